Source: an optimization exercise on an open RTL-to-GDS flow (aim: a short achievable clock period and few clock cycles). Production flows keep margins and buffers that such runs may drop.
Where RTL was checked, it was by simulation tests only, not by an equivalence proof against the original.
The runs stand in the order in which they began. Some may have run side by side, so a run need not build on the results above it, and the first need not be the original design.
Not every run is shown, and edits may drop behaviour that the tests do not exercise.
For runs 4 to 9, 11 and 15 to 19, only the layout was checked, not whether the RTL still works.
Power figures rest on the tool's default switching activity, not on a simulated workload.

==> flow/design.v <==
`timescale 1ns/1ps
module cvb (
    input  wire        clk,
    input  wire        rst,           
    input  wire        host_wr,
    input  wire [2:0]  host_waddr,
    input  wire [15:0] host_wdata,
    input  wire [2:0]  host_raddr,
    output reg  [15:0] host_rdata,
    output wire        busy,
    output wire [2:0]  outcome,
    output reg         mem_en,
    output reg         mem_we,
    output reg  [15:0] mem_addr,
    output reg  [7:0]  mem_wdata,
    input  wire [7:0]  mem_rdata,
    output reg         poll_en,
    output reg  [1:0]  poll_sel,      
    input  wire        poll_ans,
    output reg         put_en,
    output reg  [7:0]  put_data,
    output reg         get_en,
    input  wire [7:0]  get_data,
    output reg         chs_valid,
    output reg  [7:0]  chs_data,
    input  wire        chs_ready,
    input  wire        chs_err,
    input  wire        chr_valid,
    input  wire [7:0]  chr_data,
    input  wire        chr_err,
    output reg         chr_ready
);
    localparam [2:0] O_NONE    = 3'd0,
                     O_OK      = 3'd1,
                     O_TIMEOUT = 3'd2,
                     O_CHERR   = 3'd3,
                     O_MALF    = 3'd4,
                     O_INVAL   = 3'd5,
                     O_NOTF    = 3'd6,
                     O_ILLEGAL = 3'd7;
    localparam [7:0] LIMIT_RESET = 8'd16;
    localparam [4:0] S_IDLE   = 5'd0,
                     W_TXRDY  = 5'd1,
                     W_RD     = 5'd2,
                     W_PUT    = 5'd3,
                     W_TXC    = 5'd4,
                     R_PUT    = 5'd5,
                     R_RXRDY  = 5'd6,
                     R_GET    = 5'd7,
                     E_HDR0   = 5'd8,
                     E_HDR1   = 5'd9,
                     E_RD     = 5'd10,
                     E_ACC    = 5'd11,
                     E_TR0    = 5'd12,
                     E_TR1    = 5'd13,
                     E_SRD    = 5'd14,
                     E_SLAT   = 5'd15,
                     E_SEND   = 5'd16,
                     D_RECV   = 5'd17,
                     D_CHECK  = 5'd18,
                     Y_RD0    = 5'd19,
                     Y_CMP0   = 5'd20,
                     Y_RD1    = 5'd21,
                     Y_CMP1   = 5'd22;
    reg [15:0] ptr, len, res;
    reg [7:0]  fill, limit;
    reg [2:0]  status;
    reg [4:0]  state;
    reg [7:0]  cnt;
    reg [15:0] idx;
    reg [15:0] sum;
    reg [7:0]  txb;
    assign busy    = (state != S_IDLE);
    assign outcome = status;
    wire [15:0] cur_addr = ptr + idx;
    wire        last_idx = (idx + 16'd1 == len);
    wire [15:0] byte_w   = idx[0] ? {mem_rdata, 8'h00} : {8'h00, mem_rdata};
    wire [15:0] rbyte_w  = idx[0] ? {chr_data, 8'h00} : {8'h00, chr_data};
    wire        cmd_wr   = host_wr && (host_waddr == 3'd0) && (state == S_IDLE);
    always @(*) begin
        case (host_raddr)
            3'd1:    host_rdata = {13'd0, status};
            3'd2:    host_rdata = ptr;
            3'd3:    host_rdata = len;
            3'd4:    host_rdata = {8'd0, fill};
            3'd5:    host_rdata = {8'd0, limit};
            3'd6:    host_rdata = res;
            default: host_rdata = 16'd0;
        endcase
    end
    always @(*) begin
        mem_en    = 1'b0;
        mem_we    = 1'b0;
        mem_addr  = cur_addr;
        mem_wdata = 8'h00;
        poll_en   = 1'b0;
        poll_sel  = 2'd0;
        put_en    = 1'b0;
        put_data  = 8'h00;
        get_en    = 1'b0;
        chs_valid = 1'b0;
        chs_data  = txb;
        chr_ready = 1'b0;
        case (state)
            W_TXRDY: begin
                poll_en  = (cnt != limit);
                poll_sel = 2'd0;
            end
            W_RD: begin
                mem_en = 1'b1;
            end
            W_PUT: begin
                put_en   = 1'b1;
                put_data = mem_rdata;
            end
            W_TXC: begin
                poll_en  = (cnt != limit);
                poll_sel = 2'd1;
            end
            R_PUT: begin
                put_en   = 1'b1;
                put_data = fill;
            end
            R_RXRDY: begin
                poll_en  = (cnt != limit);
                poll_sel = 2'd2;
            end
            R_GET: begin
                get_en    = 1'b1;
                mem_en    = 1'b1;
                mem_we    = 1'b1;
                mem_wdata = get_data;
            end
            E_HDR0: begin
                mem_en    = 1'b1;
                mem_we    = 1'b1;
                mem_addr  = ptr;
                mem_wdata = 8'h20;
            end
            E_HDR1: begin
                mem_en    = 1'b1;
                mem_we    = 1'b1;
                mem_addr  = ptr + 16'd1;
                mem_wdata = 8'h40;
            end
            E_RD, E_SRD: begin
                mem_en = 1'b1;
            end
            Y_RD0: begin
                mem_en = !last_idx;
            end
            E_TR0: begin
                mem_en    = 1'b1;
                mem_we    = 1'b1;
                mem_addr  = ptr + 16'd30;
                mem_wdata = ~sum[7:0];
            end
            E_TR1: begin
                mem_en    = 1'b1;
                mem_we    = 1'b1;
                mem_addr  = ptr + 16'd31;
                mem_wdata = ~sum[15:8];
            end
            E_SEND: begin
                chs_valid = 1'b1;
            end
            D_RECV: begin
                chr_ready = 1'b1;
                if (chr_valid && !chr_err) begin
                    mem_en    = 1'b1;
                    mem_we    = 1'b1;
                    mem_wdata = chr_data;
                end
            end
            Y_RD1: begin
                mem_en   = 1'b1;
                mem_addr = cur_addr + 16'd1;
            end
            default: ;
        endcase
    end
    always @(posedge clk) begin
        if (rst) begin
            ptr    <= 16'd0;
            len    <= 16'd0;
            fill   <= 8'd0;
            limit  <= LIMIT_RESET;
            res    <= 16'd0;
            status <= O_NONE;
            state  <= S_IDLE;
            cnt    <= 8'd0;
            idx    <= 16'd0;
            sum    <= 16'd0;
            txb    <= 8'd0;
        end else begin
            case (state)
                S_IDLE: begin
                    cnt <= 8'd0;
                    idx <= 16'd0;
                    sum <= 16'd0;
                    if (host_wr) begin
                        case (host_waddr)
                            3'd2: ptr   <= host_wdata;
                            3'd3: len   <= host_wdata;
                            3'd4: fill  <= host_wdata[7:0];
                            3'd5: limit <= host_wdata[7:0];
                            default: ;
                        endcase
                    end
                    if (cmd_wr) begin
                        case (host_wdata[7:0])
                            8'h01: begin
                                if (ptr == 16'd0 || len == 16'd0) status <= O_INVAL;
                                else state <= W_TXRDY;
                            end
                            8'h02: begin
                                if (ptr == 16'd0 || len == 16'd0) status <= O_INVAL;
                                else state <= R_PUT;
                            end
                            8'h03: begin
                                if (ptr == 16'd0) status <= O_INVAL;
                                else state <= E_HDR0;
                            end
                            8'h04: begin
                                if (ptr == 16'd0) status <= O_INVAL;
                                else state <= D_RECV;
                            end
                            8'h05: begin
                                if (ptr == 16'd0 || len == 16'd0) begin
                                    status <= O_INVAL;
                                    res    <= 16'd0;
                                end else begin
                                    state <= Y_RD0;
                                end
                            end
                            default: status <= O_ILLEGAL;
                        endcase
                    end
                end
                W_TXRDY: begin
                    if (cnt == limit) begin
                        status <= O_TIMEOUT;
                        state  <= S_IDLE;
                    end else if (poll_ans) begin
                        state <= W_RD;
                    end else begin
                        cnt <= cnt + 8'd1;
                    end
                end
                W_RD: state <= W_PUT;
                W_PUT: begin
                    cnt   <= 8'd0;
                    state <= W_TXC;
                end
                W_TXC: begin
                    if (cnt == limit) begin
                        status <= O_TIMEOUT;
                        state  <= S_IDLE;
                    end else if (poll_ans) begin
                        if (last_idx) begin
                            status <= O_OK;
                            state  <= S_IDLE;
                        end else begin
                            idx   <= idx + 16'd1;
                            cnt   <= 8'd0;
                            state <= W_TXRDY;
                        end
                    end else begin
                        cnt <= cnt + 8'd1;
                    end
                end
                R_PUT: begin
                    cnt   <= 8'd0;
                    state <= R_RXRDY;
                end
                R_RXRDY: begin
                    if (cnt == limit) begin
                        status <= O_TIMEOUT;
                        state  <= S_IDLE;
                    end else if (poll_ans) begin
                        state <= R_GET;
                    end else begin
                        cnt <= cnt + 8'd1;
                    end
                end
                R_GET: begin
                    if (last_idx) begin
                        status <= O_OK;
                        state  <= S_IDLE;
                    end else begin
                        idx   <= idx + 16'd1;
                        state <= R_PUT;
                    end
                end
                E_HDR0: state <= E_HDR1;
                E_HDR1: begin
                    idx   <= 16'd0;
                    sum   <= 16'd0;
                    state <= E_RD;
                end
                E_RD: state <= E_ACC;
                E_ACC: begin
                    sum <= sum + byte_w;
                    if (idx == 16'd29) begin
                        state <= E_TR0;
                    end else begin
                        idx   <= idx + 16'd1;
                        state <= E_RD;
                    end
                end
                E_TR0: state <= E_TR1;
                E_TR1: begin
                    idx   <= 16'd0;
                    state <= E_SRD;
                end
                E_SRD: state <= E_SLAT;
                E_SLAT: begin
                    txb   <= mem_rdata;
                    state <= E_SEND;
                end
                E_SEND: begin
                    if (chs_ready) begin
                        if (idx == 16'd31) begin
                            status <= chs_err ? O_CHERR : O_OK;
                            state  <= S_IDLE;
                        end else begin
                            idx   <= idx + 16'd1;
                            state <= E_SRD;
                        end
                    end
                end
                D_RECV: begin
                    if (chr_valid) begin
                        if (chr_err) begin
                            status <= O_CHERR;
                            state  <= S_IDLE;
                        end else begin
                            sum <= sum + rbyte_w;
                            if (idx == 16'd31) begin
                                state <= D_CHECK;
                            end else begin
                                idx <= idx + 16'd1;
                            end
                        end
                    end
                end
                D_CHECK: begin
                    status <= (sum == 16'hFFFF) ? O_OK : O_MALF;
                    state  <= S_IDLE;
                end
                Y_RD0: begin
                    if (last_idx) begin
                        res    <= 16'd0;
                        status <= O_NOTF;
                        state  <= S_IDLE;
                    end else begin
                        state <= Y_CMP0;
                    end
                end
                Y_CMP0: begin
                    if (mem_rdata == 8'h20) begin
                        state <= Y_RD1;
                    end else begin
                        idx   <= idx + 16'd1;
                        state <= Y_RD0;
                    end
                end
                Y_RD1: state <= Y_CMP1;
                Y_CMP1: begin
                    if (mem_rdata == 8'h40) begin
                        res    <= cur_addr;
                        status <= O_OK;
                        state  <= S_IDLE;
                    end else begin
                        idx   <= idx + 16'd1;
                        state <= Y_RD0;
                    end
                end
                default: state <= S_IDLE;
            endcase
        end
    end
endmodule
==> flow/run.sh <==
#!/bin/bash
# synth_recipe.tcl (not shown) runs the flow's synth.tcl, then flattens the netlist and writes it again
# the make line also repeats each setting of config.mk as NAME=value (left out here)
make -C /OpenROAD-flow-scripts/flow DESIGN_CONFIG=/design/flow/config.mk WORK_HOME=/design/flow/orfs CLKGATE_MAP_FILE= SYNTH_SCRIPT=/design/flow/synth_recipe.tcl finish
==> flow/config.mk <==
export PLATFORM = sky130hd
export DESIGN_NAME = cvb
export DESIGN_NICKNAME = cvb
export VERILOG_FILES = /design/flow/design.v
export SDC_FILE = /design/flow/constraint.sdc
export NUM_CORES = 4
export LEC_CHECK = 0
export CAP_MARGIN = 20
export CORE_MARGIN = 2
export CORE_UTILIZATION = 40
export PLACE_DENSITY = 0.6
export SLEW_MARGIN = 20
==> flow/constraint.sdc <==
create_clock -name core_clock -period 6.0 [get_ports {clk}]
set_input_delay 1.2000 -clock core_clock [delete_from_list [all_inputs] [get_ports {clk}]]
set_output_delay 1.2000 -clock core_clock [all_outputs]
set_load 0.01 [all_outputs]
==> impl_metrics.py, run 1 <==
metrics = {
    "finish": {
        "finalNonFillerCells": 1783,
        "area_growth_pct": 20.7,
        "utilization": 0.490,
        "fin_area_um2": 12300,
        "nets": 1534,
        "drive_gt1_frac": 0.0702,
        "n_antenna_cell": 0,
    },
    "synth": {
        "synth_seq_cells": 120,
        "postSynthCellCount": 1367,
        "synth_seq_area_share": 0.237,
        "synth_cell_type_count": 86,
        "yosys_warnings": 1,
        "synth_area_per_cell_um2": 7.43,
        "synth.cell_area_um2": 10200,
        "synth_edf_count": 0,
        "async_flop_share": 0,
        "synth-main-ff-cell": "dfxtp_1",
    },
    "die": {
        "initial_core_util": 0.406,
        "fp.dieW_um": 163,
        "boundaryPins": 123,
        "die_h_um": 163,
        "die_area_um2": 26700,
        "coreArea_um2": 25000,
        "rows": 58,
    },
    "hold_path": {
        "hold_start": "res[10]",
        "min_path_type": "flop to flop",
    },
    "detailed_routing": {
        "avgViaCountPerCell": 6.07,
        "final_antenna_net_count": 0,
        "drc": 0,
        "wirelength_um": 37000,
        "drt_iter0_drc": 1064,
        "dr.pass1.iters": 6,
        "post_drt_wl_per_cell_um": 20.8,
        "via_count": 10800,
    },
    "placed_design": {
        "dp.cells": 1752,
        "port_buffers": 122,
        "place.gp.congestion": 0.935,
        "dpl.hpwl_um": 27900,
        "placed_area_um2": 11600,
    },
    "critical_path": {
        "path_max_fanout": 9,
        "regToRegStartpoint": "state[1]",
        "worst-path-buf-inv": 1,
        "crit_path_start": "ptr[0]",
        "crit_top_cell": "xor2_1",
        "cp.required_ps": 4800,
        "critical_path_class": "flop to output port",
        "max_stage_delay_ps": 560,
        "arrival_ps": 4580,
        "end_kind": "output port",
        "cp_slowest_cell": "clkdlybuf4s50_1",
        "worstPathCellList": "ha_1 > fa_1 > a211oi_1 > o21bai_1 > a21oi_1 > xor2_1 > o41a_1 > nor4_4 > nor4b_2 > xor2_1 > nand3_1 > o211ai_1 > clkdlybuf4s50_1",
        "critPathLaunchType": "flop",
        "ff2ff_setup_slack_ps": 1580,
        "path_delay_family": "compound AO/OA/AOI/OAI gates",
    },
    "power": {
        "leakagePower_nw": 4.61,
        "p_per_area_nw_per_um2": 176,
        "power_mw": 2.15,
        "ir_worst_vdd_uv": 108,
    },
    "global_routing": {
        "busiest_layer": "met2",
        "met3_usage": 0.0561,
        "grt.met1_usage": 0.349,
        "grt_max_degree": 93,
        "grt_pass1_wl_um": 56900,
        "met2_usage": 0.453,
        "track_usage": 0.274,
        "antenna_found_initial": 0,
        "grt_pass1_vias": 10100,
        "grt-ovfl-total": 0,
    },
    "timing": {
        "rsz0062_at_grt": "yes",
        "slew_headroom": 0.303,
        "fin_skew_ps": 11.7,
        "fmax_mhz": 173,
        "period_minus_slack_ps": 5780,
        "maxSlewViolCount": 0,
        "fin_crit_sh": 0.963,
        "worst_slew_pin_slew_ps": 1040,
        "tns_ps": 0,
        "setup_viol": 0,
        "finalHoldViolCount": 0,
    },
    "clock_tree": {
        "cts_tree": "done",
        "ctsRootBufferMaster": "clkbuf_16",
        "htree_num_levels": 4,
        "clockBufferDepth": 2,
        "clkLatencyLatePin_ps": 430,
        "numCtsBuffers": 17,
        "path_clk_slew_ps": 60,
        "postCtsSetupRepairBufs": 0,
        "cts_hold_buf": 0,
        "cts.sinks": 120,
    },
    "flow_run": {
        "maxCapViolations": 0,
    },
    "run_status": {
        "status": "timing/DRC/antenna clean",
    },
}
[state kept, by name (all words and copies together), names as in the netlist]
name	count
ptr	16
cnt	8
limit	8
idx	16
len	16
fill	8
txb	8
sum	16
state	5
status	3
res	16
[cell type report]
class                   count  area, um2
fillers                  2518      12800
repair buffers            155       1470
multi-input cells        1110       7210
clock inverters            13        194
well taps                 330        413
inverters                  37        139
clock buffers              18        439
flip-flops and latches    120       2400
[synthesized netlist by cell type (15+ instances only)]
master | instances | area (um2)
mux2i_1 | 85 | 851
nor2_1 | 182 | 683
nand2_1 | 124 | 465
and3_1 | 15 | 93.8
a31oi_1 | 22 | 138
a22o_1 | 15 | 131
o211ai_1 | 19 | 143
xnor2_1 | 46 | 403
nor4_1 | 17 | 106
clkbuf_1 | 71 | 267
inv_1 | 35 | 131
xor2_1 | 27 | 236
nor2b_1 | 20 | 125
ha_1 | 37 | 463
and2_1 | 17 | 106
or3_1 | 20 | 125
nor3_1 | 27 | 135
nand2b_1 | 17 | 106
o21ai_0 | 68 | 340
dfxtp_1 | 120 | 2400
nand3_1 | 34 | 170
a22oi_1 | 16 | 120
a21oi_1 | 99 | 495
nand4_1 | 16 | 100
[final timing paths]
kind                        to  depth (start not counted)
setup / recovery  mem_addr[15]                         13
hold / removal         res[10]                          2
setup reg to reg       sum[12]                         19
hold reg to reg        res[10]                          2
[worst register-to-register path, delay by kind of cell (launching register included)]
family | cells | cell delay (ps)
AOI/OAI and AO/OA | 7 | 1490
xor gates and xnor gates | 1 | 110
adders and majority gates | 2 | 380
buffers and inverters | 3 | 620
DFF | 1 | 350
muxes | 1 | 390
and+or+nand+nor | 5 | 980
[per-layer routing]
metal,share of wire,vias to the layer above
met4,0.036,0
li1,-,5174
met1,0.43,5100
met5,0,-
met2,0.47,479
met3,0.073,75
[cells in the final DEF (no fill, tap or decap), types with 35 or more instances in the layout]
cell type | Yosys | layout
clkdlybuf4s50_1 | 0 | 121
dfxtp_1 | 120 | 120
inv_1 | 35 | 35
a21oi_1 | 99 | 99
nor2_1 | 182 | 182
nand2_1 | 124 | 124
mux2i_1 | 85 | 85
o21ai_0 | 68 | 68
ha_1 | 37 | 37
xnor2_1 | 46 | 46
[where the power goes]
group	switching [mW]	internal [mW]	total [mW]
registers	0.0139	0.805	0.819
clock network	0.424	0.709	1.13
logic	0.113	0.0891	0.202
total	0.551	1.60	2.15
[stage by stage]
stage               worst slack, ps  hold WS (ps)
floorplan                      1540           432
global placement                687           443
detailed placement              638           444
CTS                             164           453
global route                   -124           488
finish                          225           458
[cell families (layout without fill, tap and decap cells)]
group | Yosys count | after routing | share of synthesized area
adder cells (fa/ha/maj) | 39 | 39 | 0.0495
buffers and inverters | 137 | 223 | 0.0565
AO/OA/AOI/OAI | 370 | 370 | 0.246
AND/OR/NAND/NOR | 537 | 537 | 0.258
multiplexers | 91 | 91 | 0.0904
flip-flops | 120 | 120 | 0.237
XOR/XNOR | 73 | 73 | 0.0630
[repair_timing]
item                                    4_1_cts  5_1_grt
gates resized for setup                       0        1
endpoints found under the setup margin        0        2
hold endpoints to repair                      0        0
Testbench counts, summed over its fixed seeds: cycles 72,430.
==> inputs of run 2 (changes only) <==
==> flow/design.v (replaced) <==
`timescale 1ns/1ps
module cvb (
    input  wire        clk,
    input  wire        rst,           
    input  wire        host_wr,
    input  wire [2:0]  host_waddr,
    input  wire [15:0] host_wdata,
    input  wire [2:0]  host_raddr,
    output reg  [15:0] host_rdata,
    output wire        busy,
    output wire [2:0]  outcome,
    output wire        mem_en,
    output wire        mem_we,
    output wire [15:0] mem_addr,
    output wire [7:0]  mem_wdata,
    input  wire [7:0]  mem_rdata,
    output wire        poll_en,
    output wire [1:0]  poll_sel,      
    input  wire        poll_ans,
    output wire        put_en,
    output wire [7:0]  put_data,
    output wire        get_en,
    input  wire [7:0]  get_data,
    output wire        chs_valid,
    output wire [7:0]  chs_data,
    input  wire        chs_ready,
    input  wire        chs_err,
    input  wire        chr_valid,
    input  wire [7:0]  chr_data,
    input  wire        chr_err,
    output wire        chr_ready
);
    localparam [2:0] O_NONE    = 3'd0,
                     O_OK      = 3'd1,
                     O_TIMEOUT = 3'd2,
                     O_CHERR   = 3'd3,
                     O_MALF    = 3'd4,
                     O_INVAL   = 3'd5,
                     O_NOTF    = 3'd6,
                     O_ILLEGAL = 3'd7;
    localparam [7:0] LIMIT_RESET = 8'd16;
    reg [15:0] ptr, len, res;
    reg [7:0]  fill, limit;
    reg [2:0]  status;
    reg        busy_r;
    reg        m_wr, m_wtr, m_enc, m_dec, m_rsy;
    reg [1:0]  sub;               
    reg        mem_en_r, mem_we_r;
    reg [15:0] maddr;
    reg [7:0]  wreg;
    reg        poll_en_r, put_en_r, get_en_r, chr_ready_r;
    reg [1:0]  poll_sel_r;
    reg [7:0]  rem;               
    reg [15:0] left;              
    reg        rdp;               
    reg [7:0]  pbuf;              
    reg [7:0]  q0, q1, q2, q3;    
    reg [2:0]  qn;
    reg [15:0] rp;                
    reg [4:0]  rleft;             
    reg [1:0]  hdr_pend, trl_pend, trl_push;
    reg [4:0]  scnt;              
    reg [7:0]  rb;                
    reg        rbv, rbpar, apar;
    reg [15:0] sum;
    reg [7:0]  b30;
    reg [15:0] oaddr;             
    reg [14:0] oleft;             
    reg        rk_nb, rk_last;    
    reg        dk_nb, dk_last;    
    reg [15:0] daddr;             
    reg        hv, hc, h40;       
    reg [15:0] haddr;
    reg        exp40;             
    reg [15:0] npair;             
    assign busy      = busy_r;
    assign outcome   = status;
    wire dec_wr = m_dec & chr_valid & ~chr_err;
    assign mem_en    = mem_en_r | dec_wr;
    assign mem_we    = mem_we_r | dec_wr;
    assign mem_addr  = maddr;
    assign mem_wdata = m_wtr ? get_data : (m_dec ? chr_data : wreg);
    assign poll_en   = poll_en_r;
    assign poll_sel  = poll_sel_r;
    assign put_en    = put_en_r;
    assign put_data  = m_wtr ? fill : (rdp ? mem_rdata : pbuf);
    assign get_en    = get_en_r;
    assign chs_valid = (qn != 3'd0);
    assign chs_data  = q0;
    assign chr_ready = chr_ready_r;
    always @(*) begin
        case (host_raddr)
            3'd1:    host_rdata = {13'd0, status};
            3'd2:    host_rdata = ptr;
            3'd3:    host_rdata = len;
            3'd4:    host_rdata = {8'd0, fill};
            3'd5:    host_rdata = {8'd0, limit};
            3'd6:    host_rdata = res;
            default: host_rdata = 16'd0;
        endcase
    end
    wire        cmd_wr  = host_wr && (host_waddr == 3'd0) && !busy_r;
    wire [7:0]  opc     = host_wdata[7:0];
    wire        ptr_z   = (ptr == 16'd0);
    wire        len_z   = (len == 16'd0);
    wire        lim_z   = (limit == 8'd0);
    wire        lastp   = (rem == 8'd1);
    wire        lastb   = (left == 16'd1);
    wire        pop      = m_enc & (qn != 3'd0) & chs_ready;
    wire        sum_done = (rleft == 5'd0) & ~(mem_en_r & ~mem_we_r) & ~rdp & ~rbv;
    wire        push_t   = m_enc & sum_done & (trl_push != 2'd0) & (qn != 3'd4);
    wire        push     = (m_enc & rdp) | push_t;
    wire [7:0]  pushd    = rdp ? mem_rdata : (trl_push[0] ? ~sum[7:0] : ~sum[15:8]);
    wire [2:0]  qa       = qn - {2'd0, pop};           
    wire [2:0]  qn_next  = qa + {2'd0, push};
    wire        rd_now   = mem_en_r & ~mem_we_r;
    wire        is20    = (mem_rdata == 8'h20);
    wire        is40    = (mem_rdata == 8'h40);
    wire        arr_nb  = rdp & dk_nb;
    wire        arr_odd = rdp & ~dk_nb;
    wire        nb_now  = mem_en_r & rk_nb;
    wire        found   = arr_nb & (exp40 ? is40 : is20);
    wire        a_cand  = is40 | (is20 & ~dk_last);
    wire        use_h   = arr_nb;                         
    wire        use_a   = arr_odd & ~nb_now;
    wire        s_cand  = use_h ? (hv & hc) : (use_a & a_cand);
    wire        s_40    = use_h ? h40 : is40;
    wire [15:0] s_addr  = use_h ? haddr : daddr;
    always @(posedge clk) begin
        if (rst) begin
            ptr    <= 16'd0;
            len    <= 16'd0;
            fill   <= 8'd0;
            limit  <= LIMIT_RESET;
            res    <= 16'd0;
            status <= O_NONE;
            busy_r <= 1'b0;
            m_wr <= 1'b0; m_wtr <= 1'b0; m_enc <= 1'b0; m_dec <= 1'b0; m_rsy <= 1'b0;
            sub  <= 2'd0;
            mem_en_r <= 1'b0; mem_we_r <= 1'b0;
            poll_en_r <= 1'b0; put_en_r <= 1'b0; get_en_r <= 1'b0; chr_ready_r <= 1'b0;
            poll_sel_r <= 2'd0;
            rdp  <= 1'b0;
            qn   <= 3'd0;
            rbv  <= 1'b0;
            hv   <= 1'b0;
            rk_nb <= 1'b0;
            dk_nb <= 1'b0;
        end else begin
            rdp     <= rd_now;
            dk_nb   <= rk_nb;
            dk_last <= rk_last;
            daddr   <= maddr;
            if (rdp) pbuf <= mem_rdata;
            if (!busy_r) begin
                if (host_wr) begin
                    case (host_waddr)
                        3'd2: ptr   <= host_wdata;
                        3'd3: len   <= host_wdata;
                        3'd4: fill  <= host_wdata[7:0];
                        3'd5: limit <= host_wdata[7:0];
                        default: ;
                    endcase
                end
                if (cmd_wr) begin
                    case (opc)
                        8'h01: begin
                            if (ptr_z || len_z) status <= O_INVAL;
                            else if (lim_z) status <= O_TIMEOUT;
                            else begin
                                busy_r    <= 1'b1;
                                m_wr      <= 1'b1;
                                sub       <= 2'd0;
                                poll_en_r <= 1'b1;
                                poll_sel_r <= 2'd0;
                                rem       <= limit;
                                left      <= len;
                                mem_en_r  <= 1'b1;
                                mem_we_r  <= 1'b0;
                                maddr     <= ptr;
                            end
                        end
                        8'h02: begin
                            if (ptr_z || len_z) status <= O_INVAL;
                            else begin
                                busy_r   <= 1'b1;
                                m_wtr    <= 1'b1;
                                sub      <= 2'd0;
                                put_en_r <= 1'b1;
                                left     <= len;
                                maddr    <= ptr;
                            end
                        end
                        8'h03: begin
                            if (ptr_z) status <= O_INVAL;
                            else begin
                                busy_r   <= 1'b1;
                                m_enc    <= 1'b1;
                                q0       <= 8'h20;
                                q1       <= 8'h40;
                                qn       <= 3'd2;
                                mem_en_r <= 1'b1;
                                mem_we_r <= 1'b0;
                                maddr    <= ptr + 16'd2;
                                rp       <= ptr + 16'd3;
                                rleft    <= 5'd27;
                                hdr_pend <= 2'b11;
                                trl_pend <= 2'b11;
                                trl_push <= 2'b11;
                                sum      <= 16'h4020;
                                apar     <= 1'b0;
                                rbv      <= 1'b0;
                                scnt     <= 5'd0;
                            end
                        end
                        8'h04: begin
                            if (ptr_z) status <= O_INVAL;
                            else begin
                                busy_r      <= 1'b1;
                                m_dec       <= 1'b1;
                                chr_ready_r <= 1'b1;
                                maddr       <= ptr;
                                scnt        <= 5'd0;
                                sum         <= 16'd0;
                                rbv         <= 1'b0;
                            end
                        end
                        8'h05: begin
                            if (ptr_z || len_z) begin
                                status <= O_INVAL;
                                res    <= 16'd0;
                            end else if (len == 16'd1) begin
                                status <= O_NOTF;
                                res    <= 16'd0;
                            end else begin
                                busy_r   <= 1'b1;
                                m_rsy    <= 1'b1;
                                mem_en_r <= 1'b1;
                                mem_we_r <= 1'b0;
                                maddr    <= ptr + 16'd1;
                                rk_nb    <= 1'b0;
                                rk_last  <= (len[15:1] == 15'd1) & ~len[0];
                                oaddr    <= ptr + 16'd3;
                                oleft    <= len[15:1] - 15'd1;
                                hv       <= 1'b0;
                            end
                        end
                        default: status <= O_ILLEGAL;
                    endcase
                end
            end
            if (m_wr) begin
                mem_en_r <= 1'b0;
                if (mem_en_r) maddr <= maddr + 16'd1;
                case (sub)
                    2'd0: begin                           
                        if (poll_ans) begin
                            sub       <= 2'd1;
                            poll_en_r <= 1'b0;
                            put_en_r  <= 1'b1;
                            mem_en_r  <= ~lastb;          
                        end else if (lastp) begin
                            status    <= O_TIMEOUT;
                            busy_r    <= 1'b0;
                            m_wr      <= 1'b0;
                            poll_en_r <= 1'b0;
                        end else begin
                            rem <= rem - 8'd1;
                        end
                    end
                    2'd1: begin                           
                        sub        <= 2'd2;
                        put_en_r   <= 1'b0;
                        poll_en_r  <= 1'b1;
                        poll_sel_r <= 2'd1;
                        rem        <= limit;
                    end
                    default: begin                        
                        if (poll_ans) begin
                            if (lastb) begin
                                status    <= O_OK;
                                busy_r    <= 1'b0;
                                m_wr      <= 1'b0;
                                poll_en_r <= 1'b0;
                            end else begin
                                left       <= left - 16'd1;
                                sub        <= 2'd0;
                                poll_sel_r <= 2'd0;
                                rem        <= limit;
                            end
                        end else if (lastp) begin
                            status    <= O_TIMEOUT;
                            busy_r    <= 1'b0;
                            m_wr      <= 1'b0;
                            poll_en_r <= 1'b0;
                        end else begin
                            rem <= rem - 8'd1;
                        end
                    end
                endcase
            end
            if (m_wtr) begin
                case (sub)
                    2'd0: begin                           
                        put_en_r <= 1'b0;
                        if (lim_z) begin
                            status <= O_TIMEOUT;
                            busy_r <= 1'b0;
                            m_wtr  <= 1'b0;
                        end else begin
                            sub        <= 2'd1;
                            poll_en_r  <= 1'b1;
                            poll_sel_r <= 2'd2;
                            rem        <= limit;
                        end
                    end
                    2'd1: begin                           
                        if (poll_ans) begin
                            sub       <= 2'd2;
                            poll_en_r <= 1'b0;
                            get_en_r  <= 1'b1;
                            mem_en_r  <= 1'b1;
                            mem_we_r  <= 1'b1;
                        end else if (lastp) begin
                            status    <= O_TIMEOUT;
                            busy_r    <= 1'b0;
                            m_wtr     <= 1'b0;
                            poll_en_r <= 1'b0;
                        end else begin
                            rem <= rem - 8'd1;
                        end
                    end
                    default: begin                        
                        get_en_r <= 1'b0;
                        mem_en_r <= 1'b0;
                        mem_we_r <= 1'b0;
                        maddr    <= maddr + 16'd1;
                        if (lastb) begin
                            status <= O_OK;
                            busy_r <= 1'b0;
                            m_wtr  <= 1'b0;
                        end else begin
                            left     <= left - 16'd1;
                            sub      <= 2'd0;
                            put_en_r <= 1'b1;
                        end
                    end
                endcase
            end
            if (m_enc | m_dec) begin
                if (rbv) sum <= sum + (rbpar ? {rb, 8'h00} : {8'h00, rb});
            end
            if (m_enc) begin
                if (pop) begin
                    q0 <= q1; q1 <= q2; q2 <= q3;
                end
                if (push) begin
                    case (qa[1:0])
                        2'd0: q0 <= pushd;
                        2'd1: q1 <= pushd;
                        2'd2: q2 <= pushd;
                        default: q3 <= pushd;
                    endcase
                end
                qn <= qn_next;
                if (push_t) trl_push <= trl_push[0] ? 2'b10 : 2'b00;
                rbv   <= rdp;
                rb    <= mem_rdata;
                rbpar <= apar;
                if (rdp) apar <= ~apar;
                if (rleft != 5'd0 && ({1'b0, qn_next} + {3'd0, rd_now}) <= 4'd3) begin
                    mem_en_r <= 1'b1;
                    mem_we_r <= 1'b0;
                    maddr    <= rp;
                    rp       <= rp + 16'd1;
                    rleft    <= rleft - 5'd1;
                end else if (hdr_pend != 2'b00) begin
                    mem_en_r <= 1'b1;
                    mem_we_r <= 1'b1;
                    maddr    <= hdr_pend[0] ? ptr : ptr + 16'd1;
                    wreg     <= hdr_pend[0] ? 8'h20 : 8'h40;
                    hdr_pend <= hdr_pend[0] ? 2'b10 : 2'b00;
                end else if (sum_done && trl_pend != 2'b00) begin
                    mem_en_r <= 1'b1;
                    mem_we_r <= 1'b1;
                    maddr    <= trl_pend[0] ? ptr + 16'd30 : ptr + 16'd31;
                    wreg     <= trl_pend[0] ? ~sum[7:0] : ~sum[15:8];
                    trl_pend <= trl_pend[0] ? 2'b10 : 2'b00;
                end else begin
                    mem_en_r <= 1'b0;
                    mem_we_r <= 1'b0;
                end
                if (pop) begin
                    scnt <= scnt + 5'd1;
                    if (scnt == 5'd31) begin
                        status   <= chs_err ? O_CHERR : O_OK;
                        busy_r   <= 1'b0;
                        m_enc    <= 1'b0;
                        qn       <= 3'd0;
                        mem_en_r <= 1'b0;
                        mem_we_r <= 1'b0;
                    end
                end
            end
            if (m_dec) begin
                rbv <= 1'b0;
                if (chr_valid) begin
                    if (chr_err) begin
                        status      <= O_CHERR;
                        busy_r      <= 1'b0;
                        m_dec       <= 1'b0;
                        chr_ready_r <= 1'b0;
                    end else begin
                        maddr <= maddr + 16'd1;
                        scnt  <= scnt + 5'd1;
                        rb    <= chr_data;
                        rbv   <= (scnt < 5'd30);
                        rbpar <= scnt[0];
                        if (scnt == 5'd30) b30 <= chr_data;
                        if (scnt == 5'd31) begin
                            status      <= ((chr_data == ~sum[15:8]) && (b30 == ~sum[7:0])) ? O_OK : O_MALF;
                            busy_r      <= 1'b0;
                            m_dec       <= 1'b0;
                            chr_ready_r <= 1'b0;
                        end
                    end
                end
            end
            if (m_rsy) begin
                if (use_h) hv <= 1'b0;
                if (arr_odd & nb_now) begin
                    hv    <= 1'b1;
                    hc    <= a_cand;
                    h40   <= is40;
                    haddr <= daddr;
                end
                if (found) begin
                    res      <= npair;
                    status   <= O_OK;
                    busy_r   <= 1'b0;
                    m_rsy    <= 1'b0;
                    mem_en_r <= 1'b0;
                    hv       <= 1'b0;
                    rk_nb    <= 1'b0;
                end else if (s_cand) begin
                    mem_en_r <= 1'b1;
                    rk_nb    <= 1'b1;
                    rk_last  <= 1'b0;
                    maddr    <= s_40 ? s_addr - 16'd1 : s_addr + 16'd1;
                    npair    <= s_40 ? s_addr - 16'd1 : s_addr;
                    exp40    <= ~s_40;
                end else if (oleft != 15'd0) begin
                    mem_en_r <= 1'b1;
                    rk_nb    <= 1'b0;
                    rk_last  <= (oleft == 15'd1) & ~len[0];
                    maddr    <= oaddr;
                    oaddr    <= oaddr + 16'd2;
                    oleft    <= oleft - 15'd1;
                end else begin
                    mem_en_r <= 1'b0;
                    rk_nb    <= 1'b0;
                    if (!mem_en_r) begin
                        res    <= 16'd0;
                        status <= O_NOTF;
                        busy_r <= 1'b0;
                        m_rsy  <= 1'b0;
                    end
                end
            end
        end
    end
endmodule
==> run 2 against run 1 <==
Effect of this change: largest power group is now registers; clock-buffer cell count grew 38; register-to-register slack worse by 260 ps; sequential cell count grew 209; via count grew 97%; global-route usage grew 1.3 points; total power rose to 2.6 times the previous value; sequential share of layout area grew 16 points; highest routed layer unchanged; critical endpoint is now host_rdata[1]; critical path type is now input port to output port.
==> impl_metrics.py, run 2 <==
metrics = {
    "placed_design": {
        "placed_area_um2": 24100,
        "place.gp.congestion": 0.962,
        "dpl.hpwl_um": 62400,
        "port_buffers": 122,
        "dp.cells": 3263,
    },
    "timing": {
        "worst_slew_pin_slew_ps": 1080,
        "maxSlewViolCount": 0,
        "slew_headroom": 0.262,
        "finalHoldViolCount": 0,
        "period_minus_slack_ps": 5050,
        "fmax_mhz": 198,
        "fin_skew_ps": 23.5,
        "rsz0062_at_grt": "no",
        "fin_crit_sh": 0.841,
        "tns_ps": 0,
        "setup_viol": 0,
    },
    "power": {
        "power_mw": 5.68,
        "netSwitchingFraction": 0.260,
        "seq_power_share": 0.463,
        "ir_worst_vdd_uv": 164,
        "switching_power_mw": 1.48,
        "clockPowerShare": 0.436,
        "combPwrFrac": 0.102,
        "p_int_mw": 4.20,
        "leakagePower_nw": 9.01,
        "p_per_area_nw_per_um2": 224,
    },
    "flow_run": {
        "maxCapViolations": 0,
    },
    "clock_tree": {
        "cts.sinks": 329,
        "clkLatencyLatePin_ps": 580,
        "clockBufferDepth": 3,
        "ctsRootBufferMaster": "clkbuf_16",
        "cts_hold_buf": 0,
        "path_clk_slew_ps": 60,
        "cts_resized": 0,
        "cts_tree": "done",
        "postCtsSetupRepairBufs": 0,
        "numCtsBuffers": 40,
        "htree_num_levels": 2,
    },
    "synth": {
        "synth_seq_cells": 329,
        "synth_edf_count": 238,
        "synth_commonest_cells": "nor2_1, nand2_1, edfxtp_1",
        "synth_area_leaders": "edfxtp_1, dfxtp_1, nor2_1",
        "synth-main-ff-cell": "edfxtp_1",
        "yosys_warnings": 1,
        "postSynthCellCount": 2525,
        "synth_seq_area_share": 0.407,
        "yosys.cell_count.top_type": "nor2_1",
        "yosysTopAreaCell": "edfxtp_1",
        "synth.cell_area_um2": 22000,
        "synth_top_cell_area_share": 0.324,
        "async_flop_share": 0,
        "synth_cell_type_count": 93,
        "synth_area_per_cell_um2": 8.72,
    },
    "global_routing": {
        "grt_max_degree": 81,
        "antenna_found_initial": 0,
        "grt_pass1_wl_um": 125000,
        "grt-ovfl-total": 0,
        "track_usage": 0.288,
        "grt_pass1_vias": 19700,
    },
    "critical_path": {
        "worstRegToRegCells": 18,
        "end_kind": "output port",
        "arrival_ps": 3850,
        "path_max_fanout": 15,
        "cp.required_ps": 4800,
        "critPathLaunchType": "input port",
        "critical_path_class": "input port to output port",
    },
    "die": {
        "die_h_um": 239,
        "initial_core_util": 0.402,
        "die_area_um2": 57000,
        "coreArea_um2": 54800,
        "fp.dieW_um": 239,
        "rows": 86,
        "boundaryPins": 123,
    },
    "detailed_routing": {
        "wirelength_um": 84300,
        "avgViaCountPerCell": 6.39,
        "dr.pass1.iters": 6,
        "final_antenna_net_count": 0,
        "drt_iter0_drc": 2668,
        "via_count": 21300,
        "post_drt_wl_per_cell_um": 25.3,
        "drc": 0,
    },
    "finish": {
        "most-common-layout-cells": "nor2_1, nand2_1, edfxtp_1",
        "n_antenna_cell": 0,
        "drive_gt1_frac": 0.0707,
        "finalNonFillerCells": 3335,
        "num-fill-cells": 5313,
        "final_common_cell": "nor2_1",
        "nets": 2699,
        "fin_area_um2": 25400,
        "area_growth_pct": 15.2,
        "utilization": 0.463,
    },
    "hold_path": {
        "min_path_type": "flop to flop",
        "holdPathStages": 0,
    },
    "run_status": {
        "status": "timing/DRC/antenna clean",
    },
}
==> run 2: cell type report <==
cell class / instances / area (um2) / area share
multi-input combinational: 1966 / 12200 / 0.481
sequential: 329 / 8970 / 0.353
timing repair buffer: 195 / 1760 / 0.0695
clock buffer: 56 / 1130 / 0.0447
tap: 704 / 881 / 0.0347
inverter: 69 / 264 / 0.0104
clock inverter: 16 / 171 / 0.00675
==> run 2: power groups by stage <==
| stage | logic, mW | clock network, mW | registers, mW |
|---|---|---|---|
| after floorplan | 0.377 | 0 | 2.63 |
| after global placement | 0.561 | 0 | 2.67 |
| after detailed placement | 0.566 | 0 | 2.67 |
| after CTS | 0.570 | 2.51 | 2.63 |
| after global routing | 0.626 | 2.59 | 2.64 |
| final | 0.577 | 2.47 | 2.63 |
==> run 2: final timing paths <==
kind	startpoint	to	slack (ps)
worst max-delay path	host_raddr[2]	host_rdata[1]	950
worst min-delay path	daddr[0]	haddr[0]	450
worst max register to register	rleft[0]	maddr[6]	1320
worst min register to register	daddr[0]	haddr[0]	450
==> run 2: cell families (layout without fill, tap and decap cells) <==
group                    after synthesis  count (layout)  synth area share
multiplexers                         110             110            0.0511
adder cells (fa/ha/maj)               44              44            0.0253
flip-flops                           329             329             0.407
AND/OR/NAND/NOR                      948             948             0.206
XOR/XNOR                             110             110            0.0444
buffers and inverters                230             336            0.0408
AO/OA/AOI/OAI                        754             754             0.226
==> run 2: critical path, stage by stage <==
cell and delay [ps]:
clkdlybuf4s50_1 830, inv_1 330, nor2_1 550, a221oi_1 200, a31oi_1 170, clkdlybuf4s50_1 560
==> run 2: metal layers <==
metal,GRT usage,vias to the layer above,share of wire
li1,-,9694,-
met1,0.411,10300,0.44
met2,0.434,1112,0.44
met3,0.0500,172,0.088
met4,0.106,0,0.039
met5,0,-,0
==> run 2: stage by stage <==
stage                     hold WS [ps]  worst slack, ps
final                              455              952
after CTS                          452             1000
after global routing               471              816
after floorplan                    419              231
after detailed placement           437              877
after global placement             435              916
Testbench counts for the RTL of run 2, summed over its fixed seeds: cycles 35,352.
==> inputs of run 3 (changes only) <==
--- a/flow/config.mk
+++ b/flow/config.mk
@@ -6,7 +6,9 @@
 export NUM_CORES = 4
 export LEC_CHECK = 0
+export ABC_CLOCK_PERIOD_IN_PS = 3000
 export CAP_MARGIN = 20
 export CORE_MARGIN = 2
 export CORE_UTILIZATION = 40
 export PLACE_DENSITY = 0.6
+export SETUP_SLACK_MARGIN = 3.0
 export SLEW_MARGIN = 20
==> run 3 against run 2 <==
Effect of this change: combinational power increased by 29%; clock skew increased by 1.5 ps; synthesized area is the same; still clean; synthesized cell count unchanged.
==> impl_metrics.py, run 3 <==
metrics = {
    "synth": {
        "synth.cell_area_um2": 22000,
        "synth-main-ff-cell": "edfxtp_1",
        "yosysTopAreaCell": "edfxtp_1",
        "yosys.cell_count.top_type": "nor2_1",
        "synth_area_per_cell_um2": 8.72,
        "synth_commonest_cells": "nor2_1, nand2_1, edfxtp_1",
        "synth_edf_count": 238,
        "synth_seq_area_share": 0.407,
        "yosys_warnings": 1,
        "synth_area_leaders": "edfxtp_1, dfxtp_1, nor2_1",
        "synth_seq_cells": 329,
        "synth_top_cell_area_share": 0.324,
        "synth_cell_type_count": 93,
        "postSynthCellCount": 2525,
        "async_flop_share": 0,
    },
    "timing": {
        "fmax_mhz": 265,
        "maxSlewViolCount": 0,
        "finalHoldViolCount": 0,
        "fin_crit_sh": 0.629,
        "tns_ps": 0,
        "rsz0062_at_grt": "yes",
        "fin_skew_ps": 25.0,
        "slew_headroom": 0.284,
        "fin_ws_ps": 2230,
        "worst_slew_pin_slew_ps": 1070,
        "setup_viol": 0,
        "period_minus_slack_ps": 3770,
    },
    "global_routing": {
        "grt_max_degree": 114,
        "grt_pass1_vias": 21000,
        "grt_pass1_wl_um": 133000,
        "grt-ovfl-total": 0,
        "antenna_found_initial": 1,
        "track_usage": 0.305,
    },
    "clock_tree": {
        "ctsRootBufferMaster": "clkbuf_16",
        "cts.sinks": 329,
        "numCtsBuffers": 41,
        "path_clk_slew_ps": 70,
        "cts_tree": "done",
        "clockBufferDepth": 3,
        "htree_num_levels": 2,
        "clkLatencyLatePin_ps": 580,
    },
    "critical_path": {
        "cp_slowest_cell": "or4_1",
        "arrival_ps": 4090,
        "critPathLaunchType": "flop",
        "worstPathCellList": "inv_2 > ha_4 > nor4b_4 > buf_4 > nand3_4 > a311o_1 > nand2_2 > ha_4 > ha_4 > xor3_2 > a311o_2 > buf_8 > o211ai_1 > a21oi_1 > or4_1",
        "path_delay_family": "compound AO/OA/AOI/OAI gates",
        "worst-path-buf-inv": 3,
        "path_max_fanout": 4,
        "crit_top_cell": "ha_4",
        "cp.required_ps": 6320,
        "max_stage_delay_ps": 480,
        "end_kind": "flop",
        "critical_path_class": "flop to flop",
    },
    "power": {
        "leakagePower_nw": 11.1,
        "p_per_area_nw_per_um2": 199,
        "power_mw": 5.93,
        "ir_worst_vdd_uv": 209,
    },
    "finish": {
        "final_common_cell": "nor2_1",
        "drive_gt1_frac": 0.264,
        "finalNonFillerCells": 3554,
        "area_growth_pct": 35.1,
        "most-common-layout-cells": "nor2_1, edfxtp_1, nand2_1",
        "n_antenna_cell": 0,
        "nets": 2916,
    },
    "die": {
        "fp.dieW_um": 239,
        "coreArea_um2": 54800,
        "initial_core_util": 0.402,
        "boundaryPins": 123,
        "rows": 86,
        "die_h_um": 239,
        "die_area_um2": 57000,
    },
    "placed_design": {
        "place.gp.congestion": 0.996,
        "dpl.hpwl_um": 62400,
        "pre_cts_slack_ps": 830,
        "port_buffers": 122,
        "dp.cells": 3240,
    },
    "run_status": {
        "status": "timing/DRC/antenna clean",
    },
    "hold_path": {
        "min_path_type": "flop to flop",
    },
    "detailed_routing": {
        "via_count": 22900,
        "drt_iter0_drc": 2646,
        "avgViaCountPerCell": 6.43,
        "wirelength_um": 91300,
        "final_antenna_net_count": 0,
        "dr.pass1.iters": 6,
        "post_drt_wl_per_cell_um": 25.7,
        "drc": 0,
    },
    "flow_run": {
        "maxCapViolations": 0,
    },
}
[run 3: cell count changes in the layout (fill, tap and decap cells not counted), moves of 30 or more]
cell	change
a21oi_1	-33
o21ai_0	-73
buf_2	+30
buf_4	+112
clkdlybuf4s50_1	-76
nor2_1	-34
nand2_1	-30
o21ai_1	+56
buf_6	+75
[run 3: repair_timing]
action / in CTS / in global routing
gates resized for setup: 519 / 221
hold buffers: 0 / 0
setup endpoints to repair: 272 / 173
pin swaps: 88 / 101
setup buffers: 146 / 80
gates cloned: 9 / 4
[run 3: stage by stage]
stage / instance area (um2) / hold WS [ps] / util
floorplan: 23100 / 419 / -
global placement: 24600 / 428 / 0.450
detailed placement: 24700 / 434 / 0.450
CTS: 28300 / 438 / 0.516
global route: 29800 / 453 / 0.543
finish: 29800 / 436 / 0.543
[run 3: path summary, 6_finish.rpt]
path / from / endpoint / slack (ps) / depth (start not counted)
max: rleft[1] / maddr[6] / 2230 / 15
min: daddr[2] / haddr[2] / 440 / 0
max reg2reg: rleft[1] / maddr[6] / 2230 / 15
min reg2reg: daddr[2] / haddr[2] / 440 / 0
[run 3: cells by family (layout without fill, tap and decap cells)]
group | Yosys count | count (layout) | synth area share
and+or+nand+nor | 948 | 954 | 0.206
xor gates and xnor gates | 110 | 110 | 0.0444
muxes | 110 | 110 | 0.0511
DFF | 329 | 329 | 0.407
buffers and inverters | 230 | 549 | 0.0408
adders and majority gates | 44 | 44 | 0.0253
AOI/OAI and AO/OA | 754 | 754 | 0.226
[run 3: final cells by class]
| cell class | count | area, um2 |
|---|---|---|
| Timing Repair Buffer | 405 | 4010 |
| Clock buffer | 56 | 1160 |
| Tap cell | 704 | 881 |
| Inverter | 69 | 293 |
| Multi-Input combinational cell | 1972 | 14200 |
| Sequential cell | 329 | 8990 |
| Clock inverter | 19 | 191 |
| Fill cell | 4892 | 25000 |
[run 3: worst reg2reg max path, delay by kind of cell (launching register included)]
family / cells / cell delay, ps
AND/OR/NAND/NOR: 4 / 830
AO/OA/AOI/OAI: 4 / 1150
adder cells (fa/ha/maj): 3 / 410
flip-flops: 1 / 410
buffers and inverters: 3 / 440
XOR/XNOR: 1 / 290
[run 3: power breakdown]
group	total, mW	leakage [nW]	internal, mW	switching [mW]
clock network	2.55	0.657	1.49	1.06
logic	0.746	7.39	0.325	0.421
registers	2.63	3.02	2.52	0.113
total	5.93	11.1	4.34	1.59
[run 3: metal layers]
metal | vias up | share of wire | global-route usage
met4 | 0 | 0.045 | 0.120
met1 | 11100 | 0.41 | 0.422
met3 | 285 | 0.10 | 0.0570
li1 | 10100 | - | -
met5 | - | 0 | 0
met2 | 1384 | 0.45 | 0.470
==> inputs of run 4 (changes only) <==
--- a/flow/design.v
+++ b/flow/design.v
@@ -55,9 +55,11 @@
     reg        rdp;               
     reg [7:0]  pbuf;              
-    reg [7:0]  q0, q1, q2, q3;    
+    reg [7:0]  q0, q1, q2, q3, q4;  
     reg [2:0]  qn;
     reg [15:0] rp;                
     reg [4:0]  rleft;             
-    reg [1:0]  hdr_pend, trl_pend, trl_push;
+    reg [1:0]  trl_push;
+    reg [2:0]  wn;                
+    reg [15:0] wa, wb;            
     reg [4:0]  scnt;              
     reg [7:0]  rb;                
@@ -109,5 +111,5 @@
     wire        pop      = m_enc & (qn != 3'd0) & chs_ready;
     wire        sum_done = (rleft == 5'd0) & ~(mem_en_r & ~mem_we_r) & ~rdp & ~rbv;
-    wire        push_t   = m_enc & sum_done & (trl_push != 2'd0) & (qn != 3'd4);
+    wire        push_t   = m_enc & sum_done & (trl_push != 2'd0) & (qn != 3'd5);
     wire        push     = (m_enc & rdp) | push_t;
     wire [7:0]  pushd    = rdp ? mem_rdata : (trl_push[0] ? ~sum[7:0] : ~sum[15:8]);
@@ -115,4 +117,6 @@
     wire [2:0]  qn_next  = qa + {2'd0, push};
     wire        rd_now   = mem_en_r & ~mem_we_r;
+    wire        rd_ok    = (rleft != 5'd0) & (({1'b0, qn} + {3'd0, rdp} + {3'd0, rd_now}) <= 4'd4);
+    wire        wr_ok    = ~wn[2] & (~wn[1] | sum_done);
     wire        is20    = (mem_rdata == 8'h20);
     wire        is40    = (mem_rdata == 8'h40);
@@ -205,6 +209,7 @@
                                 rp       <= ptr + 16'd3;
                                 rleft    <= 5'd27;
-                                hdr_pend <= 2'b11;
-                                trl_pend <= 2'b11;
+                                wn       <= 3'd0;
+                                wa       <= ptr;
+                                wb       <= ptr + 16'd30;
                                 trl_push <= 2'b11;
                                 sum      <= 16'h4020;
@@ -353,12 +358,13 @@
             if (m_enc) begin
                 if (pop) begin
-                    q0 <= q1; q1 <= q2; q2 <= q3;
+                    q0 <= q1; q1 <= q2; q2 <= q3; q3 <= q4;
                 end
                 if (push) begin
-                    case (qa[1:0])
-                        2'd0: q0 <= pushd;
-                        2'd1: q1 <= pushd;
-                        2'd2: q2 <= pushd;
-                        default: q3 <= pushd;
+                    case (qa)
+                        3'd0: q0 <= pushd;
+                        3'd1: q1 <= pushd;
+                        3'd2: q2 <= pushd;
+                        3'd3: q3 <= pushd;
+                        default: q4 <= pushd;
                     endcase
                 end
@@ -369,5 +375,5 @@
                 rbpar <= apar;
                 if (rdp) apar <= ~apar;
-                if (rleft != 5'd0 && ({1'b0, qn_next} + {3'd0, rd_now}) <= 4'd3) begin
+                if (rd_ok) begin
                     mem_en_r <= 1'b1;
                     mem_we_r <= 1'b0;
@@ -375,16 +381,11 @@
                     rp       <= rp + 16'd1;
                     rleft    <= rleft - 5'd1;
-                end else if (hdr_pend != 2'b00) begin
+                end else if (wr_ok) begin
                     mem_en_r <= 1'b1;
                     mem_we_r <= 1'b1;
-                    maddr    <= hdr_pend[0] ? ptr : ptr + 16'd1;
-                    wreg     <= hdr_pend[0] ? 8'h20 : 8'h40;
-                    hdr_pend <= hdr_pend[0] ? 2'b10 : 2'b00;
-                end else if (sum_done && trl_pend != 2'b00) begin
-                    mem_en_r <= 1'b1;
-                    mem_we_r <= 1'b1;
-                    maddr    <= trl_pend[0] ? ptr + 16'd30 : ptr + 16'd31;
-                    wreg     <= trl_pend[0] ? ~sum[7:0] : ~sum[15:8];
-                    trl_pend <= trl_pend[0] ? 2'b10 : 2'b00;
+                    maddr    <= wa;
+                    wa       <= wn[0] ? wb : wa + 16'd1;
+                    wreg     <= wn[1] ? (wn[0] ? ~sum[15:8] : ~sum[7:0]) : (wn[0] ? 8'h40 : 8'h20);
+                    wn       <= wn + 3'd1;
                 end else begin
                     mem_en_r <= 1'b0;
==> run 4 against run 3 <==
Effect of this change: first-iteration DRC count up 5.3%; fmax increased by 7.1%; total power grew 12%; critical path type is now input port to output port; critical endpoint is now host_rdata[0]; register-to-register slack improved by 570 ps; synthesized area grew 7.9%; synthesized cell count is 5.3% higher; largest cell class unchanged; die area increased by 7.7%; final cell count increased by 7.0%.
==> impl_metrics.py, run 4 <==
metrics = {
    "detailed_routing": {
        "via_count": 24100,
        "final_antenna_net_count": 0,
        "drc": 0,
        "drt_iter0_drc": 2787,
        "dr.pass1.iters": 6,
        "post_drt_wl_per_cell_um": 25.8,
        "avgViaCountPerCell": 6.32,
        "wirelength_um": 98100,
    },
    "finish": {
        "utilization": 0.549,
        "most-common-layout-cells": "edfxtp_1, nor2_1, nand2_1",
        "final_common_cell": "edfxtp_1",
        "nets": 3098,
        "num-fill-cells": 5142,
        "drive_gt1_frac": 0.279,
        "area_growth_pct": 36.2,
    },
    "global_routing": {
        "grt-ovfl-total": 0,
        "grt_pass1_wl_um": 142000,
        "track_usage": 0.306,
        "grt_pass1_vias": 22100,
        "antenna_found_initial": 2,
        "grt_max_degree": 101,
    },
    "power": {
        "leakagePower_nw": 12.0,
        "ir_worst_vdd_uv": 204,
        "p_per_area_nw_per_um2": 206,
    },
    "synth": {
        "synth_cell_type_count": 86,
        "yosysTopAreaCell": "edfxtp_1",
        "synth_seq_cells": 368,
        "synth.cell_area_um2": 23800,
        "synth_top_cell_area_share": 0.350,
        "synth_area_per_cell_um2": 8.94,
        "synth_seq_area_share": 0.427,
        "synth_commonest_cells": "nor2_1, edfxtp_1, nand2_1",
        "synth_edf_count": 277,
        "postSynthCellCount": 2659,
        "synth_area_leaders": "edfxtp_1, dfxtp_1, nor2_1",
        "synth-main-ff-cell": "edfxtp_1",
        "yosys_warnings": 1,
        "async_flop_share": 0,
        "yosys.cell_count.top_type": "nor2_1",
    },
    "critical_path": {
        "cp.required_ps": 4800,
        "cp_slowest_cell": "a221o_1",
        "max_stage_delay_ps": 320,
        "critPathLaunchType": "input port",
        "path_max_fanout": 4,
        "worst-path-buf-inv": 4,
        "worstPathCellList": "buf_6 > buf_8 > buf_12 > mux2_4 > a221o_1 > buf_2",
        "end_kind": "output port",
        "path_delay_family": "buffers and inverters",
        "arrival_ps": 2320,
        "critical_path_class": "input port to output port",
    },
    "placed_design": {
        "port_buffers": 122,
        "place.gp.congestion": 0.952,
        "dpl.hpwl_um": 64100,
    },
    "clock_tree": {
        "clockBufferDepth": 3,
        "clkLatencyLatePin_ps": 590,
        "cts.sinks": 368,
        "cts_tree": "done",
        "ctsRootBufferMaster": "clkbuf_16",
        "htree_num_levels": 2,
        "numCtsBuffers": 44,
        "path_clk_slew_ps": 60,
        "cts_hold_buf": 0,
    },
    "hold_path": {
        "min_path_type": "flop to flop",
    },
    "timing": {
        "fin_skew_ps": 15.4,
        "maxSlewViolCount": 0,
        "tns_ps": 0,
        "rsz0062_at_grt": "yes",
        "fin_hold_ws_ps": 447,
        "worst_slew_pin_slew_ps": 1020,
        "fmax_mhz": 284,
        "slew_headroom": 0.318,
        "setup_viol": 0,
        "fin_crit_sh": 0.587,
        "finalHoldViolCount": 0,
        "period_minus_slack_ps": 3520,
    },
    "flow_run": {
        "maxCapViolations": 0,
    },
    "die": {
        "die_area_um2": 61400,
        "initial_core_util": 0.403,
        "die_h_um": 248,
        "fp.dieW_um": 248,
        "boundaryPins": 123,
        "rows": 89,
        "coreArea_um2": 58900,
    },
    "run_status": {
        "status": "timing/DRC/antenna clean",
    },
}
==> run 4: changes by cell type in the layout (fill, tap and decap cells not counted), moves of 10 or more <==
cell      previous run  this run
o21ai_0            110        87
nor2_1             252       270
nand2_1            231       254
a211oi_1            29        42
edfxtp_1           238       277
a21oi_1            122       134
xor2_1              51        63
buf_4              185       230
buf_12              29        39
a31oi_1             42        61
nand3_1             56        71
==> run 4: area by class of cell <==
class	count	area (um2)	share of cell area
clock inverters	15	194	0.00599
flip-flops and latches	368	10200	0.314
diodes	2	5.00	0.000155
repair buffers	457	4490	0.139
repair inverters	1	8.76	0.000271
well taps	773	967	0.0299
inverters	65	284	0.00878
clock buffers	63	1350	0.0416
multi-input cells	2060	14900	0.460
==> run 4: logic make-up (layout without fill, tap and decap cells) <==
family                     Yosys count  in the layout  share of synthesized area
AOI/OAI and AO/OA                  729            729                      0.203
xor gates and xnor gates           129            129                     0.0475
adders and majority gates           47             47                     0.0254
buffers and inverters              236            601                     0.0390
DFF                                368            368                      0.427
muxes                              121            121                     0.0520
other                                0              2                          0
and+or+nand+nor                   1029           1034                      0.206
==> run 4: path summary, 6_finish.rpt <==
kind | startpoint | to | slack [ps] | cells past startpoint
setup / recovery | host_raddr[2] | host_rdata[0] | 2480 | 6
hold reg to reg | daddr[5] | haddr[5] | 450 | 0
hold / removal | daddr[5] | haddr[5] | 450 | 0
setup reg to reg | mem_en_r | maddr[8] | 2800 | 15
==> run 4: per-layer routing <==
layer  global-route usage  vias up  wire length, um
met5                    0        -                0
met4                0.103        0             3900
met3               0.0490      248             9500
met2                0.477     1373            43700
met1                0.432    11800            41000
li1                     -    10700                -
==> run 4: through the flow <==
stage	worst slack [ps]	instance area, um2	cells	total power, mW
floorplan	1180	24900	2659	3.39
global placement	1080	26400	3436	3.64
detailed placement	1060	26400	3437	3.65
CTS	2450	30600	3716	6.61
global route	2470	32400	3802	6.85
finish	2480	32400	3804	6.67
==> run 4: what timing repair did <==
item	CTS	global route
setup endpoints to repair	321	186
pin swaps	92	93
resized for setup	556	237
gates cloned	7	6
setup buffers	194	80
hold endpoints to repair	0	0
==> run 4: power by group <==
group	switching, mW	total (mW)	leakage [nW]	internal, mW
Sequential	0.126	2.96	3.40	2.83
Clock	1.16	2.89	0.753	1.73
Combinational	0.470	0.827	7.89	0.357
Total	1.75	6.67	12.0	4.92
==> run 4: worst register-to-register path: stages (launching register included) <==
cell      delay [ps]
dfxtp_4          340
nor2b_4          160
inv_2             70
fa_2             380
inv_2             90
ha_4             210
nor2b_4          110
o211a_4          200
o21ai_4           60
and3b_4          250
buf_12           140
buf_4            130
a221oi_4         350
a211oi_2          90
a221oi_4         290
nand2_1           90
==> inputs of run 5 (changes only) <==
--- a/flow/config.mk
+++ b/flow/config.mk
@@ -6,9 +6,9 @@
 export NUM_CORES = 4
 export LEC_CHECK = 0
-export ABC_CLOCK_PERIOD_IN_PS = 3000
+export ABC_CLOCK_PERIOD_IN_PS = 1500
 export CAP_MARGIN = 20
 export CORE_MARGIN = 2
 export CORE_UTILIZATION = 40
 export PLACE_DENSITY = 0.6
-export SETUP_SLACK_MARGIN = 3.0
+export SETUP_SLACK_MARGIN = 3.5
 export SLEW_MARGIN = 20
==> run 5 against run 4 <==
Effect of this change: clock-buffer cell count shrank 2; setup slack better by 25 ps; final cell count grew 4.2%; sequential cell count unchanged; total power is 0.54% higher; first-iteration DRC count up 11%; die area is the same; wire length grew 5.8%; largest power group unchanged.
==> impl_metrics.py, run 5 <==
metrics = {
    "synth": {
        "synthMuxAreaShare": 0.0520,
        "yosysTopAreaCell": "edfxtp_1",
        "synth_seq_cells": 368,
        "synth_seq_area_share": 0.427,
        "postSynthCellCount": 2659,
        "synth-main-ff-cell": "edfxtp_1",
        "synth.cell_area_um2": 23800,
        "synth_compound_area_frac": 0.203,
        "async_flop_share": 0,
        "yosys.cell_count.top_type": "nor2_1",
        "synth_cell_type_count": 86,
        "yosys.area_share.simple": 0.206,
        "synth_top_cell_area_share": 0.350,
        "synth_xor_area_frac": 0.0475,
        "synth_edf_count": 277,
        "synth_area_per_cell_um2": 8.94,
        "synth_area_leaders": "edfxtp_1, dfxtp_1, nor2_1",
        "synth_comb_area_leader": "simple AND/OR/NAND/NOR gates",
        "synth_commonest_cells": "nor2_1, edfxtp_1, nand2_1",
        "synth_fa_ha_area_frac": 0.0254,
        "yosys_warnings": 1,
    },
    "timing": {
        "maxSlewViolCount": 0,
        "worst_slew_pin_slew_ps": 986,
        "fin_crit_sh": 0.583,
        "fmax_mhz": 286,
        "setup_viol": 0,
        "slew_headroom": 0.341,
        "rsz0062_at_grt": "yes",
        "tns_ps": 0,
        "fin_skew_ps": 21.1,
        "fin_hold_ws_ps": 453,
        "period_minus_slack_ps": 3500,
        "finalHoldViolCount": 0,
    },
    "detailed_routing": {
        "dr.pass1.iters": 6,
        "post_drt_wl_per_cell_um": 26.2,
        "wirelength_um": 104000,
        "drt_iter0_drc": 3105,
        "final_antenna_net_count": 0,
        "avgViaCountPerCell": 6.35,
        "via_count": 25200,
        "drc": 0,
    },
    "clock_tree": {
        "cts.sinks": 368,
        "cts_hold_buf": 0,
        "clockBufferDepth": 3,
        "cts_tree": "done",
        "numCtsBuffers": 45,
        "path_clk_slew_ps": 60,
        "htree_num_levels": 2,
        "clkLatencyLatePin_ps": 600,
        "ctsRootBufferMaster": "clkbuf_16",
    },
    "global_routing": {
        "grt_max_degree": 105,
        "antenna_found_initial": 1,
        "grt-ovfl-total": 0,
        "track_usage": 0.320,
        "grt_pass1_vias": 23400,
        "grt_pass1_wl_um": 149000,
    },
    "die": {
        "boundaryPins": 123,
        "coreArea_um2": 58900,
        "rows": 89,
        "initial_core_util": 0.403,
        "fp.dieW_um": 248,
        "die_area_um2": 61400,
        "die_h_um": 248,
    },
    "critical_path": {
        "arrival_ps": 2300,
        "path_max_fanout": 5,
        "cp.required_ps": 4800,
        "end_kind": "output port",
        "critPathLaunchType": "input port",
        "critical_path_class": "input port to output port",
    },
    "power": {
        "p_per_area_nw_per_um2": 190,
        "leakagePower_nw": 13.2,
        "ir_worst_vdd_uv": 227,
        "power_mw": 6.71,
    },
    "run_status": {
        "status": "timing/DRC/antenna clean",
    },
    "placed_design": {
        "port_buffers": 122,
        "place.gp.congestion": 0.964,
        "dpl.hpwl_um": 64400,
    },
    "hold_path": {
        "min_path_type": "flop to flop",
    },
    "finish": {
        "most-common-layout-cells": "edfxtp_1, buf_4, nor2_1",
        "area_growth_pct": 48.6,
        "n_antenna_cell": 0,
        "nets": 3255,
        "drive_gt1_frac": 0.388,
        "final_common_cell": "edfxtp_1",
    },
    "flow_run": {
        "maxCapViolations": 0,
    },
}
## run 5: path summary, 6_finish.rpt
path              slack (ps)  cells past startpoint          start             to
hold reg to reg          450                      0       daddr[0]       haddr[0]
setup / recovery        2500                      8  host_raddr[2]  host_rdata[0]
hold / removal           450                      0       daddr[0]       haddr[0]
setup reg to reg        2810                      8         len[2]       maddr[7]
## run 5: cell families after synthesis
family / Yosys count
compound gates: 729
xor+xnor: 129
fa+ha+maj: 47
buf+inv: 236
flops: 368
mux: 121
simple gates: 1029
## run 5: repair_timing
action	4_1_cts	5_1_grt
pin swaps	235	156
cloned	17	5
endpoints found under the setup margin	423	378
setup buffers	323	94
resized for setup	987	308
## run 5: per-layer routing
layer / wire (um) / up-vias / global-route usage
met5: 0 / - / 0
met4: 4780 / 0 / 0.124
met3: 10700 / 330 / 0.0646
met2: 46300 / 1548 / 0.494
met1: 42000 / 12300 / 0.440
li1: - / 11000 / -
## run 5: area by class of cell
cell class | instances | area (um2)
timing repair buffer | 608 | 6220
fill | 4792 | 23600
multi-input combinational | 2065 | 16100
sequential | 368 | 10200
timing repair inverter | 1 | 8.76
clock inverter | 23 | 214
tap | 773 | 967
inverter | 65 | 287
clock buffer | 61 | 1300
## run 5: report_power, final
part / leakage [nW] / switching, mW / internal, mW / total [mW]
logic: 9.08 / 0.519 / 0.404 / 0.923
registers: 3.40 / 0.127 / 2.83 / 2.96
clock network: 0.755 / 1.17 / 1.66 / 2.83
## run 5: through the flow
step / worst slack (ps) / instances / util / cell area (um2)
2_1_floorplan: 1180 / 2659 / - / 25100
3_3_place_gp: 1080 / 3441 / 0.451 / 26600
3_5_place_dp: 1010 / 3441 / 0.451 / 26600
4_1_cts: 2580 / 3865 / 0.564 / 33200
5_1_grt: 2460 / 3964 / 0.600 / 35300
6_report: 2500 / 3964 / 0.600 / 35300
## run 5: worst max-delay path, stage by stage
cell and delay [ps]:
buf_6 90, buf_12 130, buf_6 110, nand3b_1 70, o21ai_1 90, nor2b_1 160
a221o_1 280, buf_2 150
==> inputs of run 6 (changes only) <==
==> flow/design.v (replaced) <==
`timescale 1ns/1ps
module cvb (
    input  wire        clk,
    input  wire        rst,           
    input  wire        host_wr,
    input  wire [2:0]  host_waddr,
    input  wire [15:0] host_wdata,
    input  wire [2:0]  host_raddr,
    output reg  [15:0] host_rdata,
    output wire        busy,
    output wire [2:0]  outcome,
    output wire        mem_en,
    output wire        mem_we,
    output wire [15:0] mem_addr,
    output wire [7:0]  mem_wdata,
    input  wire [7:0]  mem_rdata,
    output wire        poll_en,
    output wire [1:0]  poll_sel,      
    input  wire        poll_ans,
    output wire        put_en,
    output wire [7:0]  put_data,
    output wire        get_en,
    input  wire [7:0]  get_data,
    output wire        chs_valid,
    output wire [7:0]  chs_data,
    input  wire        chs_ready,
    input  wire        chs_err,
    input  wire        chr_valid,
    input  wire [7:0]  chr_data,
    input  wire        chr_err,
    output wire        chr_ready
);
    localparam [2:0] O_NONE    = 3'd0,
                     O_OK      = 3'd1,
                     O_TIMEOUT = 3'd2,
                     O_CHERR   = 3'd3,
                     O_MALF    = 3'd4,
                     O_INVAL   = 3'd5,
                     O_NOTF    = 3'd6,
                     O_ILLEGAL = 3'd7;
    localparam [7:0] LIMIT_RESET = 8'd16;
    reg [15:0] ptr, len, res;
    reg [7:0]  fill, limit;
    reg [2:0]  status;
    reg        ptr_nz, len_nz, len_ge2, lim_nz, lim_gt1;
    reg        busy_r;
    reg        m_wr, m_wtr, m_enc, m_dec, m_rsy;
    reg [1:0]  sub;               
    reg        mem_en_r, mem_we_r;
    reg [15:0] maddr;
    reg [7:0]  wreg;              
    reg        poll_en_r, put_en_r, get_en_r, chr_ready_r;
    reg [1:0]  poll_sel_r;
    reg [7:0]  rem;               
    reg [15:0] left;              
    reg        rdp;               
    reg [7:0]  pbuf;              
    reg [7:0]  q0, q1, q2, q3, q4;  
    reg [2:0]  qn;
    reg [15:0] rp;                
    reg [4:0]  rleft;             
    reg [1:0]  trl_push;
    reg [2:0]  wn;                
    reg [15:0] wa, wb;            
    reg [4:0]  scnt;              
    reg [7:0]  rb;                
    reg        rbv, rbpar, apar;
    reg [15:0] sum;
    reg [7:0]  b30;
    reg [15:0] oaddr;             
    reg [15:0] oleft;             
    reg        rk_nb, rk_first, rk_last;    
    reg        dk_nb, dk_first, dk_last;    
    reg [15:0] daddr;             
    reg        hv, hc, h40;       
    reg [15:0] haddr;
    reg        exp40;             
    reg [15:0] npair;             
    wire        cmd_wr  = host_wr & (host_waddr == 3'd0) & ~busy_r;
    wire        op_lo   = (host_wdata[7:3] == 5'd0);
    wire        op1     = op_lo & (host_wdata[2:0] == 3'd1);
    wire        op2     = op_lo & (host_wdata[2:0] == 3'd2);
    wire        op3     = op_lo & (host_wdata[2:0] == 3'd3);
    wire        op4     = op_lo & (host_wdata[2:0] == 3'd4);
    wire        op5     = op_lo & (host_wdata[2:0] == 3'd5);
    wire        st_wr   = cmd_wr & op1 & ptr_nz & len_nz & lim_nz;
    wire        st_wtr  = cmd_wr & op2 & ptr_nz & len_nz;
    wire        st_enc  = cmd_wr & op3 & ptr_nz;
    wire        st_dec  = cmd_wr & op4 & ptr_nz;
    wire        st_rsy  = cmd_wr & op5 & ptr_nz & len_ge2;
    assign busy      = busy_r;
    assign outcome   = status;
    wire dec_w = (m_dec | st_dec) & chr_valid & ~chr_err;
    assign mem_en    = mem_en_r | st_wr | st_enc | st_rsy | dec_w;
    assign mem_we    = mem_we_r | st_enc | dec_w;
    assign mem_addr  = busy_r ? maddr : ptr;
    assign mem_wdata = m_wtr ? get_data :
                       ((m_dec | (~busy_r & ~host_wdata[0])) ? chr_data : wreg);
    assign poll_en   = poll_en_r | st_wr;
    assign poll_sel  = poll_sel_r & {2{busy_r}};
    assign put_en    = put_en_r | st_wtr;
    assign put_data  = (rdp & m_wr) ? mem_rdata : (m_wr ? pbuf : fill);
    assign get_en    = get_en_r;
    assign chs_valid = (qn != 3'd0) | st_enc;
    assign chs_data  = q0;
    assign chr_ready = chr_ready_r | st_dec;
    always @(*) begin
        case (host_raddr)
            3'd1:    host_rdata = {13'd0, status};
            3'd2:    host_rdata = ptr;
            3'd3:    host_rdata = len;
            3'd4:    host_rdata = {8'd0, fill};
            3'd5:    host_rdata = {8'd0, limit};
            3'd6:    host_rdata = res;
            default: host_rdata = 16'd0;
        endcase
    end
    wire        hw_ok   = host_wr & ~busy_r;
    wire [15:0] ptr_n   = (hw_ok && host_waddr == 3'd2) ? host_wdata : ptr;
    wire [15:0] len_n   = (hw_ok && host_waddr == 3'd3) ? host_wdata : len;
    wire [7:0]  lim_n   = (hw_ok && host_waddr == 3'd5) ? host_wdata[7:0] : limit;
    wire        lastp   = (rem == 8'd1);
    wire        lastb   = (left == 16'd1);
    wire        rd_now   = mem_en_r & ~mem_we_r;
    wire        pop      = m_enc & (qn != 3'd0) & chs_ready;
    wire        sum_done = (rleft == 5'd0) & ~rd_now & ~rdp & ~rbv;
    wire        push_t   = m_enc & sum_done & (trl_push != 2'd0) & (qn != 3'd5);
    wire        push     = (m_enc & rdp) | push_t;
    wire [7:0]  pushd    = rdp ? mem_rdata : (trl_push[0] ? ~sum[7:0] : ~sum[15:8]);
    wire [2:0]  qa       = qn - {2'd0, pop};           
    wire [2:0]  qn_next  = qa + {2'd0, push};
    wire        rd_ok    = (rleft != 5'd0) & (({1'b0, qn} + {3'd0, rdp} + {3'd0, rd_now}) <= 4'd4);
    wire        wr_ok    = ~wn[2] & (~wn[1] | sum_done);
    wire        is20    = (mem_rdata == 8'h20);
    wire        is40    = (mem_rdata == 8'h40);
    wire        arr_nb  = rdp & dk_nb;
    wire        arr_ev  = rdp & ~dk_nb;
    wire        nb_now  = mem_en_r & rk_nb;
    wire        found   = arr_nb & (exp40 ? is40 : is20);
    wire        a_cand  = (is40 & ~dk_first) | (is20 & ~dk_last);
    wire        use_h   = arr_nb;                         
    wire        use_a   = arr_ev & ~nb_now;
    wire        s_cand  = use_h ? (hv & hc) : (use_a & a_cand);
    wire        s_40    = use_h ? h40 : is40;
    wire [15:0] s_addr  = use_h ? haddr : daddr;
    wire [15:0] rsy_n   = {1'b0, len[15:1]} + {15'd0, len[0]};    
    reg         fin;
    reg  [2:0]  fcode;
    always @(posedge clk) begin
        fin   = 1'b0;
        fcode = O_OK;
        if (rst) begin
            ptr    <= 16'd0;
            len    <= 16'd0;
            fill   <= 8'd0;
            limit  <= LIMIT_RESET;
            res    <= 16'd0;
            status <= O_NONE;
            ptr_nz <= 1'b0; len_nz <= 1'b0; len_ge2 <= 1'b0;
            lim_nz <= 1'b1; lim_gt1 <= 1'b1;
            busy_r <= 1'b0;
            m_wr <= 1'b0; m_wtr <= 1'b0; m_enc <= 1'b0; m_dec <= 1'b0; m_rsy <= 1'b0;
            sub  <= 2'd0;
            mem_en_r <= 1'b0; mem_we_r <= 1'b0;
            poll_en_r <= 1'b0; put_en_r <= 1'b0; get_en_r <= 1'b0; chr_ready_r <= 1'b0;
            poll_sel_r <= 2'd0;
            wreg <= 8'h20;
            q0   <= 8'h20;
            rdp  <= 1'b0;
            qn   <= 3'd0;
            rbv  <= 1'b0;
            hv   <= 1'b0;
            rk_nb <= 1'b0;
            dk_nb <= 1'b0;
        end else begin
            rdp      <= rd_now;
            dk_nb    <= rk_nb;
            dk_first <= rk_first;
            dk_last  <= rk_last;
            daddr    <= maddr;
            if (rdp) pbuf <= mem_rdata;
            ptr     <= ptr_n;
            len     <= len_n;
            limit   <= lim_n;
            ptr_nz  <= (ptr_n != 16'd0);
            len_nz  <= (len_n != 16'd0);
            len_ge2 <= (len_n[15:1] != 15'd0);
            lim_nz  <= (lim_n != 8'd0);
            lim_gt1 <= (lim_n[7:1] != 7'd0);
            if (hw_ok && host_waddr == 3'd4) fill <= host_wdata[7:0];
            if (cmd_wr) begin
                if (op1) begin
                    if (!(ptr_nz && len_nz)) begin
                        fin = 1'b1; fcode = O_INVAL;
                    end else if (!lim_nz) begin
                        fin = 1'b1; fcode = O_TIMEOUT;
                    end else if (poll_ans) begin
                        busy_r   <= 1'b1;
                        m_wr     <= 1'b1;
                        sub      <= 2'd1;
                        put_en_r <= 1'b1;
                        mem_en_r <= len_ge2;
                        mem_we_r <= 1'b0;
                        maddr    <= ptr + 16'd1;
                        left     <= len;
                        rdp      <= 1'b1;
                    end else if (!lim_gt1) begin
                        fin = 1'b1; fcode = O_TIMEOUT;
                    end else begin
                        busy_r     <= 1'b1;
                        m_wr       <= 1'b1;
                        sub        <= 2'd0;
                        poll_en_r  <= 1'b1;
                        poll_sel_r <= 2'd0;
                        rem        <= limit - 8'd1;
                        maddr      <= ptr + 16'd1;
                        left       <= len;
                        rdp        <= 1'b1;
                    end
                end else if (op2) begin
                    if (!(ptr_nz && len_nz)) begin
                        fin = 1'b1; fcode = O_INVAL;
                    end else if (!lim_nz) begin
                        fin = 1'b1; fcode = O_TIMEOUT;
                    end else begin
                        busy_r     <= 1'b1;
                        m_wtr      <= 1'b1;
                        sub        <= 2'd1;
                        poll_en_r  <= 1'b1;
                        poll_sel_r <= 2'd2;
                        rem        <= limit;
                        maddr      <= ptr;
                        left       <= len;
                    end
                end else if (op3) begin
                    if (!ptr_nz) begin
                        fin = 1'b1; fcode = O_INVAL;
                    end else begin
                        busy_r   <= 1'b1;
                        m_enc    <= 1'b1;
                        q0       <= chs_ready ? 8'h40 : 8'h20;
                        q1       <= 8'h40;
                        qn       <= chs_ready ? 3'd1 : 3'd2;
                        scnt     <= {4'd0, chs_ready};
                        mem_en_r <= 1'b1;
                        mem_we_r <= 1'b0;
                        maddr    <= ptr + 16'd2;
                        rp       <= ptr + 16'd3;
                        rleft    <= 5'd27;
                        wn       <= 3'd1;
                        wa       <= ptr + 16'd1;
                        wb       <= ptr + 16'd30;
                        trl_push <= 2'b11;
                        sum      <= 16'h4020;
                        apar     <= 1'b0;
                        rbv      <= 1'b0;
                    end
                end else if (op4) begin
                    if (!ptr_nz) begin
                        fin = 1'b1; fcode = O_INVAL;
                    end else if (chr_valid && chr_err) begin
                        fin = 1'b1; fcode = O_CHERR;
                    end else begin
                        busy_r      <= 1'b1;
                        m_dec       <= 1'b1;
                        chr_ready_r <= 1'b1;
                        sum         <= 16'd0;
                        rb          <= chr_data;
                        rbpar       <= 1'b0;
                        rbv         <= chr_valid;
                        maddr       <= chr_valid ? ptr + 16'd1 : ptr;
                        scnt        <= {4'd0, chr_valid};
                    end
                end else if (op5) begin
                    if (!(ptr_nz && len_nz)) begin
                        fin = 1'b1; fcode = O_INVAL;
                        res <= 16'd0;
                    end else if (!len_ge2) begin
                        fin = 1'b1; fcode = O_NOTF;
                        res <= 16'd0;
                    end else begin
                        busy_r   <= 1'b1;
                        m_rsy    <= 1'b1;
                        rdp      <= 1'b1;
                        dk_nb    <= 1'b0;
                        dk_first <= 1'b1;
                        dk_last  <= 1'b0;
                        daddr    <= ptr;
                        hv       <= 1'b0;
                        mem_en_r <= (len[15:2] != 14'd0) | (len[1] & len[0]);
                        mem_we_r <= 1'b0;
                        maddr    <= ptr + 16'd2;
                        rk_nb    <= 1'b0;
                        rk_first <= 1'b0;
                        rk_last  <= (rsy_n == 16'd2) & len[0];
                        oaddr    <= ptr + 16'd4;
                        oleft    <= (rsy_n == 16'd1) ? 16'd0 : rsy_n - 16'd2;
                    end
                end else begin
                    fin = 1'b1; fcode = O_ILLEGAL;
                end
            end
            if (m_wr) begin
                mem_en_r <= 1'b0;
                if (mem_en_r) maddr <= maddr + 16'd1;
                case (sub)
                    2'd0: begin                           
                        if (poll_ans) begin
                            sub       <= 2'd1;
                            poll_en_r <= 1'b0;
                            put_en_r  <= 1'b1;
                            mem_en_r  <= ~lastb;          
                        end else if (lastp) begin
                            fin = 1'b1; fcode = O_TIMEOUT;
                        end else begin
                            rem <= rem - 8'd1;
                        end
                    end
                    2'd1: begin                           
                        sub        <= 2'd2;
                        put_en_r   <= 1'b0;
                        poll_en_r  <= 1'b1;
                        poll_sel_r <= 2'd1;
                        rem        <= limit;
                    end
                    default: begin                        
                        if (poll_ans) begin
                            if (lastb) begin
                                fin = 1'b1; fcode = O_OK;
                            end else begin
                                left       <= left - 16'd1;
                                sub        <= 2'd0;
                                poll_sel_r <= 2'd0;
                                rem        <= limit;
                            end
                        end else if (lastp) begin
                            fin = 1'b1; fcode = O_TIMEOUT;
                        end else begin
                            rem <= rem - 8'd1;
                        end
                    end
                endcase
            end
            if (m_wtr) begin
                case (sub)
                    2'd0: begin                           
                        put_en_r   <= 1'b0;
                        sub        <= 2'd1;
                        poll_en_r  <= 1'b1;
                        rem        <= limit;
                    end
                    2'd1: begin                           
                        if (poll_ans) begin
                            sub       <= 2'd2;
                            poll_en_r <= 1'b0;
                            get_en_r  <= 1'b1;
                            mem_en_r  <= 1'b1;
                            mem_we_r  <= 1'b1;
                        end else if (lastp) begin
                            fin = 1'b1; fcode = O_TIMEOUT;
                        end else begin
                            rem <= rem - 8'd1;
                        end
                    end
                    default: begin                        
                        get_en_r <= 1'b0;
                        mem_en_r <= 1'b0;
                        mem_we_r <= 1'b0;
                        maddr    <= maddr + 16'd1;
                        if (lastb) begin
                            fin = 1'b1; fcode = O_OK;
                        end else begin
                            left     <= left - 16'd1;
                            sub      <= 2'd0;
                            put_en_r <= 1'b1;
                        end
                    end
                endcase
            end
            if (m_enc | m_dec) begin
                if (rbv) sum <= sum + (rbpar ? {rb, 8'h00} : {8'h00, rb});
            end
            if (m_enc) begin
                if (pop) begin
                    q0 <= q1; q1 <= q2; q2 <= q3; q3 <= q4;
                end
                if (push) begin
                    case (qa)
                        3'd0: q0 <= pushd;
                        3'd1: q1 <= pushd;
                        3'd2: q2 <= pushd;
                        3'd3: q3 <= pushd;
                        default: q4 <= pushd;
                    endcase
                end
                qn <= qn_next;
                if (push_t) trl_push <= trl_push[0] ? 2'b10 : 2'b00;
                rbv   <= rdp;
                rb    <= mem_rdata;
                rbpar <= apar;
                if (rdp) apar <= ~apar;
                if (rd_ok) begin
                    mem_en_r <= 1'b1;
                    mem_we_r <= 1'b0;
                    maddr    <= rp;
                    rp       <= rp + 16'd1;
                    rleft    <= rleft - 5'd1;
                end else if (wr_ok) begin
                    mem_en_r <= 1'b1;
                    mem_we_r <= 1'b1;
                    maddr    <= wa;
                    wa       <= wn[0] ? wb : wa + 16'd1;
                    wreg     <= wn[1] ? (wn[0] ? ~sum[15:8] : ~sum[7:0]) : (wn[0] ? 8'h40 : 8'h20);
                    wn       <= wn + 3'd1;
                end else begin
                    mem_en_r <= 1'b0;
                    mem_we_r <= 1'b0;
                end
                if (pop) begin
                    scnt <= scnt + 5'd1;
                    if (scnt == 5'd31) begin
                        fin = 1'b1; fcode = chs_err ? O_CHERR : O_OK;
                    end
                end
            end
            if (m_dec) begin
                rbv <= 1'b0;
                if (chr_valid) begin
                    if (chr_err) begin
                        fin = 1'b1; fcode = O_CHERR;
                    end else begin
                        maddr <= maddr + 16'd1;
                        scnt  <= scnt + 5'd1;
                        rb    <= chr_data;
                        rbv   <= (scnt < 5'd30);
                        rbpar <= scnt[0];
                        if (scnt == 5'd30) b30 <= chr_data;
                        if (scnt == 5'd31) begin
                            fin = 1'b1;
                            fcode = ((chr_data == ~sum[15:8]) && (b30 == ~sum[7:0])) ? O_OK : O_MALF;
                        end
                    end
                end
            end
            if (m_rsy) begin
                if (use_h) hv <= 1'b0;
                if (arr_ev & nb_now) begin
                    hv    <= 1'b1;
                    hc    <= a_cand;
                    h40   <= is40;
                    haddr <= daddr;
                end
                if (found) begin
                    res <= npair;
                    fin = 1'b1; fcode = O_OK;
                end else if (s_cand) begin
                    mem_en_r <= 1'b1;
                    rk_nb    <= 1'b1;
                    rk_first <= 1'b0;
                    rk_last  <= 1'b0;
                    maddr    <= s_40 ? s_addr - 16'd1 : s_addr + 16'd1;
                    npair    <= s_40 ? s_addr - 16'd1 : s_addr;
                    exp40    <= ~s_40;
                end else if (oleft != 16'd0) begin
                    mem_en_r <= 1'b1;
                    rk_nb    <= 1'b0;
                    rk_first <= 1'b0;
                    rk_last  <= (oleft == 16'd1) & len[0];
                    maddr    <= oaddr;
                    oaddr    <= oaddr + 16'd2;
                    oleft    <= oleft - 16'd1;
                end else begin
                    mem_en_r <= 1'b0;
                    rk_nb    <= 1'b0;
                    if (!mem_en_r) begin
                        res <= 16'd0;
                        fin = 1'b1; fcode = O_NOTF;
                    end
                end
            end
            if (fin) begin
                status      <= fcode;
                busy_r      <= 1'b0;
                m_wr        <= 1'b0;
                m_wtr       <= 1'b0;
                m_enc       <= 1'b0;
                m_dec       <= 1'b0;
                m_rsy       <= 1'b0;
                mem_en_r    <= 1'b0;
                mem_we_r    <= 1'b0;
                poll_en_r   <= 1'b0;
                put_en_r    <= 1'b0;
                get_en_r    <= 1'b0;
                chr_ready_r <= 1'b0;
                qn          <= 3'd0;
                q0          <= 8'h20;
                wreg        <= 8'h20;
                hv          <= 1'b0;
                rk_nb       <= 1'b0;
            end
        end
    end
endmodule
--- a/flow/config.mk
+++ b/flow/config.mk
@@ -6,9 +6,9 @@
 export NUM_CORES = 4
 export LEC_CHECK = 0
-export ABC_CLOCK_PERIOD_IN_PS = 1500
+export ABC_CLOCK_PERIOD_IN_PS = 3000
 export CAP_MARGIN = 20
 export CORE_MARGIN = 2
 export CORE_UTILIZATION = 40
 export PLACE_DENSITY = 0.6
-export SETUP_SLACK_MARGIN = 3.5
+export SETUP_SLACK_MARGIN = 3.0
 export SLEW_MARGIN = 20
==> run 6 against run 5 <==
Effect of this change: register-to-register slack lost 110 ps; sequential cell count grew 7; clock-buffer cell count shrank 2; via count grew 14%; fmax shrank 15%; hold slack gained 0.66 ps; critical endpoint is now mem_en; highest routed layer is now met5.
==> impl_metrics.py, run 6 <==
metrics = {
    "run_status": {
        "status": "timing/DRC/antenna clean",
    },
    "power": {
        "p_per_area_nw_per_um2": 184,
        "seq_power_share": 0.438,
        "clockPowerShare": 0.434,
        "netSwitchingFraction": 0.276,
        "switching_power_mw": 1.89,
        "combPwrFrac": 0.128,
        "ir_worst_vdd_uv": 210,
        "p_int_mw": 4.95,
        "leakagePower_nw": 13.6,
    },
    "detailed_routing": {
        "drc": 0,
        "avgViaCountPerCell": 6.56,
        "post_drt_wl_per_cell_um": 27.7,
        "wirelength_um": 121000,
        "dr.pass1.iters": 9,
        "drt_iter0_drc": 3366,
        "final_antenna_net_count": 0,
        "via_count": 28700,
    },
    "clock_tree": {
        "htree_num_levels": 2,
        "ctsRootBufferMaster": "clkbuf_16",
        "path_clk_slew_ps": 60,
        "clkLatencyLatePin_ps": 610,
        "cts_hold_buf": 0,
        "numCtsBuffers": 47,
        "clockBufferDepth": 3,
        "cts_tree": "done",
        "cts.sinks": 375,
    },
    "synth": {
        "postSynthCellCount": 3097,
        "synth.cell_area_um2": 26300,
        "synth_area_per_cell_um2": 8.50,
        "synth_area_leaders": "edfxtp_1, dfxtp_1, nand2_1",
        "synth_top_cell_area_share": 0.301,
        "synth_edf_count": 264,
        "synth_seq_cells": 375,
        "yosys.cell_count.top_type": "nand2_1",
        "synth_seq_area_share": 0.385,
        "synth_cell_type_count": 96,
        "yosysTopAreaCell": "edfxtp_1",
        "async_flop_share": 0,
        "synth-main-ff-cell": "edfxtp_1",
        "yosys_warnings": 1,
        "synth_commonest_cells": "nand2_1, nor2_1, edfxtp_1",
    },
    "critical_path": {
        "ff2ff_setup_slack_ps": 2700,
        "regToRegStartpoint": "rdp",
        "arrival_ps": 2940,
        "r2r-end": "oaddr[9]",
        "worstRegToRegCells": 10,
        "path_max_fanout": 6,
        "cp.required_ps": 4800,
        "critical_path_class": "input port to output port",
        "end_kind": "output port",
        "critPathLaunchType": "input port",
    },
    "timing": {
        "setup_viol": 0,
        "finalHoldViolCount": 0,
        "fin_crit_sh": 0.689,
        "slew_headroom": 0.218,
        "worst_slew_pin_slew_ps": 1170,
        "period_minus_slack_ps": 4140,
        "fmax_mhz": 242,
        "maxSlewViolCount": 0,
        "fin_skew_ps": 22.2,
        "rsz0062_at_grt": "yes",
        "tns_ps": 0,
    },
    "finish": {
        "area_growth_pct": 41.5,
        "most-common-layout-cells": "nand2_1, edfxtp_1, nor2_1",
        "fin_area_um2": 37300,
        "drive_gt1_frac": 0.326,
        "multi_input_area_um2": 18200,
        "seq_area_um2": 10200,
        "finalNonFillerCells": 4367,
        "num-fill-cells": 5579,
        "final_common_cell": "nand2_1",
        "nets": 3567,
    },
    "global_routing": {
        "track_usage": 0.338,
        "grt_max_degree": 147,
        "antenna_found_initial": 2,
        "grt_pass1_vias": 26400,
        "grt-ovfl-total": 0,
        "grt_pass1_wl_um": 173000,
    },
    "hold_path": {
        "hold_start": "daddr[14]",
        "min_path_type": "flop to flop",
        "holdPathStages": 0,
        "min_to": "haddr[14]",
    },
    "die": {
        "initial_core_util": 0.402,
        "fp.dieW_um": 261,
        "die_h_um": 261,
        "coreArea_um2": 65500,
        "rows": 94,
        "boundaryPins": 123,
        "die_area_um2": 67900,
    },
    "placed_design": {
        "dp.cells": 3936,
        "port_buffers": 122,
        "placed_area_um2": 29300,
        "place.gp.congestion": 0.986,
        "dpl.hpwl_um": 79800,
    },
    "flow_run": {
        "maxCapViolations": 0,
    },
}
## run 6: cell types whose count changed after synthesis, sizes merged, moves of 23 or more
cell	before	now
nor2	318	295
a21oi	166	195
xnor2	66	92
nand2	278	389
o21ai	164	205
nand3	83	120
clkbuf	132	170
## run 6: final cells by class
class                   instances  share of cell area
clock inverters                29             0.00709
inverters                      79             0.00914
repair buffers                539               0.156
diodes                          2            0.000134
flip-flops and latches        375               0.274
well taps                     864              0.0290
clock buffers                  59              0.0353
multi-input cells            2420               0.490
## run 6: critical path, cell delays in order
cell	delay, ps
buf_12	110
or4_4	620
buf_6	170
nor4_4	170
a32oi_2	170
o21ai_2	300
buf_2	190
## run 6: what timing repair did
action	4_1_cts	5_1_grt
setup buffers	216	105
pin swaps	173	170
gates cloned	13	7
gates resized for setup	818	350
setup endpoints to repair	371	318
## run 6: power groups by stage
stage	Clock, mW	Sequential, mW	Combinational, mW
2_1_floorplan	0	2.97	0.492
4_1_cts	2.99	2.99	0.789
6_report	2.97	3.00	0.873
5_1_grt	3.07	3.00	0.925
3_5_place_dp	0	3.04	0.689
3_3_place_gp	0	3.04	0.680
## run 6: metal layers
metal  up-vias  part of all wire  track usage
met4         2             0.062        0.163
met5         -          0.000099            0
met2      1936              0.44        0.532
met1     13900              0.38        0.443
li1      12400                 -            -
met3       475              0.11       0.0691
## run 6: worst max-delay path by stage
stage,from,endpoint,slack (ps),cells after the start
3_5_place_dp,host_wdata[7],chs_valid,780,7
6_report,host_wdata[7],mem_en,1860,7
3_3_place_gp,host_wdata[7],mem_en,840,8
5_1_grt,host_wdata[7],mem_en,1850,7
2_1_floorplan,rst,busy_r,1600,5
4_1_cts,host_wdata[3],mem_en,1850,7
## run 6: logic make-up (layout without fill, tap and decap cells)
logic type / count (synthesis) / after routing / share of synthesized area
AND/OR/NAND/NOR: 1217 / 1219 / 0.224
multiplexers: 122 / 122 / 0.0476
other: 0 / 2 / 0
XOR/XNOR: 157 / 157 / 0.0522
adder cells (fa/ha/maj): 51 / 51 / 0.0248
buffers and inverters: 304 / 706 / 0.0448
AO/OA/AOI/OAI: 871 / 871 / 0.221
flip-flops: 375 / 375 / 0.385
## run 6: through the flow
step | utilization | setup slack [ps] | power (mW) | hold slack, ps
4_1_cts | 0.532 | 1850 | 6.76 | 453
6_report | 0.569 | 1860 | 6.85 | 453
3_5_place_dp | 0.448 | 775 | 3.73 | 442
5_1_grt | 0.569 | 1850 | 7.00 | 464
3_3_place_gp | 0.448 | 836 | 3.72 | 430
2_1_floorplan | - | 1600 | 3.46 | 419
==> inputs of run 7 (changes only) <==
==> flow/design.v: back to that of run 4 <==
--- a/flow/config.mk
+++ b/flow/config.mk
@@ -6,5 +6,5 @@
 export NUM_CORES = 4
 export LEC_CHECK = 0
-export ABC_CLOCK_PERIOD_IN_PS = 3000
+export ABC_CLOCK_PERIOD_IN_PS = 100
 export CAP_MARGIN = 20
 export CORE_MARGIN = 2
==> run 7 against run 6 <==
Effect of this change: first-iteration DRC count is 17% lower; sequential share of layout area grew 4.1 points; wire length shrank 19%; highest routed layer is now met4.
==> impl_metrics.py, run 7 <==
metrics = {
    "run_status": {
        "status": "timing/DRC/antenna clean",
    },
    "detailed_routing": {
        "final_antenna_net_count": 0,
        "dr.pass1.iters": 6,
        "via_count": 24100,
        "wirelength_um": 98100,
        "drc": 0,
        "post_drt_wl_per_cell_um": 25.8,
        "avgViaCountPerCell": 6.32,
        "drt_iter0_drc": 2787,
    },
    "die": {
        "boundaryPins": 123,
        "die_h_um": 248,
        "coreArea_um2": 58900,
        "rows": 89,
        "initial_core_util": 0.403,
        "die_area_um2": 61400,
        "fp.dieW_um": 248,
    },
    "critical_path": {
        "cp.required_ps": 4800,
        "end_kind": "output port",
        "r2r-end": "maddr[8]",
        "critical_path_class": "input port to output port",
        "regToRegStartpoint": "mem_en_r",
        "worstRegToRegCells": 15,
        "cp_slowest_cell": "a221o_1",
        "worstPathCellList": "buf_6 > buf_8 > buf_12 > mux2_4 > a221o_1 > buf_2",
        "crit_path_start": "host_raddr[2]",
        "arrival_ps": 2320,
        "worstSetupEndpoint": "host_rdata[0]",
        "path_max_fanout": 4,
        "critPathLaunchType": "input port",
        "ff2ff_setup_slack_ps": 2800,
        "max_stage_delay_ps": 320,
    },
    "placed_design": {
        "placed_area_um2": 26400,
        "dpl.hpwl_um": 64100,
        "place.gp.congestion": 0.952,
        "port_buffers": 122,
    },
    "finish": {
        "drive_gt1_frac": 0.279,
        "multi_input_area_um2": 14900,
        "nets": 3098,
        "area_growth_pct": 36.2,
        "most-common-layout-cells": "edfxtp_1, nor2_1, nand2_1",
        "num-fill-cells": 5142,
        "final_common_cell": "edfxtp_1",
        "seq_area_um2": 10200,
        "fin_area_um2": 32400,
    },
    "clock_tree": {
        "path_clk_slew_ps": 60,
        "htree_num_levels": 2,
        "cts.sinks": 368,
        "cts_hold_buf": 0,
        "clkLatencyLatePin_ps": 590,
        "ctsRootBufferMaster": "clkbuf_16",
        "numCtsBuffers": 44,
        "cts_tree": "done",
        "clockBufferDepth": 3,
    },
    "timing": {
        "rsz0062_at_grt": "yes",
        "fin_crit_sh": 0.587,
        "slew_headroom": 0.318,
        "tns_ps": 0,
        "finalHoldViolCount": 0,
        "setup_viol": 0,
        "period_minus_slack_ps": 3520,
        "fin_skew_ps": 15.4,
        "maxSlewViolCount": 0,
        "worst_slew_pin_slew_ps": 1020,
        "fmax_mhz": 284,
    },
    "global_routing": {
        "grt-ovfl-total": 0,
        "grt_pass1_wl_um": 142000,
        "grt_pass1_vias": 22100,
        "antenna_found_initial": 2,
        "track_usage": 0.306,
        "grt_max_degree": 101,
    },
    "synth": {
        "postSynthCellCount": 2659,
        "synth_area_per_cell_um2": 8.94,
        "synth_area_leaders": "edfxtp_1, dfxtp_1, nor2_1",
        "yosysTopAreaCell": "edfxtp_1",
        "synth.cell_area_um2": 23800,
        "synth_seq_cells": 368,
        "yosys_warnings": 1,
        "synth-main-ff-cell": "edfxtp_1",
        "synth_seq_area_share": 0.427,
        "synth_commonest_cells": "nor2_1, edfxtp_1, nand2_1",
        "yosys.cell_count.top_type": "nor2_1",
        "synth_top_cell_area_share": 0.350,
        "async_flop_share": 0,
        "synth_cell_type_count": 86,
        "synth_edf_count": 277,
    },
    "hold_path": {
        "min_path_type": "flop to flop",
        "holdPathStages": 0,
    },
    "power": {
        "leakagePower_nw": 12.0,
        "ir_worst_vdd_uv": 204,
        "power_mw": 6.67,
        "p_per_area_nw_per_um2": 206,
    },
    "flow_run": {
        "maxCapViolations": 0,
    },
}
## run 7: changes by cell type in the layout (fill, tap and decap cells not counted), sizes merged, moves of 26 or more
cell,previous run,this run
nand2,389,279
buf,483,392
o21ai,205,164
nand3,120,84
a21oi,195,166
xnor2,92,66
## run 7: stage by stage
step | setup slack [ps] | hold WS (ps) | utilization | std cells
2_1_floorplan | 1180 | 419 | - | 2659
3_3_place_gp | 1080 | 434 | 0.448 | 3436
3_5_place_dp | 1060 | 435 | 0.448 | 3437
4_1_cts | 2450 | 449 | 0.520 | 3716
5_1_grt | 2470 | 463 | 0.549 | 3802
6_report | 2480 | 447 | 0.549 | 3804
## run 7: worst max-delay path: cells and delay by family
kind | cells | cell delay [ps]
compound gates | 1 | 320
buf+inv | 4 | 490
mux | 1 | 300
## run 7: metal layers
layer  vias up  wire length [um]  global-route usage
met2      1373             43700               0.477
met4         0              3900               0.103
met5         -                 0                   0
met1     11800             41000               0.432
li1      10700                 -                   -
met3       248              9500              0.0490
## run 7: area by class of cell
type | count | share of cell area
Timing Repair inverter | 1 | 0.000271
Tap cell | 773 | 0.0299
Timing Repair Buffer | 457 | 0.139
Multi-Input combinational cell | 2060 | 0.460
Sequential cell | 368 | 0.314
Clock inverter | 15 | 0.00599
Inverter | 65 | 0.00878
Clock buffer | 63 | 0.0416
Antenna cell | 2 | 0.000155
## run 7: cell families after synthesis
family	synth area share
buf+inv	0.0390
compound gates	0.203
xor+xnor	0.0475
simple gates	0.206
fa+ha+maj	0.0254
mux	0.0520
flops	0.427
## run 7: how the worst min path moves through the flow
stage / startpoint / endpoint / slack [ps]
2_1_floorplan: daddr[2] / haddr[2] / 420
3_3_place_gp: daddr[5] / haddr[5] / 430
3_5_place_dp: daddr[5] / haddr[5] / 440
4_1_cts: daddr[5] / haddr[5] / 450
5_1_grt: daddr[5] / haddr[5] / 460
6_report: daddr[5] / haddr[5] / 450
## run 7: where the power goes
group | total [mW] | internal [mW] | switching [mW]
Sequential | 2.96 | 2.83 | 0.126
Combinational | 0.827 | 0.357 | 0.470
Clock | 2.89 | 1.73 | 1.16
Total | 6.67 | 4.92 | 1.75
## run 7: what timing repair did
item,in CTS,in global routing
pin swaps,92,93
setup buffers,194,80
endpoints found under the setup margin,321,186
gates resized for setup,556,237
gates cloned,7,6
==> inputs of run 8 (changes only) <==
==> flow/design.v (replaced) <==
`timescale 1ns/1ps
module cvb (
    input  wire        clk,
    input  wire        rst,           
    input  wire        host_wr,
    input  wire [2:0]  host_waddr,
    input  wire [15:0] host_wdata,
    input  wire [2:0]  host_raddr,
    output reg  [15:0] host_rdata,
    output wire        busy,
    output wire [2:0]  outcome,
    output wire        mem_en,
    output wire        mem_we,
    output wire [15:0] mem_addr,
    output wire [7:0]  mem_wdata,
    input  wire [7:0]  mem_rdata,
    output wire        poll_en,
    output wire [1:0]  poll_sel,      
    input  wire        poll_ans,
    output wire        put_en,
    output wire [7:0]  put_data,
    output wire        get_en,
    input  wire [7:0]  get_data,
    output wire        chs_valid,
    output wire [7:0]  chs_data,
    input  wire        chs_ready,
    input  wire        chs_err,
    input  wire        chr_valid,
    input  wire [7:0]  chr_data,
    input  wire        chr_err,
    output wire        chr_ready
);
    localparam [2:0] O_NONE    = 3'd0,
                     O_OK      = 3'd1,
                     O_TIMEOUT = 3'd2,
                     O_CHERR   = 3'd3,
                     O_MALF    = 3'd4,
                     O_INVAL   = 3'd5,
                     O_NOTF    = 3'd6,
                     O_ILLEGAL = 3'd7;
    localparam [7:0] LIMIT_RESET = 8'd16;
    reg [15:0] ptr, len, res;
    reg [7:0]  fill, limit;
    reg [2:0]  status;
    reg        ptr_nz, len_nz, len_ge2, len_ge3, len_eq3, lim_nz, lim_gt1;
    reg        ok_wr, ok_wtr, ok_rsy;
    reg        busy_r;
    reg        m_wr, m_wtr, m_enc, m_dec, m_rsy;
    reg [1:0]  sub;               
    reg        mem_en_r, mem_we_r;
    reg [15:0] maddr;
    reg [7:0]  wreg;
    reg        poll_en_r, put_en_r, get_en_r, chr_ready_r;
    reg [1:0]  poll_sel_r;
    reg [7:0]  rem;               
    reg [15:0] left;              
    reg        rdp;               
    reg [7:0]  pbuf;              
    reg [7:0]  q0, q1, q2, q3, q4;  
    reg [2:0]  qn;
    reg [15:0] rp;                
    reg [4:0]  rleft;             
    reg        rleft_nz;
    reg [2:0]  occ;               
    reg [1:0]  trl_push;
    reg [2:0]  wn;                
    reg [15:0] wa, wb;            
    reg [4:0]  scnt;              
    reg [7:0]  rb;                
    reg        rbv, rbpar, apar;
    reg [15:0] sum;
    reg [7:0]  b30;
    reg [15:0] oaddr;             
    reg [15:0] oleft;             
    reg        rk_nb, rk_first, rk_last;    
    reg        dk_nb, dk_first, dk_last;    
    reg [15:0] daddr;             
    reg [15:0] dp1, dm1;          
    reg [15:0] hp1, hm1;          
    reg        hv, hc, h40;       
    reg [15:0] haddr;
    reg        exp40;             
    reg [15:0] npair;             
    wire        cmd_wr  = host_wr & (host_waddr == 3'd0) & ~busy_r;
    wire        cmdz    = cmd_wr & (host_wdata[7:3] == 5'd0);
    wire [2:0]  opb     = host_wdata[2:0];
    wire        op1     = (opb == 3'd1);
    wire        op2     = (opb == 3'd2);
    wire        op3     = (opb == 3'd3);
    wire        op4     = (opb == 3'd4);
    wire        op5     = (opb == 3'd5);
    wire        st_wr   = cmdz & op1 & ok_wr;
    wire        st_wtr  = cmdz & op2 & ok_wtr;
    wire        st_enc  = cmdz & op3 & ptr_nz;
    wire        st_dec  = cmdz & op4 & ptr_nz;
    wire        st_rsy  = cmdz & op5 & ok_rsy;
    assign busy      = busy_r;
    assign outcome   = status;
    wire dec_w = (m_dec | st_dec) & chr_valid & ~chr_err;
    assign mem_en    = mem_en_r | st_wr | st_rsy | dec_w;
    assign mem_we    = mem_we_r | dec_w;
    assign mem_addr  = busy_r ? maddr : ptr;
    assign mem_wdata = m_wtr ? get_data : ((m_dec | ~busy_r) ? chr_data : wreg);
    assign poll_en   = poll_en_r | st_wr;
    assign poll_sel  = poll_sel_r & {2{busy_r}};
    assign put_en    = put_en_r | st_wtr;
    assign put_data  = (rdp & m_wr) ? mem_rdata : (m_wr ? pbuf : fill);
    assign get_en    = get_en_r;
    assign chs_valid = (qn != 3'd0) | st_enc;
    assign chs_data  = q0;
    assign chr_ready = chr_ready_r | st_dec;
    always @(*) begin
        case (host_raddr)
            3'd1:    host_rdata = {13'd0, status};
            3'd2:    host_rdata = ptr;
            3'd3:    host_rdata = len;
            3'd4:    host_rdata = {8'd0, fill};
            3'd5:    host_rdata = {8'd0, limit};
            3'd6:    host_rdata = res;
            default: host_rdata = 16'd0;
        endcase
    end
    wire        hw_ok   = host_wr & ~busy_r;
    wire [15:0] ptr_n   = (hw_ok && host_waddr == 3'd2) ? host_wdata : ptr;
    wire [15:0] len_n   = (hw_ok && host_waddr == 3'd3) ? host_wdata : len;
    wire [7:0]  lim_n   = (hw_ok && host_waddr == 3'd5) ? host_wdata[7:0] : limit;
    wire        lastp   = (rem == 8'd1);
    wire        lastb   = (left == 16'd1);
    wire        rd_now   = mem_en_r & ~mem_we_r;
    wire        pop      = m_enc & (qn != 3'd0) & chs_ready;
    wire        sum_done = ~rleft_nz & ~rd_now & ~rdp & ~rbv;
    wire        push_t   = m_enc & sum_done & (trl_push != 2'd0) & (qn != 3'd5);
    wire        push     = (m_enc & rdp) | push_t;
    wire [7:0]  pushd    = rdp ? mem_rdata : (trl_push[0] ? ~sum[7:0] : ~sum[15:8]);
    wire [2:0]  qa       = qn - {2'd0, pop};           
    wire [2:0]  qn_next  = qa + {2'd0, push};
    wire        rd_ok    = rleft_nz & (occ <= 3'd4);
    wire        wr_ok    = ~wn[2] & (~wn[1] | sum_done);
    wire        is20    = (mem_rdata == 8'h20);
    wire        is40    = (mem_rdata == 8'h40);
    wire        arr_nb  = rdp & dk_nb;
    wire        arr_ev  = rdp & ~dk_nb;
    wire        nb_now  = mem_en_r & rk_nb;
    wire        found   = arr_nb & (exp40 ? is40 : is20);
    wire        a_cand  = (is40 & ~dk_first) | (is20 & ~dk_last);
    wire        use_h   = arr_nb;                         
    wire        use_a   = arr_ev & ~nb_now;
    wire        s_cand  = use_h ? (hv & hc) : (use_a & a_cand);
    wire        s_40    = use_h ? h40 : is40;
    wire [15:0] s_nb    = use_h ? (h40 ? hm1 : hp1) : (is40 ? dm1 : dp1);
    wire [15:0] s_pair  = use_h ? (h40 ? hm1 : haddr) : (is40 ? dm1 : daddr);
    wire [15:0] rsy_n   = {1'b0, len[15:1]} + {15'd0, len[0]};    
    reg         fin;
    reg  [2:0]  fcode;
    always @(posedge clk) begin
        fin   = 1'b0;
        fcode = O_OK;
        if (rst) begin
            ptr    <= 16'd0;
            len    <= 16'd0;
            fill   <= 8'd0;
            limit  <= LIMIT_RESET;
            res    <= 16'd0;
            status <= O_NONE;
            ptr_nz <= 1'b0; len_nz <= 1'b0; len_ge2 <= 1'b0; len_ge3 <= 1'b0; len_eq3 <= 1'b0;
            lim_nz <= 1'b1; lim_gt1 <= 1'b1;
            ok_wr  <= 1'b0; ok_wtr <= 1'b0; ok_rsy <= 1'b0;
            busy_r <= 1'b0;
            m_wr <= 1'b0; m_wtr <= 1'b0; m_enc <= 1'b0; m_dec <= 1'b0; m_rsy <= 1'b0;
            sub  <= 2'd0;
            mem_en_r <= 1'b0; mem_we_r <= 1'b0;
            poll_en_r <= 1'b0; put_en_r <= 1'b0; get_en_r <= 1'b0; chr_ready_r <= 1'b0;
            poll_sel_r <= 2'd0;
            q0   <= 8'h20;
            rdp  <= 1'b0;
            qn   <= 3'd0;
            rbv  <= 1'b0;
            hv   <= 1'b0;
            rk_nb <= 1'b0;
            dk_nb <= 1'b0;
        end else begin
            rdp      <= rd_now;
            dk_nb    <= rk_nb;
            dk_first <= rk_first;
            dk_last  <= rk_last;
            daddr    <= maddr;
            dp1      <= maddr + 16'd1;
            dm1      <= maddr - 16'd1;
            if (rdp) pbuf <= mem_rdata;
            ptr     <= ptr_n;
            len     <= len_n;
            limit   <= lim_n;
            ptr_nz  <= (ptr_n != 16'd0);
            len_nz  <= (len_n != 16'd0);
            len_ge2 <= (len_n[15:1] != 15'd0);
            len_ge3 <= (len_n[15:2] != 14'd0) | (len_n[1] & len_n[0]);
            len_eq3 <= (len_n == 16'd3);
            lim_nz  <= (lim_n != 8'd0);
            lim_gt1 <= (lim_n[7:1] != 7'd0);
            ok_wr   <= (ptr_n != 16'd0) & (len_n != 16'd0) & (lim_n != 8'd0);
            ok_wtr  <= (ptr_n != 16'd0) & (len_n != 16'd0);
            ok_rsy  <= (ptr_n != 16'd0) & (len_n[15:1] != 15'd0);
            if (hw_ok && host_waddr == 3'd4) fill <= host_wdata[7:0];
            if (!busy_r) begin
                left       <= len;
                rem        <= opb[1] ? limit : limit - 8'd1;
                sub        <= {1'b0, opb[1] | poll_ans};
                poll_sel_r <= opb[1] ? 2'd2 : 2'd0;
                maddr      <= (opb[0] & (opb[1] | opb[2])) ? ptr + 16'd2 :
                              ((opb[0] & ~opb[1] & ~opb[2]) | (opb[2] & ~opb[0] & chr_valid)) ? ptr + 16'd1 :
                              ptr;
                rdp        <= opb[0] & ~opb[1];
                q1         <= 8'h40;
                rp         <= ptr + 16'd3;
                rleft      <= 5'd27;
                rleft_nz   <= 1'b1;
                occ        <= chs_ready ? 3'd2 : 3'd3;
                wn         <= 3'd0;
                wa         <= ptr;
                wb         <= ptr + 16'd30;
                trl_push   <= 2'b11;
                apar       <= 1'b0;
                sum        <= opb[2] ? 16'd0 : 16'h4020;
                scnt       <= {4'd0, opb[2] ? chr_valid : chs_ready};
                rb         <= chr_data;
                rbpar      <= 1'b0;
                rbv        <= opb[2] & chr_valid;
                dk_nb      <= 1'b0;
                dk_first   <= 1'b1;
                dk_last    <= 1'b0;
                daddr      <= ptr;
                dp1        <= ptr + 16'd1;
                dm1        <= ptr - 16'd1;
                hv         <= 1'b0;
                rk_nb      <= 1'b0;
                rk_first   <= 1'b0;
                rk_last    <= len_eq3;
                oaddr      <= ptr + 16'd4;
                oleft      <= len_ge3 ? rsy_n - 16'd2 : 16'd0;
                busy_r      <= (st_wr & (poll_ans | lim_gt1)) | (st_wtr & lim_nz) | st_enc |
                               (st_dec & ~(chr_valid & chr_err)) | st_rsy;
                m_wr        <= st_wr & (poll_ans | lim_gt1);
                m_wtr       <= st_wtr & lim_nz;
                m_enc       <= st_enc;
                m_dec       <= st_dec & ~(chr_valid & chr_err);
                m_rsy       <= st_rsy;
                mem_en_r    <= (st_wr & poll_ans & len_ge2) | st_enc | (st_rsy & len_ge3);
                mem_we_r    <= 1'b0;
                poll_en_r   <= (st_wr & ~poll_ans & lim_gt1) | (st_wtr & lim_nz);
                put_en_r    <= st_wr & poll_ans;
                get_en_r    <= 1'b0;
                chr_ready_r <= st_dec & ~(chr_valid & chr_err);
                q0          <= (st_enc & chs_ready) ? 8'h40 : 8'h20;
                qn          <= st_enc ? (chs_ready ? 3'd1 : 3'd2) : 3'd0;
                if (cmd_wr) begin
                    if (host_wdata[7:3] != 5'd0 || opb == 3'd0 || opb[2:1] == 2'b11) begin
                        status <= O_ILLEGAL;
                    end else if (op1) begin
                        if (!(ptr_nz && len_nz)) begin
                            status <= O_INVAL;
                        end else if (!lim_nz || (!poll_ans && !lim_gt1)) begin
                            status <= O_TIMEOUT;
                        end
                    end else if (op2) begin
                        if (!(ptr_nz && len_nz)) begin
                            status <= O_INVAL;
                        end else if (!lim_nz) begin
                            status <= O_TIMEOUT;
                        end
                    end else if (op3) begin
                        if (!ptr_nz) begin
                            status <= O_INVAL;
                        end
                    end else if (op4) begin
                        if (!ptr_nz) begin
                            status <= O_INVAL;
                        end else if (chr_valid && chr_err) begin
                            status <= O_CHERR;
                        end
                    end else begin
                        if (!(ptr_nz && len_nz)) begin
                            status <= O_INVAL;
                            res <= 16'd0;
                        end else if (!len_ge2) begin
                            status <= O_NOTF;
                            res <= 16'd0;
                        end
                    end
                end
            end
            if (m_wr) begin
                mem_en_r <= 1'b0;
                if (mem_en_r) maddr <= maddr + 16'd1;
                case (sub)
                    2'd0: begin                           
                        if (poll_ans) begin
                            sub       <= 2'd1;
                            poll_en_r <= 1'b0;
                            put_en_r  <= 1'b1;
                            mem_en_r  <= ~lastb;          
                        end else if (lastp) begin
                            fin = 1'b1; fcode = O_TIMEOUT;
                        end else begin
                            rem <= rem - 8'd1;
                        end
                    end
                    2'd1: begin                           
                        sub        <= 2'd2;
                        put_en_r   <= 1'b0;
                        poll_en_r  <= 1'b1;
                        poll_sel_r <= 2'd1;
                        rem        <= limit;
                    end
                    default: begin                        
                        if (poll_ans) begin
                            if (lastb) begin
                                fin = 1'b1; fcode = O_OK;
                            end else begin
                                left       <= left - 16'd1;
                                sub        <= 2'd0;
                                poll_sel_r <= 2'd0;
                                rem        <= limit;
                            end
                        end else if (lastp) begin
                            fin = 1'b1; fcode = O_TIMEOUT;
                        end else begin
                            rem <= rem - 8'd1;
                        end
                    end
                endcase
            end
            if (m_wtr) begin
                case (sub)
                    2'd0: begin                           
                        put_en_r   <= 1'b0;
                        sub        <= 2'd1;
                        poll_en_r  <= 1'b1;
                        rem        <= limit;
                    end
                    2'd1: begin                           
                        if (poll_ans) begin
                            sub       <= 2'd2;
                            poll_en_r <= 1'b0;
                            get_en_r  <= 1'b1;
                            mem_en_r  <= 1'b1;
                            mem_we_r  <= 1'b1;
                        end else if (lastp) begin
                            fin = 1'b1; fcode = O_TIMEOUT;
                        end else begin
                            rem <= rem - 8'd1;
                        end
                    end
                    default: begin                        
                        get_en_r <= 1'b0;
                        mem_en_r <= 1'b0;
                        mem_we_r <= 1'b0;
                        maddr    <= maddr + 16'd1;
                        if (lastb) begin
                            fin = 1'b1; fcode = O_OK;
                        end else begin
                            left     <= left - 16'd1;
                            sub      <= 2'd0;
                            put_en_r <= 1'b1;
                        end
                    end
                endcase
            end
            if (m_enc | m_dec) begin
                if (rbv) sum <= sum + (rbpar ? {rb, 8'h00} : {8'h00, rb});
            end
            if (m_enc) begin
                if (pop) begin
                    q0 <= q1; q1 <= q2; q2 <= q3; q3 <= q4;
                end
                if (push) begin
                    case (qa)
                        3'd0: q0 <= pushd;
                        3'd1: q1 <= pushd;
                        3'd2: q2 <= pushd;
                        3'd3: q3 <= pushd;
                        default: q4 <= pushd;
                    endcase
                end
                qn <= qn_next;
                occ <= occ - {2'd0, pop} + {2'd0, push_t} + {2'd0, rd_ok};
                if (push_t) trl_push <= trl_push[0] ? 2'b10 : 2'b00;
                rbv   <= rdp;
                rb    <= mem_rdata;
                rbpar <= apar;
                if (rdp) apar <= ~apar;
                if (rd_ok) begin
                    mem_en_r <= 1'b1;
                    mem_we_r <= 1'b0;
                    maddr    <= rp;
                    rp       <= rp + 16'd1;
                    rleft    <= rleft - 5'd1;
                    rleft_nz <= (rleft != 5'd1);
                end else if (wr_ok) begin
                    mem_en_r <= 1'b1;
                    mem_we_r <= 1'b1;
                    maddr    <= wa;
                    wa       <= wn[0] ? wb : wa + 16'd1;
                    wreg     <= wn[1] ? (wn[0] ? ~sum[15:8] : ~sum[7:0]) : (wn[0] ? 8'h40 : 8'h20);
                    wn       <= wn + 3'd1;
                end else begin
                    mem_en_r <= 1'b0;
                    mem_we_r <= 1'b0;
                end
                if (pop) begin
                    scnt <= scnt + 5'd1;
                    if (scnt == 5'd31) begin
                        fin = 1'b1; fcode = chs_err ? O_CHERR : O_OK;
                    end
                end
            end
            if (m_dec) begin
                rbv <= 1'b0;
                if (chr_valid) begin
                    if (chr_err) begin
                        fin = 1'b1; fcode = O_CHERR;
                    end else begin
                        maddr <= maddr + 16'd1;
                        scnt  <= scnt + 5'd1;
                        rb    <= chr_data;
                        rbv   <= (scnt < 5'd30);
                        rbpar <= scnt[0];
                        if (scnt == 5'd30) b30 <= chr_data;
                        if (scnt == 5'd31) begin
                            fin = 1'b1;
                            fcode = ((chr_data == ~sum[15:8]) && (b30 == ~sum[7:0])) ? O_OK : O_MALF;
                        end
                    end
                end
            end
            if (m_rsy) begin
                if (use_h) hv <= 1'b0;
                if (arr_ev & nb_now) begin
                    hv    <= 1'b1;
                    hc    <= a_cand;
                    h40   <= is40;
                    haddr <= daddr;
                    hp1   <= dp1;
                    hm1   <= dm1;
                end
                if (found) begin
                    res <= npair;
                    fin = 1'b1; fcode = O_OK;
                end else if (s_cand) begin
                    mem_en_r <= 1'b1;
                    rk_nb    <= 1'b1;
                    rk_first <= 1'b0;
                    rk_last  <= 1'b0;
                    maddr    <= s_nb;
                    npair    <= s_pair;
                    exp40    <= ~s_40;
                end else if (oleft != 16'd0) begin
                    mem_en_r <= 1'b1;
                    rk_nb    <= 1'b0;
                    rk_first <= 1'b0;
                    rk_last  <= (oleft == 16'd1) & len[0];
                    maddr    <= oaddr;
                    oaddr    <= oaddr + 16'd2;
                    oleft    <= oleft - 16'd1;
                end else begin
                    mem_en_r <= 1'b0;
                    rk_nb    <= 1'b0;
                    if (!mem_en_r) begin
                        res <= 16'd0;
                        fin = 1'b1; fcode = O_NOTF;
                    end
                end
            end
            if (fin) begin
                status      <= fcode;
                busy_r      <= 1'b0;
                m_wr        <= 1'b0;
                m_wtr       <= 1'b0;
                m_enc       <= 1'b0;
                m_dec       <= 1'b0;
                m_rsy       <= 1'b0;
                mem_en_r    <= 1'b0;
                mem_we_r    <= 1'b0;
                poll_en_r   <= 1'b0;
                put_en_r    <= 1'b0;
                get_en_r    <= 1'b0;
                chr_ready_r <= 1'b0;
                qn          <= 3'd0;
                q0          <= 8'h20;
                hv          <= 1'b0;
                rk_nb       <= 1'b0;
            end
        end
    end
endmodule
--- a/flow/config.mk
+++ b/flow/config.mk
@@ -6,5 +6,5 @@
 export NUM_CORES = 4
 export LEC_CHECK = 0
-export ABC_CLOCK_PERIOD_IN_PS = 100
+export ABC_CLOCK_PERIOD_IN_PS = 3000
 export CAP_MARGIN = 20
 export CORE_MARGIN = 2
==> run 8 against run 7 <==
Effect of this change: global-route usage is 3.4 points lower; non-clock buffer count shrank 71; first-iteration DRC count grew 3.4%; clock skew up 25 ps; clock power grew 12%; utilization down 2.9 points; via count grew 0.58%; critical path depth up 3; clock-buffer cell count did not move; synthesized area is 10% higher; total power increased by 12%.
==> impl_metrics.py, run 8 <==
metrics = {
    "hold_path": {
        "min_path_type": "flop to flop",
    },
    "clock_tree": {
        "cts.sinks": 446,
        "clkLatencyLatePin_ps": 640,
        "htree_num_levels": 2,
        "path_clk_slew_ps": 70,
        "ctsRootBufferMaster": "clkbuf_16",
        "numCtsBuffers": 52,
        "cts_tree": "done",
        "clockBufferDepth": 3,
    },
    "critical_path": {
        "critical_path_class": "input port to output port",
        "r2r-end": "daddr[1]",
        "worstRegToRegCells": 26,
        "ff2ff_setup_slack_ps": 2520,
        "critPathLaunchType": "input port",
        "worstSetupEndpoint": "mem_we",
        "end_kind": "output port",
        "arrival_ps": 3000,
        "regToRegStartpoint": "busy_r",
        "cp.required_ps": 4800,
        "crit_path_start": "host_waddr[1]",
        "path_max_fanout": 4,
    },
    "finish": {
        "nets": 3157,
        "n_antenna_cell": 0,
        "area_growth_pct": 28.4,
        "num-fill-cells": 5847,
        "drive_gt1_frac": 0.232,
        "final_common_cell": "edfxtp_1",
        "fin_area_um2": 33700,
        "most-common-layout-cells": "edfxtp_1, nand2_1, nor2_1",
    },
    "synth": {
        "yosysTopAreaCell": "edfxtp_1",
        "synth_seq_cells": 446,
        "yosys_warnings": 1,
        "yosys.cell_count.top_type": "edfxtp_1",
        "async_flop_share": 0,
        "synth_edf_count": 338,
        "synth-main-ff-cell": "edfxtp_1",
        "postSynthCellCount": 2795,
        "synth_area_per_cell_um2": 9.39,
        "synth.cell_area_um2": 26200,
        "synth_cell_type_count": 87,
        "synth_seq_area_share": 0.469,
        "synth_area_leaders": "edfxtp_1, dfxtp_1, nand2_1",
        "synth_top_cell_area_share": 0.387,
        "synth_commonest_cells": "edfxtp_1, nand2_1, nor2_1",
    },
    "detailed_routing": {
        "post_drt_wl_per_cell_um": 24.1,
        "avgViaCountPerCell": 6.13,
        "wirelength_um": 95300,
        "dr.pass1.iters": 7,
        "final_antenna_net_count": 0,
        "drt_iter0_drc": 2882,
        "via_count": 24200,
        "drc": 0,
    },
    "die": {
        "rows": 93,
        "initial_core_util": 0.406,
        "boundaryPins": 123,
        "die_h_um": 260,
        "fp.dieW_um": 260,
        "die_area_um2": 67700,
        "coreArea_um2": 64700,
    },
    "placed_design": {
        "placed_area_um2": 28600,
        "port_buffers": 122,
        "place.gp.congestion": 0.961,
        "dpl.hpwl_um": 63000,
        "pre_cts_slack_ps": 865,
    },
    "timing": {
        "maxSlewViolCount": 0,
        "fin_ws_ps": 1800,
        "setup_viol": 0,
        "finalHoldViolCount": 0,
        "fmax_mhz": 238,
        "rsz0062_at_grt": "yes",
        "slew_headroom": 0.343,
        "worst_slew_pin_slew_ps": 983,
        "tns_ps": 0,
        "fin_crit_sh": 0.700,
        "period_minus_slack_ps": 4200,
        "fin_skew_ps": 40.4,
    },
    "global_routing": {
        "grt_max_degree": 129,
        "grt_pass1_vias": 22700,
        "grt_pass1_wl_um": 142000,
        "antenna_found_initial": 1,
        "grt-ovfl-total": 0,
        "track_usage": 0.272,
    },
    "run_status": {
        "status": "timing/DRC/antenna clean",
    },
    "power": {
        "ir_worst_vdd_uv": 210,
        "leakagePower_nw": 12.4,
        "p_per_area_nw_per_um2": 222,
    },
    "flow_run": {
        "maxCapViolations": 0,
    },
}
## run 8: per-stage QoR
| step | cells | total power, mW | utilization | hold WS, ps |
|---|---|---|---|---|
| 6_report | 3950 | 7.46 | 0.520 | 434 |
| 5_1_grt | 3950 | 7.68 | 0.520 | 447 |
| 3_5_place_dp | 3641 | 4.18 | 0.442 | 435 |
| 3_3_place_gp | 3641 | 4.16 | 0.442 | 435 |
| 4_1_cts | 3879 | 7.44 | 0.503 | 427 |
| 2_1_floorplan | 2795 | 3.95 | - | 426 |
## run 8: logic make-up (layout without fill, tap and decap cells)
| family | after synthesis | after routing | share of synthesized area |
|---|---|---|---|
| AND/OR/NAND/NOR | 1019 | 1021 | 0.185 |
| AO/OA/AOI/OAI | 765 | 765 | 0.193 |
| flip-flops | 446 | 446 | 0.469 |
| buffers and inverters | 262 | 560 | 0.0394 |
| XOR/XNOR | 161 | 161 | 0.0537 |
| multiplexers | 91 | 91 | 0.0351 |
| adder cells (fa/ha/maj) | 51 | 51 | 0.0252 |
## run 8: per-layer routing
metal | global-route usage | up-vias | part of all wire
li1 | - | 10900 | -
met1 | 0.381 | 11900 | 0.43
met2 | 0.429 | 1166 | 0.46
met3 | 0.0405 | 178 | 0.079
met4 | 0.0960 | 2 | 0.034
met5 | 0 | - | 0.00013
## run 8: layout make-up
class | instances | area [um2] | area share
multi-input cells | 2089 | 14300 | 0.426
flip-flops and latches | 446 | 12300 | 0.367
clock buffers | 63 | 1390 | 0.0412
inverters | 76 | 339 | 0.0101
repair buffers | 386 | 3890 | 0.115
well taps | 855 | 1070 | 0.0318
repair inverters | 1 | 5.00 | 0.000149
clock inverters | 34 | 308 | 0.00914
## run 8: power breakdown
| group | internal [mW] | switching [mW] |
|---|---|---|
| Clock | 1.83 | 1.40 |
| Combinational | 0.298 | 0.394 |
| Sequential | 3.42 | 0.124 |
| Total | 5.55 | 1.92 |
## run 8: worst min path at each step
stage	depth (start not counted)	startpoint	endpoint
CTS	0	dp1[1]	hp1[1]
global route	0	dp1[1]	hp1[1]
global placement	0	dm1[1]	hm1[1]
finish	0	dp1[1]	hp1[1]
floorplan	0	daddr[0]	haddr[0]
detailed placement	0	dm1[9]	hm1[9]
## run 8: worst max-delay path, stage by stage
cell and delay [ps]:
buf_8 100, or4b_4 540, nor4_4 290, buf_4 200, nand2_4 60, o21ai_2 140
and3b_1 210, or2_4 160, buf_6 100
## run 8: what timing repair did
action,4_1_cts,5_1_grt
gates cloned,10,1
gates resized for setup,594,157
setup endpoints to repair,279,166
setup buffers,131,70
pin swaps,68,80
hold buffers,0,0
==> inputs of run 9 (changes only) <==
==> flow/design.v (replaced) <==
`timescale 1ns/1ps
module cvb (
    input  wire        clk,
    input  wire        rst,           
    input  wire        host_wr,
    input  wire [2:0]  host_waddr,
    input  wire [15:0] host_wdata,
    input  wire [2:0]  host_raddr,
    output wire [15:0] host_rdata,
    output wire        busy,
    output wire [2:0]  outcome,
    output wire        mem_en,
    output wire        mem_we,
    output wire [15:0] mem_addr,
    output wire [7:0]  mem_wdata,
    input  wire [7:0]  mem_rdata,
    output wire        poll_en,
    output wire [1:0]  poll_sel,      
    input  wire        poll_ans,
    output wire        put_en,
    output wire [7:0]  put_data,
    output wire        get_en,
    input  wire [7:0]  get_data,
    output wire        chs_valid,
    output wire [7:0]  chs_data,
    input  wire        chs_ready,
    input  wire        chs_err,
    input  wire        chr_valid,
    input  wire [7:0]  chr_data,
    input  wire        chr_err,
    output wire        chr_ready
);
    localparam [2:0] O_NONE    = 3'd0,
                     O_OK      = 3'd1,
                     O_TIMEOUT = 3'd2,
                     O_CHERR   = 3'd3,
                     O_MALF    = 3'd4,
                     O_INVAL   = 3'd5,
                     O_NOTF    = 3'd6,
                     O_ILLEGAL = 3'd7;
    localparam [7:0] LIMIT_RESET = 8'd16;
    reg [15:0] ptr, len, res;
    reg [7:0]  fill, limit;
    reg [2:0]  status;
    reg        busy_r;
    reg        m_wr, m_wtr, m_enc, m_dec, m_rsy;
    reg [1:0]  sub;               
    reg        mem_en_r, mem_we_r;
    reg [15:0] maddr;
    reg [7:0]  wreg;
    reg        poll_en_r, put_en_r, get_en_r, chr_ready_r;
    reg [1:0]  poll_sel_r;
    reg [7:0]  rem;               
    reg [15:0] left;              
    reg        rdp;               
    reg [7:0]  pbuf;              
    reg [7:0]  q0, q1, q2, q3, q4;  
    reg [2:0]  qn;
    reg [15:0] rp;                
    reg [4:0]  rleft;             
    reg [1:0]  trl_push;
    reg [2:0]  wn;                
    reg [15:0] wa, wb;            
    reg [4:0]  scnt;              
    reg [7:0]  rb;                
    reg        rbv, rbpar, apar;
    reg [15:0] sum;
    reg [7:0]  b30;
    reg [15:0] oaddr;             
    reg [14:0] oleft;             
    reg        rk_nb, rk_last;    
    reg        dk_nb, dk_last;    
    reg [15:0] daddr;             
    reg        hv, hc, h40;       
    reg [15:0] haddr;
    reg        exp40;             
    reg [15:0] npair;             
    assign busy      = busy_r;
    assign outcome   = status;
    wire dec_wr = m_dec & chr_valid & ~chr_err;
    assign mem_en    = mem_en_r | dec_wr;
    assign mem_we    = mem_we_r | dec_wr;
    assign mem_addr  = maddr;
    assign mem_wdata = m_wtr ? get_data : (m_dec ? chr_data : wreg);
    assign poll_en   = poll_en_r;
    assign poll_sel  = poll_sel_r;
    assign put_en    = put_en_r;
    assign put_data  = m_wtr ? fill : (rdp ? mem_rdata : pbuf);
    assign get_en    = get_en_r;
    assign chs_valid = (qn != 3'd0);
    assign chs_data  = q0;
    assign chr_ready = chr_ready_r;
    cvb_rdmux u_rdmux (
        .a(host_raddr), .status(status), .ptr(ptr), .len(len), .fill(fill), .limit(limit),
        .res(res), .q(host_rdata)
    );
    wire        cmd_wr  = host_wr && (host_waddr == 3'd0) && !busy_r;
    wire [7:0]  opc     = host_wdata[7:0];
    wire        ptr_z   = (ptr == 16'd0);
    wire        len_z   = (len == 16'd0);
    wire        lim_z   = (limit == 8'd0);
    wire        lastp   = (rem == 8'd1);
    wire        lastb   = (left == 16'd1);
    wire        pop      = m_enc & (qn != 3'd0) & chs_ready;
    wire        sum_done = (rleft == 5'd0) & ~(mem_en_r & ~mem_we_r) & ~rdp & ~rbv;
    wire        push_t   = m_enc & sum_done & (trl_push != 2'd0) & (qn != 3'd5);
    wire        push     = (m_enc & rdp) | push_t;
    wire [7:0]  pushd    = rdp ? mem_rdata : (trl_push[0] ? ~sum[7:0] : ~sum[15:8]);
    wire [2:0]  qa       = qn - {2'd0, pop};           
    wire [2:0]  qn_next  = qa + {2'd0, push};
    wire        rd_now   = mem_en_r & ~mem_we_r;
    wire        rd_ok    = (rleft != 5'd0) & (({1'b0, qn} + {3'd0, rdp} + {3'd0, rd_now}) <= 4'd4);
    wire        wr_ok    = ~wn[2] & (~wn[1] | sum_done);
    wire        is20    = (mem_rdata == 8'h20);
    wire        is40    = (mem_rdata == 8'h40);
    wire        arr_nb  = rdp & dk_nb;
    wire        arr_odd = rdp & ~dk_nb;
    wire        nb_now  = mem_en_r & rk_nb;
    wire        found   = arr_nb & (exp40 ? is40 : is20);
    wire        a_cand  = is40 | (is20 & ~dk_last);
    wire        use_h   = arr_nb;                         
    wire        use_a   = arr_odd & ~nb_now;
    wire        s_cand  = use_h ? (hv & hc) : (use_a & a_cand);
    wire        s_40    = use_h ? h40 : is40;
    wire [15:0] s_addr  = use_h ? haddr : daddr;
    always @(posedge clk) begin
        if (rst) begin
            ptr    <= 16'd0;
            len    <= 16'd0;
            fill   <= 8'd0;
            limit  <= LIMIT_RESET;
            res    <= 16'd0;
            status <= O_NONE;
            busy_r <= 1'b0;
            m_wr <= 1'b0; m_wtr <= 1'b0; m_enc <= 1'b0; m_dec <= 1'b0; m_rsy <= 1'b0;
            sub  <= 2'd0;
            mem_en_r <= 1'b0; mem_we_r <= 1'b0;
            poll_en_r <= 1'b0; put_en_r <= 1'b0; get_en_r <= 1'b0; chr_ready_r <= 1'b0;
            poll_sel_r <= 2'd0;
            rdp  <= 1'b0;
            qn   <= 3'd0;
            rbv  <= 1'b0;
            hv   <= 1'b0;
            rk_nb <= 1'b0;
            dk_nb <= 1'b0;
        end else begin
            rdp     <= rd_now;
            dk_nb   <= rk_nb;
            dk_last <= rk_last;
            daddr   <= maddr;
            if (rdp) pbuf <= mem_rdata;
            if (!busy_r) begin
                if (host_wr) begin
                    case (host_waddr)
                        3'd2: ptr   <= host_wdata;
                        3'd3: len   <= host_wdata;
                        3'd4: fill  <= host_wdata[7:0];
                        3'd5: limit <= host_wdata[7:0];
                        default: ;
                    endcase
                end
                if (cmd_wr) begin
                    case (opc)
                        8'h01: begin
                            if (ptr_z || len_z) status <= O_INVAL;
                            else if (lim_z) status <= O_TIMEOUT;
                            else begin
                                busy_r    <= 1'b1;
                                m_wr      <= 1'b1;
                                sub       <= 2'd0;
                                poll_en_r <= 1'b1;
                                poll_sel_r <= 2'd0;
                                rem       <= limit;
                                left      <= len;
                                mem_en_r  <= 1'b1;
                                mem_we_r  <= 1'b0;
                                maddr     <= ptr;
                            end
                        end
                        8'h02: begin
                            if (ptr_z || len_z) status <= O_INVAL;
                            else begin
                                busy_r   <= 1'b1;
                                m_wtr    <= 1'b1;
                                sub      <= 2'd0;
                                put_en_r <= 1'b1;
                                left     <= len;
                                maddr    <= ptr;
                            end
                        end
                        8'h03: begin
                            if (ptr_z) status <= O_INVAL;
                            else begin
                                busy_r   <= 1'b1;
                                m_enc    <= 1'b1;
                                q0       <= 8'h20;
                                q1       <= 8'h40;
                                qn       <= 3'd2;
                                mem_en_r <= 1'b1;
                                mem_we_r <= 1'b0;
                                maddr    <= ptr + 16'd2;
                                rp       <= ptr + 16'd3;
                                rleft    <= 5'd27;
                                wn       <= 3'd0;
                                wa       <= ptr;
                                wb       <= ptr + 16'd30;
                                trl_push <= 2'b11;
                                sum      <= 16'h4020;
                                apar     <= 1'b0;
                                rbv      <= 1'b0;
                                scnt     <= 5'd0;
                            end
                        end
                        8'h04: begin
                            if (ptr_z) status <= O_INVAL;
                            else begin
                                busy_r      <= 1'b1;
                                m_dec       <= 1'b1;
                                chr_ready_r <= 1'b1;
                                maddr       <= ptr;
                                scnt        <= 5'd0;
                                sum         <= 16'd0;
                                rbv         <= 1'b0;
                            end
                        end
                        8'h05: begin
                            if (ptr_z || len_z) begin
                                status <= O_INVAL;
                                res    <= 16'd0;
                            end else if (len == 16'd1) begin
                                status <= O_NOTF;
                                res    <= 16'd0;
                            end else begin
                                busy_r   <= 1'b1;
                                m_rsy    <= 1'b1;
                                mem_en_r <= 1'b1;
                                mem_we_r <= 1'b0;
                                maddr    <= ptr + 16'd1;
                                rk_nb    <= 1'b0;
                                rk_last  <= (len[15:1] == 15'd1) & ~len[0];
                                oaddr    <= ptr + 16'd3;
                                oleft    <= len[15:1] - 15'd1;
                                hv       <= 1'b0;
                            end
                        end
                        default: status <= O_ILLEGAL;
                    endcase
                end
            end
            if (m_wr) begin
                mem_en_r <= 1'b0;
                if (mem_en_r) maddr <= maddr + 16'd1;
                case (sub)
                    2'd0: begin                           
                        if (poll_ans) begin
                            sub       <= 2'd1;
                            poll_en_r <= 1'b0;
                            put_en_r  <= 1'b1;
                            mem_en_r  <= ~lastb;          
                        end else if (lastp) begin
                            status    <= O_TIMEOUT;
                            busy_r    <= 1'b0;
                            m_wr      <= 1'b0;
                            poll_en_r <= 1'b0;
                        end else begin
                            rem <= rem - 8'd1;
                        end
                    end
                    2'd1: begin                           
                        sub        <= 2'd2;
                        put_en_r   <= 1'b0;
                        poll_en_r  <= 1'b1;
                        poll_sel_r <= 2'd1;
                        rem        <= limit;
                    end
                    default: begin                        
                        if (poll_ans) begin
                            if (lastb) begin
                                status    <= O_OK;
                                busy_r    <= 1'b0;
                                m_wr      <= 1'b0;
                                poll_en_r <= 1'b0;
                            end else begin
                                left       <= left - 16'd1;
                                sub        <= 2'd0;
                                poll_sel_r <= 2'd0;
                                rem        <= limit;
                            end
                        end else if (lastp) begin
                            status    <= O_TIMEOUT;
                            busy_r    <= 1'b0;
                            m_wr      <= 1'b0;
                            poll_en_r <= 1'b0;
                        end else begin
                            rem <= rem - 8'd1;
                        end
                    end
                endcase
            end
            if (m_wtr) begin
                case (sub)
                    2'd0: begin                           
                        put_en_r <= 1'b0;
                        if (lim_z) begin
                            status <= O_TIMEOUT;
                            busy_r <= 1'b0;
                            m_wtr  <= 1'b0;
                        end else begin
                            sub        <= 2'd1;
                            poll_en_r  <= 1'b1;
                            poll_sel_r <= 2'd2;
                            rem        <= limit;
                        end
                    end
                    2'd1: begin                           
                        if (poll_ans) begin
                            sub       <= 2'd2;
                            poll_en_r <= 1'b0;
                            get_en_r  <= 1'b1;
                            mem_en_r  <= 1'b1;
                            mem_we_r  <= 1'b1;
                        end else if (lastp) begin
                            status    <= O_TIMEOUT;
                            busy_r    <= 1'b0;
                            m_wtr     <= 1'b0;
                            poll_en_r <= 1'b0;
                        end else begin
                            rem <= rem - 8'd1;
                        end
                    end
                    default: begin                        
                        get_en_r <= 1'b0;
                        mem_en_r <= 1'b0;
                        mem_we_r <= 1'b0;
                        maddr    <= maddr + 16'd1;
                        if (lastb) begin
                            status <= O_OK;
                            busy_r <= 1'b0;
                            m_wtr  <= 1'b0;
                        end else begin
                            left     <= left - 16'd1;
                            sub      <= 2'd0;
                            put_en_r <= 1'b1;
                        end
                    end
                endcase
            end
            if (m_enc | m_dec) begin
                if (rbv) sum <= sum + (rbpar ? {rb, 8'h00} : {8'h00, rb});
            end
            if (m_enc) begin
                if (pop) begin
                    q0 <= q1; q1 <= q2; q2 <= q3; q3 <= q4;
                end
                if (push) begin
                    case (qa)
                        3'd0: q0 <= pushd;
                        3'd1: q1 <= pushd;
                        3'd2: q2 <= pushd;
                        3'd3: q3 <= pushd;
                        default: q4 <= pushd;
                    endcase
                end
                qn <= qn_next;
                if (push_t) trl_push <= trl_push[0] ? 2'b10 : 2'b00;
                rbv   <= rdp;
                rb    <= mem_rdata;
                rbpar <= apar;
                if (rdp) apar <= ~apar;
                if (rd_ok) begin
                    mem_en_r <= 1'b1;
                    mem_we_r <= 1'b0;
                    maddr    <= rp;
                    rp       <= rp + 16'd1;
                    rleft    <= rleft - 5'd1;
                end else if (wr_ok) begin
                    mem_en_r <= 1'b1;
                    mem_we_r <= 1'b1;
                    maddr    <= wa;
                    wa       <= wn[0] ? wb : wa + 16'd1;
                    wreg     <= wn[1] ? (wn[0] ? ~sum[15:8] : ~sum[7:0]) : (wn[0] ? 8'h40 : 8'h20);
                    wn       <= wn + 3'd1;
                end else begin
                    mem_en_r <= 1'b0;
                    mem_we_r <= 1'b0;
                end
                if (pop) begin
                    scnt <= scnt + 5'd1;
                    if (scnt == 5'd31) begin
                        status   <= chs_err ? O_CHERR : O_OK;
                        busy_r   <= 1'b0;
                        m_enc    <= 1'b0;
                        qn       <= 3'd0;
                        mem_en_r <= 1'b0;
                        mem_we_r <= 1'b0;
                    end
                end
            end
            if (m_dec) begin
                rbv <= 1'b0;
                if (chr_valid) begin
                    if (chr_err) begin
                        status      <= O_CHERR;
                        busy_r      <= 1'b0;
                        m_dec       <= 1'b0;
                        chr_ready_r <= 1'b0;
                    end else begin
                        maddr <= maddr + 16'd1;
                        scnt  <= scnt + 5'd1;
                        rb    <= chr_data;
                        rbv   <= (scnt < 5'd30);
                        rbpar <= scnt[0];
                        if (scnt == 5'd30) b30 <= chr_data;
                        if (scnt == 5'd31) begin
                            status      <= ((chr_data == ~sum[15:8]) && (b30 == ~sum[7:0])) ? O_OK : O_MALF;
                            busy_r      <= 1'b0;
                            m_dec       <= 1'b0;
                            chr_ready_r <= 1'b0;
                        end
                    end
                end
            end
            if (m_rsy) begin
                if (use_h) hv <= 1'b0;
                if (arr_odd & nb_now) begin
                    hv    <= 1'b1;
                    hc    <= a_cand;
                    h40   <= is40;
                    haddr <= daddr;
                end
                if (found) begin
                    res      <= npair;
                    status   <= O_OK;
                    busy_r   <= 1'b0;
                    m_rsy    <= 1'b0;
                    mem_en_r <= 1'b0;
                    hv       <= 1'b0;
                    rk_nb    <= 1'b0;
                end else if (s_cand) begin
                    mem_en_r <= 1'b1;
                    rk_nb    <= 1'b1;
                    rk_last  <= 1'b0;
                    maddr    <= s_40 ? s_addr - 16'd1 : s_addr + 16'd1;
                    npair    <= s_40 ? s_addr - 16'd1 : s_addr;
                    exp40    <= ~s_40;
                end else if (oleft != 15'd0) begin
                    mem_en_r <= 1'b1;
                    rk_nb    <= 1'b0;
                    rk_last  <= (oleft == 15'd1) & ~len[0];
                    maddr    <= oaddr;
                    oaddr    <= oaddr + 16'd2;
                    oleft    <= oleft - 15'd1;
                end else begin
                    mem_en_r <= 1'b0;
                    rk_nb    <= 1'b0;
                    if (!mem_en_r) begin
                        res    <= 16'd0;
                        status <= O_NOTF;
                        busy_r <= 1'b0;
                        m_rsy  <= 1'b0;
                    end
                end
            end
        end
    end
endmodule
module cvb_rdmux (
    input  wire [2:0]  a,
    input  wire [2:0]  status,
    input  wire [15:0] ptr, len, res,
    input  wire [7:0]  fill, limit,
    output reg  [15:0] q
);
    always @(*) begin
        case (a)
            3'd1:    q = {13'd0, status};
            3'd2:    q = ptr;
            3'd3:    q = len;
            3'd4:    q = {8'd0, fill};
            3'd5:    q = {8'd0, limit};
            3'd6:    q = res;
            default: q = 16'd0;
        endcase
    end
endmodule
--- a/flow/config.mk
+++ b/flow/config.mk
@@ -6,5 +6,4 @@
 export NUM_CORES = 4
 export LEC_CHECK = 0
-export ABC_CLOCK_PERIOD_IN_PS = 3000
 export CAP_MARGIN = 20
 export CORE_MARGIN = 2
@@ -13,2 +12,4 @@
 export SETUP_SLACK_MARGIN = 3.0
 export SLEW_MARGIN = 20
+export SYNTH_HIERARCHICAL = 1
+export SYNTH_MINIMUM_KEEP_SIZE = 0
==> run 9 against run 8 <==
Effect of this change: still clean on timing, DRC and antenna; final cell count fell by 7.6%; setup slack improved by 670 ps; sequential cell count down 78; clock skew down 16 ps; first-iteration DRC count is 22% lower; synthesized cell count down 8.3%; die area shrank 10%; hold slack improved by 31 ps; clock power shrank 14%; non-clock buffer count decreased by 1; via count decreased by 6.3%; fmax increased by 19%.
==> impl_metrics.py, run 9 <==
metrics = {
    "run_status": {
        "status": "timing/DRC/antenna clean",
    },
    "synth": {
        "synth_area_per_cell_um2": 9.15,
        "yosys_warnings": 8,
        "synth_area_leaders": "edfxtp_1, dfxtp_1, mux2i_1",
        "synth_seq_area_share": 0.432,
        "yosysTopAreaCell": "edfxtp_1",
        "synth_cell_type_count": 97,
        "postSynthCellCount": 2564,
        "async_flop_share": 0,
        "synth_commonest_cells": "nor2_1, nand2_1, edfxtp_1",
        "yosys.cell_count.top_type": "nor2_1",
        "synth.cell_area_um2": 23500,
        "synth_seq_cells": 368,
        "synth-main-ff-cell": "edfxtp_1",
        "synth_edf_count": 277,
        "synth_top_cell_area_share": 0.355,
    },
    "timing": {
        "slew_headroom": 0.316,
        "fin_crit_sh": 0.589,
        "maxSlewViolCount": 0,
        "tns_ps": 0,
        "period_minus_slack_ps": 3530,
        "worst_slew_pin_slew_ps": 1030,
        "fmax_mhz": 283,
        "finalHoldViolCount": 0,
        "setup_viol": 0,
        "fin_skew_ps": 24.9,
        "rsz0062_at_grt": "yes",
    },
    "critical_path": {
        "crit_top_cell": "buf_12",
        "critical_path_class": "input port to output port",
        "max_stage_delay_ps": 300,
        "arrival_ps": 2330,
        "cp.required_ps": 4800,
        "cp_slowest_cell": "a221o_1",
        "worstRegToRegCells": 15,
        "end_kind": "output port",
        "regToRegStartpoint": "rdp",
        "worstPathCellList": "buf_12 > buf_12 > nor2b_4 > buf_6 > a22o_1 > a221o_1 > buf_2",
        "path_max_fanout": 5,
        "critPathLaunchType": "input port",
        "crit_path_start": "host_raddr[0]",
    },
    "clock_tree": {
        "numCtsBuffers": 43,
        "path_clk_slew_ps": 60,
        "cts_hold_buf": 0,
        "clockBufferDepth": 3,
        "clkLatencyLatePin_ps": 590,
        "htree_num_levels": 2,
        "cts_tree": "done",
        "ctsRootBufferMaster": "clkbuf_16",
        "cts.sinks": 368,
    },
    "power": {
        "p_int_mw": 4.78,
        "seq_power_share": 0.459,
        "clockPowerShare": 0.432,
        "netSwitchingFraction": 0.257,
        "ir_worst_vdd_uv": 216,
        "switching_power_mw": 1.65,
        "combPwrFrac": 0.108,
        "leakagePower_nw": 11.6,
        "power_mw": 6.43,
        "p_per_area_nw_per_um2": 206,
    },
    "global_routing": {
        "met2_usage": 0.451,
        "grt_pass1_wl_um": 132000,
        "met3_usage": 0.0414,
        "antenna_found_initial": 0,
        "grt_max_degree": 77,
        "grt-ovfl-total": 0,
        "grt.met1_usage": 0.388,
        "grt_pass1_vias": 21100,
        "busiest_layer": "met2",
        "track_usage": 0.284,
    },
    "die": {
        "rows": 88,
        "boundaryPins": 123,
        "die_area_um2": 60600,
        "initial_core_util": 0.406,
        "coreArea_um2": 57800,
        "die_h_um": 246,
        "fp.dieW_um": 246,
    },
    "detailed_routing": {
        "via_count": 22700,
        "dr.pass1.iters": 7,
        "final_antenna_net_count": 0,
        "drt_iter0_drc": 2247,
        "drc": 0,
        "avgViaCountPerCell": 6.21,
        "wirelength_um": 90100,
        "post_drt_wl_per_cell_um": 24.7,
    },
    "placed_design": {
        "dpl.hpwl_um": 60900,
        "place.gp.congestion": 0.976,
        "port_buffers": 122,
    },
    "hold_path": {
        "hold_start": "daddr[13]",
        "holdPathStages": 0,
        "min_path_type": "flop to flop",
    },
    "finish": {
        "nets": 2950,
        "area_growth_pct": 32.7,
        "final_common_cell": "edfxtp_1",
        "n_antenna_cell": 0,
        "most-common-layout-cells": "edfxtp_1, nor2_1, nand2_1",
        "drive_gt1_frac": 0.278,
    },
    "flow_run": {
        "maxCapViolations": 0,
    },
}
## run 9: power groups by stage
stage | logic, mW | clock network [mW] | registers [mW]
2_1_floorplan | 0.387 | 0 | 2.95
3_3_place_gp | 0.567 | 0 | 3.00
3_5_place_dp | 0.575 | 0 | 3.00
4_1_cts | 0.645 | 2.80 | 2.95
5_1_grt | 0.747 | 2.90 | 2.96
6_report | 0.695 | 2.78 | 2.95
## run 9: cell families after synthesis
family                     share of synthesized area
xor gates and xnor gates                      0.0504
DFF                                            0.432
AOI/OAI and AO/OA                              0.194
buffers and inverters                         0.0374
adders and majority gates                     0.0257
muxes                                         0.0553
and+or+nand+nor                                0.205
## run 9: timing repair
action	CTS	global route
resized for setup	532	244
endpoints found under the setup margin	388	206
setup buffers	110	104
gates cloned	11	4
pin swaps	97	127
## run 9: per-layer routing
metal  wire (um)  part of all wire
met5           0                 0
met4        4120             0.046
met3        6970             0.077
met2       41300              0.46
met1       37700              0.42
## run 9: worst max-delay path: cells and delay by family
| kind | cells | cell delay (ps) |
|---|---|---|
| buffers and inverters | 4 | 500 |
| AND/OR/NAND/NOR | 1 | 130 |
| AO/OA/AOI/OAI | 2 | 490 |
## run 9: final timing paths
check / end / slack [ps]
worst min-delay path: haddr[13] / 470
worst max register to register: maddr[7] / 2680
worst min register to register: haddr[13] / 470
worst max-delay path: host_rdata[4] / 2470
## run 9: per-stage QoR
step	utilization	instance area [um2]	setup slack, ps	std cells	hold WS (ps)
floorplan	-	24400	1350	2564	426
global placement	0.450	26000	1370	3339	438
detailed placement	0.450	26000	1280	3339	448
CTS	0.508	29400	2450	3540	463
global route	0.539	31100	2450	3649	484
finish	0.539	31100	2470	3649	466
## run 9: layout make-up
| cell class | instances | area [um2] |
|---|---|---|
| fillers | 5128 | 26700 |
| multi-input cells | 1988 | 14600 |
| flip-flops and latches | 368 | 10200 |
| repair buffers | 385 | 3650 |
| clock buffers | 61 | 1190 |
| well taps | 765 | 957 |
| clock inverters | 19 | 267 |
| inverters | 62 | 259 |
| repair inverters | 1 | 8.76 |
## run 9: modules after synthesis, one instance, submodules excluded
module	flops+latches	cell area, um2	times used
cvb_rdmux	0	636	1
cvb	368	22800	1
==> inputs of run 10 (changes only) <==
==> flow/design.v (replaced) <==
`timescale 1ns/1ps
module cvb (
    input  wire        clk,
    input  wire        rst,           
    input  wire        host_wr,
    input  wire [2:0]  host_waddr,
    input  wire [15:0] host_wdata,
    input  wire [2:0]  host_raddr,
    output wire [15:0] host_rdata,
    output wire        busy,
    output wire [2:0]  outcome,
    output wire        mem_en,
    output wire        mem_we,
    output wire [15:0] mem_addr,
    output wire [7:0]  mem_wdata,
    input  wire [7:0]  mem_rdata,
    output wire        poll_en,
    output wire [1:0]  poll_sel,      
    input  wire        poll_ans,
    output wire        put_en,
    output wire [7:0]  put_data,
    output wire        get_en,
    input  wire [7:0]  get_data,
    output wire        chs_valid,
    output wire [7:0]  chs_data,
    input  wire        chs_ready,
    input  wire        chs_err,
    input  wire        chr_valid,
    input  wire [7:0]  chr_data,
    input  wire        chr_err,
    output wire        chr_ready
);
    localparam [2:0] O_NONE    = 3'd0,
                     O_OK      = 3'd1,
                     O_TIMEOUT = 3'd2,
                     O_CHERR   = 3'd3,
                     O_MALF    = 3'd4,
                     O_INVAL   = 3'd5,
                     O_NOTF    = 3'd6,
                     O_ILLEGAL = 3'd7;
    localparam [7:0] LIMIT_RESET = 8'd16;
    reg [15:0] ptr, len, res;
    reg [7:0]  fill, limit;
    reg [2:0]  status;
    reg        ptr_nz, len_nz, len_ge2, len_ge3, len_eq3, lim_nz, lim_gt1;
    reg        ok_wr, ok_wtr, ok_rsy;
    reg        busy_r;
    reg        m_wr, m_wtr, m_enc, m_dec, m_rsy;
    reg [1:0]  sub;               
    reg        mem_en_r, mem_we_r;
    reg [15:0] maddr;
    reg [7:0]  wreg;
    reg        poll_en_r, put_en_r, get_en_r, chr_ready_r;
    reg [1:0]  poll_sel_r;
    reg [7:0]  rem;               
    reg [15:0] left;              
    reg        rdp;               
    reg [7:0]  pbuf;              
    reg [7:0]  q0, q1, q2, q3, q4;  
    reg [2:0]  qn;
    reg [15:0] rp;                
    reg [4:0]  rleft;             
    reg        rleft_nz;
    reg [2:0]  occ;               
    reg [1:0]  trl_push;
    reg [2:0]  wn;                
    reg [15:0] wa, wb;            
    reg [4:0]  scnt;              
    reg [7:0]  rb;                
    reg        rbv, rbpar, apar;
    reg [15:0] sum;
    reg [7:0]  b30;
    reg [15:0] oaddr;             
    reg [15:0] oleft;             
    reg        rk_nb, rk_first, rk_last;    
    reg        dk_nb, dk_first, dk_last;    
    reg [15:0] daddr;             
    reg [15:0] dp1, dm1;          
    reg [15:0] hp1, hm1;          
    reg        hv, hc, h40;       
    reg [15:0] haddr;
    reg        exp40;             
    reg [15:0] npair;             
    wire        cmd_wr  = host_wr & (host_waddr == 3'd0) & ~busy_r;
    wire        cmdz    = cmd_wr & (host_wdata[7:3] == 5'd0);
    wire [2:0]  opb     = host_wdata[2:0];
    wire        op1     = (opb == 3'd1);
    wire        op2     = (opb == 3'd2);
    wire        op3     = (opb == 3'd3);
    wire        op4     = (opb == 3'd4);
    wire        op5     = (opb == 3'd5);
    wire        st_wr, st_wtr, st_enc, st_dec, st_rsy;
    cvb_start u_start (
        .host_wr(host_wr), .host_waddr(host_waddr), .opc(host_wdata[7:0]), .busy(busy_r),
        .ok_wr(ok_wr), .ok_wtr(ok_wtr), .ok_ed(ptr_nz), .ok_rsy(ok_rsy),
        .chr_valid(chr_valid), .chr_err(chr_err), .m_dec(m_dec),
        .mem_en_r(mem_en_r), .mem_we_r(mem_we_r), .poll_en_r(poll_en_r), .put_en_r(put_en_r),
        .chs_valid_r(qn != 3'd0), .chr_ready_r(chr_ready_r),
        .st_wr(st_wr), .st_wtr(st_wtr), .st_enc(st_enc), .st_dec(st_dec), .st_rsy(st_rsy),
        .mem_en(mem_en), .mem_we(mem_we), .poll_en(poll_en), .put_en(put_en),
        .chs_valid(chs_valid), .chr_ready(chr_ready)
    );
    cvb_rdmux u_rdmux (
        .a(host_raddr), .status(status), .ptr(ptr), .len(len), .fill(fill), .limit(limit),
        .res(res), .q(host_rdata)
    );
    assign busy      = busy_r;
    assign outcome   = status;
    assign mem_addr  = busy_r ? maddr : ptr;
    assign mem_wdata = m_wtr ? get_data : ((m_dec | ~busy_r) ? chr_data : wreg);
    assign poll_sel  = poll_sel_r & {2{busy_r}};
    assign put_data  = (rdp & m_wr) ? mem_rdata : (m_wr ? pbuf : fill);
    assign get_en    = get_en_r;
    assign chs_data  = q0;
    wire        hw_ok   = host_wr & ~busy_r;
    wire [15:0] ptr_n   = (hw_ok && host_waddr == 3'd2) ? host_wdata : ptr;
    wire [15:0] len_n   = (hw_ok && host_waddr == 3'd3) ? host_wdata : len;
    wire [7:0]  lim_n   = (hw_ok && host_waddr == 3'd5) ? host_wdata[7:0] : limit;
    wire        lastp   = (rem == 8'd1);
    wire        lastb   = (left == 16'd1);
    wire        rd_now   = mem_en_r & ~mem_we_r;
    wire        pop      = m_enc & (qn != 3'd0) & chs_ready;
    wire        sum_done = ~rleft_nz & ~rd_now & ~rdp & ~rbv;
    wire        push_t   = m_enc & sum_done & (trl_push != 2'd0) & (qn != 3'd5);
    wire        push     = (m_enc & rdp) | push_t;
    wire [7:0]  pushd    = rdp ? mem_rdata : (trl_push[0] ? ~sum[7:0] : ~sum[15:8]);
    wire [2:0]  qa       = qn - {2'd0, pop};           
    wire [2:0]  qn_next  = qa + {2'd0, push};
    wire        rd_ok    = rleft_nz & (occ <= 3'd4);
    wire        wr_ok    = ~wn[2] & (~wn[1] | sum_done);
    wire        is20    = (mem_rdata == 8'h20);
    wire        is40    = (mem_rdata == 8'h40);
    wire        arr_nb  = rdp & dk_nb;
    wire        arr_ev  = rdp & ~dk_nb;
    wire        nb_now  = mem_en_r & rk_nb;
    wire        found   = arr_nb & (exp40 ? is40 : is20);
    wire        a_cand  = (is40 & ~dk_first) | (is20 & ~dk_last);
    wire        use_h   = arr_nb;                         
    wire        use_a   = arr_ev & ~nb_now;
    wire        s_cand  = use_h ? (hv & hc) : (use_a & a_cand);
    wire        s_40    = use_h ? h40 : is40;
    wire [15:0] s_nb    = use_h ? (h40 ? hm1 : hp1) : (is40 ? dm1 : dp1);
    wire [15:0] s_pair  = use_h ? (h40 ? hm1 : haddr) : (is40 ? dm1 : daddr);
    wire [15:0] rsy_n   = {1'b0, len[15:1]} + {15'd0, len[0]};    
    reg         fin;
    reg  [2:0]  fcode;
    always @(posedge clk) begin
        fin   = 1'b0;
        fcode = O_OK;
        if (rst) begin
            ptr    <= 16'd0;
            len    <= 16'd0;
            fill   <= 8'd0;
            limit  <= LIMIT_RESET;
            res    <= 16'd0;
            status <= O_NONE;
            ptr_nz <= 1'b0; len_nz <= 1'b0; len_ge2 <= 1'b0; len_ge3 <= 1'b0; len_eq3 <= 1'b0;
            lim_nz <= 1'b1; lim_gt1 <= 1'b1;
            ok_wr  <= 1'b0; ok_wtr <= 1'b0; ok_rsy <= 1'b0;
            busy_r <= 1'b0;
            m_wr <= 1'b0; m_wtr <= 1'b0; m_enc <= 1'b0; m_dec <= 1'b0; m_rsy <= 1'b0;
            sub  <= 2'd0;
            mem_en_r <= 1'b0; mem_we_r <= 1'b0;
            poll_en_r <= 1'b0; put_en_r <= 1'b0; get_en_r <= 1'b0; chr_ready_r <= 1'b0;
            poll_sel_r <= 2'd0;
            q0   <= 8'h20;
            rdp  <= 1'b0;
            qn   <= 3'd0;
            rbv  <= 1'b0;
            hv   <= 1'b0;
            rk_nb <= 1'b0;
            dk_nb <= 1'b0;
        end else begin
            rdp      <= rd_now;
            dk_nb    <= rk_nb;
            dk_first <= rk_first;
            dk_last  <= rk_last;
            daddr    <= maddr;
            dp1      <= maddr + 16'd1;
            dm1      <= maddr - 16'd1;
            if (rdp) pbuf <= mem_rdata;
            ptr     <= ptr_n;
            len     <= len_n;
            limit   <= lim_n;
            ptr_nz  <= (ptr_n != 16'd0);
            len_nz  <= (len_n != 16'd0);
            len_ge2 <= (len_n[15:1] != 15'd0);
            len_ge3 <= (len_n[15:2] != 14'd0) | (len_n[1] & len_n[0]);
            len_eq3 <= (len_n == 16'd3);
            lim_nz  <= (lim_n != 8'd0);
            lim_gt1 <= (lim_n[7:1] != 7'd0);
            ok_wr   <= (ptr_n != 16'd0) & (len_n != 16'd0) & (lim_n != 8'd0);
            ok_wtr  <= (ptr_n != 16'd0) & (len_n != 16'd0);
            ok_rsy  <= (ptr_n != 16'd0) & (len_n[15:1] != 15'd0);
            if (hw_ok && host_waddr == 3'd4) fill <= host_wdata[7:0];
            if (!busy_r) begin
                left       <= len;
                rem        <= opb[1] ? limit : limit - 8'd1;
                sub        <= {1'b0, opb[1] | poll_ans};
                poll_sel_r <= opb[1] ? 2'd2 : 2'd0;
                maddr      <= (opb[0] & (opb[1] | opb[2])) ? ptr + 16'd2 :
                              ((opb[0] & ~opb[1] & ~opb[2]) | (opb[2] & ~opb[0] & chr_valid)) ? ptr + 16'd1 :
                              ptr;
                rdp        <= opb[0] & ~opb[1];
                q1         <= 8'h40;
                rp         <= ptr + 16'd3;
                rleft      <= 5'd27;
                rleft_nz   <= 1'b1;
                occ        <= chs_ready ? 3'd2 : 3'd3;
                wn         <= 3'd0;
                wa         <= ptr;
                wb         <= ptr + 16'd30;
                trl_push   <= 2'b11;
                apar       <= 1'b0;
                sum        <= opb[2] ? 16'd0 : 16'h4020;
                scnt       <= {4'd0, opb[2] ? chr_valid : chs_ready};
                rb         <= chr_data;
                rbpar      <= 1'b0;
                rbv        <= opb[2] & chr_valid;
                dk_nb      <= 1'b0;
                dk_first   <= 1'b1;
                dk_last    <= 1'b0;
                daddr      <= ptr;
                dp1        <= ptr + 16'd1;
                dm1        <= ptr - 16'd1;
                hv         <= 1'b0;
                rk_nb      <= 1'b0;
                rk_first   <= 1'b0;
                rk_last    <= len_eq3;
                oaddr      <= ptr + 16'd4;
                oleft      <= len_ge3 ? rsy_n - 16'd2 : 16'd0;
                busy_r      <= (st_wr & (poll_ans | lim_gt1)) | (st_wtr & lim_nz) | st_enc |
                               (st_dec & ~(chr_valid & chr_err)) | st_rsy;
                m_wr        <= st_wr & (poll_ans | lim_gt1);
                m_wtr       <= st_wtr & lim_nz;
                m_enc       <= st_enc;
                m_dec       <= st_dec & ~(chr_valid & chr_err);
                m_rsy       <= st_rsy;
                mem_en_r    <= (st_wr & poll_ans & len_ge2) | st_enc | (st_rsy & len_ge3);
                mem_we_r    <= 1'b0;
                poll_en_r   <= (st_wr & ~poll_ans & lim_gt1) | (st_wtr & lim_nz);
                put_en_r    <= st_wr & poll_ans;
                get_en_r    <= 1'b0;
                chr_ready_r <= st_dec & ~(chr_valid & chr_err);
                q0          <= (st_enc & chs_ready) ? 8'h40 : 8'h20;
                qn          <= st_enc ? (chs_ready ? 3'd1 : 3'd2) : 3'd0;
                if (cmd_wr) begin
                    if (host_wdata[7:3] != 5'd0 || opb == 3'd0 || opb[2:1] == 2'b11) begin
                        status <= O_ILLEGAL;
                    end else if (op1) begin
                        if (!(ptr_nz && len_nz)) begin
                            status <= O_INVAL;
                        end else if (!lim_nz || (!poll_ans && !lim_gt1)) begin
                            status <= O_TIMEOUT;
                        end
                    end else if (op2) begin
                        if (!(ptr_nz && len_nz)) begin
                            status <= O_INVAL;
                        end else if (!lim_nz) begin
                            status <= O_TIMEOUT;
                        end
                    end else if (op3) begin
                        if (!ptr_nz) begin
                            status <= O_INVAL;
                        end
                    end else if (op4) begin
                        if (!ptr_nz) begin
                            status <= O_INVAL;
                        end else if (chr_valid && chr_err) begin
                            status <= O_CHERR;
                        end
                    end else begin
                        if (!(ptr_nz && len_nz)) begin
                            status <= O_INVAL;
                            res <= 16'd0;
                        end else if (!len_ge2) begin
                            status <= O_NOTF;
                            res <= 16'd0;
                        end
                    end
                end
            end
            if (m_wr) begin
                mem_en_r <= 1'b0;
                if (mem_en_r) maddr <= maddr + 16'd1;
                case (sub)
                    2'd0: begin                           
                        if (poll_ans) begin
                            sub       <= 2'd1;
                            poll_en_r <= 1'b0;
                            put_en_r  <= 1'b1;
                            mem_en_r  <= ~lastb;          
                        end else if (lastp) begin
                            fin = 1'b1; fcode = O_TIMEOUT;
                        end else begin
                            rem <= rem - 8'd1;
                        end
                    end
                    2'd1: begin                           
                        sub        <= 2'd2;
                        put_en_r   <= 1'b0;
                        poll_en_r  <= 1'b1;
                        poll_sel_r <= 2'd1;
                        rem        <= limit;
                    end
                    default: begin                        
                        if (poll_ans) begin
                            if (lastb) begin
                                fin = 1'b1; fcode = O_OK;
                            end else begin
                                left       <= left - 16'd1;
                                sub        <= 2'd0;
                                poll_sel_r <= 2'd0;
                                rem        <= limit;
                            end
                        end else if (lastp) begin
                            fin = 1'b1; fcode = O_TIMEOUT;
                        end else begin
                            rem <= rem - 8'd1;
                        end
                    end
                endcase
            end
            if (m_wtr) begin
                case (sub)
                    2'd0: begin                           
                        put_en_r   <= 1'b0;
                        sub        <= 2'd1;
                        poll_en_r  <= 1'b1;
                        rem        <= limit;
                    end
                    2'd1: begin                           
                        if (poll_ans) begin
                            sub       <= 2'd2;
                            poll_en_r <= 1'b0;
                            get_en_r  <= 1'b1;
                            mem_en_r  <= 1'b1;
                            mem_we_r  <= 1'b1;
                        end else if (lastp) begin
                            fin = 1'b1; fcode = O_TIMEOUT;
                        end else begin
                            rem <= rem - 8'd1;
                        end
                    end
                    default: begin                        
                        get_en_r <= 1'b0;
                        mem_en_r <= 1'b0;
                        mem_we_r <= 1'b0;
                        maddr    <= maddr + 16'd1;
                        if (lastb) begin
                            fin = 1'b1; fcode = O_OK;
                        end else begin
                            left     <= left - 16'd1;
                            sub      <= 2'd0;
                            put_en_r <= 1'b1;
                        end
                    end
                endcase
            end
            if (m_enc | m_dec) begin
                if (rbv) sum <= sum + (rbpar ? {rb, 8'h00} : {8'h00, rb});
            end
            if (m_enc) begin
                if (pop) begin
                    q0 <= q1; q1 <= q2; q2 <= q3; q3 <= q4;
                end
                if (push) begin
                    case (qa)
                        3'd0: q0 <= pushd;
                        3'd1: q1 <= pushd;
                        3'd2: q2 <= pushd;
                        3'd3: q3 <= pushd;
                        default: q4 <= pushd;
                    endcase
                end
                qn <= qn_next;
                occ <= occ - {2'd0, pop} + {2'd0, push_t} + {2'd0, rd_ok};
                if (push_t) trl_push <= trl_push[0] ? 2'b10 : 2'b00;
                rbv   <= rdp;
                rb    <= mem_rdata;
                rbpar <= apar;
                if (rdp) apar <= ~apar;
                if (rd_ok) begin
                    mem_en_r <= 1'b1;
                    mem_we_r <= 1'b0;
                    maddr    <= rp;
                    rp       <= rp + 16'd1;
                    rleft    <= rleft - 5'd1;
                    rleft_nz <= (rleft != 5'd1);
                end else if (wr_ok) begin
                    mem_en_r <= 1'b1;
                    mem_we_r <= 1'b1;
                    maddr    <= wa;
                    wa       <= wn[0] ? wb : wa + 16'd1;
                    wreg     <= wn[1] ? (wn[0] ? ~sum[15:8] : ~sum[7:0]) : (wn[0] ? 8'h40 : 8'h20);
                    wn       <= wn + 3'd1;
                end else begin
                    mem_en_r <= 1'b0;
                    mem_we_r <= 1'b0;
                end
                if (pop) begin
                    scnt <= scnt + 5'd1;
                    if (scnt == 5'd31) begin
                        fin = 1'b1; fcode = chs_err ? O_CHERR : O_OK;
                    end
                end
            end
            if (m_dec) begin
                rbv <= 1'b0;
                if (chr_valid) begin
                    if (chr_err) begin
                        fin = 1'b1; fcode = O_CHERR;
                    end else begin
                        maddr <= maddr + 16'd1;
                        scnt  <= scnt + 5'd1;
                        rb    <= chr_data;
                        rbv   <= (scnt < 5'd30);
                        rbpar <= scnt[0];
                        if (scnt == 5'd30) b30 <= chr_data;
                        if (scnt == 5'd31) begin
                            fin = 1'b1;
                            fcode = ((chr_data == ~sum[15:8]) && (b30 == ~sum[7:0])) ? O_OK : O_MALF;
                        end
                    end
                end
            end
            if (m_rsy) begin
                if (use_h) hv <= 1'b0;
                if (arr_ev & nb_now) begin
                    hv    <= 1'b1;
                    hc    <= a_cand;
                    h40   <= is40;
                    haddr <= daddr;
                    hp1   <= dp1;
                    hm1   <= dm1;
                end
                if (found) begin
                    res <= npair;
                    fin = 1'b1; fcode = O_OK;
                end else if (s_cand) begin
                    mem_en_r <= 1'b1;
                    rk_nb    <= 1'b1;
                    rk_first <= 1'b0;
                    rk_last  <= 1'b0;
                    maddr    <= s_nb;
                    npair    <= s_pair;
                    exp40    <= ~s_40;
                end else if (oleft != 16'd0) begin
                    mem_en_r <= 1'b1;
                    rk_nb    <= 1'b0;
                    rk_first <= 1'b0;
                    rk_last  <= (oleft == 16'd1) & len[0];
                    maddr    <= oaddr;
                    oaddr    <= oaddr + 16'd2;
                    oleft    <= oleft - 16'd1;
                end else begin
                    mem_en_r <= 1'b0;
                    rk_nb    <= 1'b0;
                    if (!mem_en_r) begin
                        res <= 16'd0;
                        fin = 1'b1; fcode = O_NOTF;
                    end
                end
            end
            if (fin) begin
                status      <= fcode;
                busy_r      <= 1'b0;
                m_wr        <= 1'b0;
                m_wtr       <= 1'b0;
                m_enc       <= 1'b0;
                m_dec       <= 1'b0;
                m_rsy       <= 1'b0;
                mem_en_r    <= 1'b0;
                mem_we_r    <= 1'b0;
                poll_en_r   <= 1'b0;
                put_en_r    <= 1'b0;
                get_en_r    <= 1'b0;
                chr_ready_r <= 1'b0;
                qn          <= 3'd0;
                q0          <= 8'h20;
                hv          <= 1'b0;
                rk_nb       <= 1'b0;
            end
        end
    end
endmodule
module cvb_start (
    input  wire       host_wr,
    input  wire [2:0] host_waddr,
    input  wire [7:0] opc,
    input  wire       busy,
    input  wire       ok_wr, ok_wtr, ok_ed, ok_rsy,
    input  wire       chr_valid, chr_err, m_dec,
    input  wire       mem_en_r, mem_we_r, poll_en_r, put_en_r, chs_valid_r, chr_ready_r,
    output wire       st_wr, st_wtr, st_enc, st_dec, st_rsy,
    output wire       mem_en, mem_we, poll_en, put_en, chs_valid, chr_ready
);
    wire cmdz = host_wr & (host_waddr == 3'd0) & ~busy & (opc[7:3] == 5'd0);
    assign st_wr  = cmdz & (opc[2:0] == 3'd1) & ok_wr;
    assign st_wtr = cmdz & (opc[2:0] == 3'd2) & ok_wtr;
    assign st_enc = cmdz & (opc[2:0] == 3'd3) & ok_ed;
    assign st_dec = cmdz & (opc[2:0] == 3'd4) & ok_ed;
    assign st_rsy = cmdz & (opc[2:0] == 3'd5) & ok_rsy;
    wire dec_w = (m_dec | st_dec) & chr_valid & ~chr_err;
    assign mem_en    = mem_en_r | st_wr | st_rsy | dec_w;
    assign mem_we    = mem_we_r | dec_w;
    assign poll_en   = poll_en_r | st_wr;
    assign put_en    = put_en_r | st_wtr;
    assign chs_valid = chs_valid_r | st_enc;
    assign chr_ready = chr_ready_r | st_dec;
endmodule
module cvb_rdmux (
    input  wire [2:0]  a,
    input  wire [2:0]  status,
    input  wire [15:0] ptr, len, res,
    input  wire [7:0]  fill, limit,
    output reg  [15:0] q
);
    always @(*) begin
        case (a)
            3'd1:    q = {13'd0, status};
            3'd2:    q = ptr;
            3'd3:    q = len;
            3'd4:    q = {8'd0, fill};
            3'd5:    q = {8'd0, limit};
            3'd6:    q = res;
            default: q = 16'd0;
        endcase
    end
endmodule
==> run 10 against run 9 <==
Effect of this change: combinational power grew 3%; synthesized area grew 12%; utilization shrank 2.7 points; final cell count grew 9.4%; global-route usage shrank 1.6 points; via count grew 7.7%; still clean on timing, DRC and antenna; hold slack lost 24 ps; fmax shrank 1.9%; first-iteration DRC count grew 43%; largest power group unchanged; sequential share of layout area grew 4.2 points; clock skew shrank 5.0 ps.
==> impl_metrics.py, run 10 <==
metrics = {
    "run_status": {
        "status": "timing/DRC/antenna clean",
    },
    "die": {
        "die_h_um": 261,
        "initial_core_util": 0.403,
        "fp.dieW_um": 261,
        "boundaryPins": 123,
        "die_area_um2": 68000,
        "rows": 94,
        "coreArea_um2": 65500,
    },
    "clock_tree": {
        "clockBufferDepth": 3,
        "cts_tree": "done",
        "cts_hold_buf": 0,
        "cts.sinks": 446,
        "ctsRootBufferMaster": "clkbuf_16",
        "numCtsBuffers": 50,
        "htree_num_levels": 2,
        "path_clk_slew_ps": 60,
        "clkLatencyLatePin_ps": 620,
    },
    "critical_path": {
        "worst-path-buf-inv": 4,
        "worstPathCellList": "clkdlybuf4s15_2 > and4bb_2 > buf_6 > nand4_1 > buf_6 > a21oi_2 > buf_2",
        "cp.required_ps": 4800,
        "cp_slowest_cell": "and4bb_2",
        "critical_path_class": "input port to output port",
        "arrival_ps": 2400,
        "crit_top_cell": "buf_6",
        "end_kind": "output port",
        "critPathLaunchType": "input port",
        "path_max_fanout": 3,
        "path_delay_family": "buffers and inverters",
        "max_stage_delay_ps": 350,
    },
    "detailed_routing": {
        "avgViaCountPerCell": 6.11,
        "drt_iter0_drc": 3222,
        "post_drt_wl_per_cell_um": 23.8,
        "drc": 0,
        "via_count": 24400,
        "final_antenna_net_count": 0,
        "dr.pass1.iters": 8,
        "wirelength_um": 95000,
    },
    "global_routing": {
        "track_usage": 0.268,
        "grt-ovfl-total": 0,
        "grt.met1_usage": 0.363,
        "grt_max_degree": 114,
        "met2_usage": 0.428,
        "antenna_found_initial": 2,
        "met3_usage": 0.0419,
        "grt_pass1_wl_um": 141000,
        "grt_pass1_vias": 22700,
        "busiest_layer": "met2",
    },
    "synth": {
        "yosys_warnings": 8,
        "postSynthCellCount": 2851,
        "synth_seq_area_share": 0.467,
        "synth_seq_cells": 446,
        "synth_area_per_cell_um2": 9.25,
        "synth_compound_area_frac": 0.193,
        "async_flop_share": 0,
        "synthMuxAreaShare": 0.0301,
        "synth_top_cell_area_share": 0.385,
        "yosys.cell_count.top_type": "edfxtp_1",
        "yosysTopAreaCell": "edfxtp_1",
        "synth_area_leaders": "edfxtp_1, dfxtp_1, nand2_1",
        "synth_comb_area_leader": "compound AO/OA/AOI/OAI gates",
        "synth.cell_area_um2": 26400,
        "yosys.area_share.simple": 0.192,
        "synth_xor_area_frac": 0.0518,
        "synth-main-ff-cell": "edfxtp_1",
        "synth_cell_type_count": 91,
        "synth_edf_count": 338,
        "synth_commonest_cells": "edfxtp_1, nand2_1, nor2_1",
        "synth_fa_ha_area_frac": 0.0246,
    },
    "finish": {
        "fin_area_um2": 33500,
        "finalNonFillerCells": 3992,
        "num-fill-cells": 5811,
        "multi_input_area_um2": 14400,
        "most-common-layout-cells": "edfxtp_1, nand2_1, nor2_1",
        "drive_gt1_frac": 0.214,
        "final_common_cell": "edfxtp_1",
        "area_growth_pct": 27.2,
        "utilization": 0.512,
        "nets": 3192,
        "seq_area_um2": 12300,
    },
    "hold_path": {
        "min_path_type": "flop to flop",
    },
    "power": {
        "p_per_area_nw_per_um2": 224,
        "leakagePower_nw": 12.4,
        "power_mw": 7.51,
        "ir_worst_vdd_uv": 205,
    },
    "placed_design": {
        "dpl.hpwl_um": 63100,
        "dp.cells": 3707,
        "port_buffers": 122,
        "place.gp.congestion": 0.962,
        "placed_area_um2": 28700,
        "pre_cts_slack_ps": 1170,
    },
    "timing": {
        "slew_headroom": 0.278,
        "tns_ps": 0,
        "fin_hold_ws_ps": 442,
        "fin_crit_sh": 0.600,
        "setup_viol": 0,
        "fmax_mhz": 278,
        "maxSlewViolCount": 0,
        "fin_ws_ps": 2400,
        "fin_skew_ps": 19.9,
        "finalHoldViolCount": 0,
        "period_minus_slack_ps": 3600,
        "worst_slew_pin_slew_ps": 1080,
        "rsz0062_at_grt": "yes",
    },
    "flow_run": {
        "maxCapViolations": 0,
    },
}
-- run 10: changes by cell type after synthesis, moves of 21 or more --
cell | previous run | this run
a31oi_1 | 67 | 42
a21oi_1 | 132 | 239
inv_1 | 61 | 87
a22oi_1 | 28 | 54
edfxtp_1 | 277 | 338
nor2_1 | 287 | 266
nand3_1 | 82 | 112
clkbuf_1 | 115 | 146
mux2i_1 | 108 | 67
xnor2_1 | 71 | 92
nand2_1 | 283 | 337
-- run 10: what timing repair did --
item / in CTS / in global routing
gates cloned: 11 / 3
setup buffers: 97 / 82
pin swaps: 52 / 79
resized for setup: 588 / 197
endpoints found under the setup margin: 268 / 174
-- run 10: power breakdown --
part	leakage (nW)	switching, mW	internal [mW]
sequential	4.13	0.123	3.42
clock	0.817	1.35	1.91
combinational	7.45	0.406	0.307
total	12.4	1.88	5.64
-- run 10: worst paths after layout --
path | startpoint | end | slack, ps | depth (start not counted)
min reg2reg | daddr[1] | haddr[1] | 440 | 0
min | daddr[1] | haddr[1] | 440 | 0
max reg2reg | sub[1] | maddr[14] | 2950 | 7
max | host_wdata[1] | mem_we | 2400 | 7
-- run 10: per-layer routing --
layer,up-vias,wire length [um]
li1,11100,-
met1,11800,39200
met2,1298,43900
met3,227,8040
met4,0,3830
met5,-,0
-- run 10: logic make-up (layout without fill, tap and decap cells) --
| logic type | Yosys count | count (layout) |
|---|---|---|
| fa+ha+maj | 50 | 50 |
| mux | 78 | 78 |
| simple gates | 1056 | 1059 |
| xor+xnor | 156 | 156 |
| flops | 446 | 446 |
| other cells | 0 | 1 |
| buf+inv | 274 | 547 |
| compound gates | 791 | 791 |
-- run 10: cell type report --
type	instances	area share
multi-input combinational	2134	0.428
sequential	446	0.368
timing repair buffer	367	0.110
clock buffer	62	0.0406
tap	864	0.0322
inverter	89	0.0107
clock inverter	29	0.0103
antenna	1	0.0000746
-- run 10: per-module statistics from Yosys, one instance, submodules excluded --
module,cells,copies in the design
cvb_rdmux,87,1
cvb,2731,1
cvb_start,33,1
Testbench counts for the RTL of run 10, summed over its fixed seeds: cycles 34,688.
==> inputs of run 11 (changes only) <==
--- a/flow/design.v
+++ b/flow/design.v
@@ -46,4 +46,5 @@
     reg        ok_wr, ok_wtr, ok_rsy;
     reg        busy_r;
+    reg        idle_r;            
     reg        m_wr, m_wtr, m_enc, m_dec, m_rsy;
     reg [1:0]  sub;               
@@ -82,5 +83,5 @@
     reg        exp40;             
     reg [15:0] npair;             
-    wire        cmd_wr  = host_wr & (host_waddr == 3'd0) & ~busy_r;
+    wire        cmd_wr  = host_wr & (host_waddr == 3'd0) & idle_r;
     wire        cmdz    = cmd_wr & (host_wdata[7:3] == 5'd0);
     wire [2:0]  opb     = host_wdata[2:0];
@@ -90,5 +91,9 @@
     wire        op4     = (opb == 3'd4);
     wire        op5     = (opb == 3'd5);
-    wire        st_wr, st_wtr, st_enc, st_dec, st_rsy;
+    wire        st_wr   = cmdz & op1 & ok_wr;
+    wire        st_wtr  = cmdz & op2 & ok_wtr;
+    wire        st_enc  = cmdz & op3 & ptr_nz;
+    wire        st_dec  = cmdz & op4 & ptr_nz;
+    wire        st_rsy  = cmdz & op5 & ok_rsy;
     cvb_start u_start (
         .host_wr(host_wr), .host_waddr(host_waddr), .opc(host_wdata[7:0]), .busy(busy_r),
@@ -97,5 +102,4 @@
         .mem_en_r(mem_en_r), .mem_we_r(mem_we_r), .poll_en_r(poll_en_r), .put_en_r(put_en_r),
         .chs_valid_r(qn != 3'd0), .chr_ready_r(chr_ready_r),
-        .st_wr(st_wr), .st_wtr(st_wtr), .st_enc(st_enc), .st_dec(st_dec), .st_rsy(st_rsy),
         .mem_en(mem_en), .mem_we(mem_we), .poll_en(poll_en), .put_en(put_en),
         .chs_valid(chs_valid), .chr_ready(chr_ready)
@@ -113,5 +117,5 @@
     assign get_en    = get_en_r;
     assign chs_data  = q0;
-    wire        hw_ok   = host_wr & ~busy_r;
+    wire        hw_ok   = host_wr & idle_r;
     wire [15:0] ptr_n   = (hw_ok && host_waddr == 3'd2) ? host_wdata : ptr;
     wire [15:0] len_n   = (hw_ok && host_waddr == 3'd3) ? host_wdata : len;
@@ -159,4 +163,5 @@
             ok_wr  <= 1'b0; ok_wtr <= 1'b0; ok_rsy <= 1'b0;
             busy_r <= 1'b0;
+            idle_r <= 1'b1;
             m_wr <= 1'b0; m_wtr <= 1'b0; m_enc <= 1'b0; m_dec <= 1'b0; m_rsy <= 1'b0;
             sub  <= 2'd0;
@@ -194,5 +199,5 @@
             ok_rsy  <= (ptr_n != 16'd0) & (len_n[15:1] != 15'd0);
             if (hw_ok && host_waddr == 3'd4) fill <= host_wdata[7:0];
-            if (!busy_r) begin
+            if (idle_r) begin
                 left       <= len;
                 rem        <= opb[1] ? limit : limit - 8'd1;
@@ -232,4 +237,6 @@
                 busy_r      <= (st_wr & (poll_ans | lim_gt1)) | (st_wtr & lim_nz) | st_enc |
                                (st_dec & ~(chr_valid & chr_err)) | st_rsy;
+                idle_r      <= ~((st_wr & (poll_ans | lim_gt1)) | (st_wtr & lim_nz) | st_enc |
+                                 (st_dec & ~(chr_valid & chr_err)) | st_rsy);
                 m_wr        <= st_wr & (poll_ans | lim_gt1);
                 m_wtr       <= st_wtr & lim_nz;
@@ -466,4 +473,5 @@
                 status      <= fcode;
                 busy_r      <= 1'b0;
+                idle_r      <= 1'b1;
                 m_wr        <= 1'b0;
                 m_wtr       <= 1'b0;
@@ -493,13 +501,12 @@
     input  wire       chr_valid, chr_err, m_dec,
     input  wire       mem_en_r, mem_we_r, poll_en_r, put_en_r, chs_valid_r, chr_ready_r,
-    output wire       st_wr, st_wtr, st_enc, st_dec, st_rsy,
     output wire       mem_en, mem_we, poll_en, put_en, chs_valid, chr_ready
 );
     wire cmdz = host_wr & (host_waddr == 3'd0) & ~busy & (opc[7:3] == 5'd0);
-    assign st_wr  = cmdz & (opc[2:0] == 3'd1) & ok_wr;
-    assign st_wtr = cmdz & (opc[2:0] == 3'd2) & ok_wtr;
-    assign st_enc = cmdz & (opc[2:0] == 3'd3) & ok_ed;
-    assign st_dec = cmdz & (opc[2:0] == 3'd4) & ok_ed;
-    assign st_rsy = cmdz & (opc[2:0] == 3'd5) & ok_rsy;
+    wire st_wr  = cmdz & (opc[2:0] == 3'd1) & ok_wr;
+    wire st_wtr = cmdz & (opc[2:0] == 3'd2) & ok_wtr;
+    wire st_enc = cmdz & (opc[2:0] == 3'd3) & ok_ed;
+    wire st_dec = cmdz & (opc[2:0] == 3'd4) & ok_ed;
+    wire st_rsy = cmdz & (opc[2:0] == 3'd5) & ok_rsy;
     wire dec_w = (m_dec | st_dec) & chr_valid & ~chr_err;
     assign mem_en    = mem_en_r | st_wr | st_rsy | dec_w;
==> run 11 against run 10 <==
Effect of this change: still clean on timing, DRC and antenna; clock-buffer cell count increased by 6; clock power increased by 3%; fmax decreased by 5.8%; synthesized cell count increased by 0.88%; setup slack got worse by 220 ps; highest routed layer is now met5.
==> impl_metrics.py, run 11 <==
metrics = {
    "synth": {
        "synth-main-ff-cell": "edfxtp_1",
        "yosysTopAreaCell": "edfxtp_1",
        "synth_area_per_cell_um2": 9.48,
        "synth_top_cell_area_share": 0.372,
        "yosys.area_share.simple": 0.185,
        "synth_area_leaders": "edfxtp_1, dfxtp_1, nor2_1",
        "yosys.cell_count.top_type": "edfxtp_1",
        "synth_edf_count": 338,
        "yosys_warnings": 8,
        "synth_xor_area_frac": 0.0501,
        "synth_fa_ha_area_frac": 0.0246,
        "synthMuxAreaShare": 0.0538,
        "synth.cell_area_um2": 27300,
        "async_flop_share": 0,
        "synth_seq_cells": 447,
        "synth_seq_area_share": 0.452,
        "postSynthCellCount": 2876,
        "synth_comb_area_leader": "compound AO/OA/AOI/OAI gates",
        "synth_cell_type_count": 95,
        "synth_compound_area_frac": 0.193,
        "synth_commonest_cells": "edfxtp_1, nor2_1, nand2_1",
    },
    "finish": {
        "drive_gt1_frac": 0.189,
        "area_growth_pct": 20.5,
        "nets": 3107,
        "final_common_cell": "edfxtp_1",
        "fin_area_um2": 32900,
        "most-common-layout-cells": "edfxtp_1, nor2_1, nand2_1",
        "finalNonFillerCells": 3921,
    },
    "detailed_routing": {
        "post_drt_wl_per_cell_um": 24.8,
        "final_antenna_net_count": 0,
        "via_count": 24300,
        "drt_iter0_drc": 2675,
        "wirelength_um": 97400,
        "avgViaCountPerCell": 6.20,
        "dr.pass1.iters": 6,
        "drc": 0,
    },
    "timing": {
        "slew_headroom": 0.288,
        "maxSlewViolCount": 0,
        "setup_viol": 0,
        "fmax_mhz": 261,
        "fin_skew_ps": 48.1,
        "tns_ps": 0,
        "worst_slew_pin_slew_ps": 1070,
        "period_minus_slack_ps": 3820,
        "fin_crit_sh": 0.637,
        "finalHoldViolCount": 0,
        "rsz0062_at_grt": "yes",
    },
    "critical_path": {
        "path_max_fanout": 4,
        "max_stage_delay_ps": 540,
        "critical_path_class": "input port to output port",
        "cp.required_ps": 4800,
        "arrival_ps": 2620,
        "end_kind": "output port",
        "r2r-end": "maddr[12]",
        "regToRegStartpoint": "mem_en_r",
        "critPathLaunchType": "input port",
        "worstRegToRegCells": 8,
        "worstPathCellList": "buf_8 > or4b_4 > nor4_4 > buf_4 > buf_6 > a311o_1 > buf_2",
        "cp_slowest_cell": "or4b_4",
        "ff2ff_setup_slack_ps": 3040,
    },
    "global_routing": {
        "track_usage": 0.269,
        "grt_pass1_wl_um": 146000,
        "grt_max_degree": 96,
        "antenna_found_initial": 3,
        "grt_pass1_vias": 23200,
        "grt-ovfl-total": 0,
    },
    "placed_design": {
        "port_buffers": 122,
        "dpl.hpwl_um": 67400,
        "placed_area_um2": 29500,
        "dp.cells": 3733,
        "place.gp.congestion": 0.950,
    },
    "die": {
        "coreArea_um2": 67300,
        "fp.dieW_um": 265,
        "die_h_um": 265,
        "initial_core_util": 0.405,
        "boundaryPins": 123,
        "rows": 95,
        "die_area_um2": 70300,
    },
    "clock_tree": {
        "clkLatencyLatePin_ps": 640,
        "cts.sinks": 447,
        "cts_hold_buf": 0,
        "clockBufferDepth": 3,
        "numCtsBuffers": 53,
        "ctsRootBufferMaster": "clkbuf_16",
        "path_clk_slew_ps": 60,
        "cts_tree": "done",
        "htree_num_levels": 2,
    },
    "power": {
        "leakagePower_nw": 12.1,
        "ir_worst_vdd_uv": 203,
        "p_per_area_nw_per_um2": 230,
    },
    "hold_path": {
        "min_to": "hp1[5]",
        "hold_start": "dp1[5]",
        "holdPathStages": 0,
        "min_path_type": "flop to flop",
    },
    "run_status": {
        "status": "timing/DRC/antenna clean",
    },
    "flow_run": {
        "maxCapViolations": 0,
    },
}
## run 11: cell type report
class	count	area, um2
repair buffers	266	2520
fillers	6274	34400
flip-flops and latches	447	12400
inverters	85	334
diodes	1	2.50
clock buffers	68	1510
multi-input cells	2149	14700
clock inverters	32	294
well taps	873	1090
## run 11: through the flow
step | hold slack [ps] | total power, mW | utilization | setup slack (ps)
final | 448 | 7.56 | 0.488 | 2180
after global routing | 454 | 7.79 | 0.488 | 2130
after CTS | 451 | 7.56 | 0.477 | 2180
after detailed placement | 435 | 4.21 | 0.439 | 1120
after global placement | 433 | 4.20 | 0.439 | 1210
after floorplan | 426 | 3.97 | - | 932
## run 11: kinds of logic after synthesis
kind of cell    Yosys count
buf+inv                 281
flops                   447
mux                     143
xor+xnor                156
fa+ha+maj                52
compound gates          772
simple gates           1025
## run 11: timing repair
action	CTS	global route
pin swaps	29	36
cloned	5	1
setup endpoints to repair	291	167
resized for setup	546	118
setup buffers	48	33
## run 11: per-module statistics from Yosys (local to each module, per instance)
module     flip-flops and latches  cells  area (um2)
cvb                           447   2771       26500
cvb_rdmux                       0     87         636
cvb_start                       0     18         170
## run 11: how the worst max path moves through the flow
stage                       start     end  depth (start not counted)
finish              host_waddr[0]  mem_we                          7
global route        host_waddr[0]  mem_we                          7
CTS                 host_waddr[0]  mem_we                          7
detailed placement  host_wdata[4]  mem_we                          5
global placement    host_wdata[4]  mem_we                          5
floorplan                     rst   q4[0]                          3
## run 11: where the power goes
group          leakage [nW]  internal (mW)  total (mW)  switching [mW]
Sequential             4.14           3.43        3.56           0.132
Combinational          7.12          0.272       0.654           0.381
Clock                 0.884           1.92        3.35            1.43
Total                  12.1           5.62        7.56            1.94
## run 11: layer usage
metal / routed length [um] / GRT usage / up-vias
met5: 7 / 0 / -
met4: 4820 / 0.117 / 2
met3: 8230 / 0.0398 / 233
met2: 43500 / 0.422 / 1178
met1: 40800 / 0.370 / 11900
li1: - / - / 11000
## run 11: critical path, delay by kind of cell
kind / cells / cell delay, ps
buffers and inverters: 4 / 510
AND/OR/NAND/NOR: 2 / 750
AO/OA/AOI/OAI: 1 / 160
==> inputs of run 12 (changes only) <==
--- a/flow/design.v
+++ b/flow/design.v
@@ -96,17 +96,46 @@
     wire        st_dec  = cmdz & op4 & ptr_nz;
     wire        st_rsy  = cmdz & op5 & ok_rsy;
-    cvb_start u_start (
+    cvb_o_mem_en u_mem_en (
         .host_wr(host_wr), .host_waddr(host_waddr), .opc(host_wdata[7:0]), .busy(busy_r),
-        .ok_wr(ok_wr), .ok_wtr(ok_wtr), .ok_ed(ptr_nz), .ok_rsy(ok_rsy),
-        .chr_valid(chr_valid), .chr_err(chr_err), .m_dec(m_dec),
-        .mem_en_r(mem_en_r), .mem_we_r(mem_we_r), .poll_en_r(poll_en_r), .put_en_r(put_en_r),
-        .chs_valid_r(qn != 3'd0), .chr_ready_r(chr_ready_r),
-        .mem_en(mem_en), .mem_we(mem_we), .poll_en(poll_en), .put_en(put_en),
-        .chs_valid(chs_valid), .chr_ready(chr_ready)
+        .ok_wr(ok_wr), .ok_ed(ptr_nz), .ok_rsy(ok_rsy), .chr_valid(chr_valid), .chr_err(chr_err),
+        .m_dec(m_dec), .r(mem_en_r), .q(mem_en)
     );
-    cvb_rdmux u_rdmux (
-        .a(host_raddr), .status(status), .ptr(ptr), .len(len), .fill(fill), .limit(limit),
-        .res(res), .q(host_rdata)
+    cvb_o_mem_we u_mem_we (
+        .host_wr(host_wr), .host_waddr(host_waddr), .opc(host_wdata[7:0]), .busy(busy_r),
+        .ok_ed(ptr_nz), .chr_valid(chr_valid), .chr_err(chr_err), .m_dec(m_dec),
+        .r(mem_we_r), .q(mem_we)
+    );
+    cvb_o_op1 u_poll_en (
+        .host_wr(host_wr), .host_waddr(host_waddr), .opc(host_wdata[7:0]), .busy(busy_r),
+        .ok(ok_wr), .r(poll_en_r), .q(poll_en)
+    );
+    cvb_o_op2 u_put_en (
+        .host_wr(host_wr), .host_waddr(host_waddr), .opc(host_wdata[7:0]), .busy(busy_r),
+        .ok(ok_wtr), .r(put_en_r), .q(put_en)
+    );
+    cvb_o_op3 u_chs_valid (
+        .host_wr(host_wr), .host_waddr(host_waddr), .opc(host_wdata[7:0]), .busy(busy_r),
+        .ok(ptr_nz), .r(qn != 3'd0), .q(chs_valid)
+    );
+    cvb_o_op4 u_chr_ready (
+        .host_wr(host_wr), .host_waddr(host_waddr), .opc(host_wdata[7:0]), .busy(busy_r),
+        .ok(ptr_nz), .r(chr_ready_r), .q(chr_ready)
     );
+    cvb_rdbit u_rd0  (.a(host_raddr), .d1(status[0]), .d2(ptr[0]),  .d3(len[0]),  .d4(fill[0]), .d5(limit[0]), .d6(res[0]),  .q(host_rdata[0]));
+    cvb_rdbit u_rd1  (.a(host_raddr), .d1(status[1]), .d2(ptr[1]),  .d3(len[1]),  .d4(fill[1]), .d5(limit[1]), .d6(res[1]),  .q(host_rdata[1]));
+    cvb_rdbit u_rd2  (.a(host_raddr), .d1(status[2]), .d2(ptr[2]),  .d3(len[2]),  .d4(fill[2]), .d5(limit[2]), .d6(res[2]),  .q(host_rdata[2]));
+    cvb_rdbit u_rd3  (.a(host_raddr), .d1(1'b0),      .d2(ptr[3]),  .d3(len[3]),  .d4(fill[3]), .d5(limit[3]), .d6(res[3]),  .q(host_rdata[3]));
+    cvb_rdbit u_rd4  (.a(host_raddr), .d1(1'b0),      .d2(ptr[4]),  .d3(len[4]),  .d4(fill[4]), .d5(limit[4]), .d6(res[4]),  .q(host_rdata[4]));
+    cvb_rdbit u_rd5  (.a(host_raddr), .d1(1'b0),      .d2(ptr[5]),  .d3(len[5]),  .d4(fill[5]), .d5(limit[5]), .d6(res[5]),  .q(host_rdata[5]));
+    cvb_rdbit u_rd6  (.a(host_raddr), .d1(1'b0),      .d2(ptr[6]),  .d3(len[6]),  .d4(fill[6]), .d5(limit[6]), .d6(res[6]),  .q(host_rdata[6]));
+    cvb_rdbit u_rd7  (.a(host_raddr), .d1(1'b0),      .d2(ptr[7]),  .d3(len[7]),  .d4(fill[7]), .d5(limit[7]), .d6(res[7]),  .q(host_rdata[7]));
+    cvb_rdbit u_rd8  (.a(host_raddr), .d1(1'b0),      .d2(ptr[8]),  .d3(len[8]),  .d4(1'b0),    .d5(1'b0),     .d6(res[8]),  .q(host_rdata[8]));
+    cvb_rdbit u_rd9  (.a(host_raddr), .d1(1'b0),      .d2(ptr[9]),  .d3(len[9]),  .d4(1'b0),    .d5(1'b0),     .d6(res[9]),  .q(host_rdata[9]));
+    cvb_rdbit u_rd10 (.a(host_raddr), .d1(1'b0),      .d2(ptr[10]), .d3(len[10]), .d4(1'b0),    .d5(1'b0),     .d6(res[10]), .q(host_rdata[10]));
+    cvb_rdbit u_rd11 (.a(host_raddr), .d1(1'b0),      .d2(ptr[11]), .d3(len[11]), .d4(1'b0),    .d5(1'b0),     .d6(res[11]), .q(host_rdata[11]));
+    cvb_rdbit u_rd12 (.a(host_raddr), .d1(1'b0),      .d2(ptr[12]), .d3(len[12]), .d4(1'b0),    .d5(1'b0),     .d6(res[12]), .q(host_rdata[12]));
+    cvb_rdbit u_rd13 (.a(host_raddr), .d1(1'b0),      .d2(ptr[13]), .d3(len[13]), .d4(1'b0),    .d5(1'b0),     .d6(res[13]), .q(host_rdata[13]));
+    cvb_rdbit u_rd14 (.a(host_raddr), .d1(1'b0),      .d2(ptr[14]), .d3(len[14]), .d4(1'b0),    .d5(1'b0),     .d6(res[14]), .q(host_rdata[14]));
+    cvb_rdbit u_rd15 (.a(host_raddr), .d1(1'b0),      .d2(ptr[15]), .d3(len[15]), .d4(1'b0),    .d5(1'b0),     .d6(res[15]), .q(host_rdata[15]));
     assign busy      = busy_r;
     assign outcome   = status;
@@ -493,44 +522,77 @@
     end
 endmodule
-module cvb_start (
+module cvb_o_mem_en (
     input  wire       host_wr,
     input  wire [2:0] host_waddr,
     input  wire [7:0] opc,
-    input  wire       busy,
-    input  wire       ok_wr, ok_wtr, ok_ed, ok_rsy,
-    input  wire       chr_valid, chr_err, m_dec,
-    input  wire       mem_en_r, mem_we_r, poll_en_r, put_en_r, chs_valid_r, chr_ready_r,
-    output wire       mem_en, mem_we, poll_en, put_en, chs_valid, chr_ready
+    input  wire       busy, ok_wr, ok_ed, ok_rsy, chr_valid, chr_err, m_dec, r,
+    output wire       q
 );
     wire cmdz = host_wr & (host_waddr == 3'd0) & ~busy & (opc[7:3] == 5'd0);
-    wire st_wr  = cmdz & (opc[2:0] == 3'd1) & ok_wr;
-    wire st_wtr = cmdz & (opc[2:0] == 3'd2) & ok_wtr;
-    wire st_enc = cmdz & (opc[2:0] == 3'd3) & ok_ed;
-    wire st_dec = cmdz & (opc[2:0] == 3'd4) & ok_ed;
-    wire st_rsy = cmdz & (opc[2:0] == 3'd5) & ok_rsy;
-    wire dec_w = (m_dec | st_dec) & chr_valid & ~chr_err;
-    assign mem_en    = mem_en_r | st_wr | st_rsy | dec_w;
-    assign mem_we    = mem_we_r | dec_w;
-    assign poll_en   = poll_en_r | st_wr;
-    assign put_en    = put_en_r | st_wtr;
-    assign chs_valid = chs_valid_r | st_enc;
-    assign chr_ready = chr_ready_r | st_dec;
+    wire beat = chr_valid & ~chr_err;
+    assign q = r | (cmdz & (((opc[2:0] == 3'd1) & ok_wr) | ((opc[2:0] == 3'd5) & ok_rsy) |
+                            ((opc[2:0] == 3'd4) & ok_ed & beat))) | (m_dec & beat);
+endmodule
+module cvb_o_mem_we (
+    input  wire       host_wr,
+    input  wire [2:0] host_waddr,
+    input  wire [7:0] opc,
+    input  wire       busy, ok_ed, chr_valid, chr_err, m_dec, r,
+    output wire       q
+);
+    wire cmdz = host_wr & (host_waddr == 3'd0) & ~busy & (opc[7:3] == 5'd0);
+    wire beat = chr_valid & ~chr_err;
+    assign q = r | (((cmdz & (opc[2:0] == 3'd4) & ok_ed) | m_dec) & beat);
+endmodule
+module cvb_o_op1 (
+    input  wire       host_wr,
+    input  wire [2:0] host_waddr,
+    input  wire [7:0] opc,
+    input  wire       busy, ok, r,
+    output wire       q
+);
+    assign q = r | (host_wr & (host_waddr == 3'd0) & ~busy & (opc == 8'h01) & ok);
+endmodule
+module cvb_o_op2 (
+    input  wire       host_wr,
+    input  wire [2:0] host_waddr,
+    input  wire [7:0] opc,
+    input  wire       busy, ok, r,
+    output wire       q
+);
+    assign q = r | (host_wr & (host_waddr == 3'd0) & ~busy & (opc == 8'h02) & ok);
+endmodule
+module cvb_o_op3 (
+    input  wire       host_wr,
+    input  wire [2:0] host_waddr,
+    input  wire [7:0] opc,
+    input  wire       busy, ok, r,
+    output wire       q
+);
+    assign q = r | (host_wr & (host_waddr == 3'd0) & ~busy & (opc == 8'h03) & ok);
+endmodule
+module cvb_o_op4 (
+    input  wire       host_wr,
+    input  wire [2:0] host_waddr,
+    input  wire [7:0] opc,
+    input  wire       busy, ok, r,
+    output wire       q
+);
+    assign q = r | (host_wr & (host_waddr == 3'd0) & ~busy & (opc == 8'h04) & ok);
 endmodule
-module cvb_rdmux (
-    input  wire [2:0]  a,
-    input  wire [2:0]  status,
-    input  wire [15:0] ptr, len, res,
-    input  wire [7:0]  fill, limit,
-    output reg  [15:0] q
+module cvb_rdbit (
+    input  wire [2:0] a,
+    input  wire       d1, d2, d3, d4, d5, d6,
+    output reg        q
 );
     always @(*) begin
         case (a)
-            3'd1:    q = {13'd0, status};
-            3'd2:    q = ptr;
-            3'd3:    q = len;
-            3'd4:    q = {8'd0, fill};
-            3'd5:    q = {8'd0, limit};
-            3'd6:    q = res;
-            default: q = 16'd0;
+            3'd1:    q = d1;
+            3'd2:    q = d2;
+            3'd3:    q = d3;
+            3'd4:    q = d4;
+            3'd5:    q = d5;
+            3'd6:    q = d6;
+            default: q = 1'b0;
         endcase
     end
--- a/flow/config.mk
+++ b/flow/config.mk
@@ -10,5 +10,5 @@
 export CORE_UTILIZATION = 40
 export PLACE_DENSITY = 0.6
-export SETUP_SLACK_MARGIN = 3.0
+export SETUP_SLACK_MARGIN = 2.5
 export SLEW_MARGIN = 20
 export SYNTH_HIERARCHICAL = 1
==> run 12 against run 11 <==
Effect of this change: still clean; non-clock buffer count down 61; die area down 0.28%; fmax up 9.6%; clock-buffer cell count down 2; first-iteration DRC count up 14%; clock power down 1%; setup slack better by 340 ps; via count down 0.39%; largest cell class unchanged; largest power group unchanged; highest routed layer is now met4.
==> impl_metrics.py, run 12 <==
metrics = {
    "run_status": {
        "status": "timing/DRC/antenna clean",
    },
    "hold_path": {
        "min_path_type": "flop to flop",
        "min_to": "hp1[7]",
        "holdPathStages": 0,
        "hold_start": "dp1[7]",
    },
    "critical_path": {
        "worstPathCellList": "buf_6 > buf_8 > nor4b_4 > nand4_1 > nand2_2 > buf_6",
        "ff2ff_setup_slack_ps": 2640,
        "worstRegToRegCells": 8,
        "crit_top_cell": "buf_6",
        "critPathLaunchType": "input port",
        "cp.required_ps": 4800,
        "worst-path-buf-inv": 3,
        "regToRegStartpoint": "left[2]",
        "max_stage_delay_ps": 280,
        "critical_path_class": "input port to output port",
        "path_max_fanout": 3,
        "r2r-end": "rem[6]",
        "path_delay_family": "simple AND/OR/NAND/NOR gates",
        "arrival_ps": 2290,
        "end_kind": "output port",
        "cp_slowest_cell": "nand4_1",
    },
    "synth": {
        "yosys_warnings": 8,
        "synth.cell_area_um2": 27200,
        "yosysTopAreaCell": "edfxtp_1",
        "synth_compound_area_frac": 0.192,
        "synth_cell_type_count": 85,
        "synth_fa_ha_area_frac": 0.0243,
        "synth_edf_count": 338,
        "synth_comb_area_leader": "compound AO/OA/AOI/OAI gates",
        "postSynthCellCount": 2920,
        "synth_area_per_cell_um2": 9.31,
        "synth_xor_area_frac": 0.0519,
        "synthMuxAreaShare": 0.0531,
        "synth_seq_cells": 447,
        "synth_area_leaders": "edfxtp_1, dfxtp_1, nand2_1",
        "synth_top_cell_area_share": 0.373,
        "yosys.cell_count.top_type": "edfxtp_1",
        "synth_commonest_cells": "edfxtp_1, nand2_1, nor2_1",
        "synth_seq_area_share": 0.453,
        "async_flop_share": 0,
        "yosys.area_share.simple": 0.188,
        "synth-main-ff-cell": "edfxtp_1",
    },
    "clock_tree": {
        "path_clk_slew_ps": 60,
        "htree_num_levels": 2,
        "numCtsBuffers": 53,
        "clkLatencyLatePin_ps": 620,
        "clockBufferDepth": 3,
        "cts.sinks": 447,
        "ctsRootBufferMaster": "clkbuf_16",
        "cts_tree": "done",
    },
    "die": {
        "die_h_um": 265,
        "die_area_um2": 70100,
        "fp.dieW_um": 265,
        "boundaryPins": 123,
        "coreArea_um2": 67300,
        "initial_core_util": 0.404,
        "rows": 95,
    },
    "timing": {
        "fmax_mhz": 287,
        "setup_viol": 0,
        "fin_crit_sh": 0.582,
        "tns_ps": 0,
        "worst_slew_pin_slew_ps": 1040,
        "rsz0062_at_grt": "yes",
        "period_minus_slack_ps": 3490,
        "slew_headroom": 0.306,
        "fin_skew_ps": 23.0,
        "finalHoldViolCount": 0,
        "maxSlewViolCount": 0,
        "fin_ws_ps": 2510,
    },
    "finish": {
        "utilization": 0.474,
        "most-common-layout-cells": "edfxtp_1, nand2_1, nor2_1",
        "multi_input_area_um2": 14300,
        "final_common_cell": "edfxtp_1",
        "seq_area_um2": 12300,
        "num-fill-cells": 6312,
        "nets": 3132,
        "drive_gt1_frac": 0.108,
        "area_growth_pct": 17.3,
        "fin_area_um2": 31900,
    },
    "detailed_routing": {
        "drc": 0,
        "avgViaCountPerCell": 6.14,
        "post_drt_wl_per_cell_um": 24.0,
        "wirelength_um": 94700,
        "via_count": 24200,
        "drt_iter0_drc": 3052,
        "final_antenna_net_count": 0,
        "dr.pass1.iters": 10,
    },
    "global_routing": {
        "grt_max_degree": 190,
        "antenna_found_initial": 1,
        "grt_pass1_wl_um": 143000,
        "grt_pass1_vias": 22900,
        "track_usage": 0.264,
        "grt-ovfl-total": 0,
    },
    "power": {
        "ir_worst_vdd_uv": 188,
        "p_per_area_nw_per_um2": 237,
        "leakagePower_nw": 11.7,
    },
    "placed_design": {
        "placed_area_um2": 29400,
        "place.gp.congestion": 0.916,
        "dpl.hpwl_um": 65300,
        "port_buffers": 122,
        "pre_cts_slack_ps": 971,
    },
    "flow_run": {
        "maxCapViolations": 0,
    },
}
## run 12: changes by cell type after synthesis, moves of 14 or more
cell / delta
nand2_1: +101
a21oi_1: +36
nor2_1: -29
a211oi_1: -24
o221ai_1: +21
buf_2: -19
a21boi_0: -14
nor4b_2: +14
## run 12: worst reg2reg max path: stages, from the launching register on
cell and delay [ps]:
edfxtp_1 480, nor4_2 580, nand2_1 380, o21ai_2 420
o21ai_0 300, o21a_1 310, a211oi_1 270, a211oi_1 90
a221o_1 280
## run 12: power by group
group	internal [mW]	switching, mW
registers	3.43	0.124
clock network	1.94	1.37
logic	0.281	0.406
total	5.65	1.90
## run 12: what timing repair did
| item | CTS | global route |
|---|---|---|
| gates cloned | 5 | 0 |
| pin swaps | 7 | 8 |
| resized for setup | 244 | 51 |
| hold buffers | 0 | 0 |
| setup buffers | 13 | 7 |
| endpoints found under the setup margin | 229 | 40 |
## run 12: final cells by class
class                      count  share of cell area
timing repair buffer         205              0.0633
clock inverter                29             0.00906
tap                          873              0.0342
clock buffer                  66              0.0458
multi-input combinational   2234               0.450
antenna                        1           0.0000784
sequential                   447               0.387
inverter                      86              0.0107
## run 12: logic make-up (layout without fill, tap and decap cells)
logic type,Yosys count,count (layout)
AO/OA/AOI/OAI,803,803
multiplexers,142,142
adder cells (fa/ha/maj),51,51
buffers and inverters,268,386
AND/OR/NAND/NOR,1047,1048
XOR/XNOR,161,161
flip-flops,447,447
other,1,30
## run 12: how the worst max path moves through the flow
stage | from | end | slack [ps] | depth (start not counted)
after floorplan | rst | q0[0] | 1340 | 4
after global placement | chs_ready | q1[6] | 1120 | 10
after detailed placement | chs_ready | q1[6] | 970 | 10
after CTS | host_raddr[0] | host_rdata[3] | 2310 | 6
after global routing | host_raddr[0] | host_rdata[0] | 2500 | 5
final | chr_err | mem_we | 2510 | 6
## run 12: Yosys stat by module, one instance, submodules excluded, excerpt
module | flops+latches | cell area, um2 | copies in the design
cvb | 447 | 25900 | 1
cvb_o_mem_en | 0 | 80.1 | 1
cvb_o_mem_we | 0 | 75.1 | 1
cvb_o_op1 | 0 | 58.8 | 1
cvb_o_op3 | 0 | 53.8 | 1
cvb_o_op4 | 0 | 58.8 | 1
cvb_rdbit | 0 | 53.8 | 16
## run 12: metrics by stage
stage          hold WS (ps)  std cells  total power [mW]
3_5_place_dp            437       3818              4.26
2_1_floorplan           426       2948              3.97
6_report                449       3941              7.55
3_3_place_gp            433       3818              4.25
4_1_cts                 449       3931              7.57
5_1_grt                 460       3940              7.78
## run 12: routing by layer
| layer | part of all wire | global-route usage |
|---|---|---|
| met1 | 0.44 | 0.374 |
| met2 | 0.45 | 0.414 |
| met3 | 0.075 | 0.0375 |
| met4 | 0.033 | 0.0902 |
| met5 | 0 | 0 |
Testbench counts for the RTL of run 12, summed over its fixed seeds: cycles 34,688.
==> inputs of run 13 (changes only) <==
--- a/flow/config.mk
+++ b/flow/config.mk
@@ -10,5 +10,5 @@
 export CORE_UTILIZATION = 40
 export PLACE_DENSITY = 0.6
-export SETUP_SLACK_MARGIN = 2.5
+export SETUP_SLACK_MARGIN = 3.0
 export SLEW_MARGIN = 20
 export SYNTH_HIERARCHICAL = 1
==> run 13 against run 12 <==
Effect of this change: hold slack better by 2.4 ps; utilization grew 2.7 points; sequential power hardly changed; highest routed layer unchanged; global-route usage is 0.46 points higher; clock-buffer cell count down 7; largest power group unchanged; die area unchanged; clock skew increased by 2.5 ps; largest cell class unchanged.
==> impl_metrics.py, run 13 <==
metrics = {
    "synth": {
        "synth_seq_cells": 447,
        "synth-main-ff-cell": "edfxtp_1",
        "synth.cell_area_um2": 27200,
        "synth_seq_area_share": 0.453,
        "yosys_warnings": 8,
        "async_flop_share": 0,
        "yosys.cell_count.top_type": "edfxtp_1",
        "synth_top_cell_area_share": 0.373,
        "synth_area_leaders": "edfxtp_1, dfxtp_1, nand2_1",
        "yosysTopAreaCell": "edfxtp_1",
        "synth_edf_count": 338,
        "postSynthCellCount": 2920,
        "synth_area_per_cell_um2": 9.31,
        "synth_cell_type_count": 85,
        "synth_commonest_cells": "edfxtp_1, nand2_1, nor2_1",
    },
    "detailed_routing": {
        "drc": 0,
        "avgViaCountPerCell": 6.25,
        "post_drt_wl_per_cell_um": 24.5,
        "final_antenna_net_count": 0,
        "drt_iter0_drc": 3055,
        "dr.pass1.iters": 6,
        "wirelength_um": 98800,
        "via_count": 25200,
    },
    "clock_tree": {
        "path_clk_slew_ps": 60,
        "numCtsBuffers": 52,
        "htree_num_levels": 2,
        "cts.sinks": 447,
        "ctsRootBufferMaster": "clkbuf_16",
        "cts_hold_buf": 0,
        "clockBufferDepth": 3,
        "cts_tree": "done",
        "clkLatencyLatePin_ps": 620,
    },
    "power": {
        "leakagePower_nw": 12.5,
        "power_mw": 7.74,
        "ir_worst_vdd_uv": 199,
        "p_per_area_nw_per_um2": 230,
    },
    "finish": {
        "finalNonFillerCells": 4033,
        "area_growth_pct": 23.9,
        "final_common_cell": "edfxtp_1",
        "nets": 3221,
        "multi_input_area_um2": 15100,
        "drive_gt1_frac": 0.186,
        "seq_area_um2": 12400,
        "n_antenna_cell": 0,
        "num-fill-cells": 6142,
        "most-common-layout-cells": "edfxtp_1, nand2_1, nor2_1",
    },
    "placed_design": {
        "dpl.hpwl_um": 65000,
        "dp.cells": 3818,
        "place.gp.congestion": 0.938,
        "port_buffers": 122,
    },
    "timing": {
        "setup_viol": 0,
        "finalHoldViolCount": 0,
        "maxSlewViolCount": 0,
        "rsz0062_at_grt": "yes",
        "tns_ps": 0,
        "slew_headroom": 0.387,
        "period_minus_slack_ps": 3390,
        "fmax_mhz": 295,
        "fin_skew_ps": 25.5,
        "fin_crit_sh": 0.565,
        "worst_slew_pin_slew_ps": 916,
    },
    "global_routing": {
        "track_usage": 0.268,
        "antenna_found_initial": 0,
        "grt-ovfl-total": 0,
        "grt_pass1_vias": 23900,
        "grt_max_degree": 113,
        "grt_pass1_wl_um": 147000,
    },
    "critical_path": {
        "critPathLaunchType": "input port",
        "regToRegStartpoint": "ptr[1]",
        "arrival_ps": 2190,
        "path_max_fanout": 3,
        "critical_path_class": "input port to output port",
        "crit_path_start": "chr_err",
        "cp.required_ps": 4800,
        "end_kind": "output port",
    },
    "hold_path": {
        "hold_start": "dp1[6]",
        "min_path_type": "flop to flop",
    },
    "die": {
        "initial_core_util": 0.404,
        "fp.dieW_um": 265,
        "coreArea_um2": 67300,
        "boundaryPins": 123,
        "rows": 95,
        "die_area_um2": 70100,
        "die_h_um": 265,
    },
    "run_status": {
        "status": "timing/DRC/antenna clean",
    },
    "flow_run": {
        "maxCapViolations": 0,
    },
}
==> run 13: Yosys stat by module (local to each module, per instance) <==
module        copies in the design  cell area [um2]  cells
cvb                              1            25900   2769
cvb_o_mem_en                     1             80.1     11
cvb_o_mem_we                     1             75.1      8
cvb_o_op1                        1             58.8      5
cvb_o_op2                        1             58.8      5
cvb_o_op3                        1             53.8      5
cvb_o_op4                        1             58.8      5
cvb_rdbit                       16             53.8      7
==> run 13: per-stage QoR <==
step | hold slack [ps] | cell area, um2 | worst slack, ps | util
2_1_floorplan | 426 | 27600 | 1340 | -
3_3_place_gp | 433 | 29600 | 1390 | 0.440
3_5_place_dp | 435 | 29600 | 1190 | 0.440
4_1_cts | 452 | 32600 | 2520 | 0.485
5_1_grt | 456 | 33700 | 2590 | 0.501
6_report | 451 | 33700 | 2610 | 0.501
==> run 13: power by group <==
part	internal (mW)	switching (mW)	leakage, nW
registers	3.43	0.125	4.13
logic	0.324	0.434	7.48
clock network	2.03	1.40	0.890
total	5.78	1.96	12.5
==> run 13: path summary, 6_finish.rpt <==
| path | to | slack (ps) | cells after the start |
|---|---|---|---|
| hold reg to reg | hp1[6] | 450 | 0 |
| setup / recovery | mem_we | 2610 | 6 |
| hold / removal | hp1[6] | 450 | 0 |
| setup reg to reg | maddr[9] | 2830 | 10 |
==> run 13: cells by family after synthesis <==
kind of cell	after synthesis	synth area share
AOI/OAI and AO/OA	803	0.192
xor gates and xnor gates	161	0.0519
adders and majority gates	51	0.0243
buffers and inverters	268	0.0374
DFF	447	0.453
muxes	142	0.0531
other	1	0.000138
and+or+nand+nor	1047	0.188
==> run 13: area by class of cell <==
cell class                 count  area share
multi-input combinational   2236       0.449
clock inverter                39      0.0127
timing repair buffer         293      0.0874
sequential                   447       0.367
tap                          873      0.0324
inverter                      86      0.0102
clock buffer                  59      0.0415
==> run 13: critical path: stages <==
cell	delay (ps)
buf_6	100
buf_6	130
nor4b_4	190
nand4_1	250
nand2_2	190
buf_6	120
==> run 13: metal layers <==
layer  part of all wire  GRT usage  vias up
li1                   -          -    11300
met1               0.43      0.371    12500
met5                  0          0        -
met3              0.084     0.0462      181
met2               0.46      0.426     1270
met4              0.031     0.0916        0
==> run 13: what timing repair did <==
action | in CTS | in global routing
pin swaps | 57 | 71
gates cloned | 13 | 4
resized for setup | 568 | 158
endpoints found under the setup margin | 282 | 151
setup buffers | 55 | 44
==> inputs of run 14 (changes only) <==
--- a/flow/config.mk
+++ b/flow/config.mk
@@ -8,6 +8,6 @@
 export CAP_MARGIN = 20
 export CORE_MARGIN = 2
-export CORE_UTILIZATION = 40
-export PLACE_DENSITY = 0.6
+export CORE_UTILIZATION = 60
+export PLACE_DENSITY = 0.7
 export SETUP_SLACK_MARGIN = 3.0
 export SLEW_MARGIN = 20
==> run 14 against run 13 <==
Effect of this change: sequential share of layout area grew 0.18 points; largest power group unchanged; total power shrank 2.7%; die area shrank 33%; largest cell class unchanged; utilization grew 24 points; final area shrank 0.42%; clock skew grew 7.8 ps; highest routed layer unchanged; critical endpoint is now chr_ready.
==> impl_metrics.py, run 14 <==
metrics = {
    "power": {
        "p_per_area_nw_per_um2": 225,
        "leakagePower_nw": 12.6,
        "ir_worst_vdd_uv": 280,
    },
    "detailed_routing": {
        "via_count": 25900,
        "wirelength_um": 96500,
        "final_antenna_net_count": 0,
        "avgViaCountPerCell": 6.85,
        "drc": 0,
        "post_drt_wl_per_cell_um": 25.6,
        "drt_iter0_drc": 3595,
        "dr.pass1.iters": 7,
    },
    "flow_run": {
        "maxCapViolations": 0,
    },
    "critical_path": {
        "cp_slowest_cell": "nor4b_4",
        "arrival_ps": 2140,
        "path_max_fanout": 7,
        "worst-path-buf-inv": 3,
        "path_delay_family": "buffers and inverters",
        "critPathLaunchType": "input port",
        "max_stage_delay_ps": 280,
        "worstPathCellList": "buf_16 > buf_4 > nor4b_4 > a41o_1 > buf_2",
        "cp.required_ps": 4800,
        "critical_path_class": "input port to output port",
        "end_kind": "output port",
    },
    "synth": {
        "synth_area_per_cell_um2": 9.31,
        "yosys.cell_count.top_type": "edfxtp_1",
        "synth_top_cell_area_share": 0.373,
        "postSynthCellCount": 2920,
        "synth_edf_count": 338,
        "yosys_warnings": 8,
        "synth_seq_cells": 447,
        "synth-main-ff-cell": "edfxtp_1",
        "synth.cell_area_um2": 27200,
        "synth_area_leaders": "edfxtp_1, dfxtp_1, nand2_1",
        "async_flop_share": 0,
        "synth_commonest_cells": "edfxtp_1, nand2_1, nor2_1",
        "synth_cell_type_count": 85,
        "synth_seq_area_share": 0.453,
        "yosysTopAreaCell": "edfxtp_1",
    },
    "die": {
        "coreArea_um2": 45100,
        "boundaryPins": 123,
        "die_h_um": 217,
        "die_area_um2": 47000,
        "fp.dieW_um": 217,
        "initial_core_util": 0.603,
        "rows": 78,
    },
    "clock_tree": {
        "clkLatencyLatePin_ps": 630,
        "cts_tree": "done",
        "ctsRootBufferMaster": "clkbuf_16",
        "cts_hold_buf": 0,
        "numCtsBuffers": 49,
        "cts.sinks": 447,
        "clockBufferDepth": 3,
        "htree_num_levels": 2,
        "path_clk_slew_ps": 60,
    },
    "run_status": {
        "status": "timing/DRC/antenna clean",
    },
    "placed_design": {
        "dpl.hpwl_um": 62900,
        "place.gp.congestion": 0.972,
        "placed_area_um2": 29200,
        "dp.cells": 3545,
        "port_buffers": 122,
    },
    "finish": {
        "area_growth_pct": 23.4,
        "nets": 3236,
        "drive_gt1_frac": 0.189,
        "finalNonFillerCells": 3773,
        "most-common-layout-cells": "edfxtp_1, nand2_1, nor2_1",
        "fin_area_um2": 33600,
        "final_common_cell": "edfxtp_1",
    },
    "timing": {
        "maxSlewViolCount": 0,
        "rsz0062_at_grt": "yes",
        "worst_slew_pin_slew_ps": 1030,
        "finalHoldViolCount": 0,
        "fin_skew_ps": 33.4,
        "period_minus_slack_ps": 3340,
        "setup_viol": 0,
        "slew_headroom": 0.310,
        "fmax_mhz": 299,
        "tns_ps": 0,
        "fin_crit_sh": 0.557,
    },
    "global_routing": {
        "grt-ovfl-total": 0,
        "grt_pass1_vias": 23700,
        "antenna_found_initial": 1,
        "grt_max_degree": 125,
        "track_usage": 0.391,
        "grt_pass1_wl_um": 142000,
    },
    "hold_path": {
        "min_path_type": "flop to flop",
    },
}
[run 14: through the flow]
stage / util / hold WS (ps) / power [mW] / setup WS [ps]
after floorplan: - / 426 / 3.98 / 1340
after global placement: 0.649 / 432 / 4.24 / 1460
after detailed placement: 0.649 / 434 / 4.25 / 1330
after CTS: 0.716 / 453 / 7.45 / 2750
after global routing: 0.744 / 456 / 7.71 / 2620
final: 0.744 / 451 / 7.54 / 2660
[run 14: metal layers]
layer	GRT usage	share of wire	routed length (um)
met3	0.0706	0.11	10400
met5	0	0	0
met1	0.527	0.39	37200
met4	0.222	0.060	5780
met2	0.597	0.45	43100
[run 14: final timing paths]
| check | from | to | slack, ps | cells after the start |
|---|---|---|---|---|
| worst max-delay path | host_wdata[5] | chr_ready | 2660 | 5 |
| worst min-delay path | daddr[10] | haddr[10] | 450 | 0 |
| worst max register to register | rleft_nz | occ[2] | 2940 | 9 |
| worst min register to register | daddr[10] | haddr[10] | 450 | 0 |
[run 14: power by group]
part,leakage (nW),switching [mW],total (mW),internal [mW]
Clock,0.858,1.36,3.20,1.85
Combinational,7.65,0.443,0.781,0.338
Sequential,4.13,0.127,3.56,3.43
Total,12.6,1.93,7.54,5.61
[run 14: kinds of logic after synthesis]
group                      synth area share
buffers and inverters                0.0374
muxes                                0.0531
DFF                                   0.453
and+or+nand+nor                       0.188
xor gates and xnor gates             0.0519
adders and majority gates            0.0243
AOI/OAI and AO/OA                     0.192
other                              0.000138
[run 14: cell type report]
type                            instances  area (um2)
Multi-Input combinational cell       2235       15200
Sequential cell                       447       12400
Fill cell                            3194       11500
Timing Repair Buffer                  312        3140
Clock buffer                           69        1530
Tap cell                              600         751
Inverter                               86         349
Clock inverter                         22         199
Antenna cell                            2        5.00
[run 14: Yosys stat by module, one instance, submodules excluded]
module / cells / area (um2) / flops+latches / copies in the design
cvb_o_mem_we: 8 / 75.1 / 0 / 1
cvb: 2769 / 25900 / 447 / 1
cvb_o_op2: 5 / 58.8 / 0 / 1
cvb_o_op3: 5 / 53.8 / 0 / 1
cvb_rdbit: 7 / 53.8 / 0 / 16
cvb_o_op4: 5 / 58.8 / 0 / 1
cvb_o_op1: 5 / 58.8 / 0 / 1
cvb_o_mem_en: 11 / 80.1 / 0 / 1
[run 14: timing repair]
action	CTS	global route
cloned	11	4
setup buffers	62	56
pin swaps	43	80
gates resized for setup	572	164
setup endpoints to repair	271	198
==> inputs of run 15 (changes only) <==
--- a/flow/design.v
+++ b/flow/design.v
@@ -94,16 +94,12 @@
     wire        st_wtr  = cmdz & op2 & ok_wtr;
     wire        st_enc  = cmdz & op3 & ptr_nz;
-    wire        st_dec  = cmdz & op4 & ptr_nz;
+    wire        st_dec  = cmdz & op4 & ptr_nz;       
     wire        st_rsy  = cmdz & op5 & ok_rsy;
     cvb_o_mem_en u_mem_en (
         .host_wr(host_wr), .host_waddr(host_waddr), .opc(host_wdata[7:0]), .busy(busy_r),
-        .ok_wr(ok_wr), .ok_ed(ptr_nz), .ok_rsy(ok_rsy), .chr_valid(chr_valid), .chr_err(chr_err),
+        .ok_wr(ok_wr), .ok_rsy(ok_rsy), .chr_valid(chr_valid), .chr_err(chr_err),
         .m_dec(m_dec), .r(mem_en_r), .q(mem_en)
     );
-    cvb_o_mem_we u_mem_we (
-        .host_wr(host_wr), .host_waddr(host_waddr), .opc(host_wdata[7:0]), .busy(busy_r),
-        .ok_ed(ptr_nz), .chr_valid(chr_valid), .chr_err(chr_err), .m_dec(m_dec),
-        .r(mem_we_r), .q(mem_we)
-    );
+    assign mem_we = mem_we_r | (m_dec & chr_valid & ~chr_err);
     cvb_o_op1 u_poll_en (
         .host_wr(host_wr), .host_waddr(host_waddr), .opc(host_wdata[7:0]), .busy(busy_r),
@@ -118,8 +114,5 @@
         .ok(ptr_nz), .r(qn != 3'd0), .q(chs_valid)
     );
-    cvb_o_op4 u_chr_ready (
-        .host_wr(host_wr), .host_waddr(host_waddr), .opc(host_wdata[7:0]), .busy(busy_r),
-        .ok(ptr_nz), .r(chr_ready_r), .q(chr_ready)
-    );
+    assign chr_ready = chr_ready_r;
     cvb_rdbit u_rd0  (.a(host_raddr), .d1(status[0]), .d2(ptr[0]),  .d3(len[0]),  .d4(fill[0]), .d5(limit[0]), .d6(res[0]),  .q(host_rdata[0]));
     cvb_rdbit u_rd1  (.a(host_raddr), .d1(status[1]), .d2(ptr[1]),  .d3(len[1]),  .d4(fill[1]), .d5(limit[1]), .d6(res[1]),  .q(host_rdata[1]));
@@ -141,5 +134,5 @@
     assign outcome   = status;
     assign mem_addr  = busy_r ? maddr : ptr;
-    assign mem_wdata = m_wtr ? get_data : ((m_dec | ~busy_r) ? chr_data : wreg);
+    assign mem_wdata = m_wtr ? get_data : (m_dec ? chr_data : wreg);
     assign poll_sel  = poll_sel_r & {2{busy_r}};
     assign put_data  = (rdp & m_wr) ? mem_rdata : (m_wr ? pbuf : fill);
@@ -234,5 +227,5 @@
                 poll_sel_r <= opb[1] ? 2'd2 : 2'd0;
                 maddr      <= (opb[0] & (opb[1] | opb[2])) ? ptr + 16'd2 :
-                              ((opb[0] & ~opb[1] & ~opb[2]) | (opb[2] & ~opb[0] & chr_valid)) ? ptr + 16'd1 :
+                              (opb[0] & ~opb[1] & ~opb[2]) ? ptr + 16'd1 :
                               ptr;
                 rdp        <= opb[0] & ~opb[1];
@@ -248,8 +241,8 @@
                 apar       <= 1'b0;
                 sum        <= opb[2] ? 16'd0 : 16'h4020;
-                scnt       <= {4'd0, opb[2] ? chr_valid : chs_ready};
+                scnt       <= {4'd0, ~opb[2] & chs_ready};
                 rb         <= chr_data;
                 rbpar      <= 1'b0;
-                rbv        <= opb[2] & chr_valid;
+                rbv        <= 1'b0;
                 dk_nb      <= 1'b0;
                 dk_first   <= 1'b1;
@@ -265,11 +258,11 @@
                 oleft      <= len_ge3 ? rsy_n - 16'd2 : 16'd0;
                 busy_r      <= (st_wr & (poll_ans | lim_gt1)) | (st_wtr & lim_nz) | st_enc |
-                               (st_dec & ~(chr_valid & chr_err)) | st_rsy;
+                               st_dec | st_rsy;
                 idle_r      <= ~((st_wr & (poll_ans | lim_gt1)) | (st_wtr & lim_nz) | st_enc |
-                                 (st_dec & ~(chr_valid & chr_err)) | st_rsy);
+                                 st_dec | st_rsy);
                 m_wr        <= st_wr & (poll_ans | lim_gt1);
                 m_wtr       <= st_wtr & lim_nz;
                 m_enc       <= st_enc;
-                m_dec       <= st_dec & ~(chr_valid & chr_err);
+                m_dec       <= st_dec;
                 m_rsy       <= st_rsy;
                 mem_en_r    <= (st_wr & poll_ans & len_ge2) | st_enc | (st_rsy & len_ge3);
@@ -278,5 +271,5 @@
                 put_en_r    <= st_wr & poll_ans;
                 get_en_r    <= 1'b0;
-                chr_ready_r <= st_dec & ~(chr_valid & chr_err);
+                chr_ready_r <= st_dec;
                 q0          <= (st_enc & chs_ready) ? 8'h40 : 8'h20;
                 qn          <= st_enc ? (chs_ready ? 3'd1 : 3'd2) : 3'd0;
@@ -303,6 +296,4 @@
                         if (!ptr_nz) begin
                             status <= O_INVAL;
-                        end else if (chr_valid && chr_err) begin
-                            status <= O_CHERR;
                         end
                     end else begin
@@ -526,22 +517,10 @@
     input  wire [2:0] host_waddr,
     input  wire [7:0] opc,
-    input  wire       busy, ok_wr, ok_ed, ok_rsy, chr_valid, chr_err, m_dec, r,
-    output wire       q
-);
-    wire cmdz = host_wr & (host_waddr == 3'd0) & ~busy & (opc[7:3] == 5'd0);
-    wire beat = chr_valid & ~chr_err;
-    assign q = r | (cmdz & (((opc[2:0] == 3'd1) & ok_wr) | ((opc[2:0] == 3'd5) & ok_rsy) |
-                            ((opc[2:0] == 3'd4) & ok_ed & beat))) | (m_dec & beat);
-endmodule
-module cvb_o_mem_we (
-    input  wire       host_wr,
-    input  wire [2:0] host_waddr,
-    input  wire [7:0] opc,
-    input  wire       busy, ok_ed, chr_valid, chr_err, m_dec, r,
+    input  wire       busy, ok_wr, ok_rsy, chr_valid, chr_err, m_dec, r,
     output wire       q
 );
     wire cmdz = host_wr & (host_waddr == 3'd0) & ~busy & (opc[7:3] == 5'd0);
-    wire beat = chr_valid & ~chr_err;
-    assign q = r | (((cmdz & (opc[2:0] == 3'd4) & ok_ed) | m_dec) & beat);
+    assign q = r | (cmdz & (((opc[2:0] == 3'd1) & ok_wr) | ((opc[2:0] == 3'd5) & ok_rsy))) |
+               (m_dec & chr_valid & ~chr_err);
 endmodule
 module cvb_o_op1 (
@@ -572,13 +551,4 @@
     assign q = r | (host_wr & (host_waddr == 3'd0) & ~busy & (opc == 8'h03) & ok);
 endmodule
-module cvb_o_op4 (
-    input  wire       host_wr,
-    input  wire [2:0] host_waddr,
-    input  wire [7:0] opc,
-    input  wire       busy, ok, r,
-    output wire       q
-);
-    assign q = r | (host_wr & (host_waddr == 3'd0) & ~busy & (opc == 8'h04) & ok);
-endmodule
 module cvb_rdbit (
     input  wire [2:0] a,
--- a/flow/config.mk
+++ b/flow/config.mk
@@ -8,6 +8,6 @@
 export CAP_MARGIN = 20
 export CORE_MARGIN = 2
-export CORE_UTILIZATION = 60
-export PLACE_DENSITY = 0.7
+export CORE_UTILIZATION = 40
+export PLACE_DENSITY = 0.6
 export SETUP_SLACK_MARGIN = 3.0
 export SLEW_MARGIN = 20
==> run 15 against run 14 <==
Effect of this change: utilization is 26 points lower; register-to-register slack better by 20 ps; synthesized area is 0.95% lower; highest routed layer unchanged.
==> impl_metrics.py, run 15 <==
metrics = {
    "placed_design": {
        "dpl.hpwl_um": 62200,
        "place.gp.congestion": 0.893,
        "port_buffers": 122,
        "pre_cts_slack_ps": 1370,
        "placed_area_um2": 29400,
    },
    "detailed_routing": {
        "wirelength_um": 92000,
        "via_count": 23700,
        "drc": 0,
        "drt_iter0_drc": 2488,
        "post_drt_wl_per_cell_um": 23.8,
        "final_antenna_net_count": 0,
        "avgViaCountPerCell": 6.14,
        "dr.pass1.iters": 10,
    },
    "die": {
        "coreArea_um2": 66900,
        "fp.dieW_um": 263,
        "die_area_um2": 69400,
        "boundaryPins": 123,
        "initial_core_util": 0.402,
        "rows": 95,
        "die_h_um": 263,
    },
    "synth": {
        "synth_edf_count": 338,
        "synth_cell_type_count": 92,
        "postSynthCellCount": 2806,
        "synth_top_cell_area_share": 0.377,
        "async_flop_share": 0,
        "yosysTopAreaCell": "edfxtp_1",
        "synth_area_leaders": "edfxtp_1, dfxtp_1, mux2i_1",
        "yosys_warnings": 8,
        "synth-main-ff-cell": "edfxtp_1",
        "synth_commonest_cells": "edfxtp_1, nor2_1, nand2_1",
        "synth_area_per_cell_um2": 9.60,
        "synth_seq_cells": 447,
        "synth_seq_area_share": 0.458,
        "yosys.cell_count.top_type": "edfxtp_1",
        "synth.cell_area_um2": 26900,
    },
    "timing": {
        "maxSlewViolCount": 0,
        "slew_headroom": 0.334,
        "worst_slew_pin_slew_ps": 998,
        "setup_viol": 0,
        "fin_ws_ps": 2720,
        "fmax_mhz": 305,
        "fin_skew_ps": 24.2,
        "finalHoldViolCount": 0,
        "rsz0062_at_grt": "yes",
        "period_minus_slack_ps": 3280,
        "tns_ps": 0,
        "fin_crit_sh": 0.547,
    },
    "global_routing": {
        "track_usage": 0.257,
        "antenna_found_initial": 0,
        "grt_max_degree": 76,
        "grt_pass1_wl_um": 140000,
        "grt-ovfl-total": 0,
        "grt_pass1_vias": 22900,
    },
    "clock_tree": {
        "path_clk_slew_ps": 60,
        "ctsRootBufferMaster": "clkbuf_16",
        "cts_tree": "done",
        "clockBufferDepth": 3,
        "htree_num_levels": 2,
        "cts.sinks": 447,
        "numCtsBuffers": 51,
        "clkLatencyLatePin_ps": 620,
    },
    "critical_path": {
        "critical_path_class": "input port to output port",
        "path_max_fanout": 7,
        "critPathLaunchType": "input port",
        "end_kind": "output port",
        "cp.required_ps": 4800,
        "arrival_ps": 2080,
    },
    "power": {
        "clockPowerShare": 0.436,
        "switching_power_mw": 1.86,
        "seq_power_share": 0.474,
        "p_int_mw": 5.61,
        "p_per_area_nw_per_um2": 231,
        "combPwrFrac": 0.089,
        "leakagePower_nw": 12.1,
        "ir_worst_vdd_uv": 182,
        "power_mw": 7.47,
        "netSwitchingFraction": 0.249,
    },
    "finish": {
        "fin_area_um2": 32400,
        "area_growth_pct": 20.3,
        "nets": 3049,
        "most-common-layout-cells": "edfxtp_1, nor2_1, nand2_1",
        "final_common_cell": "edfxtp_1",
        "drive_gt1_frac": 0.162,
        "n_antenna_cell": 0,
        "num-fill-cells": 6210,
        "utilization": 0.484,
    },
    "flow_run": {
        "maxCapViolations": 0,
    },
    "hold_path": {
        "min_path_type": "flop to flop",
    },
    "run_status": {
        "status": "timing/DRC/antenna clean",
    },
}
[run 15: cell count changes after synthesis, sizes merged, moves of 13 or more]
cell,change
nor3,+13
mux2i,+31
clkbuf,-16
nor2,+20
a21oi,-55
buf,+13
o21ai,-35
nand2,-93
[run 15: what timing repair did]
action / in CTS / in global routing
endpoints found under the setup margin: 240 / 116
hold buffers: 0 / 0
setup buffers: 33 / 14
pin swaps: 38 / 26
gates cloned: 11 / 0
endpoints found under the hold margin: 0 / 0
gates resized for setup: 514 / 96
[run 15: final cells by class]
class	count	area, um2	area share
Inverter	80	328	0.0101
Clock buffer	70	1490	0.0461
Clock inverter	24	230	0.00711
Timing Repair Buffer	233	2220	0.0686
Sequential cell	447	12400	0.381
Tap cell	873	1090	0.0337
Multi-Input combinational cell	2131	14700	0.453
[run 15: path summary, 6_finish.rpt]
check / slack [ps] / end / startpoint / cells past startpoint
min: 450 / hp1[12] / dp1[12] / 0
max: 2720 / mem_en / host_wdata[2] / 5
min reg2reg: 450 / hp1[12] / dp1[12] / 0
max reg2reg: 2960 / status[1] / left[3] / 8
[run 15: per-module statistics from Yosys, one instance, submodules excluded]
| module | copies in the design | cells | flip-flops and latches | area (um2) |
|---|---|---|---|---|
| cvb | 1 | 2671 | 447 | 25800 |
| cvb_rdbit | 16 | 7 | 0 | 53.8 |
| cvb_o_op2 | 1 | 5 | 0 | 58.8 |
| cvb_o_op3 | 1 | 5 | 0 | 53.8 |
| cvb_o_mem_en | 1 | 8 | 0 | 77.6 |
| cvb_o_op1 | 1 | 5 | 0 | 58.8 |
[run 15: stage by stage]
stage / hold WS (ps) / cells
after floorplan: 426 / 2834
after global placement: 433 / 3706
after detailed placement: 436 / 3706
after CTS: 450 / 3844
after global routing: 457 / 3858
final: 451 / 3858
[run 15: power by group through the flow]
stage               registers, mW  clock network, mW  logic (mW)
floorplan                    3.56                  0       0.389
global placement             3.61                  0       0.591
detailed placement           3.61                  0       0.601
CTS                          3.54               3.30       0.639
global route                 3.55               3.42       0.720
finish                       3.54               3.26       0.666
[run 15: critical path: stages]
cell and delay, ps:
buf_4 200, mux2_4 330, nand4_1 120, nand2_1 90, buf_6 130
[run 15: cell families (layout without fill, tap and decap cells)]
family / after synthesis / after routing / synth area share
mux: 178 / 178 / 0.0674
compound gates: 730 / 730 / 0.183
flops: 447 / 447 / 0.458
fa+ha+maj: 51 / 51 / 0.0245
buf+inv: 259 / 407 / 0.0373
simple gates: 986 / 989 / 0.179
other cells: 1 / 29 / 0.000139
xor+xnor: 154 / 154 / 0.0501
[run 15: per-layer routing]
layer | vias to the layer above | global-route usage | part of all wire
met5 | - | 0 | 0
met4 | 0 | 0.0908 | 0.035
met3 | 181 | 0.0361 | 0.071
met2 | 1041 | 0.417 | 0.46
met1 | 11700 | 0.351 | 0.43
li1 | 10800 | - | -
==> inputs of run 16 (changes only) <==
--- a/flow/design.v
+++ b/flow/design.v
@@ -94,12 +94,16 @@
     wire        st_wtr  = cmdz & op2 & ok_wtr;
     wire        st_enc  = cmdz & op3 & ptr_nz;
-    wire        st_dec  = cmdz & op4 & ptr_nz;       
+    wire        st_dec  = cmdz & op4 & ptr_nz;
     wire        st_rsy  = cmdz & op5 & ok_rsy;
     cvb_o_mem_en u_mem_en (
         .host_wr(host_wr), .host_waddr(host_waddr), .opc(host_wdata[7:0]), .busy(busy_r),
-        .ok_wr(ok_wr), .ok_rsy(ok_rsy), .chr_valid(chr_valid), .chr_err(chr_err),
+        .ok_wr(ok_wr), .ok_ed(ptr_nz), .ok_rsy(ok_rsy), .chr_valid(chr_valid), .chr_err(chr_err),
         .m_dec(m_dec), .r(mem_en_r), .q(mem_en)
     );
-    assign mem_we = mem_we_r | (m_dec & chr_valid & ~chr_err);
+    cvb_o_mem_we u_mem_we (
+        .host_wr(host_wr), .host_waddr(host_waddr), .opc(host_wdata[7:0]), .busy(busy_r),
+        .ok_ed(ptr_nz), .chr_valid(chr_valid), .chr_err(chr_err), .m_dec(m_dec),
+        .r(mem_we_r), .q(mem_we)
+    );
     cvb_o_op1 u_poll_en (
         .host_wr(host_wr), .host_waddr(host_waddr), .opc(host_wdata[7:0]), .busy(busy_r),
@@ -112,7 +116,10 @@
     cvb_o_op3 u_chs_valid (
         .host_wr(host_wr), .host_waddr(host_waddr), .opc(host_wdata[7:0]), .busy(busy_r),
-        .ok(ptr_nz), .r(qn != 3'd0), .q(chs_valid)
+        .ok(ptr_nz), .r((qn != 3'd0) | (m_enc & rdp)), .q(chs_valid)
+    );
+    cvb_o_op4 u_chr_ready (
+        .host_wr(host_wr), .host_waddr(host_waddr), .opc(host_wdata[7:0]), .busy(busy_r),
+        .ok(ptr_nz), .r(chr_ready_r), .q(chr_ready)
     );
-    assign chr_ready = chr_ready_r;
     cvb_rdbit u_rd0  (.a(host_raddr), .d1(status[0]), .d2(ptr[0]),  .d3(len[0]),  .d4(fill[0]), .d5(limit[0]), .d6(res[0]),  .q(host_rdata[0]));
     cvb_rdbit u_rd1  (.a(host_raddr), .d1(status[1]), .d2(ptr[1]),  .d3(len[1]),  .d4(fill[1]), .d5(limit[1]), .d6(res[1]),  .q(host_rdata[1]));
@@ -134,9 +141,9 @@
     assign outcome   = status;
     assign mem_addr  = busy_r ? maddr : ptr;
-    assign mem_wdata = m_wtr ? get_data : (m_dec ? chr_data : wreg);
+    assign mem_wdata = m_wtr ? get_data : ((m_dec | ~busy_r) ? chr_data : wreg);
     assign poll_sel  = poll_sel_r & {2{busy_r}};
     assign put_data  = (rdp & m_wr) ? mem_rdata : (m_wr ? pbuf : fill);
     assign get_en    = get_en_r;
-    assign chs_data  = q0;
+    assign chs_data  = (m_enc & (qn == 3'd0)) ? mem_rdata : q0;    
     wire        hw_ok   = host_wr & idle_r;
     wire [15:0] ptr_n   = (hw_ok && host_waddr == 3'd2) ? host_wdata : ptr;
@@ -147,7 +154,9 @@
     wire        rd_now   = mem_en_r & ~mem_we_r;
     wire        pop      = m_enc & (qn != 3'd0) & chs_ready;
+    wire        byp_x    = m_enc & (qn == 3'd0) & rdp & chs_ready;    
+    wire        xfer     = pop | byp_x;
     wire        sum_done = ~rleft_nz & ~rd_now & ~rdp & ~rbv;
     wire        push_t   = m_enc & sum_done & (trl_push != 2'd0) & (qn != 3'd5);
-    wire        push     = (m_enc & rdp) | push_t;
+    wire        push     = (m_enc & rdp & ~byp_x) | push_t;
     wire [7:0]  pushd    = rdp ? mem_rdata : (trl_push[0] ? ~sum[7:0] : ~sum[15:8]);
     wire [2:0]  qa       = qn - {2'd0, pop};           
@@ -227,5 +236,5 @@
                 poll_sel_r <= opb[1] ? 2'd2 : 2'd0;
                 maddr      <= (opb[0] & (opb[1] | opb[2])) ? ptr + 16'd2 :
-                              (opb[0] & ~opb[1] & ~opb[2]) ? ptr + 16'd1 :
+                              ((opb[0] & ~opb[1] & ~opb[2]) | (opb[2] & ~opb[0] & chr_valid)) ? ptr + 16'd1 :
                               ptr;
                 rdp        <= opb[0] & ~opb[1];
@@ -241,8 +250,8 @@
                 apar       <= 1'b0;
                 sum        <= opb[2] ? 16'd0 : 16'h4020;
-                scnt       <= {4'd0, ~opb[2] & chs_ready};
+                scnt       <= {4'd0, opb[2] ? chr_valid : chs_ready};
                 rb         <= chr_data;
                 rbpar      <= 1'b0;
-                rbv        <= 1'b0;
+                rbv        <= opb[2] & chr_valid;
                 dk_nb      <= 1'b0;
                 dk_first   <= 1'b1;
@@ -258,11 +267,11 @@
                 oleft      <= len_ge3 ? rsy_n - 16'd2 : 16'd0;
                 busy_r      <= (st_wr & (poll_ans | lim_gt1)) | (st_wtr & lim_nz) | st_enc |
-                               st_dec | st_rsy;
+                               (st_dec & ~(chr_valid & chr_err)) | st_rsy;
                 idle_r      <= ~((st_wr & (poll_ans | lim_gt1)) | (st_wtr & lim_nz) | st_enc |
-                                 st_dec | st_rsy);
+                                 (st_dec & ~(chr_valid & chr_err)) | st_rsy);
                 m_wr        <= st_wr & (poll_ans | lim_gt1);
                 m_wtr       <= st_wtr & lim_nz;
                 m_enc       <= st_enc;
-                m_dec       <= st_dec;
+                m_dec       <= st_dec & ~(chr_valid & chr_err);
                 m_rsy       <= st_rsy;
                 mem_en_r    <= (st_wr & poll_ans & len_ge2) | st_enc | (st_rsy & len_ge3);
@@ -271,5 +280,5 @@
                 put_en_r    <= st_wr & poll_ans;
                 get_en_r    <= 1'b0;
-                chr_ready_r <= st_dec;
+                chr_ready_r <= st_dec & ~(chr_valid & chr_err);
                 q0          <= (st_enc & chs_ready) ? 8'h40 : 8'h20;
                 qn          <= st_enc ? (chs_ready ? 3'd1 : 3'd2) : 3'd0;
@@ -296,4 +305,6 @@
                         if (!ptr_nz) begin
                             status <= O_INVAL;
+                        end else if (chr_valid && chr_err) begin
+                            status <= O_CHERR;
                         end
                     end else begin
@@ -402,5 +413,5 @@
                 end
                 qn <= qn_next;
-                occ <= occ - {2'd0, pop} + {2'd0, push_t} + {2'd0, rd_ok};
+                occ <= occ - {2'd0, xfer} + {2'd0, push_t} + {2'd0, rd_ok};
                 if (push_t) trl_push <= trl_push[0] ? 2'b10 : 2'b00;
                 rbv   <= rdp;
@@ -426,5 +437,5 @@
                     mem_we_r <= 1'b0;
                 end
-                if (pop) begin
+                if (xfer) begin
                     scnt <= scnt + 5'd1;
                     if (scnt == 5'd31) begin
@@ -517,10 +528,22 @@
     input  wire [2:0] host_waddr,
     input  wire [7:0] opc,
-    input  wire       busy, ok_wr, ok_rsy, chr_valid, chr_err, m_dec, r,
+    input  wire       busy, ok_wr, ok_ed, ok_rsy, chr_valid, chr_err, m_dec, r,
     output wire       q
 );
     wire cmdz = host_wr & (host_waddr == 3'd0) & ~busy & (opc[7:3] == 5'd0);
-    assign q = r | (cmdz & (((opc[2:0] == 3'd1) & ok_wr) | ((opc[2:0] == 3'd5) & ok_rsy))) |
-               (m_dec & chr_valid & ~chr_err);
+    wire beat = chr_valid & ~chr_err;
+    assign q = r | (cmdz & (((opc[2:0] == 3'd1) & ok_wr) | ((opc[2:0] == 3'd5) & ok_rsy) |
+                            ((opc[2:0] == 3'd4) & ok_ed & beat))) | (m_dec & beat);
+endmodule
+module cvb_o_mem_we (
+    input  wire       host_wr,
+    input  wire [2:0] host_waddr,
+    input  wire [7:0] opc,
+    input  wire       busy, ok_ed, chr_valid, chr_err, m_dec, r,
+    output wire       q
+);
+    wire cmdz = host_wr & (host_waddr == 3'd0) & ~busy & (opc[7:3] == 5'd0);
+    wire beat = chr_valid & ~chr_err;
+    assign q = r | (((cmdz & (opc[2:0] == 3'd4) & ok_ed) | m_dec) & beat);
 endmodule
 module cvb_o_op1 (
@@ -551,4 +574,13 @@
     assign q = r | (host_wr & (host_waddr == 3'd0) & ~busy & (opc == 8'h03) & ok);
 endmodule
+module cvb_o_op4 (
+    input  wire       host_wr,
+    input  wire [2:0] host_waddr,
+    input  wire [7:0] opc,
+    input  wire       busy, ok, r,
+    output wire       q
+);
+    assign q = r | (host_wr & (host_waddr == 3'd0) & ~busy & (opc == 8'h04) & ok);
+endmodule
 module cvb_rdbit (
     input  wire [2:0] a,
--- a/flow/config.mk
+++ b/flow/config.mk
@@ -8,6 +8,6 @@
 export CAP_MARGIN = 20
 export CORE_MARGIN = 2
-export CORE_UTILIZATION = 40
-export PLACE_DENSITY = 0.6
+export CORE_UTILIZATION = 60
+export PLACE_DENSITY = 0.7
 export SETUP_SLACK_MARGIN = 3.0
 export SLEW_MARGIN = 20
==> run 16 against run 15 <==
Effect of this change: first-iteration DRC count up 65%; critical path type unchanged; clock skew down 5.9 ps; sequential share of layout area down 1.6 points; setup slack worse by 200 ps; wire length up 6.2%; synthesized cell count up 2.9%.
==> impl_metrics.py, run 16 <==
metrics = {
    "synth": {
        "synth_commonest_cells": "edfxtp_1, nand2_1, nor2_1",
        "yosys_warnings": 8,
        "synth_seq_area_share": 0.449,
        "synth_top_cell_area_share": 0.370,
        "synth_cell_type_count": 98,
        "synth_area_leaders": "edfxtp_1, dfxtp_1, mux2i_1",
        "synth_seq_cells": 447,
        "async_flop_share": 0,
        "yosys.cell_count.top_type": "edfxtp_1",
        "synth_area_per_cell_um2": 9.51,
        "yosysTopAreaCell": "edfxtp_1",
        "synth_edf_count": 338,
        "synth-main-ff-cell": "edfxtp_1",
        "synth.cell_area_um2": 27500,
        "postSynthCellCount": 2888,
    },
    "critical_path": {
        "path_max_fanout": 6,
        "critPathLaunchType": "input port",
        "cp.required_ps": 4800,
        "arrival_ps": 2280,
        "critical_path_class": "input port to output port",
        "end_kind": "output port",
    },
    "clock_tree": {
        "clkLatencyLatePin_ps": 620,
        "ctsRootBufferMaster": "clkbuf_16",
        "cts_tree": "done",
        "clockBufferDepth": 3,
        "htree_num_levels": 2,
        "cts.sinks": 447,
        "numCtsBuffers": 49,
        "path_clk_slew_ps": 60,
    },
    "global_routing": {
        "met3_usage": 0.0632,
        "grt_max_degree": 158,
        "grt_pass1_vias": 24400,
        "met2_usage": 0.627,
        "grt-ovfl-total": 0,
        "busiest_layer": "met2",
        "grt_pass1_wl_um": 145000,
        "antenna_found_initial": 1,
        "grt.met1_usage": 0.525,
        "track_usage": 0.396,
    },
    "finish": {
        "finalNonFillerCells": 3764,
        "nets": 3229,
        "num-fill-cells": 3166,
        "most-common-layout-cells": "edfxtp_1, nand2_1, nor2_1",
        "n_antenna_cell": 0,
        "final_common_cell": "edfxtp_1",
        "fin_area_um2": 33900,
        "area_growth_pct": 23.3,
        "drive_gt1_frac": 0.214,
    },
    "detailed_routing": {
        "post_drt_wl_per_cell_um": 25.9,
        "drc": 0,
        "via_count": 25900,
        "dr.pass1.iters": 9,
        "wirelength_um": 97700,
        "drt_iter0_drc": 4110,
        "final_antenna_net_count": 0,
        "avgViaCountPerCell": 6.88,
    },
    "timing": {
        "period_minus_slack_ps": 3480,
        "fin_crit_sh": 0.580,
        "worst_slew_pin_slew_ps": 1180,
        "fmax_mhz": 287,
        "setup_viol": 0,
        "finalHoldViolCount": 0,
        "maxSlewViolCount": 0,
        "slew_headroom": 0.215,
        "fin_skew_ps": 18.2,
        "rsz0062_at_grt": "yes",
        "tns_ps": 0,
    },
    "placed_design": {
        "placed_area_um2": 29600,
        "dpl.hpwl_um": 62300,
        "dp.cells": 3508,
        "place.gp.congestion": 0.954,
        "port_buffers": 122,
    },
    "flow_run": {
        "maxCapViolations": 0,
    },
    "die": {
        "die_h_um": 218,
        "coreArea_um2": 45300,
        "fp.dieW_um": 218,
        "boundaryPins": 123,
        "die_area_um2": 47500,
        "rows": 78,
        "initial_core_util": 0.606,
    },
    "power": {
        "p_per_area_nw_per_um2": 219,
        "leakagePower_nw": 12.6,
        "ir_worst_vdd_uv": 285,
    },
    "hold_path": {
        "min_path_type": "flop to flop",
    },
    "run_status": {
        "status": "timing/DRC/antenna clean",
    },
}
-- run 16: changes by cell type in the layout (fill, tap and decap cells not counted), sizes merged, moves of 16 or more --
cell and change:
nor2 -34, o21ai +39, buf +119, nand2 +63, o22ai +16
-- run 16: critical path, stage by stage --
cell,delay (ps)
buf_16,120
buf_12,140
buf_6,110
mux2i_2,150
o221ai_1,220
o21a_1,190
buf_2,140
-- run 16: power by group --
group | internal [mW] | switching (mW)
sequential | 3.43 | 0.122
clock | 1.73 | 1.34
combinational | 0.350 | 0.437
-- run 16: area by class of cell --
type                            instances  area (um2)  area share
Timing Repair inverter                  1        5.00    0.000148
Sequential cell                       447       12400       0.366
Clock buffer                           65        1370      0.0404
Tap cell                              600         751      0.0222
Clock inverter                         26         215     0.00636
Inverter                               82         327     0.00965
Multi-Input combinational cell       2205       15500       0.456
Timing Repair Buffer                  338        3360      0.0991
-- run 16: final timing paths --
kind,from,slack [ps],cells past startpoint,end
max,host_raddr[0],2520,7,host_rdata[0]
min,dp1[9],450,0,hp1[9]
max reg2reg,rbpar,3000,13,sum[14]
min reg2reg,dp1[9],450,0,hp1[9]
-- run 16: metal layers --
layer	share of wire	vias to the layer above
met4	0.057	2
met1	0.38	12500
met2	0.46	1687
met5	0.00013	-
met3	0.10	396
li1	-	11300
-- run 16: timing repair --
item / in CTS / in global routing
gates resized for setup: 658 / 149
setup buffers: 98 / 56
endpoints found under the setup margin: 446 / 123
hold buffers: 0 / 0
pin swaps: 46 / 55
gates cloned: 8 / 3
-- run 16: metrics by stage --
| step | setup slack, ps | hold WS [ps] | total power [mW] | util |
|---|---|---|---|---|
| final | 2520 | 449 | 7.41 | 0.748 |
| after global placement | 1290 | 429 | 4.23 | 0.653 |
| after CTS | 2540 | 445 | 7.31 | 0.724 |
| after global routing | 2510 | 462 | 7.58 | 0.748 |
| after floorplan | 1060 | 426 | 3.98 | - |
| after detailed placement | 1200 | 434 | 4.25 | 0.654 |
-- run 16: cell families after synthesis --
logic type | after synthesis | share of synthesized area
xor gates and xnor gates | 152 | 0.0485
muxes | 190 | 0.0706
other | 1 | 0.000137
and+or+nand+nor | 1023 | 0.187
adders and majority gates | 52 | 0.0244
buffers and inverters | 266 | 0.0381
DFF | 447 | 0.449
AOI/OAI and AO/OA | 757 | 0.182
-- run 16: Yosys stat by module, one instance, submodules excluded --
module / times used / cells inside / cell area [um2] / flip-flops and latches
cvb: 1 / 2737 / 26200 / 447
cvb_o_mem_en: 1 / 11 / 80.1 / 0
cvb_o_mem_we: 1 / 8 / 75.1 / 0
cvb_o_op1: 1 / 5 / 58.8 / 0
cvb_o_op2: 1 / 5 / 58.8 / 0
cvb_o_op3: 1 / 5 / 53.8 / 0
cvb_o_op4: 1 / 5 / 58.8 / 0
cvb_rdbit: 16 / 7 / 53.8 / 0
==> inputs of run 17 (changes only) <==
--- a/flow/design.v
+++ b/flow/design.v
@@ -94,16 +94,12 @@
     wire        st_wtr  = cmdz & op2 & ok_wtr;
     wire        st_enc  = cmdz & op3 & ptr_nz;
-    wire        st_dec  = cmdz & op4 & ptr_nz;
+    wire        st_dec  = cmdz & op4 & ptr_nz;       
     wire        st_rsy  = cmdz & op5 & ok_rsy;
     cvb_o_mem_en u_mem_en (
         .host_wr(host_wr), .host_waddr(host_waddr), .opc(host_wdata[7:0]), .busy(busy_r),
-        .ok_wr(ok_wr), .ok_ed(ptr_nz), .ok_rsy(ok_rsy), .chr_valid(chr_valid), .chr_err(chr_err),
+        .ok_wr(ok_wr), .ok_rsy(ok_rsy), .chr_valid(chr_valid), .chr_err(chr_err),
         .m_dec(m_dec), .r(mem_en_r), .q(mem_en)
     );
-    cvb_o_mem_we u_mem_we (
-        .host_wr(host_wr), .host_waddr(host_waddr), .opc(host_wdata[7:0]), .busy(busy_r),
-        .ok_ed(ptr_nz), .chr_valid(chr_valid), .chr_err(chr_err), .m_dec(m_dec),
-        .r(mem_we_r), .q(mem_we)
-    );
+    assign mem_we = mem_we_r | (m_dec & chr_valid & ~chr_err);
     cvb_o_op1 u_poll_en (
         .host_wr(host_wr), .host_waddr(host_waddr), .opc(host_wdata[7:0]), .busy(busy_r),
@@ -118,8 +114,5 @@
         .ok(ptr_nz), .r((qn != 3'd0) | (m_enc & rdp)), .q(chs_valid)
     );
-    cvb_o_op4 u_chr_ready (
-        .host_wr(host_wr), .host_waddr(host_waddr), .opc(host_wdata[7:0]), .busy(busy_r),
-        .ok(ptr_nz), .r(chr_ready_r), .q(chr_ready)
-    );
+    assign chr_ready = chr_ready_r;
     cvb_rdbit u_rd0  (.a(host_raddr), .d1(status[0]), .d2(ptr[0]),  .d3(len[0]),  .d4(fill[0]), .d5(limit[0]), .d6(res[0]),  .q(host_rdata[0]));
     cvb_rdbit u_rd1  (.a(host_raddr), .d1(status[1]), .d2(ptr[1]),  .d3(len[1]),  .d4(fill[1]), .d5(limit[1]), .d6(res[1]),  .q(host_rdata[1]));
@@ -141,5 +134,5 @@
     assign outcome   = status;
     assign mem_addr  = busy_r ? maddr : ptr;
-    assign mem_wdata = m_wtr ? get_data : ((m_dec | ~busy_r) ? chr_data : wreg);
+    assign mem_wdata = m_wtr ? get_data : (m_dec ? chr_data : wreg);
     assign poll_sel  = poll_sel_r & {2{busy_r}};
     assign put_data  = (rdp & m_wr) ? mem_rdata : (m_wr ? pbuf : fill);
@@ -236,5 +229,5 @@
                 poll_sel_r <= opb[1] ? 2'd2 : 2'd0;
                 maddr      <= (opb[0] & (opb[1] | opb[2])) ? ptr + 16'd2 :
-                              ((opb[0] & ~opb[1] & ~opb[2]) | (opb[2] & ~opb[0] & chr_valid)) ? ptr + 16'd1 :
+                              (opb[0] & ~opb[1] & ~opb[2]) ? ptr + 16'd1 :
                               ptr;
                 rdp        <= opb[0] & ~opb[1];
@@ -250,8 +243,8 @@
                 apar       <= 1'b0;
                 sum        <= opb[2] ? 16'd0 : 16'h4020;
-                scnt       <= {4'd0, opb[2] ? chr_valid : chs_ready};
+                scnt       <= {4'd0, ~opb[2] & chs_ready};
                 rb         <= chr_data;
                 rbpar      <= 1'b0;
-                rbv        <= opb[2] & chr_valid;
+                rbv        <= 1'b0;
                 dk_nb      <= 1'b0;
                 dk_first   <= 1'b1;
@@ -267,11 +260,11 @@
                 oleft      <= len_ge3 ? rsy_n - 16'd2 : 16'd0;
                 busy_r      <= (st_wr & (poll_ans | lim_gt1)) | (st_wtr & lim_nz) | st_enc |
-                               (st_dec & ~(chr_valid & chr_err)) | st_rsy;
+                               st_dec | st_rsy;
                 idle_r      <= ~((st_wr & (poll_ans | lim_gt1)) | (st_wtr & lim_nz) | st_enc |
-                                 (st_dec & ~(chr_valid & chr_err)) | st_rsy);
+                                 st_dec | st_rsy);
                 m_wr        <= st_wr & (poll_ans | lim_gt1);
                 m_wtr       <= st_wtr & lim_nz;
                 m_enc       <= st_enc;
-                m_dec       <= st_dec & ~(chr_valid & chr_err);
+                m_dec       <= st_dec;
                 m_rsy       <= st_rsy;
                 mem_en_r    <= (st_wr & poll_ans & len_ge2) | st_enc | (st_rsy & len_ge3);
@@ -280,5 +273,5 @@
                 put_en_r    <= st_wr & poll_ans;
                 get_en_r    <= 1'b0;
-                chr_ready_r <= st_dec & ~(chr_valid & chr_err);
+                chr_ready_r <= st_dec;
                 q0          <= (st_enc & chs_ready) ? 8'h40 : 8'h20;
                 qn          <= st_enc ? (chs_ready ? 3'd1 : 3'd2) : 3'd0;
@@ -305,6 +298,4 @@
                         if (!ptr_nz) begin
                             status <= O_INVAL;
-                        end else if (chr_valid && chr_err) begin
-                            status <= O_CHERR;
                         end
                     end else begin
@@ -528,22 +519,10 @@
     input  wire [2:0] host_waddr,
     input  wire [7:0] opc,
-    input  wire       busy, ok_wr, ok_ed, ok_rsy, chr_valid, chr_err, m_dec, r,
-    output wire       q
-);
-    wire cmdz = host_wr & (host_waddr == 3'd0) & ~busy & (opc[7:3] == 5'd0);
-    wire beat = chr_valid & ~chr_err;
-    assign q = r | (cmdz & (((opc[2:0] == 3'd1) & ok_wr) | ((opc[2:0] == 3'd5) & ok_rsy) |
-                            ((opc[2:0] == 3'd4) & ok_ed & beat))) | (m_dec & beat);
-endmodule
-module cvb_o_mem_we (
-    input  wire       host_wr,
-    input  wire [2:0] host_waddr,
-    input  wire [7:0] opc,
-    input  wire       busy, ok_ed, chr_valid, chr_err, m_dec, r,
+    input  wire       busy, ok_wr, ok_rsy, chr_valid, chr_err, m_dec, r,
     output wire       q
 );
     wire cmdz = host_wr & (host_waddr == 3'd0) & ~busy & (opc[7:3] == 5'd0);
-    wire beat = chr_valid & ~chr_err;
-    assign q = r | (((cmdz & (opc[2:0] == 3'd4) & ok_ed) | m_dec) & beat);
+    assign q = r | (cmdz & (((opc[2:0] == 3'd1) & ok_wr) | ((opc[2:0] == 3'd5) & ok_rsy))) |
+               (m_dec & chr_valid & ~chr_err);
 endmodule
 module cvb_o_op1 (
@@ -574,13 +553,4 @@
     assign q = r | (host_wr & (host_waddr == 3'd0) & ~busy & (opc == 8'h03) & ok);
 endmodule
-module cvb_o_op4 (
-    input  wire       host_wr,
-    input  wire [2:0] host_waddr,
-    input  wire [7:0] opc,
-    input  wire       busy, ok, r,
-    output wire       q
-);
-    assign q = r | (host_wr & (host_waddr == 3'd0) & ~busy & (opc == 8'h04) & ok);
-endmodule
 module cvb_rdbit (
     input  wire [2:0] a,
==> run 17 against run 16 <==
Effect of this change: die area fell by 1.8%; sequential cell count unchanged; critical path depth is 2 lower; via count shrank 2.6%; register-to-register slack got worse by 120 ps; clock-buffer cell count is 2 higher.
==> impl_metrics.py, run 17 <==
metrics = {
    "placed_design": {
        "dpl.hpwl_um": 62000,
        "place.gp.congestion": 0.981,
        "port_buffers": 122,
        "placed_area_um2": 29100,
        "dp.cells": 3481,
        "pre_cts_slack_ps": 1270,
    },
    "critical_path": {
        "end_kind": "output port",
        "crit_top_cell": "buf_6",
        "worstPathCellList": "or3_4 > nor2_4 > buf_6 > mux2_4 > buf_6",
        "path_delay_family": "simple AND/OR/NAND/NOR gates",
        "critPathLaunchType": "flop",
        "max_stage_delay_ps": 410,
        "arrival_ps": 2120,
        "cp_slowest_cell": "or3_4",
        "path_max_fanout": 5,
        "cp.required_ps": 4800,
        "worst-path-buf-inv": 2,
        "critical_path_class": "flop to output port",
    },
    "synth": {
        "synth_top_cell_area_share": 0.377,
        "synth_commonest_cells": "nand2_1, edfxtp_1, nor2_1",
        "synth_seq_area_share": 0.458,
        "yosys.cell_count.top_type": "nand2_1",
        "yosysTopAreaCell": "edfxtp_1",
        "synth_seq_cells": 447,
        "synth_area_per_cell_um2": 9.42,
        "synth-main-ff-cell": "edfxtp_1",
        "async_flop_share": 0,
        "yosys_warnings": 8,
        "synth_edf_count": 338,
        "postSynthCellCount": 2859,
        "synth.cell_area_um2": 26900,
        "synth_area_leaders": "edfxtp_1, dfxtp_1, nand2_1",
        "synth_cell_type_count": 90,
    },
    "detailed_routing": {
        "avgViaCountPerCell": 6.84,
        "dr.pass1.iters": 7,
        "final_antenna_net_count": 0,
        "via_count": 25200,
        "post_drt_wl_per_cell_um": 26.0,
        "drt_iter0_drc": 3338,
        "drc": 0,
        "wirelength_um": 95800,
    },
    "die": {
        "rows": 77,
        "die_area_um2": 46600,
        "die_h_um": 216,
        "initial_core_util": 0.608,
        "boundaryPins": 123,
        "coreArea_um2": 44300,
        "fp.dieW_um": 216,
    },
    "finish": {
        "final_common_cell": "edfxtp_1",
        "finalNonFillerCells": 3686,
        "drive_gt1_frac": 0.194,
        "area_growth_pct": 22.1,
        "nets": 3161,
        "fin_area_um2": 32900,
        "most-common-layout-cells": "edfxtp_1, nand2_1, nor2_1",
    },
    "global_routing": {
        "grt_max_degree": 168,
        "grt-ovfl-total": 0,
        "grt_pass1_vias": 23900,
        "track_usage": 0.396,
        "grt_pass1_wl_um": 143000,
        "antenna_found_initial": 3,
    },
    "timing": {
        "fin_skew_ps": 12.6,
        "slew_headroom": 0.205,
        "maxSlewViolCount": 0,
        "fin_crit_sh": 0.554,
        "fin_ws_ps": 2680,
        "worst_slew_pin_slew_ps": 1190,
        "period_minus_slack_ps": 3320,
        "fin_hold_ws_ps": 450,
        "finalHoldViolCount": 0,
        "setup_viol": 0,
        "tns_ps": 0,
        "fmax_mhz": 301,
        "rsz0062_at_grt": "yes",
    },
    "clock_tree": {
        "numCtsBuffers": 48,
        "ctsRootBufferMaster": "clkbuf_16",
        "clkLatencyLatePin_ps": 610,
        "cts_tree": "done",
        "clockBufferDepth": 3,
        "cts.sinks": 447,
        "htree_num_levels": 2,
        "path_clk_slew_ps": 60,
    },
    "power": {
        "ir_worst_vdd_uv": 269,
        "leakagePower_nw": 12.3,
        "p_per_area_nw_per_um2": 221,
    },
    "run_status": {
        "status": "timing/DRC/antenna clean",
    },
    "flow_run": {
        "maxCapViolations": 0,
    },
    "hold_path": {
        "min_path_type": "flop to flop",
    },
}
run 17: logic make-up (layout without fill, tap and decap cells):
family / Yosys count / in the layout / synth area share
buffers and inverters: 259 / 460 / 0.0372
multiplexers: 139 / 139 / 0.0533
flip-flops: 447 / 447 / 0.458
AND/OR/NAND/NOR: 1017 / 1022 / 0.183
adder cells (fa/ha/maj): 51 / 51 / 0.0245
XOR/XNOR: 156 / 156 / 0.0507
AO/OA/AOI/OAI: 789 / 789 / 0.194
other: 1 / 30 / 0.000139
run 17: stage by stage:
stage	util	total power, mW
5_1_grt	0.742	7.43
3_3_place_gp	0.658	4.20
3_5_place_dp	0.658	4.21
4_1_cts	0.721	7.20
6_report	0.742	7.26
2_1_floorplan	-	3.96
run 17: repair_timing:
action / 4_1_cts / 5_1_grt
resized for setup: 582 / 147
pin swaps: 46 / 56
cloned: 13 / 3
hold buffers: 0 / 0
setup buffers: 58 / 43
setup endpoints to repair: 267 / 177
run 17: area by class of cell:
type	instances	area [um2]
Multi-Input combinational cell	2186	15000
Clock buffer	67	1380
Inverter	84	342
Tap cell	592	741
Timing Repair Buffer	288	2870
Antenna cell	1	2.50
Sequential cell	447	12400
Fill cell	3152	11400
Timing Repair inverter	1	8.76
Clock inverter	20	183
run 17: per-module statistics from Yosys (local to each module, per instance):
module	copies in the design	flops+latches	cell area, um2
cvb	1	447	25800
cvb_o_mem_en	1	0	77.6
cvb_o_op1	1	0	58.8
cvb_o_op2	1	0	58.8
cvb_o_op3	1	0	53.8
cvb_rdbit	16	0	53.8
run 17: per-layer routing:
metal / track usage / share of wire / vias up / wire length, um
met1: 0.517 / 0.37 / 12100 / 35900
met4: 0.231 / 0.065 / 2 / 6190
met3: 0.0689 / 0.10 / 393 / 9930
met5: 0 / 0.00014 / - / 13
met2: 0.624 / 0.46 / 1649 / 43800
li1: - / - / 11100 / -
run 17: where the power goes:
part | switching, mW | internal (mW) | leakage [nW]
combinational | 0.407 | 0.298 | 7.43
clock | 1.31 | 1.69 | 0.760
sequential | 0.125 | 3.43 | 4.14
run 17: path summary, 6_finish.rpt:
check	startpoint	end	depth (start not counted)	slack (ps)
min	dp1[11]	hp1[11]	0	450
max reg2reg	rleft_nz	maddr[11]	6	2880
min reg2reg	dp1[11]	hp1[11]	0	450
max	qn[1]	chs_data[5]	5	2680
run 17: worst reg2reg max path: stages (launching register included):
cell	delay, ps
edfxtp_1	560
o41ai_2	560
a21oi_1	240
o21a_2	380
a222oi_1	560
o22ai_1	170
a221o_1	380
==> inputs of run 18 (changes only) <==
--- a/flow/design.v
+++ b/flow/design.v
@@ -72,4 +72,9 @@
     reg [15:0] sum;
     reg [7:0]  b30;
+    reg        qne;               
+    reg [7:0]  qd;
+    reg [15:0] qaddr;
+    reg        pfin;              
+    reg [2:0]  pcode;
     reg [15:0] oaddr;             
     reg [15:0] oleft;             
@@ -94,12 +99,12 @@
     wire        st_wtr  = cmdz & op2 & ok_wtr;
     wire        st_enc  = cmdz & op3 & ptr_nz;
-    wire        st_dec  = cmdz & op4 & ptr_nz;       
+    wire        st_dec  = cmdz & op4 & ptr_nz;
     wire        st_rsy  = cmdz & op5 & ok_rsy;
     cvb_o_mem_en u_mem_en (
         .host_wr(host_wr), .host_waddr(host_waddr), .opc(host_wdata[7:0]), .busy(busy_r),
         .ok_wr(ok_wr), .ok_rsy(ok_rsy), .chr_valid(chr_valid), .chr_err(chr_err),
-        .m_dec(m_dec), .r(mem_en_r), .q(mem_en)
+        .dq(m_dec & qne), .dr(m_dec & chr_ready_r), .r(mem_en_r), .q(mem_en)
     );
-    assign mem_we = mem_we_r | (m_dec & chr_valid & ~chr_err);
+    assign mem_we = mem_we_r | (m_dec & qne) | (m_dec & chr_ready_r & chr_valid & ~chr_err);
     cvb_o_op1 u_poll_en (
         .host_wr(host_wr), .host_waddr(host_waddr), .opc(host_wdata[7:0]), .busy(busy_r),
@@ -114,25 +119,30 @@
         .ok(ptr_nz), .r((qn != 3'd0) | (m_enc & rdp)), .q(chs_valid)
     );
-    assign chr_ready = chr_ready_r;
-    cvb_rdbit u_rd0  (.a(host_raddr), .d1(status[0]), .d2(ptr[0]),  .d3(len[0]),  .d4(fill[0]), .d5(limit[0]), .d6(res[0]),  .q(host_rdata[0]));
-    cvb_rdbit u_rd1  (.a(host_raddr), .d1(status[1]), .d2(ptr[1]),  .d3(len[1]),  .d4(fill[1]), .d5(limit[1]), .d6(res[1]),  .q(host_rdata[1]));
-    cvb_rdbit u_rd2  (.a(host_raddr), .d1(status[2]), .d2(ptr[2]),  .d3(len[2]),  .d4(fill[2]), .d5(limit[2]), .d6(res[2]),  .q(host_rdata[2]));
-    cvb_rdbit u_rd3  (.a(host_raddr), .d1(1'b0),      .d2(ptr[3]),  .d3(len[3]),  .d4(fill[3]), .d5(limit[3]), .d6(res[3]),  .q(host_rdata[3]));
-    cvb_rdbit u_rd4  (.a(host_raddr), .d1(1'b0),      .d2(ptr[4]),  .d3(len[4]),  .d4(fill[4]), .d5(limit[4]), .d6(res[4]),  .q(host_rdata[4]));
-    cvb_rdbit u_rd5  (.a(host_raddr), .d1(1'b0),      .d2(ptr[5]),  .d3(len[5]),  .d4(fill[5]), .d5(limit[5]), .d6(res[5]),  .q(host_rdata[5]));
-    cvb_rdbit u_rd6  (.a(host_raddr), .d1(1'b0),      .d2(ptr[6]),  .d3(len[6]),  .d4(fill[6]), .d5(limit[6]), .d6(res[6]),  .q(host_rdata[6]));
-    cvb_rdbit u_rd7  (.a(host_raddr), .d1(1'b0),      .d2(ptr[7]),  .d3(len[7]),  .d4(fill[7]), .d5(limit[7]), .d6(res[7]),  .q(host_rdata[7]));
-    cvb_rdbit u_rd8  (.a(host_raddr), .d1(1'b0),      .d2(ptr[8]),  .d3(len[8]),  .d4(1'b0),    .d5(1'b0),     .d6(res[8]),  .q(host_rdata[8]));
-    cvb_rdbit u_rd9  (.a(host_raddr), .d1(1'b0),      .d2(ptr[9]),  .d3(len[9]),  .d4(1'b0),    .d5(1'b0),     .d6(res[9]),  .q(host_rdata[9]));
-    cvb_rdbit u_rd10 (.a(host_raddr), .d1(1'b0),      .d2(ptr[10]), .d3(len[10]), .d4(1'b0),    .d5(1'b0),     .d6(res[10]), .q(host_rdata[10]));
-    cvb_rdbit u_rd11 (.a(host_raddr), .d1(1'b0),      .d2(ptr[11]), .d3(len[11]), .d4(1'b0),    .d5(1'b0),     .d6(res[11]), .q(host_rdata[11]));
-    cvb_rdbit u_rd12 (.a(host_raddr), .d1(1'b0),      .d2(ptr[12]), .d3(len[12]), .d4(1'b0),    .d5(1'b0),     .d6(res[12]), .q(host_rdata[12]));
-    cvb_rdbit u_rd13 (.a(host_raddr), .d1(1'b0),      .d2(ptr[13]), .d3(len[13]), .d4(1'b0),    .d5(1'b0),     .d6(res[13]), .q(host_rdata[13]));
-    cvb_rdbit u_rd14 (.a(host_raddr), .d1(1'b0),      .d2(ptr[14]), .d3(len[14]), .d4(1'b0),    .d5(1'b0),     .d6(res[14]), .q(host_rdata[14]));
-    cvb_rdbit u_rd15 (.a(host_raddr), .d1(1'b0),      .d2(ptr[15]), .d3(len[15]), .d4(1'b0),    .d5(1'b0),     .d6(res[15]), .q(host_rdata[15]));
+    cvb_o_op4 u_chr_ready (
+        .host_wr(host_wr), .host_waddr(host_waddr), .opc(host_wdata[7:0]), .busy(busy_r),
+        .ok(ptr_nz), .r(chr_ready_r), .q(chr_ready)
+    );
+    wire [6:1] rsel;
+    cvb_rddec u_rddec (.a(host_raddr), .s(rsel));
+    cvb_rdbit u_rd0 (.s(rsel), .d1(status[0]), .d2(ptr[0]), .d3(len[0]), .d4(fill[0]), .d5(limit[0]), .d6(res[0]), .q(host_rdata[0]));
+    cvb_rdbit u_rd1 (.s(rsel), .d1(status[1]), .d2(ptr[1]), .d3(len[1]), .d4(fill[1]), .d5(limit[1]), .d6(res[1]), .q(host_rdata[1]));
+    cvb_rdbit u_rd2 (.s(rsel), .d1(status[2]), .d2(ptr[2]), .d3(len[2]), .d4(fill[2]), .d5(limit[2]), .d6(res[2]), .q(host_rdata[2]));
+    cvb_rdbit u_rd3 (.s(rsel), .d1(1'b0), .d2(ptr[3]), .d3(len[3]), .d4(fill[3]), .d5(limit[3]), .d6(res[3]), .q(host_rdata[3]));
+    cvb_rdbit u_rd4 (.s(rsel), .d1(1'b0), .d2(ptr[4]), .d3(len[4]), .d4(fill[4]), .d5(limit[4]), .d6(res[4]), .q(host_rdata[4]));
+    cvb_rdbit u_rd5 (.s(rsel), .d1(1'b0), .d2(ptr[5]), .d3(len[5]), .d4(fill[5]), .d5(limit[5]), .d6(res[5]), .q(host_rdata[5]));
+    cvb_rdbit u_rd6 (.s(rsel), .d1(1'b0), .d2(ptr[6]), .d3(len[6]), .d4(fill[6]), .d5(limit[6]), .d6(res[6]), .q(host_rdata[6]));
+    cvb_rdbit u_rd7 (.s(rsel), .d1(1'b0), .d2(ptr[7]), .d3(len[7]), .d4(fill[7]), .d5(limit[7]), .d6(res[7]), .q(host_rdata[7]));
+    cvb_rdbit u_rd8 (.s(rsel), .d1(1'b0), .d2(ptr[8]), .d3(len[8]), .d4(1'b0), .d5(1'b0), .d6(res[8]), .q(host_rdata[8]));
+    cvb_rdbit u_rd9 (.s(rsel), .d1(1'b0), .d2(ptr[9]), .d3(len[9]), .d4(1'b0), .d5(1'b0), .d6(res[9]), .q(host_rdata[9]));
+    cvb_rdbit u_rd10 (.s(rsel), .d1(1'b0), .d2(ptr[10]), .d3(len[10]), .d4(1'b0), .d5(1'b0), .d6(res[10]), .q(host_rdata[10]));
+    cvb_rdbit u_rd11 (.s(rsel), .d1(1'b0), .d2(ptr[11]), .d3(len[11]), .d4(1'b0), .d5(1'b0), .d6(res[11]), .q(host_rdata[11]));
+    cvb_rdbit u_rd12 (.s(rsel), .d1(1'b0), .d2(ptr[12]), .d3(len[12]), .d4(1'b0), .d5(1'b0), .d6(res[12]), .q(host_rdata[12]));
+    cvb_rdbit u_rd13 (.s(rsel), .d1(1'b0), .d2(ptr[13]), .d3(len[13]), .d4(1'b0), .d5(1'b0), .d6(res[13]), .q(host_rdata[13]));
+    cvb_rdbit u_rd14 (.s(rsel), .d1(1'b0), .d2(ptr[14]), .d3(len[14]), .d4(1'b0), .d5(1'b0), .d6(res[14]), .q(host_rdata[14]));
+    cvb_rdbit u_rd15 (.s(rsel), .d1(1'b0), .d2(ptr[15]), .d3(len[15]), .d4(1'b0), .d5(1'b0), .d6(res[15]), .q(host_rdata[15]));
     assign busy      = busy_r;
     assign outcome   = status;
-    assign mem_addr  = busy_r ? maddr : ptr;
-    assign mem_wdata = m_wtr ? get_data : (m_dec ? chr_data : wreg);
+    assign mem_addr  = busy_r ? ((m_dec & qne) ? qaddr : maddr) : ptr;
+    assign mem_wdata = m_wtr ? get_data : (m_dec ? (qne ? qd : chr_data) : wreg);
     assign poll_sel  = poll_sel_r & {2{busy_r}};
     assign put_data  = (rdp & m_wr) ? mem_rdata : (m_wr ? pbuf : fill);
@@ -229,5 +239,5 @@
                 poll_sel_r <= opb[1] ? 2'd2 : 2'd0;
                 maddr      <= (opb[0] & (opb[1] | opb[2])) ? ptr + 16'd2 :
-                              (opb[0] & ~opb[1] & ~opb[2]) ? ptr + 16'd1 :
+                              ((opb[0] & ~opb[1] & ~opb[2]) | (opb[2] & ~opb[0] & chr_valid)) ? ptr + 16'd1 :
                               ptr;
                 rdp        <= opb[0] & ~opb[1];
@@ -243,8 +253,12 @@
                 apar       <= 1'b0;
                 sum        <= opb[2] ? 16'd0 : 16'h4020;
-                scnt       <= {4'd0, ~opb[2] & chs_ready};
+                scnt       <= {4'd0, opb[2] ? chr_valid : chs_ready};
                 rb         <= chr_data;
                 rbpar      <= 1'b0;
-                rbv        <= 1'b0;
+                rbv        <= opb[2] & chr_valid;
+                qne        <= chr_valid;
+                qd         <= chr_data;
+                qaddr      <= ptr;
+                pfin       <= 1'b0;
                 dk_nb      <= 1'b0;
                 dk_first   <= 1'b1;
@@ -260,11 +274,11 @@
                 oleft      <= len_ge3 ? rsy_n - 16'd2 : 16'd0;
                 busy_r      <= (st_wr & (poll_ans | lim_gt1)) | (st_wtr & lim_nz) | st_enc |
-                               st_dec | st_rsy;
+                               (st_dec & ~(chr_valid & chr_err)) | st_rsy;
                 idle_r      <= ~((st_wr & (poll_ans | lim_gt1)) | (st_wtr & lim_nz) | st_enc |
-                                 st_dec | st_rsy);
+                                 (st_dec & ~(chr_valid & chr_err)) | st_rsy);
                 m_wr        <= st_wr & (poll_ans | lim_gt1);
                 m_wtr       <= st_wtr & lim_nz;
                 m_enc       <= st_enc;
-                m_dec       <= st_dec;
+                m_dec       <= st_dec & ~(chr_valid & chr_err);
                 m_rsy       <= st_rsy;
                 mem_en_r    <= (st_wr & poll_ans & len_ge2) | st_enc | (st_rsy & len_ge3);
@@ -273,5 +287,5 @@
                 put_en_r    <= st_wr & poll_ans;
                 get_en_r    <= 1'b0;
-                chr_ready_r <= st_dec;
+                chr_ready_r <= st_dec & ~(chr_valid & chr_err);
                 q0          <= (st_enc & chs_ready) ? 8'h40 : 8'h20;
                 qn          <= st_enc ? (chs_ready ? 3'd1 : 3'd2) : 3'd0;
@@ -298,4 +312,6 @@
                         if (!ptr_nz) begin
                             status <= O_INVAL;
+                        end else if (chr_valid && chr_err) begin
+                            status <= O_CHERR;
                         end
                     end else begin
@@ -437,17 +453,32 @@
             if (m_dec) begin
                 rbv <= 1'b0;
-                if (chr_valid) begin
-                    if (chr_err) begin
-                        fin = 1'b1; fcode = O_CHERR;
-                    end else begin
-                        maddr <= maddr + 16'd1;
-                        scnt  <= scnt + 5'd1;
-                        rb    <= chr_data;
-                        rbv   <= (scnt < 5'd30);
-                        rbpar <= scnt[0];
-                        if (scnt == 5'd30) b30 <= chr_data;
-                        if (scnt == 5'd31) begin
-                            fin = 1'b1;
-                            fcode = ((chr_data == ~sum[15:8]) && (b30 == ~sum[7:0])) ? O_OK : O_MALF;
+                if (pfin) begin
+                    fin = 1'b1; fcode = pcode;
+                end else begin
+                    qne <= qne & chr_valid & ~chr_err;
+                    if (qne) begin
+                        qd    <= chr_data;
+                        qaddr <= maddr;
+                    end
+                    if (chr_valid) begin
+                        if (chr_err) begin
+                            fin = 1'b1; fcode = O_CHERR;
+                        end else begin
+                            maddr <= maddr + 16'd1;
+                            scnt  <= scnt + 5'd1;
+                            rb    <= chr_data;
+                            rbv   <= (scnt < 5'd30);
+                            rbpar <= scnt[0];
+                            if (scnt == 5'd30) b30 <= chr_data;
+                            if (scnt == 5'd31) begin
+                                if (qne) begin
+                                    pfin        <= 1'b1;
+                                    chr_ready_r <= 1'b0;
+                                    pcode       <= ((chr_data == ~sum[15:8]) && (b30 == ~sum[7:0])) ? O_OK : O_MALF;
+                                end else begin
+                                    fin = 1'b1;
+                                    fcode = ((chr_data == ~sum[15:8]) && (b30 == ~sum[7:0])) ? O_OK : O_MALF;
+                                end
+                            end
                         end
                     end
@@ -519,10 +550,19 @@
     input  wire [2:0] host_waddr,
     input  wire [7:0] opc,
-    input  wire       busy, ok_wr, ok_rsy, chr_valid, chr_err, m_dec, r,
+    input  wire       busy, ok_wr, ok_rsy, chr_valid, chr_err, dq, dr, r,
     output wire       q
 );
     wire cmdz = host_wr & (host_waddr == 3'd0) & ~busy & (opc[7:3] == 5'd0);
-    assign q = r | (cmdz & (((opc[2:0] == 3'd1) & ok_wr) | ((opc[2:0] == 3'd5) & ok_rsy))) |
-               (m_dec & chr_valid & ~chr_err);
+    assign q = r | dq | (cmdz & (((opc[2:0] == 3'd1) & ok_wr) | ((opc[2:0] == 3'd5) & ok_rsy))) |
+               (dr & chr_valid & ~chr_err);
+endmodule
+module cvb_o_op4 (
+    input  wire       host_wr,
+    input  wire [2:0] host_waddr,
+    input  wire [7:0] opc,
+    input  wire       busy, ok, r,
+    output wire       q
+);
+    assign q = r | (host_wr & (host_waddr == 3'd0) & ~busy & (opc == 8'h04) & ok);
 endmodule
 module cvb_o_op1 (
@@ -553,19 +593,20 @@
     assign q = r | (host_wr & (host_waddr == 3'd0) & ~busy & (opc == 8'h03) & ok);
 endmodule
-module cvb_rdbit (
+module cvb_rddec (
     input  wire [2:0] a,
+    output wire [6:1] s
+);
+    assign s[1] = (a == 3'd1);
+    assign s[2] = (a == 3'd2);
+    assign s[3] = (a == 3'd3);
+    assign s[4] = (a == 3'd4);
+    assign s[5] = (a == 3'd5);
+    assign s[6] = (a == 3'd6);
+endmodule
+module cvb_rdbit (
+    input  wire [6:1] s,
     input  wire       d1, d2, d3, d4, d5, d6,
-    output reg        q
+    output wire       q
 );
-    always @(*) begin
-        case (a)
-            3'd1:    q = d1;
-            3'd2:    q = d2;
-            3'd3:    q = d3;
-            3'd4:    q = d4;
-            3'd5:    q = d5;
-            3'd6:    q = d6;
-            default: q = 1'b0;
-        endcase
-    end
+    assign q = (s[1] & d1) | (s[2] & d2) | (s[3] & d3) | (s[4] & d4) | (s[5] & d5) | (s[6] & d6);
 endmodule
==> run 18 against run 17 <==
Effect of this change: still clean on timing, DRC and antenna; clock power is 13% higher; sequential share of layout area is 0.59 points higher; wire length is 6.1% higher; combinational power hardly changed; sequential cell count is 29 higher; total power is 8.7% higher; global-route usage is 0.45 points lower; critical path type is now input port to output port; largest power group unchanged.
==> impl_metrics.py, run 18 <==
metrics = {
    "run_status": {
        "status": "timing/DRC/antenna clean",
    },
    "synth": {
        "async_flop_share": 0,
        "synth_edf_count": 366,
        "postSynthCellCount": 2993,
        "synth_cell_type_count": 101,
        "yosys_warnings": 7,
        "synth_seq_area_share": 0.463,
        "synth_seq_cells": 476,
        "yosys.cell_count.top_type": "edfxtp_1",
        "synth.cell_area_um2": 28500,
        "synth-main-ff-cell": "edfxtp_1",
        "yosysTopAreaCell": "edfxtp_1",
        "synth_area_per_cell_um2": 9.52,
        "synth_area_leaders": "edfxtp_1, dfxtp_1, a21oi_1",
        "synth_top_cell_area_share": 0.386,
        "synth_commonest_cells": "edfxtp_1, nor2_1, nand2_1",
    },
    "placed_design": {
        "place.gp.congestion": 0.973,
        "dpl.hpwl_um": 65500,
        "dp.cells": 3588,
        "port_buffers": 122,
        "pre_cts_slack_ps": 1290,
    },
    "die": {
        "coreArea_um2": 46800,
        "initial_core_util": 0.610,
        "rows": 79,
        "boundaryPins": 123,
        "die_area_um2": 49300,
        "die_h_um": 222,
        "fp.dieW_um": 222,
    },
    "critical_path": {
        "worstRegToRegCells": 8,
        "critical_path_class": "input port to output port",
        "path_max_fanout": 10,
        "r2r-end": "maddr[2]",
        "regToRegStartpoint": "ptr[1]",
        "cp.required_ps": 4800,
        "critPathLaunchType": "input port",
        "arrival_ps": 2310,
        "crit_path_start": "host_wdata[5]",
        "ff2ff_setup_slack_ps": 2910,
        "end_kind": "output port",
    },
    "detailed_routing": {
        "dr.pass1.iters": 9,
        "final_antenna_net_count": 0,
        "drt_iter0_drc": 3762,
        "post_drt_wl_per_cell_um": 26.5,
        "wirelength_um": 102000,
        "route.met3.wl_um": 12200,
        "wl_met2_um": 44600,
        "drc": 0,
        "via_count": 26500,
        "avgViaCountPerCell": 6.91,
        "wl_met1_um": 38900,
        "top_layer_used": "met5",
    },
    "clock_tree": {
        "numCtsBuffers": 51,
        "htree_num_levels": 2,
        "cts_hold_buf": 0,
        "ctsRootBufferMaster": "clkbuf_16",
        "clockBufferDepth": 3,
        "cts.sinks": 476,
        "path_clk_slew_ps": 60,
        "clkLatencyLatePin_ps": 630,
        "cts_tree": "done",
    },
    "hold_path": {
        "min_to": "haddr[2]",
        "holdPathStages": 0,
        "min_path_type": "flop to flop",
        "hold_start": "daddr[2]",
    },
    "timing": {
        "slew_headroom": 0.277,
        "fmax_mhz": 285,
        "tns_ps": 0,
        "fin_skew_ps": 31.6,
        "worst_slew_pin_slew_ps": 1080,
        "finalHoldViolCount": 0,
        "rsz0062_at_grt": "yes",
        "fin_ws_ps": 2490,
        "maxSlewViolCount": 0,
        "fin_crit_sh": 0.585,
        "setup_viol": 0,
        "period_minus_slack_ps": 3510,
    },
    "power": {
        "ir_worst_vdd_uv": 295,
        "p_per_area_nw_per_um2": 227,
        "power_mw": 7.89,
        "leakagePower_nw": 12.9,
    },
    "global_routing": {
        "grt_pass1_wl_um": 149000,
        "track_usage": 0.392,
        "antenna_found_initial": 3,
        "grt-ovfl-total": 0,
        "grt_pass1_vias": 24600,
        "grt_max_degree": 125,
    },
    "finish": {
        "nets": 3283,
        "utilization": 0.742,
        "most-common-layout-cells": "edfxtp_1, nor2_1, nand2_1",
        "final_common_cell": "edfxtp_1",
        "drive_gt1_frac": 0.199,
        "finalNonFillerCells": 3829,
        "area_growth_pct": 21.7,
    },
    "flow_run": {
        "maxCapViolations": 0,
    },
}
[run 18: cell count changes after synthesis, sizes merged, moves of 26 or more]
cell / change
a21oi: +30
a22oi: +26
buf: +36
edfxtp: +28
nand2: -67
nor2: +74
[run 18: how the worst max path moves through the flow]
stage	end	slack, ps	cells after the start
2_1_floorplan	oleft[11]	2760	10
3_3_place_gp	host_rdata[2]	1360	5
3_5_place_dp	busy_r	1290	9
4_1_cts	mem_en	2550	5
5_1_grt	host_rdata[2]	2500	5
6_report	mem_en	2490	5
[run 18: where the power goes]
group	total, mW	internal, mW	leakage [nW]	switching, mW
Sequential	3.81	3.66	4.38	0.153
Combinational	0.702	0.300	7.62	0.403
Clock	3.38	1.94	0.859	1.44
Total	7.89	5.89	12.9	1.99
[run 18: what timing repair did]
action                                  in CTS  in global routing
endpoints found under the setup margin     288                191
resized for setup                          691                127
gates cloned                                10                  6
pin swaps                                   94                 70
setup buffers                               73                 55
[run 18: cell type report]
type	instances	area [um2]
flip-flops and latches	476	13300
well taps	607	759
repair buffers	308	3100
clock buffers	67	1410
multi-input cells	2259	15500
inverters	82	322
diodes	2	5.00
fillers	3279	12100
clock inverters	28	362
[run 18: per-stage QoR]
step	cell area (um2)	hold slack [ps]
finish	34700	453
global route	34700	457
CTS	33600	453
detailed placement	30400	438
global placement	30400	433
floorplan	29000	426
[run 18: critical path, stage by stage]
cell and delay, ps:
buf_12 130, nor4b_4 240, nand4_1 340, o211ai_1 220
buf_4 180
[run 18: cells by family (layout without fill, tap and decap cells)]
kind of cell / Yosys count / after routing / share of synthesized area
AOI/OAI and AO/OA: 840 / 840 / 0.194
other: 1 / 31 / 0.000132
buffers and inverters: 289 / 485 / 0.0410
xor gates and xnor gates: 159 / 159 / 0.0489
and+or+nand+nor: 1049 / 1052 / 0.183
muxes: 128 / 128 / 0.0463
adders and majority gates: 51 / 51 / 0.0232
DFF: 476 / 476 / 0.463
[run 18: metal layers]
metal / global-route usage / vias up
met1: 0.528 / 12700
met5: 0 / -
met3: 0.0888 / 383
li1: - / 11600
met2: 0.594 / 1761
met4: 0.203 / 2
[run 18: Yosys stat by module, one instance, submodules excluded]
module,cell area [um2],flip-flops and latches
cvb_o_op3,53.8,0
cvb_rddec,52.6,0
cvb_o_op1,58.8,0
cvb_o_mem_en,78.8,0
cvb_o_op4,58.8,0
cvb,27700,476
cvb_o_op2,58.8,0
cvb_rdbit,27.5,0
==> inputs of run 19 (changes only) <==
--- a/flow/design.v
+++ b/flow/design.v
@@ -60,4 +60,6 @@
     reg [7:0]  q0, q1, q2, q3, q4;  
     reg [2:0]  qn;
+    reg        cv_r;              
+    reg        bsel;              
     reg [15:0] rp;                
     reg [4:0]  rleft;             
@@ -117,5 +119,5 @@
     cvb_o_op3 u_chs_valid (
         .host_wr(host_wr), .host_waddr(host_waddr), .opc(host_wdata[7:0]), .busy(busy_r),
-        .ok(ptr_nz), .r((qn != 3'd0) | (m_enc & rdp)), .q(chs_valid)
+        .ok(ptr_nz), .r(cv_r), .q(chs_valid)
     );
     cvb_o_op4 u_chr_ready (
@@ -148,5 +150,5 @@
     assign put_data  = (rdp & m_wr) ? mem_rdata : (m_wr ? pbuf : fill);
     assign get_en    = get_en_r;
-    assign chs_data  = (m_enc & (qn == 3'd0)) ? mem_rdata : q0;    
+    assign chs_data  = bsel ? mem_rdata : q0;    
     wire        hw_ok   = host_wr & idle_r;
     wire [15:0] ptr_n   = (hw_ok && host_waddr == 3'd2) ? host_wdata : ptr;
@@ -206,4 +208,6 @@
             rdp  <= 1'b0;
             qn   <= 3'd0;
+            cv_r <= 1'b0;
+            bsel <= 1'b0;
             rbv  <= 1'b0;
             hv   <= 1'b0;
@@ -290,4 +294,6 @@
                 q0          <= (st_enc & chs_ready) ? 8'h40 : 8'h20;
                 qn          <= st_enc ? (chs_ready ? 3'd1 : 3'd2) : 3'd0;
+                cv_r        <= st_enc;
+                bsel        <= 1'b0;
                 if (cmd_wr) begin
                     if (host_wdata[7:3] != 5'd0 || opb == 3'd0 || opb[2:1] == 2'b11) begin
@@ -420,4 +426,6 @@
                 end
                 qn <= qn_next;
+                cv_r <= (qn_next != 3'd0) | rd_now;
+                bsel <= (qn_next == 3'd0);
                 occ <= occ - {2'd0, xfer} + {2'd0, push_t} + {2'd0, rd_ok};
                 if (push_t) trl_push <= trl_push[0] ? 2'b10 : 2'b00;
@@ -539,4 +547,6 @@
                 chr_ready_r <= 1'b0;
                 qn          <= 3'd0;
+                cv_r        <= 1'b0;
+                bsel        <= 1'b0;
                 q0          <= 8'h20;
                 hv          <= 1'b0;
==> run 19 against run 18 <==
Effect of this change: still clean; global-route usage rose by 0.31 points; synthesized area grew 1.1%; non-clock buffer count decreased by 34; sequential share of layout area up 0.23 points; critical path depth is 1 higher; clock power shrank 1%; critical path type unchanged; critical endpoint is now host_rdata[3].
==> impl_metrics.py, run 19 <==
metrics = {
    "detailed_routing": {
        "final_antenna_net_count": 0,
        "post_drt_wl_per_cell_um": 26.6,
        "drc": 0,
        "dr.pass1.iters": 6,
        "wirelength_um": 102000,
        "avgViaCountPerCell": 6.98,
        "via_count": 26800,
        "drt_iter0_drc": 3445,
    },
    "timing": {
        "fin_skew_ps": 16.8,
        "tns_ps": 0,
        "worst_slew_pin_slew_ps": 1020,
        "rsz0062_at_grt": "yes",
        "setup_viol": 0,
        "slew_headroom": 0.322,
        "period_minus_slack_ps": 3410,
        "fin_ws_ps": 2590,
        "maxSlewViolCount": 0,
        "fin_crit_sh": 0.569,
        "finalHoldViolCount": 0,
        "fmax_mhz": 293,
    },
    "power": {
        "combPwrFrac": 0.088,
        "netSwitchingFraction": 0.251,
        "clockPowerShare": 0.426,
        "p_per_area_nw_per_um2": 227,
        "seq_power_share": 0.486,
        "ir_worst_vdd_uv": 263,
        "leakagePower_nw": 12.8,
        "switching_power_mw": 1.97,
        "p_int_mw": 5.88,
    },
    "finish": {
        "final_common_cell": "edfxtp_1",
        "most-common-layout-cells": "edfxtp_1, nor2_1, nand2_1",
        "area_growth_pct": 19.8,
        "drive_gt1_frac": 0.188,
        "nets": 3288,
        "finalNonFillerCells": 3840,
    },
    "synth": {
        "synth_cell_type_count": 92,
        "yosys_warnings": 7,
        "synth-main-ff-cell": "edfxtp_1",
        "synth_seq_area_share": 0.459,
        "synth_edf_count": 366,
        "synth_area_leaders": "edfxtp_1, dfxtp_1, a21oi_1",
        "synth.cell_area_um2": 28800,
        "synth_seq_cells": 478,
        "async_flop_share": 0,
        "yosys.cell_count.top_type": "edfxtp_1",
        "synth_top_cell_area_share": 0.381,
        "synth_commonest_cells": "edfxtp_1, nor2_1, nand2_1",
        "yosysTopAreaCell": "edfxtp_1",
        "postSynthCellCount": 3033,
        "synth_area_per_cell_um2": 9.50,
    },
    "clock_tree": {
        "htree_num_levels": 2,
        "clkLatencyLatePin_ps": 630,
        "cts.sinks": 478,
        "numCtsBuffers": 51,
        "clockBufferDepth": 3,
        "ctsRootBufferMaster": "clkbuf_16",
        "cts_hold_buf": 0,
        "path_clk_slew_ps": 60,
        "cts_tree": "done",
    },
    "die": {
        "fp.dieW_um": 223,
        "coreArea_um2": 47500,
        "die_h_um": 223,
        "rows": 80,
        "initial_core_util": 0.606,
        "boundaryPins": 123,
        "die_area_um2": 49800,
    },
    "critical_path": {
        "end_kind": "output port",
        "arrival_ps": 2210,
        "critPathLaunchType": "input port",
        "path_max_fanout": 8,
        "worstRegToRegCells": 10,
        "cp.required_ps": 4800,
        "critical_path_class": "input port to output port",
    },
    "global_routing": {
        "grt_pass1_wl_um": 152000,
        "track_usage": 0.395,
        "grt_pass1_vias": 25000,
        "antenna_found_initial": 1,
        "grt-ovfl-total": 0,
        "grt_max_degree": 104,
    },
    "flow_run": {
        "maxCapViolations": 0,
    },
    "placed_design": {
        "dp.cells": 3642,
        "dpl.hpwl_um": 67300,
        "pre_cts_slack_ps": 1420,
        "port_buffers": 122,
        "place.gp.congestion": 0.958,
    },
    "run_status": {
        "status": "timing/DRC/antenna clean",
    },
    "hold_path": {
        "holdPathStages": 0,
        "min_path_type": "flop to flop",
    },
}
-- run 19: cell count changes in the layout (fill, tap and decap cells not counted), moves of 11 or more --
cell	before	now
buf_4	136	116
buf_6	47	24
xnor2_1	95	76
nand4_1	21	40
nor3b_1	23	9
and2_1	25	40
xor2_1	62	76
nor2b_1	54	28
mux2_2	19	34
a21oi_1	242	209
a21oi_2	11	26
o21ai_0	122	136
a221oi_1	15	26
nand2_1	271	252
-- run 19: cells by family (layout without fill, tap and decap cells) --
group / after synthesis / in the layout / synth area share
simple gates: 1051 / 1053 / 0.182
compound gates: 855 / 855 / 0.196
flops: 478 / 478 / 0.459
buf+inv: 294 / 455 / 0.0395
xor+xnor: 155 / 155 / 0.0471
mux: 148 / 148 / 0.0532
fa+ha+maj: 51 / 51 / 0.0229
other cells: 1 / 30 / 0.000130
-- run 19: final cells by class --
type	count	area [um2]
Multi-Input combinational cell	2291	15800
Clock buffer	70	1420
Inverter	86	349
Antenna cell	1	2.50
Tap cell	615	769
Clock inverter	24	299
Fill cell	3477	13000
Timing Repair inverter	1	8.76
Sequential cell	478	13300
Timing Repair Buffer	274	2640
-- run 19: final timing paths --
kind                            slack [ps]            end           from
worst max-delay path                  2590  host_rdata[3]  host_raddr[1]
worst min-delay path                   450         hm1[6]         dm1[6]
worst max register to register        2950         occ[2]       mem_en_r
worst min register to register         450         hm1[6]         dm1[6]
-- run 19: stage by stage --
stage	area [um2]	utilization	hold slack [ps]	power [mW]
final	34500	0.726	451	7.84
after global routing	34500	0.726	459	8.01
after CTS	33700	0.709	452	7.77
after detailed placement	31000	0.652	437	4.47
after global placement	31000	0.652	428	4.45
after floorplan	29500	-	426	4.22
-- run 19: modules after synthesis, one instance, submodules excluded, excerpt --
module | area [um2] | flip-flops and latches | times used
cvb | 28000 | 478 | 1
cvb_o_mem_en | 78.8 | 0 | 1
cvb_o_op1 | 58.8 | 0 | 1
cvb_o_op3 | 53.8 | 0 | 1
cvb_o_op4 | 58.8 | 0 | 1
cvb_rdbit | 27.5 | 0 | 16
cvb_rddec | 52.6 | 0 | 1
-- run 19: critical path: stages --
cell and delay, ps:
buf_12 110, and3b_2 250, clkbuf_16 180, a22oi_2 170, nand3_1 130, buf_2 160
-- run 19: power by group through the flow --
stage,Clock (mW),Sequential (mW),Combinational [mW]
5_1_grt,3.46,3.82,0.738
2_1_floorplan,0,3.82,0.409
3_3_place_gp,0,3.87,0.586
3_5_place_dp,0,3.87,0.600
4_1_cts,3.33,3.80,0.636
6_report,3.34,3.81,0.689
-- run 19: what timing repair did --
item / in CTS / in global routing
setup buffers: 52 / 41
cloned: 7 / 2
setup endpoints to repair: 321 / 138
gates resized for setup: 634 / 115
pin swaps: 94 / 61
-- run 19: per-layer routing --
metal / up-vias / global-route usage / wire [um]
met3: 377 / 0.0666 / 10800
li1: 11700 / - / -
met2: 1816 / 0.622 / 46800
met4: 0 / 0.200 / 6090
met1: 13000 / 0.528 / 38600
met5: - / 0 / 0
==> inputs of run 20 (changes only) <==
--- a/flow/design.v
+++ b/flow/design.v
@@ -60,6 +60,4 @@
     reg [7:0]  q0, q1, q2, q3, q4;  
     reg [2:0]  qn;
-    reg        cv_r;              
-    reg        bsel;              
     reg [15:0] rp;                
     reg [4:0]  rleft;             
@@ -119,5 +117,5 @@
     cvb_o_op3 u_chs_valid (
         .host_wr(host_wr), .host_waddr(host_waddr), .opc(host_wdata[7:0]), .busy(busy_r),
-        .ok(ptr_nz), .r(cv_r), .q(chs_valid)
+        .ok(ptr_nz), .r((qn != 3'd0) | (m_enc & rdp)), .q(chs_valid)
     );
     cvb_o_op4 u_chr_ready (
@@ -125,22 +123,20 @@
         .ok(ptr_nz), .r(chr_ready_r), .q(chr_ready)
     );
-    wire [6:1] rsel;
-    cvb_rddec u_rddec (.a(host_raddr), .s(rsel));
-    cvb_rdbit u_rd0 (.s(rsel), .d1(status[0]), .d2(ptr[0]), .d3(len[0]), .d4(fill[0]), .d5(limit[0]), .d6(res[0]), .q(host_rdata[0]));
-    cvb_rdbit u_rd1 (.s(rsel), .d1(status[1]), .d2(ptr[1]), .d3(len[1]), .d4(fill[1]), .d5(limit[1]), .d6(res[1]), .q(host_rdata[1]));
-    cvb_rdbit u_rd2 (.s(rsel), .d1(status[2]), .d2(ptr[2]), .d3(len[2]), .d4(fill[2]), .d5(limit[2]), .d6(res[2]), .q(host_rdata[2]));
-    cvb_rdbit u_rd3 (.s(rsel), .d1(1'b0), .d2(ptr[3]), .d3(len[3]), .d4(fill[3]), .d5(limit[3]), .d6(res[3]), .q(host_rdata[3]));
-    cvb_rdbit u_rd4 (.s(rsel), .d1(1'b0), .d2(ptr[4]), .d3(len[4]), .d4(fill[4]), .d5(limit[4]), .d6(res[4]), .q(host_rdata[4]));
-    cvb_rdbit u_rd5 (.s(rsel), .d1(1'b0), .d2(ptr[5]), .d3(len[5]), .d4(fill[5]), .d5(limit[5]), .d6(res[5]), .q(host_rdata[5]));
-    cvb_rdbit u_rd6 (.s(rsel), .d1(1'b0), .d2(ptr[6]), .d3(len[6]), .d4(fill[6]), .d5(limit[6]), .d6(res[6]), .q(host_rdata[6]));
-    cvb_rdbit u_rd7 (.s(rsel), .d1(1'b0), .d2(ptr[7]), .d3(len[7]), .d4(fill[7]), .d5(limit[7]), .d6(res[7]), .q(host_rdata[7]));
-    cvb_rdbit u_rd8 (.s(rsel), .d1(1'b0), .d2(ptr[8]), .d3(len[8]), .d4(1'b0), .d5(1'b0), .d6(res[8]), .q(host_rdata[8]));
-    cvb_rdbit u_rd9 (.s(rsel), .d1(1'b0), .d2(ptr[9]), .d3(len[9]), .d4(1'b0), .d5(1'b0), .d6(res[9]), .q(host_rdata[9]));
-    cvb_rdbit u_rd10 (.s(rsel), .d1(1'b0), .d2(ptr[10]), .d3(len[10]), .d4(1'b0), .d5(1'b0), .d6(res[10]), .q(host_rdata[10]));
-    cvb_rdbit u_rd11 (.s(rsel), .d1(1'b0), .d2(ptr[11]), .d3(len[11]), .d4(1'b0), .d5(1'b0), .d6(res[11]), .q(host_rdata[11]));
-    cvb_rdbit u_rd12 (.s(rsel), .d1(1'b0), .d2(ptr[12]), .d3(len[12]), .d4(1'b0), .d5(1'b0), .d6(res[12]), .q(host_rdata[12]));
-    cvb_rdbit u_rd13 (.s(rsel), .d1(1'b0), .d2(ptr[13]), .d3(len[13]), .d4(1'b0), .d5(1'b0), .d6(res[13]), .q(host_rdata[13]));
-    cvb_rdbit u_rd14 (.s(rsel), .d1(1'b0), .d2(ptr[14]), .d3(len[14]), .d4(1'b0), .d5(1'b0), .d6(res[14]), .q(host_rdata[14]));
-    cvb_rdbit u_rd15 (.s(rsel), .d1(1'b0), .d2(ptr[15]), .d3(len[15]), .d4(1'b0), .d5(1'b0), .d6(res[15]), .q(host_rdata[15]));
+    cvb_rdbit u_rd0  (.a(host_raddr), .d1(status[0]), .d2(ptr[0]),  .d3(len[0]),  .d4(fill[0]), .d5(limit[0]), .d6(res[0]),  .q(host_rdata[0]));
+    cvb_rdbit u_rd1  (.a(host_raddr), .d1(status[1]), .d2(ptr[1]),  .d3(len[1]),  .d4(fill[1]), .d5(limit[1]), .d6(res[1]),  .q(host_rdata[1]));
+    cvb_rdbit u_rd2  (.a(host_raddr), .d1(status[2]), .d2(ptr[2]),  .d3(len[2]),  .d4(fill[2]), .d5(limit[2]), .d6(res[2]),  .q(host_rdata[2]));
+    cvb_rdbit u_rd3  (.a(host_raddr), .d1(1'b0),      .d2(ptr[3]),  .d3(len[3]),  .d4(fill[3]), .d5(limit[3]), .d6(res[3]),  .q(host_rdata[3]));
+    cvb_rdbit u_rd4  (.a(host_raddr), .d1(1'b0),      .d2(ptr[4]),  .d3(len[4]),  .d4(fill[4]), .d5(limit[4]), .d6(res[4]),  .q(host_rdata[4]));
+    cvb_rdbit u_rd5  (.a(host_raddr), .d1(1'b0),      .d2(ptr[5]),  .d3(len[5]),  .d4(fill[5]), .d5(limit[5]), .d6(res[5]),  .q(host_rdata[5]));
+    cvb_rdbit u_rd6  (.a(host_raddr), .d1(1'b0),      .d2(ptr[6]),  .d3(len[6]),  .d4(fill[6]), .d5(limit[6]), .d6(res[6]),  .q(host_rdata[6]));
+    cvb_rdbit u_rd7  (.a(host_raddr), .d1(1'b0),      .d2(ptr[7]),  .d3(len[7]),  .d4(fill[7]), .d5(limit[7]), .d6(res[7]),  .q(host_rdata[7]));
+    cvb_rdbit u_rd8  (.a(host_raddr), .d1(1'b0),      .d2(ptr[8]),  .d3(len[8]),  .d4(1'b0),    .d5(1'b0),     .d6(res[8]),  .q(host_rdata[8]));
+    cvb_rdbit u_rd9  (.a(host_raddr), .d1(1'b0),      .d2(ptr[9]),  .d3(len[9]),  .d4(1'b0),    .d5(1'b0),     .d6(res[9]),  .q(host_rdata[9]));
+    cvb_rdbit u_rd10 (.a(host_raddr), .d1(1'b0),      .d2(ptr[10]), .d3(len[10]), .d4(1'b0),    .d5(1'b0),     .d6(res[10]), .q(host_rdata[10]));
+    cvb_rdbit u_rd11 (.a(host_raddr), .d1(1'b0),      .d2(ptr[11]), .d3(len[11]), .d4(1'b0),    .d5(1'b0),     .d6(res[11]), .q(host_rdata[11]));
+    cvb_rdbit u_rd12 (.a(host_raddr), .d1(1'b0),      .d2(ptr[12]), .d3(len[12]), .d4(1'b0),    .d5(1'b0),     .d6(res[12]), .q(host_rdata[12]));
+    cvb_rdbit u_rd13 (.a(host_raddr), .d1(1'b0),      .d2(ptr[13]), .d3(len[13]), .d4(1'b0),    .d5(1'b0),     .d6(res[13]), .q(host_rdata[13]));
+    cvb_rdbit u_rd14 (.a(host_raddr), .d1(1'b0),      .d2(ptr[14]), .d3(len[14]), .d4(1'b0),    .d5(1'b0),     .d6(res[14]), .q(host_rdata[14]));
+    cvb_rdbit u_rd15 (.a(host_raddr), .d1(1'b0),      .d2(ptr[15]), .d3(len[15]), .d4(1'b0),    .d5(1'b0),     .d6(res[15]), .q(host_rdata[15]));
     assign busy      = busy_r;
     assign outcome   = status;
@@ -150,5 +146,5 @@
     assign put_data  = (rdp & m_wr) ? mem_rdata : (m_wr ? pbuf : fill);
     assign get_en    = get_en_r;
-    assign chs_data  = bsel ? mem_rdata : q0;    
+    assign chs_data  = (m_enc & (qn == 3'd0)) ? mem_rdata : q0;    
     wire        hw_ok   = host_wr & idle_r;
     wire [15:0] ptr_n   = (hw_ok && host_waddr == 3'd2) ? host_wdata : ptr;
@@ -208,6 +204,4 @@
             rdp  <= 1'b0;
             qn   <= 3'd0;
-            cv_r <= 1'b0;
-            bsel <= 1'b0;
             rbv  <= 1'b0;
             hv   <= 1'b0;
@@ -294,6 +288,4 @@
                 q0          <= (st_enc & chs_ready) ? 8'h40 : 8'h20;
                 qn          <= st_enc ? (chs_ready ? 3'd1 : 3'd2) : 3'd0;
-                cv_r        <= st_enc;
-                bsel        <= 1'b0;
                 if (cmd_wr) begin
                     if (host_wdata[7:3] != 5'd0 || opb == 3'd0 || opb[2:1] == 2'b11) begin
@@ -426,6 +418,4 @@
                 end
                 qn <= qn_next;
-                cv_r <= (qn_next != 3'd0) | rd_now;
-                bsel <= (qn_next == 3'd0);
                 occ <= occ - {2'd0, xfer} + {2'd0, push_t} + {2'd0, rd_ok};
                 if (push_t) trl_push <= trl_push[0] ? 2'b10 : 2'b00;
@@ -547,6 +537,4 @@
                 chr_ready_r <= 1'b0;
                 qn          <= 3'd0;
-                cv_r        <= 1'b0;
-                bsel        <= 1'b0;
                 q0          <= 8'h20;
                 hv          <= 1'b0;
@@ -603,20 +591,19 @@
     assign q = r | (host_wr & (host_waddr == 3'd0) & ~busy & (opc == 8'h03) & ok);
 endmodule
-module cvb_rddec (
-    input  wire [2:0] a,
-    output wire [6:1] s
-);
-    assign s[1] = (a == 3'd1);
-    assign s[2] = (a == 3'd2);
-    assign s[3] = (a == 3'd3);
-    assign s[4] = (a == 3'd4);
-    assign s[5] = (a == 3'd5);
-    assign s[6] = (a == 3'd6);
-endmodule
 module cvb_rdbit (
-    input  wire [6:1] s,
+    input  wire [2:0] a,
     input  wire       d1, d2, d3, d4, d5, d6,
-    output wire       q
+    output reg        q
 );
-    assign q = (s[1] & d1) | (s[2] & d2) | (s[3] & d3) | (s[4] & d4) | (s[5] & d5) | (s[6] & d6);
+    always @(*) begin
+        case (a)
+            3'd1:    q = d1;
+            3'd2:    q = d2;
+            3'd3:    q = d3;
+            3'd4:    q = d4;
+            3'd5:    q = d5;
+            3'd6:    q = d6;
+            default: q = 1'b0;
+        endcase
+    end
 endmodule
==> run 20 against run 19 <==
Effect of this change: still clean; clock skew rose by 14 ps; final area is 1.6% higher; total power rose by 1.5%; fmax grew 4.2%; critical path depth decreased by 1; wire length fell by 1.2%; sequential cell count shrank 2; sequential share of layout area down 0.71 points; combinational power grew 11%; non-clock buffer count grew 32; highest routed layer unchanged.
==> impl_metrics.py, run 20 <==
metrics = {
    "run_status": {
        "status": "timing/DRC/antenna clean",
    },
    "die": {
        "initial_core_util": 0.606,
        "coreArea_um2": 47600,
        "die_area_um2": 49900,
        "fp.dieW_um": 223,
        "die_h_um": 223,
        "rows": 80,
        "boundaryPins": 123,
    },
    "detailed_routing": {
        "dr.pass1.iters": 10,
        "drt_iter0_drc": 3867,
        "final_antenna_net_count": 0,
        "wirelength_um": 101000,
        "avgViaCountPerCell": 6.85,
        "via_count": 27000,
        "post_drt_wl_per_cell_um": 25.7,
        "drc": 0,
    },
    "clock_tree": {
        "path_clk_slew_ps": 60,
        "clockBufferDepth": 3,
        "clkLatencyLatePin_ps": 630,
        "numCtsBuffers": 52,
        "cts_hold_buf": 0,
        "ctsRootBufferMaster": "clkbuf_16",
        "htree_num_levels": 2,
        "cts.sinks": 476,
        "cts_tree": "done",
    },
    "power": {
        "leakagePower_nw": 12.9,
        "power_mw": 7.96,
        "ir_worst_vdd_uv": 250,
        "p_per_area_nw_per_um2": 227,
    },
    "critical_path": {
        "critPathLaunchType": "input port",
        "cp.required_ps": 4800,
        "critical_path_class": "input port to output port",
        "end_kind": "output port",
        "path_max_fanout": 6,
        "worstRegToRegCells": 13,
        "arrival_ps": 2070,
    },
    "finish": {
        "nets": 3381,
        "n_antenna_cell": 0,
        "drive_gt1_frac": 0.185,
        "area_growth_pct": 21.4,
        "most-common-layout-cells": "edfxtp_1, nand2_1, nor2_1",
        "fin_area_um2": 35100,
        "finalNonFillerCells": 3933,
        "utilization": 0.736,
        "final_common_cell": "edfxtp_1",
    },
    "timing": {
        "fin_hold_ws_ps": 449,
        "slew_headroom": 0.314,
        "finalHoldViolCount": 0,
        "fin_crit_sh": 0.546,
        "rsz0062_at_grt": "yes",
        "fmax_mhz": 306,
        "fin_skew_ps": 30.6,
        "maxSlewViolCount": 0,
        "setup_viol": 0,
        "period_minus_slack_ps": 3270,
        "fin_ws_ps": 2730,
        "tns_ps": 0,
        "worst_slew_pin_slew_ps": 1030,
    },
    "placed_design": {
        "dp.cells": 3710,
        "dpl.hpwl_um": 66900,
        "place.gp.congestion": 0.984,
        "placed_area_um2": 31000,
        "pre_cts_slack_ps": 1430,
        "port_buffers": 122,
    },
    "synth": {
        "synth_edf_count": 366,
        "synth.cell_area_um2": 28900,
        "synth_seq_cells": 476,
        "yosys_warnings": 8,
        "synth_cell_type_count": 83,
        "synth_seq_area_share": 0.457,
        "yosys.cell_count.top_type": "edfxtp_1",
        "synth_area_leaders": "edfxtp_1, dfxtp_1, mux2i_1",
        "synth_top_cell_area_share": 0.380,
        "synth_area_per_cell_um2": 9.35,
        "postSynthCellCount": 3089,
        "synth-main-ff-cell": "edfxtp_1",
        "async_flop_share": 0,
        "synth_commonest_cells": "edfxtp_1, nand2_1, nor2_1",
        "yosysTopAreaCell": "edfxtp_1",
    },
    "hold_path": {
        "holdPathStages": 0,
        "min_path_type": "flop to flop",
    },
    "global_routing": {
        "track_usage": 0.392,
        "grt-ovfl-total": 0,
        "grt_pass1_vias": 25300,
        "grt_pass1_wl_um": 151000,
        "antenna_found_initial": 1,
        "grt_max_degree": 167,
    },
    "flow_run": {
        "maxCapViolations": 0,
    },
}
## run 20: cell count changes after synthesis, sizes merged, moves of 10 or more
cell,before,now
a21oi,237,255
o21a,16,26
a211oi,69,57
nand4,40,25
and2,44,31
o21ai,170,187
mux2i,112,153
nand2,266,356
a22oi,86,43
xnor2,79,89
and3,48,34
nand3,101,88
o221ai,14,28
## run 20: worst paths after layout
check	from	end	slack, ps
hold reg to reg	dp1[12]	hp1[12]	450
setup reg to reg	rbpar	sum[15]	3030
setup / recovery	host_raddr[0]	host_rdata[5]	2730
hold / removal	dp1[12]	hp1[12]	450
## run 20: per-module statistics from Yosys (local to each module, per instance)
module	cells inside	flops+latches	cell area, um2
cvb_o_op2	5	0	58.8
cvb_o_op1	5	0	58.8
cvb	2949	476	27700
cvb_o_op3	5	0	53.8
cvb_o_mem_en	8	0	78.8
cvb_rdbit	7	0	53.8
cvb_o_op4	5	0	58.8
## run 20: layer usage
metal / GRT usage / vias up / wire length [um]
met5: 0 / - / 0
met4: 0.167 / 0 / 4540
met3: 0.0834 / 304 / 12300
met2: 0.596 / 1812 / 44600
met1: 0.544 / 13000 / 39500
li1: - / 11900 / -
## run 20: what timing repair did
item,CTS,global route
resized for setup,656,119
setup buffers,53,60
pin swaps,54,61
endpoints found under the setup margin,268,260
cloned,9,5
## run 20: power by group
group / internal (mW) / switching [mW]
clock network: 1.99 / 1.41
logic: 0.326 / 0.440
registers: 3.66 / 0.134
total: 5.98 / 1.98
## run 20: critical path: stages
cell and delay [ps]:
buf_16 130, mux2i_4 330, o221ai_2 130, o21a_1 130
buf_2 140
## run 20: kinds of logic (layout without fill, tap and decap cells)
logic type	after synthesis	in the layout	share of synthesized area
simple gates	1079	1080	0.178
flops	476	476	0.457
buf+inv	285	485	0.0375
compound gates	855	855	0.192
fa+ha+maj	52	52	0.0232
xor+xnor	157	157	0.0476
mux	184	184	0.0652
other cells	1	29	0.000130
## run 20: layout make-up
cell class / count / area [um2]
Sequential cell: 476 / 13200
Clock inverter: 26 / 342
Inverter: 81 / 320
Clock buffer: 70 / 1440
Fill cell: 3418 / 12600
Timing Repair inverter: 2 / 12.5
Multi-Input combinational cell: 2357 / 15900
Timing Repair Buffer: 306 / 3040
Tap cell: 615 / 769
Testbench counts for the RTL of run 20, summed over its fixed seeds: cycles 34,524.
==> inputs of run 21 (changes only) <==
--- a/flow/design.v
+++ b/flow/design.v
@@ -60,4 +60,6 @@
     reg [7:0]  q0, q1, q2, q3, q4;  
     reg [2:0]  qn;
+    reg        cv_r;              
+    reg        bsel;              
     reg [15:0] rp;                
     reg [4:0]  rleft;             
@@ -74,5 +76,4 @@
     reg        qne;               
     reg [7:0]  qd;
-    reg [15:0] qaddr;
     reg        pfin;              
     reg [2:0]  pcode;
@@ -117,5 +118,5 @@
     cvb_o_op3 u_chs_valid (
         .host_wr(host_wr), .host_waddr(host_waddr), .opc(host_wdata[7:0]), .busy(busy_r),
-        .ok(ptr_nz), .r((qn != 3'd0) | (m_enc & rdp)), .q(chs_valid)
+        .ok(ptr_nz), .r(cv_r), .q(chs_valid)
     );
     cvb_o_op4 u_chr_ready (
@@ -141,10 +142,10 @@
     assign busy      = busy_r;
     assign outcome   = status;
-    assign mem_addr  = busy_r ? ((m_dec & qne) ? qaddr : maddr) : ptr;
+    assign mem_addr  = busy_r ? maddr : ptr;
     assign mem_wdata = m_wtr ? get_data : (m_dec ? (qne ? qd : chr_data) : wreg);
     assign poll_sel  = poll_sel_r & {2{busy_r}};
     assign put_data  = (rdp & m_wr) ? mem_rdata : (m_wr ? pbuf : fill);
     assign get_en    = get_en_r;
-    assign chs_data  = (m_enc & (qn == 3'd0)) ? mem_rdata : q0;    
+    assign chs_data  = bsel ? mem_rdata : q0;    
     wire        hw_ok   = host_wr & idle_r;
     wire [15:0] ptr_n   = (hw_ok && host_waddr == 3'd2) ? host_wdata : ptr;
@@ -204,4 +205,6 @@
             rdp  <= 1'b0;
             qn   <= 3'd0;
+            cv_r <= 1'b0;
+            bsel <= 1'b0;
             rbv  <= 1'b0;
             hv   <= 1'b0;
@@ -237,5 +240,5 @@
                 poll_sel_r <= opb[1] ? 2'd2 : 2'd0;
                 maddr      <= (opb[0] & (opb[1] | opb[2])) ? ptr + 16'd2 :
-                              ((opb[0] & ~opb[1] & ~opb[2]) | (opb[2] & ~opb[0] & chr_valid)) ? ptr + 16'd1 :
+                              (opb[0] & ~opb[1] & ~opb[2]) ? ptr + 16'd1 :
                               ptr;
                 rdp        <= opb[0] & ~opb[1];
@@ -257,5 +260,4 @@
                 qne        <= chr_valid;
                 qd         <= chr_data;
-                qaddr      <= ptr;
                 pfin       <= 1'b0;
                 dk_nb      <= 1'b0;
@@ -288,4 +290,6 @@
                 q0          <= (st_enc & chs_ready) ? 8'h40 : 8'h20;
                 qn          <= st_enc ? (chs_ready ? 3'd1 : 3'd2) : 3'd0;
+                cv_r        <= st_enc;
+                bsel        <= 1'b0;
                 if (cmd_wr) begin
                     if (host_wdata[7:3] != 5'd0 || opb == 3'd0 || opb[2:1] == 2'b11) begin
@@ -418,4 +422,6 @@
                 end
                 qn <= qn_next;
+                cv_r <= (qn_next != 3'd0) | rd_now;
+                bsel <= (qn_next == 3'd0);
                 occ <= occ - {2'd0, xfer} + {2'd0, push_t} + {2'd0, rd_ok};
                 if (push_t) trl_push <= trl_push[0] ? 2'b10 : 2'b00;
@@ -455,13 +461,10 @@
                 end else begin
                     qne <= qne & chr_valid & ~chr_err;
-                    if (qne) begin
-                        qd    <= chr_data;
-                        qaddr <= maddr;
-                    end
+                    if (qne) qd <= chr_data;
+                    if (qne | (chr_valid & ~chr_err)) maddr <= maddr + 16'd1;
                     if (chr_valid) begin
                         if (chr_err) begin
                             fin = 1'b1; fcode = O_CHERR;
                         end else begin
-                            maddr <= maddr + 16'd1;
                             scnt  <= scnt + 5'd1;
                             rb    <= chr_data;
@@ -537,4 +540,6 @@
                 chr_ready_r <= 1'b0;
                 qn          <= 3'd0;
+                cv_r        <= 1'b0;
+                bsel        <= 1'b0;
                 q0          <= 8'h20;
                 hv          <= 1'b0;
==> run 21 against run 20 <==
Effect of this change: critical endpoint is now mem_en; synthesized cell count is 4.4% lower; highest routed layer unchanged; sequential cell count shrank 14; clock power fell by 6.5%; still clean on timing, DRC and antenna; via count is 3.6% lower; sequential share of layout area is 0.16 points higher; total power decreased by 4.7%.
==> impl_metrics.py, run 21 <==
metrics = {
    "die": {
        "die_area_um2": 49000,
        "coreArea_um2": 46600,
        "rows": 79,
        "boundaryPins": 123,
        "fp.dieW_um": 221,
        "initial_core_util": 0.609,
        "die_h_um": 221,
    },
    "global_routing": {
        "antenna_found_initial": 1,
        "grt_pass1_vias": 24300,
        "track_usage": 0.390,
        "met2_usage": 0.596,
        "grt_max_degree": 166,
        "grt-ovfl-total": 0,
        "grt_pass1_wl_um": 148000,
        "grt.met1_usage": 0.531,
        "busiest_layer": "met2",
        "met3_usage": 0.0779,
    },
    "critical_path": {
        "arrival_ps": 2020,
        "r2r-end": "oaddr[12]",
        "ff2ff_setup_slack_ps": 3070,
        "path_max_fanout": 6,
        "regToRegStartpoint": "oleft[1]",
        "critPathLaunchType": "input port",
        "worstRegToRegCells": 10,
        "cp.required_ps": 4800,
        "critical_path_class": "input port to output port",
        "end_kind": "output port",
    },
    "timing": {
        "fin_hold_ws_ps": 448,
        "setup_viol": 0,
        "rsz0062_at_grt": "yes",
        "fin_skew_ps": 34.2,
        "maxSlewViolCount": 0,
        "finalHoldViolCount": 0,
        "worst_slew_pin_slew_ps": 1120,
        "fmax_mhz": 310,
        "fin_crit_sh": 0.537,
        "period_minus_slack_ps": 3220,
        "fin_ws_ps": 2780,
        "tns_ps": 0,
        "slew_headroom": 0.252,
    },
    "synth": {
        "yosys.cell_count.top_type": "edfxtp_1",
        "postSynthCellCount": 2953,
        "synth_seq_area_share": 0.450,
        "synth_top_cell_area_share": 0.371,
        "synth_area_leaders": "edfxtp_1, dfxtp_1, mux2i_1",
        "async_flop_share": 0,
        "synth.cell_area_um2": 28300,
        "synth_fa_ha_area_frac": 0.0237,
        "yosysTopAreaCell": "edfxtp_1",
        "synth_compound_area_frac": 0.189,
        "synth_area_per_cell_um2": 9.60,
        "synth_edf_count": 350,
        "synth_seq_cells": 462,
        "synth_commonest_cells": "edfxtp_1, nor2_1, nand2_1",
        "yosys_warnings": 8,
        "synthMuxAreaShare": 0.0692,
        "synth-main-ff-cell": "edfxtp_1",
        "synth_comb_area_leader": "compound AO/OA/AOI/OAI gates",
        "synth_xor_area_frac": 0.0488,
        "yosys.area_share.simple": 0.181,
        "synth_cell_type_count": 100,
    },
    "run_status": {
        "status": "timing/DRC/antenna clean",
    },
    "hold_path": {
        "min_path_type": "flop to flop",
        "holdPathStages": 0,
        "hold_start": "dp1[2]",
        "min_to": "hp1[2]",
    },
    "placed_design": {
        "port_buffers": 122,
        "dpl.hpwl_um": 66900,
        "place.gp.congestion": 0.990,
        "pre_cts_slack_ps": 1410,
    },
    "detailed_routing": {
        "avgViaCountPerCell": 6.91,
        "drt_iter0_drc": 3304,
        "dr.pass1.iters": 9,
        "via_count": 26000,
        "wirelength_um": 98900,
        "drc": 0,
        "post_drt_wl_per_cell_um": 26.3,
        "final_antenna_net_count": 0,
    },
    "finish": {
        "final_common_cell": "edfxtp_1",
        "area_growth_pct": 19.2,
        "drive_gt1_frac": 0.189,
        "nets": 3216,
        "most-common-layout-cells": "edfxtp_1, nor2_1, nand2_1",
    },
    "clock_tree": {
        "clockBufferDepth": 3,
        "ctsRootBufferMaster": "clkbuf_16",
        "numCtsBuffers": 49,
        "cts.sinks": 462,
        "cts_tree": "done",
        "cts_hold_buf": 0,
        "path_clk_slew_ps": 60,
        "clkLatencyLatePin_ps": 630,
        "htree_num_levels": 2,
    },
    "flow_run": {
        "maxCapViolations": 0,
    },
    "power": {
        "power_mw": 7.59,
        "leakagePower_nw": 12.5,
        "p_per_area_nw_per_um2": 224,
        "ir_worst_vdd_uv": 280,
    },
}
run 21: cell types whose count changed after synthesis, sizes merged, moves of 14 or more:
cell and change:
a211oi +16, mux2 +14, a21oi -47, o21ai -32
edfxtp -16, xnor2 -16, nand3 -17, nand2 -97
xor2 +17, clkbuf -21
run 21: how the worst max path moves through the flow:
stage	startpoint	cells past startpoint	endpoint
finish	host_waddr[2]	5	mem_en
global route	host_waddr[2]	5	mem_en
CTS	host_wdata[7]	5	mem_en
global placement	host_raddr[2]	4	host_rdata[1]
floorplan	rst	1	apar
detailed placement	host_raddr[2]	4	host_rdata[1]
run 21: power breakdown:
part           switching [mW]  internal, mW
combinational           0.427         0.306
sequential              0.127          3.54
clock                    1.38          1.81
run 21: area by class of cell:
cell class | count | area [um2]
Multi-Input combinational cell | 2249 | 15600
Sequential cell | 462 | 12800
Fill cell | 3362 | 12800
Timing Repair Buffer | 266 | 2590
Clock buffer | 61 | 1370
Tap cell | 607 | 759
Inverter | 81 | 324
Clock inverter | 30 | 315
Timing Repair inverter | 2 | 12.5
Antenna cell | 3 | 7.51
run 21: per-module statistics from Yosys, one instance, submodules excluded:
module | cell area [um2] | flip-flops and latches | times used | cells
cvb_o_mem_en | 78.8 | 0 | 1 | 8
cvb_o_op1 | 58.8 | 0 | 1 | 5
cvb_o_op2 | 58.8 | 0 | 1 | 5
cvb | 27200 | 462 | 1 | 2813
cvb_rdbit | 53.8 | 0 | 16 | 7
cvb_o_op3 | 53.8 | 0 | 1 | 5
cvb_o_op4 | 58.8 | 0 | 1 | 5
run 21: routing by layer:
metal | share of wire | vias to the layer above
met5 | 0 | -
met2 | 0.44 | 1707
li1 | - | 11400
met4 | 0.057 | 0
met1 | 0.40 | 12600
met3 | 0.11 | 340
run 21: cells by family after synthesis:
family,Yosys count
fa+ha+maj,52
flops,462
other cells,1
mux,190
simple gates,1019
buf+inv,272
compound gates,799
xor+xnor,158
run 21: stage by stage:
stage / cells / instance area [um2] / util
6_report: 3761 / 33800 / 0.726
5_1_grt: 3758 / 33800 / 0.726
4_1_cts: 3730 / 33200 / 0.713
3_5_place_dp: 3574 / 30500 / 0.656
3_3_place_gp: 3574 / 30500 / 0.656
2_1_floorplan: 2981 / 29000 / -
run 21: timing repair:
item / 4_1_cts / 5_1_grt
setup buffers: 56 / 26
pin swaps: 58 / 54
resized for setup: 586 / 131
endpoints found under the setup margin: 268 / 157
gates cloned: 9 / 2
run 21: critical path, stage by stage:
cell	delay [ps]
buf_12	120
nor4_4	270
nand4_1	160
o211ai_1	110
buf_2	160
Testbench counts for the RTL of run 21, summed over its fixed seeds: cycles 34,524.
==> inputs of run 22 (changes only) <==
--- a/flow/config.mk
+++ b/flow/config.mk
@@ -10,5 +10,5 @@
 export CORE_UTILIZATION = 60
 export PLACE_DENSITY = 0.7
-export SETUP_SLACK_MARGIN = 3.0
+export SETUP_SLACK_MARGIN = 3.4
 export SLEW_MARGIN = 20
 export SYNTH_HIERARCHICAL = 1
==> run 22 against run 21 <==
Effect of this change: non-clock buffer count rose by 229; fmax fell by 8.1%; clock skew fell by 14 ps; highest routed layer is now met5; final cell count rose by 6.3%; global-route usage rose by 4.8 points; hold slack improved by 3.2 ps.
==> impl_metrics.py, run 22 <==
metrics = {
    "run_status": {
        "status": "timing/DRC/antenna clean",
    },
    "synth": {
        "synth_cell_type_count": 100,
        "yosysTopAreaCell": "edfxtp_1",
        "synth_edf_count": 350,
        "synth.cell_area_um2": 28300,
        "synth_seq_area_share": 0.450,
        "synth_area_per_cell_um2": 9.60,
        "yosys_warnings": 8,
        "async_flop_share": 0,
        "synth_seq_cells": 462,
        "synth_area_leaders": "edfxtp_1, dfxtp_1, mux2i_1",
        "synth_commonest_cells": "edfxtp_1, nor2_1, nand2_1",
        "synth-main-ff-cell": "edfxtp_1",
        "synth_top_cell_area_share": 0.371,
        "yosys.cell_count.top_type": "edfxtp_1",
        "postSynthCellCount": 2953,
    },
    "timing": {
        "fin_ws_ps": 2500,
        "finalHoldViolCount": 0,
        "worst_slew_pin_slew_ps": 1170,
        "setup_viol": 0,
        "fin_skew_ps": 20.3,
        "fin_crit_sh": 0.584,
        "fmax_mhz": 285,
        "period_minus_slack_ps": 3500,
        "tns_ps": 0,
        "slew_headroom": 0.220,
        "fin_hold_ws_ps": 452,
        "rsz0062_at_grt": "yes",
        "maxSlewViolCount": 0,
    },
    "power": {
        "p_per_area_nw_per_um2": 207,
        "ir_worst_vdd_uv": 304,
        "leakagePower_nw": 14.5,
    },
    "clock_tree": {
        "cts_hold_buf": 0,
        "clockBufferDepth": 3,
        "ctsRootBufferMaster": "clkbuf_16",
        "path_clk_slew_ps": 60,
        "numCtsBuffers": 50,
        "htree_num_levels": 2,
        "clkLatencyLatePin_ps": 640,
        "cts_tree": "done",
        "cts.sinks": 462,
    },
    "finish": {
        "nets": 3455,
        "fin_area_um2": 38900,
        "most-common-layout-cells": "edfxtp_1, nor2_1, nand2_1",
        "final_common_cell": "edfxtp_1",
        "finalNonFillerCells": 3999,
        "area_growth_pct": 37.4,
        "drive_gt1_frac": 0.325,
    },
    "detailed_routing": {
        "avgViaCountPerCell": 7.40,
        "drc": 0,
        "dr.pass1.iters": 9,
        "final_antenna_net_count": 0,
        "post_drt_wl_per_cell_um": 30.7,
        "drt_iter0_drc": 5373,
        "via_count": 29600,
        "wirelength_um": 123000,
    },
    "die": {
        "fp.dieW_um": 221,
        "rows": 79,
        "boundaryPins": 123,
        "initial_core_util": 0.609,
        "coreArea_um2": 46600,
        "die_area_um2": 49000,
        "die_h_um": 221,
    },
    "critical_path": {
        "end_kind": "output port",
        "critPathLaunchType": "input port",
        "critical_path_class": "input port to output port",
        "arrival_ps": 2300,
        "cp.required_ps": 4800,
        "path_max_fanout": 2,
    },
    "placed_design": {
        "dp.cells": 3571,
        "dpl.hpwl_um": 65700,
        "place.gp.congestion": 0.958,
        "pre_cts_slack_ps": 1300,
        "port_buffers": 122,
        "placed_area_um2": 31200,
    },
    "global_routing": {
        "grt-ovfl-total": 0,
        "grt_pass1_wl_um": 165000,
        "grt_pass1_vias": 26500,
        "track_usage": 0.437,
        "antenna_found_initial": 1,
        "grt_max_degree": 82,
    },
    "flow_run": {
        "maxCapViolations": 0,
    },
    "hold_path": {
        "min_path_type": "flop to flop",
    },
}
-- run 22: cell counts after synthesis --
No cell type changed its count.
-- run 22: cell families after synthesis --
family	Yosys count	synth area share
buffers and inverters	272	0.0378
DFF	462	0.450
adders and majority gates	52	0.0237
muxes	190	0.0692
and+or+nand+nor	1019	0.181
other	1	0.000132
xor gates and xnor gates	158	0.0488
AOI/OAI and AO/OA	799	0.189
-- run 22: path summary, 6_finish.rpt --
kind	startpoint	end	slack, ps	cells past startpoint
max	host_waddr[1]	mem_en	2500	5
max reg2reg	oleft[6]	maddr[5]	2860	11
min reg2reg	dm1[9]	hm1[9]	450	0
min	dm1[9]	hm1[9]	450	0
-- run 22: critical path, stage by stage --
cell	delay (ps)
buf_12	100
nor4b_4	300
nand4_1	260
o211ai_1	240
buf_2	200
-- run 22: area by class of cell --
type                            count  area (um2)
Clock buffer                       64        1360
Antenna cell                        1        2.50
Tap cell                          607         759
Fill cell                        2397        7620
Sequential cell                   462       12800
Timing Repair Buffer              495        5540
Timing Repair inverter              2        15.0
Clock inverter                     29         370
Inverter                           81         335
Multi-Input combinational cell   2258       17800
-- run 22: timing repair --
action / CTS / global route
gates resized for setup: 912 / 273
setup buffers: 194 / 98
setup endpoints to repair: 512 / 401
pin swaps: 132 / 149
cloned: 32 / 10
-- run 22: routing by layer --
| layer | vias up | global-route usage | part of all wire |
|---|---|---|---|
| li1 | 11900 | - | - |
| met1 | 13900 | 0.589 | 0.34 |
| met2 | 2897 | 0.654 | 0.42 |
| met3 | 872 | 0.119 | 0.16 |
| met4 | 2 | 0.212 | 0.082 |
| met5 | - | 0 | 0.000090 |
-- run 22: through the flow --
step / util / total power, mW
floorplan: - / 4.12
global placement: 0.669 / 4.37
detailed placement: 0.669 / 4.39
CTS: 0.790 / 7.81
global route: 0.836 / 8.17
finish: 0.836 / 8.06
-- run 22: report_power, final --
| part | switching (mW) | internal, mW | total [mW] |
|---|---|---|---|
| Clock | 1.44 | 1.95 | 3.39 |
| Combinational | 0.542 | 0.441 | 0.983 |
| Sequential | 0.145 | 3.54 | 3.69 |
-- run 22: per-module statistics from Yosys (local to each module, per instance) --
module        flops+latches  copies in the design  area, um2  cells
cvb_o_op2                 0                     1       58.8      5
cvb_o_op1                 0                     1       58.8      5
cvb                     462                     1      27200   2813
cvb_o_op3                 0                     1       53.8      5
cvb_o_mem_en              0                     1       78.8      8
cvb_o_op4                 0                     1       58.8      5
cvb_rdbit                 0                    16       53.8      7
==> inputs of run 23 (changes only) <==
--- a/flow/config.mk
+++ b/flow/config.mk
@@ -8,7 +8,7 @@
 export CAP_MARGIN = 20
 export CORE_MARGIN = 2
-export CORE_UTILIZATION = 60
-export PLACE_DENSITY = 0.7
-export SETUP_SLACK_MARGIN = 3.4
+export CORE_UTILIZATION = 50
+export PLACE_DENSITY = 0.65
+export SETUP_SLACK_MARGIN = 3.0
 export SLEW_MARGIN = 20
 export SYNTH_HIERARCHICAL = 1
==> run 23 against run 22 <==
Effect of this change: still clean on timing, DRC and antenna; clock-buffer cell count up 7; register-to-register slack barely moved; sequential cell count is the same; setup slack better by 260 ps; non-clock buffer count down 214; critical path type unchanged.
==> impl_metrics.py, run 23 <==
metrics = {
    "synth": {
        "synth-main-ff-cell": "edfxtp_1",
        "async_flop_share": 0,
        "yosysTopAreaCell": "edfxtp_1",
        "yosys_warnings": 8,
        "postSynthCellCount": 2953,
        "synth_top_cell_area_share": 0.371,
        "synth_area_per_cell_um2": 9.60,
        "synth_seq_cells": 462,
        "yosys.cell_count.top_type": "edfxtp_1",
        "synth_cell_type_count": 100,
        "synth_commonest_cells": "edfxtp_1, nor2_1, nand2_1",
        "synth_area_leaders": "edfxtp_1, dfxtp_1, mux2i_1",
        "synth_edf_count": 350,
        "synth.cell_area_um2": 28300,
        "synth_seq_area_share": 0.450,
    },
    "placed_design": {
        "dpl.hpwl_um": 66800,
        "place.gp.congestion": 0.964,
        "port_buffers": 122,
        "placed_area_um2": 30700,
    },
    "clock_tree": {
        "clkLatencyLatePin_ps": 640,
        "cts.sinks": 462,
        "clockBufferDepth": 3,
        "numCtsBuffers": 53,
        "path_clk_slew_ps": 70,
        "cts_tree": "done",
        "ctsRootBufferMaster": "clkbuf_16",
        "htree_num_levels": 2,
    },
    "global_routing": {
        "met2_usage": 0.521,
        "grt.met1_usage": 0.448,
        "antenna_found_initial": 0,
        "met3_usage": 0.0489,
        "grt_pass1_wl_um": 150000,
        "grt_max_degree": 146,
        "grt_pass1_vias": 24000,
        "grt-ovfl-total": 0,
        "track_usage": 0.328,
        "busiest_layer": "met2",
    },
    "finish": {
        "most-common-layout-cells": "edfxtp_1, nor2_1, nand2_1",
        "fin_area_um2": 34500,
        "area_growth_pct": 21.9,
        "n_antenna_cell": 0,
        "nets": 3236,
        "drive_gt1_frac": 0.198,
        "final_common_cell": "edfxtp_1",
    },
    "power": {
        "ir_worst_vdd_uv": 238,
        "power_mw": 7.79,
        "leakagePower_nw": 12.7,
        "p_per_area_nw_per_um2": 225,
    },
    "die": {
        "rows": 87,
        "coreArea_um2": 56200,
        "boundaryPins": 123,
        "die_h_um": 242,
        "fp.dieW_um": 242,
        "initial_core_util": 0.505,
        "die_area_um2": 58600,
    },
    "timing": {
        "fmax_mhz": 308,
        "tns_ps": 0,
        "fin_skew_ps": 36.4,
        "period_minus_slack_ps": 3250,
        "fin_crit_sh": 0.541,
        "finalHoldViolCount": 0,
        "worst_slew_pin_slew_ps": 1100,
        "maxSlewViolCount": 0,
        "slew_headroom": 0.264,
        "rsz0062_at_grt": "yes",
        "setup_viol": 0,
    },
    "critical_path": {
        "cp.required_ps": 4800,
        "max_stage_delay_ps": 320,
        "worst-path-buf-inv": 2,
        "critical_path_class": "input port to output port",
        "arrival_ps": 2050,
        "path_delay_family": "buffers and inverters",
        "path_max_fanout": 6,
        "critPathLaunchType": "input port",
        "cp_slowest_cell": "mux2_4",
        "end_kind": "output port",
        "worstPathCellList": "buf_4 > mux2_4 > nand4_1 > o211ai_1 > buf_2",
    },
    "detailed_routing": {
        "via_count": 25500,
        "wirelength_um": 101000,
        "dr.pass1.iters": 8,
        "post_drt_wl_per_cell_um": 25.6,
        "final_antenna_net_count": 0,
        "drt_iter0_drc": 3050,
        "drc": 0,
        "avgViaCountPerCell": 6.49,
    },
    "run_status": {
        "status": "timing/DRC/antenna clean",
    },
    "hold_path": {
        "min_path_type": "flop to flop",
    },
    "flow_run": {
        "maxCapViolations": 0,
    },
}
-- run 23: cell counts after synthesis --
Identical to the previous run, type by type.
-- run 23: path summary, 6_finish.rpt --
| path | to | cells after the start | slack, ps | startpoint |
|---|---|---|---|---|
| worst max register to register | maddr[15] | 8 | 2870 | ptr[7] |
| worst max-delay path | mem_en | 5 | 2750 | host_wdata[2] |
| worst min register to register | hm1[2] | 0 | 450 | dm1[2] |
| worst min-delay path | hm1[2] | 0 | 450 | dm1[2] |
-- run 23: cell type report --
| class | count | area, um2 |
|---|---|---|
| multi-input cells | 2250 | 15800 |
| repair buffers | 281 | 2850 |
| well taps | 756 | 946 |
| clock inverters | 29 | 304 |
| flip-flops and latches | 462 | 12800 |
| repair inverters | 2 | 15.0 |
| clock buffers | 71 | 1480 |
| inverters | 81 | 333 |
| fillers | 4748 | 21600 |
-- run 23: timing repair --
item / in CTS / in global routing
endpoints found under the hold margin: 0 / 0
pin swaps: 51 / 43
resized for setup: 611 / 116
endpoints found under the setup margin: 249 / 166
hold buffers: 0 / 0
setup buffers: 47 / 37
gates cloned: 14 / 7
-- run 23: metrics by stage --
step	instances	utilization	setup slack [ps]	hold slack, ps
floorplan	2981	-	1230	426
global placement	3727	0.547	1560	428
detailed placement	3727	0.547	1520	438
CTS	3888	0.601	2770	452
global route	3932	0.615	2740	458
finish	3932	0.615	2750	447
-- run 23: logic make-up (layout without fill, tap and decap cells) --
group / count (synthesis) / count (layout) / share of synthesized area
and+or+nand+nor: 1019 / 1022 / 0.181
AOI/OAI and AO/OA: 799 / 799 / 0.189
DFF: 462 / 462 / 0.450
buffers and inverters: 272 / 464 / 0.0378
muxes: 190 / 190 / 0.0692
xor gates and xnor gates: 158 / 158 / 0.0488
adders and majority gates: 52 / 52 / 0.0237
other: 1 / 29 / 0.000132
-- run 23: per-module statistics from Yosys (local to each module, per instance) --
| module | cells | cell area [um2] | flops+latches | copies in the design |
|---|---|---|---|---|
| cvb_o_op3 | 5 | 53.8 | 0 | 1 |
| cvb | 2813 | 27200 | 462 | 1 |
| cvb_o_mem_en | 8 | 78.8 | 0 | 1 |
| cvb_o_op1 | 5 | 58.8 | 0 | 1 |
| cvb_o_op2 | 5 | 58.8 | 0 | 1 |
| cvb_rdbit | 7 | 53.8 | 0 | 16 |
| cvb_o_op4 | 5 | 58.8 | 0 | 1 |
-- run 23: layer usage --
layer | wire (um) | vias to the layer above
li1 | - | 11400
met1 | 41000 | 12400
met2 | 46300 | 1415
met3 | 8840 | 260
met4 | 4580 | 0
met5 | 0 | -
-- run 23: where the power goes --
part           total (mW)  switching [mW]  internal, mW
Clock                3.36            1.44          1.92
Sequential           3.66           0.117          3.54
Combinational       0.772           0.440         0.332
Total                7.79            2.00          5.79
==> inputs of run 24 (changes only) <==
--- a/flow/config.mk
+++ b/flow/config.mk
@@ -8,7 +8,7 @@
 export CAP_MARGIN = 20
 export CORE_MARGIN = 2
-export CORE_UTILIZATION = 50
-export PLACE_DENSITY = 0.65
-export SETUP_SLACK_MARGIN = 3.0
+export CORE_UTILIZATION = 60
+export PLACE_DENSITY = 0.7
+export SETUP_SLACK_MARGIN = 3.2
 export SLEW_MARGIN = 20
 export SYNTH_HIERARCHICAL = 1
==> run 24 against run 23 <==
Effect of this change: via count rose by 7.4%; fmax down 5.2%; clock-buffer cell count decreased by 2; clock skew is 2.2 ps higher; sequential cell count unchanged; register-to-register slack gained 180 ps; final area is 6.3% higher; total power decreased by 1.7%; sequential power about the same; critical path type unchanged; critical endpoint unchanged.
==> impl_metrics.py, run 24 <==
metrics = {
    "power": {
        "p_int_mw": 5.65,
        "netSwitchingFraction": 0.262,
        "switching_power_mw": 2.00,
        "combPwrFrac": 0.114,
        "p_per_area_nw_per_um2": 208,
        "clockPowerShare": 0.406,
        "leakagePower_nw": 13.7,
        "ir_worst_vdd_uv": 278,
        "seq_power_share": 0.480,
    },
    "timing": {
        "slew_headroom": 0.229,
        "finalHoldViolCount": 0,
        "rsz0062_at_grt": "yes",
        "period_minus_slack_ps": 3430,
        "maxSlewViolCount": 0,
        "fmax_mhz": 292,
        "worst_slew_pin_slew_ps": 1150,
        "tns_ps": 0,
        "setup_viol": 0,
        "fin_crit_sh": 0.571,
        "fin_skew_ps": 38.6,
    },
    "global_routing": {
        "grt_pass1_wl_um": 153000,
        "grt-ovfl-total": 0,
        "antenna_found_initial": 7,
        "track_usage": 0.401,
        "grt_pass1_vias": 25300,
        "grt_max_degree": 94,
    },
    "synth": {
        "synth_seq_cells": 462,
        "synth_fa_ha_area_frac": 0.0237,
        "synth_comb_area_leader": "compound AO/OA/AOI/OAI gates",
        "yosys.area_share.simple": 0.181,
        "synth_compound_area_frac": 0.189,
        "synth_seq_area_share": 0.450,
        "synth_area_per_cell_um2": 9.60,
        "async_flop_share": 0,
        "yosys_warnings": 8,
        "synth_xor_area_frac": 0.0488,
        "synthMuxAreaShare": 0.0692,
        "synth_area_leaders": "edfxtp_1, dfxtp_1, mux2i_1",
        "yosysTopAreaCell": "edfxtp_1",
        "postSynthCellCount": 2953,
        "synth_cell_type_count": 100,
        "synth_top_cell_area_share": 0.371,
        "synth_commonest_cells": "edfxtp_1, nor2_1, nand2_1",
        "synth-main-ff-cell": "edfxtp_1",
        "synth_edf_count": 350,
        "yosys.cell_count.top_type": "edfxtp_1",
        "synth.cell_area_um2": 28300,
    },
    "critical_path": {
        "worstPathCellList": "buf_4 > nor4b_4 > nand4_1 > o211ai_1 > buf_4",
        "worstRegToRegCells": 10,
        "crit_top_cell": "buf_4",
        "ff2ff_setup_slack_ps": 3050,
        "cp_slowest_cell": "nand4_1",
        "path_max_fanout": 10,
        "arrival_ps": 2230,
        "r2r-end": "maddr[10]",
        "critical_path_class": "input port to output port",
        "max_stage_delay_ps": 290,
        "cp.required_ps": 4800,
        "regToRegStartpoint": "ptr[2]",
        "critPathLaunchType": "input port",
        "end_kind": "output port",
    },
    "detailed_routing": {
        "wirelength_um": 107000,
        "post_drt_wl_per_cell_um": 27.4,
        "via_count": 27400,
        "drc": 0,
        "avgViaCountPerCell": 7.02,
        "final_antenna_net_count": 0,
        "drt_iter0_drc": 3957,
        "dr.pass1.iters": 6,
    },
    "hold_path": {
        "holdPathStages": 0,
        "hold_start": "dp1[11]",
        "min_to": "hp1[11]",
        "min_path_type": "flop to flop",
    },
    "die": {
        "initial_core_util": 0.609,
        "boundaryPins": 123,
        "die_h_um": 221,
        "coreArea_um2": 46600,
        "fp.dieW_um": 221,
        "rows": 79,
        "die_area_um2": 49000,
    },
    "clock_tree": {
        "cts.sinks": 462,
        "clockBufferDepth": 3,
        "ctsRootBufferMaster": "clkbuf_16",
        "numCtsBuffers": 51,
        "htree_num_levels": 2,
        "cts_tree": "done",
        "clkLatencyLatePin_ps": 650,
        "path_clk_slew_ps": 70,
        "cts_hold_buf": 0,
    },
    "finish": {
        "most-common-layout-cells": "edfxtp_1, nor2_1, nand2_1",
        "fin_area_um2": 36700,
        "final_common_cell": "edfxtp_1",
        "nets": 3358,
        "area_growth_pct": 29.5,
        "drive_gt1_frac": 0.263,
        "num-fill-cells": 2877,
    },
    "placed_design": {
        "dpl.hpwl_um": 64600,
        "port_buffers": 122,
        "placed_area_um2": 30800,
        "place.gp.congestion": 0.980,
    },
    "flow_run": {
        "maxCapViolations": 0,
    },
    "run_status": {
        "status": "timing/DRC/antenna clean",
    },
}
-- run 24: cell counts after synthesis --
No cell type changed its count.
-- run 24: layout make-up --
class	count	area, um2	area share
multi-input cells	2251	16700	0.455
flip-flops and latches	462	12800	0.348
repair buffers	405	4490	0.122
clock buffers	69	1370	0.0374
well taps	607	759	0.0207
inverters	81	342	0.00930
clock inverters	27	249	0.00678
repair inverters	1	7.51	0.000204
diodes	1	2.50	0.0000681
-- run 24: worst max-delay path by stage --
stage | start | to | slack, ps
floorplan | rst | apar | 1230
global placement | host_wdata[4] | mem_en | 1400
detailed placement | host_wdata[4] | mem_en | 1350
CTS | host_waddr[1] | mem_en | 2600
global route | host_waddr[0] | mem_en | 2520
finish | host_waddr[0] | mem_en | 2570
-- run 24: timing repair --
action | CTS | global route
setup buffers | 132 | 70
endpoints found under the setup margin | 316 | 205
gates cloned | 23 | 6
gates resized for setup | 794 | 198
pin swaps | 94 | 112
-- run 24: worst max-delay path, delay by kind of cell --
family,cells,cell delay [ps]
buffers and inverters,2,320
and+or+nand+nor,2,530
AOI/OAI and AO/OA,1,170
-- run 24: cells by family (layout without fill, tap and decap cells) --
family	count (synthesis)	count (layout)
buffers and inverters	272	583
and+or+nand+nor	1019	1023
adders and majority gates	52	52
DFF	462	462
other	1	30
AOI/OAI and AO/OA	799	799
xor gates and xnor gates	158	158
muxes	190	190
-- run 24: through the flow --
step                      hold WS [ps]  std cells  total power [mW]  worst slack (ps)   util
after detailed placement           436       3576              4.37              1350  0.662
final                              449       3904              7.65              2570  0.789
after CTS                          447       3827              7.53              2600  0.755
after floorplan                    426       2981              4.11              1230      -
after global routing               457       3903              7.83              2520  0.789
after global placement             433       3576              4.35              1400  0.662
-- run 24: metal layers --
layer / global-route usage / vias to the layer above / part of all wire
met3: 0.0963 / 495 / 0.13
met4: 0.207 / 10 / 0.069
met2: 0.607 / 2057 / 0.44
met5: 0 / - / 0.00064
li1: - / 11700 / -
met1: 0.537 / 13100 / 0.37
-- run 24: power by group through the flow --
stage          clock, mW  sequential [mW]  combinational, mW
5_1_grt             3.23             3.68              0.915
2_1_floorplan          0             3.68              0.427
4_1_cts             3.09             3.66              0.773
3_5_place_dp           0             3.73              0.640
6_report            3.11             3.67              0.872
3_3_place_gp           0             3.73              0.627
-- run 24: modules after synthesis, one instance, submodules excluded --
module | copies in the design | cells | area (um2)
cvb | 1 | 2813 | 27200
cvb_o_mem_en | 1 | 8 | 78.8
cvb_o_op1 | 1 | 5 | 58.8
cvb_o_op2 | 1 | 5 | 58.8
cvb_o_op3 | 1 | 5 | 53.8
cvb_o_op4 | 1 | 5 | 58.8
cvb_rdbit | 16 | 7 | 53.8
==> inputs of run 25 (changes only) <==
--- a/flow/config.mk
+++ b/flow/config.mk
@@ -10,5 +10,5 @@
 export CORE_UTILIZATION = 60
 export PLACE_DENSITY = 0.7
-export SETUP_SLACK_MARGIN = 3.2
+export SETUP_SLACK_MARGIN = 2.8
 export SLEW_MARGIN = 20
 export SYNTH_HIERARCHICAL = 1
==> run 25 against run 24 <==
Effect of this change: still clean; clock power grew 7.1%; register-to-register slack worse by 250 ps; setup slack improved by 190 ps; total power grew 0.53%; via count fell by 7.3%; final cell count fell by 4.8%; non-clock buffer count decreased by 183; largest power group unchanged; highest routed layer is now met4.
==> impl_metrics.py, run 25 <==
metrics = {
    "synth": {
        "synth_area_per_cell_um2": 9.60,
        "synth_commonest_cells": "edfxtp_1, nor2_1, nand2_1",
        "synth_area_leaders": "edfxtp_1, dfxtp_1, mux2i_1",
        "yosysTopAreaCell": "edfxtp_1",
        "yosys.cell_count.top_type": "edfxtp_1",
        "postSynthCellCount": 2953,
        "synth_cell_type_count": 100,
        "synth-main-ff-cell": "edfxtp_1",
        "async_flop_share": 0,
        "synth.cell_area_um2": 28300,
        "synth_seq_cells": 462,
        "yosys_warnings": 8,
        "synth_seq_area_share": 0.450,
        "synth_top_cell_area_share": 0.371,
        "synth_edf_count": 350,
    },
    "clock_tree": {
        "clockBufferDepth": 3,
        "cts.sinks": 462,
        "ctsRootBufferMaster": "clkbuf_16",
        "cts_tree": "done",
        "htree_num_levels": 2,
        "numCtsBuffers": 51,
        "path_clk_slew_ps": 60,
        "clkLatencyLatePin_ps": 630,
    },
    "global_routing": {
        "antenna_found_initial": 0,
        "grt_max_degree": 120,
        "grt_pass1_vias": 23700,
        "grt-ovfl-total": 0,
        "track_usage": 0.373,
        "grt_pass1_wl_um": 143000,
    },
    "placed_design": {
        "place.gp.congestion": 0.973,
        "port_buffers": 122,
        "placed_area_um2": 30300,
        "dpl.hpwl_um": 65100,
    },
    "timing": {
        "fin_skew_ps": 31.7,
        "fmax_mhz": 309,
        "slew_headroom": 0.338,
        "fin_crit_sh": 0.540,
        "tns_ps": 0,
        "rsz0062_at_grt": "yes",
        "finalHoldViolCount": 0,
        "period_minus_slack_ps": 3240,
        "setup_viol": 0,
        "maxSlewViolCount": 0,
        "worst_slew_pin_slew_ps": 990,
    },
    "critical_path": {
        "critical_path_class": "input port to flop",
        "cp_slowest_cell": "or4_1",
        "worstPathCellList": "clkbuf_4 > and3b_1 > o2111ai_4 > nand3_4 > or2_4 > or4_4 > or4_1 > a31o_1",
        "end_kind": "flop",
        "arrival_ps": 3600,
        "cp.required_ps": 6360,
        "path_max_fanout": 20,
        "max_stage_delay_ps": 480,
        "critPathLaunchType": "input port",
    },
    "finish": {
        "area_growth_pct": 16.0,
        "nets": 3174,
        "num-fill-cells": 3492,
        "seq_area_um2": 12800,
        "fin_area_um2": 32900,
        "n_antenna_cell": 0,
        "multi_input_area_um2": 15100,
        "most-common-layout-cells": "edfxtp_1, nor2_1, nand2_1",
        "final_common_cell": "edfxtp_1",
        "drive_gt1_frac": 0.144,
    },
    "detailed_routing": {
        "drc": 0,
        "post_drt_wl_per_cell_um": 25.7,
        "final_antenna_net_count": 0,
        "wirelength_um": 95500,
        "via_count": 25400,
        "drt_iter0_drc": 3392,
        "avgViaCountPerCell": 6.83,
        "dr.pass1.iters": 8,
    },
    "power": {
        "seq_power_share": 0.477,
        "ir_worst_vdd_uv": 353,
        "p_per_area_nw_per_um2": 234,
        "netSwitchingFraction": 0.249,
        "combPwrFrac": 0.090,
        "clockPowerShare": 0.433,
        "leakagePower_nw": 12.3,
        "p_int_mw": 5.77,
        "power_mw": 7.69,
        "switching_power_mw": 1.92,
    },
    "die": {
        "coreArea_um2": 46600,
        "boundaryPins": 123,
        "die_h_um": 221,
        "rows": 79,
        "fp.dieW_um": 221,
        "die_area_um2": 49000,
        "initial_core_util": 0.609,
    },
    "run_status": {
        "status": "timing/DRC/antenna clean",
    },
    "hold_path": {
        "min_path_type": "flop to flop",
    },
    "flow_run": {
        "maxCapViolations": 0,
    },
}
run 25: cell types whose count changed in the layout (fill, tap and decap cells not counted), moves of 24 or more:
cell,before,now
a21oi_1,158,204
buf_6,75,13
a21oi_2,46,4
buf_4,179,79
o21ai_1,30,6
o21ai_0,116,143
buf_12,48,11
run 25: metrics by stage:
stage	hold slack (ps)	util	worst slack [ps]	std cells
6_report	452	0.707	2760	3718
5_1_grt	459	0.707	2710	3718
4_1_cts	455	0.697	2700	3697
3_5_place_dp	434	0.650	1390	3577
3_3_place_gp	428	0.650	1390	3576
2_1_floorplan	426	-	1230	2981
run 25: layout make-up:
type | count | area share
timing repair inverter | 1 | 0.000228
multi-input combinational | 2250 | 0.459
timing repair buffer | 222 | 0.0646
sequential | 462 | 0.389
clock buffer | 66 | 0.0433
clock inverter | 29 | 0.0105
inverter | 81 | 0.00974
tap | 607 | 0.0231
run 25: worst paths after layout:
check / startpoint / endpoint / slack [ps] / cells after the start
worst max-delay path: mem_rdata[5] / oleft[15] / 2760 / 8
worst min-delay path: dm1[4] / hm1[4] / 450 / 0
worst max register to register: oleft[0] / maddr[8] / 2800 / 10
worst min register to register: dm1[4] / hm1[4] / 450 / 0
run 25: power by group through the flow:
stage	Sequential, mW	Combinational, mW	Clock [mW]
final	3.67	0.690	3.33
after CTS	3.66	0.651	3.35
after detailed placement	3.73	0.628	0
after global routing	3.68	0.741	3.48
after floorplan	3.68	0.411	0
after global placement	3.73	0.616	0
run 25: logic make-up (layout without fill, tap and decap cells):
logic type	Yosys count	count (layout)	share of synthesized area
simple gates	1019	1021	0.181
compound gates	799	800	0.189
flops	462	462	0.450
buf+inv	272	399	0.0378
mux	190	190	0.0692
xor+xnor	158	158	0.0488
fa+ha+maj	52	52	0.0237
other cells	1	29	0.000132
run 25: what timing repair did:
item                       CTS  global route
pin swaps                   22            20
hold buffers                 0             0
setup buffers               18            17
gates cloned                 7             4
gates resized for setup    415            97
setup endpoints to repair  207            88
run 25: per-module statistics from Yosys, one instance, submodules excluded, a selection:
module | times used | area (um2)
cvb_rdbit | 16 | 53.8
cvb_o_op1 | 1 | 58.8
cvb_o_mem_en | 1 | 78.8
cvb | 1 | 27200
cvb_o_op2 | 1 | 58.8
cvb_o_op4 | 1 | 58.8
run 25: worst max-delay path: cells and delay by family:
family	cells	cell delay, ps
simple gates	5	1700
compound gates	2	530
buf+inv	1	160
run 25: layer usage:
metal / vias to the layer above / wire length (um) / share of wire / GRT usage
met1: 12200 / 37700 / 0.39 / 0.512
met4: 0 / 4930 / 0.052 / 0.178
met2: 1577 / 42900 / 0.45 / 0.577
li1: 11300 / - / - / -
met3: 287 / 10000 / 0.11 / 0.0644
met5: - / 0 / 0 / 0
==> inputs of run 26 (changes only) <==
--- a/flow/config.mk
+++ b/flow/config.mk
@@ -9,6 +9,6 @@
 export CORE_MARGIN = 2
 export CORE_UTILIZATION = 60
-export PLACE_DENSITY = 0.7
-export SETUP_SLACK_MARGIN = 2.8
+export PLACE_DENSITY = 0.78
+export SETUP_SLACK_MARGIN = 3.0
 export SLEW_MARGIN = 20
 export SYNTH_HIERARCHICAL = 1
==> run 26 against run 25 <==
Effect of this change: still clean; die area stayed put; combinational power is 8.3% higher; clock skew is 9.7 ps lower; setup slack worse by 160 ps; total power is 1.6% lower; first-iteration DRC count is 14% higher; clock-buffer cell count is 4 higher.
==> impl_metrics.py, run 26 <==
metrics = {
    "detailed_routing": {
        "dr.pass1.iters": 9,
        "avgViaCountPerCell": 6.96,
        "drt_iter0_drc": 3871,
        "route.met3.wl_um": 11300,
        "top_layer_used": "met4",
        "final_antenna_net_count": 0,
        "wl_met1_um": 37600,
        "wirelength_um": 99700,
        "wl_met2_um": 44500,
        "post_drt_wl_per_cell_um": 26.4,
        "via_count": 26300,
        "drc": 0,
    },
    "critical_path": {
        "cp.required_ps": 4800,
        "max_stage_delay_ps": 290,
        "cp_slowest_cell": "mux2i_2",
        "crit_top_cell": "mux2i_2",
        "path_max_fanout": 6,
        "arrival_ps": 2200,
        "critPathLaunchType": "input port",
        "end_kind": "output port",
        "worstPathCellList": "buf_16 > buf_12 > mux2i_2 > mux2i_2 > o21a_1 > buf_2",
        "critical_path_class": "input port to output port",
    },
    "flow_run": {
        "maxCapViolations": 0,
    },
    "finish": {
        "utilization": 0.732,
        "multi_input_area_um2": 15600,
        "num-fill-cells": 3301,
        "most-common-layout-cells": "edfxtp_1, nor2_1, nand2_1",
        "area_growth_pct": 20.2,
        "drive_gt1_frac": 0.193,
        "nets": 3235,
        "final_common_cell": "edfxtp_1",
        "seq_area_um2": 12800,
    },
    "synth": {
        "postSynthCellCount": 2953,
        "synth_cell_type_count": 100,
        "synth_edf_count": 350,
        "synth_area_leaders": "edfxtp_1, dfxtp_1, mux2i_1",
        "synth_seq_area_share": 0.450,
        "synth_commonest_cells": "edfxtp_1, nor2_1, nand2_1",
        "yosys.cell_count.top_type": "edfxtp_1",
        "synth_seq_cells": 462,
        "synth_area_per_cell_um2": 9.60,
        "async_flop_share": 0,
        "synth.cell_area_um2": 28300,
        "yosys_warnings": 8,
        "synth_top_cell_area_share": 0.371,
        "synth-main-ff-cell": "edfxtp_1",
        "yosysTopAreaCell": "edfxtp_1",
    },
    "timing": {
        "fin_skew_ps": 22.0,
        "tns_ps": 0,
        "fin_hold_ws_ps": 446,
        "fin_crit_sh": 0.567,
        "period_minus_slack_ps": 3400,
        "setup_viol": 0,
        "finalHoldViolCount": 0,
        "rsz0062_at_grt": "yes",
        "worst_slew_pin_slew_ps": 1070,
        "slew_headroom": 0.285,
        "fmax_mhz": 294,
        "maxSlewViolCount": 0,
    },
    "die": {
        "boundaryPins": 123,
        "fp.dieW_um": 221,
        "initial_core_util": 0.609,
        "rows": 79,
        "coreArea_um2": 46600,
        "die_h_um": 221,
        "die_area_um2": 49000,
    },
    "global_routing": {
        "grt_pass1_vias": 24800,
        "grt_max_degree": 180,
        "track_usage": 0.391,
        "antenna_found_initial": 1,
        "grt-ovfl-total": 0,
        "grt_pass1_wl_um": 150000,
    },
    "placed_design": {
        "place.gp.congestion": 0.998,
        "dpl.hpwl_um": 65100,
        "port_buffers": 122,
    },
    "clock_tree": {
        "clkLatencyLatePin_ps": 650,
        "clockBufferDepth": 3,
        "cts_hold_buf": 0,
        "cts_tree": "done",
        "path_clk_slew_ps": 60,
        "numCtsBuffers": 50,
        "ctsRootBufferMaster": "clkbuf_16",
        "htree_num_levels": 2,
        "cts.sinks": 462,
    },
    "power": {
        "ir_worst_vdd_uv": 254,
        "leakagePower_nw": 12.6,
        "p_per_area_nw_per_um2": 222,
        "power_mw": 7.57,
    },
    "run_status": {
        "status": "timing/DRC/antenna clean",
    },
    "hold_path": {
        "min_path_type": "flop to flop",
    },
}
## run 26: cell counts after synthesis
No cell type changed its count.
## run 26: worst max-delay path: cells and delay by family
family / cells / cell delay [ps]
compound gates: 1 / 150
mux: 2 / 440
buf+inv: 3 / 400
## run 26: logic make-up (layout without fill, tap and decap cells)
kind of cell	Yosys count	in the layout	synth area share
AO/OA/AOI/OAI	799	799	0.189
XOR/XNOR	158	158	0.0488
adder cells (fa/ha/maj)	52	52	0.0237
buffers and inverters	272	462	0.0378
flip-flops	462	462	0.450
multiplexers	190	190	0.0692
other	1	31	0.000132
AND/OR/NAND/NOR	1019	1020	0.181
## run 26: per-stage QoR
stage                     setup slack, ps  cells  cell area, um2
after floorplan                      1230   2981           29000
final                                2600   3781           34100
after detailed placement             1480   3576           30500
after global routing                 2580   3779           34100
after global placement               1550   3576           30500
after CTS                            2620   3747           33500
## run 26: final timing paths
kind                 start             to  slack [ps]  cells after the start
min reg2reg      daddr[15]      haddr[15]         450                      0
min              daddr[15]      haddr[15]         450                      0
max reg2reg       oleft[1]       maddr[7]        3020                      9
max          host_raddr[0]  host_rdata[0]        2600                      6
## run 26: modules after synthesis, one instance, submodules excluded
module        flip-flops and latches  cell area (um2)  copies in the design
cvb_o_op3                          0             53.8                     1
cvb_rdbit                          0             53.8                    16
cvb_o_op2                          0             58.8                     1
cvb_o_op1                          0             58.8                     1
cvb                              462            27200                     1
cvb_o_mem_en                       0             78.8                     1
cvb_o_op4                          0             58.8                     1
## run 26: where the power goes
| part | switching, mW | leakage, nW | internal (mW) | total, mW |
|---|---|---|---|---|
| Clock | 1.39 | 0.847 | 1.76 | 3.15 |
| Sequential | 0.129 | 4.28 | 3.54 | 3.67 |
| Combinational | 0.426 | 7.49 | 0.320 | 0.747 |
| Total | 1.95 | 12.6 | 5.63 | 7.57 |
## run 26: per-layer routing
metal	vias up	global-route usage
met5	-	0
met4	0	0.225
met3	416	0.0811
met2	1838	0.598
met1	12600	0.518
li1	11400	-
## run 26: layout make-up
| class | count | share of cell area |
|---|---|---|
| timing repair buffer | 286 | 0.0849 |
| clock buffer | 70 | 0.0439 |
| multi-input combinational | 2248 | 0.458 |
| clock inverter | 24 | 0.00558 |
| tap | 607 | 0.0223 |
| timing repair inverter | 1 | 0.000220 |
| inverter | 81 | 0.00984 |
| sequential | 462 | 0.375 |
| antenna | 2 | 0.000147 |
## run 26: repair_timing
item | 4_1_cts | 5_1_grt
pin swaps | 47 | 42
setup endpoints to repair | 287 | 109
setup buffers | 69 | 27
endpoints found under the hold margin | 0 | 0
resized for setup | 616 | 98
cloned | 8 | 5
==> inputs of run 27 (changes only) <==
--- a/flow/config.mk
+++ b/flow/config.mk
@@ -8,6 +8,6 @@
 export CAP_MARGIN = 20
 export CORE_MARGIN = 2
-export CORE_UTILIZATION = 60
-export PLACE_DENSITY = 0.78
+export CORE_UTILIZATION = 65
+export PLACE_DENSITY = 0.72
 export SETUP_SLACK_MARGIN = 3.0
 export SLEW_MARGIN = 20
==> run 27 against run 26 <==
Effect of this change: register-to-register slack is essentially flat; fmax grew 4.1%; total power grew 2.5%; wire length grew 0.94%; non-clock buffer count grew 3; sequential cell count is the same; first-iteration DRC count grew 14%; synthesized cell count is the same; largest cell class unchanged; highest routed layer unchanged.
==> impl_metrics.py, run 27 <==
metrics = {
    "synth": {
        "synth-main-ff-cell": "edfxtp_1",
        "synth_top_cell_area_share": 0.371,
        "yosys.cell_count.top_type": "edfxtp_1",
        "synth_commonest_cells": "edfxtp_1, nor2_1, nand2_1",
        "synth_seq_area_share": 0.450,
        "synth.cell_area_um2": 28300,
        "async_flop_share": 0,
        "postSynthCellCount": 2953,
        "synth_seq_cells": 462,
        "yosys_warnings": 8,
        "synth_edf_count": 350,
        "synth_cell_type_count": 100,
        "synth_area_leaders": "edfxtp_1, dfxtp_1, mux2i_1",
        "synth_area_per_cell_um2": 9.60,
        "yosysTopAreaCell": "edfxtp_1",
    },
    "run_status": {
        "status": "timing/DRC/antenna clean",
    },
    "critical_path": {
        "ff2ff_setup_slack_ps": 3020,
        "regToRegStartpoint": "oleft[1]",
        "cp.required_ps": 4800,
        "arrival_ps": 2070,
        "end_kind": "output port",
        "r2r-end": "oleft[15]",
        "worstPathCellList": "buf_12 > buf_12 > nor4b_2 > nand4_1 > o211ai_1 > buf_2",
        "path_delay_family": "buffers and inverters",
        "worst-path-buf-inv": 3,
        "critPathLaunchType": "input port",
        "max_stage_delay_ps": 180,
        "crit_top_cell": "buf_12",
        "critical_path_class": "input port to output port",
        "worstRegToRegCells": 10,
        "path_max_fanout": 5,
        "cp_slowest_cell": "nor4b_2",
    },
    "placed_design": {
        "dp.cells": 3551,
        "pre_cts_slack_ps": 1400,
        "place.gp.congestion": 0.973,
        "dpl.hpwl_um": 64600,
        "port_buffers": 122,
    },
    "timing": {
        "fin_skew_ps": 22.8,
        "fin_ws_ps": 2730,
        "period_minus_slack_ps": 3270,
        "fin_hold_ws_ps": 446,
        "setup_viol": 0,
        "maxSlewViolCount": 0,
        "slew_headroom": 0.322,
        "tns_ps": 0,
        "worst_slew_pin_slew_ps": 1020,
        "rsz0062_at_grt": "yes",
        "fin_crit_sh": 0.545,
        "fmax_mhz": 306,
        "finalHoldViolCount": 0,
    },
    "finish": {
        "area_growth_pct": 20.4,
        "drive_gt1_frac": 0.195,
        "most-common-layout-cells": "edfxtp_1, nor2_1, nand2_1",
        "final_common_cell": "edfxtp_1",
        "finalNonFillerCells": 3761,
        "nets": 3238,
    },
    "die": {
        "coreArea_um2": 43100,
        "die_area_um2": 45300,
        "initial_core_util": 0.658,
        "die_h_um": 213,
        "rows": 76,
        "boundaryPins": 123,
        "fp.dieW_um": 213,
    },
    "flow_run": {
        "maxCapViolations": 0,
    },
    "clock_tree": {
        "clockBufferDepth": 3,
        "htree_num_levels": 2,
        "ctsRootBufferMaster": "clkbuf_16",
        "cts_tree": "done",
        "clkLatencyLatePin_ps": 630,
        "numCtsBuffers": 50,
        "path_clk_slew_ps": 60,
        "cts_hold_buf": 0,
        "cts.sinks": 462,
    },
    "detailed_routing": {
        "post_drt_wl_per_cell_um": 26.8,
        "avgViaCountPerCell": 7.10,
        "final_antenna_net_count": 0,
        "dr.pass1.iters": 8,
        "wirelength_um": 101000,
        "drc": 0,
        "via_count": 26700,
        "drt_iter0_drc": 4397,
    },
    "power": {
        "power_mw": 7.76,
        "ir_worst_vdd_uv": 266,
        "leakagePower_nw": 12.7,
        "p_per_area_nw_per_um2": 227,
    },
    "global_routing": {
        "grt_pass1_vias": 24700,
        "grt-ovfl-total": 0,
        "track_usage": 0.426,
        "antenna_found_initial": 0,
        "grt_max_degree": 96,
        "grt_pass1_wl_um": 147000,
    },
    "hold_path": {
        "min_path_type": "flop to flop",
        "min_to": "haddr[10]",
        "hold_start": "daddr[10]",
        "holdPathStages": 0,
    },
}
run 27: cell counts after synthesis:
Identical to the previous run, type by type.
run 27: Yosys stat by module (local to each module, per instance):
module,cell area (um2),flops+latches,cells inside
cvb_o_mem_en,78.8,0,8
cvb,27200,462,2813
cvb_o_op3,53.8,0,5
cvb_o_op2,58.8,0,5
cvb_rdbit,53.8,0,7
cvb_o_op1,58.8,0,5
cvb_o_op4,58.8,0,5
run 27: worst max-delay path by stage:
stage                             start  endpoint  cells past startpoint
after floorplan                     rst      apar                      1
after global placement    host_wdata[1]    mem_en                      5
after detailed placement  host_wdata[1]    mem_en                      5
after CTS                 host_wdata[7]    mem_en                      5
after global routing      host_wdata[0]    mem_en                      6
final                     host_wdata[0]    mem_en                      6
run 27: routing by layer:
metal  vias to the layer above  wire (um)  track usage  share of wire
met5                         -          0            0              0
met4                         0       6100        0.214          0.061
met3                       451      13800       0.0960           0.14
met2                      2143      44000        0.646           0.44
met1                     12700      36700        0.576           0.37
li1                      11400          -            -              -
run 27: metrics by stage:
stage	util	instance area [um2]
6_report	0.792	34100
5_1_grt	0.792	34100
4_1_cts	0.777	33500
3_5_place_dp	0.708	30500
3_3_place_gp	0.708	30500
2_1_floorplan	-	29000
run 27: final cells by class:
class / count / area (um2)
diodes: 1 / 2.50
clock buffers: 61 / 1330
clock inverters: 33 / 412
fillers: 2725 / 8940
inverters: 81 / 333
multi-input cells: 2248 / 15600
flip-flops and latches: 462 / 12800
well taps: 585 / 732
repair buffers: 289 / 2940
repair inverters: 1 / 7.51
run 27: timing repair:
| action | 4_1_cts | 5_1_grt |
|---|---|---|
| setup buffers | 60 | 39 |
| cloned | 13 | 3 |
| gates resized for setup | 590 | 100 |
| setup endpoints to repair | 265 | 143 |
| pin swaps | 54 | 44 |
| endpoints found under the hold margin | 0 | 0 |
run 27: power by group:
| part | internal [mW] | switching, mW | leakage (nW) |
|---|---|---|---|
| Sequential | 3.54 | 0.126 | 4.28 |
| Clock | 1.94 | 1.38 | 0.853 |
| Combinational | 0.328 | 0.444 | 7.54 |
| Total | 5.81 | 1.95 | 12.7 |
run 27: logic make-up (layout without fill, tap and decap cells):
group,after synthesis,count (layout),share of synthesized area
compound gates,799,799,0.189
xor+xnor,158,158,0.0488
fa+ha+maj,52,52,0.0237
buf+inv,272,465,0.0378
flops,462,462,0.450
mux,190,190,0.0692
other cells,1,30,0.000132
simple gates,1019,1020,0.181
==> inputs of run 28 (changes only) <==
--- a/flow/config.mk
+++ b/flow/config.mk
@@ -8,6 +8,6 @@
 export CAP_MARGIN = 20
 export CORE_MARGIN = 2
-export CORE_UTILIZATION = 65
-export PLACE_DENSITY = 0.72
+export CORE_UTILIZATION = 55
+export PLACE_DENSITY = 0.7
 export SETUP_SLACK_MARGIN = 3.0
 export SLEW_MARGIN = 20
==> run 28 against run 27 <==
Effect of this change: synthesized cell count stayed put; final area is 0.51% higher; first-iteration DRC count is 33% lower; clock power is 5% lower; clock skew is 5.8 ps lower; non-clock buffer count is 4 lower; final cell count is 2.6% higher; setup slack better by 37 ps; critical path type unchanged; largest cell class unchanged; largest power group unchanged.
==> impl_metrics.py, run 28 <==
metrics = {
    "detailed_routing": {
        "wirelength_um": 99000,
        "via_count": 25600,
        "avgViaCountPerCell": 6.64,
        "drc": 0,
        "post_drt_wl_per_cell_um": 25.7,
        "drt_iter0_drc": 2948,
        "dr.pass1.iters": 6,
        "final_antenna_net_count": 0,
    },
    "clock_tree": {
        "clockBufferDepth": 3,
        "numCtsBuffers": 52,
        "htree_num_levels": 2,
        "cts.sinks": 462,
        "path_clk_slew_ps": 50,
        "cts_tree": "done",
        "ctsRootBufferMaster": "clkbuf_16",
        "clkLatencyLatePin_ps": 620,
        "cts_hold_buf": 0,
    },
    "hold_path": {
        "hold_start": "dp1[15]",
        "min_path_type": "flop to flop",
        "min_to": "hp1[15]",
        "holdPathStages": 0,
    },
    "power": {
        "p_per_area_nw_per_um2": 221,
        "p_int_mw": 5.66,
        "clockPowerShare": 0.418,
        "seq_power_share": 0.483,
        "ir_worst_vdd_uv": 290,
        "leakagePower_nw": 12.7,
        "combPwrFrac": 0.099,
        "netSwitchingFraction": 0.254,
        "switching_power_mw": 1.93,
    },
    "critical_path": {
        "r2r-end": "maddr[0]",
        "worstRegToRegCells": 8,
        "cp.required_ps": 4800,
        "path_max_fanout": 7,
        "ff2ff_setup_slack_ps": 3020,
        "critical_path_class": "input port to output port",
        "critPathLaunchType": "input port",
        "arrival_ps": 2030,
        "regToRegStartpoint": "oleft[1]",
        "end_kind": "output port",
    },
    "timing": {
        "fin_skew_ps": 17.0,
        "finalHoldViolCount": 0,
        "slew_headroom": 0.281,
        "setup_viol": 0,
        "period_minus_slack_ps": 3230,
        "fmax_mhz": 309,
        "rsz0062_at_grt": "yes",
        "fin_crit_sh": 0.539,
        "maxSlewViolCount": 0,
        "worst_slew_pin_slew_ps": 1070,
        "tns_ps": 0,
        "fin_hold_ws_ps": 456,
    },
    "placed_design": {
        "port_buffers": 122,
        "place.gp.congestion": 0.997,
        "dpl.hpwl_um": 65900,
    },
    "synth": {
        "yosys.cell_count.top_type": "edfxtp_1",
        "synth_cell_type_count": 100,
        "synth_edf_count": 350,
        "yosysTopAreaCell": "edfxtp_1",
        "async_flop_share": 0,
        "synth_area_per_cell_um2": 9.60,
        "synth_commonest_cells": "edfxtp_1, nor2_1, nand2_1",
        "synth.cell_area_um2": 28300,
        "synth_area_leaders": "edfxtp_1, dfxtp_1, mux2i_1",
        "synth-main-ff-cell": "edfxtp_1",
        "synth_top_cell_area_share": 0.371,
        "synth_seq_cells": 462,
        "yosys_warnings": 8,
        "postSynthCellCount": 2953,
        "synth_seq_area_share": 0.450,
    },
    "global_routing": {
        "grt_max_degree": 108,
        "grt-ovfl-total": 0,
        "grt_pass1_wl_um": 149000,
        "antenna_found_initial": 1,
        "track_usage": 0.363,
        "grt_pass1_vias": 24300,
    },
    "die": {
        "rows": 83,
        "coreArea_um2": 51100,
        "die_area_um2": 53400,
        "boundaryPins": 123,
        "initial_core_util": 0.555,
        "die_h_um": 231,
        "fp.dieW_um": 231,
    },
    "finish": {
        "area_growth_pct": 21.0,
        "drive_gt1_frac": 0.199,
        "final_common_cell": "edfxtp_1",
        "n_antenna_cell": 0,
        "nets": 3239,
        "num-fill-cells": 4063,
        "most-common-layout-cells": "edfxtp_1, nor2_1, nand2_1",
    },
    "flow_run": {
        "maxCapViolations": 0,
    },
    "run_status": {
        "status": "timing/DRC/antenna clean",
    },
}
==> run 28: cell counts after synthesis <==
Identical to the previous run, type by type.
==> run 28: power by group through the flow <==
stage	sequential, mW	clock, mW	combinational, mW
after floorplan	3.68	0	0.417
after global placement	3.73	0	0.625
after detailed placement	3.73	0	0.636
after CTS	3.66	3.18	0.708
after global routing	3.67	3.32	0.806
final	3.67	3.17	0.753
==> run 28: final cells by class <==
cell class / count / area, um2 / share of cell area
Clock buffer: 80 / 1520 / 0.0443
Clock inverter: 17 / 143 / 0.00416
Inverter: 81 / 328 / 0.00955
Multi-Input combinational cell: 2249 / 15800 / 0.460
Sequential cell: 462 / 12800 / 0.373
Tap cell: 680 / 851 / 0.0248
Timing Repair Buffer: 285 / 2870 / 0.0836
Timing Repair inverter: 3 / 20.0 / 0.000583
==> run 28: worst max-delay path by stage <==
stage	start	to	slack, ps	cells past startpoint
after floorplan	rst	apar	1230	1
after global placement	host_wdata[1]	mem_en	1380	5
after detailed placement	mem_rdata[3]	busy_r	1350	8
after CTS	host_raddr[0]	host_rdata[7]	2770	5
after global routing	host_raddr[0]	host_rdata[11]	2740	6
final	host_raddr[0]	host_rdata[0]	2770	5
==> run 28: per-layer routing <==
layer | part of all wire | wire [um] | GRT usage | vias up
met3 | 0.096 | 9460 | 0.0734 | 324
met5 | 0 | 0 | 0 | -
met2 | 0.45 | 44300 | 0.563 | 1487
li1 | - | - | - | 11400
met1 | 0.40 | 39600 | 0.483 | 12400
met4 | 0.057 | 5670 | 0.184 | 0
==> run 28: metrics by stage <==
step | worst slack [ps] | total power [mW] | instance area (um2) | std cells | util
6_report | 2770 | 7.59 | 34300 | 3857 | 0.671
3_3_place_gp | 1380 | 4.36 | 30600 | 3646 | 0.599
5_1_grt | 2740 | 7.80 | 34300 | 3857 | 0.671
4_1_cts | 2770 | 7.54 | 33500 | 3807 | 0.656
2_1_floorplan | 1230 | 4.10 | 29000 | 2981 | -
3_5_place_dp | 1350 | 4.37 | 30600 | 3646 | 0.599
==> run 28: cells by family after synthesis <==
kind of cell / Yosys count / share of synthesized area
buf+inv: 272 / 0.0378
compound gates: 799 / 0.189
fa+ha+maj: 52 / 0.0237
flops: 462 / 0.450
other cells: 1 / 0.000132
mux: 190 / 0.0692
simple gates: 1019 / 0.181
xor+xnor: 158 / 0.0488
==> run 28: critical path: stages <==
cell      delay, ps
buf_16          140
mux2i_4         200
o221ai_2        190
o21a_1          160
buf_2           130
==> run 28: per-module statistics from Yosys (local to each module, per instance) <==
module | flops+latches | copies in the design | cells inside | area, um2
cvb | 462 | 1 | 2813 | 27200
cvb_rdbit | 0 | 16 | 7 | 53.8
cvb_o_op1 | 0 | 1 | 5 | 58.8
cvb_o_op2 | 0 | 1 | 5 | 58.8
cvb_o_op3 | 0 | 1 | 5 | 53.8
cvb_o_mem_en | 0 | 1 | 8 | 78.8
cvb_o_op4 | 0 | 1 | 5 | 58.8
==> run 28: repair_timing <==
action | CTS | global route
pin swaps | 42 | 46
setup endpoints to repair | 259 | 183
cloned | 14 | 3
gates resized for setup | 587 | 142
setup buffers | 50 | 47

==> re-timing with driven ports <==
No port has a modelled driver above. Below, the same layouts with a new extraction and two added sets of constraints.
Step 1: set_driving_cell puts a clkbuf_16 on clk and a buf_2 on each other input, an assumption about the parent block.
Step 2, shift: input delay + t, output delay - t, t = (earliest + latest rising clock arrival at the registers) / 2. This alone moves slack from input paths to output paths.
Slacks: no drivers / after step 1 / after step 2; pairs: no drivers / after step 1.
| run | t, ns | setup slack, ns | worst setup path at the end | slew at the worst register clock pin (ns) |
|---|---|---|---|---|
| run 1 | 0.473 | 0.225 / 0.175 / 0.647 | register to output | 0.06 / 0.06 |
| run 2 | 0.626 | 0.952 / 0.922 / 0.790 | input to register | 0.07 / 0.07 |
| run 3 | 0.621 | 2.229 / 2.229 / 1.700 | input to register | 0.07 / 0.07 |
| run 4 | 0.649 | 2.478 / 2.419 / 2.252 | input to register | 0.07 / 0.07 |
| run 5 | 0.653 | 2.503 / 2.469 / 2.166 | input to register | 0.07 / 0.07 |
| run 6 | 0.664 | 1.864 / 1.818 / 1.737 | input to register | 0.07 / 0.07 |
| run 7 | 0.649 | 2.478 / 2.419 / 2.252 | input to register | 0.07 / 0.07 |
| run 8 | 0.682 | 1.801 / 1.756 / 1.756 | input to output | 0.08 / 0.08 |
| run 9 | 0.641 | 2.468 / 2.419 / 2.030 | input to register | 0.07 / 0.07 |
| run 10 | 0.676 | 2.398 / 2.368 / 2.112 | input to register | 0.07 / 0.07 |
| run 11 | 0.672 | 2.175 / 2.134 / 2.134 | input to output | 0.07 / 0.07 |
| run 12 | 0.673 | 2.510 / 2.291 / 1.989 | input to register | 0.07 / 0.07 |
| run 13 | 0.672 | 2.608 / 2.333 / 2.145 | input to register | 0.07 / 0.07 |
| run 14 | 0.668 | 2.656 / 2.389 / 2.256 | input to register | 0.07 / 0.07 |
| run 15 | 0.659 | 2.718 / 2.355 / 2.355 | input to output | 0.07 / 0.07 |
| run 16 | 0.669 | 2.522 / 2.419 / 2.258 | input to register | 0.07 / 0.07 |
| run 17 | 0.663 | 2.676 / 2.407 / 2.252 | input to register | 0.07 / 0.07 |
| run 18 | 0.680 | 2.487 / 2.438 / 2.351 | input to register | 0.07 / 0.07 |
| run 19 | 0.679 | 2.588 / 2.533 / 2.227 | input to register | 0.07 / 0.07 |
| run 20 | 0.678 | 2.727 / 2.359 / 2.211 | input to register | 0.07 / 0.07 |
| run 21 | 0.676 | 2.778 / 2.443 / 2.343 | input to register | 0.07 / 0.07 |
| run 22 | 0.689 | 2.496 / 2.238 / 2.173 | input to register | 0.07 / 0.07 |
| run 23 | 0.682 | 2.751 / 2.364 / 2.339 | input to register | 0.07 / 0.07 |
| run 24 | 0.693 | 2.573 / 2.333 / 2.195 | input to register | 0.07 / 0.07 |
| run 25 | 0.672 | 2.760 / 2.445 / 2.105 | input to register | 0.07 / 0.07 |
| run 26 | 0.695 | 2.596 / 2.436 / 2.342 | input to register | 0.07 / 0.07 |
| run 27 | 0.676 | 2.729 / 2.438 / 2.307 | input to register | 0.07 / 0.07 |
| run 28 | 0.677 | 2.766 / 2.382 / 2.290 | input to register | 0.07 / 0.07 |
After both steps every run listed still meets setup and hold. The setup slack of run 25, which loses most, moves by -0.315 ns with the drivers and by -0.655 ns with both steps.
